What follows belongs to an exercise in optimizing a design on an open flow for a short achievable clock period and few clock cycles; a production flow would make more cautious choices. At most, simulation tests tie the RTL to the original design; equivalence was not proved. Runs are listed by start time; runs that overlapped did not see each other's results, and the first one shown may already differ from the original design. Some runs may be left out. An edit can pass the tests and still lose a function that they never use. No functional check of the RTL was part of runs 2 to 5, 7, 8, 10, 13 and 15. Power is estimated from default activity; no workload was simulated.

[design.v]
module aaf_compositor (
    input  wire        clk,
    input  wire        rst,
    input  wire        start,
    input  wire [1:0]  cmd,
    input  wire [1:0]  depth,         
    input  wire        swap,
    input  wire        mirror_en,
    input  wire [7:0]  pal_idx,
    input  wire [15:0] width,
    input  wire [15:0] rows,
    input  wire [15:0] obj_x,         
    input  wire [15:0] blk_y,         
    input  wire [15:0] dest_x,        
    input  wire [15:0] dest_y,        
    input  wire [15:0] dest_stride,
    input  wire [15:0] dest_rows,
    input  wire [15:0] clip_x0,       
    input  wire [15:0] clip_y0,       
    input  wire [15:0] clip_x1,       
    input  wire [15:0] clip_y1,       
    input  wire [15:0] mirror_ofs,    
    input  wire [31:0] pal_addr,
    input  wire [31:0] dbuf_addr,
    input  wire [31:0] dest_addr,
    output wire        ready,
    output reg         done,
    output reg  [3:0]  status,
    output reg  [31:0] r0,
    output reg  [31:0] r1,
    output reg  [31:0] r2,
    output reg         mem_req,
    output reg         mem_we,
    output reg  [31:0] mem_addr,
    output reg  [31:0] mem_wdata,
    output reg  [3:0]  mem_wstrb,
    input  wire [31:0] mem_rdata,
    input  wire        mem_ack
);
    localparam [3:0] ST_OK        = 4'd0;
    localparam [3:0] ST_BAD_PARAM = 4'd12;
    localparam [3:0] ST_BAD_CMD   = 4'd14;
    localparam [3:0] S_IDLE    = 4'd0,
                     S_DECODE  = 4'd1,
                     S_CLIP    = 4'd2,
                     S_ROW     = 4'd3,
                     S_FETCH   = 4'd4,
                     S_PAL     = 4'd5,
                     S_WRITE   = 4'd6,
                     S_MIRROR  = 4'd7,
                     S_NEXT    = 4'd8,
                     S_RESOLVE = 4'd9,
                     S_DONE    = 4'd10;
    reg [3:0] state;
    reg [1:0]  p_cmd, p_depth;
    reg        p_swap, p_mirror;
    reg [7:0]  p_idx;
    reg [15:0] p_width, p_rows, p_objx, p_blky, p_dx, p_dy, p_stride, p_drows;
    reg [15:0] p_cx0, p_cy0, p_cx1, p_cy1, p_mofs;
    reg [31:0] p_pal, p_dbuf, p_dest;
    reg [15:0]  cache_color [0:255];
    reg [255:0] cache_valid;
    wire signed [20:0] ox   = {{5{p_objx[15]}}, p_objx};
    wire signed [20:0] by1  = {{5{p_blky[15]}}, p_blky};
    wire signed [20:0] dx0  = {{5{p_dx[15]}},   p_dx};
    wire signed [20:0] dy0  = {{5{p_dy[15]}},   p_dy};
    wire signed [20:0] cx0  = {{5{p_cx0[15]}},  p_cx0};
    wire signed [20:0] cy0  = {{5{p_cy0[15]}},  p_cy0};
    wire signed [20:0] cx1  = {{5{p_cx1[15]}},  p_cx1};
    wire signed [20:0] cy1  = {{5{p_cy1[15]}},  p_cy1};
    wire signed [20:0] mo   = {{5{p_mofs[15]}}, p_mofs};
    wire signed [20:0] wid  = {5'd0, p_width};
    wire signed [20:0] nrow = {5'd0, p_rows};
    wire signed [20:0] strd = {5'd0, p_stride};
    wire signed [20:0] drow = {5'd0, p_drows};
    function signed [20:0] max3(input signed [20:0] a, input signed [20:0] b, input signed [20:0] c);
        reg signed [20:0] m;
        begin
            m = (a > b) ? a : b;
            max3 = (m > c) ? m : c;
        end
    endfunction
    function signed [20:0] min3(input signed [20:0] a, input signed [20:0] b, input signed [20:0] c);
        reg signed [20:0] m;
        begin
            m = (a < b) ? a : b;
            min3 = (m < c) ? m : c;
        end
    endfunction
    wire signed [20:0] clip_x1w = max3(cx0, ox, dx0);
    wire signed [20:0] clip_x2w = min3(cx1, ox + wid - 21'sd1, dx0 + strd - 21'sd1);
    wire signed [20:0] clip_y1w = max3(cy0, by1, dy0);
    wire signed [20:0] clip_y2w = min3(cy1, by1 + nrow - 21'sd1, dy0 + drow - 21'sd1);
    reg signed [20:0] X1, X2, Y2;
    reg signed [20:0] x, y;
    wire [15:0] sy   = y[15:0] - p_blky;            
    wire [15:0] drw  = y[15:0] - p_dy;              
    wire [15:0] sx   = x[15:0] - p_objx;            
    wire [15:0] pcol = x[15:0] - p_dx;              
    wire [16:0] half_w   = ({1'b0, p_width} + 17'd1) >> 1;    
    reg  [31:0] dbuf_row;    
    reg  [31:0] dest_row;    
    wire [31:0] sy_x_w8 = sy * p_width;
    wire [31:0] sy_x_w4 = sy * half_w[15:0];
    wire [31:0] drw_x_s = drw * p_stride;
    reg  [31:0] row_dbuf_addr;
    always @(*) begin
        case (p_depth)
            2'd0:    row_dbuf_addr = p_dbuf + sy_x_w4;
            2'd1:    row_dbuf_addr = p_dbuf + sy_x_w8;
            default: row_dbuf_addr = p_dbuf + {sy_x_w8[30:0], 1'b0};
        endcase
    end
    reg  [31:0] pix_addr;    
    always @(*) begin
        case (p_depth)
            2'd0:    pix_addr = dbuf_row + {17'd0, sx[15:1]};
            2'd1:    pix_addr = dbuf_row + {16'd0, sx};
            default: pix_addr = dbuf_row + {15'd0, sx, 1'b0};
        endcase
    end
    wire signed [20:0] sx_s   = x - ox;
    wire signed [20:0] mcol   = ox + (wid + wid + mo - 21'sd1 - sx_s) - dx0;
    wire               mcol_ok = (mcol >= 21'sd0) && (mcol < strd);
    wire [31:0] prim_addr   = dest_row + {15'd0, pcol, 1'b0};
    wire [31:0] mirror_addr = dest_row + {15'd0, mcol[15:0], 1'b0};
    reg  [7:0]  rd_byte;
    always @(*) begin
        case (pix_addr[1:0])
            2'd0: rd_byte = mem_rdata[7:0];
            2'd1: rd_byte = mem_rdata[15:8];
            2'd2: rd_byte = mem_rdata[23:16];
            default: rd_byte = mem_rdata[31:24];
        endcase
    end
    wire [15:0] rd_half = pix_addr[1] ? mem_rdata[31:16] : mem_rdata[15:0];
    wire [7:0]  rd_index = (p_depth == 2'd0) ? (sx[0] ? {4'd0, rd_byte[3:0]} : {4'd0, rd_byte[7:4]})
                                             : rd_byte;
    wire [15:0] pal_color  = {mem_rdata[23:19], mem_rdata[15:10], mem_rdata[7:3]};
    wire [15:0] pal_result = p_swap ? {pal_color[7:0], pal_color[15:8]} : pal_color;
    reg  [7:0]  index;
    reg  [15:0] color;
    always @(*) begin
        mem_req   = 1'b0;
        mem_we    = 1'b0;
        mem_addr  = 32'd0;
        mem_wdata = {color, color};
        mem_wstrb = 4'd0;
        case (state)
            S_FETCH: begin
                mem_req  = 1'b1;
                mem_addr = {pix_addr[31:2], 2'b00};
            end
            S_PAL: begin
                mem_req  = 1'b1;
                mem_addr = {p_pal[31:2] + {22'd0, index}, 2'b00};
            end
            S_RESOLVE: begin
                mem_req  = 1'b1;
                mem_addr = {p_pal[31:2] + {22'd0, p_idx}, 2'b00};
            end
            S_WRITE: begin
                mem_req   = 1'b1;
                mem_we    = 1'b1;
                mem_addr  = {prim_addr[31:2], 2'b00};
                mem_wstrb = prim_addr[1] ? 4'b1100 : 4'b0011;
            end
            S_MIRROR: begin
                mem_req   = 1'b1;
                mem_we    = 1'b1;
                mem_addr  = {mirror_addr[31:2], 2'b00};
                mem_wstrb = mirror_addr[1] ? 4'b1100 : 4'b0011;
            end
            default: ;
        endcase
    end
    assign ready = (state == S_IDLE);
    always @(posedge clk) begin
        if (rst) begin
            state       <= S_IDLE;
            done        <= 1'b0;
            status      <= ST_OK;
            r0          <= 32'd0;
            r1          <= 32'd0;
            r2          <= 32'd0;
            cache_valid <= 256'd0;
        end else begin
            done <= 1'b0;
            case (state)
                S_IDLE: begin
                    if (start) begin
                        p_cmd    <= cmd;
                        p_depth  <= depth;
                        p_swap   <= swap;
                        p_mirror <= mirror_en;
                        p_idx    <= pal_idx;
                        p_width  <= width;
                        p_rows   <= rows;
                        p_objx   <= obj_x;
                        p_blky   <= blk_y;
                        p_dx     <= dest_x;
                        p_dy     <= dest_y;
                        p_stride <= dest_stride;
                        p_drows  <= dest_rows;
                        p_cx0    <= clip_x0;
                        p_cy0    <= clip_y0;
                        p_cx1    <= clip_x1;
                        p_cy1    <= clip_y1;
                        p_mofs   <= mirror_ofs;
                        p_pal    <= pal_addr;
                        p_dbuf   <= dbuf_addr;
                        p_dest   <= dest_addr;
                        r0       <= 32'd0;
                        r1       <= 32'd0;
                        r2       <= 32'd0;
                        status   <= ST_OK;
                        state    <= S_DECODE;
                    end
                end
                S_DECODE: begin
                    case (p_cmd)
                        2'd0: begin
                            if (p_depth == 2'd3) begin
                                status <= ST_BAD_PARAM;
                                state  <= S_DONE;
                            end else begin
                                state  <= S_CLIP;
                            end
                        end
                        2'd1: begin
                            cache_valid <= 256'd0;
                            state       <= S_DONE;
                        end
                        2'd2: begin
                            if (p_depth == 2'd2 || p_depth == 2'd3 ||
                                (p_depth == 2'd0 && p_idx[7:4] != 4'd0)) begin
                                status <= ST_BAD_PARAM;
                                state  <= S_DONE;
                            end else begin
                                state  <= S_RESOLVE;
                            end
                        end
                        default: begin
                            status <= ST_BAD_CMD;
                            state  <= S_DONE;
                        end
                    endcase
                end
                S_CLIP: begin
                    X1 <= clip_x1w;
                    X2 <= clip_x2w;
                    Y2 <= clip_y2w;
                    y  <= clip_y1w;
                    if (clip_x1w > clip_x2w || clip_y1w > clip_y2w)
                        state <= S_DONE;
                    else
                        state <= S_ROW;
                end
                S_ROW: begin
                    dbuf_row <= row_dbuf_addr;
                    dest_row <= p_dest + {drw_x_s[30:0], 1'b0};
                    x        <= X1;
                    state    <= S_FETCH;
                end
                S_FETCH: begin
                    if (mem_ack) begin
                        if (p_depth == 2'd2) begin
                            color <= rd_half;
                            state <= S_WRITE;
                        end else if (cache_valid[rd_index]) begin
                            color <= cache_color[rd_index];
                            state <= S_WRITE;
                        end else begin
                            index <= rd_index;
                            state <= S_PAL;
                        end
                    end
                end
                S_PAL: begin
                    if (mem_ack) begin
                        cache_color[index] <= pal_result;
                        cache_valid[index] <= 1'b1;
                        color              <= pal_result;
                        r2                 <= r2 + 32'd1;
                        state              <= S_WRITE;
                    end
                end
                S_WRITE: begin
                    if (mem_ack) begin
                        r0 <= r0 + 32'd1;
                        if (p_mirror && mcol_ok)
                            state <= S_MIRROR;
                        else
                            state <= S_NEXT;
                    end
                end
                S_MIRROR: begin
                    if (mem_ack) begin
                        r1    <= r1 + 32'd1;
                        state <= S_NEXT;
                    end
                end
                S_NEXT: begin
                    if (x == X2) begin
                        if (y == Y2) begin
                            state <= S_DONE;
                        end else begin
                            y     <= y + 21'sd1;
                            state <= S_ROW;
                        end
                    end else begin
                        x     <= x + 21'sd1;
                        state <= S_FETCH;
                    end
                end
                S_RESOLVE: begin
                    if (mem_ack) begin
                        r0    <= {16'd0, pal_result};
                        state <= S_DONE;
                    end
                end
                S_DONE: begin
                    done  <= 1'b1;
                    state <= S_IDLE;
                end
                default: state <= S_IDLE;
            endcase
        end
    end
endmodule
[run.sh]
#!/bin/bash
# synth_recipe.tcl (not shown) runs the flow's synth.tcl, then flattens the netlist and writes it again
# the make line also repeats each setting of config.mk as NAME=value (left out here)
make -C /OpenROAD-flow-scripts/flow DESIGN_CONFIG=/design/flow/config.mk WORK_HOME=/design/flow/orfs CLKGATE_MAP_FILE= SYNTH_SCRIPT=/design/flow/synth_recipe.tcl finish
[config.mk]
export PLATFORM = sky130hd
export DESIGN_NAME = aaf_compositor
export DESIGN_NICKNAME = aaf_compositor
export VERILOG_FILES = /design/flow/design.v
export SDC_FILE = /design/flow/constraint.sdc
export NUM_CORES = 8
export LEC_CHECK = 0
export CAP_MARGIN = 20
export CORE_MARGIN = 2
export CORE_UTILIZATION = 25
export PLACE_DENSITY = 0.45
export SLEW_MARGIN = 20
export SYNTH_MEMORY_MAX_BITS = 8192
[constraint.sdc]
create_clock -name core_clock -period 12.0 [get_ports {clk}]
set_input_delay 2.4000 -clock core_clock [delete_from_list [all_inputs] [get_ports {clk}]]
set_output_delay 2.4000 -clock core_clock [all_outputs]
set_load 0.01 [all_outputs]
==> results of run 1 <==
-- layout by cell type (no fill, tap or decap), types with 64 or more instances in the layout --
cell / instances
nand2_1: 4822
edfxtp_1: 4594
nand3_1: 1544
inv_1: 1238
a21oi_1: 893
ha_1: 887
nor2_1: 792
buf_4: 779
fa_1: 687
clkbuf_16: 616
clkdlybuf4s50_1: 518
a31oi_1: 409
dfxtp_1: 359
and3_1: 358
o21ai_0: 348
xnor2_1: 334
mux2i_1: 315
and2_1: 233
xor2_1: 199
a311oi_1: 187
nor2_2: 181
a21o_1: 172
nand4_1: 168
nor3_1: 162
clkbuf_1: 159
clkinv_1: 112
mux2_2: 97
o22ai_1: 90
nor2b_1: 82
nor4_1: 74
a32oi_1: 71
a211oi_1: 67
o21bai_1: 67
nand2b_1: 66
clkinv_2: 64
-- path summary, 6_finish.rpt --
kind / endpoint / slack [ns] / depth (start not counted)
max: dbuf_row[31] / 0.68 / 53
min: cache_valid[110] / 0.46 / 2
max reg2reg: dbuf_row[31] / 0.68 / 53
min reg2reg: cache_valid[110] / 0.46 / 2
-- cells in the mapped netlist (172+ instances only) --
library cell  instances  area, µm²
a311oi_1            188       1650
dfxtp_1             359       7190
ha_1                887      11100
a21oi_1             901       4510
edfxtp_1           4594     138000
xnor2_1             350       3070
xor2_1              201       1760
and3_1              358       2240
inv_1              1245       4670
clkbuf_1            457       1720
mux2i_1             316       3160
nand2_1            4846      18200
nand3_1            1554       7780
o21ai_0             353       1770
a21o_1              172       1290
fa_1                687      13800
buf_2               547       2740
and2_1              233       1460
nor2_1             1005       3770
a31oi_1             413       2580
-- repair_timing --
item / CTS / global route
gates resized for setup: 0 / 14
endpoints found under the hold margin: 0 / 0
setup buffers: 0 / 1
endpoints found under the setup margin: 0 / 3
-- per-layer routing --
layer	vias to the layer above	part of all wire (%)	track usage, %
met5	-	0.064	0
met4	44	2.9	5.68
met2	7800	44	30.2
met1	91743	44	27.8
met3	1282	9.1	4.46
li1	77805	-	-
-- cells by family after synthesis --
| kind of cell | share of synthesized area, % |
|---|---|
| flops | 59.0 |
| other cells | 0.00153 |
| simple gates | 15.5 |
| xor+xnor | 1.96 |
| fa+ha+maj | 10.1 |
| mux | 1.86 |
| compound gates | 7.37 |
| buf+inv | 4.20 |
-- state kept, by name, indices dropped and copies added (netlist names), 19 cells and up --
| name | count |
|---|---|
| p_dbuf | 32 |
| r0 | 32 |
| r2 | 32 |
| dbuf_row | 32 |
| p_pal | 30 |
| r1 | 32 |
| p_dest | 31 |
| dest_row | 31 |
| cache_valid | 256 |
| x | 21 |
| y | 21 |
| X2 | 19 |
| cache_color | 4096 |
| Y2 | 19 |
-- worst max-delay path: cells and delay by family, from the launching register on --
| family | cells | cell delay, ns |
|---|---|---|
| adder cells (fa/ha/maj) | 10 | 4.21 |
| multiplexers | 1 | 0.25 |
| buffers and inverters | 11 | 1.14 |
| AND/OR/NAND/NOR | 4 | 0.53 |
| flip-flops | 1 | 0.39 |
| AO/OA/AOI/OAI | 25 | 4.21 |
| XOR/XNOR | 2 | 0.33 |
-- final cells by class --
| type | count | area (µm²) | share of cell area, % |
|---|---|---|---|
| sequential | 4953 | 145000 | 50.3 |
| timing repair buffer | 1366 | 12400 | 4.28 |
| antenna | 50 | 125 | 0.0433 |
| clock inverter | 234 | 1800 | 0.623 |
| multi-input combinational | 14103 | 92200 | 31.9 |
| clock buffer | 784 | 16100 | 5.58 |
| tap | 12993 | 16300 | 5.63 |
| inverter | 1252 | 4780 | 1.66 |
-- through the flow --
step	area [µm²]	util, %
floorplan	246000	-
global placement	270000	27.5
detailed placement	270000	27.6
CTS	288000	29.4
global route	289000	29.4
finish	289000	29.4
==> results by group, run 1 <==
Outcome
  • Outcome: no timing/DRC/antenna violations

Setup path
  • CP endpoint kind: register
  • Crit path required time: 12.82 ns
  • Slowest-stage cell, CP: fa_1
  • CP startpoint: y[0]
  • CP startpoint kind: register
  • Critical path class: reg2reg
  • Crit-path max FO: 4
  • WP data arrival: 12.14 ns
  • FF-to-FF Start: y[0]
  • Crit path largest cell delay: 0.56 ns

STA
  • Worst-Margin Slew: 1.31 ns
  • Final hold slack: 0.455 ns
  • Max-slew violations: 0
  • Final Setup Violations: 0
  • Tcrit/Tclk final: 94.3%
  • Final Worst Setup Slack: 0.683 ns
  • TNS Setup: 0 ns
  • Max Clock Skew: 0.114 ns
  • Slew HR: 12.3%
  • Hold Fails Final Rpt: 0
  • Post-layout min period: 11.32 ns
  • Fmax: 88.4 MHz
  • RSZ-0062 raised after global routing: false

Global route
  • Total track usage: 19.7%
  • First-pass GRT wire length: 1390 mm
  • Vias in the first global route: 168,578
  • Pin count of the biggest net entering global routing: 169
  • Initial antenna violation count: 136
  • Grt total ovfl: 0

Routing
  • Pre-Repair DR Iteration Count: 6
  • Initial detailed-routing violation count: 22,176
  • Vias per cell: 5.00
  • Total number of vias: 178,674
  • Avg WL per Cell: 28.4 µm
  • DRT antenna net count: 0
  • WL final: 1010 mm
  • Remaining DRCs: 0

Synth
  • Mapped cell area: 0.246 mm²
  • Post-synth EDFFs: 4,594
  • Mapped Avg Cell Area: 11.4 µm²
  • Most used DFF post-synth: edfxtp_1
  • Synth Register Bits: 4,953
  • Yosys synthesis warning count: 1
  • Synth Instances: 21,483
  • Netlist cell types: 100
  • Ys async rst share: 0%
  • Sequential-to-total area share from yosys stat: 59.0%

Final layout
  • Fin cells: 35,735
  • Share of layout cells above drive strength 1: 9.34%
  • Final #Nets: 24,206
  • Area Overhead vs Synth: 17.4%
  • Layout fillers: 100,353

Clocking
  • Root buf cell: clkbuf_16
  • CTS tree: built
  • Sink Count: 4,953
  • Clk slew on worst S/H paths: 0.06 ns
  • CTS H-tree depth: 6
  • Post-CTS Hold Fix Bufs: 0
  • Worst-Skew Late Latency: 1.11 ns
  • Num CTS Buffers: 602
  • Clock Tree Buf Depth: 5

Die
  • Io pins: 526
  • Die area: 0.991 mm²
  • Die height: 996 µm
  • Die width: 996 µm
  • Initial core utilization: 25.1%
  • Row count: 364
  • Core area: 0.981 mm²

Worst hold path
  • HP Class: reg2reg
  • Hold Crit Start: cache_valid[110]

Place
  • Placed insts: 34,660
  • Post-detail-place hpwl: 682 mm
  • PortBufs: 519
  • Setup Slack @ Placement: 0.304 ns
  • Final GP Congestion: 0.889

Job
  • Max cap viols: 0
Testbench counts, summed over its fixed seeds: cycles 149,601.
Power of run 1 is left out: the tool's default activity adds up to more than one toggle a clock period on the data nets, which glitch-free logic cannot reach.
==> run 2, diff against run 1 <==
==> design.v (replaced) <==
module aaf_compositor (
    input  wire        clk,
    input  wire        rst,
    input  wire        start,
    input  wire [1:0]  cmd,
    input  wire [1:0]  depth,         
    input  wire        swap,
    input  wire        mirror_en,
    input  wire [7:0]  pal_idx,
    input  wire [15:0] width,
    input  wire [15:0] rows,
    input  wire [15:0] obj_x,         
    input  wire [15:0] blk_y,         
    input  wire [15:0] dest_x,        
    input  wire [15:0] dest_y,        
    input  wire [15:0] dest_stride,
    input  wire [15:0] dest_rows,
    input  wire [15:0] clip_x0,       
    input  wire [15:0] clip_y0,       
    input  wire [15:0] clip_x1,       
    input  wire [15:0] clip_y1,       
    input  wire [15:0] mirror_ofs,    
    input  wire [31:0] pal_addr,
    input  wire [31:0] dbuf_addr,
    input  wire [31:0] dest_addr,
    output wire        ready,
    output reg         done,
    output reg  [3:0]  status,
    output reg  [31:0] r0,
    output reg  [31:0] r1,
    output reg  [31:0] r2,
    output wire        mem_req,
    output wire        mem_we,
    output wire [31:0] mem_addr,
    output wire [31:0] mem_wdata,
    output wire [3:0]  mem_wstrb,
    input  wire [31:0] mem_rdata,
    input  wire        mem_ack
);
    localparam [3:0] ST_OK        = 4'd0;
    localparam [3:0] ST_BAD_PARAM = 4'd12;
    localparam [3:0] ST_BAD_CMD   = 4'd14;
    localparam [1:0] M_IDLE = 2'd0, M_SETUP = 2'd1, M_RUN = 2'd2, M_RES = 2'd3;
    localparam [1:0] K_F = 2'd0, K_S = 2'd1, K_W = 2'd2, K_R = 2'd3;
    reg [1:0] mst;
    reg [2:0] stp;
    assign ready = (mst == M_IDLE);
    wire accept = ready && start;
    reg [1:0]  p_cmd, p_depth;
    reg        p_swap, p_mirror;
    reg [7:0]  p_idx;
    reg [15:0] p_width, p_rows, p_objx, p_blky, p_dx, p_dy, p_stride, p_drows;
    reg [15:0] p_cx0, p_cy0, p_cx1, p_cy1, p_mofs;
    reg [31:0] p_pal, p_dbuf, p_dest;
    reg [15:0]  cache_color [0:255];
    reg [255:0] cache_valid;
    wire [15:0] pal_color  = {mem_rdata[23:19], mem_rdata[15:10], mem_rdata[7:3]};
    wire [15:0] pal_result = p_swap ? {pal_color[7:0], pal_color[15:8]} : pal_color;
    reg        rq_req, rq_we, rq_last;
    reg [29:0] rq_addr;
    reg [31:0] rq_wdata;
    reg [3:0]  rq_wstrb;
    reg [1:0]  rq_kind;
    reg [7:0]  rq_idx;
    assign mem_req   = rq_req;
    assign mem_we    = rq_we;
    assign mem_addr  = {rq_addr, 2'b00};
    assign mem_wdata = rq_wdata;
    assign mem_wstrb = rq_wstrb;
    wire take  = !rq_req || mem_ack;           
    wire cpl   = rq_req && mem_ack;            
    wire cpl_f = cpl && (rq_kind == K_F);
    wire cpl_s = cpl && (rq_kind == K_S);
    wire cpl_r = cpl && (rq_kind == K_R);
    wire cpl_w = cpl && (rq_kind == K_W);
    wire signed [20:0] ox   = {{5{p_objx[15]}}, p_objx};
    wire signed [20:0] by1  = {{5{p_blky[15]}}, p_blky};
    wire signed [20:0] dx0  = {{5{p_dx[15]}},   p_dx};
    wire signed [20:0] dy0  = {{5{p_dy[15]}},   p_dy};
    wire signed [20:0] cx0  = {{5{p_cx0[15]}},  p_cx0};
    wire signed [20:0] cy0  = {{5{p_cy0[15]}},  p_cy0};
    wire signed [20:0] cx1  = {{5{p_cx1[15]}},  p_cx1};
    wire signed [20:0] cy1  = {{5{p_cy1[15]}},  p_cy1};
    wire signed [20:0] mo   = {{5{p_mofs[15]}}, p_mofs};
    wire signed [20:0] wid  = {5'd0, p_width};
    wire signed [20:0] nrw  = {5'd0, p_rows};
    wire signed [20:0] strd = {5'd0, p_stride};
    wire signed [20:0] drw  = {5'd0, p_drows};
    wire xa_ge_b = cx0 >= ox,  xa_ge_c = cx0 >= dx0, xb_ge_c = ox >= dx0;
    wire xselA = xa_ge_b && xa_ge_c;
    wire xselB = !xselA && xb_ge_c;
    wire ya_ge_b = cy0 >= by1, ya_ge_c = cy0 >= dy0, yb_ge_c = by1 >= dy0;
    wire yselA = ya_ge_b && ya_ge_c;
    wire yselB = !yselA && yb_ge_c;
    wire signed [20:0] c1_X1 = xselA ? cx0 : xselB ? ox : dx0;
    wire signed [20:0] c1_Y1 = yselA ? cy0 : yselB ? by1 : dy0;
    wire [20:0] d_cx0_ox  = cx0 - ox,  d_dx0_ox  = dx0 - ox;
    wire [20:0] d_cx0_dx0 = cx0 - dx0, d_ox_dx0  = ox - dx0;
    wire [20:0] d_cy0_by1 = cy0 - by1, d_dy0_by1 = dy0 - by1;
    wire [20:0] d_cy0_dy0 = cy0 - dy0, d_by1_dy0 = by1 - dy0;
    wire [15:0] c1_sxa  = xselA ? d_cx0_ox[15:0]  : xselB ? 16'd0 : d_dx0_ox[15:0];
    wire [15:0] c1_col0 = xselA ? d_cx0_dx0[15:0] : xselB ? d_ox_dx0[15:0] : 16'd0;
    wire [15:0] c1_sy0  = yselA ? d_cy0_by1[15:0] : yselB ? 16'd0 : d_dy0_by1[15:0];
    wire [15:0] c1_row0 = yselA ? d_cy0_dy0[15:0] : yselB ? d_by1_dy0[15:0] : 16'd0;
    reg signed [20:0] X1, Y1, ex, edx, ey, edy, Ssum;
    reg [15:0] sxa, col0, sy0, row0;
    reg [16:0] bpr;           
    reg signed [20:0] X2, Y2, colm_t;
    reg [16:0] byteoff;
    reg [20:0] ppA0, ppA1, ppA2, ppA3;
    reg [19:0] ppB0, ppB1, ppB2, ppB3;
    reg        empty_q;
    reg [16:0] n_px, n_rows;
    reg [31:0] fa0;
    reg [30:0] rb0;
    reg signed [20:0] colm0;
    reg        slow;
    reg [17:0] span;
    reg signed [20:0] klo, khi;
    reg [2:0]  gapc;
    function signed [20:0] min3(input signed [20:0] a, input signed [20:0] b, input signed [20:0] c);
        reg signed [20:0] m;
        begin
            m = (a < b) ? a : b;
            min3 = (m < c) ? m : c;
        end
    endfunction
    wire [16:0] x_dx = X2 - X1;
    wire [17:0] span_c = (p_depth == 2'd0) ? ({1'b0, ({1'b0, sxa} + x_dx) >> 1} - {2'b0, sxa[15:1]}) :
                         (p_depth == 2'd1) ? {1'b0, x_dx} : {x_dx, 1'b1};
    wire [16:0] gap_c = bpr - span[16:0];
    reg [31:0] fifo [0:7];
    reg [2:0]  fwp, frp;
    reg [3:0]  fcnt;
    reg [16:0] f_rows;        
    reg [29:0] f_wa;
    reg [16:0] f_wcnt;        
    reg [31:0] f_nfa;         
    reg        f_nsh;         
    wire f_rowact = (mst == M_RUN) && (f_rows != 17'd0);
    wire f_inflt  = rq_req && (rq_kind == K_F);
    wire f_want   = f_rowact && (f_wcnt != 17'd0) && ({1'b0, fcnt} + {4'd0, f_inflt} < 5'd8);
    wire [1:0]  f_nla_lo = f_nfa[1:0] + span[1:0];
    wire [17:0] f_nlast  = {16'd0, f_nfa[1:0]} + span;
    wire [16:0] f_nwords = f_nlast[17:2] + 17'd1 - {16'd0, f_nsh};
    reg        x_act;
    reg [16:0] x_rows, x_rem, x_k;
    reg [2:0]  x_pos;
    reg        x_lane, x_rlane, x_first;
    reg [1:0]  x_falo;
    wire [3:0] ppw = (p_depth == 2'd0) ? 4'd8 : (p_depth == 2'd1) ? 4'd4 : 4'd2;
    wire [31:0] w_head  = fifo[frp];
    wire [31:0] w_head1 = fifo[frp + 3'd1];
    wire [63:0] xwin = {w_head1, w_head};
    function [15:0] xpix(input [63:0] win, input [3:0] u, input [1:0] dep);
        reg [7:0] b;
        begin
            if (dep == 2'd0) begin
                b = win[8*u[3:1] +: 8];
                xpix = {12'd0, u[0] ? b[3:0] : b[7:4]};
            end else if (dep == 2'd1)
                xpix = {8'd0, win[8*u[2:0] +: 8]};
            else
                xpix = win[16*u[1:0] +: 16];
        end
    endfunction
    wire        x_cnt2   = !(slow || x_lane || (x_rem == 17'd1));
    wire [3:0]  x_pos4   = {1'b0, x_pos};
    wire        x_strad  = x_cnt2 && (x_pos4 == ppw - 4'd1);
    wire        x_have   = x_strad ? (fcnt >= 4'd2) : (fcnt >= 4'd1);
    wire [15:0] x_pa     = xpix(xwin, x_pos4, p_depth);
    wire [15:0] x_pb     = xpix(xwin, x_pos4 + 4'd1, p_depth);
    wire [3:0]  x_npos   = x_pos4 + (x_cnt2 ? 4'd2 : 4'd1);
    wire        x_adv    = x_npos >= ppw;
    wire [3:0]  x_pafter = x_adv ? x_npos - ppw : x_npos;
    wire        x_rowend = x_cnt2 ? (x_rem == 17'd2) : (x_rem == 17'd1);
    wire        x_lastrow = (x_rows == 17'd1);
    wire [1:0]  x_lalo   = x_falo + span[1:0];
    wire        x_sh     = ({1'b0, x_lalo} + gapc) < 3'd4 && !gapc[2];
    wire [1:0]  x_nfalo  = x_falo + bpr[1:0];
    wire [2:0]  x_npos0  = (p_depth == 2'd0) ? {x_nfalo, sxa[0]} :
                           (p_depth == 2'd1) ? {1'b0, x_nfalo} : {2'b0, x_nfalo[1]};
    wire signed [20:0] x_ks  = {4'd0, x_k};
    wire signed [20:0] x_ks1 = {4'd0, x_k} + 21'sd1;
    wire        x_mva    = (x_ks >= klo) && (x_ks <= khi);
    wire        x_mvb    = (x_ks1 >= klo) && (x_ks1 <= khi);
    reg        s_v, s_cnt2, s_first, s_last, s_cl, s_mva, s_mvb, s_pend;
    reg [15:0] s_a, s_b;
    wire s_isidx = (p_depth != 2'd2);
    wire s_missa = s_v && s_isidx && !cache_valid[s_a[7:0]];
    wire s_missb = s_v && s_isidx && s_cnt2 && !cache_valid[s_b[7:0]];
    wire s_want  = s_missa || s_missb;
    wire [7:0] s_ridx = s_missa ? s_a[7:0] : s_b[7:0];
    reg        a_v, a_cnt2, a_first, a_last, a_cl, a_mva, a_mvb;
    reg [15:0] a_ca, a_cb;
    reg        w_v;
    reg [1:0]  w_ph;
    reg [29:0] w_paddr, w_m1addr, w_m2addr;
    reg [31:0] w_pdata, w_m1data, w_m2data;
    reg [3:0]  w_pstrb, w_m1strb, w_m2strb;
    reg        w_m1en, w_m2en, w_cl, w_cnt2;
    reg [30:0] w_h, w_m, w_rowh, w_rowm;
    reg        c_v, c_mv;
    reg [15:0] c_col;
    wire [29:0] w_caddr = (w_ph == 2'd0) ? w_paddr : (w_ph == 2'd1) ? w_m1addr : w_m2addr;
    wire [31:0] w_cdata = (w_ph == 2'd0) ? w_pdata : (w_ph == 2'd1) ? w_m1data : w_m2data;
    wire [3:0]  w_cstrb = (w_ph == 2'd0) ? w_pstrb : (w_ph == 2'd1) ? w_m1strb : w_m2strb;
    wire        w_glast = (w_ph == 2'd0) ? !(w_m1en || w_m2en) : (w_ph == 2'd1) ? !w_m2en : 1'b1;
    wire r_want = (mst == M_SETUP) && (stp == 3'd1) && (p_cmd == 2'd2) &&
                  !(p_depth[1] || (p_depth == 2'd0 && p_idx[7:4] != 4'd0));
    wire r_take = take && r_want;
    wire s_take = take && !r_want && s_want;
    wire f_take = take && !r_want && !s_want && f_want;
    wire w_take = take && !r_want && !s_want && !f_want && w_v;
    wire w_free = !w_v || (w_take && w_glast);
    wire a_go   = a_v && w_free;
    wire a_free = !a_v || a_go;
    wire s_go   = s_v && !s_want && (!s_pend || cpl_s) && a_free;
    wire s_free = !s_v || s_go;
    wire x_go   = (mst == M_RUN) && x_act && s_free && x_have;
    wire [1:0] x_pop = !x_go ? 2'd0 :
                       !x_rowend ? {1'b0, x_adv} :
                       (!x_lastrow && x_sh) ? {1'b0, x_adv} :
                       ({1'b0, x_adv} + {1'b0, (x_pafter != 4'd0)});
    wire [30:0] pl_h = a_first ? w_rowh : w_h;
    wire [30:0] pl_m = a_first ? w_rowm : w_m;
    wire        pl_flush = a_last || slow;
    wire [3:0]  pl_pstrb = a_cnt2 ? 4'b1111 : (pl_h[0] ? 4'b1100 : 4'b0011);
    wire [31:0] pl_pdata = a_cnt2 ? {a_cb, a_ca} : {a_ca, a_ca};
    reg  [3:0]  pl_m1strb, pl_m2strb;
    reg  [31:0] pl_m1data, pl_m2data;
    reg         pl_cv, pl_cmv;
    reg  [15:0] pl_ccol;
    always @(*) begin
        pl_m1strb = 4'b0000;
        pl_m2strb = 4'b0000;
        pl_m1data = {a_ca, a_cb};
        pl_m2data = {a_cb, a_cb};
        pl_cv     = 1'b0;
        pl_cmv    = c_mv;
        pl_ccol   = c_col;
        if (p_mirror) begin
            if (pl_m[0]) begin
                if (a_cnt2) begin
                    pl_m1strb = {{2{a_mva}}, {2{a_mvb}}};
                    pl_m1data = {a_ca, a_cb};
                end else if (pl_flush) begin
                    pl_m1strb = {{2{a_mva}}, 2'b00};
                    pl_m1data = {a_ca, a_ca};
                end else begin
                    pl_cv   = 1'b1;
                    pl_cmv  = a_mva;
                    pl_ccol = a_ca;
                end
            end else begin
                pl_m1strb = {{2{c_v && c_mv}}, {2{a_mva}}};
                pl_m1data = {c_col, a_ca};
                if (a_cnt2) begin
                    if (pl_flush) begin
                        pl_m2strb = {{2{a_mvb}}, 2'b00};
                        pl_m2data = {a_cb, a_cb};
                    end else begin
                        pl_cv   = 1'b1;
                        pl_cmv  = a_mvb;
                        pl_ccol = a_cb;
                    end
                end
            end
        end
    end
    integer i;
    always @(posedge clk) begin
        if (rst) begin
            mst         <= M_IDLE;
            stp         <= 3'd0;
            done        <= 1'b0;
            status      <= ST_OK;
            r0          <= 32'd0;
            r1          <= 32'd0;
            r2          <= 32'd0;
            cache_valid <= 256'd0;
            rq_req      <= 1'b0;
            rq_we       <= 1'b0;
            rq_last     <= 1'b0;
            rq_kind     <= K_F;
            fwp         <= 3'd0;
            frp         <= 3'd0;
            fcnt        <= 4'd0;
            f_rows      <= 17'd0;
            x_act       <= 1'b0;
            s_v         <= 1'b0;
            s_pend      <= 1'b0;
            a_v         <= 1'b0;
            w_v         <= 1'b0;
            c_v         <= 1'b0;
        end else begin
            done <= 1'b0;
            if (accept) begin
                p_cmd    <= cmd;
                p_depth  <= depth;
                p_swap   <= swap;
                p_mirror <= mirror_en;
                p_idx    <= pal_idx;
                p_width  <= width;
                p_rows   <= rows;
                p_objx   <= obj_x;
                p_blky   <= blk_y;
                p_dx     <= dest_x;
                p_dy     <= dest_y;
                p_stride <= dest_stride;
                p_drows  <= dest_rows;
                p_cx0    <= clip_x0;
                p_cy0    <= clip_y0;
                p_cx1    <= clip_x1;
                p_cy1    <= clip_y1;
                p_mofs   <= mirror_ofs;
                p_pal    <= pal_addr;
                p_dbuf   <= dbuf_addr;
                p_dest   <= dest_addr;
                r0       <= 32'd0;
                r1       <= 32'd0;
                r2       <= 32'd0;
                status   <= ST_OK;
                mst      <= M_SETUP;
                stp      <= 3'd1;
            end
            if (mst == M_SETUP) begin
                stp <= stp + 3'd1;
                case (stp)
                    3'd1: begin
                        X1   <= c1_X1;
                        Y1   <= c1_Y1;
                        sxa  <= c1_sxa;
                        col0 <= c1_col0;
                        sy0  <= c1_sy0;
                        row0 <= c1_row0;
                        ex   <= ox + wid - 21'sd1;
                        edx  <= dx0 + strd - 21'sd1;
                        ey   <= by1 + nrw - 21'sd1;
                        edy  <= dy0 + drw - 21'sd1;
                        Ssum <= ox + ox + wid + wid + mo - 21'sd1;
                        bpr  <= (p_depth == 2'd0) ? ({1'b0, p_width} + 17'd1) >> 1 :
                                (p_depth == 2'd1) ? {1'b0, p_width} : {p_width, 1'b0};
                        case (p_cmd)
                            2'd0: begin
                                if (p_depth == 2'd3) begin
                                    status <= ST_BAD_PARAM;
                                    done   <= 1'b1;
                                    mst    <= M_IDLE;
                                end
                            end
                            2'd1: begin
                                cache_valid <= 256'd0;
                                done        <= 1'b1;
                                mst         <= M_IDLE;
                            end
                            2'd2: begin
                                if (r_want) begin
                                    mst <= M_RES;
                                end else begin
                                    status <= ST_BAD_PARAM;
                                    done   <= 1'b1;
                                    mst    <= M_IDLE;
                                end
                            end
                            default: begin
                                status <= ST_BAD_CMD;
                                done   <= 1'b1;
                                mst    <= M_IDLE;
                            end
                        endcase
                    end
                    3'd2: begin
                        X2      <= min3(cx1, ex, edx);
                        Y2      <= min3(cy1, ey, edy);
                        colm_t  <= Ssum - dx0;
                        byteoff <= (p_depth == 2'd0) ? {2'b0, sxa[15:1]} :
                                   (p_depth == 2'd1) ? {1'b0, sxa} : {sxa, 1'b0};
                        ppA0 <= bpr * sy0[3:0];
                        ppA1 <= bpr * sy0[7:4];
                        ppA2 <= bpr * sy0[11:8];
                        ppA3 <= bpr * sy0[15:12];
                        ppB0 <= p_stride * row0[3:0];
                        ppB1 <= p_stride * row0[7:4];
                        ppB2 <= p_stride * row0[11:8];
                        ppB3 <= p_stride * row0[15:12];
                    end
                    3'd3: begin
                        empty_q <= (X1 > X2) || (Y1 > Y2);
                        n_px    <= X2[16:0] - X1[16:0] + 17'd1;
                        n_rows  <= Y2[16:0] - Y1[16:0] + 17'd1;
                        fa0     <= p_dbuf + {11'd0, ppA0} + {7'd0, ppA1, 4'd0} + {3'd0, ppA2, 8'd0}
                                   + {ppA3[19:0], 12'd0} + {15'd0, byteoff};
                        rb0     <= p_dest[31:1] + {11'd0, ppB0} + {7'd0, ppB1, 4'd0} + {3'd0, ppB2, 8'd0}
                                   + {ppB3[18:0], 12'd0};
                        colm0   <= colm_t - X1;
                        slow    <= p_mirror && (Ssum <= X2 + X2) && (Ssum >= X1 + X1);
                        span    <= span_c;
                        if ((X1 > X2) || (Y1 > Y2)) begin
                            done <= 1'b1;
                            mst  <= M_IDLE;
                        end
                    end
                    default: begin
                        klo    <= colm0 - strd + 21'sd1;
                        khi    <= colm0;
                        gapc   <= (gap_c > 17'd4) ? 3'd4 : gap_c[2:0];
                        f_rows <= n_rows;
                        f_wa   <= fa0[31:2];
                        f_wcnt <= ((({16'd0, fa0[1:0]} + span) >> 2) + 18'd1);
                        f_nfa  <= fa0 + {15'd0, bpr};
                        f_nsh  <= ({1'b0, fa0[1:0] + span[1:0]} + ((gap_c > 17'd4) ? 3'd4 : gap_c[2:0])) < 3'd4;
                        x_act  <= 1'b1;
                        x_rows <= n_rows;
                        x_rem  <= n_px;
                        x_k    <= 17'd0;
                        x_pos  <= (p_depth == 2'd0) ? {fa0[1:0], sxa[0]} :
                                  (p_depth == 2'd1) ? {1'b0, fa0[1:0]} : {2'b0, fa0[1]};
                        x_lane <= rb0[0] ^ col0[0];
                        x_rlane <= rb0[0] ^ col0[0];
                        x_first <= 1'b1;
                        x_falo <= fa0[1:0];
                        w_rowh <= rb0 + {15'd0, col0};
                        w_rowm <= rb0 + {{10{colm0[20]}}, colm0};
                        mst    <= M_RUN;
                    end
                endcase
            end
            if (take) begin
                rq_req  <= 1'b0;
                rq_we   <= 1'b0;
                rq_last <= 1'b0;
                if (r_want) begin
                    rq_req  <= 1'b1;
                    rq_kind <= K_R;
                    rq_addr <= p_pal[31:2] + {22'd0, p_idx};
                end else if (s_want) begin
                    rq_req  <= 1'b1;
                    rq_kind <= K_S;
                    rq_addr <= p_pal[31:2] + {22'd0, s_ridx};
                    rq_idx  <= s_ridx;
                end else if (f_want) begin
                    rq_req  <= 1'b1;
                    rq_kind <= K_F;
                    rq_addr <= f_wa;
                end else if (w_v) begin
                    rq_req   <= 1'b1;
                    rq_we    <= 1'b1;
                    rq_kind  <= K_W;
                    rq_addr  <= w_caddr;
                    rq_wdata <= w_cdata;
                    rq_wstrb <= w_cstrb;
                    rq_last  <= w_cl && w_glast;
                end
            end
            if (cpl_r) begin
                r0   <= {16'd0, pal_result};
                done <= 1'b1;
                mst  <= M_IDLE;
            end
            if (cpl_s)
                cache_color[rq_idx] <= pal_result;
            if (cpl_w && rq_last) begin
                done <= 1'b1;
                mst  <= M_IDLE;
            end
            if (cpl_f) begin
                fifo[fwp] <= mem_rdata;
                fwp       <= fwp + 3'd1;
            end
            frp  <= frp + {1'b0, x_pop};
            fcnt <= fcnt + {3'd0, cpl_f} - {2'd0, x_pop};
            if (f_rowact) begin
                if (f_wcnt == 17'd0 || (f_take && f_wcnt == 17'd1)) begin
                    f_rows <= f_rows - 17'd1;
                    f_wa   <= f_nfa[31:2] + {29'd0, f_nsh};
                    f_wcnt <= f_nwords;
                    f_nfa  <= f_nfa + {15'd0, bpr};
                    f_nsh  <= ({1'b0, f_nla_lo} + gapc) < 3'd4 && !gapc[2];
                end else if (f_take) begin
                    f_wa   <= f_wa + 30'd1;
                    f_wcnt <= f_wcnt - 17'd1;
                end
            end
            if (x_go) begin
                s_a     <= x_pa;
                s_b     <= x_pb;
                s_cnt2  <= x_cnt2;
                s_first <= x_first;
                s_last  <= x_rowend;
                s_cl    <= x_rowend && x_lastrow;
                s_mva   <= x_mva;
                s_mvb   <= x_mvb;
                if (!x_rowend) begin
                    x_pos   <= x_pafter[2:0];
                    x_rem   <= x_rem - (x_cnt2 ? 17'd2 : 17'd1);
                    x_k     <= x_k + (x_cnt2 ? 17'd2 : 17'd1);
                    x_lane  <= x_lane ^ !x_cnt2;
                    x_first <= 1'b0;
                end else begin
                    x_rows  <= x_rows - 17'd1;
                    if (x_lastrow) x_act <= 1'b0;
                    x_pos   <= x_npos0;
                    x_rem   <= n_px;
                    x_k     <= 17'd0;
                    x_lane  <= x_rlane ^ p_stride[0];
                    x_rlane <= x_rlane ^ p_stride[0];
                    x_first <= 1'b1;
                    x_falo  <= x_nfalo;
                end
            end
            if (s_take)
                cache_valid[s_ridx] <= 1'b1;
            if (s_take)
                r2 <= r2 + 32'd1;
            if (s_take)
                s_pend <= 1'b1;
            else if (cpl_s)
                s_pend <= 1'b0;
            if (x_go)
                s_v <= 1'b1;
            else if (s_go)
                s_v <= 1'b0;
            if (s_go) begin
                a_ca    <= !s_isidx ? s_a : (cpl_s && rq_idx == s_a[7:0]) ? pal_result : cache_color[s_a[7:0]];
                a_cb    <= !s_isidx ? s_b : (cpl_s && rq_idx == s_b[7:0]) ? pal_result : cache_color[s_b[7:0]];
                a_cnt2  <= s_cnt2;
                a_first <= s_first;
                a_last  <= s_last;
                a_cl    <= s_cl;
                a_mva   <= s_mva;
                a_mvb   <= s_mvb;
                a_v     <= 1'b1;
            end else if (a_go)
                a_v <= 1'b0;
            if (w_take) begin
                if (w_ph == 2'd0) r0 <= r0 + (w_cnt2 ? 32'd2 : 32'd1);
                else r1 <= r1 + {31'd0, w_cstrb[3]} + {31'd0, w_cstrb[0]};
                if (!w_glast)
                    w_ph <= (w_ph == 2'd0 && w_m1en) ? 2'd1 : 2'd2;
            end
            if (a_go) begin
                w_v      <= 1'b1;
                w_ph     <= 2'd0;
                w_cnt2   <= a_cnt2;
                w_cl     <= a_cl;
                w_paddr  <= pl_h[30:1];
                w_pdata  <= pl_pdata;
                w_pstrb  <= pl_pstrb;
                w_m1addr <= pl_m[30:1];
                w_m1data <= pl_m1data;
                w_m1strb <= pl_m1strb;
                w_m1en   <= |pl_m1strb;
                w_m2addr <= pl_m[30:1] - 30'd1;
                w_m2data <= pl_m2data;
                w_m2strb <= pl_m2strb;
                w_m2en   <= |pl_m2strb;
                w_h      <= pl_h + (a_cnt2 ? 31'd2 : 31'd1);
                w_m      <= pl_m - (a_cnt2 ? 31'd2 : 31'd1);
                c_v      <= pl_cv;
                c_mv     <= pl_cmv;
                c_col    <= pl_ccol;
                if (a_first) begin
                    w_rowh <= w_rowh + {15'd0, p_stride};
                    w_rowm <= w_rowm + {15'd0, p_stride};
                end
            end else if (w_free)
                w_v <= 1'b0;
        end
    end
endmodule
==> run 2 against run 1 <==
  * Die area increased by 38%
  * Count of clock-buffer cells in the layout increased by 120
  * Non-clock buffer count decreased by 242
  * Core utilization decreased by 0.40 points
  * Critical endpoint is now rq_addr[28]
  * Area after synthesis increased by 38%
  * Synthesized cell count increased by 3.2%
==> results by group, run 2 <==
Final layout
  • Final #Nets: 24,781 (+2.4%)
  • Most frequent cells in the layout: edfxtp_1, mux4_2, nand2_1
  • Largest registers: cache_color (4096), cache_valid (256), fifo (256)
  • Fin cells: 41,511 (+16%)
  • Commonest non-fill, non-tap cell in the layout: edfxtp_1
  • Max reg flops: 4,096 (unchanged)
  • Top reg by flops: cache_color
  • Post-route cell area: 0.392 mm² (+36%)
  • Share of layout cells above drive strength 1: 22.6% (+13 points)
  • Area Overhead vs Synth: 15.7%

Die
  • Die area: 1.37 mm² (+38%)
  • Die width: 1.17 mm (+17%)
  • Initial core utilization: 25.1% (about the same)
  • Die height: 1.17 mm (+17%)
  • Row count: 427 (+17%)
  • Core area: 1.35 mm² (+38%)
  • Io pins: 526 (unchanged)

Routing
  • Initial detailed-routing violation count: 23,508 (+6.0%)
  • Vias per cell: 5.08 (+1.6%)
  • Remaining DRCs: 0 (unchanged)
  • Pre-Repair DR Iteration Count: 8 (+2)
  • WL final: 1230 mm (+22%)
  • DRT antenna net count: 0 (unchanged)
  • Avg WL per Cell: 29.7 µm (+4.7%)
  • Total number of vias: 210,968 (+18%)

STA
  • Tcrit/Tclk final: 68.3% (-26 points)
  • Post-layout min period: 8.19 ns (-3.12 ns)
  • Worst-Margin Slew: 1.25 ns (-0.0564 ns)
  • Hold Fails Final Rpt: 0 (unchanged)
  • Max-slew violations: 0 (unchanged)
  • Slew HR: 14.0% (+1.8 points)
  • Fmax: 122 MHz (+38%)
  • Max Clock Skew: 0.176 ns (+0.0618 ns)
  • Final hold slack: 0.391 ns (-0.0643 ns)
  • RSZ-0062 raised after global routing: false
  • Final Setup Violations: 0 (unchanged)

Power
  • Static Leak: 130 nW
  • Net Sw Power: 12.7 mW
  • Clock share of power: 43.9%
  • Peak supply drop: 0.000146 V
  • Combinational power share: 8.1%
  • Switching Fraction: 24.7%
  • Overall power: 51.7 mW
  • Flop pwr share: 48.0%
  • PwrDens: 132 mW/mm²
  • Internal power: 38.9 mW

Setup path
  • CP startpoint kind: register
  • CP startpoint: s_a[0]
  • R2R Setup Slk: 3.81 ns (+3.12 ns)
  • Critical path class: reg2reg
  • CP endpoint kind: register
  • FF-to-FF Start: s_a[0]
  • Worst r2r dst: rq_addr[28]
  • WP data arrival: 9.00 ns (-3.14 ns)
  • Crit-path max FO: 91 (+87)
  • R2R depth: 23 (-57%)
  • Crit path required time: 12.80 ns (-0.02 ns)
  • Setup crit end: rq_addr[28]

Place
  • Placement Cell Area: 0.368 mm² (+36%)
  • PortBufs: 520 (+0.19%)
  • Placed insts: 40,074 (+16%)
  • Post-detail-place hpwl: 825 mm (+21%)
  • Final GP Congestion: 0.861 (-3.1%)

Global route
  • First-pass GRT wire length: 1690 mm (+22%)
  • Vias in the first global route: 210,039 (+25%)
  • Pin count of the biggest net entering global routing: 195 (+15%)
  • Grt total ovfl: 0 (unchanged)
  • Total track usage: 17.4% (-2.3 points)
  • Initial antenna violation count: 127 (-6.6%)

Synth
  • Netlist cell types: 102 (+2.0%)
  • XOR/XNOR Fraction of Synth Area: 2.22% (+0.25 points)
  • Synth area leader: edfxtp_1
  • Main combinational cell family by area after synthesis: multiplexers
  • Synth Instances: 22,163 (+3.2%)
  • Adder-Cell Fraction of Synth Area: 6.96% (-3.2 points)
  • Commonest cells post-synth: edfxtp_1, mux4_2, nor2_1
  • Mapped Avg Cell Area: 15.3 µm² (+34%)
  • Most used DFF post-synth: edfxtp_1
  • Post-synthesis mux area share: 21.2% (+19 points)
  • Ys async rst share: 0% (unchanged)
  • Synth Register Bits: 6,305 (+27%)
  • Post-synth top area share: 52.3% (-3.8 points)
  • Simple-gate area share of the yosys netlist: 5.87% (-9.6 points)
  • Yosys synthesis warning count: 1 (unchanged)
  • Post-synth EDFFs: 5,905 (+29%)
  • Compound-Gate Fraction of Synth Area: 6.20% (-1.2 points)
  • Mapped cell area: 0.339 mm² (+38%)
  • Count leader, synth: edfxtp_1
  • Top cells by area, synth: edfxtp_1, mux4_2, ha_1, fa_1, dfxtp_1
  • Sequential-to-total area share from yosys stat: 54.7% (-4.4 points)

Outcome
  • Outcome: no timing/DRC/antenna violations

Clocking
  • Post-cts resize count: 0 (unchanged)
  • Sink Count: 6,305 (+27%)
  • CTS tree: built
  • Root buf cell: clkbuf_16
  • Worst-Skew Late Latency: 1.25 ns (+0.14 ns)
  • Num CTS Buffers: 734 (+22%)
  • Clk slew on worst S/H paths: 0.07 ns (about the same)
  • CTS H-tree depth: 6 (unchanged)
  • Post-CTS Hold Fix Bufs: 0 (unchanged)
  • Clock Tree Buf Depth: 5 (unchanged)
  • # Post-CTS Setup Buffers: 0 (unchanged)

Job
  • Max cap viols: 0 (unchanged)

Worst hold path
  • Hold Path Depth: 0 (-2)
  • HP Class: reg2reg
run 2: cell types whose count changed in the layout (fill, tap and decap cells not counted), moves of 229 or more:
cell,change
mux4_2,+2950
nand3_1,-1243
nand2_1,-3598
xnor2_1,+240
a31oi_1,-287
o21ai_0,+389
fa_1,-262
ha_1,+317
edfxtp_1,+1311
and3_1,-229
run 2: critical path, stage by stage (launching register included):
cell      delay, ns
edfxtp_1       0.38
buf_12         0.52
buf_4          0.79
mux4_2         0.61
a22o_1         0.25
a221oi_1       0.32
o22ai_1        0.26
nor4_2         0.29
buf_4          0.24
nor2_4         0.14
mux2i_4        0.23
inv_1          0.35
ha_1           0.28
fa_1           0.23
a21o_1         0.13
a21oi_1        0.09
o21bai_1       0.17
a21oi_1        0.12
o21ai_0        0.76
nand4_1        0.52
nor4_1         0.40
xor2_1         0.12
o211ai_1       0.16
o21ai_0        0.13
run 2: per-stage QoR:
step	setup TNS (ns)	util [%]	setup WS, ns
4_1_cts	0	29.0	3.89
6_report	0	29.0	3.81
5_1_grt	0	29.0	3.46
2_1_floorplan	-3.85	-	-0.0122
3_3_place_gp	0	27.2	4.08
3_5_place_dp	0	27.2	4.09
run 2: cells by family (layout without fill, tap and decap cells):
logic type,after synthesis,count (layout)
buffers and inverters,2405,3635
AND/OR/NAND/NOR,4244,4244
adder cells (fa/ha/maj),1631,1631
XOR/XNOR,858,858
AO/OA/AOI/OAI,3248,3248
multiplexers,3471,3471
other,1,101
flip-flops,6305,6305
run 2: area by class of cell:
class / instances / area [µm²]
timing repair buffer: 1124 / 10200
multi-input combinational: 13454 / 146000
clock buffer: 904 / 19300
clock inverter: 430 / 4420
antenna: 99 / 248
inverter: 1177 / 4440
fill: 134647 / 960000
tap: 18018 / 22500
sequential: 6305 / 185000
run 2: power groups by stage:
stage | Clock (mW) | Combinational (mW) | Sequential, mW
after floorplan | 0 | 2.64 | 25.2
after global placement | 0 | 4.13 | 25.3
after detailed placement | 0 | 4.16 | 25.3
after CTS | 23.2 | 4.19 | 24.8
after global routing | 24.0 | 4.61 | 24.8
final | 22.7 | 4.18 | 24.8
run 2: worst min-delay path by stage:
| stage | startpoint | to | slack (ns) |
|---|---|---|---|
| after floorplan | s_cl | a_cl | 0.40 |
| after global placement | s_first | a_first | 0.42 |
| after detailed placement | s_first | a_first | 0.42 |
| after CTS | x_first | s_first | 0.39 |
| after global routing | x_first | s_first | 0.39 |
| final | x_first | s_first | 0.39 |
run 2: per-layer routing:
metal	track usage, %	up-vias	wire length, µm
met5	0	-	212
met4	5.15	30	40200
met3	2.97	1526	84400
met2	28.4	7726	581000
met1	23.8	112440	526000
li1	-	89246	-
==> run 3, diff against run 2 <==
==> design.v (replaced) <==
module aaf_compositor (
    input  wire        clk,
    input  wire        rst,
    input  wire        start,
    input  wire [1:0]  cmd,
    input  wire [1:0]  depth,         
    input  wire        swap,
    input  wire        mirror_en,
    input  wire [7:0]  pal_idx,
    input  wire [15:0] width,
    input  wire [15:0] rows,
    input  wire [15:0] obj_x,         
    input  wire [15:0] blk_y,         
    input  wire [15:0] dest_x,        
    input  wire [15:0] dest_y,        
    input  wire [15:0] dest_stride,
    input  wire [15:0] dest_rows,
    input  wire [15:0] clip_x0,       
    input  wire [15:0] clip_y0,       
    input  wire [15:0] clip_x1,       
    input  wire [15:0] clip_y1,       
    input  wire [15:0] mirror_ofs,    
    input  wire [31:0] pal_addr,
    input  wire [31:0] dbuf_addr,
    input  wire [31:0] dest_addr,
    output wire        ready,
    output reg         done,
    output reg  [3:0]  status,
    output reg  [31:0] r0,
    output reg  [31:0] r1,
    output reg  [31:0] r2,
    output wire        mem_req,
    output wire        mem_we,
    output wire [31:0] mem_addr,
    output wire [31:0] mem_wdata,
    output wire [3:0]  mem_wstrb,
    input  wire [31:0] mem_rdata,
    input  wire        mem_ack
);
    localparam [3:0] ST_OK        = 4'd0;
    localparam [3:0] ST_BAD_PARAM = 4'd12;
    localparam [3:0] ST_BAD_CMD   = 4'd14;
    localparam [1:0] K_F = 2'd0, K_S = 2'd1, K_W = 2'd2, K_R = 2'd3;
    reg        ready_q;       
    reg [5:1]  stp;           
    reg        g_ok;          
    assign ready = ready_q;
    wire accept = ready_q && start;
    reg [1:0]  p_cmd, p_depth;
    reg        p_swap, p_mirror;
    reg [7:0]  p_idx;
    reg [15:0] p_width, p_rows, p_objx, p_blky, p_dx, p_dy, p_stride, p_drows;
    reg [15:0] p_cx0, p_cy0, p_cx1, p_cy1, p_mofs;
    reg [31:0] p_pal, p_dbuf, p_dest;
    wire isidx = !p_depth[1];
    reg [15:0]  cache_color [0:255];
    reg [255:0] cache_valid;
    reg        q0_v, q0_we, q0_last;
    reg [29:0] q0_addr;
    reg [31:0] q0_wdata;
    reg [3:0]  q0_strb;
    reg [1:0]  q0_kind;
    reg [7:0]  q0_idx;
    reg        q1_v, q1_we, q1_last;
    reg [29:0] q1_addr;
    reg [31:0] q1_wdata;
    reg [3:0]  q1_strb;
    reg [1:0]  q1_kind;
    reg [7:0]  q1_idx;
    assign mem_req   = q0_v;
    assign mem_we    = q0_we;
    assign mem_addr  = {q0_addr, 2'b00};
    assign mem_wdata = q0_wdata;
    assign mem_wstrb = q0_strb;
    wire qspace  = !q1_v;
    wire q0_free = !q0_v || mem_ack;
    reg        cq_v;
    reg [1:0]  cq_kind;
    reg [7:0]  cq_idx;
    reg [31:0] rd_q;
    wire [15:0] rq_color  = {rd_q[23:19], rd_q[15:10], rd_q[7:3]};
    wire [15:0] rq_result = p_swap ? {rq_color[7:0], rq_color[15:8]} : rq_color;
    wire        cq_s      = cq_v && (cq_kind == K_S);
    wire signed [20:0] ox   = {{5{p_objx[15]}}, p_objx};
    wire signed [20:0] by1  = {{5{p_blky[15]}}, p_blky};
    wire signed [20:0] dx0  = {{5{p_dx[15]}},   p_dx};
    wire signed [20:0] dy0  = {{5{p_dy[15]}},   p_dy};
    wire signed [20:0] cx0  = {{5{p_cx0[15]}},  p_cx0};
    wire signed [20:0] cy0  = {{5{p_cy0[15]}},  p_cy0};
    wire signed [20:0] cx1  = {{5{p_cx1[15]}},  p_cx1};
    wire signed [20:0] cy1  = {{5{p_cy1[15]}},  p_cy1};
    wire signed [20:0] mo   = {{5{p_mofs[15]}}, p_mofs};
    wire signed [20:0] wid  = {5'd0, p_width};
    wire signed [20:0] nrw  = {5'd0, p_rows};
    wire signed [20:0] strd = {5'd0, p_stride};
    wire signed [20:0] drw  = {5'd0, p_drows};
    wire xa_ge_b = cx0 >= ox,  xa_ge_c = cx0 >= dx0, xb_ge_c = ox >= dx0;
    wire xselA = xa_ge_b && xa_ge_c;
    wire xselB = !xselA && xb_ge_c;
    wire ya_ge_b = cy0 >= by1, ya_ge_c = cy0 >= dy0, yb_ge_c = by1 >= dy0;
    wire yselA = ya_ge_b && ya_ge_c;
    wire yselB = !yselA && yb_ge_c;
    wire signed [20:0] c1_X1 = xselA ? cx0 : xselB ? ox : dx0;
    wire [20:0] d_cx0_ox  = cx0 - ox,  d_dx0_ox  = dx0 - ox;
    wire [20:0] d_cx0_dx0 = cx0 - dx0, d_ox_dx0  = ox - dx0;
    wire [20:0] d_cy0_by1 = cy0 - by1, d_dy0_by1 = dy0 - by1;
    wire [20:0] d_cy0_dy0 = cy0 - dy0, d_by1_dy0 = by1 - dy0;
    wire [15:0] c1_sxa  = xselA ? d_cx0_ox[15:0]  : xselB ? 16'd0 : d_dx0_ox[15:0];
    wire [15:0] c1_col0 = xselA ? d_cx0_dx0[15:0] : xselB ? d_ox_dx0[15:0] : 16'd0;
    wire [15:0] c1_sy0  = yselA ? d_cy0_by1[15:0] : yselB ? 16'd0 : d_dy0_by1[15:0];
    wire [15:0] c1_row0 = yselA ? d_cy0_dy0[15:0] : yselB ? d_by1_dy0[15:0] : 16'd0;
    wire signed [20:0] ux1 = ox + wid - 21'sd1;
    wire signed [20:0] ux2 = dx0 + strd - 21'sd1;
    wire signed [20:0] uy1 = by1 + nrw - 21'sd1;
    wire signed [20:0] uy2 = dy0 + drw - 21'sd1;
    wire xu_ab = cx1 <= ux1, xu_ac = cx1 <= ux2, xu_bc = ux1 <= ux2;
    wire yu_ab = cy1 <= uy1, yu_ac = cy1 <= uy2, yu_bc = uy1 <= uy2;
    wire xuselA = xu_ab && xu_ac;
    wire yuselA = yu_ab && yu_ac;
    wire [20:0] d_cx1_ox = cx1 - ox;
    wire [20:0] d_ux2_ox = dx0 + strd - 21'sd1 - ox;
    wire [20:0] d_cy1_by1 = cy1 - by1;
    wire [20:0] d_uy2_by1 = dy0 + drw - 21'sd1 - by1;
    wire [15:0] c1_sxb = xuselA ? d_cx1_ox[15:0]  : xu_bc ? (p_width - 16'd1) : d_ux2_ox[15:0];
    wire [15:0] c1_syb = yuselA ? d_cy1_by1[15:0] : yu_bc ? (p_rows - 16'd1)  : d_uy2_by1[15:0];
    wire signed [20:0] c1_X2 = xuselA ? cx1 : xu_bc ? ux1 : ux2;
    wire c1_empty =
        (cx0 > cx1) || (cx0 > ux1) || (cx0 > ux2) ||
        (ox  > cx1) || (p_width == 16'd0) || (ox > ux2) ||
        (dx0 > cx1) || (dx0 > ux1) || (p_stride == 16'd0) ||
        (cy0 > cy1) || (cy0 > uy1) || (cy0 > uy2) ||
        (by1 > cy1) || (p_rows == 16'd0) || (by1 > uy2) ||
        (dy0 > cy1) || (dy0 > uy1) || (p_drows == 16'd0);
    reg signed [20:0] X1, X2, Ssum;
    reg [15:0] sxa, sxb, col0, sy0, syb, row0;
    reg [16:0] bpr;           
    wire [16:0] c2_byteoff = (p_depth == 2'd0) ? {2'b0, sxa[15:1]} :
                             (p_depth == 2'd1) ? {1'b0, sxa} : {sxa, 1'b0};
    wire [31:0] c2_fa    = p_dbuf + {15'd0, c2_byteoff};
    wire [31:0] c2_nfa   = p_dbuf + {15'd0, c2_byteoff} + {15'd0, bpr};
    wire [15:0] c2_dx    = sxb - sxa;
    wire [16:0] c2_nrows = {1'b0, syb - sy0} + 17'd1;
    wire [16:0] c2_npx   = {1'b0, c2_dx} + 17'd1;
    wire [17:0] c2_span  = (p_depth == 2'd0) ? {3'd0, sxb[15:1] - sxa[15:1]} :
                           (p_depth == 2'd1) ? {2'd0, c2_dx} : {1'b0, c2_dx, 1'b1};
    wire        c2_fast  = (sy0 == 16'd0);
    wire [2:0]  c2_x0    = {1'b0, c2_fa[1:0]} + {1'b0, c2_span[1:0]};
    wire [16:0] c2_wc0   = c2_span[17:2] + 17'd1 + {16'd0, c2_x0[2]};
    reg [31:0] fa_base;
    reg [20:0] ppA0, ppA1, ppA2, ppA3;
    reg [19:0] ppB0, ppB1, ppB2, ppB3;
    reg [16:0] n_px, n_rows;
    reg signed [20:0] colm0;
    reg        slow, fast;
    reg [17:0] span;
    reg [16:0] wbase;         
    reg [31:0] prodA, prodB;
    reg signed [20:0] klo, khi;
    reg [2:0]  gapc;
    wire [16:0] gap_c = bpr - span[16:0];
    wire [31:0] c4_fa  = fa_base + prodA;
    wire [31:0] c4_nfa = fa_base + prodA + {15'd0, bpr};
    wire [2:0]  c4_x0  = {1'b0, c4_fa[1:0]} + {1'b0, span[1:0]};
    wire [16:0] c4_wc0 = wbase + {16'd0, c4_x0[2]};
    reg [31:0] fifo [0:7];
    reg [2:0]  fwp, frp;
    reg [3:0]  fcnt;          
    reg [3:0]  f_used;        
    reg [16:0] f_rows;        
    reg [29:0] f_wa;          
    reg [16:0] f_wcnt;        
    reg [1:0]  f_falo;        
    reg [31:0] f_nfa;         
    wire        f_want  = (f_rows != 17'd0) && (f_wcnt != 17'd0) && !f_used[3];
    wire        f_advok = g_ok || (f_rows == 17'd1);
    wire [1:0]  f_lalo  = f_falo + span[1:0];
    wire        f_nsh   = ({1'b0, f_lalo} + gapc) < 3'd4;    
    wire [2:0]  f_nx    = {1'b0, f_nfa[1:0]} + {1'b0, span[1:0]};
    wire [16:0] f_nwc   = wbase + {16'd0, f_nx[2]} - {16'd0, f_nsh};
    reg        x_act;
    reg [16:0] x_rows, x_rem, x_k;
    reg [2:0]  x_pos;
    reg        x_lane, x_rlane, x_first;
    reg [1:0]  x_falo;
    wire [3:0]  ppw    = (p_depth == 2'd0) ? 4'd8 : (p_depth == 2'd1) ? 4'd4 : 4'd2;
    wire [31:0] w_head  = fifo[frp];
    wire [31:0] w_head1 = fifo[frp + 3'd1];
    wire [63:0] xwin   = {w_head1, w_head};
    function [15:0] xpix(input [63:0] win, input [3:0] u, input [1:0] dep);
        reg [7:0] b;
        begin
            if (dep == 2'd0) begin
                b = win[8*u[3:1] +: 8];
                xpix = {12'd0, u[0] ? b[3:0] : b[7:4]};
            end else if (dep == 2'd1)
                xpix = {8'd0, win[8*u[2:0] +: 8]};
            else
                xpix = win[16*u[1:0] +: 16];
        end
    endfunction
    wire        x_cnt2    = !(slow || x_lane || (x_rem == 17'd1));
    wire [3:0]  x_pos4    = {1'b0, x_pos};
    wire        x_strad   = x_cnt2 && (x_pos4 == ppw - 4'd1);
    wire        x_have    = x_strad ? (fcnt >= 4'd2) : (fcnt != 4'd0);
    wire [15:0] x_pa      = xpix(xwin, x_pos4, p_depth);
    wire [15:0] x_pb      = xpix(xwin, x_pos4 + 4'd1, p_depth);
    wire [3:0]  x_npos    = x_pos4 + (x_cnt2 ? 4'd2 : 4'd1);
    wire        x_adv     = x_npos >= ppw;
    wire [3:0]  x_pafter  = x_adv ? x_npos - ppw : x_npos;
    wire        x_rowend  = x_cnt2 ? (x_rem == 17'd2) : (x_rem == 17'd1);
    wire        x_lastrow = (x_rows == 17'd1);
    wire [1:0]  x_lalo    = x_falo + span[1:0];
    wire        x_sh      = ({1'b0, x_lalo} + gapc) < 3'd4;
    wire [1:0]  x_nfalo   = x_falo + bpr[1:0];
    wire [2:0]  x_npos0   = (p_depth == 2'd0) ? {x_nfalo, sxa[0]} :
                            (p_depth == 2'd1) ? {1'b0, x_nfalo} : {2'b0, x_nfalo[1]};
    wire signed [20:0] x_ks  = {4'd0, x_k};
    wire signed [20:0] x_ks1 = {4'd0, x_k} + 21'sd1;
    wire        x_mva     = (x_ks >= klo) && (x_ks <= khi);
    wire        x_mvb     = (x_ks1 >= klo) && (x_ks1 <= khi);
    reg        l_v, l_cnt2, l_first, l_last, l_cl, l_mva, l_mvb;
    reg [15:0] l_a, l_b;
    reg        s_v, s_cnt2, s_first, s_last, s_cl, s_mva, s_mvb, s_ma, s_mb, s_abeq;
    reg [15:0] s_a, s_b;
    reg [3:0]  s_issued;      
    reg [3:0]  pc_cnt;        
    wire       s_want = s_v && (s_ma || s_mb);
    wire [7:0] s_ridx = s_ma ? s_a[7:0] : s_b[7:0];
    reg        a_v, a_cnt2, a_first, a_last, a_cl, a_mva, a_mvb;
    reg [15:0] a_a, a_b;
    reg [3:0]  a_tag;
    reg [30:0] w_h, w_m, w_rowh, w_rowm;    
    reg        c_v, c_mv;                   
    reg [15:0] c_col;
    wire [3:0]  a_tagd = pc_cnt - a_tag;
    wire        a_tagok = !a_tagd[3];
    wire        a_fwa  = cq_s && (cq_idx == a_a[7:0]);
    wire        a_fwb  = cq_s && (cq_idx == a_b[7:0]);
    wire [15:0] a_ca   = !isidx ? a_a : a_fwa ? rq_result : cache_color[a_a[7:0]];
    wire [15:0] a_cb   = !isidx ? a_b : a_fwb ? rq_result : cache_color[a_b[7:0]];
    reg        m_v, m_cl, m_cnt2, m_m1en, m_m2en;
    reg [29:0] m_paddr, m_m1addr, m_m2addr;
    reg [31:0] m_pdata, m_m1data, m_m2data;
    reg [3:0]  m_pstrb, m_m1strb, m_m2strb;
    reg        k_v, k_cl, k_cnt2, k_m1en, k_m2en;
    reg [29:0] k_paddr, k_m1addr, k_m2addr;
    reg [31:0] k_pdata, k_m1data, k_m2data;
    reg [3:0]  k_pstrb, k_m1strb, k_m2strb;
    reg [1:0]  w_ph;
    wire [29:0] w_caddr = (w_ph == 2'd0) ? m_paddr : (w_ph == 2'd1) ? m_m1addr : m_m2addr;
    wire [31:0] w_cdata = (w_ph == 2'd0) ? m_pdata : (w_ph == 2'd1) ? m_m1data : m_m2data;
    wire [3:0]  w_cstrb = (w_ph == 2'd0) ? m_pstrb : (w_ph == 2'd1) ? m_m1strb : m_m2strb;
    wire        w_glast = (w_ph == 2'd0) ? !(m_m1en || m_m2en) : (w_ph == 2'd1) ? !m_m2en : 1'b1;
    wire r_want = stp[1] && (p_cmd == 2'd2) &&
                  !(p_depth[1] || (p_depth == 2'd0 && p_idx[7:4] != 4'd0));
    wire z_want = (stp[2] && c2_fast) || (stp[4] && !fast);
    wire [29:0] z_addr = stp[2] ? c2_fa[31:2] : c4_fa[31:2];
    wire zr     = r_want || z_want;
    wire push_s = qspace && !zr && s_want;
    wire push_f = qspace && !zr && !s_want && f_want;
    wire push_w = qspace && !zr && !s_want && !f_want && m_v;
    wire push   = (qspace && zr) || push_s || push_f || push_w;
    reg        n_we, n_last;
    reg [29:0] n_addr;
    reg [31:0] n_wdata;
    reg [3:0]  n_strb;
    reg [1:0]  n_kind;
    always @(*) begin
        n_we    = 1'b0;
        n_last  = 1'b0;
        n_wdata = w_cdata;
        n_strb  = w_cstrb;
        if (r_want) begin
            n_kind = K_R;
            n_addr = p_pal[31:2] + {22'd0, p_idx};
        end else if (z_want) begin
            n_kind = K_F;
            n_addr = z_addr;
        end else if (s_want) begin
            n_kind = K_S;
            n_addr = p_pal[31:2] + {22'd0, s_ridx};
        end else if (f_want) begin
            n_kind = K_F;
            n_addr = f_wa;
        end else begin
            n_kind = K_W;
            n_we   = 1'b1;
            n_addr = w_caddr;
            n_last = m_cl && w_glast;
        end
    end
    wire w_pop  = push_w && w_glast;
    wire a_pass = a_v && a_tagok && !k_v;
    wire a_free = !a_v || a_pass;
    wire s_ma2  = s_ma && !push_s;
    wire s_mb2  = s_mb && !(push_s && (!s_ma || s_abeq));
    wire s_pass = s_v && !s_ma2 && !s_mb2 && a_free;
    wire s_free = !s_v || s_pass;
    wire l_go   = l_v && s_free;
    wire l_free = !l_v || l_go;
    wire x_go   = x_act && l_free && x_have;
    wire [1:0] x_pop = !x_go ? 2'd0 :
                       !x_rowend ? {1'b0, x_adv} :
                       (!x_lastrow && x_sh) ? {1'b0, x_adv} :
                       ({1'b0, x_adv} + {1'b0, (x_pafter != 4'd0)});
    wire l_ma = isidx && !cache_valid[l_a[7:0]] && !(push_s && s_ridx == l_a[7:0]);
    wire l_mb = isidx && l_cnt2 && !cache_valid[l_b[7:0]] && !(push_s && s_ridx == l_b[7:0]);
    wire [30:0] pl_h = a_first ? w_rowh : w_h;
    wire [30:0] pl_m = a_first ? w_rowm : w_m;
    wire        pl_flush = a_last || slow;
    wire [3:0]  pl_pstrb = a_cnt2 ? 4'b1111 : (pl_h[0] ? 4'b1100 : 4'b0011);
    wire [31:0] pl_pdata = a_cnt2 ? {a_cb, a_ca} : {a_ca, a_ca};
    reg  [3:0]  pl_m1strb, pl_m2strb;
    reg  [31:0] pl_m1data, pl_m2data;
    reg         pl_cv, pl_cmv;
    reg  [15:0] pl_ccol;
    always @(*) begin
        pl_m1strb = 4'b0000;
        pl_m2strb = 4'b0000;
        pl_m1data = {a_ca, a_cb};
        pl_m2data = {a_cb, a_cb};
        pl_cv     = 1'b0;
        pl_cmv    = c_mv;
        pl_ccol   = c_col;
        if (p_mirror) begin
            if (pl_m[0]) begin
                if (a_cnt2) begin
                    pl_m1strb = {{2{a_mva}}, {2{a_mvb}}};
                    pl_m1data = {a_ca, a_cb};
                end else if (pl_flush) begin
                    pl_m1strb = {{2{a_mva}}, 2'b00};
                    pl_m1data = {a_ca, a_ca};
                end else begin
                    pl_cv   = 1'b1;
                    pl_cmv  = a_mva;
                    pl_ccol = a_ca;
                end
            end else begin
                pl_m1strb = {{2{c_v && c_mv}}, {2{a_mva}}};
                pl_m1data = {c_col, a_ca};
                if (a_cnt2) begin
                    if (pl_flush) begin
                        pl_m2strb = {{2{a_mvb}}, 2'b00};
                        pl_m2data = {a_cb, a_cb};
                    end else begin
                        pl_cv   = 1'b1;
                        pl_cmv  = a_mvb;
                        pl_ccol = a_cb;
                    end
                end
            end
        end
    end
    wire [29:0] pl_paddr  = pl_h[30:1];
    wire [29:0] pl_m1addr = pl_m[30:1];
    wire [29:0] pl_m2addr = pl_m[30:1] - 30'd1;
    wire        pl_m1en   = |pl_m1strb;
    wire        pl_m2en   = |pl_m2strb;
    wire m_take = !m_v || w_pop;
    always @(posedge clk) begin
        if (rst) begin
            ready_q     <= 1'b1;
            stp         <= 5'd0;
            g_ok        <= 1'b0;
            done        <= 1'b0;
            status      <= ST_OK;
            r0          <= 32'd0;
            r1          <= 32'd0;
            r2          <= 32'd0;
            cache_valid <= 256'd0;
            q0_v        <= 1'b0;
            q1_v        <= 1'b0;
            cq_v        <= 1'b0;
            fwp         <= 3'd0;
            frp         <= 3'd0;
            fcnt        <= 4'd0;
            f_used      <= 4'd0;
            f_rows      <= 17'd0;
            x_act       <= 1'b0;
            l_v         <= 1'b0;
            s_v         <= 1'b0;
            s_issued    <= 4'd0;
            pc_cnt      <= 4'd0;
            a_v         <= 1'b0;
            c_v         <= 1'b0;
            m_v         <= 1'b0;
            k_v         <= 1'b0;
        end else begin
            done <= 1'b0;
            stp  <= {stp[4:1], 1'b0};
            if (accept) begin
                p_cmd    <= cmd;
                p_depth  <= depth;
                p_swap   <= swap;
                p_mirror <= mirror_en;
                p_idx    <= pal_idx;
                p_width  <= width;
                p_rows   <= rows;
                p_objx   <= obj_x;
                p_blky   <= blk_y;
                p_dx     <= dest_x;
                p_dy     <= dest_y;
                p_stride <= dest_stride;
                p_drows  <= dest_rows;
                p_cx0    <= clip_x0;
                p_cy0    <= clip_y0;
                p_cx1    <= clip_x1;
                p_cy1    <= clip_y1;
                p_mofs   <= mirror_ofs;
                p_pal    <= pal_addr;
                p_dbuf   <= dbuf_addr;
                p_dest   <= dest_addr;
                r0       <= 32'd0;
                r1       <= 32'd0;
                r2       <= 32'd0;
                status   <= ST_OK;
                ready_q  <= 1'b0;
                g_ok     <= 1'b0;
                stp      <= 5'b00001;
            end
            if (stp[1]) begin
                X1    <= c1_X1;
                X2    <= c1_X2;
                sxa   <= c1_sxa;
                sxb   <= c1_sxb;
                col0  <= c1_col0;
                sy0   <= c1_sy0;
                syb   <= c1_syb;
                row0  <= c1_row0;
                Ssum  <= ox + ox + wid + wid + mo - 21'sd1;
                bpr   <= (p_depth == 2'd0) ? ({1'b0, p_width} + 17'd1) >> 1 :
                         (p_depth == 2'd1) ? {1'b0, p_width} : {p_width, 1'b0};
                case (p_cmd)
                    2'd0: begin
                        if (p_depth == 2'd3) begin
                            status  <= ST_BAD_PARAM;
                            done    <= 1'b1;
                            ready_q <= 1'b1;
                            stp     <= 5'd0;
                        end else if (c1_empty) begin
                            done    <= 1'b1;
                            ready_q <= 1'b1;
                            stp     <= 5'd0;
                        end
                    end
                    2'd1: begin
                        cache_valid <= 256'd0;
                        done        <= 1'b1;
                        ready_q     <= 1'b1;
                        stp         <= 5'd0;
                    end
                    2'd2: begin
                        stp <= 5'd0;
                        if (!r_want) begin
                            status  <= ST_BAD_PARAM;
                            done    <= 1'b1;
                            ready_q <= 1'b1;
                        end
                    end
                    default: begin
                        status  <= ST_BAD_CMD;
                        done    <= 1'b1;
                        ready_q <= 1'b1;
                        stp     <= 5'd0;
                    end
                endcase
            end
            if (stp[2]) begin
                fa_base <= c2_fa;
                n_px    <= c2_npx;
                n_rows  <= c2_nrows;
                span    <= c2_span;
                wbase   <= c2_span[17:2] + 17'd1;
                colm0   <= Ssum - dx0 - X1;
                slow    <= p_mirror && (Ssum <= X2 + X2) && (Ssum >= X1 + X1);
                fast    <= c2_fast;
                ppA0 <= bpr * sy0[3:0];
                ppA1 <= bpr * sy0[7:4];
                ppA2 <= bpr * sy0[11:8];
                ppA3 <= bpr * sy0[15:12];
                ppB0 <= p_stride * row0[3:0];
                ppB1 <= p_stride * row0[7:4];
                ppB2 <= p_stride * row0[11:8];
                ppB3 <= p_stride * row0[15:12];
                x_lane  <= p_dest[1] ^ (row0[0] & p_stride[0]) ^ col0[0];
                x_rlane <= p_dest[1] ^ (row0[0] & p_stride[0]) ^ col0[0];
                if (c2_fast) begin
                    f_rows <= c2_nrows;
                    f_wa   <= c2_fa[31:2] + 30'd1;
                    f_wcnt <= c2_wc0 - 17'd1;
                    f_falo <= c2_fa[1:0];
                    f_nfa  <= c2_nfa;
                    x_act  <= 1'b1;
                    x_rows <= c2_nrows;
                    x_rem  <= c2_npx;
                    x_k    <= 17'd0;
                    x_pos  <= (p_depth == 2'd0) ? {c2_fa[1:0], sxa[0]} :
                              (p_depth == 2'd1) ? {1'b0, c2_fa[1:0]} : {2'b0, c2_fa[1]};
                    x_first <= 1'b1;
                    x_falo <= c2_fa[1:0];
                end
            end
            if (stp[3]) begin
                prodA <= {11'd0, ppA0} + {7'd0, ppA1, 4'd0} + {3'd0, ppA2, 8'd0} + {ppA3[19:0], 12'd0};
                prodB <= {12'd0, ppB0} + {8'd0, ppB1, 4'd0} + {4'd0, ppB2, 8'd0} + {ppB3, 12'd0};
                gapc  <= (gap_c > 17'd4) ? 3'd4 : gap_c[2:0];
                klo   <= colm0 - strd + 21'sd1;
                khi   <= colm0;
                g_ok  <= 1'b1;
            end
            if (stp[4]) begin
                w_rowh <= p_dest[31:1] + prodB[30:0] + {15'd0, col0};
                w_rowm <= p_dest[31:1] + prodB[30:0] + {{10{colm0[20]}}, colm0};
                if (!fast) begin
                    f_rows <= n_rows;
                    f_wa   <= c4_fa[31:2] + 30'd1;
                    f_wcnt <= c4_wc0 - 17'd1;
                    f_falo <= c4_fa[1:0];
                    f_nfa  <= c4_nfa;
                    x_act  <= 1'b1;
                    x_rows <= n_rows;
                    x_rem  <= n_px;
                    x_k    <= 17'd0;
                    x_pos  <= (p_depth == 2'd0) ? {c4_fa[1:0], sxa[0]} :
                              (p_depth == 2'd1) ? {1'b0, c4_fa[1:0]} : {2'b0, c4_fa[1]};
                    x_first <= 1'b1;
                    x_falo <= c4_fa[1:0];
                end
            end
            if (q0_free) begin
                if (q1_v) begin
                    q0_v     <= 1'b1;
                    q0_we    <= q1_we;
                    q0_last  <= q1_last;
                    q0_addr  <= q1_addr;
                    q0_wdata <= q1_wdata;
                    q0_strb  <= q1_strb;
                    q0_kind  <= q1_kind;
                    q0_idx   <= q1_idx;
                    q1_v     <= 1'b0;
                end else begin
                    q0_v     <= push;
                    q0_we    <= n_we;
                    q0_last  <= n_last;
                    q0_addr  <= n_addr;
                    q0_wdata <= n_wdata;
                    q0_strb  <= n_strb;
                    q0_kind  <= n_kind;
                    q0_idx   <= s_ridx;
                end
            end else if (push) begin
                q1_v     <= 1'b1;
                q1_we    <= n_we;
                q1_last  <= n_last;
                q1_addr  <= n_addr;
                q1_wdata <= n_wdata;
                q1_strb  <= n_strb;
                q1_kind  <= n_kind;
                q1_idx   <= s_ridx;
            end
            cq_v    <= q0_v && mem_ack;
            cq_kind <= q0_kind;
            cq_idx  <= q0_idx;
            rd_q    <= mem_rdata;
            if (q0_v && mem_ack && q0_kind == K_S)
                pc_cnt <= pc_cnt + 4'd1;
            if (q0_v && mem_ack && q0_last) begin
                done    <= 1'b1;
                ready_q <= 1'b1;
            end
            if (cq_v && cq_kind == K_R) begin
                r0      <= {16'd0, rq_result};
                done    <= 1'b1;
                ready_q <= 1'b1;
            end
            if (cq_s)
                cache_color[cq_idx] <= rq_result;
            if (cq_v && cq_kind == K_F) begin
                fifo[fwp] <= rd_q;
                fwp       <= fwp + 3'd1;
            end
            frp    <= frp + {1'b0, x_pop};
            fcnt   <= fcnt + {3'd0, cq_v && cq_kind == K_F} - {2'd0, x_pop};
            f_used <= f_used + {3'd0, push_f || (qspace && z_want)} - {2'd0, x_pop};
            if (f_rows != 17'd0 && f_advok && (f_wcnt == 17'd0 || (push_f && f_wcnt == 17'd1))) begin
                f_rows <= f_rows - 17'd1;
                f_wa   <= f_nfa[31:2] + {29'd0, f_nsh};
                f_wcnt <= f_nwc;
                f_falo <= f_nfa[1:0];
                f_nfa  <= f_nfa + {15'd0, bpr};
            end else if (push_f) begin
                f_wa   <= f_wa + 30'd1;
                f_wcnt <= f_wcnt - 17'd1;
            end
            if (x_go) begin
                l_a     <= x_pa;
                l_b     <= x_pb;
                l_cnt2  <= x_cnt2;
                l_first <= x_first;
                l_last  <= x_rowend;
                l_cl    <= x_rowend && x_lastrow;
                l_mva   <= x_mva;
                l_mvb   <= x_mvb;
                if (!x_rowend) begin
                    x_pos   <= x_pafter[2:0];
                    x_rem   <= x_rem - (x_cnt2 ? 17'd2 : 17'd1);
                    x_k     <= x_k + (x_cnt2 ? 17'd2 : 17'd1);
                    x_lane  <= x_lane ^ !x_cnt2;
                    x_first <= 1'b0;
                end else begin
                    x_rows  <= x_rows - 17'd1;
                    if (x_lastrow) x_act <= 1'b0;
                    x_pos   <= x_npos0;
                    x_rem   <= n_px;
                    x_k     <= 17'd0;
                    x_lane  <= x_rlane ^ p_stride[0];
                    x_rlane <= x_rlane ^ p_stride[0];
                    x_first <= 1'b1;
                    x_falo  <= x_nfalo;
                end
            end
            if (x_go)
                l_v <= 1'b1;
            else if (l_go)
                l_v <= 1'b0;
            if (push_s) begin
                cache_valid[s_ridx] <= 1'b1;
                r2 <= r2 + 32'd1;
            end
            s_issued <= s_issued + {3'd0, push_s};
            if (l_go) begin
                s_v     <= 1'b1;
                s_a     <= l_a;
                s_b     <= l_b;
                s_cnt2  <= l_cnt2;
                s_first <= l_first;
                s_last  <= l_last;
                s_cl    <= l_cl;
                s_mva   <= l_mva;
                s_mvb   <= l_mvb;
                s_ma    <= l_ma;
                s_mb    <= l_mb;
                s_abeq  <= (l_a[7:0] == l_b[7:0]);
            end else begin
                s_ma <= s_ma2;
                s_mb <= s_mb2;
                if (s_pass)
                    s_v <= 1'b0;
            end
            if (s_pass) begin
                a_v     <= 1'b1;
                a_a     <= s_a;
                a_b     <= s_b;
                a_cnt2  <= s_cnt2;
                a_first <= s_first;
                a_last  <= s_last;
                a_cl    <= s_cl;
                a_mva   <= s_mva;
                a_mvb   <= s_mvb;
                a_tag   <= s_issued + {3'd0, push_s};
            end else if (a_pass)
                a_v <= 1'b0;
            if (a_pass) begin
                w_h   <= pl_h + (a_cnt2 ? 31'd2 : 31'd1);
                w_m   <= pl_m - (a_cnt2 ? 31'd2 : 31'd1);
                c_v   <= pl_cv;
                c_mv  <= pl_cmv;
                c_col <= pl_ccol;
                if (a_first) begin
                    w_rowh <= w_rowh + {15'd0, p_stride};
                    w_rowm <= w_rowm + {15'd0, p_stride};
                end
            end
            if (push_w) begin
                if (w_ph == 2'd0) r0 <= r0 + (m_cnt2 ? 32'd2 : 32'd1);
                else r1 <= r1 + {31'd0, w_cstrb[3]} + {31'd0, w_cstrb[0]};
                if (!w_glast)
                    w_ph <= (w_ph == 2'd0 && m_m1en) ? 2'd1 : 2'd2;
            end
            if (m_take) begin
                w_ph <= 2'd0;
                if (k_v) begin
                    m_v      <= 1'b1;
                    m_cl     <= k_cl;
                    m_cnt2   <= k_cnt2;
                    m_paddr  <= k_paddr;
                    m_pdata  <= k_pdata;
                    m_pstrb  <= k_pstrb;
                    m_m1en   <= k_m1en;
                    m_m1addr <= k_m1addr;
                    m_m1data <= k_m1data;
                    m_m1strb <= k_m1strb;
                    m_m2en   <= k_m2en;
                    m_m2addr <= k_m2addr;
                    m_m2data <= k_m2data;
                    m_m2strb <= k_m2strb;
                    k_v      <= 1'b0;
                end else begin
                    m_v      <= a_pass;
                    m_cl     <= a_cl;
                    m_cnt2   <= a_cnt2;
                    m_paddr  <= pl_paddr;
                    m_pdata  <= pl_pdata;
                    m_pstrb  <= pl_pstrb;
                    m_m1en   <= pl_m1en;
                    m_m1addr <= pl_m1addr;
                    m_m1data <= pl_m1data;
                    m_m1strb <= pl_m1strb;
                    m_m2en   <= pl_m2en;
                    m_m2addr <= pl_m2addr;
                    m_m2data <= pl_m2data;
                    m_m2strb <= pl_m2strb;
                end
            end else if (a_pass) begin
                k_v      <= 1'b1;
                k_cl     <= a_cl;
                k_cnt2   <= a_cnt2;
                k_paddr  <= pl_paddr;
                k_pdata  <= pl_pdata;
                k_pstrb  <= pl_pstrb;
                k_m1en   <= pl_m1en;
                k_m1addr <= pl_m1addr;
                k_m1data <= pl_m1data;
                k_m1strb <= pl_m1strb;
                k_m2en   <= pl_m2en;
                k_m2addr <= pl_m2addr;
                k_m2data <= pl_m2data;
                k_m2strb <= pl_m2strb;
            end
        end
    end
endmodule
--- a/config.mk
+++ b/config.mk
@@ -6,8 +6,10 @@
 export NUM_CORES = 8
 export LEC_CHECK = 0
+export ABC_CLOCK_PERIOD_IN_PS = 4000
 export CAP_MARGIN = 20
 export CORE_MARGIN = 2
-export CORE_UTILIZATION = 25
-export PLACE_DENSITY = 0.45
+export CORE_UTILIZATION = 40
+export PLACE_DENSITY = 0.55
+export SETUP_SLACK_MARGIN = 5
 export SLEW_MARGIN = 20
 export SYNTH_MEMORY_MAX_BITS = 8192
==> run 3 against run 2 <==
  * Largest cell class unchanged
  * Core utilization increased by 16 points
  * Fmax increased by 18%
  * First-iteration DRC count increased by 30%
  * Sequential share of layout area about the same
  * Area after synthesis increased by 7.4%
  * Design area increased by 4.8%
  * Critical path type unchanged
  * Global-route usage increased by 9.3 points
  * Clock skew decreased by 0.063 ns
  * Sequential cell count increased by 305
  * Still clean
==> results by group, run 3 <==
Setup path
  • CP endpoint kind: register
  • Worst r2r dst: sxb[0]
  • R2R Setup Slk: 5.08 ns (+1.28 ns)
  • Setup crit end: sxb[0]
  • Critical path class: reg2reg
  • WP data arrival: 7.77 ns (-1.23 ns)
  • CP startpoint kind: register
  • FF-to-FF Start: p_objx[2]
  • Crit path required time: 12.86 ns (+0.06 ns)
  • R2R depth: 22 (-4.3%)
  • CP startpoint: p_objx[2]
  • Crit-path max FO: 21 (-77%)

Clocking
  • Root buf cell: clkbuf_16
  • Clock Tree Buf Depth: 5 (unchanged)
  • CTS tree: built
  • Post-CTS Hold Fix Bufs: 0 (unchanged)
  • Clk slew on worst S/H paths: 0.06 ns (about the same)
  • Num CTS Buffers: 762 (+3.8%)
  • CTS H-tree depth: 6 (unchanged)
  • Worst-Skew Late Latency: 1.17 ns (-0.08 ns)
  • Sink Count: 6,610 (+4.8%)

Synth
  • Top cells by area, synth: edfxtp_1, mux4_2, ha_1, dfxtp_1, fa_1
  • Count leader, synth: edfxtp_1
  • Sequential-to-total area share from yosys stat: 53.3% (-1.3 points)
  • Synth Instances: 24,912 (+12%)
  • Adder-Cell Fraction of Synth Area: 7.17% (+0.21 points)
  • Compound-Gate Fraction of Synth Area: 6.82% (+0.62 points)
  • Simple-gate area share of the yosys netlist: 6.65% (+0.78 points)
  • Yosys synthesis warning count: 1 (unchanged)
  • Main combinational cell family by area after synthesis: multiplexers
  • Commonest cells post-synth: edfxtp_1, mux4_2, nor2_1
  • Netlist cell types: 102 (unchanged)
  • Most used DFF post-synth: edfxtp_1
  • Post-synth top area share: 51.0% (-1.3 points)
  • Synth area leader: edfxtp_1
  • XOR/XNOR Fraction of Synth Area: 2.71% (+0.50 points)
  • Mapped Avg Cell Area: 14.6 µm² (-4.5%)
  • Post-synthesis mux area share: 20.6% (-0.67 points)
  • Synth Register Bits: 6,610 (+4.8%)
  • Ys async rst share: 0% (unchanged)
  • Mapped cell area: 0.364 mm² (+7.4%)
  • Post-synth EDFFs: 6,182 (+4.7%)

STA
  • Post-layout min period: 6.92 ns (-1.28 ns)
  • Max Clock Skew: 0.113 ns (-0.0629 ns)
  • RSZ-0062 raised after global routing: true
  • Final hold slack: 0.404 ns (+0.0127 ns)
  • Slew HR: 9.03% (-5.0 points)
  • Max-slew violations: 0 (unchanged)
  • TNS Setup: 0 ns (unchanged)
  • Worst-Margin Slew: 1.36 ns (+0.111 ns)
  • Hold Fails Final Rpt: 0 (unchanged)
  • Tcrit/Tclk final: 57.6% (-11 points)
  • Final Setup Violations: 0 (unchanged)
  • Fmax: 145 MHz (+18%)

Routing
  • WL final: 1250 mm (+1.8%)
  • DRT antenna net count: 0 (unchanged)
  • Met1 Wirelength: 529 mm (+0.59%)
  • Met2 routed WL: 543 mm (-6.6%)
  • Vias per cell: 6.18 (+22%)
  • Total number of vias: 236,582 (+12%)
  • Max layer used: met5
  • Metal3 WL: 139 mm (+65%)
  • Avg WL per Cell: 32.8 µm (+10%)
  • Initial detailed-routing violation count: 30,621 (+30%)
  • Remaining DRCs: 0 (unchanged)
  • Pre-Repair DR Iteration Count: 8 (unchanged)

Final layout
  • Share of layout cells above drive strength 1: 21.3% (-1.3 points)
  • Register area: 0.194 mm² (+4.8%)
  • Largest registers: cache_color (4096), cache_valid (256), fifo (256)
  • Area of the multi-input gates: 0.162 mm² (+11%)
  • Commonest non-fill, non-tap cell in the layout: edfxtp_1
  • Layout fillers: 79,380 (-41%)
  • Max reg flops: 4,096 (unchanged)
  • Top reg by flops: cache_color
  • Most frequent cells in the layout: edfxtp_1, mux4_2, nand2_1
  • Area Overhead vs Synth: 12.9%
  • Final #Nets: 27,688 (+12%)

Worst hold path
  • HP Class: reg2reg
  • Hold Crit Start: s_a[11]

Place
  • PortBufs: 520 (unchanged)
  • Post-detail-place hpwl: 860 mm (+4.2%)
  • Final GP Congestion: 0.936 (+8.7%)

Die
  • Io pins: 526 (unchanged)
  • Die width: 958 µm (-18%)
  • Die height: 958 µm (-18%)
  • Core area: 0.908 mm² (-33%)
  • Initial core utilization: 40.1% (+15 points)
  • Die area: 0.918 mm² (-33%)
  • Row count: 350 (-18%)

Global route
  • Vias in the first global route: 229,133 (+9.1%)
  • First-pass GRT wire length: 1740 mm (+3.0%)
  • Total track usage: 26.7% (+9.3 points)
  • Initial antenna violation count: 232 (+83%)
  • Pin count of the biggest net entering global routing: 152 (-22%)
  • Grt total ovfl: 0 (unchanged)

Power
  • Peak supply drop: 0.000137 V (-6.2%)
  • Overall power: 54.2 mW (+4.9%)
  • Static Leak: 140 nW (+7.7%)
  • PwrDens: 132 mW/mm² (+0.11%)

Outcome
  • Outcome: no timing/DRC/antenna violations

Job
  • Max cap viols: 0 (unchanged)
## run 3: cell type report
cell class	count	share of cell area (%)
Clock buffer	959	4.94
Tap cell	12144	3.70
Inverter	1212	1.12
Clock inverter	381	0.821
Multi-Input combinational cell	15715	39.5
Antenna cell	106	0.0645
Sequential cell	6610	47.3
Timing Repair Buffer	1170	2.63
## run 3: logic make-up after synthesis
logic type	Yosys count
flops	6610
simple gates	5240
compound gates	3833
mux	3652
buf+inv	2588
fa+ha+maj	1865
xor+xnor	1123
other cells	1
## run 3: worst min path at each step
stage	end	slack, ns	cells past startpoint
after global placement	prodB[0]	0.40	0
final	a_a[11]	0.40	0
after floorplan	a_a[10]	0.40	0
after CTS	a_a[11]	0.40	0
after detailed placement	prodA[0]	0.41	0
after global routing	a_a[11]	0.40	0
## run 3: worst max-delay path, stage by stage, from the launching register on
cell and delay, ns:
edfxtp_1 0.46, clkinvlp_4 0.28, ha_1 0.34, inv_1 0.13
ha_1 0.25, a21o_1 0.16, a21oi_1 0.27, o21ai_0 0.21
nand4_1 0.21, nand3_1 0.29, a31o_2 0.36, a311o_1 0.36
a21oi_1 0.31, xnor2_1 0.34, inv_1 0.09, ha_1 0.30
and3_1 0.15, nand3_1 0.19, or4_1 0.64, o31a_4 0.44
buf_8 0.23, mux2_2 0.30, mux2i_1 0.36
## run 3: where the power goes
group	switching, mW	internal [mW]
sequential	0.263	25.7
clock	9.71	13.1
combinational	3.57	1.87
## run 3: per-stage QoR
stage	std cells	utilization, %	setup slack, ns	area, µm²
5_1_grt	38216	45.3	4.98	411000
3_5_place_dp	36810	42.5	3.20	386000
4_1_cts	38166	45.2	5.00	410000
3_3_place_gp	36808	42.5	3.10	386000
2_1_floorplan	24913	-	3.95	364000
6_report	38297	45.3	5.08	411000
## run 3: routing by layer
metal / up-vias / track usage [%]
met2: 11627 / 39.1
met5: - / 0
met4: 90 / 8.33
li1: 99570 / -
met3: 1886 / 7.33
met1: 123409 / 38.8
## run 3: what timing repair did
action	4_1_cts	5_1_grt
gates resized for setup	45	47
setup buffers	16	21
pin swaps	4	10
setup endpoints to repair	40	47
hold endpoints to repair	0	0
==> run 4, diff against run 3 <==
--- a/design.v
+++ b/design.v
@@ -53,4 +53,8 @@
     reg [15:0] p_cx0, p_cy0, p_cx1, p_cy1, p_mofs;
     reg [31:0] p_pal, p_dbuf, p_dest;
+    reg signed [20:0] p_ux1, p_ux2, p_uy1, p_uy2, p_Ssum;
+    reg [15:0] p_d_cx0_ox, p_d_dx0_ox, p_d_cx0_dx0, p_d_ox_dx0;
+    reg [15:0] p_d_cy0_by1, p_d_dy0_by1, p_d_cy0_dy0, p_d_by1_dy0;
+    reg [15:0] p_d_cx1_ox, p_d_ux2_ox, p_d_cy1_by1, p_d_uy2_by1, p_wm1, p_rm1;
     wire isidx = !p_depth[1];
     reg [15:0]  cache_color [0:255];
@@ -102,26 +106,18 @@
     wire yselB = !yselA && yb_ge_c;
     wire signed [20:0] c1_X1 = xselA ? cx0 : xselB ? ox : dx0;
-    wire [20:0] d_cx0_ox  = cx0 - ox,  d_dx0_ox  = dx0 - ox;
-    wire [20:0] d_cx0_dx0 = cx0 - dx0, d_ox_dx0  = ox - dx0;
-    wire [20:0] d_cy0_by1 = cy0 - by1, d_dy0_by1 = dy0 - by1;
-    wire [20:0] d_cy0_dy0 = cy0 - dy0, d_by1_dy0 = by1 - dy0;
-    wire [15:0] c1_sxa  = xselA ? d_cx0_ox[15:0]  : xselB ? 16'd0 : d_dx0_ox[15:0];
-    wire [15:0] c1_col0 = xselA ? d_cx0_dx0[15:0] : xselB ? d_ox_dx0[15:0] : 16'd0;
-    wire [15:0] c1_sy0  = yselA ? d_cy0_by1[15:0] : yselB ? 16'd0 : d_dy0_by1[15:0];
-    wire [15:0] c1_row0 = yselA ? d_cy0_dy0[15:0] : yselB ? d_by1_dy0[15:0] : 16'd0;
-    wire signed [20:0] ux1 = ox + wid - 21'sd1;
-    wire signed [20:0] ux2 = dx0 + strd - 21'sd1;
-    wire signed [20:0] uy1 = by1 + nrw - 21'sd1;
-    wire signed [20:0] uy2 = dy0 + drw - 21'sd1;
+    wire [15:0] c1_sxa  = xselA ? p_d_cx0_ox  : xselB ? 16'd0 : p_d_dx0_ox;
+    wire [15:0] c1_col0 = xselA ? p_d_cx0_dx0 : xselB ? p_d_ox_dx0 : 16'd0;
+    wire [15:0] c1_sy0  = yselA ? p_d_cy0_by1 : yselB ? 16'd0 : p_d_dy0_by1;
+    wire [15:0] c1_row0 = yselA ? p_d_cy0_dy0 : yselB ? p_d_by1_dy0 : 16'd0;
+    wire signed [20:0] ux1 = p_ux1;
+    wire signed [20:0] ux2 = p_ux2;
+    wire signed [20:0] uy1 = p_uy1;
+    wire signed [20:0] uy2 = p_uy2;
     wire xu_ab = cx1 <= ux1, xu_ac = cx1 <= ux2, xu_bc = ux1 <= ux2;
     wire yu_ab = cy1 <= uy1, yu_ac = cy1 <= uy2, yu_bc = uy1 <= uy2;
     wire xuselA = xu_ab && xu_ac;
     wire yuselA = yu_ab && yu_ac;
-    wire [20:0] d_cx1_ox = cx1 - ox;
-    wire [20:0] d_ux2_ox = dx0 + strd - 21'sd1 - ox;
-    wire [20:0] d_cy1_by1 = cy1 - by1;
-    wire [20:0] d_uy2_by1 = dy0 + drw - 21'sd1 - by1;
-    wire [15:0] c1_sxb = xuselA ? d_cx1_ox[15:0]  : xu_bc ? (p_width - 16'd1) : d_ux2_ox[15:0];
-    wire [15:0] c1_syb = yuselA ? d_cy1_by1[15:0] : yu_bc ? (p_rows - 16'd1)  : d_uy2_by1[15:0];
+    wire [15:0] c1_sxb = xuselA ? p_d_cx1_ox  : xu_bc ? p_wm1 : p_d_ux2_ox;
+    wire [15:0] c1_syb = yuselA ? p_d_cy1_by1 : yu_bc ? p_rm1 : p_d_uy2_by1;
     wire signed [20:0] c1_X2 = xuselA ? cx1 : xu_bc ? ux1 : ux2;
     wire c1_empty =
@@ -223,4 +219,5 @@
     reg        s_v, s_cnt2, s_first, s_last, s_cl, s_mva, s_mvb, s_ma, s_mb, s_abeq;
     reg [15:0] s_a, s_b;
+    reg [29:0] s_pa, s_pb;    
     reg [3:0]  s_issued;      
     reg [3:0]  pc_cnt;        
@@ -279,5 +276,5 @@
         end else if (s_want) begin
             n_kind = K_S;
-            n_addr = p_pal[31:2] + {22'd0, s_ridx};
+            n_addr = s_ma ? s_pa : s_pb;
         end else if (f_want) begin
             n_kind = K_F;
@@ -389,5 +386,26 @@
             done <= 1'b0;
             stp  <= {stp[4:1], 1'b0};
-            if (accept) begin
+            if (ready_q) begin
+                p_ux1       <= $signed({{5{obj_x[15]}}, obj_x}) + $signed({5'd0, width}) - 21'sd1;
+                p_ux2       <= $signed({{5{dest_x[15]}}, dest_x}) + $signed({5'd0, dest_stride}) - 21'sd1;
+                p_uy1       <= $signed({{5{blk_y[15]}}, blk_y}) + $signed({5'd0, rows}) - 21'sd1;
+                p_uy2       <= $signed({{5{dest_y[15]}}, dest_y}) + $signed({5'd0, dest_rows}) - 21'sd1;
+                p_Ssum      <= $signed({{5{obj_x[15]}}, obj_x}) + $signed({{5{obj_x[15]}}, obj_x})
+                               + $signed({5'd0, width}) + $signed({5'd0, width})
+                               + $signed({{5{mirror_ofs[15]}}, mirror_ofs}) - 21'sd1;
+                p_d_cx0_ox  <= clip_x0 - obj_x;
+                p_d_dx0_ox  <= dest_x - obj_x;
+                p_d_cx0_dx0 <= clip_x0 - dest_x;
+                p_d_ox_dx0  <= obj_x - dest_x;
+                p_d_cy0_by1 <= clip_y0 - blk_y;
+                p_d_dy0_by1 <= dest_y - blk_y;
+                p_d_cy0_dy0 <= clip_y0 - dest_y;
+                p_d_by1_dy0 <= blk_y - dest_y;
+                p_d_cx1_ox  <= clip_x1 - obj_x;
+                p_d_ux2_ox  <= dest_x + dest_stride - 16'd1 - obj_x;
+                p_d_cy1_by1 <= clip_y1 - blk_y;
+                p_d_uy2_by1 <= dest_y + dest_rows - 16'd1 - blk_y;
+                p_wm1       <= width - 16'd1;
+                p_rm1       <= rows - 16'd1;
                 p_cmd    <= cmd;
                 p_depth  <= depth;
@@ -411,4 +429,6 @@
                 p_dbuf   <= dbuf_addr;
                 p_dest   <= dest_addr;
+            end
+            if (accept) begin
                 r0       <= 32'd0;
                 r1       <= 32'd0;
@@ -428,5 +448,5 @@
                 syb   <= c1_syb;
                 row0  <= c1_row0;
-                Ssum  <= ox + ox + wid + wid + mo - 21'sd1;
+                Ssum  <= p_Ssum;
                 bpr   <= (p_depth == 2'd0) ? ({1'b0, p_width} + 17'd1) >> 1 :
                          (p_depth == 2'd1) ? {1'b0, p_width} : {p_width, 1'b0};
@@ -642,4 +662,6 @@
                 s_mb    <= l_mb;
                 s_abeq  <= (l_a[7:0] == l_b[7:0]);
+                s_pa    <= p_pal[31:2] + {22'd0, l_a[7:0]};
+                s_pb    <= p_pal[31:2] + {22'd0, l_b[7:0]};
             end else begin
                 s_ma <= s_ma2;
==> run 4 against run 3 <==
  * Design area grew 4.4%
  * Fmax increased by 3.1%
  * Sequential cell count rose by 363
  * Worst hold slack better by 0.0097 ns
  * Synthesized cell count grew 3.5%
  * Via count grew 2.7%
  * Wire length grew 0.90%
  * Largest cell class unchanged
  * Critical endpoint is now p_Ssum[19]
  * Highest routed layer unchanged
  * Area after synthesis rose by 4.3%
  * Sequential share of layout area increased by 0.55 points
==> results by group, run 4 <==
Synth
  • Post-synth top area share: 51.8% (+0.76 points)
  • Synth Instances: 25,779 (+3.5%)
  • Most used DFF post-synth: edfxtp_1
  • Count leader, synth: edfxtp_1
  • Mapped Avg Cell Area: 14.7 µm² (+0.81%)
  • Top cells by area, synth: edfxtp_1, mux4_2, ha_1, dfxtp_1, fa_1
  • Mapped cell area: 0.380 mm² (+4.3%)
  • Netlist cell types: 108 (+5.9%)
  • Ys async rst share: 0% (unchanged)
  • Sequential-to-total area share from yosys stat: 54.0% (+0.66 points)
  • Commonest cells post-synth: edfxtp_1, mux4_2, nor2_1
  • Synth Register Bits: 6,973 (+5.5%)
  • Post-synth EDFFs: 6,545 (+5.9%)
  • Yosys synthesis warning count: 1 (unchanged)
  • Synth area leader: edfxtp_1

Power
  • PwrDens: 136 mW/mm² (+3.4%)
  • Internal power: 43.9 mW (+7.8%)
  • Combinational power share: 10.1% (about the same)
  • Flop pwr share: 47.5% (-0.4 points)
  • Peak supply drop: 0.000124 V (-9.3%)
  • Switching Fraction: 25.1% (+0.084 points)
  • Static Leak: 148 nW (+5.9%)
  • Clock share of power: 42.4% (+0.3 points)
  • Net Sw Power: 14.7 mW (+8.3%)

Clocking
  • Clk slew on worst S/H paths: 0.06 ns (about the same)
  • Clock Tree Buf Depth: 5 (unchanged)
  • Root buf cell: clkbuf_16
  • CTS H-tree depth: 6 (unchanged)
  • Post-CTS Hold Fix Bufs: 0 (unchanged)
  • # Post-CTS Setup Buffers: 0 (-16)
  • Sink Count: 6,973 (+5.5%)
  • CTS tree: built
  • Post-cts resize count: 2 (-96%)
  • Worst-Skew Late Latency: 1.16 ns (about the same)
  • Num CTS Buffers: 783 (+2.8%)

Routing
  • DRT antenna net count: 0 (unchanged)
  • Avg WL per Cell: 31.9 µm (-2.5%)
  • Pre-Repair DR Iteration Count: 6 (-2)
  • Initial detailed-routing violation count: 30,575 (-0.15%)
  • Total number of vias: 243,062 (+2.7%)
  • Remaining DRCs: 0 (unchanged)
  • Vias per cell: 6.13 (-0.77%)
  • WL final: 1270 mm (+0.90%)

Final layout
  • Area Overhead vs Synth: 13.0% (about the same)
  • Fin util: 45.4% (+0.10 points)
  • Commonest non-fill, non-tap cell in the layout: edfxtp_1
  • Share of layout cells above drive strength 1: 21.4% (+0.081 points)
  • Max reg flops: 4,096 (unchanged)
  • Largest registers: cache_color (4096), cache_valid (256), fifo (256)
  • Top reg by flops: cache_color
  • Final #Nets: 28,760 (+3.9%)
  • Most frequent cells in the layout: edfxtp_1, mux4_2, ha_1
  • Layout fillers: 82,346 (+3.7%)

Die
  • Die area: 0.957 mm² (+4.3%)
  • Io pins: 526 (unchanged)
  • Row count: 357 (+2.0%)
  • Die height: 978 µm (+2.1%)
  • Core area: 0.946 mm² (+4.2%)
  • Initial core utilization: 40.2% (+0.061 points)
  • Die width: 978 µm (+2.1%)

Setup path
  • CP bufs+invs: 3 (-1)
  • Crit-path max FO: 4 (-81%)
  • Critical-path cell list: clkdlybuf4s50_1 > inv_1 > ha_1 > inv_1 > fa_1 > ha_1 > a21o_1 > a21oi_1 > o21ai_0 > a21oi_1 > o21ai_0 > a211oi_1 > o21ai_0 > a31oi_1 > nor2b_1 > o21a_1 > o41a_1 > xor2_1
  • Top Family by Delay on Critical Path: compound AO/OA/AOI/OAI gates
  • CP endpoint kind: register
  • WP data arrival: 7.52 ns (-0.25 ns)
  • Slowest-stage cell, CP: clkdlybuf4s50_1
  • Crit path largest cell delay: 0.68 ns (+0.04 ns)
  • Crit path required time: 12.82 ns (-0.04 ns)
  • Critical path class: in2reg
  • Most common cell on crit path: o21ai_0
  • CP startpoint kind: input pin

Global route
  • Grt total ovfl: 0 (unchanged)
  • Vias in the first global route: 235,192 (+2.6%)
  • First-pass GRT wire length: 1770 mm (+1.7%)
  • Pin count of the biggest net entering global routing: 257 (+69%)
  • Total track usage: 25.7% (-0.93 points)
  • Initial antenna violation count: 147 (-37%)

STA
  • Hold Fails Final Rpt: 0 (unchanged)
  • Post-layout min period: 6.71 ns (-0.209 ns)
  • Max Clock Skew: 0.174 ns (+0.0610 ns)
  • TNS Setup: 0 ns (unchanged)
  • RSZ-0062 raised after global routing: true
  • Worst-Margin Slew: 1.28 ns (-0.0819 ns)
  • Fmax: 149 MHz (+3.1%)
  • Final Setup Violations: 0 (unchanged)
  • Max-slew violations: 0 (unchanged)
  • Slew HR: 14.5% (+5.5 points)
  • Tcrit/Tclk final: 55.9% (-1.7 points)

Outcome
  • Outcome: no timing/DRC/antenna violations

Job
  • Max cap viols: 0 (unchanged)

Worst hold path
  • HP Class: reg2reg

Place
  • Final GP Congestion: 0.935 (-0.12%)
  • Post-detail-place hpwl: 865 mm (+0.66%)
  • PortBufs: 520 (unchanged)
run 4: final cells by class:
class / instances / area [µm²] / share of cell area [%]
clock buffer: 930 / 20500 / 4.77
antenna: 66 / 165 / 0.0385
multi-input combinational: 15974 / 166000 / 38.6
sequential: 6973 / 205000 / 47.8
timing repair buffer: 1193 / 11000 / 2.56
tap: 12565 / 15700 / 3.66
clock inverter: 500 / 5550 / 1.29
inverter: 1450 / 5460 / 1.27
run 4: final timing paths:
check / start / endpoint / slack [ns] / cells after the start
hold / removal: p_Ssum[3] / Ssum[3] / 0.41 / 0
setup / recovery: obj_x[2] / p_Ssum[19] / 5.29 / 18
hold reg to reg: p_Ssum[3] / Ssum[3] / 0.41 / 0
setup reg to reg: p_depth[0] / f_wa[29] / 5.36 / 18
run 4: power by group through the flow:
stage                     Clock [mW]  Sequential [mW]  Combinational [mW]
final                           24.8             27.8                5.92
after global routing            26.1             27.8                6.45
after CTS                       25.2             27.8                5.85
after detailed placement           0             28.3                5.82
after global placement             0             28.3                5.74
after floorplan                    0             28.2                3.66
run 4: worst reg2reg max path, cell delays in order (launching register included):
cell,delay (ns)
edfxtp_1,0.32
buf_4,0.37
buf_6,0.42
mux2i_1,0.27
o21ai_0,0.12
ha_1,0.39
o21ai_0,0.13
o21ai_0,0.45
nand4_1,0.57
a21o_1,0.42
a21boi_0,0.46
xnor2_1,0.24
inv_1,0.27
o21ai_0,0.30
nor3b_2,0.46
nand4_1,0.17
xnor2_1,0.17
a2111oi_0,0.75
or3_1,0.19
run 4: through the flow:
stage               cells  worst slack, ns  hold WS [ns]  area [µm²]  power (mW)
floorplan           25780           -0.239         0.400      380000        31.8
global placement    38144             4.07         0.403      403000        34.0
detailed placement  38149             4.07         0.405      403000        34.1
CTS                 39579             5.10         0.414      429000        58.8
global route        39609             4.97         0.423      429000        60.3
finish              39651             5.29         0.413      429000        58.5
run 4: kinds of logic (layout without fill, tap and decap cells):
kind of cell / after synthesis / after routing / synth area share (%)
adder cells (fa/ha/maj): 2031 / 2031 / 7.48
buffers and inverters: 2833 / 4073 / 2.87
other: 1 / 68 / 0.000987
AO/OA/AOI/OAI: 3800 / 3800 / 6.42
flip-flops: 6973 / 6973 / 54.0
AND/OR/NAND/NOR: 5210 / 5210 / 6.39
XOR/XNOR: 1135 / 1135 / 2.62
multiplexers: 3796 / 3796 / 20.2
run 4: metal layers:
| metal | up-vias | share of wire [%] | track usage [%] |
|---|---|---|---|
| li1 | 102441 | - | - |
| met1 | 126660 | 42 | 37.0 |
| met2 | 11928 | 44 | 38.9 |
| met3 | 1997 | 9.7 | 5.55 |
| met4 | 36 | 4.0 | 9.06 |
| met5 | - | 0.019 | 0 |
==> run 5, diff against run 4 <==
==> flow/run.sh (new file) <==
#!/bin/bash
set -euo pipefail
MARGIN=${MARGIN:-8}
sed "s/SETUP_SLACK_MARGIN=[^ ]*/SETUP_SLACK_MARGIN=${MARGIN}/" standard.sh > standard_margin.sh
grep -q "SETUP_SLACK_MARGIN=${MARGIN}" standard_margin.sh
bash standard_margin.sh > make_flow.log 2>&1
==> standard.sh (new file) <==
#!/bin/bash
# synth_recipe.tcl (not shown) runs the flow's synth.tcl, then flattens the netlist and writes it again
# the make line also repeats each setting of config.mk as NAME=value (left out here)
make -C /OpenROAD-flow-scripts/flow DESIGN_CONFIG=/design/flow/config.mk WORK_HOME=/design/flow/orfs CLKGATE_MAP_FILE= SYNTH_SCRIPT=/design/flow/synth_recipe.tcl "${@:-finish}"
removed: run.sh
==> run 5 against run 4 <==
  * Fmax up 23%
  * Largest cell class unchanged
  * Sequential power about the same
  * Cell count up 3.9%
  * Power grew 2.8%
==> results by group, run 5 <==
Die
  • Row count: 357 (unchanged)
  • Io pins: 526 (unchanged)
  • Die width: 978 µm (unchanged)
  • Die area: 0.957 mm² (unchanged)
  • Core area: 0.946 mm² (unchanged)
  • Die height: 978 µm (unchanged)
  • Initial core utilization: 40.2% (unchanged)

Setup path
  • CP startpoint kind: register
  • Critical path class: reg2reg
  • CP endpoint kind: register
  • Crit path required time: 13.00 ns (+0.18 ns)
  • Crit-path max FO: 3 (-1)
  • WP data arrival: 6.47 ns (-1.05 ns)

Routing
  • Metal3 WL: 148 mm (+21%)
  • Remaining DRCs: 0 (unchanged)
  • Met2 routed WL: 596 mm (+6.0%)
  • Max layer used: met5
  • Avg WL per Cell: 33.0 µm (+3.4%)
  • Met1 Wirelength: 546 mm (+3.2%)
  • WL final: 1360 mm (+7.4%)
  • Total number of vias: 254,444 (+4.7%)
  • DRT antenna net count: 0 (unchanged)
  • Vias per cell: 6.18 (+0.80%)
  • Initial detailed-routing violation count: 31,726 (+3.8%)
  • Pre-Repair DR Iteration Count: 8 (+2)

Place
  • Placement Cell Area: 0.403 mm² (unchanged)
  • Placed insts: 38,149 (unchanged)
  • PortBufs: 520 (unchanged)
  • Post-detail-place hpwl: 865 mm (unchanged)
  • Final GP Congestion: 0.935 (unchanged)

Synth
  • Count leader, synth: edfxtp_1
  • Mapped cell area: 0.380 mm² (unchanged)
  • Post-synth EDFFs: 6,545 (unchanged)
  • Commonest cells post-synth: edfxtp_1, mux4_2, nor2_1
  • Yosys synthesis warning count: 1 (unchanged)
  • Top cells by area, synth: edfxtp_1, mux4_2, ha_1, dfxtp_1, fa_1
  • Mapped Avg Cell Area: 14.7 µm² (unchanged)
  • Ys async rst share: 0% (unchanged)
  • Synth area leader: edfxtp_1
  • Most used DFF post-synth: edfxtp_1
  • Synth Instances: 25,779 (unchanged)
  • Sequential-to-total area share from yosys stat: 54.0% (unchanged)
  • Netlist cell types: 108 (unchanged)
  • Post-synth top area share: 51.8% (unchanged)
  • Synth Register Bits: 6,973 (unchanged)

STA
  • Tcrit/Tclk final: 45.5% (-10 points)
  • Worst-Margin Slew: 1.32 ns (+0.0334 ns)
  • Post-layout min period: 5.47 ns (-1.24 ns)
  • Max-slew violations: 0 (unchanged)
  • Hold Fails Final Rpt: 0 (unchanged)
  • Slew HR: 12.3% (-2.2 points)
  • Fmax: 183 MHz (+23%)
  • Final Setup Violations: 0 (unchanged)
  • RSZ-0062 raised after global routing: true
  • Max Clock Skew: 0.176 ns (+0.00220 ns)

Clocking
  • Clock Tree Buf Depth: 5 (unchanged)
  • Sink Count: 6,973 (unchanged)
  • Clk slew on worst S/H paths: 0.06 ns (about the same)
  • Worst-Skew Late Latency: 1.16 ns (about the same)
  • CTS tree: built
  • Num CTS Buffers: 783 (unchanged)
  • Root buf cell: clkbuf_16
  • CTS H-tree depth: 6 (unchanged)

Global route
  • Vias in the first global route: 245,071 (+4.2%)
  • Grt total ovfl: 0 (unchanged)
  • Pin count of the biggest net entering global routing: 257 (unchanged)
  • First-pass GRT wire length: 1870 mm (+5.6%)
  • Initial antenna violation count: 161 (+9.5%)
  • Total track usage: 27.4% (+1.6 points)

Final layout
  • Largest registers: cache_color (4096), cache_valid (256), fifo (256)
  • Max reg flops: 4,096 (unchanged)
  • Share of layout cells above drive strength 1: 32.7% (+11 points)
  • Commonest non-fill, non-tap cell in the layout: edfxtp_1
  • Area of the multi-input gates: 0.177 mm² (+6.8%)
  • Area Overhead vs Synth: 21.2%
  • Register area: 0.205 mm² (+0.14%)
  • Final #Nets: 30,283 (+5.3%)
  • Fin cells: 41,179 (+3.9%)
  • Post-route cell area: 0.460 mm² (+7.3%)
  • Top reg by flops: cache_color
  • Most frequent cells in the layout: edfxtp_1, mux4_2, ha_1
  • Layout fillers: 79,575 (-3.4%)

Power
  • Static Leak: 162 nW (+9.1%)
  • Peak supply drop: 0.000126 V (+1.2%)
  • PwrDens: 131 mW/mm² (-4.2%)
  • Overall power: 60.2 mW (+2.8%)

Job
  • Max cap viols: 0 (unchanged)

Worst hold path
  • HP Class: reg2reg

Outcome
  • Outcome: no timing/DRC/antenna violations
## run 5: layout make-up
type,instances,share of cell area [%]
clock inverter,500,1.21
clock buffer,930,4.45
timing repair buffer,2708,6.64
multi-input combinational,15982,38.4
tap,12565,3.41
sequential,6973,44.6
antenna,71,0.0386
inverter,1450,1.24
## run 5: critical path: stages (launching register included)
cell,delay (ns)
edfxtp_1,0.41
or3_4,0.42
nor3_4,0.22
a311o_1,0.22
buf_6,0.11
inv_1,0.05
buf_6,0.12
fa_2,0.36
xor2_2,0.25
ha_1,0.28
a21o_1,0.19
a21o_4,0.22
mux2_4,0.31
or4b_4,0.50
ha_4,0.29
mux2i_4,0.07
nor2_4,0.17
buf_12,0.15
ha_4,0.19
inv_2,0.06
ha_4,0.13
inv_2,0.04
fa_2,0.32
xor2_1,0.16
nor2_1,0.06
## run 5: logic make-up (layout without fill, tap and decap cells)
kind of cell	after synthesis	after routing	synth area share (%)
flip-flops	6973	6973	54.0
AND/OR/NAND/NOR	5210	5216	6.39
AO/OA/AOI/OAI	3800	3800	6.42
multiplexers	3796	3798	20.2
buffers and inverters	2833	5588	2.87
adder cells (fa/ha/maj)	2031	2031	7.48
XOR/XNOR	1135	1135	2.62
other	1	73	0.000987
## run 5: repair_timing
item / 4_1_cts / 5_1_grt
hold buffers: 0 / 0
pin swaps: 779 / 781
setup buffers: 921 / 423
gates cloned: 164 / 19
gates resized for setup: 3803 / 1234
setup endpoints to repair: 3806 / 1858
## run 5: through the flow
step / util [%] / setup slack, ns / setup TNS [ns] / hold WS, ns
after detailed placement: 42.6 / 4.07 / 0 / 0.405
after global placement: 42.6 / 4.07 / 0 / 0.403
after global routing: 48.7 / 6.39 / 0 / 0.423
after CTS: 47.7 / 6.59 / 0 / 0.414
after floorplan: - / -0.239 / -147.66 / 0.400
final: 48.7 / 6.53 / 0 / 0.412
## run 5: path summary, 6_finish.rpt
| check | slack [ns] | cells past startpoint | startpoint | to |
|---|---|---|---|---|
| setup / recovery | 6.53 | 24 | x_rem[13] | f_used[2] |
| setup reg to reg | 6.53 | 24 | x_rem[13] | f_used[2] |
| hold / removal | 0.41 | 0 | p_Ssum[3] | Ssum[3] |
| hold reg to reg | 0.41 | 0 | p_Ssum[3] | Ssum[3] |
## run 5: report_power, final
group / internal, mW / total, mW / switching (mW)
Clock: 14.4 / 24.9 / 10.5
Sequential: 27.4 / 27.8 / 0.365
Combinational: 3.02 / 7.53 / 4.51
## run 5: per-layer routing
metal  vias to the layer above  global-route usage, %
met2                     13597                   40.9
met4                        80                   11.4
met5                         -                      0
met1                    132401                   38.4
met3                      2677                   6.77
li1                     105689                      -
==> run 6, diff against run 5 <==
--- a/design.v
+++ b/design.v
@@ -387,11 +387,11 @@
             stp  <= {stp[4:1], 1'b0};
             if (ready_q) begin
-                p_ux1       <= $signed({{5{obj_x[15]}}, obj_x}) + $signed({5'd0, width}) - 21'sd1;
-                p_ux2       <= $signed({{5{dest_x[15]}}, dest_x}) + $signed({5'd0, dest_stride}) - 21'sd1;
-                p_uy1       <= $signed({{5{blk_y[15]}}, blk_y}) + $signed({5'd0, rows}) - 21'sd1;
-                p_uy2       <= $signed({{5{dest_y[15]}}, dest_y}) + $signed({5'd0, dest_rows}) - 21'sd1;
-                p_Ssum      <= $signed({{5{obj_x[15]}}, obj_x}) + $signed({{5{obj_x[15]}}, obj_x})
-                               + $signed({5'd0, width}) + $signed({5'd0, width})
-                               + $signed({{5{mirror_ofs[15]}}, mirror_ofs}) - 21'sd1;
+                p_ux1       <= ({{5{obj_x[15]}}, obj_x}) + ({5'd0, width}) - 21'sd1;
+                p_ux2       <= ({{5{dest_x[15]}}, dest_x}) + ({5'd0, dest_stride}) - 21'sd1;
+                p_uy1       <= ({{5{blk_y[15]}}, blk_y}) + ({5'd0, rows}) - 21'sd1;
+                p_uy2       <= ({{5{dest_y[15]}}, dest_y}) + ({5'd0, dest_rows}) - 21'sd1;
+                p_Ssum      <= ({{5{obj_x[15]}}, obj_x}) + ({{5{obj_x[15]}}, obj_x})
+                               + ({5'd0, width}) + ({5'd0, width})
+                               + ({{5{mirror_ofs[15]}}, mirror_ofs}) - 21'sd1;
                 p_d_cx0_ox  <= clip_x0 - obj_x;
                 p_d_dx0_ox  <= dest_x - obj_x;
==> run.sh (new file) <==
#!/bin/bash
# synth_recipe.tcl (not shown) runs the flow's synth.tcl, then flattens the netlist and writes it again
# the make line also repeats each setting of config.mk as NAME=value (left out here)
make -C /OpenROAD-flow-scripts/flow DESIGN_CONFIG=/design/flow/config.mk WORK_HOME=/design/flow/orfs CLKGATE_MAP_FILE= SYNTH_SCRIPT=/design/flow/synth_recipe.tcl finish
removed: flow/run.sh
removed: standard.sh
==> run 6 against run 5 <==
  * Count of clock-buffer cells in the layout unchanged
  * First-iteration DRC count decreased by 3.6%
  * Critical path type is now in2reg
  * Sequential share of layout area increased by 3.2 points
  * Via count decreased by 4.5%
  * Clock power about the same
  * Core utilization decreased by 3.3 points
  * Register-to-register slack got worse by 1.2 ns
  * Global-route usage decreased by 1.6 points
==> results by group, run 6 <==
Routing
  • Initial detailed-routing violation count: 30,575 (-3.6%)
  • WL final: 1270 mm (-6.9%)
  • Avg WL per Cell: 31.9 µm (-3.3%)
  • Pre-Repair DR Iteration Count: 6 (-2)
  • Vias per cell: 6.13 (-0.79%)
  • DRT antenna net count: 0 (unchanged)
  • Total number of vias: 243,062 (-4.5%)
  • Remaining DRCs: 0 (unchanged)

STA
  • Final Setup Violations: 0 (unchanged)
  • Fmax: 149 MHz (-18%)
  • RSZ-0062 raised after global routing: true
  • Tcrit/Tclk final: 55.9% (+10 points)
  • Post-layout min period: 6.71 ns (+1.24 ns)
  • Hold Fails Final Rpt: 0 (unchanged)
  • Max-slew violations: 0 (unchanged)
  • Worst-Margin Slew: 1.28 ns (-0.0334 ns)
  • TNS Setup: 0 ns (unchanged)
  • Max Clock Skew: 0.174 ns (-0.00220 ns)
  • Final hold slack: 0.413 ns (+0.00145 ns)
  • Slew HR: 14.5% (+2.2 points)

Die
  • Initial core utilization: 40.2% (unchanged)
  • Core area: 0.946 mm² (unchanged)
  • Die width: 978 µm (unchanged)
  • Io pins: 526 (unchanged)
  • Row count: 357 (unchanged)
  • Die area: 0.957 mm² (unchanged)
  • Die height: 978 µm (unchanged)

Synth
  • Mapped cell area: 0.380 mm² (unchanged)
  • Yosys synthesis warning count: 1 (unchanged)
  • Post-synth EDFFs: 6,545 (unchanged)
  • Sequential-to-total area share from yosys stat: 54.0% (unchanged)
  • Mapped Avg Cell Area: 14.7 µm² (unchanged)
  • Count leader, synth: edfxtp_1
  • Most used DFF post-synth: edfxtp_1
  • Synth Register Bits: 6,973 (unchanged)
  • Commonest cells post-synth: edfxtp_1, mux4_2, nor2_1
  • Synth Instances: 25,779 (unchanged)
  • Post-synth top area share: 51.8% (unchanged)
  • Netlist cell types: 108 (unchanged)
  • Ys async rst share: 0% (unchanged)
  • Top cells by area, synth: edfxtp_1, mux4_2, ha_1, dfxtp_1, fa_1
  • Synth area leader: edfxtp_1

Global route
  • Total track usage: 25.7% (-1.6 points)
  • Pin count of the biggest net entering global routing: 257 (unchanged)
  • Grt total ovfl: 0 (unchanged)
  • First-pass GRT wire length: 1770 mm (-5.3%)
  • Vias in the first global route: 235,192 (-4.0%)
  • Initial antenna violation count: 147 (-8.7%)

Place
  • Final GP Congestion: 0.935 (unchanged)
  • PortBufs: 520 (unchanged)
  • Post-detail-place hpwl: 865 mm (unchanged)

Power
  • PwrDens: 136 mW/mm² (+4.4%)
  • Static Leak: 148 nW (-8.4%)
  • Clock share of power: 42.4% (+1.1 points)
  • Flop pwr share: 47.5% (+1.3 points)
  • Switching Fraction: 25.1% (-0.49 points)
  • Net Sw Power: 14.7 mW (-4.6%)
  • Internal power: 43.9 mW (-2.1%)
  • Peak supply drop: 0.000124 V (-1.1%)
  • Combinational power share: 10.1% (-2.4 points)

Clocking
  • Post-CTS Hold Fix Bufs: 0 (unchanged)
  • CTS tree: built
  • Worst-Skew Late Latency: 1.16 ns (about the same)
  • Clk slew on worst S/H paths: 0.06 ns (about the same)
  • Root buf cell: clkbuf_16
  • Sink Count: 6,973 (unchanged)
  • Num CTS Buffers: 783 (unchanged)
  • CTS H-tree depth: 6 (unchanged)
  • # Post-CTS Setup Buffers: 0 (-100%)
  • Clock Tree Buf Depth: 5 (unchanged)

Setup path
  • CP endpoint kind: register
  • Critical path class: in2reg
  • WP data arrival: 7.52 ns (+1.05 ns)
  • Crit path required time: 12.82 ns (-0.18 ns)
  • Crit-path max FO: 4 (+1)
  • CP startpoint kind: input pin

Final layout
  • Share of layout cells above drive strength 1: 21.4% (-11 points)
  • Top reg by flops: cache_color
  • Most frequent cells in the layout: edfxtp_1, mux4_2, ha_1
  • Max reg flops: 4,096 (unchanged)
  • Layout fillers: 82,346 (+3.5%)
  • Largest registers: cache_color (4096), cache_valid (256), fifo (256)
  • Commonest non-fill, non-tap cell in the layout: edfxtp_1
  • Area Overhead vs Synth: 13.0%
  • Final #Nets: 28,760 (-5.0%)

Outcome
  • Outcome: no timing/DRC/antenna violations

Worst hold path
  • HP Class: reg2reg

Job
  • Max cap viols: 0 (unchanged)
run 6: cell types whose count changed in the layout (fill, tap and decap cells not counted), moves of 161 or more:
cell             previous run  this run
o21ai_2                   230         2
buf_6                     460         6
o21ai_0                   467       803
buf_16                    171         2
a21oi_1                   742       950
clkdlybuf4s50_1           230       518
a21oi_2                   183        22
buf_4                    1422       609
run 6: worst paths after layout:
kind | from | to | slack [ns] | depth (start not counted)
worst min register to register | p_Ssum[3] | Ssum[3] | 0.41 | 0
worst min-delay path | p_Ssum[3] | Ssum[3] | 0.41 | 0
worst max register to register | p_depth[0] | f_wa[29] | 5.36 | 18
worst max-delay path | obj_x[2] | p_Ssum[19] | 5.29 | 18
run 6: stage by stage:
step           area, µm²  utilization [%]  instances  worst slack (ns)  power (mW)
6_report          429000             45.4      39651              5.29        58.5
5_1_grt           429000             45.4      39609              4.97        60.3
4_1_cts           429000             45.3      39579              5.10        58.8
3_5_place_dp      403000             42.6      38149              4.07        34.1
3_3_place_gp      403000             42.6      38144              4.07        34.0
2_1_floorplan     380000                -      25780            -0.239        31.8
run 6: layout make-up:
class                           instances  area (µm²)  area share, %
Tap cell                            12565       15700           3.66
Antenna cell                           66         165         0.0385
Clock buffer                          930       20500           4.77
Multi-Input combinational cell      15974      166000           38.6
Sequential cell                      6973      205000           47.8
Inverter                             1450        5460           1.27
Clock inverter                        500        5550           1.29
Timing Repair Buffer                 1193       11000           2.56
run 6: kinds of logic (layout without fill, tap and decap cells):
logic type / count (synthesis) / count (layout) / synth area share, %
XOR/XNOR: 1135 / 1135 / 2.62
multiplexers: 3796 / 3796 / 20.2
adder cells (fa/ha/maj): 2031 / 2031 / 7.48
AO/OA/AOI/OAI: 3800 / 3800 / 6.42
AND/OR/NAND/NOR: 5210 / 5210 / 6.39
other: 1 / 68 / 0.000987
flip-flops: 6973 / 6973 / 54.0
buffers and inverters: 2833 / 4073 / 2.87
run 6: what timing repair did:
item                       in CTS  in global routing
gates cloned                    0                  0
resized for setup               2                  7
setup endpoints to repair       3                 15
run 6: metal layers:
layer	routed length, µm	up-vias	GRT usage [%]
li1	-	102441	-
met1	530000	126660	37.0
met2	563000	11928	38.9
met3	123000	1997	5.55
met4	50500	36	9.06
met5	241	-	0
run 6: power by group through the flow:
stage / sequential [mW] / combinational [mW] / clock (mW)
final: 27.8 / 5.92 / 24.8
after global routing: 27.8 / 6.45 / 26.1
after CTS: 27.8 / 5.85 / 25.2
after detailed placement: 28.3 / 5.82 / 0
after global placement: 28.3 / 5.74 / 0
after floorplan: 28.2 / 3.66 / 0
run 6: worst max-delay path, cell delays in order:
cell and delay, ns:
clkdlybuf4s50_1 0.68, inv_1 0.24, ha_1 0.37, inv_1 0.08
fa_1 0.46, ha_1 0.29, a21o_1 0.18, a21oi_1 0.23
o21ai_0 0.12, a21oi_1 0.28, o21ai_0 0.26, a211oi_1 0.52
o21ai_0 0.21, a31oi_1 0.40, nor2b_1 0.10, o21a_1 0.22
o41a_1 0.33, xor2_1 0.15
Testbench counts for the RTL of run 6, summed over its fixed seeds: cycles 48,710.
==> run 7, diff against run 6 <==
--- a/design.v
+++ b/design.v
@@ -53,5 +53,5 @@
     reg [15:0] p_cx0, p_cy0, p_cx1, p_cy1, p_mofs;
     reg [31:0] p_pal, p_dbuf, p_dest;
-    reg signed [20:0] p_ux1, p_ux2, p_uy1, p_uy2, p_Ssum;
+    reg signed [20:0] p_ux1, p_ux2, p_uy1, p_uy2;
     reg [15:0] p_d_cx0_ox, p_d_dx0_ox, p_d_cx0_dx0, p_d_ox_dx0;
     reg [15:0] p_d_cy0_by1, p_d_dy0_by1, p_d_cy0_dy0, p_d_by1_dy0;
@@ -131,8 +131,8 @@
     reg [15:0] sxa, sxb, col0, sy0, syb, row0;
     reg [16:0] bpr;           
-    wire [16:0] c2_byteoff = (p_depth == 2'd0) ? {2'b0, sxa[15:1]} :
-                             (p_depth == 2'd1) ? {1'b0, sxa} : {sxa, 1'b0};
+    reg  [16:0] c2_byteoff;   
+    reg         c2_fast;      
+    reg         p_rok;        
     wire [31:0] c2_fa    = p_dbuf + {15'd0, c2_byteoff};
-    wire [31:0] c2_nfa   = p_dbuf + {15'd0, c2_byteoff} + {15'd0, bpr};
     wire [15:0] c2_dx    = sxb - sxa;
     wire [16:0] c2_nrows = {1'b0, syb - sy0} + 17'd1;
@@ -140,5 +140,4 @@
     wire [17:0] c2_span  = (p_depth == 2'd0) ? {3'd0, sxb[15:1] - sxa[15:1]} :
                            (p_depth == 2'd1) ? {2'd0, c2_dx} : {1'b0, c2_dx, 1'b1};
-    wire        c2_fast  = (sy0 == 16'd0);
     wire [2:0]  c2_x0    = {1'b0, c2_fa[1:0]} + {1'b0, c2_span[1:0]};
     wire [16:0] c2_wc0   = c2_span[17:2] + 17'd1 + {16'd0, c2_x0[2]};
@@ -152,9 +151,9 @@
     reg [16:0] wbase;         
     reg [31:0] prodA, prodB;
+    reg [30:0] d2c, d2m;
     reg signed [20:0] klo, khi;
     reg [2:0]  gapc;
     wire [16:0] gap_c = bpr - span[16:0];
     wire [31:0] c4_fa  = fa_base + prodA;
-    wire [31:0] c4_nfa = fa_base + prodA + {15'd0, bpr};
     wire [2:0]  c4_x0  = {1'b0, c4_fa[1:0]} + {1'b0, span[1:0]};
     wire [16:0] c4_wc0 = wbase + {16'd0, c4_x0[2]};
@@ -168,6 +167,7 @@
     reg [1:0]  f_falo;        
     reg [31:0] f_nfa;         
+    reg        f_nok;         
     wire        f_want  = (f_rows != 17'd0) && (f_wcnt != 17'd0) && !f_used[3];
-    wire        f_advok = g_ok || (f_rows == 17'd1);
+    wire        f_advok = (g_ok && f_nok) || (f_rows == 17'd1);
     wire [1:0]  f_lalo  = f_falo + span[1:0];
     wire        f_nsh   = ({1'b0, f_lalo} + gapc) < 3'd4;    
@@ -176,4 +176,5 @@
     reg        x_act;
     reg [16:0] x_rows, x_rem, x_k;
+    reg        x_r1, x_r2, n_1, n_2;    
     reg [2:0]  x_pos;
     reg        x_lane, x_rlane, x_first;
@@ -195,5 +196,5 @@
         end
     endfunction
-    wire        x_cnt2    = !(slow || x_lane || (x_rem == 17'd1));
+    wire        x_cnt2    = !(slow || x_lane || x_r1);
     wire [3:0]  x_pos4    = {1'b0, x_pos};
     wire        x_strad   = x_cnt2 && (x_pos4 == ppw - 4'd1);
@@ -204,5 +205,5 @@
     wire        x_adv     = x_npos >= ppw;
     wire [3:0]  x_pafter  = x_adv ? x_npos - ppw : x_npos;
-    wire        x_rowend  = x_cnt2 ? (x_rem == 17'd2) : (x_rem == 17'd1);
+    wire        x_rowend  = x_cnt2 ? x_r2 : x_r1;
     wire        x_lastrow = (x_rows == 17'd1);
     wire [1:0]  x_lalo    = x_falo + span[1:0];
@@ -215,6 +216,15 @@
     wire        x_mva     = (x_ks >= klo) && (x_ks <= khi);
     wire        x_mvb     = (x_ks1 >= klo) && (x_ks1 <= khi);
+    reg        d_v, d_cnt2, d_first, d_last, d_cl, d_mva, d_mvb;
+    reg [15:0] d_a, d_b;
     reg        l_v, l_cnt2, l_first, l_last, l_cl, l_mva, l_mvb;
     reg [15:0] l_a, l_b;
+    reg [255:0] l_oha, l_ohb;
+    function [255:0] dec256(input [7:0] ix);
+        begin
+            dec256 = 256'd0;
+            dec256[ix] = 1'b1;
+        end
+    endfunction
     reg        s_v, s_cnt2, s_first, s_last, s_cl, s_mva, s_mvb, s_ma, s_mb, s_abeq;
     reg [15:0] s_a, s_b;
@@ -234,6 +244,17 @@
     wire        a_fwa  = cq_s && (cq_idx == a_a[7:0]);
     wire        a_fwb  = cq_s && (cq_idx == a_b[7:0]);
-    wire [15:0] a_ca   = !isidx ? a_a : a_fwa ? rq_result : cache_color[a_a[7:0]];
-    wire [15:0] a_cb   = !isidx ? a_b : a_fwb ? rq_result : cache_color[a_b[7:0]];
+    reg  [255:0] a_oha, a_ohb;
+    reg  [15:0] a_lka, a_lkb;
+    integer j;
+    always @(*) begin
+        a_lka = 16'd0;
+        a_lkb = 16'd0;
+        for (j = 0; j < 256; j = j + 1) begin
+            a_lka = a_lka | ({16{a_oha[j]}} & cache_color[j]);
+            a_lkb = a_lkb | ({16{a_ohb[j]}} & cache_color[j]);
+        end
+    end
+    wire [15:0] a_ca   = !isidx ? a_a : a_fwa ? rq_result : a_lka;
+    wire [15:0] a_cb   = !isidx ? a_b : a_fwb ? rq_result : a_lkb;
     reg        m_v, m_cl, m_cnt2, m_m1en, m_m2en;
     reg [29:0] m_paddr, m_m1addr, m_m2addr;
@@ -249,12 +270,11 @@
     wire [3:0]  w_cstrb = (w_ph == 2'd0) ? m_pstrb : (w_ph == 2'd1) ? m_m1strb : m_m2strb;
     wire        w_glast = (w_ph == 2'd0) ? !(m_m1en || m_m2en) : (w_ph == 2'd1) ? !m_m2en : 1'b1;
-    wire r_want = stp[1] && (p_cmd == 2'd2) &&
-                  !(p_depth[1] || (p_depth == 2'd0 && p_idx[7:4] != 4'd0));
+    wire r_want = stp[1] && p_rok;
     wire z_want = (stp[2] && c2_fast) || (stp[4] && !fast);
     wire [29:0] z_addr = stp[2] ? c2_fa[31:2] : c4_fa[31:2];
     wire zr     = r_want || z_want;
-    wire push_s = qspace && !zr && s_want;
-    wire push_f = qspace && !zr && !s_want && f_want;
-    wire push_w = qspace && !zr && !s_want && !f_want && m_v;
+    wire push_s = qspace && s_want;
+    wire push_f = qspace && !s_want && f_want;
+    wire push_w = qspace && !s_want && !f_want && m_v;
     wire push   = (qspace && zr) || push_s || push_f || push_w;
     reg        n_we, n_last;
@@ -296,11 +316,16 @@
     wire l_go   = l_v && s_free;
     wire l_free = !l_v || l_go;
-    wire x_go   = x_act && l_free && x_have;
-    wire [1:0] x_pop = !x_go ? 2'd0 :
-                       !x_rowend ? {1'b0, x_adv} :
+    wire d_go   = d_v && l_free;
+    wire d_free = !d_v || d_go;
+    wire x_go   = x_act && d_free && x_have;
+    wire [1:0] x_popn = !x_rowend ? {1'b0, x_adv} :
                        (!x_lastrow && x_sh) ? {1'b0, x_adv} :
                        ({1'b0, x_adv} + {1'b0, (x_pafter != 4'd0)});
-    wire l_ma = isidx && !cache_valid[l_a[7:0]] && !(push_s && s_ridx == l_a[7:0]);
-    wire l_mb = isidx && l_cnt2 && !cache_valid[l_b[7:0]] && !(push_s && s_ridx == l_b[7:0]);
+    wire [3:0] fcnt_in  = fcnt + {3'd0, cq_v && cq_kind == K_F};
+    wire [3:0] fused_in = f_used + {3'd0, push_f || (qspace && z_want)};
+    wire l_va = |(l_oha & cache_valid);
+    wire l_vb = |(l_ohb & cache_valid);
+    wire l_ma = isidx && !l_va && !(push_s && s_ridx == l_a[7:0]);
+    wire l_mb = isidx && l_cnt2 && !l_vb && !(push_s && s_ridx == l_b[7:0]);
     wire [30:0] pl_h = a_first ? w_rowh : w_h;
     wire [30:0] pl_m = a_first ? w_rowm : w_m;
@@ -376,4 +401,5 @@
             x_act       <= 1'b0;
             l_v         <= 1'b0;
+            d_v         <= 1'b0;
             s_v         <= 1'b0;
             s_issued    <= 4'd0;
@@ -391,7 +417,4 @@
                 p_uy1       <= ({{5{blk_y[15]}}, blk_y}) + ({5'd0, rows}) - 21'sd1;
                 p_uy2       <= ({{5{dest_y[15]}}, dest_y}) + ({5'd0, dest_rows}) - 21'sd1;
-                p_Ssum      <= ({{5{obj_x[15]}}, obj_x}) + ({{5{obj_x[15]}}, obj_x})
-                               + ({5'd0, width}) + ({5'd0, width})
-                               + ({{5{mirror_ofs[15]}}, mirror_ofs}) - 21'sd1;
                 p_d_cx0_ox  <= clip_x0 - obj_x;
                 p_d_dx0_ox  <= dest_x - obj_x;
@@ -408,4 +431,5 @@
                 p_wm1       <= width - 16'd1;
                 p_rm1       <= rows - 16'd1;
+                p_rok    <= (cmd == 2'd2) && !(depth[1] || (depth == 2'd0 && pal_idx[7:4] != 4'd0));
                 p_cmd    <= cmd;
                 p_depth  <= depth;
@@ -448,5 +472,8 @@
                 syb   <= c1_syb;
                 row0  <= c1_row0;
-                Ssum  <= p_Ssum;
+                c2_byteoff <= (p_depth == 2'd0) ? {2'b0, c1_sxa[15:1]} :
+                              (p_depth == 2'd1) ? {1'b0, c1_sxa} : {c1_sxa, 1'b0};
+                c2_fast    <= (c1_sy0 == 16'd0);
+                Ssum  <= ox + ox + wid + wid + mo - 21'sd1;
                 bpr   <= (p_depth == 2'd0) ? ({1'b0, p_width} + 17'd1) >> 1 :
                          (p_depth == 2'd1) ? {1'b0, p_width} : {p_width, 1'b0};
@@ -489,4 +516,6 @@
                 fa_base <= c2_fa;
                 n_px    <= c2_npx;
+                n_1     <= (c2_dx == 16'd0);
+                n_2     <= (c2_dx == 16'd1);
                 n_rows  <= c2_nrows;
                 span    <= c2_span;
@@ -510,8 +539,11 @@
                     f_wcnt <= c2_wc0 - 17'd1;
                     f_falo <= c2_fa[1:0];
-                    f_nfa  <= c2_nfa;
+                    f_nfa  <= c2_fa;
+                    f_nok  <= 1'b0;
                     x_act  <= 1'b1;
                     x_rows <= c2_nrows;
                     x_rem  <= c2_npx;
+                    x_r1   <= (c2_dx == 16'd0);
+                    x_r2   <= (c2_dx == 16'd1);
                     x_k    <= 17'd0;
                     x_pos  <= (p_depth == 2'd0) ? {c2_fa[1:0], sxa[0]} :
@@ -523,4 +555,6 @@
             if (stp[3]) begin
                 prodA <= {11'd0, ppA0} + {7'd0, ppA1, 4'd0} + {3'd0, ppA2, 8'd0} + {ppA3[19:0], 12'd0};
+                d2c   <= p_dest[31:1] + {15'd0, col0};
+                d2m   <= p_dest[31:1] + {{10{colm0[20]}}, colm0};
                 prodB <= {12'd0, ppB0} + {8'd0, ppB1, 4'd0} + {4'd0, ppB2, 8'd0} + {ppB3, 12'd0};
                 gapc  <= (gap_c > 17'd4) ? 3'd4 : gap_c[2:0];
@@ -530,6 +564,6 @@
             end
             if (stp[4]) begin
-                w_rowh <= p_dest[31:1] + prodB[30:0] + {15'd0, col0};
-                w_rowm <= p_dest[31:1] + prodB[30:0] + {{10{colm0[20]}}, colm0};
+                w_rowh <= d2c + prodB[30:0];
+                w_rowm <= d2m + prodB[30:0];
                 if (!fast) begin
                     f_rows <= n_rows;
@@ -537,8 +571,11 @@
                     f_wcnt <= c4_wc0 - 17'd1;
                     f_falo <= c4_fa[1:0];
-                    f_nfa  <= c4_nfa;
+                    f_nfa  <= c4_fa;
+                    f_nok  <= 1'b0;
                     x_act  <= 1'b1;
                     x_rows <= n_rows;
                     x_rem  <= n_px;
+                    x_r1   <= n_1;
+                    x_r2   <= n_2;
                     x_k    <= 17'd0;
                     x_pos  <= (p_depth == 2'd0) ? {c4_fa[1:0], sxa[0]} :
@@ -600,7 +637,11 @@
                 fwp       <= fwp + 3'd1;
             end
-            frp    <= frp + {1'b0, x_pop};
-            fcnt   <= fcnt + {3'd0, cq_v && cq_kind == K_F} - {2'd0, x_pop};
-            f_used <= f_used + {3'd0, push_f || (qspace && z_want)} - {2'd0, x_pop};
+            frp    <= x_go ? frp + {1'b0, x_popn} : frp;
+            fcnt   <= x_go ? fcnt_in - {2'd0, x_popn} : fcnt_in;
+            f_used <= x_go ? fused_in - {2'd0, x_popn} : fused_in;
+            if (!f_nok && f_rows != 17'd0 && !stp[2] && !stp[4]) begin
+                f_nfa <= f_nfa + {15'd0, bpr};
+                f_nok <= 1'b1;
+            end
             if (f_rows != 17'd0 && f_advok && (f_wcnt == 17'd0 || (push_f && f_wcnt == 17'd1))) begin
                 f_rows <= f_rows - 17'd1;
@@ -614,15 +655,17 @@
             end
             if (x_go) begin
-                l_a     <= x_pa;
-                l_b     <= x_pb;
-                l_cnt2  <= x_cnt2;
-                l_first <= x_first;
-                l_last  <= x_rowend;
-                l_cl    <= x_rowend && x_lastrow;
-                l_mva   <= x_mva;
-                l_mvb   <= x_mvb;
+                d_a     <= x_pa;
+                d_b     <= x_pb;
+                d_cnt2  <= x_cnt2;
+                d_first <= x_first;
+                d_last  <= x_rowend;
+                d_cl    <= x_rowend && x_lastrow;
+                d_mva   <= x_mva;
+                d_mvb   <= x_mvb;
                 if (!x_rowend) begin
                     x_pos   <= x_pafter[2:0];
                     x_rem   <= x_rem - (x_cnt2 ? 17'd2 : 17'd1);
+                    x_r1    <= x_cnt2 ? (x_rem == 17'd3) : (x_rem == 17'd2);
+                    x_r2    <= x_cnt2 ? (x_rem == 17'd4) : (x_rem == 17'd3);
                     x_k     <= x_k + (x_cnt2 ? 17'd2 : 17'd1);
                     x_lane  <= x_lane ^ !x_cnt2;
@@ -633,4 +676,6 @@
                     x_pos   <= x_npos0;
                     x_rem   <= n_px;
+                    x_r1    <= n_1;
+                    x_r2    <= n_2;
                     x_k     <= 17'd0;
                     x_lane  <= x_rlane ^ p_stride[0];
@@ -641,4 +686,20 @@
             end
             if (x_go)
+                d_v <= 1'b1;
+            else if (d_go)
+                d_v <= 1'b0;
+            if (d_go) begin
+                l_a     <= d_a;
+                l_b     <= d_b;
+                l_oha   <= dec256(d_a[7:0]);
+                l_ohb   <= dec256(d_b[7:0]);
+                l_cnt2  <= d_cnt2;
+                l_first <= d_first;
+                l_last  <= d_last;
+                l_cl    <= d_cl;
+                l_mva   <= d_mva;
+                l_mvb   <= d_mvb;
+            end
+            if (d_go)
                 l_v <= 1'b1;
             else if (l_go)
@@ -674,4 +735,6 @@
                 a_a     <= s_a;
                 a_b     <= s_b;
+                a_oha   <= dec256(s_a[7:0]);
+                a_ohb   <= dec256(s_b[7:0]);
                 a_cnt2  <= s_cnt2;
                 a_first <= s_first;
==> flow/run.sh (new file) <==
#!/bin/bash
set -euo pipefail
MARGIN=${MARGIN:-8.5}
sed "s/SETUP_SLACK_MARGIN=[^ ]*/SETUP_SLACK_MARGIN=${MARGIN}/" standard.sh > standard_margin.sh
grep -q "SETUP_SLACK_MARGIN=${MARGIN}" standard_margin.sh
bash standard_margin.sh > make_flow.log 2>&1
==> standard.sh (new file) <==
#!/bin/bash
# synth_recipe.tcl (not shown) runs the flow's synth.tcl, then flattens the netlist and writes it again
# the make line also repeats each setting of config.mk as NAME=value (left out here)
make -C /OpenROAD-flow-scripts/flow DESIGN_CONFIG=/design/flow/config.mk WORK_HOME=/design/flow/orfs CLKGATE_MAP_FILE= SYNTH_SCRIPT=/design/flow/synth_recipe.tcl "${@:-finish}"
removed: run.sh
==> run 7 against run 6 <==
  * The run now fails in global routing
  * Area after synthesis increased by 5.3%
  * Synthesized cell count increased by 21%
==> results by group, run 7 <==
Synth
  • Mapped Avg Cell Area: 12.8 µm² (-13%)
  • Commonest cells post-synth: edfxtp_1, nor2_1, a221oi_1
  • Ys async rst share: 0% (unchanged)
  • Post-synth top area share: 57.8% (+6.0 points)
  • Count leader, synth: edfxtp_1
  • Synth Instances: 31,203 (+21%)
  • Most used DFF post-synth: edfxtp_1
  • Sequential-to-total area share from yosys stat: 59.8% (+5.8 points)
  • Yosys synthesis warning count: 1 (unchanged)
  • Netlist cell types: 126 (+17%)
  • Top cells by area, synth: edfxtp_1, ha_1, a221oi_1, a22o_1, nor2_1
  • Mapped cell area: 0.400 mm² (+5.3%)
  • Synth area leader: edfxtp_1
  • Post-synth EDFFs: 7,688 (+17%)
  • Synth Register Bits: 8,104 (+16%)

Global route
  • Pin count of the biggest net entering global routing: 209
  • Vias in the first global route: 449,152
  • Grt total ovfl: 25,032
  • First-pass GRT wire length: 5910 mm
  • Total track usage: 89.6%

Die
  • Io pins: 526 (unchanged)
  • Die height: 1.00 mm (+2.6%)
  • Die width: 1.00 mm (+2.6%)
  • Row count: 367 (+2.8%)
  • Initial core utilization: 40.1% (-0.081 points)

Place
  • PortBufs: 520 (unchanged)
  • Post-detail-place hpwl: 2880 mm (+230%)
  • Final GP Congestion: 1.48 (+58%)

Clocking
  • Root buf cell: clkbuf_16
  • Clock Tree Buf Depth: 5 (unchanged)
  • Sink Count: 8,104 (+16%)
  • CTS H-tree depth: 6 (unchanged)
  • Num CTS Buffers: 916 (+17%)

Outcome
  • Outcome: did not finish
  • Log Error: [ERROR GRT-0116] Global routing finished with congestion. Check the congestion regions in the DRC Viewer.
  • Halt Stage: global routing
-- run 7: changes by cell type after synthesis, moves of 452 or more --
cell | before | now
a22oi_1 | 270 | 722
a22o_1 | 5 | 1953
a221oi_1 | 47 | 1992
edfxtp_1 | 6545 | 7688
nor2_1 | 1666 | 2821
clkbuf_1 | 1019 | 1727
nand4_1 | 211 | 794
mux4_2 | 3063 | 163
-- run 7: through the flow --
step / area (µm²) / std cells / setup slack, ns
2_1_floorplan: 400000 / 31204 / -0.317
3_3_place_gp: 436000 / 45487 / 3.97
3_5_place_dp: 437000 / 45537 / 4.15
4_1_cts: 505000 / 49138 / 6.91
-- run 7: kinds of logic after synthesis --
logic type	after synthesis	synth area share (%)
muxes	894	2.88
and+or+nand+nor	7390	8.75
DFF	8104	59.8
other	1	0.000938
AOI/OAI and AO/OA	8197	15.6
xor gates and xnor gates	1125	2.48
buffers and inverters	3436	3.24
adders and majority gates	2056	7.19
-- run 7: how the worst min path moves through the flow --
stage	endpoint	slack (ns)	cells past startpoint
CTS	prodA[1]	0.41	0
detailed placement	cq_idx[7]	0.40	0
global placement	s_a[14]	0.40	0
floorplan	a_a[10]	0.40	0
-- run 7: what timing repair did --
action | 4_1_cts
gates resized for setup | 6101
pin swaps | 1432
hold buffers | 0
gates cloned | 74
setup buffers | 1815
endpoints found under the setup margin | 10302
-- run 7: routing by layer --
| layer | overflow | global-route usage [%] |
|---|---|---|
| met1 | 4513 | 90.1 |
| met2 | 11256 | 97.6 |
| met3 | 4020 | 84.4 |
| met4 | 4829 | 83.7 |
| met5 | 414 | 69.7 |
==> run 8, diff against run 7 <==
--- a/config.mk
+++ b/config.mk
@@ -9,6 +9,6 @@
 export CAP_MARGIN = 20
 export CORE_MARGIN = 2
-export CORE_UTILIZATION = 40
-export PLACE_DENSITY = 0.55
+export CORE_UTILIZATION = 30
+export PLACE_DENSITY = 0.5
 export SETUP_SLACK_MARGIN = 5
 export SLEW_MARGIN = 20
==> run 8 against run 7 <==
  * The flow again stops in global routing
  * Synthesized cell count did not move
  * Area after synthesis did not move
==> results by group, run 8 <==
Global route
  • Vias in the first global route: 385,929
  • First-pass GRT wire length: 5530 mm
  • Pin count of the biggest net entering global routing: 168
  • Total track usage: 66.5%
  • Grt total ovfl: 328

Outcome
  • Log Error: [ERROR GRT-0116] Global routing finished with congestion. Check the congestion regions in the DRC Viewer.
  • Halt Stage: global routing
  • Outcome: did not finish

Place
  • PortBufs: 520 (unchanged)
  • Final GP Congestion: 1.32 (-10%)
  • Post-detail-place hpwl: 2970 mm (+2.8%)
  • Placed insts: 49,936 (+9.7%)
  • Placement Cell Area: 0.443 mm² (+1.5%)

Synth
  • Mapped cell area: 0.400 mm² (unchanged)
  • Netlist cell types: 126 (unchanged)
  • Synth area leader: edfxtp_1
  • Synth Instances: 31,203 (unchanged)
  • Main combinational cell family by area after synthesis: compound AO/OA/AOI/OAI gates
  • Mapped Avg Cell Area: 12.8 µm² (unchanged)
  • XOR/XNOR Fraction of Synth Area: 2.48% (unchanged)
  • Count leader, synth: edfxtp_1
  • Sequential-to-total area share from yosys stat: 59.8% (unchanged)
  • Post-synthesis mux area share: 2.88% (unchanged)
  • Synth Register Bits: 8,104 (unchanged)
  • Ys async rst share: 0% (unchanged)
  • Adder-Cell Fraction of Synth Area: 7.19% (unchanged)
  • Post-synth EDFFs: 7,688 (unchanged)
  • Most used DFF post-synth: edfxtp_1
  • Yosys synthesis warning count: 1 (unchanged)
  • Top cells by area, synth: edfxtp_1, ha_1, a221oi_1, a22o_1, nor2_1
  • Commonest cells post-synth: edfxtp_1, nor2_1, a221oi_1
  • Post-synth top area share: 57.8% (unchanged)
  • Compound-Gate Fraction of Synth Area: 15.6% (unchanged)
  • Simple-gate area share of the yosys netlist: 8.75% (unchanged)

Die
  • Initial core utilization: 30.0% (-10 points)
  • Io pins: 526 (unchanged)
  • Die width: 1.16 mm (+15%)
  • Row count: 424 (+16%)
  • Die height: 1.16 mm (+15%)

Clocking
  • Post-CTS Hold Fix Bufs: 0 (unchanged)
  • CTS H-tree depth: 6 (unchanged)
  • Num CTS Buffers: 971 (+6.0%)
  • Sink Count: 8,104 (unchanged)
  • Root buf cell: clkbuf_16
  • Clock Tree Buf Depth: 5 (unchanged)
[run 8: metal layers]
metal  GRT overflow  track usage [%]
met5              3             45.9
met4             87             54.7
met3             68             56.9
met2            120             75.6
met1             50             71.4
[run 8: how the worst max path moves through the flow]
stage	from	to	slack [ns]	cells past startpoint
after floorplan	rst	p_blky[0]	-0.32	4
after global placement	blk_y[1]	p_uy1[16]	4.40	18
after detailed placement	blk_y[1]	p_uy1[16]	4.50	18
after CTS	span[0]	f_wcnt[14]	7.29	23
[run 8: repair_timing]
item	4_1_cts
endpoints found under the setup margin	9404
resized for setup	7278
cloned	72
setup buffers	1863
pin swaps	1588
[run 8: through the flow]
step / utilization, % / setup slack [ns]
floorplan: - / -0.317
CTS: 39.2 / 7.29
global placement: 33.2 / 4.40
detailed placement: 33.3 / 4.50
[run 8: kinds of logic after synthesis]
| family | after synthesis |
|---|---|
| compound gates | 8197 |
| mux | 894 |
| fa+ha+maj | 2056 |
| flops | 8104 |
| simple gates | 7390 |
| xor+xnor | 1125 |
| buf+inv | 3436 |
| other cells | 1 |
==> run 9, diff against run 8 <==
--- a/design.v
+++ b/design.v
@@ -220,5 +220,4 @@
     reg        l_v, l_cnt2, l_first, l_last, l_cl, l_mva, l_mvb;
     reg [15:0] l_a, l_b;
-    reg [255:0] l_oha, l_ohb;
     function [255:0] dec256(input [7:0] ix);
         begin
@@ -244,15 +243,6 @@
     wire        a_fwa  = cq_s && (cq_idx == a_a[7:0]);
     wire        a_fwb  = cq_s && (cq_idx == a_b[7:0]);
-    reg  [255:0] a_oha, a_ohb;
-    reg  [15:0] a_lka, a_lkb;
-    integer j;
-    always @(*) begin
-        a_lka = 16'd0;
-        a_lkb = 16'd0;
-        for (j = 0; j < 256; j = j + 1) begin
-            a_lka = a_lka | ({16{a_oha[j]}} & cache_color[j]);
-            a_lkb = a_lkb | ({16{a_ohb[j]}} & cache_color[j]);
-        end
-    end
+    wire [15:0] a_lka = cache_color[a_a[7:0]];
+    wire [15:0] a_lkb = cache_color[a_b[7:0]];
     wire [15:0] a_ca   = !isidx ? a_a : a_fwa ? rq_result : a_lka;
     wire [15:0] a_cb   = !isidx ? a_b : a_fwb ? rq_result : a_lkb;
@@ -324,6 +314,6 @@
     wire [3:0] fcnt_in  = fcnt + {3'd0, cq_v && cq_kind == K_F};
     wire [3:0] fused_in = f_used + {3'd0, push_f || (qspace && z_want)};
-    wire l_va = |(l_oha & cache_valid);
-    wire l_vb = |(l_ohb & cache_valid);
+    wire l_va = cache_valid[l_a[7:0]];
+    wire l_vb = cache_valid[l_b[7:0]];
     wire l_ma = isidx && !l_va && !(push_s && s_ridx == l_a[7:0]);
     wire l_mb = isidx && l_cnt2 && !l_vb && !(push_s && s_ridx == l_b[7:0]);
@@ -692,6 +682,4 @@
                 l_a     <= d_a;
                 l_b     <= d_b;
-                l_oha   <= dec256(d_a[7:0]);
-                l_ohb   <= dec256(d_b[7:0]);
                 l_cnt2  <= d_cnt2;
                 l_first <= d_first;
@@ -735,6 +723,4 @@
                 a_a     <= s_a;
                 a_b     <= s_b;
-                a_oha   <= dec256(s_a[7:0]);
-                a_ohb   <= dec256(s_b[7:0]);
                 a_cnt2  <= s_cnt2;
                 a_first <= s_first;
--- a/config.mk
+++ b/config.mk
@@ -9,6 +9,6 @@
 export CAP_MARGIN = 20
 export CORE_MARGIN = 2
-export CORE_UTILIZATION = 30
-export PLACE_DENSITY = 0.5
+export CORE_UTILIZATION = 55
+export PLACE_DENSITY = 0.7
 export SETUP_SLACK_MARGIN = 5
 export SLEW_MARGIN = 20
==> run 9 against run 8 <==
  * Area after synthesis is 4.3% lower
  * The run now finishes clean
  * Synthesized cell count is 17% lower
==> results by group, run 9 <==
Outcome
  • Outcome: no timing/DRC/antenna violations

Routing
  • Met1 Wirelength: 468 mm
  • Total number of vias: 270,335
  • Initial detailed-routing violation count: 42,648
  • Remaining DRCs: 0
  • Vias per cell: 7.00
  • Metal3 WL: 227 mm
  • DRT antenna net count: 0
  • WL final: 1390 mm
  • Max layer used: met5
  • Pre-Repair DR Iteration Count: 19
  • Met2 routed WL: 597 mm
  • Avg WL per Cell: 36.0 µm

Final layout
  • Layout fillers: 44,597
  • Top reg by flops: cache_color
  • Max reg flops: 4,096
  • Area Overhead vs Synth: 22.8%
  • Commonest non-fill, non-tap cell in the layout: edfxtp_1
  • Post-route cell area: 0.470 mm²
  • Share of layout cells above drive strength 1: 35.1%
  • Most frequent cells in the layout: edfxtp_1, mux4_2, buf_4
  • Largest registers: cache_color (4096), cache_valid (256), fifo (256)
  • Final #Nets: 31,059

Setup path
  • Critical path class: reg2reg
  • CP endpoint kind: register
  • CP startpoint kind: register
  • Most common cell on crit path: mux4_2
  • R2R depth: 15
  • Worst r2r dst: m_pdata[22]
  • Crit path largest cell delay: 0.77 ns
  • Crit path required time: 12.96 ns
  • WP data arrival: 6.16 ns
  • Crit-path max FO: 7
  • Slowest-stage cell, CP: mux4_2
  • R2R Setup Slk: 6.80 ns
  • Critical-path cell list: buf_16 > buf_12 > buf_16 > buf_12 > buf_16 > buf_12 > mux4_2 > mux4_2 > mux4_2 > mux4_2 > mux2i_1 > nor2_1 > a21oi_4 > o21ai_2 > mux2_2

Die
  • Die height: 838 µm (-28%)
  • Io pins: 526 (unchanged)
  • Initial core utilization: 55.1% (+25 points)
  • Die width: 838 µm (-28%)
  • Die area: 0.702 mm²
  • Row count: 306 (-28%)
  • Core area: 0.694 mm²

Clocking
  • Sink Count: 7,096 (-12%)
  • Post-CTS Hold Fix Bufs: 0 (unchanged)
  • Root buf cell: clkbuf_16
  • Clock Tree Buf Depth: 4 (-1)
  • Clk slew on worst S/H paths: 0.06 ns
  • CTS tree: built
  • Worst-Skew Late Latency: 1.25 ns
  • Num CTS Buffers: 738 (-24%)
  • CTS H-tree depth: 6 (unchanged)

Global route
  • First-pass GRT wire length: 1890 mm
  • Initial antenna violation count: 190
  • Total track usage: 37.7%
  • Vias in the first global route: 259,612
  • Pin count of the biggest net entering global routing: 256
  • Grt total ovfl: 0

Synth
  • Sequential-to-total area share from yosys stat: 54.6% (-5.3 points)
  • Synth Instances: 25,850 (-17%)
  • Netlist cell types: 102 (-19%)
  • Post-synth EDFFs: 6,664 (-13%)
  • Mapped Avg Cell Area: 14.8 µm² (+16%)
  • Most used DFF post-synth: edfxtp_1
  • Commonest cells post-synth: edfxtp_1, mux4_2, nor2_1
  • Yosys synthesis warning count: 1 (unchanged)
  • Synth area leader: edfxtp_1
  • Mapped cell area: 0.383 mm² (-4.3%)
  • Count leader, synth: edfxtp_1
  • Top cells by area, synth: edfxtp_1, mux4_2, ha_1, dfxtp_1, fa_1
  • Ys async rst share: 0% (unchanged)
  • Synth Register Bits: 7,096 (-12%)
  • Post-synth top area share: 52.3% (-5.4 points)

STA
  • Final Setup Violations: 0
  • Max-slew violations: 0
  • Tcrit/Tclk final: 43.3%
  • Post-layout min period: 5.20 ns
  • Max Clock Skew: 0.101 ns
  • Worst-Margin Slew: 1.38 ns
  • Hold Fails Final Rpt: 0
  • Slew HR: 7.74%
  • Final hold slack: 0.405 ns
  • RSZ-0062 raised after global routing: true
  • TNS Setup: 0 ns
  • Fmax: 192 MHz

Place
  • Post-detail-place hpwl: 828 mm (-72%)
  • PortBufs: 520 (unchanged)
  • Placement Cell Area: 0.400 mm² (-9.7%)
  • Final GP Congestion: 0.968 (-27%)

Power
  • Overall power: 60.0 mW
  • Peak supply drop: 0.000148 V
  • Static Leak: 168 nW
  • PwrDens: 128 mW/mm²

Job
  • Max cap viols: 0

Worst hold path
  • HP Class: reg2reg
  • Hold Crit Start: l_cl
  • Hold Path Depth: 0
  • Hold endpoint: s_cl
## run 9: cell count changes after synthesis, moves of 120 or more
| cell | delta |
|---|---|
| clkbuf_1 | -728 |
| buf_1 | +125 |
| nand4_1 | -573 |
| a22o_1 | -1945 |
| a22oi_1 | -454 |
| inv_1 | -120 |
| a221oi_1 | -1939 |
| nor4_1 | -141 |
| nand3_1 | -121 |
| nor2_1 | -1156 |
| edfxtp_1 | -1024 |
| mux4_2 | +2885 |
## run 9: kinds of logic after synthesis
| logic type | count (synthesis) | synth area share (%) |
|---|---|---|
| AOI/OAI and AO/OA | 3784 | 6.36 |
| xor gates and xnor gates | 1151 | 2.64 |
| adders and majority gates | 2040 | 7.46 |
| buffers and inverters | 2825 | 2.83 |
| DFF | 7096 | 54.6 |
| muxes | 3697 | 19.7 |
| other | 1 | 0.000980 |
| and+or+nand+nor | 5256 | 6.40 |
## run 9: where the power goes
| part | switching (mW) | internal (mW) | leakage, nW |
|---|---|---|---|
| Combinational | 4.76 | 3.43 | 91.6 |
| Sequential | 0.400 | 27.9 | 64.2 |
| Clock | 10.4 | 13.1 | 11.7 |
| Total | 15.5 | 44.4 | 168 |
## run 9: worst max path at each step
stage / cells past startpoint / slack [ns] / end / from
2_1_floorplan: 3 / -0.18 / p_blky[0] / rst
3_3_place_gp: 18 / 4.62 / p_d_ux2_ox[15] / dest_stride[3]
3_5_place_dp: 17 / 4.66 / p_ux2[16] / dest_stride[3]
4_1_cts: 15 / 6.98 / m_m1data[15] / register
5_1_grt: 15 / 6.80 / m_pdata[22] / register
6_report: 15 / 6.80 / m_pdata[22] / register
## run 9: cell type report
class / count / area, µm² / share of cell area, %
Clock buffer: 919 / 19500 / 4.16
Inverter: 1450 / 5810 / 1.24
Timing Repair inverter: 3 / 26.3 / 0.00559
Antenna cell: 99 / 248 / 0.0527
Sequential cell: 7096 / 209000 / 44.5
Multi-Input combinational cell: 15944 / 179000 / 38.2
Clock inverter: 448 / 4640 / 0.988
Timing Repair Buffer: 3432 / 39700 / 8.44
Tap cell: 9240 / 11600 / 2.46
## run 9: worst max-delay path, delay by kind of cell (launching register included)
family,cells,cell delay (ns)
multiplexers,6,3.05
buffers and inverters,6,0.92
AO/OA/AOI/OAI,2,0.46
flip-flops,1,0.37
AND/OR/NAND/NOR,1,0.12
## run 9: per-stage QoR
| step | util [%] | instances | setup slack (ns) |
|---|---|---|---|
| 5_1_grt | 67.7 | 38559 | 6.80 |
| 6_report | 67.7 | 38631 | 6.80 |
| 3_3_place_gp | 57.7 | 34894 | 4.62 |
| 2_1_floorplan | - | 25851 | -0.180 |
| 4_1_cts | 65.8 | 37884 | 6.98 |
| 3_5_place_dp | 57.7 | 34898 | 4.66 |
## run 9: what timing repair did
action                                  in CTS  in global routing
setup buffers                             1400                594
endpoints found under the setup margin    7240               4726
gates cloned                               219                 48
endpoints found under the hold margin        0                  0
resized for setup                         4953               1611
pin swaps                                 1225               1023
## run 9: per-layer routing
| metal | track usage (%) | up-vias |
|---|---|---|
| met5 | 0 | - |
| met4 | 20.4 | 118 |
| met3 | 14.6 | 4552 |
| met2 | 54.3 | 21998 |
| met1 | 49.6 | 136415 |
| li1 | - | 107252 |
Testbench counts for the RTL of run 9, summed over its fixed seeds: cycles 48,730.
==> run 10, diff against run 9 <==
--- a/design.v
+++ b/design.v
@@ -99,8 +99,22 @@
     wire signed [20:0] strd = {5'd0, p_stride};
     wire signed [20:0] drw  = {5'd0, p_drows};
-    wire xa_ge_b = cx0 >= ox,  xa_ge_c = cx0 >= dx0, xb_ge_c = ox >= dx0;
+    wire signed [20:0] i_ox  = {{5{obj_x[15]}},   obj_x};
+    wire signed [20:0] i_by1 = {{5{blk_y[15]}},   blk_y};
+    wire signed [20:0] i_dx0 = {{5{dest_x[15]}},  dest_x};
+    wire signed [20:0] i_dy0 = {{5{dest_y[15]}},  dest_y};
+    wire signed [20:0] i_cx0 = {{5{clip_x0[15]}}, clip_x0};
+    wire signed [20:0] i_cy0 = {{5{clip_y0[15]}}, clip_y0};
+    wire signed [20:0] i_cx1 = {{5{clip_x1[15]}}, clip_x1};
+    wire signed [20:0] i_cy1 = {{5{clip_y1[15]}}, clip_y1};
+    wire signed [20:0] i_ux1 = i_ox  + {5'd0, width} - 21'sd1;
+    wire signed [20:0] i_ux2 = i_dx0 + {5'd0, dest_stride} - 21'sd1;
+    wire signed [20:0] i_uy1 = i_by1 + {5'd0, rows} - 21'sd1;
+    wire signed [20:0] i_uy2 = i_dy0 + {5'd0, dest_rows} - 21'sd1;
+    reg q_xa_ge_b, q_xa_ge_c, q_xb_ge_c, q_ya_ge_b, q_ya_ge_c, q_yb_ge_c;
+    reg q_xu_ab, q_xu_ac, q_xu_bc, q_yu_ab, q_yu_ac, q_yu_bc, q_empty;
+    wire xa_ge_b = q_xa_ge_b, xa_ge_c = q_xa_ge_c, xb_ge_c = q_xb_ge_c;
     wire xselA = xa_ge_b && xa_ge_c;
     wire xselB = !xselA && xb_ge_c;
-    wire ya_ge_b = cy0 >= by1, ya_ge_c = cy0 >= dy0, yb_ge_c = by1 >= dy0;
+    wire ya_ge_b = q_ya_ge_b, ya_ge_c = q_ya_ge_c, yb_ge_c = q_yb_ge_c;
     wire yselA = ya_ge_b && ya_ge_c;
     wire yselB = !yselA && yb_ge_c;
@@ -114,6 +128,6 @@
     wire signed [20:0] uy1 = p_uy1;
     wire signed [20:0] uy2 = p_uy2;
-    wire xu_ab = cx1 <= ux1, xu_ac = cx1 <= ux2, xu_bc = ux1 <= ux2;
-    wire yu_ab = cy1 <= uy1, yu_ac = cy1 <= uy2, yu_bc = uy1 <= uy2;
+    wire xu_ab = q_xu_ab, xu_ac = q_xu_ac, xu_bc = q_xu_bc;
+    wire yu_ab = q_yu_ab, yu_ac = q_yu_ac, yu_bc = q_yu_bc;
     wire xuselA = xu_ab && xu_ac;
     wire yuselA = yu_ab && yu_ac;
@@ -121,14 +135,10 @@
     wire [15:0] c1_syb = yuselA ? p_d_cy1_by1 : yu_bc ? p_rm1 : p_d_uy2_by1;
     wire signed [20:0] c1_X2 = xuselA ? cx1 : xu_bc ? ux1 : ux2;
-    wire c1_empty =
-        (cx0 > cx1) || (cx0 > ux1) || (cx0 > ux2) ||
-        (ox  > cx1) || (p_width == 16'd0) || (ox > ux2) ||
-        (dx0 > cx1) || (dx0 > ux1) || (p_stride == 16'd0) ||
-        (cy0 > cy1) || (cy0 > uy1) || (cy0 > uy2) ||
-        (by1 > cy1) || (p_rows == 16'd0) || (by1 > uy2) ||
-        (dy0 > cy1) || (dy0 > uy1) || (p_drows == 16'd0);
+    wire c1_empty = q_empty;
     reg signed [20:0] X1, X2, Ssum;
     reg [15:0] sxa, sxb, col0, sy0, syb, row0;
     reg [16:0] bpr;           
+    wire [16:0] c1_bpr = (p_depth == 2'd0) ? ({1'b0, p_width} + 17'd1) >> 1 :
+                         (p_depth == 2'd1) ? {1'b0, p_width} : {p_width, 1'b0};
     reg  [16:0] c2_byteoff;   
     reg         c2_fast;      
@@ -143,6 +153,10 @@
     wire [16:0] c2_wc0   = c2_span[17:2] + 17'd1 + {16'd0, c2_x0[2]};
     reg [31:0] fa_base;
-    reg [20:0] ppA0, ppA1, ppA2, ppA3;
-    reg [19:0] ppB0, ppB1, ppB2, ppB3;
+    reg [18:0] ppA [0:7];     
+    reg [17:0] ppB [0:7];     
+    reg [18:0] bpr3;
+    integer ii;
+    reg [17:0] strd3;
+    reg [31:0] prodA_lo, prodA_hi, prodB_lo, prodB_hi;
     reg [16:0] n_px, n_rows;
     reg signed [20:0] colm0;
@@ -155,7 +169,7 @@
     reg [2:0]  gapc;
     wire [16:0] gap_c = bpr - span[16:0];
-    wire [31:0] c4_fa  = fa_base + prodA;
-    wire [2:0]  c4_x0  = {1'b0, c4_fa[1:0]} + {1'b0, span[1:0]};
-    wire [16:0] c4_wc0 = wbase + {16'd0, c4_x0[2]};
+    wire [31:0] c5_fa  = fa_base + prodA;
+    wire [2:0]  c5_x0  = {1'b0, c5_fa[1:0]} + {1'b0, span[1:0]};
+    wire [16:0] c5_wc0 = wbase + {16'd0, c5_x0[2]};
     reg [31:0] fifo [0:7];
     reg [2:0]  fwp, frp;
@@ -170,8 +184,15 @@
     wire        f_want  = (f_rows != 17'd0) && (f_wcnt != 17'd0) && !f_used[3];
     wire        f_advok = (g_ok && f_nok) || (f_rows == 17'd1);
-    wire [1:0]  f_lalo  = f_falo + span[1:0];
-    wire        f_nsh   = ({1'b0, f_lalo} + gapc) < 3'd4;    
+    reg         f_nsh;        
+    reg  [16:0] wb_m1, wb_p1;                   
     wire [2:0]  f_nx    = {1'b0, f_nfa[1:0]} + {1'b0, span[1:0]};
-    wire [16:0] f_nwc   = wbase + {16'd0, f_nx[2]} - {16'd0, f_nsh};
+    wire [16:0] f_nwc   = (f_nx[2] == f_nsh) ? wbase : f_nx[2] ? wb_p1 : wb_m1;
+    function shw(input [1:0] lo, input [1:0] sp, input [2:0] gc);
+        reg [1:0] la;
+        begin
+            la  = lo + sp;
+            shw = ({1'b0, la} + gc) < 3'd4;
+        end
+    endfunction
     reg        x_act;
     reg [16:0] x_rows, x_rem, x_k;
@@ -234,4 +255,6 @@
     wire [7:0] s_ridx = s_ma ? s_a[7:0] : s_b[7:0];
     reg        a_v, a_cnt2, a_first, a_last, a_cl, a_mva, a_mvb;
+    reg        g_v, g_cnt2, g_first, g_last, g_cl, g_mva, g_mvb;    
+    reg [15:0] g_ca, g_cb;
     reg [15:0] a_a, a_b;
     reg [3:0]  a_tag;
@@ -261,6 +284,6 @@
     wire        w_glast = (w_ph == 2'd0) ? !(m_m1en || m_m2en) : (w_ph == 2'd1) ? !m_m2en : 1'b1;
     wire r_want = stp[1] && p_rok;
-    wire z_want = (stp[2] && c2_fast) || (stp[4] && !fast);
-    wire [29:0] z_addr = stp[2] ? c2_fa[31:2] : c4_fa[31:2];
+    wire z_want = (stp[2] && c2_fast) || (stp[5] && !fast);
+    wire [29:0] z_addr = stp[2] ? c2_fa[31:2] : c5_fa[31:2];
     wire zr     = r_want || z_want;
     wire push_s = qspace && s_want;
@@ -298,5 +321,7 @@
     end
     wire w_pop  = push_w && w_glast;
-    wire a_pass = a_v && a_tagok && !k_v;
+    wire g_pass = g_v && !k_v;
+    wire g_free = !g_v || g_pass;
+    wire a_pass = a_v && a_tagok && g_free;
     wire a_free = !a_v || a_pass;
     wire s_ma2  = s_ma && !push_s;
@@ -318,9 +343,9 @@
     wire l_ma = isidx && !l_va && !(push_s && s_ridx == l_a[7:0]);
     wire l_mb = isidx && l_cnt2 && !l_vb && !(push_s && s_ridx == l_b[7:0]);
-    wire [30:0] pl_h = a_first ? w_rowh : w_h;
-    wire [30:0] pl_m = a_first ? w_rowm : w_m;
-    wire        pl_flush = a_last || slow;
-    wire [3:0]  pl_pstrb = a_cnt2 ? 4'b1111 : (pl_h[0] ? 4'b1100 : 4'b0011);
-    wire [31:0] pl_pdata = a_cnt2 ? {a_cb, a_ca} : {a_ca, a_ca};
+    wire [30:0] pl_h = g_first ? w_rowh : w_h;
+    wire [30:0] pl_m = g_first ? w_rowm : w_m;
+    wire        pl_flush = g_last || slow;
+    wire [3:0]  pl_pstrb = g_cnt2 ? 4'b1111 : (pl_h[0] ? 4'b1100 : 4'b0011);
+    wire [31:0] pl_pdata = g_cnt2 ? {g_cb, g_ca} : {g_ca, g_ca};
     reg  [3:0]  pl_m1strb, pl_m2strb;
     reg  [31:0] pl_m1data, pl_m2data;
@@ -330,6 +355,6 @@
         pl_m1strb = 4'b0000;
         pl_m2strb = 4'b0000;
-        pl_m1data = {a_ca, a_cb};
-        pl_m2data = {a_cb, a_cb};
+        pl_m1data = {g_ca, g_cb};
+        pl_m2data = {g_cb, g_cb};
         pl_cv     = 1'b0;
         pl_cmv    = c_mv;
@@ -337,26 +362,26 @@
         if (p_mirror) begin
             if (pl_m[0]) begin
-                if (a_cnt2) begin
-                    pl_m1strb = {{2{a_mva}}, {2{a_mvb}}};
-                    pl_m1data = {a_ca, a_cb};
+                if (g_cnt2) begin
+                    pl_m1strb = {{2{g_mva}}, {2{g_mvb}}};
+                    pl_m1data = {g_ca, g_cb};
                 end else if (pl_flush) begin
-                    pl_m1strb = {{2{a_mva}}, 2'b00};
-                    pl_m1data = {a_ca, a_ca};
+                    pl_m1strb = {{2{g_mva}}, 2'b00};
+                    pl_m1data = {g_ca, g_ca};
                 end else begin
                     pl_cv   = 1'b1;
-                    pl_cmv  = a_mva;
-                    pl_ccol = a_ca;
+                    pl_cmv  = g_mva;
+                    pl_ccol = g_ca;
                 end
             end else begin
-                pl_m1strb = {{2{c_v && c_mv}}, {2{a_mva}}};
-                pl_m1data = {c_col, a_ca};
-                if (a_cnt2) begin
+                pl_m1strb = {{2{c_v && c_mv}}, {2{g_mva}}};
+                pl_m1data = {c_col, g_ca};
+                if (g_cnt2) begin
                     if (pl_flush) begin
-                        pl_m2strb = {{2{a_mvb}}, 2'b00};
-                        pl_m2data = {a_cb, a_cb};
+                        pl_m2strb = {{2{g_mvb}}, 2'b00};
+                        pl_m2data = {g_cb, g_cb};
                     end else begin
                         pl_cv   = 1'b1;
-                        pl_cmv  = a_mvb;
-                        pl_ccol = a_cb;
+                        pl_cmv  = g_mvb;
+                        pl_ccol = g_cb;
                     end
                 end
@@ -396,4 +421,5 @@
             pc_cnt      <= 4'd0;
             a_v         <= 1'b0;
+            g_v         <= 1'b0;
             c_v         <= 1'b0;
             m_v         <= 1'b0;
@@ -403,4 +429,22 @@
             stp  <= {stp[4:1], 1'b0};
             if (ready_q) begin
+                q_xa_ge_b   <= i_cx0 >= i_ox;
+                q_xa_ge_c   <= i_cx0 >= i_dx0;
+                q_xb_ge_c   <= i_ox  >= i_dx0;
+                q_ya_ge_b   <= i_cy0 >= i_by1;
+                q_ya_ge_c   <= i_cy0 >= i_dy0;
+                q_yb_ge_c   <= i_by1 >= i_dy0;
+                q_xu_ab     <= i_cx1 <= i_ux1;
+                q_xu_ac     <= i_cx1 <= i_ux2;
+                q_xu_bc     <= i_ux1 <= i_ux2;
+                q_yu_ab     <= i_cy1 <= i_uy1;
+                q_yu_ac     <= i_cy1 <= i_uy2;
+                q_yu_bc     <= i_uy1 <= i_uy2;
+                q_empty     <= (i_cx0 > i_cx1) || (i_cx0 > i_ux1) || (i_cx0 > i_ux2) ||
+                               (i_ox  > i_cx1) || (width == 16'd0) || (i_ox > i_ux2) ||
+                               (i_dx0 > i_cx1) || (i_dx0 > i_ux1) || (dest_stride == 16'd0) ||
+                               (i_cy0 > i_cy1) || (i_cy0 > i_uy1) || (i_cy0 > i_uy2) ||
+                               (i_by1 > i_cy1) || (rows == 16'd0) || (i_by1 > i_uy2) ||
+                               (i_dy0 > i_cy1) || (i_dy0 > i_uy1) || (dest_rows == 16'd0);
                 p_ux1       <= ({{5{obj_x[15]}}, obj_x}) + ({5'd0, width}) - 21'sd1;
                 p_ux2       <= ({{5{dest_x[15]}}, dest_x}) + ({5'd0, dest_stride}) - 21'sd1;
@@ -466,6 +510,7 @@
                 c2_fast    <= (c1_sy0 == 16'd0);
                 Ssum  <= ox + ox + wid + wid + mo - 21'sd1;
-                bpr   <= (p_depth == 2'd0) ? ({1'b0, p_width} + 17'd1) >> 1 :
-                         (p_depth == 2'd1) ? {1'b0, p_width} : {p_width, 1'b0};
+                bpr3  <= {2'd0, c1_bpr} + {1'b0, c1_bpr, 1'b0};
+                strd3 <= {2'd0, p_stride} + {1'd0, p_stride, 1'b0};
+                bpr   <= c1_bpr;
                 case (p_cmd)
                     2'd0: begin
@@ -514,12 +559,18 @@
                 slow    <= p_mirror && (Ssum <= X2 + X2) && (Ssum >= X1 + X1);
                 fast    <= c2_fast;
-                ppA0 <= bpr * sy0[3:0];
-                ppA1 <= bpr * sy0[7:4];
-                ppA2 <= bpr * sy0[11:8];
-                ppA3 <= bpr * sy0[15:12];
-                ppB0 <= p_stride * row0[3:0];
-                ppB1 <= p_stride * row0[7:4];
-                ppB2 <= p_stride * row0[11:8];
-                ppB3 <= p_stride * row0[15:12];
+                for (ii = 0; ii < 8; ii = ii + 1) begin
+                    case (sy0[2*ii +: 2])
+                        2'd0: ppA[ii] <= 19'd0;
+                        2'd1: ppA[ii] <= {2'd0, bpr};
+                        2'd2: ppA[ii] <= {1'b0, bpr, 1'b0};
+                        default: ppA[ii] <= bpr3;
+                    endcase
+                    case (row0[2*ii +: 2])
+                        2'd0: ppB[ii] <= 18'd0;
+                        2'd1: ppB[ii] <= {2'd0, p_stride};
+                        2'd2: ppB[ii] <= {1'b0, p_stride, 1'b0};
+                        default: ppB[ii] <= strd3;
+                    endcase
+                end
                 x_lane  <= p_dest[1] ^ (row0[0] & p_stride[0]) ^ col0[0];
                 x_rlane <= p_dest[1] ^ (row0[0] & p_stride[0]) ^ col0[0];
@@ -544,9 +595,15 @@
             end
             if (stp[3]) begin
-                prodA <= {11'd0, ppA0} + {7'd0, ppA1, 4'd0} + {3'd0, ppA2, 8'd0} + {ppA3[19:0], 12'd0};
+                prodA_lo <= {13'd0, ppA[0]} + {11'd0, ppA[1], 2'd0} + {9'd0, ppA[2], 4'd0} + {7'd0, ppA[3], 6'd0};
+                prodA_hi <= {5'd0, ppA[4], 8'd0} + {3'd0, ppA[5], 10'd0} + {1'd0, ppA[6], 12'd0} + {ppA[7][17:0], 14'd0};
                 d2c   <= p_dest[31:1] + {15'd0, col0};
                 d2m   <= p_dest[31:1] + {{10{colm0[20]}}, colm0};
-                prodB <= {12'd0, ppB0} + {8'd0, ppB1, 4'd0} + {4'd0, ppB2, 8'd0} + {ppB3, 12'd0};
+                prodB_lo <= {14'd0, ppB[0]} + {12'd0, ppB[1], 2'd0} + {10'd0, ppB[2], 4'd0} + {8'd0, ppB[3], 6'd0};
+                prodB_hi <= {6'd0, ppB[4], 8'd0} + {4'd0, ppB[5], 10'd0} + {2'd0, ppB[6], 12'd0} + {ppB[7], 14'd0};
                 gapc  <= (gap_c > 17'd4) ? 3'd4 : gap_c[2:0];
+                wb_m1 <= wbase - 17'd1;
+                wb_p1 <= wbase + 17'd1;
+                if (fast)
+                    f_nsh <= shw(fa_base[1:0], span[1:0], (gap_c > 17'd4) ? 3'd4 : gap_c[2:0]);
                 klo   <= colm0 - strd + 21'sd1;
                 khi   <= colm0;
@@ -554,12 +611,17 @@
             end
             if (stp[4]) begin
+                prodA <= prodA_lo + prodA_hi;
+                prodB <= prodB_lo + prodB_hi;
+            end
+            if (stp[5]) begin
                 w_rowh <= d2c + prodB[30:0];
                 w_rowm <= d2m + prodB[30:0];
                 if (!fast) begin
                     f_rows <= n_rows;
-                    f_wa   <= c4_fa[31:2] + 30'd1;
-                    f_wcnt <= c4_wc0 - 17'd1;
-                    f_falo <= c4_fa[1:0];
-                    f_nfa  <= c4_fa;
+                    f_wa   <= c5_fa[31:2] + 30'd1;
+                    f_wcnt <= c5_wc0 - 17'd1;
+                    f_falo <= c5_fa[1:0];
+                    f_nsh  <= shw(c5_fa[1:0], span[1:0], gapc);
+                    f_nfa  <= c5_fa;
                     f_nok  <= 1'b0;
                     x_act  <= 1'b1;
@@ -569,8 +631,8 @@
                     x_r2   <= n_2;
                     x_k    <= 17'd0;
-                    x_pos  <= (p_depth == 2'd0) ? {c4_fa[1:0], sxa[0]} :
-                              (p_depth == 2'd1) ? {1'b0, c4_fa[1:0]} : {2'b0, c4_fa[1]};
+                    x_pos  <= (p_depth == 2'd0) ? {c5_fa[1:0], sxa[0]} :
+                              (p_depth == 2'd1) ? {1'b0, c5_fa[1:0]} : {2'b0, c5_fa[1]};
                     x_first <= 1'b1;
-                    x_falo <= c4_fa[1:0];
+                    x_falo <= c5_fa[1:0];
                 end
             end
@@ -630,5 +692,5 @@
             fcnt   <= x_go ? fcnt_in - {2'd0, x_popn} : fcnt_in;
             f_used <= x_go ? fused_in - {2'd0, x_popn} : fused_in;
-            if (!f_nok && f_rows != 17'd0 && !stp[2] && !stp[4]) begin
+            if (!f_nok && f_rows != 17'd0 && !stp[2] && !stp[5]) begin
                 f_nfa <= f_nfa + {15'd0, bpr};
                 f_nok <= 1'b1;
@@ -637,4 +699,5 @@
                 f_rows <= f_rows - 17'd1;
                 f_wa   <= f_nfa[31:2] + {29'd0, f_nsh};
+                f_nsh  <= shw(f_nfa[1:0], span[1:0], gapc);
                 f_wcnt <= f_nwc;
                 f_falo <= f_nfa[1:0];
@@ -733,10 +796,22 @@
                 a_v <= 1'b0;
             if (a_pass) begin
-                w_h   <= pl_h + (a_cnt2 ? 31'd2 : 31'd1);
-                w_m   <= pl_m - (a_cnt2 ? 31'd2 : 31'd1);
+                g_v     <= 1'b1;
+                g_ca    <= a_ca;
+                g_cb    <= a_cb;
+                g_cnt2  <= a_cnt2;
+                g_first <= a_first;
+                g_last  <= a_last;
+                g_cl    <= a_cl;
+                g_mva   <= a_mva;
+                g_mvb   <= a_mvb;
+            end else if (g_pass)
+                g_v <= 1'b0;
+            if (g_pass) begin
+                w_h   <= pl_h + (g_cnt2 ? 31'd2 : 31'd1);
+                w_m   <= pl_m - (g_cnt2 ? 31'd2 : 31'd1);
                 c_v   <= pl_cv;
                 c_mv  <= pl_cmv;
                 c_col <= pl_ccol;
-                if (a_first) begin
+                if (g_first) begin
                     w_rowh <= w_rowh + {15'd0, p_stride};
                     w_rowm <= w_rowm + {15'd0, p_stride};
@@ -768,7 +843,7 @@
                     k_v      <= 1'b0;
                 end else begin
-                    m_v      <= a_pass;
-                    m_cl     <= a_cl;
-                    m_cnt2   <= a_cnt2;
+                    m_v      <= g_pass;
+                    m_cl     <= g_cl;
+                    m_cnt2   <= g_cnt2;
                     m_paddr  <= pl_paddr;
                     m_pdata  <= pl_pdata;
@@ -783,8 +858,8 @@
                     m_m2strb <= pl_m2strb;
                 end
-            end else if (a_pass) begin
+            end else if (g_pass) begin
                 k_v      <= 1'b1;
-                k_cl     <= a_cl;
-                k_cnt2   <= a_cnt2;
+                k_cl     <= g_cl;
+                k_cnt2   <= g_cnt2;
                 k_paddr  <= pl_paddr;
                 k_pdata  <= pl_pdata;
--- a/config.mk
+++ b/config.mk
@@ -9,6 +9,6 @@
 export CAP_MARGIN = 20
 export CORE_MARGIN = 2
-export CORE_UTILIZATION = 55
-export PLACE_DENSITY = 0.7
+export CORE_UTILIZATION = 40
+export PLACE_DENSITY = 0.55
 export SETUP_SLACK_MARGIN = 5
 export SLEW_MARGIN = 20
==> run 10 against run 9 <==
  * Core utilization down 17 points
  * Wire length up 6.5%
  * Design area up 3.3%
  * Still clean on timing, DRC and antenna
  * Synthesized cell count down 0.83%
  * Fmax down 23%
  * Critical endpoint is now q_empty
  * Clock power up 7%
  * Cell count up 9.4%
  * Count of clock-buffer cells in the layout up 105
  * Highest routed layer unchanged
  * Die area up 38%
  * Area after synthesis up 0.49%
  * Via count down 2.1%
  * Largest power group unchanged
==> results by group, run 10 <==
Clocking
  • Worst-Skew Late Latency: 1.17 ns (-0.08 ns)
  • CTS tree: built
  • Sink Count: 7,313 (+3.1%)
  • CTS H-tree depth: 6 (unchanged)
  • Clock Tree Buf Depth: 5 (+1)
  • Clk slew on worst S/H paths: 0.06 ns (about the same)
  • Root buf cell: clkbuf_16
  • Num CTS Buffers: 828 (+12%)

Power
  • Internal power: 45.7 mW (+2.9%)
  • Switching Fraction: 25.3% (-0.59 points)
  • Combinational power share: 11.7% (-1.9 points)
  • PwrDens: 126 mW/mm² (-1.2%)
  • Peak supply drop: 0.000126 V (-15%)
  • Flop pwr share: 47.2% (about the same)
  • Static Leak: 169 nW (+0.62%)
  • Clock share of power: 41.0% (+1.8 points)
  • Net Sw Power: 15.5 mW (-0.23%)
  • Overall power: 61.2 mW (+2.1%)

Die
  • Initial core utilization: 40.1% (-15 points)
  • Die area: 0.969 mm² (+38%)
  • Die height: 984 µm (+17%)
  • Core area: 0.959 mm² (+38%)
  • Die width: 984 µm (+17%)
  • Io pins: 526 (unchanged)
  • Row count: 360 (+18%)

Synth
  • Ys async rst share: 0% (unchanged)
  • Mapped Avg Cell Area: 15.0 µm² (+1.3%)
  • Post-synth EDFFs: 6,879 (+3.2%)
  • Sequential-to-total area share from yosys stat: 56.0% (+1.4 points)
  • Synth area leader: edfxtp_1
  • Commonest cells post-synth: edfxtp_1, mux4_2, nor2_1
  • Mapped cell area: 0.384 mm² (+0.49%)
  • Netlist cell types: 116 (+14%)
  • Synth Register Bits: 7,313 (+3.1%)
  • Count leader, synth: edfxtp_1
  • Top cells by area, synth: edfxtp_1, mux4_2, ha_1, dfxtp_1, xnor2_1
  • Synth Instances: 25,636 (-0.83%)
  • Most used DFF post-synth: edfxtp_1
  • Post-synth top area share: 53.7% (+1.4 points)
  • Yosys synthesis warning count: 3 (+2)

Outcome
  • Outcome: no timing/DRC/antenna violations

Place
  • Final GP Congestion: 0.914 (-5.5%)
  • Post-detail-place hpwl: 915 mm (+11%)
  • Placed insts: 38,064 (+9.1%)
  • Setup Slack @ Placement: 1.84 ns (-2.82 ns)
  • Placement Cell Area: 0.408 mm² (+1.8%)
  • PortBufs: 520 (unchanged)

Setup path
  • WP data arrival: 7.62 ns (+1.46 ns)
  • Worst r2r dst: prodA_lo[24]
  • Most common cell on crit path: a21oi_2
  • FF-to-FF Start: ppA[2][0]
  • Slowest-stage cell, CP: or4_4
  • Critical path class: in2reg
  • CP endpoint kind: register
  • Setup crit end: q_empty
  • Crit-path max FO: 3 (-4)
  • CP startpoint: blk_y[1]
  • CP startpoint kind: input pin
  • R2R Setup Slk: 7.38 ns (+0.58 ns)
  • R2R depth: 17 (+2)
  • Crit path required time: 12.84 ns (-0.12 ns)
  • Crit path largest cell delay: 0.56 ns (-0.21 ns)

STA
  • Max Clock Skew: 0.119 ns (+0.0184 ns)
  • TNS Setup: 0 ns (unchanged)
  • Slew HR: 8.73% (+1.0 points)
  • Final Worst Setup Slack: 5.22 ns (-1.59 ns)
  • Fmax: 147 MHz (-23%)
  • Max-slew violations: 0 (unchanged)
  • Final Setup Violations: 0 (unchanged)
  • RSZ-0062 raised after global routing: true
  • Hold Fails Final Rpt: 0 (unchanged)
  • Tcrit/Tclk final: 56.5% (+13 points)
  • Worst-Margin Slew: 1.35 ns (-0.0292 ns)
  • Final hold slack: 0.391 ns (-0.0132 ns)
  • Post-layout min period: 6.78 ns (+1.59 ns)

Global route
  • First-pass GRT wire length: 2000 mm (+5.5%)
  • Initial antenna violation count: 205 (+7.9%)
  • Grt total ovfl: 0 (unchanged)
  • Total track usage: 29.2% (-8.5 points)
  • Pin count of the biggest net entering global routing: 195 (-24%)
  • Vias in the first global route: 252,382 (-2.8%)

Final layout
  • Largest registers: cache_color (4096), cache_valid (256), fifo (256)
  • Top reg by flops: cache_color
  • Share of layout cells above drive strength 1: 36.2% (+1.1 points)
  • Final #Nets: 30,854 (-0.66%)
  • Fin cells: 42,253 (+9.4%)
  • Max reg flops: 4,096 (unchanged)
  • Post-route cell area: 0.485 mm² (+3.3%)
  • Most frequent cells in the layout: edfxtp_1, mux4_2, buf_4
  • Commonest non-fill, non-tap cell in the layout: edfxtp_1
  • Area Overhead vs Synth: 26.3%
  • Fin util: 50.6% (-17 points)

Routing
  • Remaining DRCs: 0 (unchanged)
  • Total number of vias: 264,759 (-2.1%)
  • DRT antenna net count: 0 (unchanged)
  • Vias per cell: 6.27 (-10%)
  • WL final: 1480 mm (+6.5%)
  • Avg WL per Cell: 35.1 µm (-2.7%)
  • Initial detailed-routing violation count: 37,371 (-12%)
  • Pre-Repair DR Iteration Count: 9 (-10)

Job
  • Max cap viols: 0 (unchanged)

Worst hold path
  • HP Class: reg2reg
==> run 10: logic make-up (layout without fill, tap and decap cells) <==
| group | count (synthesis) | count (layout) | share of synthesized area, % |
|---|---|---|---|
| AOI/OAI and AO/OA | 4067 | 4068 | 6.77 |
| xor gates and xnor gates | 1112 | 1113 | 2.54 |
| adders and majority gates | 1665 | 1665 | 5.89 |
| buffers and inverters | 2597 | 6440 | 2.57 |
| DFF | 7313 | 7313 | 56.0 |
| muxes | 3932 | 3932 | 20.3 |
| other | 1 | 96 | 0.000976 |
| and+or+nand+nor | 4949 | 4956 | 5.98 |
==> run 10: timing repair <==
item,in CTS,in global routing
gates resized for setup,5109,1621
setup buffers,1629,684
pin swaps,1251,1000
setup endpoints to repair,7887,6345
gates cloned,207,89
hold buffers,0,0
==> run 10: critical path: cells and delay by family <==
family	cells	cell delay, ns
and+or+nand+nor	4	0.78
muxes	1	0.24
AOI/OAI and AO/OA	15	2.44
adders and majority gates	4	1.08
buffers and inverters	5	0.55
xor gates and xnor gates	1	0.09
==> run 10: worst min-delay path by stage <==
stage,start,end,slack [ns],cells after the start
2_1_floorplan,s_a[10],a_a[10],0.40,0
3_3_place_gp,prodA_lo[0],prodA[0],0.40,0
3_5_place_dp,d_b[2],l_b[2],0.40,0
4_1_cts,prodB_lo[4],prodB[4],0.38,0
5_1_grt,l_a[10],s_a[10],0.40,0
6_report,prodB_lo[4],prodB[4],0.39,0
==> run 10: power groups by stage <==
stage / combinational, mW / clock (mW) / sequential [mW]
after global routing: 7.62 / 26.3 / 28.9
final: 7.17 / 25.1 / 28.9
after CTS: 6.45 / 25.4 / 28.9
after floorplan: 3.14 / 0 / 29.3
after global placement: 5.22 / 0 / 29.5
after detailed placement: 5.28 / 0 / 29.5
==> run 10: per-layer routing <==
layer  vias up  routed length, µm  GRT usage (%)
met2     15623             645000           43.2
met3      2881             181000           7.92
met5         -               1040              0
met4        88              72300           11.6
met1    137887             583000           41.1
li1     108280                  -              -
==> run 10: final cells by class <==
cell class	count	area [µm²]
antenna	94	235
clock buffer	1024	21900
clock inverter	455	4090
fill	78832	474000
inverter	1117	4440
multi-input combinational	15736	175000
sequential	7313	216000
tap	12670	15900
timing repair buffer	3840	48300
timing repair inverter	4	37.5
==> run 11, diff against run 10 <==
--- a/design.v
+++ b/design.v
@@ -53,8 +53,4 @@
     reg [15:0] p_cx0, p_cy0, p_cx1, p_cy1, p_mofs;
     reg [31:0] p_pal, p_dbuf, p_dest;
-    reg signed [20:0] p_ux1, p_ux2, p_uy1, p_uy2;
-    reg [15:0] p_d_cx0_ox, p_d_dx0_ox, p_d_cx0_dx0, p_d_ox_dx0;
-    reg [15:0] p_d_cy0_by1, p_d_dy0_by1, p_d_cy0_dy0, p_d_by1_dy0;
-    reg [15:0] p_d_cx1_ox, p_d_ux2_ox, p_d_cy1_by1, p_d_uy2_by1, p_wm1, p_rm1;
     wire isidx = !p_depth[1];
     reg [15:0]  cache_color [0:255];
@@ -99,41 +95,35 @@
     wire signed [20:0] strd = {5'd0, p_stride};
     wire signed [20:0] drw  = {5'd0, p_drows};
-    wire signed [20:0] i_ox  = {{5{obj_x[15]}},   obj_x};
-    wire signed [20:0] i_by1 = {{5{blk_y[15]}},   blk_y};
-    wire signed [20:0] i_dx0 = {{5{dest_x[15]}},  dest_x};
-    wire signed [20:0] i_dy0 = {{5{dest_y[15]}},  dest_y};
-    wire signed [20:0] i_cx0 = {{5{clip_x0[15]}}, clip_x0};
-    wire signed [20:0] i_cy0 = {{5{clip_y0[15]}}, clip_y0};
-    wire signed [20:0] i_cx1 = {{5{clip_x1[15]}}, clip_x1};
-    wire signed [20:0] i_cy1 = {{5{clip_y1[15]}}, clip_y1};
-    wire signed [20:0] i_ux1 = i_ox  + {5'd0, width} - 21'sd1;
-    wire signed [20:0] i_ux2 = i_dx0 + {5'd0, dest_stride} - 21'sd1;
-    wire signed [20:0] i_uy1 = i_by1 + {5'd0, rows} - 21'sd1;
-    wire signed [20:0] i_uy2 = i_dy0 + {5'd0, dest_rows} - 21'sd1;
-    reg q_xa_ge_b, q_xa_ge_c, q_xb_ge_c, q_ya_ge_b, q_ya_ge_c, q_yb_ge_c;
-    reg q_xu_ab, q_xu_ac, q_xu_bc, q_yu_ab, q_yu_ac, q_yu_bc, q_empty;
-    wire xa_ge_b = q_xa_ge_b, xa_ge_c = q_xa_ge_c, xb_ge_c = q_xb_ge_c;
+    reg signed [17:0] e_c0o, e_c0d, e_od, e_do, e_c1o, e_c1d, e_c0c1, g_x;
+    reg signed [17:0] e_c0b, e_c0e, e_be, e_eb, e_c1b, e_c1e, e_yc0c1, g_y;
+    wire signed [17:0] s_W = {2'd0, p_width},  s_S = {2'd0, p_stride};
+    wire signed [17:0] s_R = {2'd0, p_rows},   s_D = {2'd0, p_drows};
+    wire xa_ge_b = !e_c0o[17], xa_ge_c = !e_c0d[17], xb_ge_c = !e_od[17];
     wire xselA = xa_ge_b && xa_ge_c;
     wire xselB = !xselA && xb_ge_c;
-    wire ya_ge_b = q_ya_ge_b, ya_ge_c = q_ya_ge_c, yb_ge_c = q_yb_ge_c;
+    wire ya_ge_b = !e_c0b[17], ya_ge_c = !e_c0e[17], yb_ge_c = !e_be[17];
     wire yselA = ya_ge_b && ya_ge_c;
     wire yselB = !yselA && yb_ge_c;
     wire signed [20:0] c1_X1 = xselA ? cx0 : xselB ? ox : dx0;
-    wire [15:0] c1_sxa  = xselA ? p_d_cx0_ox  : xselB ? 16'd0 : p_d_dx0_ox;
-    wire [15:0] c1_col0 = xselA ? p_d_cx0_dx0 : xselB ? p_d_ox_dx0 : 16'd0;
-    wire [15:0] c1_sy0  = yselA ? p_d_cy0_by1 : yselB ? 16'd0 : p_d_dy0_by1;
-    wire [15:0] c1_row0 = yselA ? p_d_cy0_dy0 : yselB ? p_d_by1_dy0 : 16'd0;
-    wire signed [20:0] ux1 = p_ux1;
-    wire signed [20:0] ux2 = p_ux2;
-    wire signed [20:0] uy1 = p_uy1;
-    wire signed [20:0] uy2 = p_uy2;
-    wire xu_ab = q_xu_ab, xu_ac = q_xu_ac, xu_bc = q_xu_bc;
-    wire yu_ab = q_yu_ab, yu_ac = q_yu_ac, yu_bc = q_yu_bc;
+    wire [15:0] c1_sxa  = xselA ? e_c0o[15:0] : xselB ? 16'd0 : e_do[15:0];
+    wire [15:0] c1_col0 = xselA ? e_c0d[15:0] : xselB ? e_od[15:0] : 16'd0;
+    wire [15:0] c1_sy0  = yselA ? e_c0b[15:0] : yselB ? 16'd0 : e_eb[15:0];
+    wire [15:0] c1_row0 = yselA ? e_c0e[15:0] : yselB ? e_be[15:0] : 16'd0;
+    wire xu_ab = e_c1o < s_W, xu_ac = e_c1d < s_S, xu_bc = g_x <= s_S;
+    wire yu_ab = e_c1b < s_R, yu_ac = e_c1e < s_D, yu_bc = g_y <= s_D;
     wire xuselA = xu_ab && xu_ac;
     wire yuselA = yu_ab && yu_ac;
-    wire [15:0] c1_sxb = xuselA ? p_d_cx1_ox  : xu_bc ? p_wm1 : p_d_ux2_ox;
-    wire [15:0] c1_syb = yuselA ? p_d_cy1_by1 : yu_bc ? p_rm1 : p_d_uy2_by1;
-    wire signed [20:0] c1_X2 = xuselA ? cx1 : xu_bc ? ux1 : ux2;
-    wire c1_empty = q_empty;
+    wire [15:0] c1_sxb = xuselA ? e_c1o[15:0] : xu_bc ? p_width - 16'd1 : e_do[15:0] + p_stride - 16'd1;
+    wire [15:0] c1_syb = yuselA ? e_c1b[15:0] : yu_bc ? p_rows - 16'd1  : e_eb[15:0] + p_drows - 16'd1;
+    wire signed [20:0] c1_X2 = xuselA ? cx1 : xu_bc ? ox + wid - 21'sd1 : dx0 + strd - 21'sd1;
+    wire c1_empty =
+        (e_c0c1 > 18'sd0) || (e_c0o >= s_W) || (e_c0d >= s_S) ||
+        e_c1o[17] || (p_width == 16'd0) || (e_od >= s_S) ||
+        e_c1d[17] || (e_do >= s_W) || (p_stride == 16'd0) ||
+        (e_yc0c1 > 18'sd0) || (e_c0b >= s_R) || (e_c0e >= s_D) ||
+        e_c1b[17] || (p_rows == 16'd0) || (e_be >= s_D) ||
+        e_c1e[17] || (e_eb >= s_R) || (p_drows == 16'd0);
+    wire q_fast = (e_c0b <= 18'sd0) && !e_be[17];     
+    wire q_empty = c1_empty;
     reg signed [20:0] X1, X2, Ssum;
     reg [15:0] sxa, sxb, col0, sy0, syb, row0;
@@ -144,12 +134,22 @@
     reg         c2_fast;      
     reg         p_rok;        
-    wire [31:0] c2_fa    = p_dbuf + {15'd0, c2_byteoff};
+    wire [31:0] c2_fa    = fa_base;
+    wire [16:0] c1_boA = (p_depth == 2'd0) ? {2'b0, e_c0o[15:1]} :
+                         (p_depth == 2'd1) ? {1'b0, e_c0o[15:0]} : {e_c0o[15:0], 1'b0};
+    wire [16:0] c1_boC = (p_depth == 2'd0) ? {2'b0, e_do[15:1]} :
+                         (p_depth == 2'd1) ? {1'b0, e_do[15:0]} : {e_do[15:0], 1'b0};
+    wire [31:0] c1_faA = p_dbuf + {15'd0, c1_boA};
+    wire [31:0] c1_faC = p_dbuf + {15'd0, c1_boC};
+    wire [31:0] c1_fa  = xselA ? c1_faA : xselB ? p_dbuf : c1_faC;
+    wire [17:0] c1_span = (p_depth == 2'd0) ? {3'd0, c1_sxb[15:1] - c1_sxa[15:1]} :
+                          (p_depth == 2'd1) ? {2'd0, c1_sxb - c1_sxa} : {1'b0, c1_sxb - c1_sxa, 1'b1};
+    wire        z1ok   = (p_cmd == 2'd0) && (p_depth != 2'd3) && !q_empty && q_fast;
     wire [15:0] c2_dx    = sxb - sxa;
     wire [16:0] c2_nrows = {1'b0, syb - sy0} + 17'd1;
     wire [16:0] c2_npx   = {1'b0, c2_dx} + 17'd1;
-    wire [17:0] c2_span  = (p_depth == 2'd0) ? {3'd0, sxb[15:1] - sxa[15:1]} :
-                           (p_depth == 2'd1) ? {2'd0, c2_dx} : {1'b0, c2_dx, 1'b1};
+    wire [17:0] c2_span  = span;
     wire [2:0]  c2_x0    = {1'b0, c2_fa[1:0]} + {1'b0, c2_span[1:0]};
     wire [16:0] c2_wc0   = c2_span[17:2] + 17'd1 + {16'd0, c2_x0[2]};
+    wire        z2ok     = (c2_span[17:2] != 16'd0) || c2_x0[2];    
     reg [31:0] fa_base;
     reg [18:0] ppA [0:7];     
@@ -284,6 +284,6 @@
     wire        w_glast = (w_ph == 2'd0) ? !(m_m1en || m_m2en) : (w_ph == 2'd1) ? !m_m2en : 1'b1;
     wire r_want = stp[1] && p_rok;
-    wire z_want = (stp[2] && c2_fast) || (stp[5] && !fast);
-    wire [29:0] z_addr = stp[2] ? c2_fa[31:2] : c5_fa[31:2];
+    wire z_want = (stp[1] && z1ok) || (stp[2] && fast && z2ok) || (stp[5] && !fast);
+    wire [29:0] z_addr = stp[1] ? c1_fa[31:2] : stp[2] ? fa_base[31:2] + 30'd1 : c5_fa[31:2];
     wire zr     = r_want || z_want;
     wire push_s = qspace && s_want;
@@ -429,40 +429,20 @@
             stp  <= {stp[4:1], 1'b0};
             if (ready_q) begin
-                q_xa_ge_b   <= i_cx0 >= i_ox;
-                q_xa_ge_c   <= i_cx0 >= i_dx0;
-                q_xb_ge_c   <= i_ox  >= i_dx0;
-                q_ya_ge_b   <= i_cy0 >= i_by1;
-                q_ya_ge_c   <= i_cy0 >= i_dy0;
-                q_yb_ge_c   <= i_by1 >= i_dy0;
-                q_xu_ab     <= i_cx1 <= i_ux1;
-                q_xu_ac     <= i_cx1 <= i_ux2;
-                q_xu_bc     <= i_ux1 <= i_ux2;
-                q_yu_ab     <= i_cy1 <= i_uy1;
-                q_yu_ac     <= i_cy1 <= i_uy2;
-                q_yu_bc     <= i_uy1 <= i_uy2;
-                q_empty     <= (i_cx0 > i_cx1) || (i_cx0 > i_ux1) || (i_cx0 > i_ux2) ||
-                               (i_ox  > i_cx1) || (width == 16'd0) || (i_ox > i_ux2) ||
-                               (i_dx0 > i_cx1) || (i_dx0 > i_ux1) || (dest_stride == 16'd0) ||
-                               (i_cy0 > i_cy1) || (i_cy0 > i_uy1) || (i_cy0 > i_uy2) ||
-                               (i_by1 > i_cy1) || (rows == 16'd0) || (i_by1 > i_uy2) ||
-                               (i_dy0 > i_cy1) || (i_dy0 > i_uy1) || (dest_rows == 16'd0);
-                p_ux1       <= ({{5{obj_x[15]}}, obj_x}) + ({5'd0, width}) - 21'sd1;
-                p_ux2       <= ({{5{dest_x[15]}}, dest_x}) + ({5'd0, dest_stride}) - 21'sd1;
-                p_uy1       <= ({{5{blk_y[15]}}, blk_y}) + ({5'd0, rows}) - 21'sd1;
-                p_uy2       <= ({{5{dest_y[15]}}, dest_y}) + ({5'd0, dest_rows}) - 21'sd1;
-                p_d_cx0_ox  <= clip_x0 - obj_x;
-                p_d_dx0_ox  <= dest_x - obj_x;
-                p_d_cx0_dx0 <= clip_x0 - dest_x;
-                p_d_ox_dx0  <= obj_x - dest_x;
-                p_d_cy0_by1 <= clip_y0 - blk_y;
-                p_d_dy0_by1 <= dest_y - blk_y;
-                p_d_cy0_dy0 <= clip_y0 - dest_y;
-                p_d_by1_dy0 <= blk_y - dest_y;
-                p_d_cx1_ox  <= clip_x1 - obj_x;
-                p_d_ux2_ox  <= dest_x + dest_stride - 16'd1 - obj_x;
-                p_d_cy1_by1 <= clip_y1 - blk_y;
-                p_d_uy2_by1 <= dest_y + dest_rows - 16'd1 - blk_y;
-                p_wm1       <= width - 16'd1;
-                p_rm1       <= rows - 16'd1;
+                e_c0o   <= {{2{clip_x0[15]}}, clip_x0} - {{2{obj_x[15]}}, obj_x};
+                e_c0d   <= {{2{clip_x0[15]}}, clip_x0} - {{2{dest_x[15]}}, dest_x};
+                e_od    <= {{2{obj_x[15]}}, obj_x} - {{2{dest_x[15]}}, dest_x};
+                e_do    <= {{2{dest_x[15]}}, dest_x} - {{2{obj_x[15]}}, obj_x};
+                e_c1o   <= {{2{clip_x1[15]}}, clip_x1} - {{2{obj_x[15]}}, obj_x};
+                e_c1d   <= {{2{clip_x1[15]}}, clip_x1} - {{2{dest_x[15]}}, dest_x};
+                e_c0c1  <= {{2{clip_x0[15]}}, clip_x0} - {{2{clip_x1[15]}}, clip_x1};
+                g_x     <= {{2{obj_x[15]}}, obj_x} - {{2{dest_x[15]}}, dest_x} + {2'd0, width};
+                e_c0b   <= {{2{clip_y0[15]}}, clip_y0} - {{2{blk_y[15]}}, blk_y};
+                e_c0e   <= {{2{clip_y0[15]}}, clip_y0} - {{2{dest_y[15]}}, dest_y};
+                e_be    <= {{2{blk_y[15]}}, blk_y} - {{2{dest_y[15]}}, dest_y};
+                e_eb    <= {{2{dest_y[15]}}, dest_y} - {{2{blk_y[15]}}, blk_y};
+                e_c1b   <= {{2{clip_y1[15]}}, clip_y1} - {{2{blk_y[15]}}, blk_y};
+                e_c1e   <= {{2{clip_y1[15]}}, clip_y1} - {{2{dest_y[15]}}, dest_y};
+                e_yc0c1 <= {{2{clip_y0[15]}}, clip_y0} - {{2{clip_y1[15]}}, clip_y1};
+                g_y     <= {{2{blk_y[15]}}, blk_y} - {{2{dest_y[15]}}, dest_y} + {2'd0, rows};
                 p_rok    <= (cmd == 2'd2) && !(depth[1] || (depth == 2'd0 && pal_idx[7:4] != 4'd0));
                 p_cmd    <= cmd;
@@ -508,5 +488,8 @@
                 c2_byteoff <= (p_depth == 2'd0) ? {2'b0, c1_sxa[15:1]} :
                               (p_depth == 2'd1) ? {1'b0, c1_sxa} : {c1_sxa, 1'b0};
-                c2_fast    <= (c1_sy0 == 16'd0);
+                c2_fast    <= q_fast;
+                fast       <= q_fast;
+                fa_base    <= c1_fa;
+                span       <= c1_span;
                 Ssum  <= ox + ox + wid + wid + mo - 21'sd1;
                 bpr3  <= {2'd0, c1_bpr} + {1'b0, c1_bpr, 1'b0};
@@ -549,14 +532,11 @@
             end
             if (stp[2]) begin
-                fa_base <= c2_fa;
                 n_px    <= c2_npx;
                 n_1     <= (c2_dx == 16'd0);
                 n_2     <= (c2_dx == 16'd1);
                 n_rows  <= c2_nrows;
-                span    <= c2_span;
                 wbase   <= c2_span[17:2] + 17'd1;
                 colm0   <= Ssum - dx0 - X1;
                 slow    <= p_mirror && (Ssum <= X2 + X2) && (Ssum >= X1 + X1);
-                fast    <= c2_fast;
                 for (ii = 0; ii < 8; ii = ii + 1) begin
                     case (sy0[2*ii +: 2])
@@ -577,6 +557,6 @@
                 if (c2_fast) begin
                     f_rows <= c2_nrows;
-                    f_wa   <= c2_fa[31:2] + 30'd1;
-                    f_wcnt <= c2_wc0 - 17'd1;
+                    f_wa   <= c2_fa[31:2] + (z2ok ? 30'd2 : 30'd1);
+                    f_wcnt <= c2_wc0 - (z2ok ? 17'd2 : 17'd1);
                     f_falo <= c2_fa[1:0];
                     f_nfa  <= c2_fa;
--- a/config.mk
+++ b/config.mk
@@ -6,5 +6,5 @@
 export NUM_CORES = 8
 export LEC_CHECK = 0
-export ABC_CLOCK_PERIOD_IN_PS = 4000
+export ABC_CLOCK_PERIOD_IN_PS = 2000
 export CAP_MARGIN = 20
 export CORE_MARGIN = 2
==> run 11 against run 10 <==
  * Highest routed layer unchanged
  * Sequential share of layout area rose by 0.54 points
  * Cell count rose by 0.67%
  * Clock power barely moved
  * Sequential power barely moved
  * Synthesized cell count rose by 2.2%
==> results by group, run 11 <==
Outcome
  • Outcome: no timing/DRC/antenna violations

Power
  • PwrDens: 130 mW/mm² (+3.1%)
  • Peak supply drop: 0.000147 V (+17%)
  • Static Leak: 166 nW (-1.6%)

Final layout
  • Final #Nets: 30,816 (-0.12%)
  • Max reg flops: 4,096 (unchanged)
  • Commonest non-fill, non-tap cell in the layout: edfxtp_1
  • Area Overhead vs Synth: 24.2%
  • Most frequent cells in the layout: edfxtp_1, mux4_2, buf_4
  • Layout fillers: 80,570 (+2.2%)
  • Share of layout cells above drive strength 1: 35.1% (-1.1 points)
  • Top reg by flops: cache_color
  • Post-route cell area: 0.480 mm² (-1.0%)
  • Largest registers: cache_color (4096), cache_valid (256), fifo (256)

Setup path
  • Top Family by Delay on Critical Path: compound AO/OA/AOI/OAI gates
  • Most common cell on crit path: a21o_1
  • WP data arrival: 6.01 ns (-1.61 ns)
  • Slowest-stage cell, CP: edfxtp_1
  • Crit path required time: 12.84 ns (about the same)
  • FF-to-FF Start: p_stride[1]
  • CP endpoint kind: register
  • Critical path class: reg2reg
  • Crit path largest cell delay: 0.42 ns (-0.14 ns)
  • CP bufs+invs: 5 (unchanged)
  • CP Depth: 27 (-10%)
  • Crit-path max FO: 5 (+2)
  • R2R Setup Slk: 6.83 ns (-0.55 ns)
  • Worst r2r dst: c2_span[11]
  • R2R depth: 27 (+10)
  • CP startpoint kind: register

STA
  • Max Clock Skew: 0.115 ns (-0.00419 ns)
  • Tcrit/Tclk final: 43.1% (-13 points)
  • Hold Fails Final Rpt: 0 (unchanged)
  • Final Setup Violations: 0 (unchanged)
  • TNS Setup: 0 ns (unchanged)
  • Post-layout min period: 5.17 ns (-1.61 ns)
  • Slew HR: 21.7% (+13 points)
  • Worst-Margin Slew: 1.17 ns (-0.189 ns)
  • RSZ-0062 raised after global routing: true
  • Max-slew violations: 0 (unchanged)
  • Fmax: 193 MHz (+31%)

Clocking
  • Sink Count: 7,326 (+0.18%)
  • Clk slew on worst S/H paths: 0.06 ns (about the same)
  • Worst-Skew Late Latency: 1.13 ns (-0.04 ns)
  • Num CTS Buffers: 825 (-0.36%)
  • Root buf cell: clkbuf_16
  • Clock Tree Buf Depth: 5 (unchanged)
  • Post-CTS Hold Fix Bufs: 0 (unchanged)
  • CTS H-tree depth: 6 (unchanged)
  • CTS tree: built

Die
  • Core area: 0.965 mm² (+0.56%)
  • Io pins: 526 (unchanged)
  • Die width: 987 µm (+0.31%)
  • Die height: 987 µm (+0.31%)
  • Row count: 361 (+0.28%)
  • Die area: 0.975 mm² (+0.62%)
  • Initial core utilization: 40.1% (about the same)

Global route
  • Total track usage: 28.4% (-0.87 points)
  • Pin count of the biggest net entering global routing: 255 (+31%)
  • Initial antenna violation count: 201 (-2.0%)
  • Vias in the first global route: 252,989 (+0.24%)
  • Grt total ovfl: 0 (unchanged)
  • First-pass GRT wire length: 1970 mm (-1.3%)

Synth
  • Mapped Avg Cell Area: 14.8 µm² (-1.5%)
  • Most used DFF post-synth: edfxtp_1
  • Netlist cell types: 111 (-4.3%)
  • Ys async rst share: 0% (unchanged)
  • Synth area leader: edfxtp_1
  • Top cells by area, synth: edfxtp_1, mux4_2, ha_1, dfxtp_1, xnor2_1
  • Synth Register Bits: 7,326 (+0.18%)
  • Yosys synthesis warning count: 3 (unchanged)
  • Synth Instances: 26,196 (+2.2%)
  • Post-synth top area share: 53.5% (-0.23 points)
  • Commonest cells post-synth: edfxtp_1, mux4_2, nor2_1
  • Sequential-to-total area share from yosys stat: 55.8% (-0.24 points)
  • Mapped cell area: 0.387 mm² (+0.62%)
  • Post-synth EDFFs: 6,892 (+0.19%)
  • Count leader, synth: edfxtp_1

Place
  • Placement Cell Area: 0.410 mm² (+0.50%)
  • Final GP Congestion: 0.925 (+1.1%)
  • PortBufs: 520 (unchanged)
  • Post-detail-place hpwl: 905 mm (-1.1%)

Worst hold path
  • Hold Path Depth: 0 (unchanged)
  • Hold Crit Start: l_a[10]
  • HP Class: reg2reg
  • Hold endpoint: s_a[10]

Routing
  • Remaining DRCs: 0 (unchanged)
  • Initial detailed-routing violation count: 34,003 (-9.0%)
  • Vias per cell: 6.17 (-1.5%)
  • Pre-Repair DR Iteration Count: 6 (-3)
  • DRT antenna net count: 0 (unchanged)
  • WL final: 1440 mm (-2.9%)
  • Avg WL per Cell: 33.8 µm (-3.6%)
  • Total number of vias: 262,603 (-0.81%)

Job
  • Max cap viols: 0 (unchanged)
[run 11: cell types whose count changed in the layout (fill, tap and decap cells not counted), moves of 85 or more]
cell	previous run	this run
buf_16	249	164
buf_6	882	648
o21ai_2	139	236
nand2_1	1236	1343
nor2_1	1284	1378
mux2i_1	370	460
nor2_4	296	201
buf_4	1547	1677
buf_12	543	336
mux4_2	3035	2939
[run 11: cells by family after synthesis]
kind of cell               after synthesis  share of synthesized area (%)
DFF                                   7326                           55.8
and+or+nand+nor                       5202                           6.21
AOI/OAI and AO/OA                     4288                           7.07
muxes                                 4037                           20.1
buffers and inverters                 2570                           2.60
adders and majority gates             1611                           5.63
xor gates and xnor gates              1161                           2.63
other                                    1                       0.000970
[run 11: routing by layer]
| layer | vias up | share of wire, % | track usage [%] |
|---|---|---|---|
| met4 | 106 | 5.1 | 11.9 |
| met1 | 136989 | 40 | 40.1 |
| met3 | 2468 | 11 | 6.67 |
| met5 | - | 0.049 | 0 |
| met2 | 13878 | 44 | 42.2 |
| li1 | 109162 | - | - |
[run 11: final cells by class]
| class | instances | area [µm²] | share of cell area (%) |
|---|---|---|---|
| Clock inverter | 473 | 4550 | 0.946 |
| Tap cell | 12886 | 16100 | 3.36 |
| Inverter | 1040 | 4250 | 0.885 |
| Sequential cell | 7326 | 216000 | 45.0 |
| Timing Repair Buffer | 3345 | 38500 | 8.01 |
| Timing Repair inverter | 4 | 35.0 | 0.00729 |
| Clock buffer | 1028 | 21800 | 4.54 |
| Multi-Input combinational cell | 16309 | 179000 | 37.2 |
| Antenna cell | 127 | 318 | 0.0662 |
[run 11: power breakdown]
group | leakage, nW | total [mW] | internal, mW | switching, mW
Combinational | 86.8 | 8.00 | 3.35 | 4.65
Sequential | 66.3 | 29.1 | 28.7 | 0.457
Clock | 12.9 | 25.3 | 14.5 | 10.8
Total | 166 | 62.5 | 46.5 | 16.0
[run 11: how the worst max path moves through the flow]
stage           startpoint           to  slack [ns]
2_1_floorplan          rst      e_be[0]        1.01
3_3_place_gp      obj_x[1]      g_x[15]        4.37
3_5_place_dp      blk_y[1]      g_y[16]        4.44
4_1_cts        p_stride[1]  c2_span[11]        6.98
5_1_grt        p_stride[1]  c2_span[11]        6.70
6_report       p_stride[1]  c2_span[11]        6.83
[run 11: metrics by stage]
| stage | instances | utilization, % | hold slack (ns) | power [mW] | setup slack, ns |
|---|---|---|---|---|---|
| finish | 42538 | 49.8 | 0.399 | 62.5 | 6.83 |
| global route | 42485 | 49.8 | 0.413 | 64.2 | 6.70 |
| CTS | 41824 | 48.6 | 0.411 | 61.8 | 6.98 |
| detailed placement | 38774 | 42.5 | 0.405 | 35.1 | 4.44 |
| global placement | 38769 | 42.5 | 0.404 | 35.1 | 4.37 |
| floorplan | 26197 | - | 0.400 | 32.9 | 1.01 |
[run 11: what timing repair did]
| action | in CTS | in global routing |
|---|---|---|
| cloned | 160 | 26 |
| setup buffers | 1389 | 558 |
| setup endpoints to repair | 7999 | 2659 |
| gates resized for setup | 4780 | 1401 |
| pin swaps | 1104 | 1034 |
Testbench counts for the RTL of run 11, summed over its fixed seeds: cycles 48,507.
==> run 12, diff against run 11 <==
--- a/config.mk
+++ b/config.mk
@@ -6,5 +6,5 @@
 export NUM_CORES = 8
 export LEC_CHECK = 0
-export ABC_CLOCK_PERIOD_IN_PS = 2000
+export ABC_CLOCK_PERIOD_IN_PS = 4000
 export CAP_MARGIN = 20
 export CORE_MARGIN = 2
==> run 12 against run 11 <==
  * Die area unchanged
  * Critical path depth unchanged
  * Count of clock-buffer cells in the layout unchanged
  * Non-clock buffer count unchanged
  * Clock skew unchanged
  * Still clean on timing, DRC and antenna
==> results by group, run 12 <==
Outcome
  • Outcome: no timing/DRC/antenna violations

Synth
  • Most used DFF post-synth: edfxtp_1
  • Mapped cell area: 0.387 mm² (unchanged)
  • Sequential-to-total area share from yosys stat: 55.8% (unchanged)
  • Netlist cell types: 111 (unchanged)
  • Count leader, synth: edfxtp_1
  • Commonest cells post-synth: edfxtp_1, mux4_2, nor2_1
  • Post-synth EDFFs: 6,892 (unchanged)
  • Synth Instances: 26,196 (unchanged)
  • Post-synth top area share: 53.5% (unchanged)
  • Synth area leader: edfxtp_1
  • Mapped Avg Cell Area: 14.8 µm² (unchanged)
  • Yosys synthesis warning count: 3 (unchanged)
  • Ys async rst share: 0% (unchanged)
  • Synth Register Bits: 7,326 (unchanged)
  • Top cells by area, synth: edfxtp_1, mux4_2, ha_1, dfxtp_1, xnor2_1

Die
  • Row count: 361 (unchanged)
  • Die width: 987 µm (unchanged)
  • Die height: 987 µm (unchanged)
  • Initial core utilization: 40.1% (unchanged)
  • Io pins: 526 (unchanged)
  • Die area: 0.975 mm² (unchanged)
  • Core area: 0.965 mm² (unchanged)

Clocking
  • CTS H-tree depth: 6 (unchanged)
  • Clk slew on worst S/H paths: 0.06 ns (about the same)
  • CTS tree: built
  • Sink Count: 7,326 (unchanged)
  • Worst-Skew Late Latency: 1.13 ns (about the same)
  • Post-CTS Hold Fix Bufs: 0 (unchanged)
  • Num CTS Buffers: 825 (unchanged)
  • Root buf cell: clkbuf_16
  • Clock Tree Buf Depth: 5 (unchanged)

Global route
  • First-pass GRT wire length: 1970 mm (unchanged)
  • Total track usage: 28.4% (unchanged)
  • Vias in the first global route: 252,989 (unchanged)
  • Pin count of the biggest net entering global routing: 255 (unchanged)
  • Initial antenna violation count: 201 (unchanged)
  • Grt total ovfl: 0 (unchanged)

Power
  • Internal power: 46.5 mW (unchanged)
  • Clock share of power: 40.6% (about the same)
  • PwrDens: 130 mW/mm² (unchanged)
  • Net Sw Power: 16.0 mW (unchanged)
  • Static Leak: 166 nW (unchanged)
  • Combinational power share: 12.8% (about the same)
  • Switching Fraction: 25.5% (unchanged)
  • Overall power: 62.5 mW (unchanged)
  • Flop pwr share: 46.6% (about the same)
  • Peak supply drop: 0.000147 V (unchanged)

Setup path
  • CP endpoint kind: register
  • Most common cell on crit path: a21o_1
  • Crit path largest cell delay: 0.42 ns (about the same)
  • Crit-path max FO: 5 (unchanged)
  • Slowest-stage cell, CP: edfxtp_1
  • CP startpoint kind: register
  • WP data arrival: 6.01 ns (about the same)
  • Critical path class: reg2reg
  • Crit path required time: 12.84 ns (about the same)

Final layout
  • Layout fillers: 80,570 (unchanged)
  • Largest registers: cache_color (4096), cache_valid (256), fifo (256)
  • Share of layout cells above drive strength 1: 35.1% (unchanged)
  • Top reg by flops: cache_color
  • Fin util: 49.8% (unchanged)
  • Max reg flops: 4,096 (unchanged)
  • Final #Nets: 30,816 (unchanged)
  • Fin cells: 42,538 (unchanged)
  • Area of the multi-input gates: 0.179 mm² (unchanged)
  • Register area: 0.216 mm² (unchanged)
  • Most frequent cells in the layout: edfxtp_1, mux4_2, buf_4
  • Area Overhead vs Synth: 24.2% (unchanged)
  • Commonest non-fill, non-tap cell in the layout: edfxtp_1
  • Post-route cell area: 0.480 mm² (unchanged)

STA
  • RSZ-0062 raised after global routing: true
  • Fmax: 193 MHz (unchanged)
  • Max Clock Skew: 0.115 ns (unchanged)
  • Slew HR: 21.7% (unchanged)
  • Final hold slack: 0.399 ns (unchanged)
  • Hold Fails Final Rpt: 0 (unchanged)
  • Final Worst Setup Slack: 6.83 ns (unchanged)
  • Tcrit/Tclk final: 43.1% (unchanged)
  • Worst-Margin Slew: 1.17 ns (unchanged)
  • Max-slew violations: 0 (unchanged)
  • Post-layout min period: 5.17 ns (unchanged)
  • TNS Setup: 0 ns (unchanged)
  • Final Setup Violations: 0 (unchanged)

Routing
  • WL final: 1440 mm (unchanged)
  • Remaining DRCs: 0 (unchanged)
  • Initial detailed-routing violation count: 34,003 (unchanged)
  • Pre-Repair DR Iteration Count: 6 (unchanged)
  • Avg WL per Cell: 33.8 µm (unchanged)
  • Vias per cell: 6.17 (unchanged)
  • Total number of vias: 262,603 (unchanged)
  • DRT antenna net count: 0 (unchanged)

Place
  • Post-detail-place hpwl: 905 mm (unchanged)
  • Setup Slack @ Placement: 4.44 ns (unchanged)
  • PortBufs: 520 (unchanged)
  • Final GP Congestion: 0.925 (unchanged)
  • Placed insts: 38,774 (unchanged)
  • Placement Cell Area: 0.410 mm² (unchanged)

Worst hold path
  • HP Class: reg2reg

Job
  • Max cap viols: 0 (unchanged)
==> run 12: cell counts in the layout (fill, tap and decap cells not counted) <==
No cell type changed its count.
==> run 12: area by class of cell <==
class,count,area share (%)
inverter,1040,0.885
clock buffer,1028,4.54
timing repair buffer,3345,8.01
antenna,127,0.0662
sequential,7326,45.0
timing repair inverter,4,0.00729
tap,12886,3.36
clock inverter,473,0.946
multi-input combinational,16309,37.2
==> run 12: metal layers <==
| metal | vias up | share of wire, % | global-route usage, % |
|---|---|---|---|
| met5 | - | 0.049 | 0 |
| met4 | 106 | 5.1 | 11.9 |
| met3 | 2468 | 11 | 6.67 |
| met2 | 13878 | 44 | 42.2 |
| met1 | 136989 | 40 | 40.1 |
| li1 | 109162 | - | - |
==> run 12: critical path, delay by kind of cell, from the launching register on <==
family / cells / cell delay [ns]
AOI/OAI and AO/OA: 15 / 2.56
buffers and inverters: 5 / 0.65
adders and majority gates: 2 / 0.46
DFF: 1 / 0.42
muxes: 1 / 0.33
and+or+nand+nor: 3 / 0.31
xor gates and xnor gates: 1 / 0.14
==> run 12: worst paths after layout <==
path / startpoint / slack [ns] / end / cells after the start
worst max-delay path: p_stride[1] / 6.83 / c2_span[11] / 27
worst min-delay path: l_a[10] / 0.40 / s_a[10] / 0
worst max register to register: p_stride[1] / 6.83 / c2_span[11] / 27
worst min register to register: l_a[10] / 0.40 / s_a[10] / 0
==> run 12: cell families (layout without fill, tap and decap cells) <==
kind of cell | after synthesis | count (layout) | synth area share (%)
DFF | 7326 | 7326 | 55.8
and+or+nand+nor | 5202 | 5205 | 6.21
AOI/OAI and AO/OA | 4288 | 4291 | 7.07
muxes | 4037 | 4039 | 20.1
buffers and inverters | 2570 | 5890 | 2.60
adders and majority gates | 1611 | 1611 | 5.63
xor gates and xnor gates | 1161 | 1161 | 2.63
other | 1 | 129 | 0.000970
==> run 12: what timing repair did <==
| item | in CTS | in global routing |
|---|---|---|
| gates cloned | 160 | 26 |
| pin swaps | 1104 | 1034 |
| setup buffers | 1389 | 558 |
| resized for setup | 4780 | 1401 |
| endpoints found under the setup margin | 7999 | 2659 |
==> run 12: power by group through the flow <==
stage                     combinational (mW)  clock (mW)  sequential (mW)
after global placement                  5.40           0             29.7
after CTS                               7.06        25.7             29.1
final                                   8.00        25.3             29.1
after global routing                    8.49        26.6             29.1
after floorplan                         3.45           0             29.5
after detailed placement                5.48           0             29.7
==> run 13, diff against run 12 <==
--- a/design.v
+++ b/design.v
@@ -97,6 +97,5 @@
     reg signed [17:0] e_c0o, e_c0d, e_od, e_do, e_c1o, e_c1d, e_c0c1, g_x;
     reg signed [17:0] e_c0b, e_c0e, e_be, e_eb, e_c1b, e_c1e, e_yc0c1, g_y;
-    wire signed [17:0] s_W = {2'd0, p_width},  s_S = {2'd0, p_stride};
-    wire signed [17:0] s_R = {2'd0, p_rows},   s_D = {2'd0, p_drows};
+    reg signed [17:0] s_Wm1, s_Sm1, s_Rm1, s_Dm1;
     wire xa_ge_b = !e_c0o[17], xa_ge_c = !e_c0d[17], xb_ge_c = !e_od[17];
     wire xselA = xa_ge_b && xa_ge_c;
@@ -110,18 +109,18 @@
     wire [15:0] c1_sy0  = yselA ? e_c0b[15:0] : yselB ? 16'd0 : e_eb[15:0];
     wire [15:0] c1_row0 = yselA ? e_c0e[15:0] : yselB ? e_be[15:0] : 16'd0;
-    wire xu_ab = e_c1o < s_W, xu_ac = e_c1d < s_S, xu_bc = g_x <= s_S;
-    wire yu_ab = e_c1b < s_R, yu_ac = e_c1e < s_D, yu_bc = g_y <= s_D;
+    wire xu_ab = e_c1o <= s_Wm1, xu_ac = e_c1d <= s_Sm1, xu_bc = g_x <= s_Sm1;
+    wire yu_ab = e_c1b <= s_Rm1, yu_ac = e_c1e <= s_Dm1, yu_bc = g_y <= s_Dm1;
     wire xuselA = xu_ab && xu_ac;
     wire yuselA = yu_ab && yu_ac;
-    wire [15:0] c1_sxb = xuselA ? e_c1o[15:0] : xu_bc ? p_width - 16'd1 : e_do[15:0] + p_stride - 16'd1;
-    wire [15:0] c1_syb = yuselA ? e_c1b[15:0] : yu_bc ? p_rows - 16'd1  : e_eb[15:0] + p_drows - 16'd1;
-    wire signed [20:0] c1_X2 = xuselA ? cx1 : xu_bc ? ox + wid - 21'sd1 : dx0 + strd - 21'sd1;
+    wire [15:0] c1_sxb = xuselA ? e_c1o[15:0] : xu_bc ? s_Wm1[15:0] : e_do[15:0] + s_Sm1[15:0];
+    wire [15:0] c1_syb = yuselA ? e_c1b[15:0] : yu_bc ? s_Rm1[15:0] : e_eb[15:0] + s_Dm1[15:0];
+    wire signed [20:0] c1_X2 = xuselA ? cx1 : xu_bc ? ox + {{3{s_Wm1[17]}}, s_Wm1} : dx0 + {{3{s_Sm1[17]}}, s_Sm1};
     wire c1_empty =
-        (e_c0c1 > 18'sd0) || (e_c0o >= s_W) || (e_c0d >= s_S) ||
-        e_c1o[17] || (p_width == 16'd0) || (e_od >= s_S) ||
-        e_c1d[17] || (e_do >= s_W) || (p_stride == 16'd0) ||
-        (e_yc0c1 > 18'sd0) || (e_c0b >= s_R) || (e_c0e >= s_D) ||
-        e_c1b[17] || (p_rows == 16'd0) || (e_be >= s_D) ||
-        e_c1e[17] || (e_eb >= s_R) || (p_drows == 16'd0);
+        (e_c0c1 > 18'sd0) || (e_c0o > s_Wm1) || (e_c0d > s_Sm1) ||
+        e_c1o[17] || s_Wm1[17] || (e_od > s_Sm1) ||
+        e_c1d[17] || (e_do > s_Wm1) || s_Sm1[17] ||
+        (e_yc0c1 > 18'sd0) || (e_c0b > s_Rm1) || (e_c0e > s_Dm1) ||
+        e_c1b[17] || s_Rm1[17] || (e_be > s_Dm1) ||
+        e_c1e[17] || (e_eb > s_Rm1) || s_Dm1[17];
     wire q_fast = (e_c0b <= 18'sd0) && !e_be[17];     
     wire q_empty = c1_empty;
@@ -142,10 +141,10 @@
     wire [31:0] c1_faC = p_dbuf + {15'd0, c1_boC};
     wire [31:0] c1_fa  = xselA ? c1_faA : xselB ? p_dbuf : c1_faC;
-    wire [17:0] c1_span = (p_depth == 2'd0) ? {3'd0, c1_sxb[15:1] - c1_sxa[15:1]} :
-                          (p_depth == 2'd1) ? {2'd0, c1_sxb - c1_sxa} : {1'b0, c1_sxb - c1_sxa, 1'b1};
     wire        z1ok   = (p_cmd == 2'd0) && (p_depth != 2'd3) && !q_empty && q_fast;
     wire [15:0] c2_dx    = sxb - sxa;
     wire [16:0] c2_nrows = {1'b0, syb - sy0} + 17'd1;
     wire [16:0] c2_npx   = {1'b0, c2_dx} + 17'd1;
+    wire [17:0] c1_span = (p_depth == 2'd0) ? {3'd0, c1_sxb[15:1] - c1_sxa[15:1]} :
+                          (p_depth == 2'd1) ? {2'd0, c1_sxb - c1_sxa} : {1'b0, c1_sxb - c1_sxa, 1'b1};
     wire [17:0] c2_span  = span;
     wire [2:0]  c2_x0    = {1'b0, c2_fa[1:0]} + {1'b0, c2_span[1:0]};
@@ -266,6 +265,15 @@
     wire        a_fwa  = cq_s && (cq_idx == a_a[7:0]);
     wire        a_fwb  = cq_s && (cq_idx == a_b[7:0]);
-    wire [15:0] a_lka = cache_color[a_a[7:0]];
-    wire [15:0] a_lkb = cache_color[a_b[7:0]];
+    reg  [7:0] a_xa1, a_xa2, a_xa3, a_xb1, a_xb2, a_xb3;
+    wire [15:0] a_lka0 = cache_color[a_a[7:0]];
+    wire [15:0] a_lka1 = cache_color[a_xa1 ^ 8'hff];
+    wire [15:0] a_lka2 = cache_color[a_xa2 ^ 8'h55];
+    wire [15:0] a_lka3 = cache_color[a_xa3 ^ 8'haa];
+    wire [15:0] a_lkb0 = cache_color[a_b[7:0]];
+    wire [15:0] a_lkb1 = cache_color[a_xb1 ^ 8'hff];
+    wire [15:0] a_lkb2 = cache_color[a_xb2 ^ 8'h55];
+    wire [15:0] a_lkb3 = cache_color[a_xb3 ^ 8'haa];
+    wire [15:0] a_lka = {a_lka3[15:12], a_lka2[11:8], a_lka1[7:4], a_lka0[3:0]};
+    wire [15:0] a_lkb = {a_lkb3[15:12], a_lkb2[11:8], a_lkb1[7:4], a_lkb0[3:0]};
     wire [15:0] a_ca   = !isidx ? a_a : a_fwa ? rq_result : a_lka;
     wire [15:0] a_cb   = !isidx ? a_b : a_fwb ? rq_result : a_lkb;
@@ -290,5 +298,7 @@
     wire push_f = qspace && !s_want && f_want;
     wire push_w = qspace && !s_want && !f_want && m_v;
-    wire push   = (qspace && zr) || push_s || push_f || push_w;
+    wire z1     = stp[1] && z1ok;
+    wire push_l = (qspace && (r_want || (z_want && !stp[1]))) || push_s || push_f || push_w;
+    wire push   = push_l || z1;
     reg        n_we, n_last;
     reg [29:0] n_addr;
@@ -301,11 +311,5 @@
         n_wdata = w_cdata;
         n_strb  = w_cstrb;
-        if (r_want) begin
-            n_kind = K_R;
-            n_addr = p_pal[31:2] + {22'd0, p_idx};
-        end else if (z_want) begin
-            n_kind = K_F;
-            n_addr = z_addr;
-        end else if (s_want) begin
+        if (s_want) begin
             n_kind = K_S;
             n_addr = s_ma ? s_pa : s_pb;
@@ -313,9 +317,15 @@
             n_kind = K_F;
             n_addr = f_wa;
-        end else begin
+        end else if (m_v) begin
             n_kind = K_W;
             n_we   = 1'b1;
             n_addr = w_caddr;
             n_last = m_cl && w_glast;
+        end else if (r_want) begin
+            n_kind = K_R;
+            n_addr = p_pal[31:2] + {22'd0, p_idx};
+        end else begin
+            n_kind = K_F;
+            n_addr = z_addr;
         end
     end
@@ -338,5 +348,5 @@
                        ({1'b0, x_adv} + {1'b0, (x_pafter != 4'd0)});
     wire [3:0] fcnt_in  = fcnt + {3'd0, cq_v && cq_kind == K_F};
-    wire [3:0] fused_in = f_used + {3'd0, push_f || (qspace && z_want)};
+    wire [3:0] fused_in = f_used + {3'd0, push_f || (qspace && z_want && !stp[1])};
     wire l_va = cache_valid[l_a[7:0]];
     wire l_vb = cache_valid[l_b[7:0]];
@@ -436,5 +446,9 @@
                 e_c1d   <= {{2{clip_x1[15]}}, clip_x1} - {{2{dest_x[15]}}, dest_x};
                 e_c0c1  <= {{2{clip_x0[15]}}, clip_x0} - {{2{clip_x1[15]}}, clip_x1};
-                g_x     <= {{2{obj_x[15]}}, obj_x} - {{2{dest_x[15]}}, dest_x} + {2'd0, width};
+                g_x     <= {{2{obj_x[15]}}, obj_x} - {{2{dest_x[15]}}, dest_x} + {2'd0, width} - 18'd1;
+                s_Wm1   <= {2'd0, width} - 18'd1;
+                s_Sm1   <= {2'd0, dest_stride} - 18'd1;
+                s_Rm1   <= {2'd0, rows} - 18'd1;
+                s_Dm1   <= {2'd0, dest_rows} - 18'd1;
                 e_c0b   <= {{2{clip_y0[15]}}, clip_y0} - {{2{blk_y[15]}}, blk_y};
                 e_c0e   <= {{2{clip_y0[15]}}, clip_y0} - {{2{dest_y[15]}}, dest_y};
@@ -444,5 +458,5 @@
                 e_c1e   <= {{2{clip_y1[15]}}, clip_y1} - {{2{dest_y[15]}}, dest_y};
                 e_yc0c1 <= {{2{clip_y0[15]}}, clip_y0} - {{2{clip_y1[15]}}, clip_y1};
-                g_y     <= {{2{blk_y[15]}}, blk_y} - {{2{dest_y[15]}}, dest_y} + {2'd0, rows};
+                g_y     <= {{2{blk_y[15]}}, blk_y} - {{2{dest_y[15]}}, dest_y} + {2'd0, rows} - 18'd1;
                 p_rok    <= (cmd == 2'd2) && !(depth[1] || (depth == 2'd0 && pal_idx[7:4] != 4'd0));
                 p_cmd    <= cmd;
@@ -638,5 +652,5 @@
                     q0_idx   <= s_ridx;
                 end
-            end else if (push) begin
+            end else if (push_l) begin
                 q1_v     <= 1'b1;
                 q1_we    <= n_we;
@@ -671,5 +685,5 @@
             frp    <= x_go ? frp + {1'b0, x_popn} : frp;
             fcnt   <= x_go ? fcnt_in - {2'd0, x_popn} : fcnt_in;
-            f_used <= x_go ? fused_in - {2'd0, x_popn} : fused_in;
+            f_used <= stp[1] ? {3'd0, z1} : x_go ? fused_in - {2'd0, x_popn} : fused_in;
             if (!f_nok && f_rows != 17'd0 && !stp[2] && !stp[5]) begin
                 f_nfa <= f_nfa + {15'd0, bpr};
@@ -766,4 +780,10 @@
                 a_a     <= s_a;
                 a_b     <= s_b;
+                a_xa1   <= s_a[7:0] ^ 8'hff;
+                a_xa2   <= s_a[7:0] ^ 8'h55;
+                a_xa3   <= s_a[7:0] ^ 8'haa;
+                a_xb1   <= s_b[7:0] ^ 8'hff;
+                a_xb2   <= s_b[7:0] ^ 8'h55;
+                a_xb3   <= s_b[7:0] ^ 8'haa;
                 a_cnt2  <= s_cnt2;
                 a_first <= s_first;
==> run 13 against run 12 <==
  * Die area is 0.87% higher
  * Non-clock buffer count is 334 higher
  * Combinational power is 13% higher
  * Sequential share of layout area is 0.59 points lower
  * Clock skew is 0.080 ns higher
  * Global-route usage is 1.7 points higher
  * Setup slack worse by 0.15 ns
  * Clock power is 2% higher
  * Critical path type is now in2reg
  * Critical endpoint is now g_x[15]
  * Largest cell class unchanged
  * Largest power group unchanged
==> results by group, run 13 <==
Outcome
  • Outcome: no timing/DRC/antenna violations

Setup path
  • CP Depth: 25 (-7.4%)
  • CP startpoint kind: input pin
  • CP endpoint kind: register
  • WP data arrival: 6.17 ns (+0.16 ns)
  • Critical path class: in2reg
  • FF-to-FF Start: s_Sm1[3]
  • R2R depth: 26 (-3.7%)
  • Crit path required time: 12.85 ns (about the same)
  • Crit path largest cell delay: 0.39 ns (-0.03 ns)
  • Slowest-stage cell, CP: o41ai_4
  • Top Family by Delay on Critical Path: compound AO/OA/AOI/OAI gates
  • Crit-path max FO: 3 (-2)
  • CP bufs+invs: 7 (+2)
  • CP startpoint: obj_x[0]

Synth
  • Most used DFF post-synth: edfxtp_1
  • Synth area leader: edfxtp_1
  • Netlist cell types: 109 (-1.8%)
  • Post-synth EDFFs: 6,943 (+0.74%)
  • Synth Register Bits: 7,377 (+0.70%)
  • Commonest cells post-synth: edfxtp_1, mux4_2, nor2_1
  • Top cells by area, synth: edfxtp_1, mux4_2, ha_1, dfxtp_1, nor2_1
  • Count leader, synth: edfxtp_1
  • Mapped Avg Cell Area: 14.7 µm² (-0.30%)
  • Yosys synthesis warning count: 3 (unchanged)
  • Mapped cell area: 0.390 mm² (+0.88%)
  • Post-synth top area share: 53.4% (-0.073 points)
  • Sequential-to-total area share from yosys stat: 55.7% (-0.093 points)
  • Synth Instances: 26,506 (+1.2%)
  • Ys async rst share: 0% (unchanged)

Final layout
  • Top reg by flops: cache_color
  • Fin util: 50.5% (+0.66 points)
  • Final #Nets: 31,486 (+2.2%)
  • Commonest non-fill, non-tap cell in the layout: edfxtp_1
  • Max reg flops: 4,096 (unchanged)
  • Most frequent cells in the layout: edfxtp_1, mux4_2, buf_4
  • Area Overhead vs Synth: 25.7%
  • Largest registers: cache_color (4096), cache_valid (256), fifo (256)
  • Share of layout cells above drive strength 1: 35.7% (+0.60 points)

Clocking
  • Root buf cell: clkbuf_16
  • Num CTS Buffers: 832 (+0.85%)
  • CTS tree: built
  • Clk slew on worst S/H paths: 0.06 ns (about the same)
  • Worst-Skew Late Latency: 1.20 ns (+0.07 ns)
  • Sink Count: 7,377 (+0.70%)
  • Post-CTS Hold Fix Bufs: 0 (unchanged)
  • Clock Tree Buf Depth: 5 (unchanged)
  • CTS H-tree depth: 6 (unchanged)

Place
  • Post-detail-place hpwl: 973 mm (+7.5%)
  • Final GP Congestion: 0.955 (+3.3%)
  • PortBufs: 520 (unchanged)

Die
  • Die width: 992 µm (+0.44%)
  • Core area: 0.972 mm² (+0.75%)
  • Initial core utilization: 40.1% (+0.052 points)
  • Die height: 992 µm (+0.44%)
  • Io pins: 526 (unchanged)
  • Row count: 362 (+0.28%)
  • Die area: 0.983 mm² (+0.87%)

Global route
  • Grt total ovfl: 0 (unchanged)
  • First-pass GRT wire length: 2080 mm (+5.5%)
  • Pin count of the biggest net entering global routing: 169 (-34%)
  • Total track usage: 30.1% (+1.7 points)
  • Initial antenna violation count: 216 (+7.5%)
  • Vias in the first global route: 260,215 (+2.9%)

Routing
  • Pre-Repair DR Iteration Count: 8 (+2)
  • Avg WL per Cell: 35.7 µm (+5.5%)
  • Total number of vias: 273,173 (+4.0%)
  • DRT antenna net count: 0 (unchanged)
  • Vias per cell: 6.30 (+2.0%)
  • WL final: 1550 mm (+7.6%)
  • Initial detailed-routing violation count: 38,230 (+12%)
  • Remaining DRCs: 0 (unchanged)

STA
  • RSZ-0062 raised after global routing: true
  • Tcrit/Tclk final: 44.4% (+1.3 points)
  • Worst-Margin Slew: 1.40 ns (+0.236 ns)
  • Final Setup Violations: 0 (unchanged)
  • Fmax: 188 MHz (-2.9%)
  • Slew HR: 6.24% (-15 points)
  • Hold Fails Final Rpt: 0 (unchanged)
  • Max-slew violations: 0 (unchanged)
  • Post-layout min period: 5.32 ns (+0.155 ns)
  • Max Clock Skew: 0.195 ns (+0.0796 ns)
  • TNS Setup: 0 ns (unchanged)

Worst hold path
  • Hold Path Depth: 0 (unchanged)
  • HP Class: reg2reg
  • Hold Crit Start: d_a[0]

Power
  • Peak supply drop: 0.000130 V (-12%)
  • Static Leak: 170 nW (+2.4%)
  • PwrDens: 131 mW/mm² (+0.59%)
  • Overall power: 64.1 mW (+2.7%)

Job
  • Max cap viols: 0 (unchanged)
run 13: cell count changes in the layout (fill, tap and decap cells not counted), moves of 83 or more:
cell and delta:
mux4_2 +96, mux2i_4 -107, mux2i_1 -83, nand2_1 +84, buf_16 +109, diode_2 +122
run 13: cell type report:
| cell class | instances | area, µm² |
|---|---|---|
| inverter | 1159 | 4650 |
| fill | 80628 | 482000 |
| antenna | 249 | 623 |
| tap | 12922 | 16200 |
| clock buffer | 1042 | 22000 |
| clock inverter | 474 | 4810 |
| multi-input combinational | 16467 | 180000 |
| timing repair inverter | 5 | 46.3 |
| sequential | 7377 | 218000 |
| timing repair buffer | 3679 | 44500 |
run 13: kinds of logic (layout without fill, tap and decap cells):
group                    after synthesis  in the layout  synth area share (%)
AO/OA/AOI/OAI                       4384           4387                  7.28
XOR/XNOR                            1156           1156                  2.60
adder cells (fa/ha/maj)             1611           1611                  5.58
buffers and inverters               2682           6359                  2.67
flip-flops                          7377           7377                  55.7
multiplexers                        3883           3886                  19.8
other                                  1            251              0.000961
AND/OR/NAND/NOR                     5412           5425                  6.37
run 13: final timing paths:
| path | endpoint | slack, ns |
|---|---|---|
| worst max-delay path | g_x[15] | 6.68 |
| worst min-delay path | l_a[0] | 0.38 |
| worst max register to register | c2_span[12] | 6.98 |
| worst min register to register | l_a[0] | 0.38 |
run 13: what timing repair did:
action / in CTS / in global routing
endpoints found under the setup margin: 7450 / 3814
setup buffers: 1555 / 567
gates resized for setup: 4844 / 1531
pin swaps: 1236 / 1044
cloned: 272 / 77
run 13: worst register-to-register path, cell delays in order (launching register included):
cell and delay [ns]:
edfxtp_1 0.50, inv_2 0.17, ha_4 0.22, a21o_1 0.14, a21o_1 0.20, a211oi_4 0.27, o221ai_2 0.16, a31oi_4 0.35
buf_12 0.17, buf_12 0.11, clkinvlp_4 0.11, buf_12 0.17, o21ai_4 0.09, o21ai_2 0.12, a21oi_2 0.17, buf_6 0.14
ha_4 0.23, a21oi_4 0.14, o21ai_2 0.09, a21oi_2 0.13, o21bai_1 0.07, a21o_1 0.19, a21oi_2 0.21, a21boi_4 0.22
xnor2_2 0.10, a211oi_2 0.21, a21oi_1 0.07
run 13: through the flow:
| stage | hold slack, ns | setup WS (ns) | instance area, µm² | instances |
|---|---|---|---|---|
| floorplan | 0.400 | 0.470 | 390000 | 26507 |
| global placement | 0.401 | 3.27 | 413000 | 39130 |
| global route | 0.409 | 6.61 | 490000 | 43235 |
| CTS | 0.382 | 6.72 | 477000 | 42479 |
| finish | 0.379 | 6.68 | 490000 | 43374 |
| detailed placement | 0.405 | 3.56 | 413000 | 39136 |
run 13: report_power, final:
| part | total, mW | switching [mW] | leakage, nW | internal, mW |
|---|---|---|---|---|
| clock network | 25.7 | 11.1 | 13.1 | 14.6 |
| registers | 29.4 | 0.478 | 66.8 | 28.9 |
| logic | 9.04 | 5.31 | 90.0 | 3.72 |
| total | 64.1 | 16.9 | 170 | 47.3 |
run 13: layer usage:
metal	GRT usage, %	wire (µm)
met1	41.1	598000
met2	44.2	668000
met3	8.90	189000
met4	14.2	90600
met5	0.112	1280
==> run 14, diff against run 13 <==
--- a/design.v
+++ b/design.v
@@ -109,6 +109,6 @@
     wire [15:0] c1_sy0  = yselA ? e_c0b[15:0] : yselB ? 16'd0 : e_eb[15:0];
     wire [15:0] c1_row0 = yselA ? e_c0e[15:0] : yselB ? e_be[15:0] : 16'd0;
-    wire xu_ab = e_c1o <= s_Wm1, xu_ac = e_c1d <= s_Sm1, xu_bc = g_x <= s_Sm1;
-    wire yu_ab = e_c1b <= s_Rm1, yu_ac = e_c1e <= s_Dm1, yu_bc = g_y <= s_Dm1;
+    wire xu_ab = e_c1o <= s_Wm1, xu_ac = e_c1d <= s_Sm1, xu_bc = e_od <= g_x;
+    wire yu_ab = e_c1b <= s_Rm1, yu_ac = e_c1e <= s_Dm1, yu_bc = e_be <= g_y;
     wire xuselA = xu_ab && xu_ac;
     wire yuselA = yu_ab && yu_ac;
@@ -141,14 +141,21 @@
     wire [31:0] c1_faC = p_dbuf + {15'd0, c1_boC};
     wire [31:0] c1_fa  = xselA ? c1_faA : xselB ? p_dbuf : c1_faC;
+    wire [15:0] c1_xC   = e_do[15:0] + s_Sm1[15:0];
+    function [16:0] lbo(input [15:0] x, input [1:0] dep);
+        lbo = (dep == 2'd0) ? {2'b0, x[15:1]} : (dep == 2'd1) ? {1'b0, x} : {x, 1'b1};
+    endfunction
+    wire [31:0] c1_laA = p_dbuf + {15'd0, lbo(e_c1o[15:0], p_depth)};
+    wire [31:0] c1_laB = p_dbuf + {15'd0, lbo(s_Wm1[15:0], p_depth)};
+    wire [31:0] c1_laC = p_dbuf + {15'd0, lbo(c1_xC, p_depth)};
+    wire [31:0] c1_la  = xuselA ? c1_laA : xu_bc ? c1_laB : c1_laC;
+    reg  [31:0] la_base;
     wire        z1ok   = (p_cmd == 2'd0) && (p_depth != 2'd3) && !q_empty && q_fast;
     wire [15:0] c2_dx    = sxb - sxa;
     wire [16:0] c2_nrows = {1'b0, syb - sy0} + 17'd1;
     wire [16:0] c2_npx   = {1'b0, c2_dx} + 17'd1;
-    wire [17:0] c1_span = (p_depth == 2'd0) ? {3'd0, c1_sxb[15:1] - c1_sxa[15:1]} :
-                          (p_depth == 2'd1) ? {2'd0, c1_sxb - c1_sxa} : {1'b0, c1_sxb - c1_sxa, 1'b1};
-    wire [17:0] c2_span  = span;
-    wire [2:0]  c2_x0    = {1'b0, c2_fa[1:0]} + {1'b0, c2_span[1:0]};
-    wire [16:0] c2_wc0   = c2_span[17:2] + 17'd1 + {16'd0, c2_x0[2]};
-    wire        z2ok     = (c2_span[17:2] != 16'd0) || c2_x0[2];    
+    wire [17:0] c2_span  = (p_depth == 2'd0) ? {3'd0, sxb[15:1] - sxa[15:1]} :
+                           (p_depth == 2'd1) ? {2'd0, sxb - sxa} : {1'b0, sxb - sxa, 1'b1};
+    wire [29:0] c2_wd    = la_base[31:2] - fa_base[31:2];      
+    wire        z2ok     = (la_base[31:2] != fa_base[31:2]);    
     reg [31:0] fa_base;
     reg [18:0] ppA [0:7];     
@@ -446,5 +453,5 @@
                 e_c1d   <= {{2{clip_x1[15]}}, clip_x1} - {{2{dest_x[15]}}, dest_x};
                 e_c0c1  <= {{2{clip_x0[15]}}, clip_x0} - {{2{clip_x1[15]}}, clip_x1};
-                g_x     <= {{2{obj_x[15]}}, obj_x} - {{2{dest_x[15]}}, dest_x} + {2'd0, width} - 18'd1;
+                g_x     <= {2'd0, dest_stride} - {2'd0, width};
                 s_Wm1   <= {2'd0, width} - 18'd1;
                 s_Sm1   <= {2'd0, dest_stride} - 18'd1;
@@ -458,5 +465,5 @@
                 e_c1e   <= {{2{clip_y1[15]}}, clip_y1} - {{2{dest_y[15]}}, dest_y};
                 e_yc0c1 <= {{2{clip_y0[15]}}, clip_y0} - {{2{clip_y1[15]}}, clip_y1};
-                g_y     <= {{2{blk_y[15]}}, blk_y} - {{2{dest_y[15]}}, dest_y} + {2'd0, rows} - 18'd1;
+                g_y     <= {2'd0, dest_rows} - {2'd0, rows};
                 p_rok    <= (cmd == 2'd2) && !(depth[1] || (depth == 2'd0 && pal_idx[7:4] != 4'd0));
                 p_cmd    <= cmd;
@@ -505,5 +512,5 @@
                 fast       <= q_fast;
                 fa_base    <= c1_fa;
-                span       <= c1_span;
+                la_base    <= c1_la;
                 Ssum  <= ox + ox + wid + wid + mo - 21'sd1;
                 bpr3  <= {2'd0, c1_bpr} + {1'b0, c1_bpr, 1'b0};
@@ -550,5 +557,5 @@
                 n_2     <= (c2_dx == 16'd1);
                 n_rows  <= c2_nrows;
-                wbase   <= c2_span[17:2] + 17'd1;
+                span    <= c2_span;
                 colm0   <= Ssum - dx0 - X1;
                 slow    <= p_mirror && (Ssum <= X2 + X2) && (Ssum >= X1 + X1);
@@ -572,5 +579,5 @@
                     f_rows <= c2_nrows;
                     f_wa   <= c2_fa[31:2] + (z2ok ? 30'd2 : 30'd1);
-                    f_wcnt <= c2_wc0 - (z2ok ? 17'd2 : 17'd1);
+                    f_wcnt <= z2ok ? c2_wd[16:0] - 17'd1 : 17'd0;
                     f_falo <= c2_fa[1:0];
                     f_nfa  <= c2_fa;
@@ -596,6 +603,7 @@
                 prodB_hi <= {6'd0, ppB[4], 8'd0} + {4'd0, ppB[5], 10'd0} + {2'd0, ppB[6], 12'd0} + {ppB[7], 14'd0};
                 gapc  <= (gap_c > 17'd4) ? 3'd4 : gap_c[2:0];
-                wb_m1 <= wbase - 17'd1;
-                wb_p1 <= wbase + 17'd1;
+                wbase <= span[17:2] + 17'd1;
+                wb_m1 <= {1'b0, span[17:2]};
+                wb_p1 <= span[17:2] + 17'd2;
                 if (fast)
                     f_nsh <= shw(fa_base[1:0], span[1:0], (gap_c > 17'd4) ? 3'd4 : gap_c[2:0]);
==> run 14 against run 13 <==
  * Register-to-register slack worse by 0.07 ns
  * Sequential power about the same
  * First-iteration DRC count down 4.3%
  * Power down 3.1%
  * Critical path depth down 6
  * Global-route usage down 1.3 points
  * Die area down 0.15%
  * Critical endpoint is now la_base[21]
  * Largest cell class unchanged
==> results by group, run 14 <==
STA
  • Final Worst Setup Slack: 6.91 ns (+0.230 ns)
  • TNS Setup: 0 ns (unchanged)
  • Worst-Margin Slew: 1.34 ns (-0.0657 ns)
  • Max-slew violations: 0 (unchanged)
  • Max Clock Skew: 0.100 ns (-0.0946 ns)
  • Tcrit/Tclk final: 42.5% (-1.9 points)
  • Slew HR: 10.1% (+3.9 points)
  • Fmax: 196 MHz (+4.5%)
  • Final Setup Violations: 0 (unchanged)
  • Post-layout min period: 5.09 ns (-0.230 ns)
  • Hold Fails Final Rpt: 0 (unchanged)
  • RSZ-0062 raised after global routing: true

Setup path
  • Most common cell on crit path: inv_1
  • R2R depth: 19 (-27%)
  • CP bufs+invs: 4 (-3)
  • Critical-path cell list: inv_1 > ha_1 > nand4_1 > or2_1 > o221ai_2 > a2111oi_2 > o22a_2 > nand2_8 > buf_4 > bufbuf_16 > o21ai_0 > o21a_1 > nor2_2 > ha_2 > nand2_1 > inv_1 > a41o_4 > o21ai_4 > xnor2_1
  • Slowest-stage cell, CP: edfxtp_1
  • R2R Setup Slk: 6.91 ns (-0.07 ns)
  • Crit path largest cell delay: 0.47 ns (+0.08 ns)
  • CP startpoint kind: register
  • Crit-path max FO: 23 (+20)
  • Top Family by Delay on Critical Path: compound AO/OA/AOI/OAI gates
  • Worst r2r dst: la_base[21]
  • Critical path class: reg2reg
  • WP data arrival: 5.95 ns (-0.22 ns)
  • FF-to-FF Start: s_Wm1[2]
  • CP endpoint kind: register
  • Crit path required time: 12.86 ns (about the same)

Final layout
  • Commonest non-fill, non-tap cell in the layout: edfxtp_1
  • Area Overhead vs Synth: 24.9%
  • Top reg by flops: cache_color
  • Max reg flops: 4,096 (unchanged)
  • Most frequent cells in the layout: edfxtp_1, mux4_2, buf_4
  • Final #Nets: 31,205 (-0.89%)
  • Largest registers: cache_color (4096), cache_valid (256), fifo (256)
  • Share of layout cells above drive strength 1: 35.9% (+0.20 points)

Synth
  • Synth area leader: edfxtp_1
  • Top cells by area, synth: edfxtp_1, mux4_2, ha_1, dfxtp_1, nor2_1
  • Synth Register Bits: 7,402 (+0.34%)
  • Ys async rst share: 0% (unchanged)
  • Yosys synthesis warning count: 3 (unchanged)
  • Commonest cells post-synth: edfxtp_1, mux4_2, nor2_1
  • Post-synth EDFFs: 6,968 (+0.36%)
  • Sequential-to-total area share from yosys stat: 55.9% (+0.27 points)
  • Mapped Avg Cell Area: 14.8 µm² (+0.46%)
  • Synth Instances: 26,346 (-0.60%)
  • Most used DFF post-synth: edfxtp_1
  • Mapped cell area: 0.390 mm² (-0.15%)
  • Count leader, synth: edfxtp_1
  • Netlist cell types: 129 (+18%)
  • Post-synth top area share: 53.7% (+0.27 points)

Worst hold path
  • Hold endpoint: prodA_lo[0]
  • Hold Crit Start: ppA[0][0]
  • HP Class: reg2reg
  • Hold Path Depth: 0 (unchanged)

Global route
  • Total track usage: 28.8% (-1.3 points)
  • Pin count of the biggest net entering global routing: 190 (+12%)
  • Grt met2 use: 42.4% (-1.9 points)
  • First-pass GRT wire length: 2000 mm (-3.7%)
  • Routing usage on met1: 40.3% (-0.86 points)
  • Initial antenna violation count: 216 (unchanged)
  • Vias in the first global route: 256,176 (-1.6%)
  • GRT busiest layer: met2
  • GR met3 Demand/Resource: 8.46% (-0.44 points)
  • Grt total ovfl: 0 (unchanged)

Power
  • Clock share of power: 40.9% (+0.8 points)
  • Switching Fraction: 25.5% (-0.83 points)
  • PwrDens: 128 mW/mm² (-2.4%)
  • Internal power: 46.3 mW (-2.0%)
  • Peak supply drop: 0.000149 V (+15%)
  • Flop pwr share: 47.4% (+1.6 points)
  • Net Sw Power: 15.8 mW (-6.2%)
  • Combinational power share: 11.8% (-2.3 points)
  • Static Leak: 168 nW (-0.89%)

Die
  • Die width: 991 µm (about the same)
  • Die height: 991 µm (about the same)
  • Die area: 0.982 mm² (-0.15%)
  • Core area: 0.971 mm² (about the same)
  • Initial core utilization: 40.1% (about the same)
  • Row count: 362 (unchanged)
  • Io pins: 526 (unchanged)

Clocking
  • Sink Count: 7,402 (+0.34%)
  • Clk slew on worst S/H paths: 0.06 ns (about the same)
  • Clock Tree Buf Depth: 5 (unchanged)
  • Root buf cell: clkbuf_16
  • Num CTS Buffers: 833 (+0.12%)
  • Post-CTS Hold Fix Bufs: 0 (unchanged)
  • CTS H-tree depth: 6 (unchanged)
  • Worst-Skew Late Latency: 1.17 ns (-0.03 ns)
  • CTS tree: built

Routing
  • Total number of vias: 268,304 (-1.8%)
  • Vias per cell: 6.24 (-0.95%)
  • Avg WL per Cell: 34.5 µm (-3.3%)
  • Initial detailed-routing violation count: 36,605 (-4.3%)
  • DRT antenna net count: 0 (unchanged)
  • WL final: 1480 mm (-4.1%)
  • Pre-Repair DR Iteration Count: 7 (-1)
  • Remaining DRCs: 0 (unchanged)

Place
  • PortBufs: 520 (unchanged)
  • Post-detail-place hpwl: 922 mm (-5.2%)
  • Final GP Congestion: 0.937 (-1.9%)
  • Setup Slack @ Placement: 5.04 ns (+1.48 ns)

Job
  • Max cap viols: 0 (unchanged)

Outcome
  • Outcome: no timing/DRC/antenna violations
-- run 14: cell count changes after synthesis, moves of 35 or more --
cell / delta
o21ai_1: +46
nor3_1: -90
ha_1: -37
a21boi_0: +52
o21a_1: -58
a211o_1: -35
a211oi_1: -40
mux2_2: -36
-- run 14: layout make-up --
| class | count | area [µm²] |
|---|---|---|
| antenna | 136 | 340 |
| clock buffer | 1063 | 22200 |
| clock inverter | 443 | 4100 |
| fill | 80537 | 484000 |
| inverter | 1148 | 4640 |
| multi-input combinational | 16286 | 178000 |
| sequential | 7402 | 218000 |
| tap | 12922 | 16200 |
| timing repair buffer | 3602 | 42900 |
| timing repair inverter | 6 | 52.6 |
-- run 14: worst register-to-register path, cell delays in order, from the launching register on --
cell and delay, ns:
edfxtp_1 0.47, inv_1 0.14, ha_1 0.29, nand4_1 0.13, or2_1 0.27, o221ai_2 0.27
a2111oi_2 0.11, o22a_2 0.32, nand2_8 0.13, buf_4 0.18, bufbuf_16 0.38, o21ai_0 0.12
o21a_1 0.23, nor2_2 0.47, ha_2 0.48, nand2_1 0.08, inv_1 0.10, a41o_4 0.34
o21ai_4 0.26, xnor2_1 0.09
-- run 14: kinds of logic (layout without fill, tap and decap cells) --
kind of cell / count (synthesis) / count (layout) / synth area share [%]
AOI/OAI and AO/OA: 4359 / 4361 / 7.21
xor gates and xnor gates: 1150 / 1150 / 2.59
other: 1 / 138 / 0.000963
and+or+nand+nor: 5313 / 5332 / 6.26
buffers and inverters: 2680 / 6262 / 2.68
DFF: 7402 / 7402 / 55.9
adders and majority gates: 1572 / 1572 / 5.46
muxes: 3869 / 3869 / 19.9
-- run 14: worst max-delay path by stage --
stage               slack [ns]     endpoint  cells past startpoint      start
global placement          4.95    e_c0d[15]                     16  dest_x[1]
floorplan                 0.65      e_be[0]                      3        rst
global route              6.81  la_base[26]                     21   s_Sm1[1]
CTS                       7.02  la_base[26]                     21    e_od[0]
finish                    6.91  la_base[21]                     19   s_Wm1[2]
detailed placement        5.04    e_c1o[15]                     15   obj_x[1]
-- run 14: layer usage --
layer / vias up / part of all wire [%]
li1: 110387 / -
met1: 139488 / 39
met2: 15500 / 43
met3: 2819 / 12
met4: 110 / 5.1
met5: - / 0.075
-- run 14: per-stage QoR --
stage	power, mW	cells	utilization [%]	hold WS [ns]	area (µm²)
finish	62.1	43008	50.1	0.386	487000
global route	63.8	42920	50.1	0.405	486000
CTS	61.6	42202	48.7	0.395	473000
detailed placement	35.2	38931	42.5	0.405	412000
global placement	35.1	38927	42.5	0.403	412000
floorplan	33.0	26347	-	0.400	390000
-- run 14: what timing repair did --
| item | 4_1_cts | 5_1_grt |
|---|---|---|
| endpoints found under the hold margin | 0 | 0 |
| setup buffers | 1542 | 587 |
| setup endpoints to repair | 6547 | 3411 |
| gates cloned | 223 | 78 |
| resized for setup | 4837 | 1481 |
| pin swaps | 1288 | 1041 |
-- run 14: power groups by stage --
| stage | logic, mW | registers, mW | clock network, mW |
|---|---|---|---|
| after floorplan | 3.17 | 29.8 | 0 |
| after global placement | 5.13 | 30.0 | 0 |
| after detailed placement | 5.20 | 30.0 | 0 |
| after CTS | 6.53 | 29.4 | 25.7 |
| after global routing | 7.73 | 29.4 | 26.6 |
| final | 7.31 | 29.4 | 25.4 |
Testbench counts for the RTL of run 14, summed over its fixed seeds: cycles 48,507.
==> run 15, diff against run 14 <==
--- a/design.v
+++ b/design.v
@@ -148,6 +148,7 @@
     wire [31:0] c1_laB = p_dbuf + {15'd0, lbo(s_Wm1[15:0], p_depth)};
     wire [31:0] c1_laC = p_dbuf + {15'd0, lbo(c1_xC, p_depth)};
-    wire [31:0] c1_la  = xuselA ? c1_laA : xu_bc ? c1_laB : c1_laC;
-    reg  [31:0] la_base;
+    reg  [31:0] la_A, la_B, la_C;
+    reg         la_selA, la_selB;
+    wire [31:0] la_base = la_selA ? la_A : la_selB ? la_B : la_C;
     wire        z1ok   = (p_cmd == 2'd0) && (p_depth != 2'd3) && !q_empty && q_fast;
     wire [15:0] c2_dx    = sxb - sxa;
@@ -244,4 +245,6 @@
     wire        x_mvb     = (x_ks1 >= klo) && (x_ks1 <= khi);
     reg        d_v, d_cnt2, d_first, d_last, d_cl, d_mva, d_mvb;
+    reg        dk_v;
+    reg [37:0] dk;            
     reg [15:0] d_a, d_b;
     reg        l_v, l_cnt2, l_first, l_last, l_cl, l_mva, l_mvb;
@@ -349,11 +352,12 @@
     wire l_free = !l_v || l_go;
     wire d_go   = d_v && l_free;
+    wire [37:0] x_out = {x_pa, x_pb, x_cnt2, x_first, x_rowend, x_rowend && x_lastrow, x_mva, x_mvb};
     wire d_free = !d_v || d_go;
-    wire x_go   = x_act && d_free && x_have;
+    wire x_go   = x_act && !dk_v && x_have;    
     wire [1:0] x_popn = !x_rowend ? {1'b0, x_adv} :
                        (!x_lastrow && x_sh) ? {1'b0, x_adv} :
                        ({1'b0, x_adv} + {1'b0, (x_pafter != 4'd0)});
     wire [3:0] fcnt_in  = fcnt + {3'd0, cq_v && cq_kind == K_F};
-    wire [3:0] fused_in = f_used + {3'd0, push_f || (qspace && z_want && !stp[1])};
+    wire [3:0] fused_in = f_used + {3'd0, push_f || (qspace && z_want && !stp[1] && !stp[2])};
     wire l_va = cache_valid[l_a[7:0]];
     wire l_vb = cache_valid[l_b[7:0]];
@@ -434,4 +438,5 @@
             l_v         <= 1'b0;
             d_v         <= 1'b0;
+            dk_v        <= 1'b0;
             s_v         <= 1'b0;
             s_issued    <= 4'd0;
@@ -512,5 +517,9 @@
                 fast       <= q_fast;
                 fa_base    <= c1_fa;
-                la_base    <= c1_la;
+                la_A       <= c1_laA;
+                la_B       <= c1_laB;
+                la_C       <= c1_laC;
+                la_selA    <= xuselA;
+                la_selB    <= xu_bc;
                 Ssum  <= ox + ox + wid + wid + mo - 21'sd1;
                 bpr3  <= {2'd0, c1_bpr} + {1'b0, c1_bpr, 1'b0};
@@ -660,6 +669,6 @@
                     q0_idx   <= s_ridx;
                 end
-            end else if (push_l) begin
-                q1_v     <= 1'b1;
+            end else if (push_l || stp[2]) begin
+                q1_v     <= push_l;
                 q1_we    <= n_we;
                 q1_last  <= n_last;
@@ -693,5 +702,6 @@
             frp    <= x_go ? frp + {1'b0, x_popn} : frp;
             fcnt   <= x_go ? fcnt_in - {2'd0, x_popn} : fcnt_in;
-            f_used <= stp[1] ? {3'd0, z1} : x_go ? fused_in - {2'd0, x_popn} : fused_in;
+            f_used <= stp[1] ? {3'd0, z1} : stp[2] ? f_used + {3'd0, fast} :
+                      x_go ? fused_in - {2'd0, x_popn} : fused_in;
             if (!f_nok && f_rows != 17'd0 && !stp[2] && !stp[5]) begin
                 f_nfa <= f_nfa + {15'd0, bpr};
@@ -709,13 +719,18 @@
                 f_wcnt <= f_wcnt - 17'd1;
             end
+            if (d_free) begin
+                if (dk_v) begin
+                    {d_a, d_b, d_cnt2, d_first, d_last, d_cl, d_mva, d_mvb} <= dk;
+                    d_v  <= 1'b1;
+                    dk_v <= 1'b0;
+                end else begin
+                    {d_a, d_b, d_cnt2, d_first, d_last, d_cl, d_mva, d_mvb} <= x_out;
+                    d_v  <= x_go;
+                end
+            end else if (x_go) begin
+                dk   <= x_out;
+                dk_v <= 1'b1;
+            end
             if (x_go) begin
-                d_a     <= x_pa;
-                d_b     <= x_pb;
-                d_cnt2  <= x_cnt2;
-                d_first <= x_first;
-                d_last  <= x_rowend;
-                d_cl    <= x_rowend && x_lastrow;
-                d_mva   <= x_mva;
-                d_mvb   <= x_mvb;
                 if (!x_rowend) begin
                     x_pos   <= x_pafter[2:0];
@@ -740,8 +755,4 @@
                 end
             end
-            if (x_go)
-                d_v <= 1'b1;
-            else if (d_go)
-                d_v <= 1'b0;
             if (d_go) begin
                 l_a     <= d_a;
==> run 15 against run 14 <==
  * Non-clock buffer count is 182 lower
  * Critical path depth is 1 higher
  * Cell count is 1.5% higher
  * Area after synthesis increased by 1.5%
  * Via count rose by 1.7%
  * Wire length is 2.5% higher
  * Worst hold slack better by 0.020 ns
  * Fmax shrank 1.0%
  * Critical endpoint is now la_C[21]
  * Largest cell class unchanged
  * Highest routed layer unchanged
==> results by group, run 15 <==
Synth
  • Netlist cell types: 107 (-17%)
  • Post-synth EDFFs: 7,068 (+1.4%)
  • Count leader, synth: edfxtp_1
  • Sequential-to-total area share from yosys stat: 55.9% (-0.074 points)
  • Top cells by area, synth: edfxtp_1, mux4_2, ha_1, dfxtp_1, xnor2_1
  • Mapped cell area: 0.396 mm² (+1.5%)
  • Most used DFF post-synth: edfxtp_1
  • Ys async rst share: 0% (unchanged)
  • Post-synth top area share: 53.7% (about the same)
  • Synth Register Bits: 7,503 (+1.4%)
  • Commonest cells post-synth: edfxtp_1, mux4_2, nor2_1
  • Yosys synthesis warning count: 3 (unchanged)
  • Synth Instances: 26,868 (+2.0%)
  • Synth area leader: edfxtp_1
  • Mapped Avg Cell Area: 14.7 µm² (-0.45%)

Clocking
  • Worst-Skew Late Latency: 1.24 ns (+0.07 ns)
  • Sink Count: 7,503 (+1.4%)
  • CTS H-tree depth: 6 (unchanged)
  • CTS tree: built
  • Root buf cell: clkbuf_16
  • Clock Tree Buf Depth: 5 (unchanged)
  • Num CTS Buffers: 847 (+1.7%)
  • Clk slew on worst S/H paths: 0.06 ns (about the same)

Setup path
  • WP data arrival: 6.05 ns (+0.10 ns)
  • Crit path largest cell delay: 0.52 ns (+0.05 ns)
  • Critical-path cell list: ha_2 > fa_2 > a21o_1 > a21oi_4 > o21bai_1 > a21o_1 > xor2_4 > mux2i_1 > o21ai_1 > ha_1 > nor2b_1 > a311o_1 > o311a_1 > o41a_1 > o2111ai_4 > a311oi_4 > buf_4 > buf_12 > a21oi_4 > a31oi_1
  • Crit-path max FO: 8 (-65%)
  • Slowest-stage cell, CP: edfxtp_1
  • Crit path required time: 12.90 ns (+0.04 ns)
  • CP endpoint kind: register
  • CP startpoint kind: register
  • Critical path class: reg2reg

Routing
  • Remaining DRCs: 0 (unchanged)
  • Pre-Repair DR Iteration Count: 7 (unchanged)
  • Met1 Wirelength: 593 mm (+1.6%)
  • WL final: 1520 mm (+2.5%)
  • Metal3 WL: 176 mm (-3.7%)
  • Vias per cell: 6.25 (+0.21%)
  • DRT antenna net count: 0 (unchanged)
  • Max layer used: met5
  • Avg WL per Cell: 34.9 µm (+1.0%)
  • Total number of vias: 272,838 (+1.7%)
  • Initial detailed-routing violation count: 36,756 (+0.41%)
  • Met2 routed WL: 662 mm (+3.3%)

Die
  • Row count: 365 (+0.83%)
  • Die area: 0.997 mm² (+1.5%)
  • Io pins: 526 (unchanged)
  • Die width: 998 µm (+0.76%)
  • Die height: 998 µm (+0.76%)
  • Initial core utilization: 40.1% (-0.042 points)
  • Core area: 0.987 mm² (+1.6%)

Final layout
  • Layout fillers: 82,668 (+2.6%)
  • Commonest non-fill, non-tap cell in the layout: edfxtp_1
  • Area of the multi-input gates: 0.180 mm² (+1.0%)
  • Final #Nets: 31,532 (+1.0%)
  • Top reg by flops: cache_color
  • Max reg flops: 4,096 (unchanged)
  • Most frequent cells in the layout: edfxtp_1, mux4_2, buf_4
  • Register area: 0.221 mm² (+1.4%)
  • Largest registers: cache_color (4096), cache_valid (256), fifo (256)
  • Share of layout cells above drive strength 1: 34.1% (-1.8 points)
  • Area Overhead vs Synth: 23.9%

STA
  • Worst-Margin Slew: 1.25 ns (-0.0837 ns)
  • Tcrit/Tclk final: 42.9% (+0.43 points)
  • Post-layout min period: 5.15 ns (+0.0513 ns)
  • Fmax: 194 MHz (-1.0%)
  • Max Clock Skew: 0.126 ns (+0.0262 ns)
  • TNS Setup: 0 ns (unchanged)
  • Final hold slack: 0.406 ns (+0.0205 ns)
  • RSZ-0062 raised after global routing: true
  • Hold Fails Final Rpt: 0 (unchanged)
  • Slew HR: 16.5% (+6.4 points)
  • Final Setup Violations: 0 (unchanged)
  • Max-slew violations: 0 (unchanged)

Global route
  • Grt total ovfl: 0 (unchanged)
  • First-pass GRT wire length: 2040 mm (+2.2%)
  • Pin count of the biggest net entering global routing: 152 (-20%)
  • Vias in the first global route: 259,704 (+1.4%)
  • Total track usage: 29.1% (+0.26 points)
  • Initial antenna violation count: 203 (-6.0%)

Worst hold path
  • HP Class: reg2reg

Place
  • Post-detail-place hpwl: 970 mm (+5.1%)
  • Final GP Congestion: 0.959 (+2.3%)
  • PortBufs: 520 (unchanged)

Job
  • Max cap viols: 0 (unchanged)

Outcome
  • Outcome: no timing/DRC/antenna violations

Power
  • PwrDens: 129 mW/mm² (+0.90%)
  • Overall power: 63.2 mW (+1.6%)
  • Peak supply drop: 0.000143 V (-4.5%)
  • Static Leak: 169 nW (+0.61%)
-- run 15: worst paths after layout --
| path | slack (ns) | endpoint | from | cells after the start |
|---|---|---|---|---|
| worst max-delay path | 6.85 | la_C[21] | s_Sm1[0] | 20 |
| worst min-delay path | 0.41 | prodA[5] | prodA_lo[5] | 0 |
| worst max register to register | 6.85 | la_C[21] | s_Sm1[0] | 20 |
| worst min register to register | 0.41 | prodA[5] | prodA_lo[5] | 0 |
-- run 15: critical path, delay by kind of cell, from the launching register on --
family	cells	cell delay, ns
multiplexers	1	0.11
adder cells (fa/ha/maj)	3	0.85
buffers and inverters	2	0.34
XOR/XNOR	1	0.25
AND/OR/NAND/NOR	1	0.14
flip-flops	1	0.52
AO/OA/AOI/OAI	12	2.64
-- run 15: cell type report --
| cell class | instances | share of cell area (%) |
|---|---|---|
| timing repair buffer | 3420 | 8.34 |
| clock inverter | 488 | 0.966 |
| antenna | 158 | 0.0807 |
| multi-input combinational | 16779 | 36.7 |
| sequential | 7503 | 45.1 |
| timing repair inverter | 1 | 0.00179 |
| tap | 13212 | 3.37 |
| inverter | 1020 | 0.843 |
| clock buffer | 1061 | 4.58 |
-- run 15: layer usage --
metal / global-route usage (%) / vias up
li1: - / 112105
met1: 39.9 / 142029
met2: 43.1 / 15681
met3: 7.85 / 2935
met4: 13.9 / 88
met5: 0.314 / -
-- run 15: timing repair --
action / 4_1_cts / 5_1_grt
setup buffers: 1178 / 672
setup endpoints to repair: 7731 / 3811
gates resized for setup: 4429 / 1523
hold buffers: 0 / 0
gates cloned: 188 / 100
pin swaps: 969 / 932
-- run 15: cells by family after synthesis --
family                   share of synthesized area (%)
AO/OA/AOI/OAI                                     7.09
multiplexers                                      19.7
other                                         0.000948
buffers and inverters                             2.48
AND/OR/NAND/NOR                                   6.51
XOR/XNOR                                          2.85
flip-flops                                        55.9
adder cells (fa/ha/maj)                           5.49
-- run 15: report_power, final --
part | switching [mW] | internal (mW)
logic | 4.46 | 2.81
clock network | 11.2 | 14.9
registers | 0.484 | 29.4
total | 16.1 | 47.1
-- run 15: through the flow --
stage | cells | util [%] | area [µm²] | setup slack [ns]
after floorplan | 26869 | - | 396000 | 0.367
after global placement | 39789 | 42.5 | 419000 | 4.81
after detailed placement | 39792 | 42.5 | 420000 | 4.85
after CTS | 42707 | 48.2 | 475000 | 6.94
after global routing | 43534 | 49.6 | 490000 | 6.71
final | 43642 | 49.7 | 490000 | 6.85
==> run 16, diff against run 15 <==
==> design.v: back to that of run 9 <==
==> run 16 against run 15 <==
  * Count of clock-buffer cells in the layout down 75
  * Critical endpoint is now m_m1data[0]
  * Wire length down 6.7%
  * Setup slack better by 0.053 ns
  * Still clean on timing, DRC and antenna
  * Global-route usage down 0.78 points
  * Sequential cell count down 407
  * Highest routed layer unchanged
  * Clock skew up 0.046 ns
  * Synthesized cell count down 3.8%
  * Sequential share of layout area down 1.4 points
==> results by group, run 16 <==
Routing
  • Avg WL per Cell: 33.7 µm (-3.4%)
  • Met1 Wirelength: 564 mm (-5.0%)
  • Max layer used: met5
  • Initial detailed-routing violation count: 34,520 (-6.1%)
  • WL final: 1420 mm (-6.7%)
  • Metal3 WL: 166 mm (-5.9%)
  • Vias per cell: 6.16 (-1.4%)
  • DRT antenna net count: 0 (unchanged)
  • Pre-Repair DR Iteration Count: 6 (-1)
  • Remaining DRCs: 0 (unchanged)
  • Met2 routed WL: 622 mm (-6.1%)
  • Total number of vias: 259,559 (-4.9%)

Final layout
  • Commonest non-fill, non-tap cell in the layout: edfxtp_1
  • Fin util: 50.1% (+0.39 points)
  • Top reg by flops: cache_color
  • Final #Nets: 31,165 (-1.2%)
  • Share of layout cells above drive strength 1: 35.8% (+1.7 points)
  • Register area: 0.209 mm² (-5.5%)
  • Layout fillers: 78,800 (-4.7%)
  • Largest registers: cache_color (4096), cache_valid (256), fifo (256)
  • Most frequent cells in the layout: edfxtp_1, mux4_2, buf_4
  • Area Overhead vs Synth: 24.9%
  • Max reg flops: 4,096 (unchanged)
  • Area of the multi-input gates: 0.180 mm² (+0.33%)

Synth
  • Synth Instances: 25,850 (-3.8%)
  • Top cells by area, synth: edfxtp_1, mux4_2, ha_1, dfxtp_1, fa_1
  • Netlist cell types: 102 (-4.7%)
  • Post-synth top area share: 52.3% (-1.3 points)
  • Most used DFF post-synth: edfxtp_1
  • Ys async rst share: 0% (unchanged)
  • Commonest cells post-synth: edfxtp_1, mux4_2, nor2_1
  • Post-synth EDFFs: 6,664 (-5.7%)
  • Yosys synthesis warning count: 1 (-2)
  • Sequential-to-total area share from yosys stat: 54.6% (-1.3 points)
  • Mapped cell area: 0.383 mm² (-3.3%)
  • Synth Register Bits: 7,096 (-5.4%)
  • Synth area leader: edfxtp_1
  • Count leader, synth: edfxtp_1
  • Mapped Avg Cell Area: 14.8 µm² (+0.52%)

Power
  • Peak supply drop: 0.000126 V (-11%)
  • PwrDens: 129 mW/mm² (-0.13%)
  • Clock share of power: 40.6% (-0.6 points)
  • Overall power: 61.5 mW (-2.6%)
  • Static Leak: 169 nW (-0.20%)
  • Combinational power share: 13.5% (+2.0 points)
  • Net Sw Power: 15.6 mW (-3.0%)
  • Switching Fraction: 25.4% (-0.090 points)
  • Internal power: 45.9 mW (-2.5%)
  • Flop pwr share: 46.0% (-1.3 points)

Clocking
  • CTS tree: built
  • Worst-Skew Late Latency: 1.19 ns (-0.05 ns)
  • Clock Tree Buf Depth: 5 (unchanged)
  • Clk slew on worst S/H paths: 0.06 ns (about the same)
  • Sink Count: 7,096 (-5.4%)
  • CTS H-tree depth: 6 (unchanged)
  • Root buf cell: clkbuf_16
  • Post-CTS Hold Fix Bufs: 0 (unchanged)
  • Num CTS Buffers: 803 (-5.2%)

Die
  • Io pins: 526 (unchanged)
  • Core area: 0.955 mm² (-3.3%)
  • Die width: 982 µm (-1.6%)
  • Die area: 0.964 mm² (-3.3%)
  • Die height: 982 µm (-1.6%)
  • Row count: 359 (-1.6%)
  • Initial core utilization: 40.1% (about the same)

Global route
  • Total track usage: 28.3% (-0.78 points)
  • Pin count of the biggest net entering global routing: 207 (+36%)
  • Vias in the first global route: 250,209 (-3.7%)
  • Grt total ovfl: 0 (unchanged)
  • First-pass GRT wire length: 1940 mm (-5.3%)
  • Initial antenna violation count: 212 (+4.4%)

STA
  • Max-slew violations: 0 (unchanged)
  • Hold Fails Final Rpt: 0 (unchanged)
  • Slew HR: 21.0% (+4.5 points)
  • Final hold slack: 0.387 ns (-0.0195 ns)
  • Post-layout min period: 5.09 ns (-0.0527 ns)
  • Tcrit/Tclk final: 42.4% (-0.44 points)
  • Fmax: 196 MHz (+1.0%)
  • RSZ-0062 raised after global routing: true
  • TNS Setup: 0 ns (unchanged)
  • Max Clock Skew: 0.172 ns (+0.0460 ns)
  • Final Worst Setup Slack: 6.91 ns (+0.0527 ns)
  • Final Setup Violations: 0 (unchanged)
  • Worst-Margin Slew: 1.18 ns (-0.0709 ns)

Job
  • Max cap viols: 0 (unchanged)

Outcome
  • Outcome: no timing/DRC/antenna violations

Setup path
  • Top Family by Delay on Critical Path: multiplexers
  • Most common cell on crit path: mux4_2
  • CP startpoint kind: register
  • Crit path required time: 12.83 ns (-0.07 ns)
  • Crit-path max FO: 29 (+21)
  • Crit path largest cell delay: 0.72 ns (+0.20 ns)
  • CP endpoint kind: register
  • CP bufs+invs: 3 (+1)
  • WP data arrival: 5.92 ns (-0.13 ns)
  • Slowest-stage cell, CP: mux4_2
  • Critical-path cell list: buf_6 > buf_4 > mux4_2 > mux4_2 > mux4_2 > mux2i_4 > nor2_2 > a21oi_4 > buf_12 > o21ai_4 > mux2_4
  • Critical path class: reg2reg

Place
  • Final GP Congestion: 0.921 (-3.9%)
  • Post-detail-place hpwl: 896 mm (-7.6%)
  • PortBufs: 520 (unchanged)
  • Setup Slack @ Placement: 4.44 ns (-0.412 ns)

Worst hold path
  • HP Class: reg2reg
  • Hold Crit Start: s_a[13]
-- run 16: power by group through the flow --
stage | Clock [mW] | Sequential [mW] | Combinational (mW)
after floorplan | 0 | 28.7 | 3.54
after global placement | 0 | 28.8 | 5.60
after detailed placement | 0 | 28.8 | 5.68
after CTS | 25.2 | 28.3 | 7.40
after global routing | 26.1 | 28.3 | 8.80
final | 24.9 | 28.3 | 8.28
-- run 16: path summary, 6_finish.rpt --
kind | end | slack (ns) | cells after the start
worst max-delay path | m_m1data[0] | 6.91 | 11
worst min-delay path | a_a[13] | 0.39 | 0
worst max register to register | m_m1data[0] | 6.91 | 11
worst min register to register | a_a[13] | 0.39 | 0
-- run 16: logic make-up after synthesis --
logic type / count (synthesis) / synth area share, %
AO/OA/AOI/OAI: 3784 / 6.36
XOR/XNOR: 1151 / 2.64
adder cells (fa/ha/maj): 2040 / 7.46
buffers and inverters: 2825 / 2.83
flip-flops: 7096 / 54.6
multiplexers: 3697 / 19.7
other: 1 / 0.000980
AND/OR/NAND/NOR: 5256 / 6.40
-- run 16: cell type report --
type                            instances  share of cell area [%]
Sequential cell                      7096                    43.8
Clock inverter                        452                    1.01
Tap cell                            12635                    3.31
Antenna cell                           83                  0.0435
Inverter                             1450                    1.21
Multi-Input combinational cell      15938                    37.7
Timing Repair inverter                  3                 0.00471
Clock buffer                          986                    4.41
Timing Repair Buffer                 3479                    8.52
-- run 16: timing repair --
action	CTS	global route
resized for setup	5232	1460
setup endpoints to repair	8061	4331
setup buffers	1595	510
pin swaps	1326	1059
cloned	194	35
-- run 16: metal layers --
metal / vias up / track usage (%)
met1: 135789 / 39.6
li1: 107461 / -
met2: 13601 / 42.0
met5: - / 0
met4: 82 / 11.2
met3: 2626 / 7.95
-- run 16: metrics by stage --
stage	area (µm²)	instances
after floorplan	383000	25851
after global placement	405000	38264
after detailed placement	405000	38265
after CTS	466000	41492
after global routing	478000	42073
final	478000	42122
Testbench counts for the RTL of run 16, summed over its fixed seeds: cycles 48,730.

## port drivers added, routing unchanged
How much do the figures lean on ideal ports? The routed layouts below were timed once more, with nothing changed but the port constraints.
Step 1 sets driving cells, clkbuf_16 on the clock port and buf_2 on the other inputs (assumed; they add their load-dependent delay and slew).
Step 2 moves the port delays by t, midway between the first and last clock arrival at a register: inputs arrive t later, outputs are due t later. That takes back most of the time a late clock gives input paths.
Slacks: ideal / step 1 / step 2; pairs: ideal / step 1.
run	t (ns)	slack for setup (ns)	cell pins on the clock port's net
run 1	1.180	0.683 / 0.683 / 0.683	1
run 2	1.324	3.806 / 3.806 / 3.806	1
run 3	1.272	5.085 / 5.085 / 5.085	1
run 4	1.216	5.294 / 5.358 / 4.193	1
run 5	1.247	6.534 / 6.534 / 5.765	1
run 6	1.216	5.294 / 5.358 / 4.193	1
run 9	1.315	6.803 / 6.803 / 6.091	1
run 10	1.258	5.217 / 5.191 / 3.934	1
run 11	1.224	6.831 / 6.831 / 5.778	1
run 12	1.224	6.831 / 6.831 / 5.778	1
run 13	1.264	6.676 / 6.732 / 5.468	1
run 14	1.259	6.906 / 6.906 / 6.623	1
run 15	1.285	6.855 / 6.855 / 6.621	1
run 16	1.256	6.907 / 6.907 / 6.182	1
After both steps setup and hold are still met in every run listed. For run 10, which loses most, drivers alone change the setup slack by -0.026 ns; drivers and shift together by -1.283 ns.
